What follows belongs to an exercise in optimizing a design on an open flow for small area, a short achievable clock period and few clock cycles per item; a production flow would make more cautious choices. RTL that was checked went through simulation tests only; none was proved equivalent to the original. Runs are listed by start time; runs that overlapped did not see each other's results, and the first one shown may already differ from the original design. Not every run is shown, and edits may drop behaviour that the tests do not exercise. The RTL of runs 6 to 8, 10 to 20, 23 and 33 was laid out without a check of its function. Power is estimated from default activity; no workload was simulated.

==> design/flow/design.v <==
module tsq_decoder (
    input  wire        clk,
    input  wire        rst,           
    input  wire        start,         
    input  wire        ext,           
    input  wire [22:0] in_size,       
    output wire        idle,
    input  wire        in_valid,
    input  wire [7:0]  in_data,
    output wire        in_ready,
    output wire        mem_re,
    output wire [17:0] mem_raddr,
    input  wire [7:0]  mem_rdata,     
    output wire        mem_we,
    output wire [17:0] mem_waddr,
    output wire [7:0]  mem_wdata,
    output wire        done,          
    output wire [3:0]  status,
    output wire [18:0] out_size
);
    localparam [18:0] BLOCK_SIZE  = 19'd262144;    
    localparam [22:0] OUTPUT_SIZE = 23'd327680;    
    localparam [3:0] ST_OK       = 4'd0;
    localparam [3:0] ERR_SIZE    = 4'd2;
    localparam [3:0] ERR_INSIZE  = 4'd3;
    localparam [3:0] ERR_UNDERRUN= 4'd4;
    localparam [3:0] ERR_OFFSET  = 4'd5;
    localparam [3:0] ERR_OVERLAP = 4'd6;
    localparam [3:0] ERR_OVERRUN = 4'd7;
    localparam [3:0] S_IDLE  = 4'd0,
                     S_CHECK = 4'd1,
                     S_HDR   = 4'd2,    
                     S_SYM   = 4'd3,    
                     S_GHDR  = 4'd4,    
                     S_LIT   = 4'd5,
                     S_OFF0  = 4'd6,
                     S_OFF1  = 4'd7,
                     S_RD    = 4'd8,
                     S_WR    = 4'd9,
                     S_DONE  = 4'd10;
    reg [3:0]  state;
    reg        r_ext;
    reg [19:0] r_in_size;      
    reg [19:0] d_i;            
    reg [18:0] d_j;            
    reg [18:0] d_size;         
    reg [18:0] d_anchor;
    reg [18:0] d_src;
    reg [2:0]  bcnt;           
    reg [7:0]  d_ctrl;
    reg [31:0] d_sz;           
    reg [3:0]  k;              
    reg [6:0]  len;            
    reg [7:0]  off_lo;
    reg [3:0]  r_status;
    reg [18:0] r_out_size;
    wire       sym_c   = d_ctrl[3'd7 - k[2:0]];
    wire [7:0] sym_szb = d_sz[{~k[2:1], 3'b000} +: 8];
    wire [3:0] sym_nib = k[0] ? sym_szb[3:0] : sym_szb[7:4];
    wire [6:0] sym_len = (!sym_c && r_ext && sym_nib <= 4'd2)
                         ? (7'd32 + {1'b0, sym_nib[1:0], 4'd0})
                         : ({3'd0, sym_nib} + 7'd1);
    wire take_state = (state == S_HDR) || (state == S_GHDR) || (state == S_LIT) ||
                      (state == S_OFF0) || (state == S_OFF1);
    wire take = take_state && in_valid;
    assign idle      = (state == S_IDLE);
    assign in_ready  = take_state;
    assign mem_re    = (state == S_RD);
    assign mem_raddr = d_src[17:0];
    assign mem_we    = (state == S_WR) || ((state == S_LIT) && in_valid);
    assign mem_waddr = d_j[17:0];
    assign mem_wdata = (state == S_WR) ? mem_rdata : in_data;
    assign done      = (state == S_DONE);
    assign status    = r_status;
    assign out_size  = r_out_size;
    wire [15:0] off      = {in_data, off_lo};
    wire [19:0] src_end  = {1'b0, d_anchor} - {4'd0, off} + {13'd0, len};
    always @(posedge clk) begin
        if (rst) begin
            state <= S_IDLE;
        end else begin
            case (state)
            S_IDLE: begin
                if (start) begin
                    r_ext     <= ext;
                    r_in_size <= in_size[19:0];
                    state     <= (in_size > OUTPUT_SIZE || in_size < 23'd3) ? S_CHECK : S_HDR;
                    r_status  <= ERR_INSIZE;
                    bcnt      <= 3'd0;
                    d_i       <= 20'd0;
                    d_j       <= 19'd0;
                end
            end
            S_CHECK: begin    
                r_out_size <= 19'd0;
                state      <= S_DONE;
            end
            S_HDR: if (take) begin
                d_i  <= d_i + 20'd1;
                bcnt <= bcnt + 3'd1;
                case (bcnt)
                3'd0: d_size[7:0]  <= in_data;
                3'd1: d_size[15:8] <= in_data;
                default: begin
                    if ({in_data, d_size[15:0]} > {5'd0, BLOCK_SIZE}) begin
                        r_status   <= ERR_SIZE;
                        r_out_size <= 19'd0;
                        state      <= S_DONE;
                    end else begin
                        d_size[18:16] <= in_data[2:0];
                        k     <= 4'd8;
                        state <= S_SYM;
                    end
                end
                endcase
            end
            S_SYM: begin
                if (d_j >= d_size) begin
                    r_status   <= ST_OK;
                    r_out_size <= d_size;
                    state      <= S_DONE;
                end else if (k == 4'd8) begin
                    if (d_i + 20'd5 > r_in_size) begin
                        r_status   <= ERR_UNDERRUN;
                        r_out_size <= 19'd0;
                        state      <= S_DONE;
                    end else begin
                        bcnt  <= 3'd0;
                        state <= S_GHDR;
                    end
                end else begin
                    if (!k[0])
                        d_anchor <= d_j;
                    len <= sym_len;
                    if (sym_c) begin
                        if (d_i + {13'd0, sym_len} > r_in_size) begin
                            r_status   <= ERR_UNDERRUN;
                            r_out_size <= 19'd0;
                            state      <= S_DONE;
                        end else if ({1'b0, d_j} + {13'd0, sym_len} > {1'b0, d_size}) begin
                            r_status   <= ERR_OVERRUN;
                            r_out_size <= 19'd0;
                            state      <= S_DONE;
                        end else begin
                            state <= S_LIT;
                        end
                    end else begin
                        if (d_i + 20'd2 > r_in_size) begin
                            r_status   <= ERR_UNDERRUN;
                            r_out_size <= 19'd0;
                            state      <= S_DONE;
                        end else begin
                            state <= S_OFF0;
                        end
                    end
                end
            end
            S_GHDR: if (take) begin
                d_i  <= d_i + 20'd1;
                bcnt <= bcnt + 3'd1;
                case (bcnt)
                3'd0: d_ctrl       <= in_data;
                3'd1: d_sz[31:24] <= in_data;
                3'd2: d_sz[23:16] <= in_data;
                3'd3: d_sz[15:8]  <= in_data;
                default: begin
                    d_sz[7:0] <= in_data;
                    k         <= 4'd0;
                    state     <= S_SYM;
                end
                endcase
            end
            S_LIT: if (take) begin
                d_i <= d_i + 20'd1;
                d_j <= d_j + 19'd1;
                len <= len - 7'd1;
                if (len == 7'd1) begin
                    k     <= k + 4'd1;
                    state <= S_SYM;
                end
            end
            S_OFF0: if (take) begin
                d_i    <= d_i + 20'd1;
                off_lo <= in_data;
                state  <= S_OFF1;
            end
            S_OFF1: if (take) begin
                d_i <= d_i + 20'd1;
                if (off == 16'd0 || {3'd0, off} > d_anchor) begin
                    r_status   <= ERR_OFFSET;
                    r_out_size <= 19'd0;
                    state      <= S_DONE;
                end else if (src_end > {1'b0, d_anchor}) begin
                    r_status   <= ERR_OVERLAP;
                    r_out_size <= 19'd0;
                    state      <= S_DONE;
                end else if ({1'b0, d_j} + {13'd0, len} > {1'b0, d_size}) begin
                    r_status   <= ERR_OVERRUN;
                    r_out_size <= 19'd0;
                    state      <= S_DONE;
                end else begin
                    d_src <= d_anchor - {3'd0, off};
                    state <= S_RD;
                end
            end
            S_RD: begin
                state <= S_WR;
            end
            S_WR: begin
                d_j   <= d_j + 19'd1;
                d_src <= d_src + 19'd1;
                len   <= len - 7'd1;
                if (len == 7'd1) begin
                    k     <= k + 4'd1;
                    state <= S_SYM;
                end else begin
                    state <= S_RD;
                end
            end
            S_DONE: begin
                state <= S_IDLE;
            end
            default: state <= S_IDLE;
            endcase
        end
    end
endmodule
==> design/flow/run.sh <==
#!/bin/bash
# synth_recipe.tcl (not shown) runs the flow's synth.tcl, then flattens the netlist and writes it again
# the make line also repeats each setting of config.mk as NAME=value (left out here)
make -C /OpenROAD-flow-scripts/flow DESIGN_CONFIG=/design/flow/config.mk WORK_HOME=/design/flow/orfs CLKGATE_MAP_FILE= SYNTH_SCRIPT=/design/flow/synth_recipe.tcl finish
==> design/flow/config.mk <==
export PLATFORM = sky130hd
export DESIGN_NAME = tsq_decoder
export DESIGN_NICKNAME = tsq_decoder
export VERILOG_FILES = /design/flow/design.v
export SDC_FILE = /design/flow/constraint.sdc
export NUM_CORES = 4
export LEC_CHECK = 0
export CAP_MARGIN = 20
export CORE_MARGIN = 2
export CORE_UTILIZATION = 40
export SLEW_MARGIN = 20
==> design/flow/constraint.sdc <==
create_clock -name core_clock -period 7.5 [get_ports {clk}]
set_input_delay 1.5000 -clock core_clock [delete_from_list [all_inputs] [get_ports {clk}]]
set_output_delay 1.5000 -clock core_clock [all_outputs]
set_load 0.01 [all_outputs]
==> implementation parameters, run 1 <==
Parameter                              Value

Placement
  Count of buffers inserted at the top-level ports    114
  Placed inst area    18,300 µm²
  Half-perimeter wire length after placement    37,500 µm
  Final Wtd Congestion    0.913

Worst hold path
  End point of the worst hold path    bcnt[0]
  Class of the tightest hold or removal check    flip-flop to flip-flop
  HP Start    bcnt[0]
  Worst Hold Depth    1

Worst setup path
  Startpoint kind of the worst setup timing path    flip-flop
  Number of buffer and inverter instances along the worst setup path    1
  R2r worst-path depth    26
  Delay-heaviest family, CP    compound AO/OA/AOI/OAI gates
  Worst-path cell with the longest stage delay    edfxtp_1
  Endpoint kind of the worst setup timing path    flip-flop
  Critical path required time    7.76 ns
  Stage delay of the slowest cell on the critical path    0.71 ns
  Flop-to-flop setup slack    0.63 ns
  Critical path data arrival time    7.13 ns
  Endpoint of the worst-slack reg-to-reg timing path    r_out_size[3]
  Worst Setup Path Type    flip-flop to flip-flop
  Reg2reg start    k[2]
  Largest fanout on the critical path    19

Floorplan
  Core Box Area    40,900 µm²
  Floorplan die area    43,200 µm²
  Total number of placement rows    74
  Vert. Die Dim    208 µm
  Die extent in x    208 µm
  Starting utilization of the core area    40.6%
  Top-level port count    116

STA
  Sum of negative setup slack    0 ns
  Endpoints failing setup    0
  Final Hold Vio Count    0
  Maximum operating frequency    146 MHz
  Clock period minus final worst setup slack    6.87 ns
  RSZ-0062 raised after global routing    no
  Slew at the pin closest to its max-slew limit    0.879 ns
  Worst-case hold slack    0.631 ns
  Final worst clock skew    0.0232 ns
  Share of the clock period used by the worst path after layout    91.6%
  Worst slew slack as a fraction of its limit    41.3%
  Fin. max-slew vios    0

Cells and area
  Final cell utilization of the core    46.7%
  Final Cell Area    19,100 µm²
  Post-synthesis to final-layout area growth    14.9%
  Commonest non-fill, non-tap cells in the layout    213 x ha_1, 200 x edfxtp_1, 152 x inv_1, 135 x nor2_1, 124 x nand2_1
  Fraction of layout instances using a drive strength above 1    5.44%
  Antenna cells    0
  Leading cell type in the layout, fill and taps excluded    ha_1
  Nets@finish    2,076

Synthesis
  Post-synth net total    1,986
  Post-Syn Area per Cell    9.72 µm²
  Syn Inst Count    1,710
  Sequential fraction of the synthesis area    36.6%
  FFs w/ async S/R, synth    0%
  Ys flop type    edfxtp_1
  Cell area after synthesis    16,600 µm²
  Number of flops mapped to enable cells by yosys    200
  Synth Register Bits    204
  Number of distinct library cell variants in the gate-level netlist after synthesis    86
  Yosys warnings    1

Global routing
  Global routing met2 resource utilization    33.8%
  M1 GR Usage    32.8%
  Met3 demand-to-capacity share in global routing    3.72%
  Number of global-route vias before repair    12,852
  Top Usage Layer GRT    met2
  Overall overflow remaining after global route    0
  First-pass GRT wire length    75,300 µm
  Largest net degree at the start of global routing    40
  Antenna violations before repair    1
  Total global routing track utilization    22.3%

Route
  Remaining design rule violation count    0
  Violation count after the first detailed-route iteration    925
  Ratio of routed vias to standard cells    5.62
  Number of iterations in the first detailed-routing pass    5
  Routed WL per cell    20.8 µm
  Number of routed nets with antenna violations    0
  Overall routed net length    48,900 µm
  Via Count    13,224

Pwr
  Register share of total power    35.5%
  Switch share    38.8%
  Power Internal    3.06 mW
  Overall power after layout    4.99 mW
  Highest ir drop seen on vdd    0.000143 V
  Power share of the combinational group    39.8%
  Net load switching power    1.94 mW
  Leakage power figure    7.63 nW
  Clock share of power    24.7%
  Power per standard cell area    261 nW/µm²

Job
  Max cap viols    0

CTS
  Skew-Pair Late Insertion Delay    0.56 ns
  H-tree levels    1
  Total clock buffers created by CTS    25
  Resized cells post-CTS    0
  Hold buffers post-CTS    0
  Post CTS Setup Buffer Count    0
  TritonCTS clock tree    built
  Clock sink count    204
  CTS Root Cell    clkbuf_16
  Deepest clock path buffer count    3
  Reg clk slew, reported paths    0.06 ns

Outcome
  Outcome  timing/DRC/antenna clean
## layer usage
| layer | vias up | share of wire [%] |
|---|---|---|
| met3 | 58 | 6.7 |
| met2 | 423 | 43 |
| met1 | 6428 | 48 |
| met5 | - | 0 |
| li1 | 6315 | - |
| met4 | 0 | 2.2 |
## power groups by stage
stage               clock network [mW]  registers, mW  logic [mW]
CTS                               1.26           1.77        1.97
detailed placement                   0           1.79        1.96
global placement                     0           1.79        1.91
floorplan                            0           1.59        1.48
global route                      1.29           1.80        2.22
finish                            1.23           1.77        1.99
## cells in the mapped netlist, types with 4 or more instances
cell,instances,area [µm²]
a2111oi_0,5,43.8
a211o_1,5,43.8
a211oi_1,13,97.6
a21o_1,28,210
a21oi_1,102,510
a31oi_1,8,50.1
and2_1,7,43.8
and3_1,21,131
and4_1,11,96.3
buf_1,5,18.8
buf_2,4,20.0
buf_4,20,150
clkbuf_1,43,161
dfxtp_1,4,80.1
edfxtp_1,200,6010
fa_1,19,380
ha_1,213,2670
inv_1,152,571
mux2i_1,6,60.1
mux4_2,8,180
nand2_1,124,465
nand2b_1,23,144
nand3_1,55,275
nand4_1,33,206
nor2_1,136,510
nor2b_1,21,131
nor3_1,48,240
nor4_1,17,106
o211ai_1,12,90.1
o21a_1,12,90.1
o21ai_0,80,400
o21bai_1,8,60.1
o31a_1,5,43.8
o31ai_1,6,45.0
or2_2,4,25.0
or3_1,22,138
xnor2_1,98,858
xor2_1,65,569
## cell families (layout without fill, tap and decap cells)
family                     Yosys count  count (layout)  share of synthesized area [%]
and+or+nand+nor                    538             538                           16.0
adders and majority gates          232             232                           18.3
buffers and inverters              227             336                           5.66
other                                1               1                         0.0226
AOI/OAI and AO/OA                  326             326                           12.8
DFF                                204             204                           36.6
xor gates and xnor gates           163             163                           8.59
muxes                               19              19                           2.03
## worst max path at each step
| stage | start | end | cells after the start |
|---|---|---|---|
| final | k[2] | r_out_size[3] | 26 |
| after global routing | k[2] | r_out_size[3] | 24 |
| after CTS | k[2] | r_out_size[3] | 26 |
| after detailed placement | in_data[3] | d_src[15] | 18 |
| after global placement | in_data[4] | d_src[15] | 18 |
| after floorplan | k[2] | r_out_size[0] | 25 |
## flip-flops by register name, indices dropped and copies added (netlist names)
signal and count:
bcnt 3, d_anchor 19, d_ctrl 8, d_i 20, d_j 19, d_size 19
d_src 18, d_sz 32, k 4, len 7, off_lo 8, r_ext 1
r_in_size 20, r_out_size 19, r_status 3, state 4
## stage by stage
step	setup WS [ns]	std cells
after global placement	0.717	2304
after global routing	0.283	2351
after detailed placement	0.502	2304
final	0.633	2351
after floorplan	1.33	1710
after CTS	0.683	2350
## area by class of cell
type | instances | area, µm²
inverters | 153 | 574
well taps | 532 | 666
fillers | 3861 | 21800
repair buffers | 137 | 1320
multi-input cells | 1279 | 9630
clock inverters | 20 | 199
flip-flops and latches | 204 | 6090
clock buffers | 26 | 629
Testbench counts, summed over its fixed seeds: cycles 696,528, bytes 355,495.
==> inputs of run 2 (changes only) <==
==> design/flow/design.v (replaced) <==
module tsq_decoder (
    input  wire        clk,
    input  wire        rst,           
    input  wire        start,         
    input  wire        ext,           
    input  wire [22:0] in_size,       
    output wire        idle,
    input  wire        in_valid,
    input  wire [7:0]  in_data,
    output wire        in_ready,
    output wire        mem_re,
    output wire [17:0] mem_raddr,
    input  wire [7:0]  mem_rdata,     
    output wire        mem_we,
    output wire [17:0] mem_waddr,
    output wire [7:0]  mem_wdata,
    output wire        done,          
    output wire [3:0]  status,
    output wire [18:0] out_size
);
    localparam [22:0] OUTPUT_SIZE = 23'd327680;
    localparam [2:0] ST_OK       = 3'd0;
    localparam [2:0] ERR_SIZE    = 3'd2;
    localparam [2:0] ERR_INSIZE  = 3'd3;
    localparam [2:0] ERR_UNDERRUN= 3'd4;
    localparam [2:0] ERR_OFFSET  = 3'd5;
    localparam [2:0] ERR_OVERLAP = 3'd6;
    localparam [2:0] ERR_OVERRUN = 3'd7;
    localparam [3:0] P_IDLE = 4'd0,
                     P_HDR  = 4'd1,    
                     P_DISP = 4'd2,    
                     P_GHDR = 4'd3,    
                     P_LIT  = 4'd4,    
                     P_OFF0 = 4'd5,
                     P_OFF1 = 4'd6,
                     P_VAL  = 4'd7,    
                     P_FIN  = 4'd8,    
                     P_DONE = 4'd9;
    reg [3:0]  ps;
    reg [2:0]  st;
    reg        r_ext;
    reg [18:0] irem;           
    reg [18:0] orem;           
    reg [18:0] pj;             
    reg [17:0] anchor;
    reg [4:0]  cnt;            
    reg [7:0]  ctrl;
    reg [7:0]  sz0, sz1, sz2, sz3;
    reg [3:0]  k;              
    reg        s_c;            
    reg [6:0]  s_len;          
    reg [6:0]  r_len;          
    reg        r_ovr;          
    reg [7:0]  off_lo, off_hi;
    reg        e_act;
    reg [17:0] e_src;
    reg [6:0]  e_len;          
    reg        rd_pend;        
    reg        we_r;
    reg [7:0]  wdata;
    reg [17:0] wj;
    function [6:0] dec_len(input c, input [3:0] nib, input e);
        dec_len = (!c && e && nib <= 4'd2) ? (7'd32 + {1'b0, nib[1:0], 4'd0})
                                           : ({3'd0, nib} + 7'd1);
    endfunction
    wire [2:0] kn = k[2:0] + 3'd1;                        
    wire       kn_c = ctrl[3'd7 - kn];
    reg  [7:0] kn_szb;
    always @(*) begin
        case (kn[2:1])
        2'd0: kn_szb = sz0;
        2'd1: kn_szb = sz1;
        2'd2: kn_szb = sz2;
        default: kn_szb = sz3;
        endcase
    end
    wire [3:0] kn_nib = kn[0] ? kn_szb[3:0] : kn_szb[7:4];
    wire lit_rdy  = !e_act && !rd_pend;
    wire rdy      = (ps == P_HDR) || (ps == P_GHDR) || (ps == P_OFF0) ||
                    (ps == P_OFF1) || ((ps == P_LIT) && lit_rdy);
    wire take     = rdy && in_valid;
    wire lit_take = (ps == P_LIT) && lit_rdy && in_valid;
    wire last     = (cnt == 5'd0);
    assign idle      = (ps == P_IDLE);
    assign in_ready  = rdy;
    assign mem_re    = e_act;
    assign mem_raddr = e_src;
    assign mem_we    = we_r;
    assign mem_waddr = wj;
    assign mem_wdata = wdata;
    assign done      = (ps == P_DONE);
    assign status    = {1'b0, st};
    assign out_size  = (st == ST_OK) ? pj : 19'd0;
    wire orem_zero  = (orem == 19'd0);
    wire irem_small = (irem[18:5] == 14'd0);
    wire grp_uf     = irem_small && (irem[4:0] < 5'd5);
    wire lit_uf     = irem_small && (irem[4:0] < s_len[4:0]);
    wire ref_uf     = irem_small && (irem[4:0] < 5'd2);
    wire sym_ovr    = (orem[18:7] == 12'd0) && (orem[6:0] < s_len);
    wire [18:0] idec = k[3] ? 19'd5 : (s_c ? {12'd0, s_len} : 19'd2);
    wire [15:0] off   = {off_hi, off_lo};
    wire [18:0] diff  = {1'b0, anchor} - {3'd0, off};
    wire v_eoff  = (off == 16'd0) || diff[18];
    wire v_eovl  = (off[15:7] == 9'd0) && (off[6:0] < r_len);
    wire v_err   = v_eoff || v_eovl || r_ovr;
    wire v_small = (off[15:2] == 14'd0);
    wire v_acc   = v_small ? (!e_act && !rd_pend) : (!e_act || e_len == 7'd1);
    wire v_go    = (ps == P_VAL) && !v_err && v_acc;
    wire disp = (ps == P_DISP) || v_go ||
                (((ps == P_GHDR) || (ps == P_LIT)) && take && last);
    wire kill = (ps == P_DONE);
    always @(posedge clk) begin
        if (rst) begin
            ps      <= P_IDLE;
            e_act   <= 1'b0;
            rd_pend <= 1'b0;
            we_r    <= 1'b0;
        end else begin
            we_r    <= !kill && (rd_pend || lit_take);
            rd_pend <= !kill && e_act;
            wdata   <= rd_pend ? mem_rdata : in_data;
            if (we_r) wj <= wj + 18'd1;
            if (v_go) begin
                e_act <= 1'b1;
                e_src <= diff[17:0];
                e_len <= r_len;
            end else if (e_act) begin
                e_src <= e_src + 18'd1;
                e_len <= e_len - 7'd1;
                if (e_len == 7'd1) e_act <= 1'b0;
            end
            if (kill) e_act <= 1'b0;
            if (take) cnt <= cnt - 5'd1;
            case (ps)
            P_IDLE: if (start) begin
                r_ext <= ext;
                irem  <= in_size[18:0];
                pj    <= 19'd0;
                wj    <= 18'd0;
                k     <= 4'd8;
                cnt   <= 5'd2;
                if (in_size > OUTPUT_SIZE || in_size < 23'd3) begin
                    st <= ERR_INSIZE;
                    ps <= P_DONE;
                end else begin
                    ps <= P_HDR;
                end
            end
            P_HDR: if (take) begin
                case (cnt[1:0])
                2'd2: orem[7:0]  <= in_data;
                2'd1: orem[15:8] <= in_data;
                default: begin
                    orem[18:16] <= in_data[2:0];
                    irem <= irem - 19'd3;
                    if (in_data[7:3] != 5'd0 ||
                        (in_data[2] && (in_data[1:0] != 2'd0 || orem[15:0] != 16'd0))) begin
                        st <= ERR_SIZE;
                        ps <= P_DONE;
                    end else begin
                        ps <= P_DISP;
                    end
                end
                endcase
            end
            P_GHDR: if (take) begin
                case (cnt[2:0])
                3'd4: ctrl <= in_data;
                3'd3: begin
                    sz0   <= in_data;
                    k     <= 4'd0;
                    s_c   <= ctrl[7];
                    s_len <= dec_len(ctrl[7], in_data[7:4], r_ext);
                end
                3'd2: sz1 <= in_data;
                3'd1: sz2 <= in_data;
                default: sz3 <= in_data;
                endcase
            end
            P_OFF0: if (take) begin
                off_lo <= in_data;
                ps     <= P_OFF1;
            end
            P_OFF1: if (take) begin
                off_hi <= in_data;
                ps     <= P_VAL;
            end
            P_VAL: if (v_err) begin
                st <= v_eoff ? ERR_OFFSET : (v_eovl ? ERR_OVERLAP : ERR_OVERRUN);
                ps <= P_DONE;
            end
            P_FIN: if (!e_act) begin
                st <= ST_OK;
                ps <= P_DONE;
            end
            P_DONE: ps <= P_IDLE;
            default: ;
            endcase
            if (disp) begin
                if (orem_zero) begin
                    ps <= P_FIN;
                end else if (k[3]) begin
                    if (grp_uf) begin
                        st <= ERR_UNDERRUN;
                        ps <= P_DONE;
                    end else begin
                        ps  <= P_GHDR;
                        cnt <= 5'd4;
                    end
                end else if (s_c) begin
                    if (lit_uf) begin
                        st <= ERR_UNDERRUN;
                        ps <= P_DONE;
                    end else if (sym_ovr) begin
                        st <= ERR_OVERRUN;
                        ps <= P_DONE;
                    end else begin
                        ps  <= P_LIT;
                        cnt <= s_len[4:0] - 5'd1;
                    end
                end else begin
                    if (ref_uf) begin
                        st <= ERR_UNDERRUN;
                        ps <= P_DONE;
                    end else begin
                        ps <= P_OFF0;
                    end
                end
                irem <= irem - idec;
                if (!k[3] && !orem_zero) begin
                    orem  <= orem - {12'd0, s_len};
                    pj    <= pj + {12'd0, s_len};
                    r_len <= s_len;
                    r_ovr <= sym_ovr;
                    if (!k[0]) anchor <= pj[17:0];
                    k     <= k + 4'd1;
                    s_c   <= kn_c;
                    s_len <= dec_len(kn_c, kn_nib, r_ext);
                end
            end
        end
    end
endmodule
==> implementation parameters, run 2 <==
Parameter                              Value

Route
  Number of iterations in the first detailed-routing pass    5 (unchanged)
  Remaining design rule violation count    0 (unchanged)
  Overall routed net length    35,900 µm (-27%)
  Routed WL per cell    18.7 µm (-9.8%)
  Number of routed nets with antenna violations    0 (unchanged)
  Ratio of routed vias to standard cells    5.62 (-0.17%)
  Violation count after the first detailed-route iteration    700 (-24%)
  Via Count    10,742 (-19%)

Synthesis
  Area share of the leading cell type in the synthesized netlist    47.2% (+11 points)
  Post-synth net total    1,448 (-27%)
  Share of the synthesized netlist area taken by xor and xnor gates    5.03% (-3.6 points)
  Most instantiated cells after synthesis    211 x edfxtp_1, 116 x nor2_1, 108 x nand2_1
  Fraction of the mapped netlist area in adder cells    6.47% (-12 points)
  Simple logic cell fraction of the synthesized area    17.6% (+1.7 points)
  FFs w/ async S/R, synth    0% (unchanged)
  Cell type with the highest aggregate area in the netlist    edfxtp_1
  Mux share of post-synthesis cell area    2.98% (+0.94 points)
  Sequential fraction of the synthesis area    48.3% (+12 points)
  Synth Register Bits    218 (+6.9%)
  Cell area after synthesis    13,400 µm² (-19%)
  Yosys warnings    1 (unchanged)
  Post-Syn Area per Cell    10.0 µm² (+3.2%)
  Dominant combinational cell family by area after synthesis    simple AND/OR/NAND/NOR gates
  Share of the synthesized area in compound gates (AO/OA/AOI/OAI)    16.1% (+3.3 points)
  Ys flop type    edfxtp_1
  Number of flops mapped to enable cells by yosys    211 (+5.5%)
  Most instantiated library cell after synthesis    edfxtp_1
  Number of distinct library cell variants in the gate-level netlist after synthesis    83 (-3.5%)
  Main area contributors after synthesis    edfxtp_1 47%, ha_1 5.9%, a21oi_1 4.0%, nor2_1 3.2%, xnor2_1 3.1%
  Syn Inst Count    1,337 (-22%)

Cells and area
  Sequential cell area    6480 µm² (+6.4%)
  Commonest non-fill, non-tap cells in the layout    211 x edfxtp_1, 114 x nor2_1, 114 x clkdlybuf4s50_1, 108 x nand2_1, 106 x a21oi_1
  Fraction of layout instances using a drive strength above 1    7.51% (+2.1 points)
  Leading cell type in the layout, fill and taps excluded    edfxtp_1
  Nets@finish    1,560 (-25%)
  Largest registers    irem: 19 flops, orem: 19 flops, pj: 19 flops
  Final cell utilization of the core    48.0% (+1.3 points)
  Antenna cells    0 (unchanged)
  Layout filler cell count    3,124 (-19%)
  Multi-input gate area    6510 µm² (-32%)
  Final Cell Area    16,000 µm² (-16%)
  Post-synthesis to final-layout area growth    19.0%

STA
  Final Hold Vio Count    0 (unchanged)
  Share of the clock period used by the worst path after layout    60.8% (-31 points)
  Fin. max-slew vios    0 (unchanged)
  RSZ-0062 raised after global routing    no
  Slew at the pin closest to its max-slew limit    1.07 ns (+0.191 ns)
  Worst slew slack as a fraction of its limit    28.6% (-13 points)
  Minimum setup slack in the final design    2.94 ns (+2.30 ns)
  Final worst clock skew    0.0125 ns (-0.0107 ns)
  Clock period minus final worst setup slack    4.56 ns (-2.30 ns)
  Endpoints failing setup    0 (unchanged)
  Sum of negative setup slack    0 ns (unchanged)
  Worst-case hold slack    0.542 ns (-0.0898 ns)
  Maximum operating frequency    219 MHz (+51%)

CTS
  Total clock buffers created by CTS    25 (unchanged)
  Clock sink count    218 (+6.9%)
  Skew-Pair Late Insertion Delay    0.52 ns (-0.04 ns)
  H-tree levels    1 (unchanged)
  CTS Root Cell    clkbuf_16
  Post CTS Setup Buffer Count    0 (unchanged)
  Resized cells post-CTS    0 (unchanged)
  Hold buffers post-CTS    0 (unchanged)
  Reg clk slew, reported paths    0.06 ns (about the same)
  Deepest clock path buffer count    3 (unchanged)
  TritonCTS clock tree    built

Floorplan
  Floorplan die area    35,000 µm² (-19%)
  Starting utilization of the core area    40.3% (-0.33 points)
  Top-level port count    116 (unchanged)
  Die extent in x    187 µm (-10%)
  Core Box Area    33,300 µm² (-19%)
  Vert. Die Dim    187 µm (-10%)
  Total number of placement rows    67 (-9.5%)

Worst setup path
  Critical path required time    7.65 ns (-0.11 ns)
  Endpoint kind of the worst setup timing path    flip-flop
  Delay-heaviest family, CP    simple AND/OR/NAND/NOR gates
  Worst Setup Path Type    input pin to flip-flop
  Stage delay of the slowest cell on the critical path    0.62 ns (-0.09 ns)
  Number of buffer and inverter instances along the worst setup path    4 (+3)
  R2r worst-path depth    12 (-54%)
  Startpoint of the worst setup timing path    in_valid
  Worst-path cell with the longest stage delay    nor4_2
  Startpoint kind of the worst setup timing path    input pin
  Critical path data arrival time    4.71 ns (-2.42 ns)
  Cell occurring most often along the worst timing path    buf_4
  Largest fanout on the critical path    48 (+29)
  Reg2reg start    off_lo[0]
  Sequence of cells on the critical path    clkdlybuf4s50_1 -> inv_1 -> nor4_2 -> a21oi_1 -> or2_2 -> o21ai_2 -> buf_4 -> nand2_1 -> buf_4 -> nor2_1
  Cell count along the critical path    10 (-62%)

Job
  Max cap viols    0 (unchanged)

Pwr
  Power per standard cell area    245 nW/µm² (-6.4%)
  Leakage power figure    5.73 nW (-25%)
  Highest ir drop seen on vdd    0.000151 V (+5.6%)

Placement
  Post-placement worst setup slack    2.46 ns (+1.96 ns)
  Placed inst area    15,100 µm² (-17%)
  Final Wtd Congestion    0.915 (+0.24%)
  Half-perimeter wire length after placement    25,500 µm (-32%)
  Count of buffers inserted at the top-level ports    114 (unchanged)

Global routing
  Total global routing track utilization    19.9% (-2.4 points)
  Number of global-route vias before repair    10,310 (-20%)
  Overall overflow remaining after global route    0 (unchanged)
  Antenna violations before repair    0 (-1)
  Largest net degree at the start of global routing    60 (+50%)
  First-pass GRT wire length    56,000 µm (-26%)

Worst hold path
  HP Start    pj[14]
  Worst Hold Depth    0 (-1)
  Class of the tightest hold or removal check    flip-flop to flip-flop

Outcome
  Outcome  timing/DRC/antenna clean
-- run 2: cell count changes after synthesis, sizes merged, moves of 20 or more --
| cell | previous run | this run |
|---|---|---|
| ha | 213 | 63 |
| inv | 152 | 70 |
| xnor2 | 98 | 48 |
| xor2 | 65 | 29 |
| and2 | 7 | 29 |
| buf | 30 | 9 |
| o22ai | 1 | 22 |
| nor2 | 137 | 117 |
-- run 2: per-stage QoR --
stage / std cells / total power [mW]
2_1_floorplan: 1337 / 2.28
3_3_place_gp: 1870 / 2.63
3_5_place_dp: 1870 / 2.64
4_1_cts: 1913 / 3.93
5_1_grt: 1913 / 4.10
6_report: 1913 / 3.91
-- run 2: metal layers --
layer / GRT usage (%) / part of all wire, % / vias to the layer above
met5: 0 / 0 / -
met4: 5.19 / 2.2 / 0
met3: 2.36 / 5.1 / 58
met2: 34.2 / 49 / 324
met1: 26.6 / 44 / 5148
li1: - / - / 5212
-- run 2: cell families (layout without fill, tap and decap cells) --
| family | after synthesis | in the layout |
|---|---|---|
| multiplexers | 36 | 36 |
| AO/OA/AOI/OAI | 342 | 342 |
| buffers and inverters | 121 | 249 |
| other | 1 | 1 |
| XOR/XNOR | 77 | 77 |
| flip-flops | 218 | 218 |
| AND/OR/NAND/NOR | 475 | 475 |
| adder cells (fa/ha/maj) | 67 | 67 |
-- run 2: final timing paths --
| path | to | slack, ns |
|---|---|---|
| setup / recovery | r_len[3] | 2.94 |
| hold / removal | anchor[14] | 0.54 |
| hold reg to reg | anchor[14] | 0.54 |
| setup reg to reg | r_len[3] | 3.18 |
-- run 2: area by class of cell --
type,instances,share of cell area [%]
Multi-Input combinational cell,998,40.8
Sequential cell,218,40.6
Inverter,70,1.65
Clock inverter,15,1.29
Timing Repair Buffer,136,8.18
Clock buffer,28,3.99
Tap cell,448,3.51
-- run 2: where the power goes --
group / total (mW) / switching (mW) / internal (mW) / leakage [nW]
clock: 1.28 / 0.505 / 0.779 / 0.397
combinational: 0.974 / 0.547 / 0.427 / 3.29
sequential: 1.65 / 0.158 / 1.49 / 2.04
total: 3.91 / 1.21 / 2.70 / 5.73
Testbench counts for the RTL of run 2, summed over its fixed seeds: cycles 399,179, bytes 355,495.
==> inputs of run 3 (changes only) <==
--- a/design/flow/config.mk
+++ b/design/flow/config.mk
@@ -10,2 +10,3 @@
 export CORE_UTILIZATION = 40
+export SETUP_SLACK_MARGIN = 3.5
 export SLEW_MARGIN = 20
==> implementation parameters, run 3 <==
Parameter                              Value

Outcome
  Outcome  timing/DRC/antenna clean

Synthesis
  Synth Register Bits    218 (unchanged)
  Sequential fraction of the synthesis area    48.3% (unchanged)
  Most instantiated cells after synthesis    211 x edfxtp_1, 116 x nor2_1, 108 x nand2_1
  Yosys warnings    1 (unchanged)
  Most instantiated library cell after synthesis    edfxtp_1
  FFs w/ async S/R, synth    0% (unchanged)
  Post-Syn Area per Cell    10.0 µm² (unchanged)
  Area share of the leading cell type in the synthesized netlist    47.2% (unchanged)
  Cell area after synthesis    13,400 µm² (unchanged)
  Syn Inst Count    1,337 (unchanged)
  Number of distinct library cell variants in the gate-level netlist after synthesis    83 (unchanged)
  Ys flop type    edfxtp_1
  Cell type with the highest aggregate area in the netlist    edfxtp_1
  Number of flops mapped to enable cells by yosys    211 (unchanged)
  Post-synth net total    1,448 (unchanged)
  Main area contributors after synthesis    edfxtp_1 47%, ha_1 5.9%, a21oi_1 4.0%, nor2_1 3.2%, xnor2_1 3.1%

Global routing
  Overall overflow remaining after global route    0 (unchanged)
  Number of global-route vias before repair    10,389 (+0.77%)
  First-pass GRT wire length    57,100 µm (+2.0%)
  Largest net degree at the start of global routing    64 (+6.7%)
  Total global routing track utilization    20.3% (+0.45 points)
  Antenna violations before repair    0 (unchanged)

Worst setup path
  Largest fanout on the critical path    16 (-67%)
  Worst-path cell with the longest stage delay    nor2_1
  Worst Setup Path Type    flip-flop to primary output
  Stage delay of the slowest cell on the critical path    0.56 ns (-0.06 ns)
  Flop-to-flop setup slack    3.64 ns (+0.46 ns)
  R2r worst-path depth    11 (-1)
  Startpoint kind of the worst setup timing path    flip-flop
  Sequence of cells on the critical path    nor2_1 -> nand2_1 -> inv_1 -> clkdlybuf4s50_1
  Critical path data arrival time    2.43 ns (-2.28 ns)
  Critical path required time    6.00 ns (-1.65 ns)
  Endpoint kind of the worst setup timing path    primary output
  Reg2reg start    off_lo[1]
  Endpoint of the worst-slack reg-to-reg timing path    orem[9]

Cells and area
  Commonest non-fill, non-tap cells in the layout    211 x edfxtp_1, 114 x clkdlybuf4s50_1, 111 x nor2_1, 108 x nand2_1, 105 x a21oi_1
  Final Cell Area    16,100 µm² (+0.63%)
  Nets@finish    1,566 (+0.38%)
  Final cell utilization of the core    48.3% (+0.30 points)
  Antenna cells    0 (unchanged)
  Largest registers    irem: 19 flops, orem: 19 flops, pj: 19 flops
  Leading cell type in the layout, fill and taps excluded    edfxtp_1
  Post-synthesis to final-layout area growth    19.8%
  Fraction of layout instances using a drive strength above 1    8.48% (+0.97 points)

Floorplan
  Core Box Area    33,300 µm² (unchanged)
  Die extent in x    187 µm (unchanged)
  Top-level port count    116 (unchanged)
  Floorplan die area    35,000 µm² (unchanged)
  Total number of placement rows    67 (unchanged)
  Vert. Die Dim    187 µm (unchanged)
  Starting utilization of the core area    40.3% (unchanged)

CTS
  Total clock buffers created by CTS    26 (+4.0%)
  CTS Root Cell    clkbuf_16
  TritonCTS clock tree    built
  Skew-Pair Late Insertion Delay    0.54 ns (+0.02 ns)
  Clock sink count    218 (unchanged)
  H-tree levels    1 (unchanged)
  Deepest clock path buffer count    3 (unchanged)
  Reg clk slew, reported paths    0.06 ns (about the same)

STA
  Maximum operating frequency    255 MHz (+16%)
  Clock period minus final worst setup slack    3.93 ns (-0.637 ns)
  Sum of negative setup slack    0 ns (unchanged)
  Worst-case hold slack    0.546 ns (+0.00468 ns)
  Fin. max-slew vios    0 (unchanged)
  Final worst clock skew    0.0242 ns (+0.0117 ns)
  Final Hold Vio Count    0 (unchanged)
  Endpoints failing setup    0 (unchanged)
  Worst slew slack as a fraction of its limit    28.8% (+0.12 points)
  RSZ-0062 raised after global routing    no
  Slew at the pin closest to its max-slew limit    1.07 ns (-0.00481 ns)
  Share of the clock period used by the worst path after layout    52.3% (-8.5 points)

Pwr
  Leakage power figure    5.76 nW (+0.48%)
  Highest ir drop seen on vdd    0.000167 V (+10%)
  Overall power after layout    3.84 mW (-1.7%)
  Power per standard cell area    239 nW/µm² (-2.3%)

Route
  Number of iterations in the first detailed-routing pass    6 (+1)
  Routed WL per cell    18.9 µm (+0.85%)
  Ratio of routed vias to standard cells    5.64 (+0.38%)
  Violation count after the first detailed-route iteration    814 (+16%)
  Via Count    10,834 (+0.86%)
  Number of routed nets with antenna violations    0 (unchanged)
  Overall routed net length    36,300 µm (+1.3%)
  Remaining design rule violation count    0 (unchanged)

Worst hold path
  Class of the tightest hold or removal check    flip-flop to flip-flop
  End point of the worst hold path    anchor[14]
  Worst Hold Depth    0 (unchanged)
  HP Start    pj[14]

Job
  Max cap viols    0 (unchanged)

Placement
  Final Wtd Congestion    0.852 (-6.8%)
  Placed inst area    15,100 µm² (about the same)
  Count of buffers inserted at the top-level ports    114 (unchanged)
  Half-perimeter wire length after placement    25,500 µm (about the same)
## run 3: cell counts after synthesis
Identical to the previous run, type by type.
## run 3: worst max path at each step
stage | startpoint | endpoint | slack [ns] | cells after the start
2_1_floorplan | rst | sz2[0] | 3.48 | 4
3_3_place_gp | in_valid | sz0[0] | 2.64 | 6
3_5_place_dp | in_valid | sz0[0] | 2.61 | 6
4_1_cts | st[1] | out_size[0] | 3.51 | 3
5_1_grt | off_lo[1] | orem[11] | 3.53 | 11
6_report | ps[3] | idle | 3.57 | 4
## run 3: cell families after synthesis
kind of cell / Yosys count / synth area share (%)
and+or+nand+nor: 475 / 17.6
adders and majority gates: 67 / 6.47
other: 1 / 0.0280
buffers and inverters: 121 / 3.44
DFF: 218 / 48.3
AOI/OAI and AO/OA: 342 / 16.1
muxes: 36 / 2.98
xor gates and xnor gates: 77 / 5.03
## run 3: critical path: cells and delay by family (launching register included)
family	cells	cell delay, ns
buffers and inverters	2	0.68
and+or+nand+nor	2	0.76
DFF	1	0.43
## run 3: per-layer routing
layer	part of all wire, %	vias up	routed length [µm]	global-route usage (%)
met5	0	-	0	0
met2	48	314	17500	34.8
met1	44	5244	16100	27.2
met3	5.3	60	1920	2.53
li1	-	5216	-	-
met4	2.2	0	805	5.65
## run 3: cell type report
type	instances	area, µm²
fillers	3148	17200
flip-flops and latches	218	6480
clock buffers	40	744
well taps	448	561
inverters	70	267
multi-input cells	999	6580
repair buffers	140	1390
clock inverters	7	37.5
## run 3: timing repair
action | in CTS | in global routing
pin swaps | 3 | 4
setup endpoints to repair | 68 | 65
setup buffers | 3 | 4
hold buffers | 0 | 0
resized for setup | 9 | 8
gates cloned | 1 | 0
hold endpoints to repair | 0 | 0
## run 3: per-stage QoR
step	std cells	worst slack (ns)
final	1922	3.57
after global routing	1922	3.53
after CTS	1917	3.51
after detailed placement	1866	2.61
after global placement	1866	2.64
after floorplan	1337	3.48
## run 3: where the power goes
part	internal, mW	total [mW]	switching, mW
combinational	0.448	1.01	0.561
clock	0.679	1.18	0.501
sequential	1.49	1.65	0.159
==> inputs of run 4 (changes only) <==
--- a/design/flow/design.v
+++ b/design/flow/design.v
@@ -30,3 +30,3 @@
                      P_HDR  = 4'd1,    
-                     P_DISP = 4'd2,    
+                     P_WAIT = 4'd2,    
                      P_GHDR = 4'd3,    
@@ -38,10 +38,18 @@
                      P_DONE = 4'd9;
+    localparam [2:0] I_GHDR = 3'd0,
+                     I_LIT  = 3'd1,
+                     I_REF  = 3'd2,
+                     I_FIN  = 3'd3,
+                     I_ERR  = 3'd4;
     reg [3:0]  ps;
+    reg [4:0]  cnt;            
     reg [2:0]  st;
     reg        r_ext;
+    reg        d_en;           
+    reg        h_pend;         
     reg [18:0] irem;           
     reg [18:0] orem;           
+    reg        orem_z;         
     reg [18:0] pj;             
     reg [17:0] anchor;
-    reg [4:0]  cnt;            
     reg [7:0]  ctrl;
@@ -51,6 +59,13 @@
     reg [6:0]  s_len;          
-    reg [6:0]  r_len;          
-    reg        r_ovr;          
+    reg        n_v;
+    reg [2:0]  n_kind;
+    reg [6:0]  n_len;          
+    reg        n_ovr;
+    reg [6:0]  r_len;
+    reg        r_ovr;
     reg [7:0]  off_lo, off_hi;
+    reg        lo_gt, lo_z, lo_lt;
+    reg        v_eoff, v_eovl, v_small;
     reg        e_act;
+    reg        e_last;
     reg [17:0] e_src;
@@ -93,3 +108,7 @@
     assign out_size  = (st == ST_OK) ? pj : 19'd0;
-    wire orem_zero  = (orem == 19'd0);
+    wire [15:0] off   = {off_hi, off_lo};
+    wire [18:0] diff  = {1'b0, anchor} - {3'd0, off};
+    wire v_err   = v_eoff || v_eovl || r_ovr;
+    wire v_acc   = v_small ? (!e_act && !rd_pend) : (!e_act || e_last);
+    wire v_go    = (ps == P_VAL) && !v_err && v_acc;
     wire irem_small = (irem[18:5] == 14'd0);
@@ -100,13 +119,9 @@
     wire [18:0] idec = k[3] ? 19'd5 : (s_c ? {12'd0, s_len} : 19'd2);
-    wire [15:0] off   = {off_hi, off_lo};
-    wire [18:0] diff  = {1'b0, anchor} - {3'd0, off};
-    wire v_eoff  = (off == 16'd0) || diff[18];
-    wire v_eovl  = (off[15:7] == 9'd0) && (off[6:0] < r_len);
-    wire v_err   = v_eoff || v_eovl || r_ovr;
-    wire v_small = (off[15:2] == 14'd0);
-    wire v_acc   = v_small ? (!e_act && !rd_pend) : (!e_act || e_len == 7'd1);
-    wire v_go    = (ps == P_VAL) && !v_err && v_acc;
-    wire disp = (ps == P_DISP) || v_go ||
-                (((ps == P_GHDR) || (ps == P_LIT)) && take && last);
+    wire a_busy  = (ps == P_OFF0) || (ps == P_OFF1) || ((ps == P_VAL) && !v_go);
+    wire d_go    = d_en && !n_v && !h_pend && !(!k[3] && !k[0] && a_busy);
+    wire d_sym   = d_go && !k[3] && !orem_z;
+    wire c_end = (ps == P_WAIT) || v_go ||
+                 (((ps == P_GHDR) || (ps == P_LIT) || (ps == P_HDR)) && take && last);
     wire kill = (ps == P_DONE);
+    wire [18:0] orem_nx = orem - {12'd0, s_len};
     always @(posedge clk) begin
@@ -123,11 +138,58 @@
             if (v_go) begin
-                e_act <= 1'b1;
-                e_src <= diff[17:0];
-                e_len <= r_len;
+                e_act  <= 1'b1;
+                e_src  <= diff[17:0];
+                e_len  <= r_len;
+                e_last <= (r_len == 7'd1);
             end else if (e_act) begin
-                e_src <= e_src + 18'd1;
-                e_len <= e_len - 7'd1;
-                if (e_len == 7'd1) e_act <= 1'b0;
+                e_src  <= e_src + 18'd1;
+                e_len  <= e_len - 7'd1;
+                e_last <= (e_len == 7'd2);
+                if (e_last) e_act <= 1'b0;
             end
             if (kill) e_act <= 1'b0;
+            if (d_go) begin
+                n_v <= 1'b1;
+                if (orem_z) begin
+                    n_kind <= I_FIN;
+                    d_en   <= 1'b0;
+                end else if (k[3]) begin
+                    h_pend <= 1'b1;
+                    if (grp_uf) begin
+                        n_kind <= I_ERR;
+                        n_len  <= {4'd0, ERR_UNDERRUN};
+                        d_en   <= 1'b0;
+                    end else begin
+                        n_kind <= I_GHDR;
+                    end
+                end else if (s_c) begin
+                    if (lit_uf || sym_ovr) begin
+                        n_kind <= I_ERR;
+                        n_len  <= {4'd0, lit_uf ? ERR_UNDERRUN : ERR_OVERRUN};
+                        d_en   <= 1'b0;
+                    end else begin
+                        n_kind <= I_LIT;
+                        n_len  <= s_len;
+                    end
+                end else begin
+                    if (ref_uf) begin
+                        n_kind <= I_ERR;
+                        n_len  <= {4'd0, ERR_UNDERRUN};
+                        d_en   <= 1'b0;
+                    end else begin
+                        n_kind <= I_REF;
+                        n_len  <= s_len;
+                        n_ovr  <= sym_ovr;
+                    end
+                end
+                irem <= irem - idec;
+            end
+            if (d_sym) begin
+                orem   <= orem_nx;
+                orem_z <= (orem_nx == 19'd0);
+                pj     <= pj + {12'd0, s_len};
+                if (!k[0]) anchor <= pj[17:0];
+                k      <= k + 4'd1;
+                s_c    <= kn_c;
+                s_len  <= dec_len(kn_c, kn_nib, r_ext);
+            end
             if (take) cnt <= cnt - 5'd1;
@@ -135,8 +197,11 @@
             P_IDLE: if (start) begin
-                r_ext <= ext;
-                irem  <= in_size[18:0];
-                pj    <= 19'd0;
-                wj    <= 18'd0;
-                k     <= 4'd8;
-                cnt   <= 5'd2;
+                r_ext  <= ext;
+                irem   <= in_size[18:0];
+                pj     <= 19'd0;
+                wj     <= 18'd0;
+                k      <= 4'd8;
+                cnt    <= 5'd2;
+                d_en   <= 1'b0;
+                h_pend <= 1'b0;
+                n_v    <= 1'b0;
                 if (in_size > OUTPUT_SIZE || in_size < 23'd3) begin
@@ -154,10 +219,5 @@
                     orem[18:16] <= in_data[2:0];
-                    irem <= irem - 19'd3;
-                    if (in_data[7:3] != 5'd0 ||
-                        (in_data[2] && (in_data[1:0] != 2'd0 || orem[15:0] != 16'd0))) begin
-                        st <= ERR_SIZE;
-                        ps <= P_DONE;
-                    end else begin
-                        ps <= P_DISP;
-                    end
+                    orem_z <= (in_data[2:0] == 3'd0) && (orem[15:0] == 16'd0);
+                    irem   <= irem - 19'd3;
+                    d_en   <= 1'b1;
                 end
@@ -169,6 +229,7 @@
                 3'd3: begin
-                    sz0   <= in_data;
-                    k     <= 4'd0;
-                    s_c   <= ctrl[7];
-                    s_len <= dec_len(ctrl[7], in_data[7:4], r_ext);
+                    sz0    <= in_data;
+                    k      <= 4'd0;
+                    h_pend <= 1'b0;
+                    s_c    <= ctrl[7];
+                    s_len  <= dec_len(ctrl[7], in_data[7:4], r_ext);
                 end
@@ -181,2 +242,5 @@
                 off_lo <= in_data;
+                lo_gt  <= (in_data > anchor[7:0]);
+                lo_z   <= (in_data == 8'd0);
+                lo_lt  <= !in_data[7] && (in_data[6:0] < r_len);
                 ps     <= P_OFF1;
@@ -184,4 +248,9 @@
             P_OFF1: if (take) begin
-                off_hi <= in_data;
-                ps     <= P_VAL;
+                off_hi  <= in_data;
+                v_eoff  <= (lo_z && in_data == 8'd0) ||
+                           (anchor[17:16] == 2'd0 &&
+                            (in_data > anchor[15:8] || (in_data == anchor[15:8] && lo_gt)));
+                v_eovl  <= (in_data == 8'd0) && lo_lt;
+                v_small <= (in_data == 8'd0) && (off_lo[7:2] == 6'd0);
+                ps      <= P_VAL;
             end
@@ -198,43 +267,22 @@
             endcase
-            if (disp) begin
-                if (orem_zero) begin
-                    ps <= P_FIN;
-                end else if (k[3]) begin
-                    if (grp_uf) begin
-                        st <= ERR_UNDERRUN;
-                        ps <= P_DONE;
-                    end else begin
-                        ps  <= P_GHDR;
-                        cnt <= 5'd4;
-                    end
-                end else if (s_c) begin
-                    if (lit_uf) begin
-                        st <= ERR_UNDERRUN;
-                        ps <= P_DONE;
-                    end else if (sym_ovr) begin
-                        st <= ERR_OVERRUN;
-                        ps <= P_DONE;
-                    end else begin
-                        ps  <= P_LIT;
-                        cnt <= s_len[4:0] - 5'd1;
-                    end
+            if (c_end) begin
+                if (!n_v) begin
+                    ps <= P_WAIT;
                 end else begin
-                    if (ref_uf) begin
-                        st <= ERR_UNDERRUN;
-                        ps <= P_DONE;
-                    end else begin
-                        ps <= P_OFF0;
-                    end
-                end
-                irem <= irem - idec;
-                if (!k[3] && !orem_zero) begin
-                    orem  <= orem - {12'd0, s_len};
-                    pj    <= pj + {12'd0, s_len};
-                    r_len <= s_len;
-                    r_ovr <= sym_ovr;
-                    if (!k[0]) anchor <= pj[17:0];
-                    k     <= k + 4'd1;
-                    s_c   <= kn_c;
-                    s_len <= dec_len(kn_c, kn_nib, r_ext);
-                end
+                    n_v <= 1'b0;
+                    case (n_kind)
+                    I_GHDR: begin ps <= P_GHDR; cnt <= 5'd4; end
+                    I_LIT:  begin ps <= P_LIT;  cnt <= n_len[4:0] - 5'd1; end
+                    I_REF:  begin ps <= P_OFF0; r_len <= n_len; r_ovr <= n_ovr; end
+                    I_FIN:  ps <= P_FIN;
+                    default: begin ps <= P_DONE; st <= n_len[2:0]; end
+                    endcase
+                end
+            end
+            if ((ps == P_HDR) && take && last &&
+                (in_data[7:3] != 5'd0 ||
+                 (in_data[2] && (in_data[1:0] != 2'd0 || orem[15:0] != 16'd0)))) begin
+                st   <= ERR_SIZE;
+                ps   <= P_DONE;
+                d_en <= 1'b0;
             end
--- a/design/flow/config.mk
+++ b/design/flow/config.mk
@@ -10,3 +10,2 @@
 export CORE_UTILIZATION = 40
-export SETUP_SLACK_MARGIN = 3.5
 export SLEW_MARGIN = 20
==> implementation parameters, run 4 <==
Parameter                              Value

Worst setup path
  Stage delay of the slowest cell on the critical path    0.79 ns (+0.23 ns)
  Worst Setup Path Type    flip-flop to primary output
  R2r worst-path depth    12 (+1)
  Worst-path cell with the longest stage delay    nor3_2
  Flop-to-flop setup slack    3.67 ns (+0.03 ns)
  Reg2reg start    k[3]
  Critical path required time    6.00 ns (about the same)
  Sequence of cells on the critical path    nor3_2 -> and2_1 -> clkdlybuf4s50_1
  Critical path data arrival time    2.63 ns (+0.20 ns)
  Endpoint of the worst-slack reg-to-reg timing path    irem[14]
  Startpoint kind of the worst setup timing path    flip-flop
  Endpoint kind of the worst setup timing path    primary output
  Largest fanout on the critical path    19 (+3)

Cells and area
  Commonest non-fill, non-tap cells in the layout    233 x edfxtp_1, 129 x nor2_1, 114 x clkdlybuf4s50_1, 112 x nand2_1, 89 x a21oi_1
  Post-synthesis to final-layout area growth    17.6%
  Nets@finish    1,705 (+8.9%)
  Final std cells w/o fill    2,109 (+9.7%)
  Leading cell type in the layout, fill and taps excluded    edfxtp_1
  Antenna cells    0 (unchanged)
  Largest registers    irem: 19 flops, orem: 19 flops, pj: 19 flops
  Fraction of layout instances using a drive strength above 1    7.13% (-1.3 points)

Route
  Violation count after the first detailed-route iteration    791 (-2.8%)
  Routed WL per cell    19.1 µm (+0.82%)
  Overall routed net length    40,200 µm (+11%)
  Via Count    11,759 (+8.5%)
  Remaining design rule violation count    0 (unchanged)
  Number of routed nets with antenna violations    0 (unchanged)
  Ratio of routed vias to standard cells    5.58 (-1.1%)
  Number of iterations in the first detailed-routing pass    5 (-1)

Worst hold path
  End point of the worst hold path    r_ovr
  Class of the tightest hold or removal check    flip-flop to flip-flop
  Worst Hold Depth    0 (unchanged)
  HP Start    n_ovr

CTS
  Deepest clock path buffer count    3 (unchanged)
  Hold buffers post-CTS    0 (unchanged)
  Resized cells post-CTS    0 (-9)
  Reg clk slew, reported paths    0.06 ns (about the same)
  CTS Root Cell    clkbuf_16
  Clock sink count    240 (+10%)
  TritonCTS clock tree    built
  H-tree levels    1 (unchanged)
  Post CTS Setup Buffer Count    0 (-3)
  Skew-Pair Late Insertion Delay    0.56 ns (+0.02 ns)
  Total clock buffers created by CTS    29 (+12%)

Synthesis
  Syn Inst Count    1,466 (+9.6%)
  Number of distinct library cell variants in the gate-level netlist after synthesis    93 (+12%)
  FFs w/ async S/R, synth    0% (unchanged)
  Synth Register Bits    240 (+10%)
  Ys flop type    edfxtp_1
  Sequential fraction of the synthesis area    47.4% (-0.90 points)
  Yosys warnings    1 (unchanged)
  Main area contributors after synthesis    edfxtp_1 46%, ha_1 6.6%, nor2_1 3.2%, xor2_1 3.0%, a21oi_1 3.0%
  Cell area after synthesis    15,100 µm² (+12%)
  Most instantiated library cell after synthesis    edfxtp_1
  Post-synth net total    1,594 (+10%)
  Number of flops mapped to enable cells by yosys    233 (+10%)
  Cell type with the highest aggregate area in the netlist    edfxtp_1
  Post-Syn Area per Cell    10.3 µm² (+2.4%)
  Most instantiated cells after synthesis    233 x edfxtp_1, 130 x nor2_1, 112 x nand2_1
  Area share of the leading cell type in the synthesized netlist    46.5% (-0.79 points)

Pwr
  Clock share of power    35.6% (+4.9 points)
  Net load switching power    1.11 mW (-8.8%)
  Power Internal    2.72 mW (+3.9%)
  Power per standard cell area    216 nW/µm² (-9.5%)
  Switch share    29.1% (-2.7 points)
  Register share of total power    44.4% (+1.4 points)
  Highest ir drop seen on vdd    0.000164 V (-1.7%)
  Overall power after layout    3.83 mW (-0.13%)
  Leakage power figure    6.38 nW (+11%)
  Power share of the combinational group    20.0% (-6.3 points)

Placement
  Total instance count after detailed placement    2,057 (+10%)
  Half-perimeter wire length after placement    28,600 µm (+12%)
  Final Wtd Congestion    0.876 (+2.8%)
  Count of buffers inserted at the top-level ports    114 (unchanged)

Floorplan
  Top-level port count    116 (unchanged)
  Core Box Area    37,400 µm² (+12%)
  Vert. Die Dim    198 µm (+5.8%)
  Total number of placement rows    71 (+6.0%)
  Floorplan die area    39,200 µm² (+12%)
  Starting utilization of the core area    40.3% (about the same)
  Die extent in x    198 µm (+5.8%)

Global routing
  Antenna violations before repair    0 (unchanged)
  Overall overflow remaining after global route    0 (unchanged)
  Total global routing track utilization    20.7% (+0.38 points)
  Number of global-route vias before repair    11,571 (+11%)
  First-pass GRT wire length    63,900 µm (+12%)
  Largest net degree at the start of global routing    69 (+7.8%)

STA
  Final worst clock skew    0.0123 ns (-0.0119 ns)
  Final Hold Vio Count    0 (unchanged)
  RSZ-0062 raised after global routing    no
  Fin. max-slew vios    0 (unchanged)
  Share of the clock period used by the worst path after layout    55.1% (+2.7 points)
  Slew at the pin closest to its max-slew limit    1.10 ns (+0.0391 ns)
  Clock period minus final worst setup slack    4.13 ns (+0.204 ns)
  Maximum operating frequency    242 MHz (-4.9%)
  Worst slew slack as a fraction of its limit    26.4% (-2.4 points)
  Sum of negative setup slack    0 ns (unchanged)
  Endpoints failing setup    0 (unchanged)

Outcome
  Outcome  timing/DRC/antenna clean

Job
  Max cap viols    0 (unchanged)
[run 4: area by class of cell]
cell class | instances | area [µm²]
tap | 511 | 639
sequential | 240 | 7140
inverter | 77 | 292
clock inverter | 17 | 158
clock buffer | 35 | 748
fill | 3484 | 19700
timing repair buffer | 133 | 1280
multi-input combinational | 1096 | 7460
[run 4: power by group through the flow]
stage	Sequential, mW	Combinational [mW]	Clock, mW
2_1_floorplan	1.68	0.529	0
3_3_place_gp	1.73	0.743	0
3_5_place_dp	1.73	0.759	0
4_1_cts	1.70	0.763	1.39
5_1_grt	1.72	0.853	1.44
6_report	1.70	0.766	1.36
[run 4: per-layer routing]
metal / part of all wire (%) / global-route usage (%) / vias up
met2: 48 / 35.2 / 355
met3: 5.4 / 2.45 / 66
met5: 0 / 0 / -
li1: - / - / 5680
met4: 2.5 / 6.77 / 0
met1: 44 / 27.5 / 5658
[run 4: how the worst max path moves through the flow]
stage | startpoint | endpoint | slack, ns | cells past startpoint
after floorplan | rst | cnt[0] | 3.26 | 2
after global placement | rst | pj[13] | 3.15 | 3
after detailed placement | in_valid | r_len[4] | 3.07 | 6
after CTS | st[1] | out_size[6] | 3.26 | 3
after global routing | st[1] | out_size[0] | 3.17 | 3
final | st[0] | out_size[6] | 3.37 | 3
[run 4: per-stage QoR]
step	hold WS [ns]	util (%)	instance area, µm²	setup slack (ns)
2_1_floorplan	0.400	-	15100	3.26
3_3_place_gp	0.440	44.9	16800	3.15
3_5_place_dp	0.446	44.9	16800	3.07
4_1_cts	0.459	47.3	17700	3.26
5_1_grt	0.462	47.4	17700	3.17
6_report	0.453	47.4	17700	3.37
[run 4: logic make-up (layout without fill, tap and decap cells)]
| group | count (synthesis) | in the layout | synth area share (%) |
|---|---|---|---|
| mux | 38 | 38 | 3.35 |
| xor+xnor | 101 | 101 | 5.97 |
| other cells | 1 | 1 | 0.0249 |
| compound gates | 340 | 340 | 14.7 |
| simple gates | 532 | 532 | 18.0 |
| fa+ha+maj | 84 | 84 | 7.18 |
| flops | 240 | 240 | 47.4 |
| buf+inv | 130 | 262 | 3.45 |
[run 4: worst max-delay path, delay by kind of cell (launching register included)]
family	cells	cell delay [ns]
flops	1	0.47
simple gates	2	1.06
buf+inv	1	0.54
Testbench counts for the RTL of run 4, summed over its fixed seeds: cycles 399,845, bytes 355,495.
==> inputs of run 5 (changes only) <==
--- a/design/flow/config.mk
+++ b/design/flow/config.mk
@@ -10,2 +10,3 @@
 export CORE_UTILIZATION = 40
+export SETUP_SLACK_MARGIN = 5
 export SLEW_MARGIN = 20
==> implementation parameters, run 5 <==
Parameter                              Value

Outcome
  Outcome  timing/DRC/antenna clean

Placement
  Final Wtd Congestion    0.884 (+0.92%)
  Placed inst area    17,200 µm² (+2.2%)
  Post-placement worst setup slack    3.32 ns (+0.247 ns)
  Total instance count after detailed placement    2,056 (-0.049%)
  Count of buffers inserted at the top-level ports    114 (unchanged)
  Half-perimeter wire length after placement    28,700 µm (+0.43%)

Worst setup path
  Worst Setup Path Type    flip-flop to primary output
  Flop-to-flop setup slack    4.50 ns (+0.83 ns)
  Critical path required time    6.00 ns (about the same)
  R2r worst-path depth    10 (-2)
  Startpoint kind of the worst setup timing path    flip-flop
  Reg2reg start    k[0]
  Number of buffer and inverter instances along the worst setup path    3 (+2)
  Worst-path cell with the longest stage delay    edfxtp_1
  Sequence of cells on the critical path    nor3_4 -> buf_6 -> clkbuf_16 -> and2_4 -> buf_6
  Delay-heaviest family, CP    flip-flops
  Endpoint kind of the worst setup timing path    primary output
  Largest fanout on the critical path    5 (-14)
  Stage delay of the slowest cell on the critical path    0.45 ns (-0.34 ns)
  Cell occurring most often along the worst timing path    buf_6
  Endpoint of the worst-slack reg-to-reg timing path    s_len[4]
  Critical path data arrival time    1.79 ns (-0.84 ns)

Floorplan
  Starting utilization of the core area    40.3% (unchanged)
  Total number of placement rows    71 (unchanged)
  Top-level port count    116 (unchanged)
  Die extent in x    198 µm (unchanged)
  Vert. Die Dim    198 µm (unchanged)
  Core Box Area    37,400 µm² (unchanged)
  Floorplan die area    39,200 µm² (unchanged)

Synthesis
  Post-synth net total    1,594 (unchanged)
  Synth Register Bits    240 (unchanged)
  Syn Inst Count    1,466 (unchanged)
  Number of flops mapped to enable cells by yosys    233 (unchanged)
  Most instantiated library cell after synthesis    edfxtp_1
  Ys flop type    edfxtp_1
  Area share of the leading cell type in the synthesized netlist    46.5% (unchanged)
  Cell type with the highest aggregate area in the netlist    edfxtp_1
  Cell area after synthesis    15,100 µm² (unchanged)
  Main area contributors after synthesis    edfxtp_1 46%, ha_1 6.6%, nor2_1 3.2%, xor2_1 3.0%, a21oi_1 3.0%
  Sequential fraction of the synthesis area    47.4% (unchanged)
  Yosys warnings    1 (unchanged)
  FFs w/ async S/R, synth    0% (unchanged)
  Post-Syn Area per Cell    10.3 µm² (unchanged)
  Number of distinct library cell variants in the gate-level netlist after synthesis    93 (unchanged)
  Most instantiated cells after synthesis    233 x edfxtp_1, 130 x nor2_1, 112 x nand2_1

STA
  Fin. max-slew vios    0 (unchanged)
  Final Hold Vio Count    0 (unchanged)
  Worst-case hold slack    0.422 ns (-0.0310 ns)
  Sum of negative setup slack    0 ns (unchanged)
  Maximum operating frequency    304 MHz (+25%)
  Minimum setup slack in the final design    4.21 ns (+0.836 ns)
  RSZ-0062 raised after global routing    yes
  Worst slew slack as a fraction of its limit    37.0% (+11 points)
  Share of the clock period used by the worst path after layout    43.9% (-11 points)
  Final worst clock skew    0.0125 ns (+0.000225 ns)
  Clock period minus final worst setup slack    3.29 ns (-0.836 ns)
  Slew at the pin closest to its max-slew limit    0.937 ns (-0.167 ns)
  Endpoints failing setup    0 (unchanged)

Route
  Routed WL per cell    21.1 µm (+11%)
  Remaining design rule violation count    0 (unchanged)
  Number of iterations in the first detailed-routing pass    5 (unchanged)
  Overall routed net length    50,900 µm (+27%)
  Ratio of routed vias to standard cells    5.65 (+1.4%)
  Number of routed nets with antenna violations    0 (unchanged)
  Violation count after the first detailed-route iteration    1,204 (+52%)
  Via Count    13,614 (+16%)

Global routing
  First-pass GRT wire length    73,600 µm (+15%)
  Overall overflow remaining after global route    0 (unchanged)
  Total global routing track utilization    24.1% (+3.4 points)
  Antenna violations before repair    1 (+1)
  Number of global-route vias before repair    12,943 (+12%)
  Largest net degree at the start of global routing    60 (-13%)

Cells and area
  Nets@finish    2,006 (+18%)
  Leading cell type in the layout, fill and taps excluded    edfxtp_1
  Largest registers    irem: 19 flops, orem: 19 flops, pj: 19 flops
  Fraction of layout instances using a drive strength above 1    40.7% (+34 points)
  Final Cell Area    22,200 µm² (+25%)
  Post-synthesis to final-layout area growth    47.5%
  Commonest non-fill, non-tap cells in the layout    233 x edfxtp_1, 219 x buf_4, 121 x nor2_1, 98 x buf_6, 93 x nand2_1
  Antenna cells    0 (unchanged)
  Final cell utilization of the core    59.4% (+12 points)
  Final std cells w/o fill    2,408 (+14%)

CTS
  Total clock buffers created by CTS    27 (-6.9%)
  Skew-Pair Late Insertion Delay    0.55 ns (about the same)
  Clock sink count    240 (unchanged)
  CTS Root Cell    clkbuf_16
  TritonCTS clock tree    built
  Hold buffers post-CTS    0 (unchanged)
  Deepest clock path buffer count    3 (unchanged)
  H-tree levels    1 (unchanged)
  Reg clk slew, reported paths    0.06 ns (about the same)

Worst hold path
  HP Start    n_len[5]
  End point of the worst hold path    r_len[5]
  Class of the tightest hold or removal check    flip-flop to flip-flop
  Worst Hold Depth    0 (unchanged)

Pwr
  Power per standard cell area    198 nW/µm² (-8.4%)
  Overall power after layout    4.40 mW (+15%)
  Highest ir drop seen on vdd    0.000134 V (-19%)
  Leakage power figure    8.50 nW (+33%)

Job
  Max cap viols    0 (unchanged)
[run 5: how the worst max path moves through the flow]
stage              from            to  slack (ns)  depth (start not counted)
6_report          st[1]   out_size[1]        4.21                          5
5_1_grt           st[1]  out_size[13]        4.15                          5
4_1_cts           st[0]  out_size[13]        4.16                          5
3_5_place_dp   in_valid        cnt[2]        3.32                          7
3_3_place_gp   in_valid         lo_gt        3.31                          5
2_1_floorplan       rst        cnt[0]        3.92                          2
[run 5: final cells by class]
cell class	count	area, µm²
Tap cell	511	639
Inverter	77	323
Clock buffer	36	729
Fill cell	2959	15200
Clock inverter	12	134
Timing Repair Buffer	434	3960
Sequential cell	240	7160
Multi-Input combinational cell	1098	9270
[run 5: cell families after synthesis]
kind of cell	after synthesis	share of synthesized area (%)
and+or+nand+nor	532	18.0
AOI/OAI and AO/OA	340	14.7
DFF	240	47.4
buffers and inverters	130	3.45
xor gates and xnor gates	101	5.97
adders and majority gates	84	7.18
muxes	38	3.35
other	1	0.0249
[run 5: power by group]
group,total [mW],internal (mW),switching [mW]
combinational,1.38,0.676,0.703
clock,1.33,0.781,0.546
sequential,1.70,1.58,0.117
[run 5: what timing repair did]
item,in CTS,in global routing
pin swaps,116,133
endpoints found under the setup margin,427,297
cloned,7,4
gates resized for setup,645,216
setup buffers,197,96
endpoints found under the hold margin,0,0
[run 5: metal layers]
layer / vias to the layer above / track usage, % / wire length, µm
met5: - / 0 / 11
met4: 2 / 8.13 / 1810
met3: 116 / 3.36 / 3110
met2: 491 / 40.7 / 24700
met1: 6707 / 32.0 / 21300
li1: 6298 / - / -
==> inputs of run 6 (changes only) <==
--- a/design/flow/design.v
+++ b/design/flow/design.v
@@ -28,12 +28,22 @@
     localparam [2:0] ERR_OVERRUN = 3'd7;
-    localparam [3:0] P_IDLE = 4'd0,
-                     P_HDR  = 4'd1,    
-                     P_WAIT = 4'd2,    
-                     P_GHDR = 4'd3,    
-                     P_LIT  = 4'd4,    
-                     P_OFF0 = 4'd5,
-                     P_OFF1 = 4'd6,
-                     P_VAL  = 4'd7,    
-                     P_FIN  = 4'd8,    
-                     P_DONE = 4'd9;
+    localparam B_IDLE = 0,
+               B_HDR  = 1,    
+               B_WAIT = 2,    
+               B_GHDR = 3,    
+               B_LIT  = 4,    
+               B_OFF0 = 5,
+               B_OFF1 = 6,
+               B_VAL  = 7,    
+               B_FIN  = 8,    
+               B_DONE = 9;
+    localparam [9:0] P_IDLE = 10'd1 << B_IDLE,
+                     P_HDR  = 10'd1 << B_HDR,
+                     P_WAIT = 10'd1 << B_WAIT,
+                     P_GHDR = 10'd1 << B_GHDR,
+                     P_LIT  = 10'd1 << B_LIT,
+                     P_OFF0 = 10'd1 << B_OFF0,
+                     P_OFF1 = 10'd1 << B_OFF1,
+                     P_VAL  = 10'd1 << B_VAL,
+                     P_FIN  = 10'd1 << B_FIN,
+                     P_DONE = 10'd1 << B_DONE;
     localparam [2:0] I_GHDR = 3'd0,
@@ -43,3 +53,4 @@
                      I_ERR  = 3'd4;
-    reg [3:0]  ps;
+    reg [9:0]  ps;
+    reg        okf;            
     reg [4:0]  cnt;            
@@ -93,8 +104,8 @@
     wire lit_rdy  = !e_act && !rd_pend;
-    wire rdy      = (ps == P_HDR) || (ps == P_GHDR) || (ps == P_OFF0) ||
-                    (ps == P_OFF1) || ((ps == P_LIT) && lit_rdy);
+    wire rdy      = ps[B_HDR] || ps[B_GHDR] || ps[B_OFF0] ||
+                    ps[B_OFF1] || (ps[B_LIT] && lit_rdy);
     wire take     = rdy && in_valid;
-    wire lit_take = (ps == P_LIT) && lit_rdy && in_valid;
+    wire lit_take = ps[B_LIT] && lit_rdy && in_valid;
     wire last     = (cnt == 5'd0);
-    assign idle      = (ps == P_IDLE);
+    assign idle      = ps[B_IDLE];
     assign in_ready  = rdy;
@@ -105,5 +116,5 @@
     assign mem_wdata = wdata;
-    assign done      = (ps == P_DONE);
+    assign done      = ps[B_DONE];
     assign status    = {1'b0, st};
-    assign out_size  = (st == ST_OK) ? pj : 19'd0;
+    assign out_size  = okf ? pj : 19'd0;
     wire [15:0] off   = {off_hi, off_lo};
@@ -112,3 +123,3 @@
     wire v_acc   = v_small ? (!e_act && !rd_pend) : (!e_act || e_last);
-    wire v_go    = (ps == P_VAL) && !v_err && v_acc;
+    wire v_go    = ps[B_VAL] && !v_err && v_acc;
     wire irem_small = (irem[18:5] == 14'd0);
@@ -119,8 +130,8 @@
     wire [18:0] idec = k[3] ? 19'd5 : (s_c ? {12'd0, s_len} : 19'd2);
-    wire a_busy  = (ps == P_OFF0) || (ps == P_OFF1) || ((ps == P_VAL) && !v_go);
+    wire a_busy  = ps[B_OFF0] || ps[B_OFF1] || (ps[B_VAL] && !v_go);
     wire d_go    = d_en && !n_v && !h_pend && !(!k[3] && !k[0] && a_busy);
     wire d_sym   = d_go && !k[3] && !orem_z;
-    wire c_end = (ps == P_WAIT) || v_go ||
-                 (((ps == P_GHDR) || (ps == P_LIT) || (ps == P_HDR)) && take && last);
-    wire kill = (ps == P_DONE);
+    wire c_end = ps[B_WAIT] || v_go ||
+                 ((ps[B_GHDR] || ps[B_LIT] || ps[B_HDR]) && take && last);
+    wire kill = ps[B_DONE];
     wire [18:0] orem_nx = orem - {12'd0, s_len};
@@ -195,4 +206,4 @@
             if (take) cnt <= cnt - 5'd1;
-            case (ps)
-            P_IDLE: if (start) begin
+            case (1'b1)
+            ps[B_IDLE]: if (start) begin
                 r_ext  <= ext;
@@ -207,3 +218,3 @@
                 if (in_size > OUTPUT_SIZE || in_size < 23'd3) begin
-                    st <= ERR_INSIZE;
+                    st <= ERR_INSIZE; okf <= 1'b0;
                     ps <= P_DONE;
@@ -213,3 +224,3 @@
             end
-            P_HDR: if (take) begin
+            ps[B_HDR]: if (take) begin
                 case (cnt[1:0])
@@ -225,3 +236,3 @@
             end
-            P_GHDR: if (take) begin
+            ps[B_GHDR]: if (take) begin
                 case (cnt[2:0])
@@ -240,3 +251,3 @@
             end
-            P_OFF0: if (take) begin
+            ps[B_OFF0]: if (take) begin
                 off_lo <= in_data;
@@ -247,3 +258,3 @@
             end
-            P_OFF1: if (take) begin
+            ps[B_OFF1]: if (take) begin
                 off_hi  <= in_data;
@@ -256,11 +267,11 @@
             end
-            P_VAL: if (v_err) begin
-                st <= v_eoff ? ERR_OFFSET : (v_eovl ? ERR_OVERLAP : ERR_OVERRUN);
+            ps[B_VAL]: if (v_err) begin
+                st <= v_eoff ? ERR_OFFSET : (v_eovl ? ERR_OVERLAP : ERR_OVERRUN); okf <= 1'b0;
                 ps <= P_DONE;
             end
-            P_FIN: if (!e_act) begin
-                st <= ST_OK;
+            ps[B_FIN]: if (!e_act) begin
+                st <= ST_OK; okf <= 1'b1;
                 ps <= P_DONE;
             end
-            P_DONE: ps <= P_IDLE;
+            ps[B_DONE]: ps <= P_IDLE;
             default: ;
@@ -277,3 +288,3 @@
                     I_FIN:  ps <= P_FIN;
-                    default: begin ps <= P_DONE; st <= n_len[2:0]; end
+                    default: begin ps <= P_DONE; st <= n_len[2:0]; okf <= 1'b0; end
                     endcase
@@ -281,6 +292,6 @@
             end
-            if ((ps == P_HDR) && take && last &&
+            if (ps[B_HDR] && take && last &&
                 (in_data[7:3] != 5'd0 ||
                  (in_data[2] && (in_data[1:0] != 2'd0 || orem[15:0] != 16'd0)))) begin
-                st   <= ERR_SIZE;
+                st   <= ERR_SIZE; okf <= 1'b0;
                 ps   <= P_DONE;
==> implementation parameters, run 6 <==
Parameter                              Value

STA
  Sum of negative setup slack    0 ns (unchanged)
  Minimum setup slack in the final design    4.46 ns (+0.254 ns)
  Slew at the pin closest to its max-slew limit    0.817 ns (-0.120 ns)
  Fin. max-slew vios    0 (unchanged)
  Share of the clock period used by the worst path after layout    40.5% (-3.4 points)
  Endpoints failing setup    0 (unchanged)
  Clock period minus final worst setup slack    3.04 ns (-0.254 ns)
  Maximum operating frequency    329 MHz (+8.3%)
  Final Hold Vio Count    0 (unchanged)
  Final worst clock skew    0.0246 ns (+0.0121 ns)
  Worst slew slack as a fraction of its limit    45.1% (+8.1 points)
  RSZ-0062 raised after global routing    yes

Worst setup path
  Critical path required time    6.00 ns (about the same)
  Worst Setup Path Type    flip-flop to primary output
  Reg2reg start    k[0]
  Startpoint kind of the worst setup timing path    flip-flop
  Largest fanout on the critical path    10 (+5)
  Startpoint of the worst setup timing path    okf
  Critical path data arrival time    1.54 ns (-0.25 ns)
  Endpoint kind of the worst setup timing path    primary output

Synthesis
  FFs w/ async S/R, synth    0% (unchanged)
  Synth Register Bits    247 (+2.9%)
  Post-synth net total    1,632 (+2.4%)
  Sequential fraction of the synthesis area    48.0% (+0.66 points)
  Number of flops mapped to enable cells by yosys    234 (+0.43%)
  Ys flop type    edfxtp_1
  Most instantiated library cell after synthesis    edfxtp_1
  Number of distinct library cell variants in the gate-level netlist after synthesis    77 (-17%)
  Area share of the leading cell type in the synthesized netlist    46.3% (-0.12 points)
  Most instantiated cells after synthesis    234 x edfxtp_1, 145 x nor2_1, 138 x nand2_1
  Post-Syn Area per Cell    10.1 µm² (-1.8%)
  Yosys warnings    1 (unchanged)
  Cell type with the highest aggregate area in the netlist    edfxtp_1
  Syn Inst Count    1,504 (+2.6%)
  Cell area after synthesis    15,200 µm² (+0.70%)
  Main area contributors after synthesis    edfxtp_1 46%, ha_1 6.6%, nor2_1 3.6%, a21oi_1 3.5%, nand2_1 3.4%

Job
  Max cap viols    0 (unchanged)

Placement
  Count of buffers inserted at the top-level ports    114 (unchanged)
  Post-placement worst setup slack    2.66 ns (-0.665 ns)
  Half-perimeter wire length after placement    29,400 µm (+2.2%)
  Final Wtd Congestion    0.863 (-2.4%)

Global routing
  Overall overflow remaining after global route    0 (unchanged)
  Largest net degree at the start of global routing    76 (+27%)
  Antenna violations before repair    2 (+1)
  Total global routing track utilization    23.7% (-0.47 points)
  First-pass GRT wire length    71,600 µm (-2.8%)
  Number of global-route vias before repair    12,508 (-3.4%)

Floorplan
  Starting utilization of the core area    40.5% (+0.18 points)
  Top-level port count    116 (unchanged)
  Vert. Die Dim    199 µm (+0.34%)
  Core Box Area    37,500 µm² (+0.24%)
  Die extent in x    199 µm (+0.34%)
  Total number of placement rows    71 (unchanged)
  Floorplan die area    39,500 µm² (+0.68%)

Pwr
  Leakage power figure    8.45 nW (-0.60%)
  Highest ir drop seen on vdd    0.000152 V (+14%)
  Power per standard cell area    174 nW/µm² (-12%)

Cells and area
  Largest registers    irem: 19 flops, orem: 19 flops, pj: 19 flops
  Nets@finish    2,002 (-0.20%)
  Commonest non-fill, non-tap cells in the layout    234 x edfxtp_1, 205 x buf_4, 126 x nor2_1, 122 x nand2_1, 80 x buf_6
  Layout filler cell count    3,054 (+3.2%)
  Leading cell type in the layout, fill and taps excluded    edfxtp_1
  Fraction of layout instances using a drive strength above 1    39.0% (-1.7 points)
  Post-synthesis to final-layout area growth    45.5%

Route
  Violation count after the first detailed-route iteration    1,233 (+2.4%)
  Overall routed net length    49,300 µm (-3.2%)
  Number of iterations in the first detailed-routing pass    6 (+1)
  Remaining design rule violation count    0 (unchanged)
  Ratio of routed vias to standard cells    5.60 (-0.98%)
  Routed WL per cell    20.5 µm (-3.2%)
  Number of routed nets with antenna violations    0 (unchanged)
  Via Count    13,480 (-0.98%)

CTS
  Hold buffers post-CTS    0 (unchanged)
  TritonCTS clock tree    built
  Clock sink count    247 (+2.9%)
  Deepest clock path buffer count    3 (unchanged)
  Total clock buffers created by CTS    28 (+3.7%)
  CTS Root Cell    clkbuf_16
  H-tree levels    1 (unchanged)
  Skew-Pair Late Insertion Delay    0.56 ns (about the same)
  Reg clk slew, reported paths    0.06 ns (about the same)

Outcome
  Outcome  timing/DRC/antenna clean

Worst hold path
  Class of the tightest hold or removal check    flip-flop to flip-flop
  HP Start    n_len[5]
[run 6: changes by cell type in the layout (fill, tap and decap cells not counted), moves of 10 or more]
cell / change
buf_6: -18
buf_4: -14
nand2b_1: -10
a21oi_1: +10
nand2_1: +29
xnor2_1: +11
[run 6: cell type report]
| class | count | area [µm²] | share of cell area, % |
|---|---|---|---|
| Clock buffer | 38 | 800 | 3.62 |
| Multi-Input combinational cell | 1119 | 9130 | 41.4 |
| Timing Repair inverter | 1 | 7.51 | 0.0340 |
| Sequential cell | 247 | 7310 | 33.1 |
| Clock inverter | 14 | 155 | 0.703 |
| Tap cell | 511 | 639 | 2.90 |
| Timing Repair Buffer | 399 | 3720 | 16.9 |
| Antenna cell | 1 | 2.50 | 0.0113 |
| Inverter | 78 | 303 | 1.37 |
[run 6: final timing paths]
path	endpoint	slack, ns	cells after the start
worst max-delay path	out_size[1]	4.46	4
worst min-delay path	r_len[5]	0.45	0
worst max register to register	s_len[5]	4.52	10
worst min register to register	r_len[5]	0.45	0
[run 6: power by group]
part / internal [mW] / switching [mW]
Combinational: 0.392 / 0.395
Sequential: 1.57 / 0.0640
Clock: 0.848 / 0.574
[run 6: timing repair]
item                       in CTS  in global routing
pin swaps                      79                 97
setup endpoints to repair     435                282
cloned                          8                  5
gates resized for setup       645                177
setup buffers                 180                 76
[run 6: layer usage]
layer | track usage [%] | wire [µm]
met1 | 32.2 | 20700
met2 | 39.3 | 24100
met3 | 3.42 | 3140
met4 | 6.97 | 1430
met5 | 0 | 8
[run 6: kinds of logic after synthesis]
group,synth area share [%]
mux,2.72
compound gates,14.1
fa+ha+maj,7.13
buf+inv,3.51
simple gates,18.6
other cells,0.0247
xor+xnor,5.88
flops,48.0
[run 6: metrics by stage]
| stage | cell area, µm² | std cells | total power [mW] | hold slack, ns | util, % |
|---|---|---|---|---|---|
| floorplan | 15800 | 1504 | 1.97 | 0.400 | - |
| finish | 22100 | 2408 | 3.84 | 0.445 | 58.9 |
| global placement | 17300 | 2086 | 2.14 | 0.436 | 46.2 |
| detailed placement | 17300 | 2086 | 2.14 | 0.429 | 46.2 |
| CTS | 20600 | 2326 | 3.73 | 0.443 | 55.1 |
| global route | 22100 | 2407 | 3.97 | 0.463 | 58.9 |
[run 6: critical path: stages (launching register included)]
cell and delay [ns]:
edfxtp_1 0.41, buf_6 0.14, buf_12 0.13, and2_4 0.17, buf_6 0.12
==> inputs of run 7 (changes only) <==
--- a/design/flow/config.mk
+++ b/design/flow/config.mk
@@ -10,3 +10,3 @@
 export CORE_UTILIZATION = 40
-export SETUP_SLACK_MARGIN = 5
+export SETUP_SLACK_MARGIN = 4.0
 export SLEW_MARGIN = 20
==> implementation parameters, run 7 <==
Parameter                              Value

STA
  Share of the clock period used by the worst path after layout    45.7% (+5.1 points)
  Worst slew slack as a fraction of its limit    36.3% (-8.8 points)
  Sum of negative setup slack    0 ns (unchanged)
  Final worst clock skew    0.0154 ns (-0.00923 ns)
  Fin. max-slew vios    0 (unchanged)
  Endpoints failing setup    0 (unchanged)
  Maximum operating frequency    292 MHz (-11%)
  RSZ-0062 raised after global routing    yes
  Final Hold Vio Count    0 (unchanged)
  Slew at the pin closest to its max-slew limit    0.955 ns (+0.138 ns)
  Clock period minus final worst setup slack    3.43 ns (+0.385 ns)

Route
  Ratio of routed vias to standard cells    5.57 (-0.43%)
  Overall routed net length    41,100 µm (-17%)
  Number of iterations in the first detailed-routing pass    6 (unchanged)
  Violation count after the first detailed-route iteration    734 (-40%)
  Via Count    11,973 (-11%)
  Remaining design rule violation count    0 (unchanged)
  Routed WL per cell    19.2 µm (-6.4%)
  Number of routed nets with antenna violations    0 (unchanged)

Floorplan
  Floorplan die area    39,500 µm² (unchanged)
  Starting utilization of the core area    40.5% (unchanged)
  Core Box Area    37,500 µm² (unchanged)
  Vert. Die Dim    199 µm (unchanged)
  Top-level port count    116 (unchanged)
  Die extent in x    199 µm (unchanged)
  Total number of placement rows    71 (unchanged)

Worst setup path
  R2r worst-path depth    6 (-4)
  Endpoint kind of the worst setup timing path    flip-flop
  Worst Setup Path Type    flip-flop to flip-flop
  Flop-to-flop setup slack    4.07 ns (-0.45 ns)
  Critical path data arrival time    3.70 ns (+2.16 ns)
  Largest fanout on the critical path    22 (+12)
  Startpoint kind of the worst setup timing path    flip-flop
  Endpoint of the worst-slack reg-to-reg timing path    cnt[1]
  Critical path required time    7.77 ns (+1.77 ns)
  Reg2reg start    rd_pend

Placement
  Final Wtd Congestion    0.852 (-1.3%)
  Placed inst area    16,900 µm² (-2.6%)
  Half-perimeter wire length after placement    28,700 µm (-2.1%)
  Count of buffers inserted at the top-level ports    114 (unchanged)

Pwr
  Power per standard cell area    196 nW/µm² (+13%)
  Leakage power figure    6.53 nW (-23%)
  Highest ir drop seen on vdd    0.000202 V (+33%)

Cells and area
  Commonest non-fill, non-tap cells in the layout    234 x edfxtp_1, 143 x nor2_1, 137 x nand2_1, 111 x clkdlybuf4s50_1, 105 x a21oi_1
  Fraction of layout instances using a drive strength above 1    7.40% (-32 points)
  Leading cell type in the layout, fill and taps excluded    edfxtp_1
  Layout filler cell count    3,517 (+15%)
  Nets@finish    1,742 (-13%)
  Largest registers    irem: 19 flops, orem: 19 flops, pj: 19 flops
  Post-synthesis to final-layout area growth    18.5%
  Final Cell Area    18,000 µm² (-19%)

CTS
  Clock sink count    247 (unchanged)
  Deepest clock path buffer count    3 (unchanged)
  Skew-Pair Late Insertion Delay    0.55 ns (about the same)
  Total clock buffers created by CTS    29 (+3.6%)
  Reg clk slew, reported paths    0.06 ns (about the same)
  H-tree levels    1 (unchanged)
  TritonCTS clock tree    built
  Hold buffers post-CTS    0 (unchanged)
  CTS Root Cell    clkbuf_16

Synthesis
  Number of distinct library cell variants in the gate-level netlist after synthesis    77 (unchanged)
  Syn Inst Count    1,504 (unchanged)
  Main area contributors after synthesis    edfxtp_1 46%, ha_1 6.6%, nor2_1 3.6%, a21oi_1 3.5%, nand2_1 3.4%
  Most instantiated cells after synthesis    234 x edfxtp_1, 145 x nor2_1, 138 x nand2_1
  Cell area after synthesis    15,200 µm² (unchanged)
  Synth Register Bits    247 (unchanged)
  Ys flop type    edfxtp_1
  Post-Syn Area per Cell    10.1 µm² (unchanged)
  Number of flops mapped to enable cells by yosys    234 (unchanged)
  Post-synth net total    1,632 (unchanged)
  Area share of the leading cell type in the synthesized netlist    46.3% (unchanged)
  Cell type with the highest aggregate area in the netlist    edfxtp_1
  Yosys warnings    1 (unchanged)
  FFs w/ async S/R, synth    0% (unchanged)
  Most instantiated library cell after synthesis    edfxtp_1
  Sequential fraction of the synthesis area    48.0% (unchanged)

Worst hold path
  End point of the worst hold path    r_len[6]
  Class of the tightest hold or removal check    flip-flop to flip-flop
  HP Start    n_len[6]
  Worst Hold Depth    0 (unchanged)

Global routing
  Overall overflow remaining after global route    0 (unchanged)
  Largest net degree at the start of global routing    76 (unchanged)
  Antenna violations before repair    1 (-1)
  Total global routing track utilization    20.7% (-2.9 points)
  Number of global-route vias before repair    11,747 (-6.1%)
  First-pass GRT wire length    64,200 µm (-10%)

Outcome
  Outcome  timing/DRC/antenna clean

Job
  Max cap viols    0 (unchanged)
==> run 7: layout make-up <==
class	instances	area, µm²	area share [%]
multi-input combinational	1118	7440	41.4
sequential	247	7290	40.5
timing repair buffer	139	1350	7.52
clock buffer	39	773	4.30
tap	511	639	3.56
inverter	78	297	1.65
clock inverter	14	174	0.967
timing repair inverter	1	7.51	0.0418
antenna	1	2.50	0.0139
==> run 7: power by group <==
group          switching (mW)  internal [mW]  leakage [nW]
Clock                   0.568          0.858         0.458
Sequential             0.0715           1.57          2.32
Combinational           0.258          0.206          3.75
==> run 7: worst max path at each step <==
stage | start | end | slack [ns] | cells past startpoint
CTS | ps[5] | in_ready | 3.81 | 3
detailed placement | in_valid | irem[16] | 3.17 | 7
floorplan | rst | cnt[0] | 3.89 | 2
global route | rd_pend | cnt[1] | 3.85 | 6
global placement | rst | pj[15] | 3.27 | 3
finish | rd_pend | cnt[1] | 4.07 | 6
==> run 7: per-stage QoR <==
stage | hold slack [ns] | instances | power [mW] | setup WS, ns | util (%)
after floorplan | 0.400 | 1504 | 1.94 | 3.89 | -
after global placement | 0.435 | 2086 | 2.11 | 3.27 | 45.0
after detailed placement | 0.440 | 2086 | 2.12 | 3.17 | 45.0
after CTS | 0.442 | 2143 | 3.55 | 3.81 | 47.7
after global routing | 0.441 | 2147 | 3.67 | 3.85 | 47.9
final | 0.453 | 2148 | 3.53 | 4.07 | 48.0
==> run 7: logic make-up after synthesis <==
kind of cell | count (synthesis) | synth area share, %
buffers and inverters | 139 | 3.51
adders and majority gates | 84 | 7.13
xor gates and xnor gates | 101 | 5.88
and+or+nand+nor | 564 | 18.6
other | 1 | 0.0247
muxes | 30 | 2.72
DFF | 247 | 48.0
AOI/OAI and AO/OA | 338 | 14.1
==> run 7: critical path, cell delays in order (launching register included) <==
cell and delay (ns):
dfxtp_2 0.64, o21ai_0 0.26, and3_1 0.56, a311oi_4 0.78, nor2_1 0.35, a2111oi_0 0.49
a21oi_1 0.07
==> run 7: routing by layer <==
metal | wire (µm) | global-route usage, %
met1 | 18000 | 27.0
met2 | 19600 | 35.5
met3 | 2320 | 3.26
met4 | 1190 | 6.44
met5 | 13 | 0
==> run 7: what timing repair did <==
action                                  4_1_cts  5_1_grt
cloned                                        1        0
setup buffers                                 3        4
pin swaps                                     1        2
resized for setup                            10       12
endpoints found under the setup margin      146       59
endpoints found under the hold margin         0        0
==> inputs of run 8 (changes only) <==
--- a/design/flow/config.mk
+++ b/design/flow/config.mk
@@ -10,3 +10,3 @@
 export CORE_UTILIZATION = 40
-export SETUP_SLACK_MARGIN = 4.0
+export SETUP_SLACK_MARGIN = 3.5
 export SLEW_MARGIN = 20
==> implementation parameters, run 8 <==
Parameter                              Value

Cells and area
  Largest registers    irem: 19 flops, orem: 19 flops, pj: 19 flops
  Sequential cell area    7290 µm² (about the same)
  Final Cell Area    17,800 µm² (-0.97%)
  Antenna cells    0 (-1)
  Layout filler cell count    3,480 (-1.1%)
  Commonest non-fill, non-tap cells in the layout    234 x edfxtp_1, 145 x nor2_1, 137 x nand2_1, 113 x clkdlybuf4s50_1, 105 x a21oi_1
  Nets@finish    1,734 (-0.46%)
  Final std cells w/o fill    2,140 (-0.37%)
  Leading cell type in the layout, fill and taps excluded    edfxtp_1
  Post-synthesis to final-layout area growth    17.4%
  Multi-input gate area    7390 µm² (-0.72%)
  Fraction of layout instances using a drive strength above 1    6.51% (-0.89 points)

Synthesis
  Main area contributors after synthesis    edfxtp_1 46%, ha_1 6.6%, nor2_1 3.6%, a21oi_1 3.5%, nand2_1 3.4%
  Post-synth net total    1,632 (unchanged)
  Cell area after synthesis    15,200 µm² (unchanged)
  Ys flop type    edfxtp_1
  Number of distinct library cell variants in the gate-level netlist after synthesis    77 (unchanged)
  Sequential fraction of the synthesis area    48.0% (unchanged)
  Syn Inst Count    1,504 (unchanged)
  Synth Register Bits    247 (unchanged)
  Most instantiated cells after synthesis    234 x edfxtp_1, 145 x nor2_1, 138 x nand2_1
  Most instantiated library cell after synthesis    edfxtp_1
  FFs w/ async S/R, synth    0% (unchanged)
  Area share of the leading cell type in the synthesized netlist    46.3% (unchanged)
  Cell type with the highest aggregate area in the netlist    edfxtp_1
  Post-Syn Area per Cell    10.1 µm² (unchanged)
  Number of flops mapped to enable cells by yosys    234 (unchanged)
  Yosys warnings    1 (unchanged)

Floorplan
  Die extent in x    199 µm (unchanged)
  Starting utilization of the core area    40.5% (unchanged)
  Top-level port count    116 (unchanged)
  Total number of placement rows    71 (unchanged)
  Floorplan die area    39,500 µm² (unchanged)
  Core Box Area    37,500 µm² (unchanged)
  Vert. Die Dim    199 µm (unchanged)

Pwr
  Register share of total power    47.7% (+1.2 points)
  Leakage power figure    6.45 nW (-1.2%)
  Power Internal    2.56 mW (-2.6%)
  Power per standard cell area    194 nW/µm² (-1.3%)
  Highest ir drop seen on vdd    0.000147 V (-27%)
  Power share of the combinational group    12.9% (-0.2 points)
  Overall power after layout    3.45 mW (-2.2%)
  Net load switching power    0.886 mW (-1.3%)
  Switch share    25.7% (+0.24 points)
  Clock share of power    39.4% (-1.0 points)

Worst setup path
  Critical path required time    6.00 ns (-1.77 ns)
  Startpoint kind of the worst setup timing path    flip-flop
  Worst Setup Path Type    flip-flop to primary output
  Endpoint kind of the worst setup timing path    primary output
  Largest fanout on the critical path    14 (-36%)
  Critical path data arrival time    2.35 ns (-1.35 ns)

Placement
  Half-perimeter wire length after placement    28,900 µm (+0.52%)
  Count of buffers inserted at the top-level ports    114 (unchanged)
  Placed inst area    16,900 µm² (about the same)
  Final Wtd Congestion    0.881 (+3.4%)
  Total instance count after detailed placement    2,086 (unchanged)

Job
  Max cap viols    0 (unchanged)

STA
  Fin. max-slew vios    0 (unchanged)
  Share of the clock period used by the worst path after layout    51.3% (+5.6 points)
  Maximum operating frequency    260 MHz (-11%)
  RSZ-0062 raised after global routing    yes
  Clock period minus final worst setup slack    3.85 ns (+0.420 ns)
  Sum of negative setup slack    0 ns (unchanged)
  Worst slew slack as a fraction of its limit    27.9% (-8.4 points)
  Final worst clock skew    0.0132 ns (-0.00217 ns)
  Slew at the pin closest to its max-slew limit    1.08 ns (+0.125 ns)
  Final Hold Vio Count    0 (unchanged)
  Endpoints failing setup    0 (unchanged)

Route
  Overall routed net length    40,600 µm (-1.2%)
  Via Count    11,989 (+0.13%)
  Number of routed nets with antenna violations    0 (unchanged)
  Remaining design rule violation count    0 (unchanged)
  Number of iterations in the first detailed-routing pass    5 (-1)
  Ratio of routed vias to standard cells    5.60 (+0.51%)
  Violation count after the first detailed-route iteration    796 (+8.4%)
  Routed WL per cell    19.0 µm (-0.86%)

Worst hold path
  Class of the tightest hold or removal check    flip-flop to flip-flop

Outcome
  Outcome  timing/DRC/antenna clean

Global routing
  Largest net degree at the start of global routing    51 (-33%)
  Overall overflow remaining after global route    0 (unchanged)
  Number of global-route vias before repair    11,776 (+0.25%)
  Antenna violations before repair    2 (+1)
  First-pass GRT wire length    64,300 µm (+0.20%)
  Total global routing track utilization    20.7% (-0.074 points)

CTS
  Total clock buffers created by CTS    29 (unchanged)
  Post CTS Setup Buffer Count    0 (-3)
  CTS Root Cell    clkbuf_16
  H-tree levels    1 (unchanged)
  TritonCTS clock tree    built
  Hold buffers post-CTS    0 (unchanged)
  Clock sink count    247 (unchanged)
  Skew-Pair Late Insertion Delay    0.55 ns (about the same)
  Deepest clock path buffer count    3 (unchanged)
  Reg clk slew, reported paths    0.06 ns (about the same)
-- run 8: layer usage --
layer / vias up / global-route usage (%) / share of wire [%]
met5: - / 0 / 0.064
met4: 4 / 5.64 / 2.1
met3: 61 / 2.81 / 5.5
met2: 350 / 35.4 / 48
met1: 5807 / 27.5 / 44
li1: 5767 / - / -
-- run 8: logic make-up (layout without fill, tap and decap cells) --
group / after synthesis / count (layout) / share of synthesized area (%)
buf+inv: 139 / 264 / 3.51
xor+xnor: 101 / 101 / 5.88
flops: 247 / 247 / 48.0
simple gates: 564 / 564 / 18.6
mux: 30 / 30 / 2.72
compound gates: 338 / 338 / 14.1
other cells: 1 / 1 / 0.0247
fa+ha+maj: 84 / 84 / 7.13
-- run 8: path summary, 6_finish.rpt --
path | startpoint | end | slack (ns) | depth (start not counted)
max | rd_pend | in_ready | 3.65 | 2
min | n_len[5] | r_len[5] | 0.43 | 0
max reg2reg | k[0] | s_len[4] | 3.72 | 10
min reg2reg | n_len[5] | r_len[5] | 0.43 | 0
-- run 8: stage by stage --
stage	utilization [%]	hold WS [ns]	setup WS (ns)
floorplan	-	0.400	3.58
global placement	45.0	0.414	2.97
detailed placement	45.0	0.416	2.94
CTS	47.4	0.432	3.51
global route	47.5	0.437	3.49
finish	47.5	0.431	3.65
-- run 8: power by group through the flow --
stage	combinational, mW	sequential (mW)	clock (mW)
final	0.445	1.65	1.36
after global routing	0.496	1.66	1.44
after CTS	0.445	1.65	1.39
after detailed placement	0.443	1.67	0
after global placement	0.435	1.67	0
after floorplan	0.293	1.64	0
-- run 8: area by class of cell --
class	count	share of cell area (%)
Tap cell	511	3.59
Multi-Input combinational cell	1118	41.5
Inverter	78	1.67
Clock buffer	39	4.40
Sequential cell	247	40.9
Clock inverter	15	0.703
Timing Repair Buffer	132	7.20
-- run 8: critical path, cell delays in order (launching register included) --
cell and delay, ns:
dfxtp_1 0.85, o21ai_1 0.34, clkdlybuf4s50_1 0.60
-- run 8: what timing repair did --
item                                    in CTS  in global routing
gates resized for setup                      1                  5
endpoints found under the setup margin       1                 60
cloned                                       0                  0
pin swaps                                    0                  0
==> inputs of run 9 (changes only) <==
==> design/flow/design.v: back to that of run 2 <==
--- a/design/flow/config.mk
+++ b/design/flow/config.mk
@@ -10,3 +10,3 @@
 export CORE_UTILIZATION = 40
-export SETUP_SLACK_MARGIN = 3.5
+export SETUP_SLACK_MARGIN = 4.0
 export SLEW_MARGIN = 20
==> implementation parameters, run 9 <==
Parameter                              Value

Pwr
  Clock share of power    31.6% (-7.8 points)
  Power per standard cell area    241 nW/µm² (+24%)
  Net load switching power    1.28 mW (+45%)
  Switch share    32.1% (+6.4 points)
  Register share of total power    41.2% (-6.5 points)
  Overall power after layout    4.00 mW (+16%)
  Leakage power figure    6.05 nW (-6.3%)
  Highest ir drop seen on vdd    0.000156 V (+6.4%)
  Power share of the combinational group    27.2% (+14 points)
  Power Internal    2.71 mW (+5.8%)

STA
  Fin. max-slew vios    0 (unchanged)
  Worst slew slack as a fraction of its limit    26.0% (-1.9 points)
  RSZ-0062 raised after global routing    yes
  Sum of negative setup slack    0 ns (unchanged)
  Endpoints failing setup    0 (unchanged)
  Slew at the pin closest to its max-slew limit    1.11 ns (+0.0303 ns)
  Final worst clock skew    0.0142 ns (+0.000922 ns)
  Clock period minus final worst setup slack    3.55 ns (-0.292 ns)
  Final Hold Vio Count    0 (unchanged)
  Maximum operating frequency    281 MHz (+8.2%)
  Share of the clock period used by the worst path after layout    47.4% (-3.9 points)

Worst setup path
  Number of buffer and inverter instances along the worst setup path    2 (+1)
  Stage delay of the slowest cell on the critical path    0.53 ns (-0.32 ns)
  Largest fanout on the critical path    19 (+5)
  Sequence of cells on the critical path    nor3_4 -> buf_12 -> and2_1 -> clkdlybuf4s50_1
  Endpoint of the worst-slack reg-to-reg timing path    cnt[2]
  R2r worst-path depth    11 (+1)
  Worst Setup Path Type    flip-flop to primary output
  Startpoint kind of the worst setup timing path    flip-flop
  Critical path required time    6.00 ns (about the same)
  Delay-heaviest family, CP    buffers and inverters
  Endpoint kind of the worst setup timing path    primary output
  Critical path data arrival time    2.05 ns (-0.30 ns)
  Worst-path cell with the longest stage delay    clkdlybuf4s50_1
  Reg2reg start    off_lo[0]
  Flop-to-flop setup slack    4.12 ns (+0.40 ns)

Synthesis
  Sequential fraction of the synthesis area    48.3% (+0.24 points)
  Area share of the leading cell type in the synthesized netlist    47.2% (+0.91 points)
  Most instantiated cells after synthesis    211 x edfxtp_1, 116 x nor2_1, 108 x nand2_1
  Number of flops mapped to enable cells by yosys    211 (-9.8%)
  Cell type with the highest aggregate area in the netlist    edfxtp_1
  Post-synth net total    1,448 (-11%)
  Main area contributors after synthesis    edfxtp_1 47%, ha_1 5.9%, a21oi_1 4.0%, nor2_1 3.2%, xnor2_1 3.1%
  Most instantiated library cell after synthesis    edfxtp_1
  Ys flop type    edfxtp_1
  FFs w/ async S/R, synth    0% (unchanged)
  Post-Syn Area per Cell    10.0 µm² (-0.53%)
  Syn Inst Count    1,337 (-11%)
  Yosys warnings    1 (unchanged)
  Cell area after synthesis    13,400 µm² (-12%)
  Synth Register Bits    218 (-12%)
  Number of distinct library cell variants in the gate-level netlist after synthesis    83 (+7.8%)

Placement
  Count of buffers inserted at the top-level ports    114 (unchanged)
  Half-perimeter wire length after placement    25,600 µm (-11%)
  Total instance count after detailed placement    1,866 (-11%)
  Final Wtd Congestion    0.899 (+2.1%)

Route
  Ratio of routed vias to standard cells    5.61 (about the same)
  Violation count after the first detailed-route iteration    753 (-5.4%)
  Via Count    10,950 (-8.7%)
  Number of routed nets with antenna violations    0 (unchanged)
  Routed WL per cell    19.2 µm (+1.1%)
  Overall routed net length    37,500 µm (-7.8%)
  Number of iterations in the first detailed-routing pass    6 (+1)
  Remaining design rule violation count    0 (unchanged)

Outcome
  Outcome  timing/DRC/antenna clean

Worst hold path
  Class of the tightest hold or removal check    flip-flop to flip-flop
  HP Start    pj[11]
  Worst Hold Depth    0 (unchanged)
  End point of the worst hold path    anchor[11]

CTS
  H-tree levels    1 (unchanged)
  Reg clk slew, reported paths    0.06 ns (about the same)
  Skew-Pair Late Insertion Delay    0.54 ns (about the same)
  Deepest clock path buffer count    3 (unchanged)
  CTS Root Cell    clkbuf_16
  Clock sink count    218 (-12%)
  Total clock buffers created by CTS    27 (-6.9%)
  TritonCTS clock tree    built

Floorplan
  Vert. Die Dim    187 µm (-5.8%)
  Floorplan die area    35,000 µm² (-11%)
  Starting utilization of the core area    40.3% (-0.16 points)
  Total number of placement rows    67 (-5.6%)
  Top-level port count    116 (unchanged)
  Die extent in x    187 µm (-5.8%)
  Core Box Area    33,300 µm² (-11%)

Global routing
  Number of global-route vias before repair    10,413 (-12%)
  Largest net degree at the start of global routing    55 (+7.8%)
  Total global routing track utilization    20.8% (+0.091 points)
  Antenna violations before repair    0 (-2)
  First-pass GRT wire length    58,300 µm (-9.4%)
  Overall overflow remaining after global route    0 (unchanged)

Cells and area
  Nets@finish    1,595 (-8.0%)
  Leading cell type in the layout, fill and taps excluded    edfxtp_1
  Multi-input gate area    6790 µm² (-8.2%)
  Fraction of layout instances using a drive strength above 1    12.7% (+6.2 points)
  Sequential cell area    6490 µm² (-11%)
  Layout filler cell count    3,054 (-12%)
  Antenna cells    0 (unchanged)
  Final std cells w/o fill    1,953 (-8.7%)
  Post-synthesis to final-layout area growth    23.8%
  Largest registers    irem: 19 flops, orem: 19 flops, pj: 19 flops
  Commonest non-fill, non-tap cells in the layout    211 x edfxtp_1, 108 x clkdlybuf4s50_1, 106 x nand2_1, 105 x nor2_1, 103 x a21oi_1

Job
  Max cap viols    0 (unchanged)
==> run 9: kinds of logic after synthesis <==
logic type                 share of synthesized area [%]
buffers and inverters                               3.44
other                                             0.0280
adders and majority gates                           6.47
xor gates and xnor gates                            5.03
muxes                                               2.98
AOI/OAI and AO/OA                                   16.1
DFF                                                 48.3
and+or+nand+nor                                     17.6
==> run 9: timing repair <==
action / CTS / global route
setup endpoints to repair: 182 / 115
pin swaps: 9 / 7
resized for setup: 38 / 36
hold buffers: 0 / 0
setup buffers: 21 / 10
cloned: 3 / 3
==> run 9: how the worst max path moves through the flow <==
stage	cells after the start	slack (ns)	end	startpoint
after floorplan	4	3.69	sz1[0]	rst
after global placement	8	2.27	anchor[10]	in_valid
after detailed placement	8	2.24	anchor[10]	in_valid
after CTS	4	3.92	out_size[4]	st[2]
after global routing	4	3.88	out_size[17]	st[2]
final	4	3.95	out_size[4]	st[2]
==> run 9: stage by stage <==
step                utilization [%]  area, µm²  worst slack [ns]  hold slack [ns]
finish                         49.9      16600              3.95            0.549
global route                   49.9      16600              3.88            0.577
CTS                            49.1      16400              3.92            0.554
detailed placement             45.5      15100              2.24            0.539
global placement               45.5      15100              2.27            0.537
floorplan                         -      13500              3.69            0.471
==> run 9: power by group through the flow <==
| stage | sequential, mW | clock (mW) | combinational (mW) |
|---|---|---|---|
| finish | 1.65 | 1.26 | 1.09 |
| global route | 1.66 | 1.34 | 1.20 |
| CTS | 1.65 | 1.29 | 1.04 |
| detailed placement | 1.67 | 0 | 0.977 |
| global placement | 1.67 | 0 | 0.963 |
| floorplan | 1.61 | 0 | 0.682 |
==> run 9: layer usage <==
metal  global-route usage [%]  vias up  share of wire (%)
li1                         -     5277                  -
met1                     27.8     5289                 44
met2                     36.0      333                 49
met3                     2.38       51                5.0
met4                     5.04        0                2.1
met5                        0        -                  0
==> run 9: area by class of cell <==
| type | count | share of cell area [%] |
|---|---|---|
| Clock buffer | 32 | 4.18 |
| Clock inverter | 18 | 0.949 |
| Inverter | 70 | 1.60 |
| Multi-Input combinational cell | 1000 | 40.9 |
| Sequential cell | 218 | 39.1 |
| Tap cell | 448 | 3.38 |
| Timing Repair Buffer | 166 | 9.89 |
| Timing Repair inverter | 1 | 0.0301 |
Testbench counts for the RTL of run 9, summed over its fixed seeds: cycles 399,179, bytes 355,495.
==> inputs of run 10 (changes only) <==
==> design/flow/design.v: back to that of run 6 <==
--- a/design/flow/config.mk
+++ b/design/flow/config.mk
@@ -10,3 +10,3 @@
 export CORE_UTILIZATION = 40
-export SETUP_SLACK_MARGIN = 4.0
+export SETUP_SLACK_MARGIN = 4.5
 export SLEW_MARGIN = 20
==> implementation parameters, run 10 <==
Parameter                              Value

CTS
  Skew-Pair Late Insertion Delay    0.55 ns (about the same)
  Clock sink count    247 (+13%)
  CTS Root Cell    clkbuf_16
  Total clock buffers created by CTS    28 (+3.7%)
  Hold buffers post-CTS    0 (unchanged)
  H-tree levels    1 (unchanged)
  Reg clk slew, reported paths    0.07 ns (about the same)
  TritonCTS clock tree    built
  Deepest clock path buffer count    3 (unchanged)

Route
  Number of iterations in the first detailed-routing pass    5 (-1)
  Remaining design rule violation count    0 (unchanged)
  Routed WL per cell    19.5 µm (+1.6%)
  Via Count    12,426 (+13%)
  Ratio of routed vias to standard cells    5.59 (-0.35%)
  Number of routed nets with antenna violations    0 (unchanged)
  Overall routed net length    43,400 µm (+16%)
  Violation count after the first detailed-route iteration    923 (+23%)

STA
  Slew at the pin closest to its max-slew limit    0.974 ns (-0.137 ns)
  RSZ-0062 raised after global routing    yes
  Maximum operating frequency    308 MHz (+9.3%)
  Endpoints failing setup    0 (unchanged)
  Clock period minus final worst setup slack    3.25 ns (-0.303 ns)
  Final Hold Vio Count    0 (unchanged)
  Fin. max-slew vios    0 (unchanged)
  Final worst clock skew    0.0181 ns (+0.00394 ns)
  Sum of negative setup slack    0 ns (unchanged)
  Worst-case hold slack    0.497 ns (-0.0520 ns)
  Worst slew slack as a fraction of its limit    35.1% (+9.1 points)
  Share of the clock period used by the worst path after layout    43.3% (-4.0 points)

Synthesis
  Yosys warnings    1 (unchanged)
  Syn Inst Count    1,504 (+12%)
  Sequential fraction of the synthesis area    48.0% (-0.24 points)
  Number of distinct library cell variants in the gate-level netlist after synthesis    77 (-7.2%)
  FFs w/ async S/R, synth    0% (unchanged)
  Cell area after synthesis    15,200 µm² (+13%)
  Main area contributors after synthesis    edfxtp_1 46%, ha_1 6.6%, nor2_1 3.6%, a21oi_1 3.5%, nand2_1 3.4%
  Ys flop type    edfxtp_1
  Number of flops mapped to enable cells by yosys    234 (+11%)
  Post-synth net total    1,632 (+13%)
  Most instantiated cells after synthesis    234 x edfxtp_1, 145 x nor2_1, 138 x nand2_1
  Cell type with the highest aggregate area in the netlist    edfxtp_1
  Most instantiated library cell after synthesis    edfxtp_1
  Post-Syn Area per Cell    10.1 µm² (+0.53%)
  Synth Register Bits    247 (+13%)
  Area share of the leading cell type in the synthesized netlist    46.3% (-0.91 points)

Global routing
  Antenna violations before repair    1 (+1)
  Number of global-route vias before repair    12,050 (+16%)
  Overall overflow remaining after global route    0 (unchanged)
  Largest net degree at the start of global routing    72 (+31%)
  First-pass GRT wire length    67,700 µm (+16%)
  Total global routing track utilization    21.7% (+0.97 points)

Cells and area
  Post-synthesis to final-layout area growth    25.2%
  Leading cell type in the layout, fill and taps excluded    edfxtp_1
  Nets@finish    1,818 (+14%)
  Fraction of layout instances using a drive strength above 1    17.0% (+4.3 points)
  Largest registers    irem: 19 flops, orem: 19 flops, pj: 19 flops
  Commonest non-fill, non-tap cells in the layout    234 x edfxtp_1, 143 x nor2_1, 134 x nand2_1, 98 x a21oi_1, 81 x buf_4

Pwr
  Power per standard cell area    188 nW/µm² (-22%)
  Highest ir drop seen on vdd    0.000144 V (-8.2%)
  Leakage power figure    7.21 nW (+19%)

Worst hold path
  Worst Hold Depth    0 (unchanged)
  HP Start    n_len[6]
  End point of the worst hold path    r_len[6]
  Class of the tightest hold or removal check    flip-flop to flip-flop

Placement
  Count of buffers inserted at the top-level ports    114 (unchanged)
  Half-perimeter wire length after placement    29,100 µm (+14%)
  Final Wtd Congestion    0.871 (-3.1%)

Worst setup path
  Startpoint kind of the worst setup timing path    flip-flop
  Worst Setup Path Type    flip-flop to primary output
  Flop-to-flop setup slack    4.50 ns (+0.38 ns)
  Critical path data arrival time    1.75 ns (-0.30 ns)
  Endpoint kind of the worst setup timing path    primary output
  Critical path required time    6.00 ns (about the same)
  R2r worst-path depth    12 (+1)
  Endpoint of the worst-slack reg-to-reg timing path    s_len[4]
  Reg2reg start    k[0]
  Largest fanout on the critical path    2 (-17)

Floorplan
  Vert. Die Dim    199 µm (+6.2%)
  Starting utilization of the core area    40.5% (+0.16 points)
  Die extent in x    199 µm (+6.2%)
  Floorplan die area    39,500 µm² (+13%)
  Top-level port count    116 (unchanged)
  Total number of placement rows    71 (+6.0%)
  Core Box Area    37,500 µm² (+13%)

Job
  Max cap viols    0 (unchanged)

Outcome
  Outcome  timing/DRC/antenna clean
-- run 10: cell types whose count changed in the layout (fill, tap and decap cells not counted), moves of 17 or more --
cell,delta
and2_4,+19
o21ai_1,-17
o22ai_1,-20
and2_1,-19
dlygate4sd2_1,+23
nor2_1,+38
edfxtp_1,+23
nand2_1,+28
buf_4,+41
buf_6,+32
nor4_1,+18
clkdlybuf4s50_1,-54
-- run 10: power by group --
group          switching (mW)  internal [mW]
Clock                   0.576          0.801
Combinational           0.297          0.259
Sequential             0.0672           1.57
-- run 10: worst max-delay path, stage by stage (launching register included) --
cell and delay (ns):
edfxtp_1 0.43, buf_6 0.15, buf_6 0.10, buf_6 0.12
buf_4 0.13, and2_4 0.15, buf_6 0.11
-- run 10: worst max path at each step --
stage,cells after the start,startpoint,to,slack [ns]
after floorplan,2,rst,cnt[0],3.89
after CTS,3,ps[1],in_ready,4.19
after detailed placement,7,in_valid,irem[16],3.13
after global routing,6,okf,out_size[5],4.21
after global placement,7,in_valid,irem[16],3.30
final,6,okf,out_size[3],4.25
-- run 10: cells by family after synthesis --
group                      synth area share (%)
DFF                                        48.0
muxes                                      2.72
and+or+nand+nor                            18.6
buffers and inverters                      3.51
AOI/OAI and AO/OA                          14.1
xor gates and xnor gates                   5.88
other                                    0.0247
adders and majority gates                  7.13
-- run 10: area by class of cell --
cell class,count,area (µm²)
fill,3440,18500
multi-input combinational,1118,7760
sequential,247,7300
timing repair buffer,217,2070
clock buffer,45,878
tap,511,639
inverter,78,300
clock inverter,7,43.8
antenna,1,2.50
-- run 10: per-stage QoR --
stage,cells,utilization [%],power (mW),setup slack [ns],cell area [µm²]
global placement,2088,45.1,2.11,3.30,16900
detailed placement,2088,45.1,2.12,3.13,16900
floorplan,1504,-,1.94,3.89,15200
finish,2224,50.7,3.57,4.25,19000
CTS,2197,49.2,3.54,4.19,18400
global route,2223,50.7,3.69,4.21,19000
-- run 10: metal layers --
layer | wire [µm] | global-route usage [%] | share of wire (%)
met5 | 0 | 0 | 0
met1 | 18800 | 29.7 | 43
met2 | 21100 | 37.4 | 49
met3 | 2790 | 2.36 | 6.4
met4 | 704 | 4.59 | 1.6
-- run 10: timing repair --
item | 4_1_cts | 5_1_grt
endpoints found under the setup margin | 233 | 103
setup buffers | 56 | 26
gates resized for setup | 185 | 97
pin swaps | 12 | 19
gates cloned | 1 | 0
hold endpoints to repair | 0 | 0
==> inputs of run 11 (changes only) <==
--- a/design/flow/design.v
+++ b/design/flow/design.v
@@ -67,3 +67,5 @@
     reg [7:0]  sz0, sz1, sz2, sz3;
-    reg [3:0]  k;              
+    reg        ex;             
+    reg        par;            
+    reg [2:0]  kn;             
     reg        s_c;            
@@ -91,3 +93,2 @@
     endfunction
-    wire [2:0] kn = k[2:0] + 3'd1;                        
     wire       kn_c = ctrl[3'd7 - kn];
@@ -103,3 +104,3 @@
     wire [3:0] kn_nib = kn[0] ? kn_szb[3:0] : kn_szb[7:4];
-    wire lit_rdy  = !e_act && !rd_pend;
+    reg  lit_rdy;              
     wire rdy      = ps[B_HDR] || ps[B_GHDR] || ps[B_OFF0] ||
@@ -129,6 +130,6 @@
     wire sym_ovr    = (orem[18:7] == 12'd0) && (orem[6:0] < s_len);
-    wire [18:0] idec = k[3] ? 19'd5 : (s_c ? {12'd0, s_len} : 19'd2);
+    wire [18:0] idec = ex ? 19'd5 : (s_c ? {12'd0, s_len} : 19'd2);
     wire a_busy  = ps[B_OFF0] || ps[B_OFF1] || (ps[B_VAL] && !v_go);
-    wire d_go    = d_en && !n_v && !h_pend && !(!k[3] && !k[0] && a_busy);
-    wire d_sym   = d_go && !k[3] && !orem_z;
+    wire d_go    = d_en && !n_v && !h_pend && !(!ex && !par && a_busy);
+    wire d_sym   = d_go && !ex && !orem_z;
     wire c_end = ps[B_WAIT] || v_go ||
@@ -138,10 +139,6 @@
     always @(posedge clk) begin
-        if (rst) begin
-            ps      <= P_IDLE;
-            e_act   <= 1'b0;
-            rd_pend <= 1'b0;
-            we_r    <= 1'b0;
-        end else begin
+        begin
             we_r    <= !kill && (rd_pend || lit_take);
             rd_pend <= !kill && e_act;
+            lit_rdy <= !e_act && !v_go;
             wdata   <= rd_pend ? mem_rdata : in_data;
@@ -165,3 +162,3 @@
                     d_en   <= 1'b0;
-                end else if (k[3]) begin
+                end else if (ex) begin
                     h_pend <= 1'b1;
@@ -200,4 +197,6 @@
                 pj     <= pj + {12'd0, s_len};
-                if (!k[0]) anchor <= pj[17:0];
-                k      <= k + 4'd1;
+                if (!par) anchor <= pj[17:0];
+                par    <= !par;
+                kn     <= kn + 3'd1;
+                ex     <= (kn == 3'd0);
                 s_c    <= kn_c;
@@ -212,3 +211,3 @@
                 wj     <= 18'd0;
-                k      <= 4'd8;
+                ex     <= 1'b1;
                 cnt    <= 5'd2;
@@ -241,3 +240,5 @@
                     sz0    <= in_data;
-                    k      <= 4'd0;
+                    ex     <= 1'b0;
+                    par    <= 1'b0;
+                    kn     <= 3'd1;
                     h_pend <= 1'b0;
@@ -300,2 +301,8 @@
         end
+        if (rst) begin
+            ps      <= P_IDLE;
+            e_act   <= 1'b0;
+            rd_pend <= 1'b0;
+            we_r    <= 1'b0;
+        end
     end
--- a/design/flow/config.mk
+++ b/design/flow/config.mk
@@ -10,3 +10,3 @@
 export CORE_UTILIZATION = 40
-export SETUP_SLACK_MARGIN = 4.5
+export SETUP_SLACK_MARGIN = 4.0
 export SLEW_MARGIN = 20
==> implementation parameters, run 11 <==
Parameter                              Value

Synthesis
  FFs w/ async S/R, synth    0% (unchanged)
  Ys flop type    edfxtp_1
  Cell type with the highest aggregate area in the netlist    edfxtp_1
  Cell area after synthesis    13,800 µm² (-9.1%)
  Sequential fraction of the synthesis area    45.3% (-2.7 points)
  Most instantiated library cell after synthesis    nand2_1
  Syn Inst Count    1,439 (-4.3%)
  Post-Syn Area per Cell    9.58 µm² (-5.0%)
  Post-synth net total    1,569 (-3.9%)
  Yosys warnings    1 (unchanged)
  Number of flops mapped to enable cells by yosys    126 (-46%)
  Synth Register Bits    249 (+0.81%)
  Most instantiated cells after synthesis    144 x nand2_1, 134 x nor2_1, 126 x edfxtp_1
  Number of distinct library cell variants in the gate-level netlist after synthesis    74 (-3.9%)
  Main area contributors after synthesis    edfxtp_1 27%, dfxtp_1 18%, ha_1 7.4%, nand2_1 3.9%, xor2_1 3.8%
  Area share of the leading cell type in the synthesized netlist    27.5% (-19 points)

Worst hold path
  HP Start    n_len[5]
  Class of the tightest hold or removal check    flip-flop to flip-flop

Worst setup path
  Critical path data arrival time    1.91 ns (+0.16 ns)
  Critical path required time    6.00 ns (about the same)
  Startpoint of the worst setup timing path    ps[1]
  Startpoint kind of the worst setup timing path    flip-flop
  Endpoint kind of the worst setup timing path    primary output
  Reg2reg start    s_len[1]
  Worst Setup Path Type    flip-flop to primary output
  Largest fanout on the critical path    7 (+5)

Floorplan
  Top-level port count    116 (unchanged)
  Total number of placement rows    67 (-5.6%)
  Core Box Area    33,700 µm² (-10%)
  Starting utilization of the core area    40.9% (+0.43 points)
  Die extent in x    190 µm (-4.6%)
  Floorplan die area    36,000 µm² (-9.0%)
  Vert. Die Dim    190 µm (-4.6%)

Job
  Max cap viols    0 (unchanged)

Pwr
  Leakage power figure    6.27 nW (-13%)
  Highest ir drop seen on vdd    0.000168 V (+17%)
  Power per standard cell area    214 nW/µm² (+14%)

Route
  Ratio of routed vias to standard cells    5.45 (-2.5%)
  Overall routed net length    36,700 µm (-15%)
  Via Count    11,038 (-11%)
  Number of iterations in the first detailed-routing pass    5 (unchanged)
  Routed WL per cell    18.1 µm (-7.1%)
  Number of routed nets with antenna violations    0 (unchanged)
  Remaining design rule violation count    0 (unchanged)
  Violation count after the first detailed-route iteration    750 (-19%)

Cells and area
  Commonest non-fill, non-tap cells in the layout    142 x nand2_1, 132 x nor2_1, 126 x edfxtp_1, 122 x dfxtp_1, 112 x clkdlybuf4s50_1
  Largest registers    irem: 19 flops, orem: 19 flops, pj: 19 flops
  Final std cells w/o fill    2,026 (-8.9%)
  Fraction of layout instances using a drive strength above 1    7.29% (-9.7 points)
  Leading cell type in the layout, fill and taps excluded    nand2_1
  Antenna cells    0 (-1)
  Post-synthesis to final-layout area growth    19.5%
  Final cell utilization of the core    48.9% (-1.8 points)
  Nets@finish    1,686 (-7.3%)

STA
  Final Hold Vio Count    0 (unchanged)
  Clock period minus final worst setup slack    3.41 ns (+0.157 ns)
  Share of the clock period used by the worst path after layout    45.4% (+2.1 points)
  Endpoints failing setup    0 (unchanged)
  Minimum setup slack in the final design    4.09 ns (-0.157 ns)
  RSZ-0062 raised after global routing    no
  Worst slew slack as a fraction of its limit    36.0% (+0.91 points)
  Fin. max-slew vios    0 (unchanged)
  Final worst clock skew    0.0177 ns (-0.000422 ns)
  Maximum operating frequency    293 MHz (-4.6%)
  Sum of negative setup slack    0 ns (unchanged)
  Slew at the pin closest to its max-slew limit    0.956 ns (-0.0172 ns)

Placement
  Post-placement worst setup slack    3.30 ns (+0.172 ns)
  Count of buffers inserted at the top-level ports    114 (unchanged)
  Total instance count after detailed placement    1,973 (-5.5%)
  Final Wtd Congestion    0.884 (+1.5%)
  Half-perimeter wire length after placement    26,400 µm (-9.4%)

Global routing
  Largest net degree at the start of global routing    68 (-5.6%)
  Overall overflow remaining after global route    0 (unchanged)
  Antenna violations before repair    0 (-1)
  Total global routing track utilization    20.5% (-1.3 points)
  First-pass GRT wire length    58,900 µm (-13%)
  Number of global-route vias before repair    10,936 (-9.2%)

CTS
  CTS Root Cell    clkbuf_16
  Reg clk slew, reported paths    0.06 ns (about the same)
  Skew-Pair Late Insertion Delay    0.55 ns (about the same)
  Post CTS Setup Buffer Count    0 (-100%)
  TritonCTS clock tree    built
  H-tree levels    1 (unchanged)
  Clock sink count    249 (+0.81%)
  Deepest clock path buffer count    3 (unchanged)
  Hold buffers post-CTS    0 (unchanged)
  Total clock buffers created by CTS    28 (unchanged)

Outcome
  Outcome  timing/DRC/antenna clean
-- run 11: changes by cell type after synthesis, sizes merged, moves of 6 or more --
cell | previous run | this run
a21oi | 106 | 86
clkbuf | 48 | 35
dfxtp | 13 | 123
edfxtp | 234 | 126
inv | 77 | 83
nand2 | 138 | 144
nand2b | 13 | 19
nor2 | 145 | 134
nor3 | 51 | 42
nor3b | 13 | 4
nor4 | 34 | 18
o21ai | 81 | 90
xnor2 | 56 | 41
xor2 | 45 | 60
-- run 11: cells by family after synthesis --
kind of cell             after synthesis  share of synthesized area [%]
multiplexers                          32                           3.30
adder cells (fa/ha/maj)               86                           8.03
AO/OA/AOI/OAI                        313                           14.3
AND/OR/NAND/NOR                      531                           19.1
XOR/XNOR                             101                           6.42
flip-flops                           249                           45.3
other                                  1                         0.0272
buffers and inverters                126                           3.49
-- run 11: per-layer routing --
| metal | vias to the layer above | track usage (%) | share of wire (%) |
|---|---|---|---|
| li1 | 5421 | - | - |
| met1 | 5291 | 25.6 | 44 |
| met2 | 267 | 37.0 | 49 |
| met3 | 59 | 2.56 | 4.2 |
| met4 | 0 | 5.75 | 2.5 |
| met5 | - | 0 | 0 |
-- run 11: path summary, 6_finish.rpt --
| path | end | slack [ns] | cells after the start |
|---|---|---|---|
| setup / recovery | in_ready | 4.09 | 3 |
| hold reg to reg | r_len[5] | 0.42 | 0 |
| setup reg to reg | irem[17] | 4.18 | 10 |
| hold / removal | r_len[5] | 0.42 | 0 |
-- run 11: report_power, final --
group | internal [mW] | switching (mW) | total, mW
clock | 0.866 | 0.567 | 1.43
sequential | 1.47 | 0.100 | 1.57
combinational | 0.233 | 0.289 | 0.522
total | 2.57 | 0.957 | 3.53
-- run 11: final cells by class --
class,count,area [µm²]
clock buffer,40,861
sequential,249,6250
timing repair buffer,129,1260
timing repair inverter,1,5.00
inverter,83,315
multi-input combinational,1064,7100
tap,448,561
fill,3179,17200
clock inverter,12,114
-- run 11: worst max-delay path, stage by stage, from the launching register on --
cell,delay (ns)
dfxtp_1,0.47
nor2_2,0.11
nand3b_1,0.20
clkdlybuf4s50_1,0.58
-- run 11: metrics by stage --
| stage | cell area, µm² | hold slack [ns] | power [mW] |
|---|---|---|---|
| floorplan | 13800 | 0.400 | 1.93 |
| global placement | 15400 | 0.405 | 2.11 |
| detailed placement | 15400 | 0.407 | 2.12 |
| CTS | 16400 | 0.415 | 3.55 |
| global route | 16500 | 0.432 | 3.67 |
| finish | 16500 | 0.420 | 3.53 |
-- run 11: repair_timing --
action                     4_1_cts  5_1_grt
setup endpoints to repair       46       39
resized for setup                7        9
gates cloned                     0        1
==> inputs of run 12 (changes only) <==
--- a/design/flow/config.mk
+++ b/design/flow/config.mk
@@ -10,3 +10,3 @@
 export CORE_UTILIZATION = 40
-export SETUP_SLACK_MARGIN = 4.0
+export SETUP_SLACK_MARGIN = 4.5
 export SLEW_MARGIN = 20
==> implementation parameters, run 12 <==
Parameter                              Value

Synthesis
  Ys flop type    edfxtp_1
  Post-synth net total    1,569 (unchanged)
  Synth Register Bits    249 (unchanged)
  Yosys warnings    1 (unchanged)
  Fraction of the mapped netlist area in adder cells    8.03% (unchanged)
  Area share of the leading cell type in the synthesized netlist    27.5% (unchanged)
  Syn Inst Count    1,439 (unchanged)
  Number of flops mapped to enable cells by yosys    126 (unchanged)
  Most instantiated cells after synthesis    144 x nand2_1, 134 x nor2_1, 126 x edfxtp_1
  Share of the synthesized netlist area taken by xor and xnor gates    6.42% (unchanged)
  Main area contributors after synthesis    edfxtp_1 27%, dfxtp_1 18%, ha_1 7.4%, nand2_1 3.9%, xor2_1 3.8%
  Most instantiated library cell after synthesis    nand2_1
  Dominant combinational cell family by area after synthesis    simple AND/OR/NAND/NOR gates
  Simple logic cell fraction of the synthesized area    19.1% (unchanged)
  Number of distinct library cell variants in the gate-level netlist after synthesis    74 (unchanged)
  Mux share of post-synthesis cell area    3.30% (unchanged)
  Cell type with the highest aggregate area in the netlist    edfxtp_1
  Cell area after synthesis    13,800 µm² (unchanged)
  Sequential fraction of the synthesis area    45.3% (unchanged)
  Share of the synthesized area in compound gates (AO/OA/AOI/OAI)    14.3% (unchanged)
  Post-Syn Area per Cell    9.58 µm² (unchanged)
  FFs w/ async S/R, synth    0% (unchanged)

Pwr
  Overall power after layout    3.53 mW (about the same)
  Power per standard cell area    209 nW/µm² (-2.4%)
  Power Internal    2.57 mW (about the same)
  Power share of the combinational group    15.3% (+0.5 points)
  Net load switching power    0.962 mW (+0.60%)
  Register share of total power    44.5% (about the same)
  Clock share of power    40.2% (-0.4 points)
  Switch share    27.2% (+0.13 points)
  Leakage power figure    6.84 nW (+9.0%)
  Highest ir drop seen on vdd    0.000167 V (-0.19%)

Floorplan
  Floorplan die area    36,000 µm² (unchanged)
  Core Box Area    33,700 µm² (unchanged)
  Top-level port count    116 (unchanged)
  Total number of placement rows    67 (unchanged)
  Die extent in x    190 µm (unchanged)
  Starting utilization of the core area    40.9% (unchanged)
  Vert. Die Dim    190 µm (unchanged)

Route
  Ratio of routed vias to standard cells    5.41 (-0.70%)
  Routed WL per cell    18.1 µm (-0.30%)
  Violation count after the first detailed-route iteration    575 (-23%)
  Overall routed net length    37,000 µm (+0.88%)
  Number of iterations in the first detailed-routing pass    5 (unchanged)
  Via Count    11,091 (+0.48%)
  Number of routed nets with antenna violations    0 (unchanged)
  Remaining design rule violation count    0 (unchanged)

STA
  Clock period minus final worst setup slack    2.98 ns (-0.431 ns)
  Final Hold Vio Count    0 (unchanged)
  Fin. max-slew vios    0 (unchanged)
  Worst slew slack as a fraction of its limit    30.9% (-5.1 points)
  Slew at the pin closest to its max-slew limit    1.03 ns (+0.0760 ns)
  Share of the clock period used by the worst path after layout    39.7% (-5.7 points)
  Final worst clock skew    0.0113 ns (-0.00639 ns)
  Endpoints failing setup    0 (unchanged)
  Maximum operating frequency    336 MHz (+14%)
  Sum of negative setup slack    0 ns (unchanged)
  RSZ-0062 raised after global routing    yes
  Minimum setup slack in the final design    4.52 ns (+0.431 ns)
  Worst-case hold slack    0.418 ns (-0.00162 ns)

Global routing
  Top Usage Layer GRT    met2
  Global routing met2 resource utilization    36.1% (-0.96 points)
  Total global routing track utilization    20.5% (+0.074 points)
  First-pass GRT wire length    59,000 µm (+0.16%)
  Largest net degree at the start of global routing    45 (-34%)
  Met3 demand-to-capacity share in global routing    2.27% (-0.30 points)
  Antenna violations before repair    0 (unchanged)
  Overall overflow remaining after global route    0 (unchanged)
  M1 GR Usage    26.5% (+0.92 points)
  Number of global-route vias before repair    11,032 (+0.88%)

CTS
  CTS Root Cell    clkbuf_16
  Deepest clock path buffer count    3 (unchanged)
  Clock sink count    249 (unchanged)
  Total clock buffers created by CTS    28 (unchanged)
  Skew-Pair Late Insertion Delay    0.55 ns (about the same)
  Reg clk slew, reported paths    0.06 ns (about the same)
  TritonCTS clock tree    built
  H-tree levels    1 (unchanged)
  Hold buffers post-CTS    0 (unchanged)

Worst setup path
  Endpoint kind of the worst setup timing path    flip-flop
  Cell occurring most often along the worst timing path    a21oi_1
  Stage delay of the slowest cell on the critical path    0.64 ns (+0.06 ns)
  Worst-path cell with the longest stage delay    clkdlybuf4s50_1
  Startpoint kind of the worst setup timing path    input pin
  Worst Setup Path Type    input pin to flip-flop
  Sequence of cells on the critical path    clkdlybuf4s50_1 -> nand2_8 -> inv_8 -> a21oi_1 -> o21bai_1 -> a31oi_1 -> nor2b_1 -> o31ai_2 -> a21oi_1
  Critical path data arrival time    3.38 ns (+1.47 ns)
  Critical path required time    7.91 ns (+1.91 ns)
  Largest fanout on the critical path    25 (+18)

Placement
  Post-placement worst setup slack    3.16 ns (-0.144 ns)
  Count of buffers inserted at the top-level ports    114 (unchanged)
  Half-perimeter wire length after placement    26,000 µm (-1.3%)
  Final Wtd Congestion    0.875 (-1.0%)

Cells and area
  Antenna cells    0 (unchanged)
  Leading cell type in the layout, fill and taps excluded    nand2_1
  Fraction of layout instances using a drive strength above 1    11.6% (+4.3 points)
  Commonest non-fill, non-tap cells in the layout    140 x nand2_1, 131 x nor2_1, 126 x edfxtp_1, 109 x dfxtp_1, 89 x o21ai_0
  Nets@finish    1,710 (+1.4%)
  Largest registers    irem: 19 flops, orem: 19 flops, pj: 19 flops
  Post-synthesis to final-layout area growth    22.6%

Job
  Max cap viols    0 (unchanged)

Worst hold path
  Class of the tightest hold or removal check    flip-flop to flip-flop

Outcome
  Outcome  timing/DRC/antenna clean
==> run 12: cell count changes in the layout (fill, tap and decap cells not counted), moves of 3 or more <==
cell	change
buf_4	+16
nor4_2	+4
clkbuf_2	+13
dlygate4sd2_1	+20
buf_12	+7
clkdlybuf4s50_1	-65
a21oi_1	-3
dfxtp_1	-13
dlymetal6s2s_1	+22
dfxtp_2	+12
clkdlybuf4s15_1	+9
nor4_1	-4
==> run 12: area by class of cell <==
type                       instances  area, µm²
fill                            3142      16800
multi-input combinational       1064       7270
sequential                       249       6270
timing repair buffer             153       1500
clock buffer                      41        847
tap                              448        561
inverter                          83        325
clock inverter                    11        115
timing repair inverter             1       7.51
==> run 12: what timing repair did <==
item	in CTS	in global routing
setup buffers	16	10
resized for setup	111	69
pin swaps	4	9
gates cloned	1	0
setup endpoints to repair	201	90
==> run 12: power by group through the flow <==
stage | logic (mW) | clock network (mW) | registers (mW)
6_report | 0.540 | 1.42 | 1.57
5_1_grt | 0.602 | 1.50 | 1.58
4_1_cts | 0.527 | 1.45 | 1.57
3_5_place_dp | 0.510 | 0 | 1.60
3_3_place_gp | 0.502 | 0 | 1.60
2_1_floorplan | 0.384 | 0 | 1.55
==> run 12: critical path, delay by kind of cell <==
family                 cells  cell delay, ns
and+or+nand+nor            2            0.27
AOI/OAI and AO/OA          5            0.77
buffers and inverters      2            0.83
==> run 12: cells by family after synthesis <==
logic type | after synthesis
AND/OR/NAND/NOR | 531
AO/OA/AOI/OAI | 313
flip-flops | 249
buffers and inverters | 126
XOR/XNOR | 101
adder cells (fa/ha/maj) | 86
multiplexers | 32
other | 1
==> run 12: per-stage QoR <==
step           std cells  util, %  area, µm²
2_1_floorplan       1439        -      13800
6_report            2050     50.1      16900
3_5_place_dp        1971     45.8      15400
3_3_place_gp        1971     45.8      15400
4_1_cts             2040     49.4      16700
5_1_grt             2050     50.1      16900
==> run 12: worst paths after layout <==
path / slack [ns] / from / cells after the start / to
worst max-delay path: 4.52 / start / 9 / ps[9]
worst max register to register: 4.69 / s_len[6] / 8 / n_len[4]
worst min register to register: 0.42 / n_len[6] / 0 / r_len[6]
worst min-delay path: 0.42 / n_len[6] / 0 / r_len[6]
==> run 12: layer usage <==
layer | share of wire, % | wire [µm]
met5 | 0 | 0
met3 | 4.8 | 1780
met2 | 49 | 18200
met4 | 2.7 | 982
met1 | 43 | 16100
==> inputs of run 13 (changes only) <==
==> design/flow/design.v (replaced) <==
module tsq_decoder (
    input  wire        clk,
    input  wire        rst,           
    input  wire        start,         
    input  wire        ext,           
    input  wire [22:0] in_size,       
    output wire        idle,
    input  wire        in_valid,
    input  wire [7:0]  in_data,
    output wire        in_ready,
    output wire        mem_re,
    output wire [17:0] mem_raddr,
    input  wire [7:0]  mem_rdata,     
    output wire        mem_we,
    output wire [17:0] mem_waddr,
    output wire [7:0]  mem_wdata,
    output wire        done,          
    output wire [3:0]  status,
    output wire [18:0] out_size
);
    localparam [22:0] OUTPUT_SIZE = 23'd327680;
    localparam [2:0] ST_OK       = 3'd0;
    localparam [2:0] ERR_SIZE    = 3'd2;
    localparam [2:0] ERR_INSIZE  = 3'd3;
    localparam [2:0] ERR_UNDERRUN= 3'd4;
    localparam [2:0] ERR_OFFSET  = 3'd5;
    localparam [2:0] ERR_OVERLAP = 3'd6;
    localparam [2:0] ERR_OVERRUN = 3'd7;
    localparam B_IDLE = 0,
               B_HDR  = 1,    
               B_DISP = 2,    
               B_GHDR = 3,    
               B_LIT  = 4,    
               B_OFF0 = 5,
               B_OFF1 = 6,
               B_VAL  = 7,    
               B_FIN  = 8,    
               B_DONE = 9;
    localparam [9:0] P_IDLE = 10'd1 << B_IDLE,
                     P_HDR  = 10'd1 << B_HDR,
                     P_DISP = 10'd1 << B_DISP,
                     P_GHDR = 10'd1 << B_GHDR,
                     P_LIT  = 10'd1 << B_LIT,
                     P_OFF0 = 10'd1 << B_OFF0,
                     P_OFF1 = 10'd1 << B_OFF1,
                     P_VAL  = 10'd1 << B_VAL,
                     P_FIN  = 10'd1 << B_FIN,
                     P_DONE = 10'd1 << B_DONE;
    reg [9:0]  ps;
    reg        okf;            
    reg [2:0]  st;
    reg        r_ext;
    reg [18:0] irem;           
    reg [18:0] orem;           
    reg [18:0] pj;             
    reg [17:0] anchor;
    reg [4:0]  cnt;            
    reg [7:0]  ctrl;
    reg [7:0]  sz0, sz1, sz2, sz3;
    reg        ex;             
    reg        par;            
    reg [2:0]  kn;             
    reg        s_c;            
    reg [6:0]  s_len;          
    reg [6:0]  r_len;          
    reg        r_ovr;          
    reg [7:0]  off_lo, off_hi;
    reg        e_act;
    reg [17:0] e_src;
    reg [6:0]  e_len;          
    reg        rd_pend;        
    reg        we_r;
    reg [7:0]  wdata;
    reg [17:0] wj;
    function [6:0] dec_len(input c, input [3:0] nib, input e);
        dec_len = (!c && e && nib <= 4'd2) ? (7'd32 + {1'b0, nib[1:0], 4'd0})
                                           : ({3'd0, nib} + 7'd1);
    endfunction
    wire       kn_c = ctrl[3'd7 - kn];
    reg  [7:0] kn_szb;
    always @(*) begin
        case (kn[2:1])
        2'd0: kn_szb = sz0;
        2'd1: kn_szb = sz1;
        2'd2: kn_szb = sz2;
        default: kn_szb = sz3;
        endcase
    end
    wire [3:0] kn_nib = kn[0] ? kn_szb[3:0] : kn_szb[7:4];
    wire lit_rdy  = !e_act && !rd_pend;
    wire rdy      = ps[B_HDR] || ps[B_GHDR] || ps[B_OFF0] ||
                    ps[B_OFF1] || (ps[B_LIT] && lit_rdy);
    wire take     = rdy && in_valid;
    wire lit_take = ps[B_LIT] && lit_rdy && in_valid;
    wire last     = (cnt == 5'd0);
    assign idle      = ps[B_IDLE];
    assign in_ready  = rdy;
    assign mem_re    = e_act;
    assign mem_raddr = e_src;
    assign mem_we    = we_r;
    assign mem_waddr = wj;
    assign mem_wdata = wdata;
    assign done      = ps[B_DONE];
    assign status    = {1'b0, st};
    assign out_size  = okf ? pj : 19'd0;
    wire orem_zero  = (orem == 19'd0);
    wire irem_small = (irem[18:5] == 14'd0);
    wire grp_uf     = irem_small && (irem[4:0] < 5'd5);
    wire lit_uf     = irem_small && (irem[4:0] < s_len[4:0]);
    wire ref_uf     = irem_small && (irem[4:0] < 5'd2);
    wire sym_ovr    = (orem[18:7] == 12'd0) && (orem[6:0] < s_len);
    wire [18:0] idec = ex ? 19'd5 : (s_c ? {12'd0, s_len} : 19'd2);
    wire [15:0] off   = {off_hi, off_lo};
    wire [18:0] diff  = {1'b0, anchor} - {3'd0, off};
    wire v_eoff  = (off == 16'd0) || diff[18];
    wire v_eovl  = (off[15:7] == 9'd0) && (off[6:0] < r_len);
    wire v_err   = v_eoff || v_eovl || r_ovr;
    wire v_small = (off[15:2] == 14'd0);
    wire v_acc   = v_small ? (!e_act && !rd_pend) : (!e_act || e_len == 7'd1);
    wire v_go    = ps[B_VAL] && !v_err && v_acc;
    wire disp = ps[B_DISP] || v_go ||
                ((ps[B_GHDR] || ps[B_LIT]) && take && last);
    wire kill = ps[B_DONE];
    always @(posedge clk) begin
        begin
            we_r    <= !kill && (rd_pend || lit_take);
            rd_pend <= !kill && e_act;
            wdata   <= rd_pend ? mem_rdata : in_data;
            if (we_r) wj <= wj + 18'd1;
            if (v_go) begin
                e_act <= 1'b1;
                e_src <= diff[17:0];
                e_len <= r_len;
            end else if (e_act) begin
                e_src <= e_src + 18'd1;
                e_len <= e_len - 7'd1;
                if (e_len == 7'd1) e_act <= 1'b0;
            end
            if (kill) e_act <= 1'b0;
            if (take) cnt <= cnt - 5'd1;
            case (1'b1)
            ps[B_IDLE]: if (start) begin
                r_ext <= ext;
                irem  <= in_size[18:0];
                pj    <= 19'd0;
                wj    <= 18'd0;
                ex    <= 1'b1;
                cnt   <= 5'd2;
                if (in_size > OUTPUT_SIZE || in_size < 23'd3) begin
                    st <= ERR_INSIZE; okf <= 1'b0;
                    ps <= P_DONE;
                end else begin
                    ps <= P_HDR;
                end
            end
            ps[B_HDR]: if (take) begin
                case (cnt[1:0])
                2'd2: orem[7:0]  <= in_data;
                2'd1: orem[15:8] <= in_data;
                default: begin
                    orem[18:16] <= in_data[2:0];
                    irem <= irem - 19'd3;
                    if (in_data[7:3] != 5'd0 ||
                        (in_data[2] && (in_data[1:0] != 2'd0 || orem[15:0] != 16'd0))) begin
                        st <= ERR_SIZE; okf <= 1'b0;
                        ps <= P_DONE;
                    end else begin
                        ps <= P_DISP;
                    end
                end
                endcase
            end
            ps[B_GHDR]: if (take) begin
                case (cnt[2:0])
                3'd4: ctrl <= in_data;
                3'd3: begin
                    sz0   <= in_data;
                    ex    <= 1'b0;
                    par   <= 1'b0;
                    kn    <= 3'd1;
                    s_c   <= ctrl[7];
                    s_len <= dec_len(ctrl[7], in_data[7:4], r_ext);
                end
                3'd2: sz1 <= in_data;
                3'd1: sz2 <= in_data;
                default: sz3 <= in_data;
                endcase
            end
            ps[B_OFF0]: if (take) begin
                off_lo <= in_data;
                ps     <= P_OFF1;
            end
            ps[B_OFF1]: if (take) begin
                off_hi <= in_data;
                ps     <= P_VAL;
            end
            ps[B_VAL]: if (v_err) begin
                st <= v_eoff ? ERR_OFFSET : (v_eovl ? ERR_OVERLAP : ERR_OVERRUN); okf <= 1'b0;
                ps <= P_DONE;
            end
            ps[B_FIN]: if (!e_act) begin
                st <= ST_OK; okf <= 1'b1;
                ps <= P_DONE;
            end
            ps[B_DONE]: ps <= P_IDLE;
            default: ;
            endcase
            if (disp) begin
                if (orem_zero) begin
                    ps <= P_FIN;
                end else if (ex) begin
                    if (grp_uf) begin
                        st <= ERR_UNDERRUN; okf <= 1'b0;
                        ps <= P_DONE;
                    end else begin
                        ps  <= P_GHDR;
                        cnt <= 5'd4;
                    end
                end else if (s_c) begin
                    if (lit_uf) begin
                        st <= ERR_UNDERRUN; okf <= 1'b0;
                        ps <= P_DONE;
                    end else if (sym_ovr) begin
                        st <= ERR_OVERRUN; okf <= 1'b0;
                        ps <= P_DONE;
                    end else begin
                        ps  <= P_LIT;
                        cnt <= s_len[4:0] - 5'd1;
                    end
                end else begin
                    if (ref_uf) begin
                        st <= ERR_UNDERRUN; okf <= 1'b0;
                        ps <= P_DONE;
                    end else begin
                        ps <= P_OFF0;
                    end
                end
                irem <= irem - idec;
                if (!ex && !orem_zero) begin
                    orem  <= orem - {12'd0, s_len};
                    pj    <= pj + {12'd0, s_len};
                    r_len <= s_len;
                    r_ovr <= sym_ovr;
                    if (!par) anchor <= pj[17:0];
                    par   <= !par;
                    kn    <= kn + 3'd1;
                    ex    <= (kn == 3'd0);
                    s_c   <= kn_c;
                    s_len <= dec_len(kn_c, kn_nib, r_ext);
                end
            end
        end
        if (rst) begin
            ps      <= P_IDLE;
            e_act   <= 1'b0;
            rd_pend <= 1'b0;
            we_r    <= 1'b0;
        end
    end
endmodule
==> implementation parameters, run 13 <==
Parameter                              Value

Outcome
  Outcome  timing/DRC/antenna clean

CTS
  CTS Root Cell    clkbuf_16
  Hold buffers post-CTS    0 (unchanged)
  H-tree levels    1 (unchanged)
  Reg clk slew, reported paths    0.06 ns (about the same)
  Deepest clock path buffer count    3 (unchanged)
  TritonCTS clock tree    built
  Skew-Pair Late Insertion Delay    0.54 ns (about the same)
  Total clock buffers created by CTS    26 (-7.1%)
  Clock sink count    226 (-9.2%)

Synthesis
  Most instantiated library cell after synthesis    nand2_1
  Sequential fraction of the synthesis area    43.1% (-2.2 points)
  Ys flop type    edfxtp_1
  Synth Register Bits    226 (-9.2%)
  Post-Syn Area per Cell    9.62 µm² (+0.44%)
  Syn Inst Count    1,397 (-2.9%)
  Main area contributors after synthesis    edfxtp_1 28%, dfxtp_1 15%, ha_1 6.0%, nand2_1 3.8%, xnor2_1 3.5%
  Cell type with the highest aggregate area in the netlist    edfxtp_1
  Yosys warnings    1 (unchanged)
  Number of flops mapped to enable cells by yosys    127 (+0.79%)
  Area share of the leading cell type in the synthesized netlist    28.4% (+0.92 points)
  Cell area after synthesis    13,400 µm² (-2.5%)
  Post-synth net total    1,509 (-3.8%)
  Most instantiated cells after synthesis    136 x nand2_1, 127 x edfxtp_1, 115 x nor2_1
  FFs w/ async S/R, synth    0% (unchanged)
  Number of distinct library cell variants in the gate-level netlist after synthesis    87 (+18%)

Global routing
  Largest net degree at the start of global routing    52 (+16%)
  Overall overflow remaining after global route    0 (unchanged)
  Total global routing track utilization    21.0% (+0.50 points)
  Number of global-route vias before repair    10,870 (-1.5%)
  First-pass GRT wire length    59,300 µm (+0.56%)
  Antenna violations before repair    0 (unchanged)

Route
  Violation count after the first detailed-route iteration    735 (+28%)
  Number of iterations in the first detailed-routing pass    6 (+1)
  Via Count    11,345 (+2.3%)
  Number of routed nets with antenna violations    0 (unchanged)
  Ratio of routed vias to standard cells    5.57 (+2.9%)
  Overall routed net length    39,300 µm (+6.3%)
  Routed WL per cell    19.3 µm (+6.9%)
  Remaining design rule violation count    0 (unchanged)

Floorplan
  Vert. Die Dim    187 µm (-1.2%)
  Core Box Area    33,300 µm² (-1.2%)
  Total number of placement rows    67 (unchanged)
  Starting utilization of the core area    40.4% (-0.52 points)
  Floorplan die area    35,100 µm² (-2.4%)
  Top-level port count    116 (unchanged)
  Die extent in x    187 µm (-1.2%)

Pwr
  Power per standard cell area    168 nW/µm² (-20%)
  Leakage power figure    6.78 nW (-0.82%)
  Highest ir drop seen on vdd    0.000144 V (-14%)

Worst setup path
  Largest fanout on the critical path    2 (-92%)
  Critical path data arrival time    1.81 ns (-1.57 ns)
  Critical path required time    6.00 ns (-1.91 ns)
  Startpoint kind of the worst setup timing path    flip-flop
  Endpoint kind of the worst setup timing path    primary output
  Worst Setup Path Type    flip-flop to primary output

Placement
  Count of buffers inserted at the top-level ports    114 (unchanged)
  Final Wtd Congestion    0.884 (+0.98%)
  Post-placement worst setup slack    2.63 ns (-0.525 ns)
  Half-perimeter wire length after placement    25,500 µm (-1.9%)

Job
  Max cap viols    0 (unchanged)

STA
  Minimum setup slack in the final design    4.19 ns (-0.336 ns)
  Fin. max-slew vios    0 (unchanged)
  Maximum operating frequency    302 MHz (-10%)
  RSZ-0062 raised after global routing    yes
  Final Hold Vio Count    0 (unchanged)
  Slew at the pin closest to its max-slew limit    1.03 ns (-0.000870 ns)
  Share of the clock period used by the worst path after layout    44.2% (+4.5 points)
  Clock period minus final worst setup slack    3.31 ns (+0.336 ns)
  Worst slew slack as a fraction of its limit    30.4% (-0.51 points)
  Sum of negative setup slack    0 ns (unchanged)
  Endpoints failing setup    0 (unchanged)
  Final worst clock skew    0.00828 ns (-0.00302 ns)

Cells and area
  Largest registers    irem: 19 flops, orem: 19 flops, pj: 19 flops
  Post-synthesis to final-layout area growth    26.8%
  Leading cell type in the layout, fill and taps excluded    nand2_1
  Layout filler cell count    3,068 (-2.4%)
  Fraction of layout instances using a drive strength above 1    18.3% (+6.7 points)
  Nets@finish    1,682 (-1.6%)
  Antenna cells    0 (unchanged)
  Commonest non-fill, non-tap cells in the layout    133 x nand2_1, 127 x edfxtp_1, 106 x nor2_1, 76 x dfxtp_1, 72 x a21oi_1

Worst hold path
  Class of the tightest hold or removal check    flip-flop to flip-flop
run 13: changes by cell type in the layout (fill, tap and decap cells not counted), sizes merged, moves of 16 or more:
| cell | change |
|---|---|
| ha | -18 |
| buf | +59 |
| o21ai | -27 |
| nor2 | -19 |
| mux2i | +24 |
| xor2 | -16 |
| dfxtp | -24 |
run 13: final timing paths:
path              cells after the start  slack (ns)  endpoint       from
setup / recovery                      3        4.19  in_ready      ps[3]
hold / removal                        2        0.51     pj[5]      pj[5]
setup reg to reg                     12        4.52       s_c  off_hi[7]
hold reg to reg                       2        0.51     pj[5]      pj[5]
run 13: kinds of logic (layout without fill, tap and decap cells):
kind of cell             count (synthesis)  after routing  synth area share, %
flip-flops                             226            226                 43.1
other                                    1              1               0.0279
XOR/XNOR                                97             97                 6.32
adder cells (fa/ha/maj)                 68             68                 6.55
AO/OA/AOI/OAI                          287            290                 14.6
multiplexers                            64             64                 5.85
buffers and inverters                  134            324                 4.17
AND/OR/NAND/NOR                        520            520                 19.4
run 13: critical path: stages, from the launching register on:
cell and delay [ns]:
dfxtp_4 0.35, or4_4 0.53, or2_4 0.27, buf_6 0.13
run 13: what timing repair did:
| action | in CTS | in global routing |
|---|---|---|
| setup endpoints to repair | 246 | 181 |
| gates resized for setup | 172 | 104 |
| setup buffers | 31 | 38 |
| pin swaps | 20 | 26 |
| gates cloned | 4 | 4 |
run 13: layer usage:
metal	part of all wire, %	track usage [%]	wire length [µm]	vias to the layer above
met4	3.4	8.33	1350	0
met3	4.4	2.38	1720	86
li1	-	-	-	5462
met2	48	36.1	18900	313
met5	0	0	0	-
met1	44	27.1	17400	5484
run 13: final cells by class:
class	instances	area [µm²]	area share, %
clock buffers	35	746	4.38
clock inverters	13	125	0.735
inverters	73	290	1.70
multi-input cells	1040	7520	44.1
flip-flops and latches	226	5840	34.3
well taps	448	561	3.29
repair buffers	202	1950	11.5
repair inverters	1	5.00	0.0294
run 13: per-stage QoR:
step / cell area (µm²) / total power [mW] / instances / utilization, % / hold slack (ns)
floorplan: 13600 / 1.49 / 1397 / - / 0.406
global placement: 15100 / 1.57 / 1913 / 45.2 / 0.499
detailed placement: 15100 / 1.58 / 1913 / 45.2 / 0.496
CTS: 16400 / 2.87 / 1996 / 49.2 / 0.509
global route: 17000 / 2.95 / 2038 / 51.2 / 0.516
finish: 17000 / 2.87 / 2038 / 51.2 / 0.510
run 13: power breakdown:
| group | internal (mW) | switching (mW) |
|---|---|---|
| Clock | 0.766 | 0.531 |
| Combinational | 0.0996 | 0.128 |
| Sequential | 1.32 | 0.0207 |
==> inputs of run 14 (changes only) <==
==> design/flow/design.v: back to that of run 11 <==
--- a/design/flow/config.mk
+++ b/design/flow/config.mk
@@ -10,3 +10,3 @@
 export CORE_UTILIZATION = 40
-export SETUP_SLACK_MARGIN = 4.5
+export SETUP_SLACK_MARGIN = 5.0
 export SLEW_MARGIN = 20
==> implementation parameters, run 14 <==
Parameter                              Value

Synthesis
  Area share of the leading cell type in the synthesized netlist    27.5% (-0.92 points)
  Post-Syn Area per Cell    9.58 µm² (-0.44%)
  Main area contributors after synthesis    edfxtp_1 27%, dfxtp_1 18%, ha_1 7.4%, nand2_1 3.9%, xor2_1 3.8%
  Syn Inst Count    1,439 (+3.0%)
  Number of distinct library cell variants in the gate-level netlist after synthesis    74 (-15%)
  Most instantiated cells after synthesis    144 x nand2_1, 134 x nor2_1, 126 x edfxtp_1
  Cell area after synthesis    13,800 µm² (+2.6%)
  Sequential fraction of the synthesis area    45.3% (+2.2 points)
  Synth Register Bits    249 (+10%)
  Ys flop type    edfxtp_1
  Most instantiated library cell after synthesis    nand2_1
  Yosys warnings    1 (unchanged)
  FFs w/ async S/R, synth    0% (unchanged)
  Cell type with the highest aggregate area in the netlist    edfxtp_1
  Post-synth net total    1,569 (+4.0%)
  Number of flops mapped to enable cells by yosys    126 (-0.79%)

Global routing
  Total global routing track utilization    22.3% (+1.3 points)
  Largest net degree at the start of global routing    37 (-29%)
  First-pass GRT wire length    62,700 µm (+5.8%)
  Overall overflow remaining after global route    0 (unchanged)
  Number of global-route vias before repair    11,378 (+4.7%)
  Antenna violations before repair    0 (unchanged)

STA
  Endpoints failing setup    0 (unchanged)
  Worst slew slack as a fraction of its limit    42.1% (+12 points)
  Final worst clock skew    0.0107 ns (+0.00238 ns)
  Maximum operating frequency    349 MHz (+16%)
  RSZ-0062 raised after global routing    yes
  Share of the clock period used by the worst path after layout    38.2% (-6.0 points)
  Slew at the pin closest to its max-slew limit    0.866 ns (-0.166 ns)
  Final Hold Vio Count    0 (unchanged)
  Fin. max-slew vios    0 (unchanged)
  Sum of negative setup slack    0 ns (unchanged)
  Clock period minus final worst setup slack    2.86 ns (-0.450 ns)

Placement
  Half-perimeter wire length after placement    26,800 µm (+4.7%)
  Total instance count after detailed placement    1,971 (+3.0%)
  Count of buffers inserted at the top-level ports    114 (unchanged)
  Final Wtd Congestion    0.848 (-4.1%)

Route
  Routed WL per cell    19.2 µm (-0.58%)
  Violation count after the first detailed-route iteration    806 (+9.7%)
  Overall routed net length    41,200 µm (+4.7%)
  Number of routed nets with antenna violations    0 (unchanged)
  Number of iterations in the first detailed-routing pass    5 (-1)
  Ratio of routed vias to standard cells    5.44 (-2.2%)
  Via Count    11,684 (+3.0%)
  Remaining design rule violation count    0 (unchanged)

Floorplan
  Vert. Die Dim    190 µm (+1.2%)
  Die extent in x    190 µm (+1.2%)
  Top-level port count    116 (unchanged)
  Starting utilization of the core area    40.9% (+0.52 points)
  Floorplan die area    36,000 µm² (+2.5%)
  Total number of placement rows    67 (unchanged)
  Core Box Area    33,700 µm² (+1.3%)

Cells and area
  Largest registers    irem: 19 flops, orem: 19 flops, pj: 19 flops
  Final std cells w/o fill    2,147 (+5.3%)
  Fraction of layout instances using a drive strength above 1    30.0% (+12 points)
  Leading cell type in the layout, fill and taps excluded    nand2_1
  Post-synthesis to final-layout area growth    34.8%
  Nets@finish    1,807 (+7.4%)
  Antenna cells    0 (unchanged)
  Commonest non-fill, non-tap cells in the layout    133 x nand2_1, 126 x edfxtp_1, 123 x nor2_1, 112 x buf_4, 76 x a21oi_1

CTS
  Skew-Pair Late Insertion Delay    0.54 ns (about the same)
  H-tree levels    1 (unchanged)
  Total clock buffers created by CTS    28 (+7.7%)
  Reg clk slew, reported paths    0.06 ns (about the same)
  Deepest clock path buffer count    3 (unchanged)
  TritonCTS clock tree    built
  Clock sink count    249 (+10%)
  CTS Root Cell    clkbuf_16

Worst setup path
  Startpoint kind of the worst setup timing path    flip-flop
  Number of buffer and inverter instances along the worst setup path    2 (+1)
  Worst Setup Path Type    flip-flop to primary output
  Delay-heaviest family, CP    flip-flops
  Critical path data arrival time    1.36 ns (-0.45 ns)
  Worst-path cell with the longest stage delay    dfxtp_4
  Stage delay of the slowest cell on the critical path    0.37 ns (-0.16 ns)
  Sequence of cells on the critical path    buf_12 -> and2_1 -> buf_2
  Endpoint kind of the worst setup timing path    primary output
  Critical path required time    6.00 ns (about the same)
  Largest fanout on the critical path    10 (+8)

Pwr
  Highest ir drop seen on vdd    0.000174 V (+21%)
  Leakage power figure    7.33 nW (+8.0%)
  Power per standard cell area    199 nW/µm² (+18%)

Worst hold path
  Class of the tightest hold or removal check    flip-flop to flip-flop

Outcome
  Outcome  timing/DRC/antenna clean

Job
  Max cap viols    0 (unchanged)
[run 14: changes by cell type after synthesis, moves of 11 or more]
cell      change
buf_2        -14
nor3_1       -14
a211oi_1     -13
a21oi_1      +13
mux2i_1      -24
nor2_1       +19
dfxtp_1      +24
and2_1       +13
a22o_1       -11
xor2_1       +16
o21ai_0      +37
o211ai_1     -14
ha_1         +18
xnor2_1      -12
[run 14: worst paths after layout]
check | depth (start not counted) | endpoint | slack (ns) | from
worst min-delay path | 0 | r_len[6] | 0.42 | n_len[6]
worst min register to register | 0 | r_len[6] | 0.42 | n_len[6]
worst max-delay path | 3 | out_size[9] | 4.64 | okf
worst max register to register | 7 | orem_z | 5.04 | s_len[5]
[run 14: cells by family (layout without fill, tap and decap cells)]
| logic type | after synthesis | count (layout) | synth area share (%) |
|---|---|---|---|
| buffers and inverters | 126 | 386 | 3.49 |
| other | 1 | 1 | 0.0272 |
| muxes | 32 | 32 | 3.30 |
| DFF | 249 | 249 | 45.3 |
| and+or+nand+nor | 531 | 531 | 19.1 |
| adders and majority gates | 86 | 86 | 8.03 |
| AOI/OAI and AO/OA | 313 | 313 | 14.3 |
| xor gates and xnor gates | 101 | 101 | 6.42 |
[run 14: final cells by class]
class                      count  area [µm²]
fill                        2916       15100
sequential                   249        6360
multi-input combinational   1064        8060
timing repair buffer         251        2310
tap                          448         561
clock buffer                  35         768
inverter                      83         320
clock inverter                17         200
[run 14: repair_timing]
action / 4_1_cts / 5_1_grt
setup buffers: 93 / 28
hold buffers: 0 / 0
endpoints found under the setup margin: 300 / 156
cloned: 3 / 0
gates resized for setup: 596 / 113
pin swaps: 53 / 61
[run 14: per-stage QoR]
stage | utilization, % | hold slack (ns) | cell area, µm² | setup slack, ns | power, mW
2_1_floorplan | - | 0.400 | 14100 | 4.61 | 1.95
3_3_place_gp | 46.5 | 0.416 | 15700 | 3.62 | 2.12
3_5_place_dp | 46.5 | 0.406 | 15700 | 3.57 | 2.13
4_1_cts | 53.2 | 0.421 | 17900 | 4.63 | 3.64
5_1_grt | 55.1 | 0.435 | 18600 | 4.59 | 3.84
6_report | 55.1 | 0.424 | 18600 | 4.64 | 3.69
[run 14: worst reg2reg max path, stage by stage, from the launching register on]
cell and delay, ns:
dfxtp_2 0.49, inv_1 0.08, ha_1 0.24, or2_2 0.31, o311a_4 0.41, or4b_2 0.61
o31a_1 0.13, o21ai_1 0.12
[run 14: power breakdown]
group	leakage [nW]	internal (mW)	switching (mW)	total, mW
sequential	2.19	1.48	0.107	1.58
clock	0.472	0.866	0.577	1.44
combinational	4.66	0.306	0.354	0.660
[run 14: layer usage]
metal  global-route usage, %  up-vias  share of wire [%]
met5                       0        -                  0
met4                    6.53        0                2.5
met3                    3.04       64                4.5
met2                    39.0      279                 50
met1                    28.9     5660                 44
li1                        -     5681                  -
==> inputs of run 15 (changes only) <==
--- a/design/flow/design.v
+++ b/design/flow/design.v
@@ -37,13 +37,15 @@
                B_FIN  = 8,    
-               B_DONE = 9;
-    localparam [9:0] P_IDLE = 10'd1 << B_IDLE,
-                     P_HDR  = 10'd1 << B_HDR,
-                     P_WAIT = 10'd1 << B_WAIT,
-                     P_GHDR = 10'd1 << B_GHDR,
-                     P_LIT  = 10'd1 << B_LIT,
-                     P_OFF0 = 10'd1 << B_OFF0,
-                     P_OFF1 = 10'd1 << B_OFF1,
-                     P_VAL  = 10'd1 << B_VAL,
-                     P_FIN  = 10'd1 << B_FIN,
-                     P_DONE = 10'd1 << B_DONE;
+               B_DONE = 9,
+               B_CHK  = 10;   
+    localparam [10:0] P_IDLE = 11'd1 << B_IDLE,
+                      P_CHK  = 11'd1 << B_CHK,
+                      P_HDR  = 11'd1 << B_HDR,
+                      P_WAIT = 11'd1 << B_WAIT,
+                      P_GHDR = 11'd1 << B_GHDR,
+                      P_LIT  = 11'd1 << B_LIT,
+                      P_OFF0 = 11'd1 << B_OFF0,
+                      P_OFF1 = 11'd1 << B_OFF1,
+                      P_VAL  = 11'd1 << B_VAL,
+                      P_FIN  = 11'd1 << B_FIN,
+                      P_DONE = 11'd1 << B_DONE;
     localparam [2:0] I_GHDR = 3'd0,
@@ -53,3 +55,4 @@
                      I_ERR  = 3'd4;
-    reg [9:0]  ps;
+    reg [10:0] ps;
+    reg        r_bad;          
     reg        okf;            
@@ -78,4 +81,6 @@
     reg        r_ovr;
-    reg [7:0]  off_lo, off_hi;
-    reg        lo_gt, lo_z, lo_lt;
+    reg [7:0]  off_lo;         
+    reg [9:0]  off_hi;         
+    reg        b0;             
+    reg        lo_z, lo_lt, lo_sm;
     reg        v_eoff, v_eovl, v_small;
@@ -120,4 +125,10 @@
     assign out_size  = okf ? pj : 19'd0;
-    wire [15:0] off   = {off_hi, off_lo};
-    wire [18:0] diff  = {1'b0, anchor} - {3'd0, off};
+    wire [10:0] dh    = {1'b0, anchor[17:8]} - {3'd0, in_data} - {10'd0, b0};
+    wire hi_z    = (in_data == 8'd0);
+    wire f_eoff  = (lo_z && hi_z) || dh[10];
+    wire f_eovl  = hi_z && lo_lt;
+    wire f_small = hi_z && lo_sm;
+    wire f_err   = f_eoff || f_eovl || r_ovr;
+    wire f_acc   = f_small ? (!e_act && !rd_pend) : (!e_act || e_last);
+    wire f_go    = ps[B_OFF1] && in_valid && f_acc;
     wire v_err   = v_eoff || v_eovl || r_ovr;
@@ -125,2 +136,3 @@
     wire v_go    = ps[B_VAL] && !v_err && v_acc;
+    wire e_go    = v_go || f_go;
     wire irem_small = (irem[18:5] == 14'd0);
@@ -131,6 +143,6 @@
     wire [18:0] idec = ex ? 19'd5 : (s_c ? {12'd0, s_len} : 19'd2);
-    wire a_busy  = ps[B_OFF0] || ps[B_OFF1] || (ps[B_VAL] && !v_go);
+    wire a_busy  = ps[B_OFF0] || ps[B_OFF1];
     wire d_go    = d_en && !n_v && !h_pend && !(!ex && !par && a_busy);
     wire d_sym   = d_go && !ex && !orem_z;
-    wire c_end = ps[B_WAIT] || v_go ||
+    wire c_end = ps[B_WAIT] || v_go || f_go ||
                  ((ps[B_GHDR] || ps[B_LIT] || ps[B_HDR]) && take && last);
@@ -142,8 +154,8 @@
             rd_pend <= !kill && e_act;
-            lit_rdy <= !e_act && !v_go;
+            lit_rdy <= !e_act && !e_go;
             wdata   <= rd_pend ? mem_rdata : in_data;
             if (we_r) wj <= wj + 18'd1;
-            if (v_go) begin
+            if (e_go) begin
                 e_act  <= 1'b1;
-                e_src  <= diff[17:0];
+                e_src  <= ps[B_VAL] ? {off_hi, off_lo} : {dh[9:0], off_lo};
                 e_len  <= r_len;
@@ -206,5 +218,6 @@
             case (1'b1)
-            ps[B_IDLE]: if (start) begin
+            ps[B_IDLE]: begin
                 r_ext  <= ext;
                 irem   <= in_size[18:0];
+                r_bad  <= (in_size > OUTPUT_SIZE || in_size < 23'd3);
                 pj     <= 19'd0;
@@ -216,3 +229,6 @@
                 n_v    <= 1'b0;
-                if (in_size > OUTPUT_SIZE || in_size < 23'd3) begin
+                if (start) ps <= P_CHK;
+            end
+            ps[B_CHK]: begin
+                if (r_bad) begin
                     st <= ERR_INSIZE; okf <= 1'b0;
@@ -253,6 +269,6 @@
             ps[B_OFF0]: if (take) begin
-                off_lo <= in_data;
-                lo_gt  <= (in_data > anchor[7:0]);
+                {b0, off_lo} <= {1'b0, anchor[7:0]} - {1'b0, in_data};
                 lo_z   <= (in_data == 8'd0);
                 lo_lt  <= !in_data[7] && (in_data[6:0] < r_len);
+                lo_sm  <= (in_data[7:2] == 6'd0);
                 ps     <= P_OFF1;
@@ -260,8 +276,6 @@
             ps[B_OFF1]: if (take) begin
-                off_hi  <= in_data;
-                v_eoff  <= (lo_z && in_data == 8'd0) ||
-                           (anchor[17:16] == 2'd0 &&
-                            (in_data > anchor[15:8] || (in_data == anchor[15:8] && lo_gt)));
-                v_eovl  <= (in_data == 8'd0) && lo_lt;
-                v_small <= (in_data == 8'd0) && (off_lo[7:2] == 6'd0);
+                off_hi  <= dh[9:0];
+                v_eoff  <= f_eoff;
+                v_eovl  <= f_eovl;
+                v_small <= f_small;
                 ps      <= P_VAL;
@@ -293,2 +307,6 @@
             end
+            if (f_go && f_err) begin
+                st  <= f_eoff ? ERR_OFFSET : (f_eovl ? ERR_OVERLAP : ERR_OVERRUN); okf <= 1'b0;
+                ps  <= P_DONE;
+            end
             if (ps[B_HDR] && take && last &&
--- a/design/flow/config.mk
+++ b/design/flow/config.mk
@@ -10,3 +10,3 @@
 export CORE_UTILIZATION = 40
-export SETUP_SLACK_MARGIN = 5.0
+export SETUP_SLACK_MARGIN = 4.5
 export SLEW_MARGIN = 20
==> implementation parameters, run 15 <==
Parameter                              Value

CTS
  Reg clk slew, reported paths    0.06 ns (about the same)
  H-tree levels    1 (unchanged)
  Clock sink count    254 (+2.0%)
  Total clock buffers created by CTS    28 (unchanged)
  CTS Root Cell    clkbuf_16
  Hold buffers post-CTS    0 (unchanged)
  Skew-Pair Late Insertion Delay    0.54 ns (about the same)
  TritonCTS clock tree    built
  Deepest clock path buffer count    3 (unchanged)

STA
  Slew at the pin closest to its max-slew limit    1.16 ns (+0.291 ns)
  Final Hold Vio Count    0 (unchanged)
  Endpoints failing setup    0 (unchanged)
  Clock period minus final worst setup slack    3.39 ns (+0.524 ns)
  Sum of negative setup slack    0 ns (unchanged)
  Maximum operating frequency    295 MHz (-15%)
  Final worst clock skew    0.0101 ns (-0.000527 ns)
  RSZ-0062 raised after global routing    yes
  Worst slew slack as a fraction of its limit    22.5% (-20 points)
  Fin. max-slew vios    0 (unchanged)
  Share of the clock period used by the worst path after layout    45.2% (+7.0 points)

Worst setup path
  R2r worst-path depth    9 (+2)
  Critical path data arrival time    3.86 ns (+2.50 ns)
  Largest fanout on the critical path    4 (-6)
  Endpoint kind of the worst setup timing path    flip-flop
  Worst Setup Path Type    input pin to flip-flop
  Startpoint kind of the worst setup timing path    input pin
  Critical path required time    7.97 ns (+1.97 ns)

Synthesis
  Post-synth net total    1,557 (-0.76%)
  Post-Syn Area per Cell    9.61 µm² (+0.39%)
  Syn Inst Count    1,436 (-0.21%)
  Sequential fraction of the synthesis area    46.3% (+0.93 points)
  Yosys warnings    1 (unchanged)
  Number of distinct library cell variants in the gate-level netlist after synthesis    84 (+14%)
  Most instantiated cells after synthesis    144 x nand2_1, 137 x nor2_1, 130 x edfxtp_1
  Main area contributors after synthesis    edfxtp_1 28%, dfxtp_1 18%, ha_1 6.4%, nand2_1 3.9%, nor2_1 3.7%
  Cell type with the highest aggregate area in the netlist    edfxtp_1
  Most instantiated library cell after synthesis    nand2_1
  Number of flops mapped to enable cells by yosys    130 (+3.2%)
  Synth Register Bits    254 (+2.0%)
  Ys flop type    edfxtp_1
  FFs w/ async S/R, synth    0% (unchanged)
  Area share of the leading cell type in the synthesized netlist    28.3% (+0.82 points)
  Cell area after synthesis    13,800 µm² (+0.18%)

Pwr
  Power per standard cell area    174 nW/µm² (-12%)
  Highest ir drop seen on vdd    0.000150 V (-14%)
  Leakage power figure    6.84 nW (-6.6%)

Global routing
  Total global routing track utilization    21.8% (-0.58 points)
  First-pass GRT wire length    61,900 µm (-1.4%)
  Largest net degree at the start of global routing    32 (-14%)
  Antenna violations before repair    1 (+1)
  Overall overflow remaining after global route    0 (unchanged)
  Number of global-route vias before repair    11,128 (-2.2%)

Route
  Via Count    11,701 (+0.15%)
  Remaining design rule violation count    0 (unchanged)
  Violation count after the first detailed-route iteration    1,018 (+26%)
  Ratio of routed vias to standard cells    5.54 (+1.8%)
  Number of routed nets with antenna violations    0 (unchanged)
  Routed WL per cell    19.1 µm (-0.46%)
  Overall routed net length    40,300 µm (-2.1%)
  Number of iterations in the first detailed-routing pass    5 (unchanged)

Floorplan
  Starting utilization of the core area    40.3% (-0.63 points)
  Core Box Area    34,300 µm² (+1.7%)
  Vert. Die Dim    190 µm (about the same)
  Die extent in x    190 µm (about the same)
  Floorplan die area    36,000 µm² (+0.18%)
  Top-level port count    116 (unchanged)
  Total number of placement rows    68 (+1.5%)

Placement
  Final Wtd Congestion    0.868 (+2.3%)
  Count of buffers inserted at the top-level ports    114 (unchanged)
  Half-perimeter wire length after placement    27,200 µm (+1.7%)

Cells and area
  Nets@finish    1,755 (-2.9%)
  Post-synthesis to final-layout area growth    30.0%
  Leading cell type in the layout, fill and taps excluded    nor2_1
  Largest registers    irem: 19 flops, orem: 19 flops, pj: 19 flops
  Final cell utilization of the core    52.4% (-2.8 points)
  Commonest non-fill, non-tap cells in the layout    135 x nor2_1, 134 x nand2_1, 130 x edfxtp_1, 103 x dfxtp_1, 72 x inv_1
  Fraction of layout instances using a drive strength above 1    18.5% (-11 points)

Worst hold path
  Class of the tightest hold or removal check    flip-flop to flip-flop
  Worst Hold Depth    0 (unchanged)

Outcome
  Outcome  timing/DRC/antenna clean

Job
  Max cap viols    0 (unchanged)
==> run 15: metrics by stage <==
step	setup WS, ns	hold WS [ns]	cells	total power, mW	area, µm²
global route	4.06	0.448	2111	3.23	17900
CTS	4.00	0.437	2081	3.13	17300
global placement	2.63	0.407	1975	1.74	15700
finish	4.11	0.438	2112	3.12	18000
detailed placement	2.50	0.431	1975	1.74	15700
floorplan	3.92	0.400	1436	1.65	14100
==> run 15: final timing paths <==
check	startpoint	to	slack, ns
worst max-delay path	in_data[0]	ps[4]	4.11
worst min-delay path	n_len[5]	r_len[5]	0.44
worst max register to register	s_len[6]	n_len[3]	4.56
worst min register to register	n_len[5]	r_len[5]	0.44
==> run 15: metal layers <==
| layer | vias to the layer above | part of all wire [%] | GRT usage (%) |
|---|---|---|---|
| li1 | 5663 | - | - |
| met2 | 367 | 47 | 36.2 |
| met4 | 0 | 2.9 | 6.41 |
| met3 | 77 | 5.2 | 2.80 |
| met1 | 5594 | 45 | 29.7 |
| met5 | - | 0 | 0 |
==> run 15: cells by family (layout without fill, tap and decap cells) <==
group	Yosys count	in the layout	share of synthesized area, %
buffers and inverters	133	349	3.71
AOI/OAI and AO/OA	307	307	14.5
and+or+nand+nor	553	557	20.1
muxes	24	24	2.66
other	1	2	0.0272
xor gates and xnor gates	87	87	5.52
adders and majority gates	77	77	7.30
DFF	254	254	46.3
==> run 15: area by class of cell <==
| type | count | area, µm² |
|---|---|---|
| Fill cell | 3087 | 16300 |
| Multi-Input combinational cell | 1053 | 7560 |
| Sequential cell | 254 | 6420 |
| Timing Repair Buffer | 210 | 2100 |
| Clock buffer | 39 | 825 |
| Tap cell | 455 | 569 |
| Inverter | 87 | 380 |
| Clock inverter | 13 | 91.3 |
| Antenna cell | 1 | 2.50 |
==> run 15: critical path: stages <==
cell	delay [ns]
buf_6	0.10
buf_12	0.13
inv_12	0.05
fa_2	0.20
inv_2	0.04
fa_2	0.37
a21boi_4	0.19
o22ai_4	0.09
o211a_4	0.25
o31ai_4	0.21
buf_4	0.16
or3b_4	0.42
a21oi_2	0.13
==> run 15: report_power, final <==
part           switching (mW)  internal, mW
Combinational           0.139         0.124
Sequential             0.0209          1.47
Clock                   0.572         0.800
==> run 15: timing repair <==
action / CTS / global route
gates cloned: 5 / 5
setup buffers: 49 / 24
endpoints found under the setup margin: 243 / 113
pin swaps: 30 / 31
gates resized for setup: 173 / 104
==> inputs of run 16 (changes only) <==
--- a/design/flow/design.v
+++ b/design/flow/design.v
@@ -81,6 +81,4 @@
     reg        r_ovr;
-    reg [7:0]  off_lo;         
-    reg [9:0]  off_hi;         
-    reg        b0;             
-    reg        lo_z, lo_lt, lo_sm;
+    reg [7:0]  off_lo, off_hi;
+    reg        lo_gt, lo_z, lo_lt;
     reg        v_eoff, v_eovl, v_small;
@@ -125,10 +123,4 @@
     assign out_size  = okf ? pj : 19'd0;
-    wire [10:0] dh    = {1'b0, anchor[17:8]} - {3'd0, in_data} - {10'd0, b0};
-    wire hi_z    = (in_data == 8'd0);
-    wire f_eoff  = (lo_z && hi_z) || dh[10];
-    wire f_eovl  = hi_z && lo_lt;
-    wire f_small = hi_z && lo_sm;
-    wire f_err   = f_eoff || f_eovl || r_ovr;
-    wire f_acc   = f_small ? (!e_act && !rd_pend) : (!e_act || e_last);
-    wire f_go    = ps[B_OFF1] && in_valid && f_acc;
+    wire [15:0] off   = {off_hi, off_lo};
+    wire [18:0] diff  = {1'b0, anchor} - {3'd0, off};
     wire v_err   = v_eoff || v_eovl || r_ovr;
@@ -136,3 +128,2 @@
     wire v_go    = ps[B_VAL] && !v_err && v_acc;
-    wire e_go    = v_go || f_go;
     wire irem_small = (irem[18:5] == 14'd0);
@@ -143,6 +134,6 @@
     wire [18:0] idec = ex ? 19'd5 : (s_c ? {12'd0, s_len} : 19'd2);
-    wire a_busy  = ps[B_OFF0] || ps[B_OFF1];
+    wire a_busy  = ps[B_OFF0] || ps[B_OFF1] || ps[B_VAL];
     wire d_go    = d_en && !n_v && !h_pend && !(!ex && !par && a_busy);
     wire d_sym   = d_go && !ex && !orem_z;
-    wire c_end = ps[B_WAIT] || v_go || f_go ||
+    wire c_end = ps[B_WAIT] || v_go ||
                  ((ps[B_GHDR] || ps[B_LIT] || ps[B_HDR]) && take && last);
@@ -154,8 +145,8 @@
             rd_pend <= !kill && e_act;
-            lit_rdy <= !e_act && !e_go;
+            lit_rdy <= !e_act && !v_go;
             wdata   <= rd_pend ? mem_rdata : in_data;
             if (we_r) wj <= wj + 18'd1;
-            if (e_go) begin
+            if (v_go) begin
                 e_act  <= 1'b1;
-                e_src  <= ps[B_VAL] ? {off_hi, off_lo} : {dh[9:0], off_lo};
+                e_src  <= diff[17:0];
                 e_len  <= r_len;
@@ -269,6 +260,6 @@
             ps[B_OFF0]: if (take) begin
-                {b0, off_lo} <= {1'b0, anchor[7:0]} - {1'b0, in_data};
+                off_lo <= in_data;
+                lo_gt  <= (in_data > anchor[7:0]);
                 lo_z   <= (in_data == 8'd0);
                 lo_lt  <= !in_data[7] && (in_data[6:0] < r_len);
-                lo_sm  <= (in_data[7:2] == 6'd0);
                 ps     <= P_OFF1;
@@ -276,6 +267,8 @@
             ps[B_OFF1]: if (take) begin
-                off_hi  <= dh[9:0];
-                v_eoff  <= f_eoff;
-                v_eovl  <= f_eovl;
-                v_small <= f_small;
+                off_hi  <= in_data;
+                v_eoff  <= (lo_z && in_data == 8'd0) ||
+                           (anchor[17:16] == 2'd0 &&
+                            (in_data > anchor[15:8] || (in_data == anchor[15:8] && lo_gt)));
+                v_eovl  <= (in_data == 8'd0) && lo_lt;
+                v_small <= (in_data == 8'd0) && (off_lo[7:2] == 6'd0);
                 ps      <= P_VAL;
@@ -307,6 +300,2 @@
             end
-            if (f_go && f_err) begin
-                st  <= f_eoff ? ERR_OFFSET : (f_eovl ? ERR_OVERLAP : ERR_OVERRUN); okf <= 1'b0;
-                ps  <= P_DONE;
-            end
             if (ps[B_HDR] && take && last &&
==> implementation parameters, run 16 <==
Parameter                              Value

Outcome
  Outcome  timing/DRC/antenna clean

Global routing
  Global routing met2 resource utilization    34.7% (-1.6 points)
  Antenna violations before repair    0 (-1)
  Met3 demand-to-capacity share in global routing    2.89% (+0.085 points)
  Largest net degree at the start of global routing    47 (+47%)
  Top Usage Layer GRT    met2
  First-pass GRT wire length    59,300 µm (-4.2%)
  Overall overflow remaining after global route    0 (unchanged)
  Number of global-route vias before repair    10,693 (-3.9%)
  M1 GR Usage    28.2% (-1.5 points)
  Total global routing track utilization    20.6% (-1.1 points)

STA
  Maximum operating frequency    327 MHz (+11%)
  Final worst clock skew    0.0142 ns (+0.00402 ns)
  Slew at the pin closest to its max-slew limit    1.06 ns (-0.0968 ns)
  Endpoints failing setup    0 (unchanged)
  Fin. max-slew vios    0 (unchanged)
  RSZ-0062 raised after global routing    yes
  Share of the clock period used by the worst path after layout    40.8% (-4.4 points)
  Worst slew slack as a fraction of its limit    28.8% (+6.3 points)
  Final Hold Vio Count    0 (unchanged)
  Sum of negative setup slack    0 ns (unchanged)
  Clock period minus final worst setup slack    3.06 ns (-0.328 ns)

Worst hold path
  Class of the tightest hold or removal check    flip-flop to flip-flop
  Worst Hold Depth    0 (unchanged)

Floorplan
  Floorplan die area    36,300 µm² (+0.87%)
  Top-level port count    116 (unchanged)
  Total number of placement rows    68 (unchanged)
  Starting utilization of the core area    40.4% (+0.16 points)
  Die extent in x    191 µm (+0.43%)
  Vert. Die Dim    191 µm (+0.43%)
  Core Box Area    34,500 µm² (+0.50%)

Synthesis
  Syn Inst Count    1,457 (+1.5%)
  Synth Register Bits    251 (-1.2%)
  Sequential fraction of the synthesis area    45.2% (-1.1 points)
  Cell type with the highest aggregate area in the netlist    edfxtp_1
  Post-synth net total    1,587 (+1.9%)
  Ys flop type    edfxtp_1
  FFs w/ async S/R, synth    0% (unchanged)
  Post-Syn Area per Cell    9.56 µm² (-0.57%)
  Most instantiated library cell after synthesis    nor2_1
  Area share of the leading cell type in the synthesized netlist    27.4% (-0.90 points)
  Yosys warnings    1 (unchanged)
  Most instantiated cells after synthesis    142 x nor2_1, 127 x edfxtp_1, 124 x dfxtp_1
  Number of flops mapped to enable cells by yosys    127 (-2.3%)
  Main area contributors after synthesis    edfxtp_1 27%, dfxtp_1 18%, ha_1 7.4%, nor2_1 3.8%, xnor2_1 3.3%
  Cell area after synthesis    13,900 µm² (+0.89%)
  Number of distinct library cell variants in the gate-level netlist after synthesis    82 (-2.4%)

Worst setup path
  Worst-path cell with the longest stage delay    dfxtp_4
  R2r worst-path depth    5 (-4)
  Worst Setup Path Type    flip-flop to primary output
  Number of buffer and inverter instances along the worst setup path    1 (-4)
  Delay-heaviest family, CP    simple AND/OR/NAND/NOR gates
  Sequence of cells on the critical path    or2_4 -> nor3_4 -> nand2_2 -> buf_6
  Stage delay of the slowest cell on the critical path    0.34 ns (-0.08 ns)
  Endpoint kind of the worst setup timing path    primary output
  Critical path required time    6.00 ns (-1.97 ns)
  Startpoint kind of the worst setup timing path    flip-flop
  Critical path data arrival time    1.56 ns (-2.30 ns)
  Flop-to-flop setup slack    4.63 ns (+0.07 ns)
  Cell count along the critical path    4 (-9)
  Largest fanout on the critical path    3 (-1)

Pwr
  Power per standard cell area    197 nW/µm² (+13%)
  Leakage power figure    6.52 nW (-4.7%)
  Highest ir drop seen on vdd    0.000152 V (+1.7%)

CTS
  Clock sink count    251 (-1.2%)
  Skew-Pair Late Insertion Delay    0.55 ns (about the same)
  TritonCTS clock tree    built
  CTS Root Cell    clkbuf_16
  Deepest clock path buffer count    3 (unchanged)
  Hold buffers post-CTS    0 (unchanged)
  Total clock buffers created by CTS    29 (+3.6%)
  Reg clk slew, reported paths    0.06 ns (about the same)
  H-tree levels    1 (unchanged)

Route
  Routed WL per cell    18.2 µm (-4.5%)
  Number of routed nets with antenna violations    0 (unchanged)
  Overall routed net length    37,500 µm (-7.0%)
  Via Count    11,236 (-4.0%)
  Violation count after the first detailed-route iteration    654 (-36%)
  Number of iterations in the first detailed-routing pass    5 (unchanged)
  Remaining design rule violation count    0 (unchanged)
  Ratio of routed vias to standard cells    5.46 (-1.4%)

Placement
  Placed inst area    15,600 µm² (-0.99%)
  Half-perimeter wire length after placement    26,400 µm (-3.0%)
  Count of buffers inserted at the top-level ports    114 (unchanged)
  Final Wtd Congestion    0.872 (+0.51%)

Cells and area
  Antenna cells    0 (-1)
  Largest registers    irem: 19 flops, orem: 19 flops, pj: 19 flops
  Leading cell type in the layout, fill and taps excluded    nor2_1
  Nets@finish    1,708 (-2.7%)
  Commonest non-fill, non-tap cells in the layout    142 x nor2_1, 127 x edfxtp_1, 117 x nand2_1, 105 x dfxtp_1, 88 x a21oi_1
  Post-synthesis to final-layout area growth    21.6%
  Fraction of layout instances using a drive strength above 1    10.6% (-7.9 points)
  Final Cell Area    16,900 µm² (-5.7%)

Job
  Max cap viols    0 (unchanged)
==> run 16: cell types whose count changed after synthesis, sizes merged, moves of 5 or more <==
cell / previous run / this run
clkbuf: 35 / 45
mux2: 1 / 7
a21oi: 65 / 88
ha: 71 / 82
nor2: 137 / 142
or4: 13 / 7
and2: 32 / 24
o31ai: 26 / 12
and3: 7 / 17
or3: 17 / 24
nand3: 40 / 45
nand2: 144 / 119
a211oi: 7 / 15
==> run 16: worst paths after layout <==
check                           startpoint        to
worst min-delay path              n_len[6]  r_len[6]
worst max-delay path                 ps[6]  in_ready
worst max register to register       ps[0]    sz3[3]
worst min register to register    n_len[6]  r_len[6]
==> run 16: where the power goes <==
part           internal (mW)  leakage [nW]  switching [mW]
registers               1.46          2.18          0.0381
logic                  0.115          3.83           0.145
clock network          0.989         0.510           0.591
==> run 16: repair_timing <==
item / CTS / global route
setup endpoints to repair: 131 / 77
setup buffers: 14 / 5
gates resized for setup: 107 / 45
cloned: 0 / 0
pin swaps: 2 / 4
==> run 16: layout make-up <==
type,count,area [µm²]
multi-input cells,1060,7230
well taps,455,569
flip-flops and latches,251,6340
repair buffers,147,1390
inverters,89,334
clock buffers,33,741
clock inverters,21,327
fillers,3224,17500
==> run 16: logic make-up (layout without fill, tap and decap cells) <==
group,after synthesis,count (layout),share of synthesized area (%)
AOI/OAI and AO/OA,323,323,14.9
xor gates and xnor gates,91,91,5.72
adders and majority gates,86,86,7.94
buffers and inverters,146,290,4.07
DFF,251,251,45.2
muxes,29,29,3.05
other,1,1,0.0269
and+or+nand+nor,530,530,19.1
==> run 16: per-stage QoR <==
step	hold WS [ns]	util, %	std cells	worst slack, ns	power [mW]
after floorplan	0.400	-	1457	4.48	1.67
after global placement	0.457	45.2	1983	3.37	1.77
after detailed placement	0.441	45.2	1983	3.23	1.78
after CTS	0.447	48.7	2051	4.33	3.36
after global routing	0.460	49.1	2056	4.38	3.46
final	0.465	49.1	2056	4.44	3.34
==> run 16: layer usage <==
metal | routed length (µm) | up-vias
li1 | - | 5518
met1 | 17200 | 5376
met2 | 17600 | 291
met3 | 2040 | 51
met4 | 699 | 0
met5 | 0 | -
==> inputs of run 17 (changes only) <==
--- a/design/flow/design.v
+++ b/design/flow/design.v
@@ -108,4 +108,3 @@
     reg  lit_rdy;              
-    wire rdy      = ps[B_HDR] || ps[B_GHDR] || ps[B_OFF0] ||
-                    ps[B_OFF1] || (ps[B_LIT] && lit_rdy);
+    reg  rdy;                  
     wire take     = rdy && in_valid;
@@ -141,4 +140,37 @@
     wire [18:0] orem_nx = orem - {12'd0, s_len};
+    wire size_err = (in_data[7:3] != 5'd0 ||
+                     (in_data[2] && (in_data[1:0] != 2'd0 || orem[15:0] != 16'd0)));
+    reg [10:0] ps_nx;
+    always @(*) begin
+        ps_nx = ps;
+        case (1'b1)
+        ps[B_IDLE]: if (start) ps_nx = P_CHK;
+        ps[B_CHK]:  ps_nx = r_bad ? P_DONE : P_HDR;
+        ps[B_OFF0]: if (take) ps_nx = P_OFF1;
+        ps[B_OFF1]: if (take) ps_nx = P_VAL;
+        ps[B_VAL]:  if (v_err) ps_nx = P_DONE;
+        ps[B_FIN]:  if (!e_act) ps_nx = P_DONE;
+        ps[B_DONE]: ps_nx = P_IDLE;
+        default: ;
+        endcase
+        if (c_end) begin
+            if (!n_v) ps_nx = P_WAIT;
+            else begin
+                case (n_kind)
+                I_GHDR:  ps_nx = P_GHDR;
+                I_LIT:   ps_nx = P_LIT;
+                I_REF:   ps_nx = P_OFF0;
+                I_FIN:   ps_nx = P_FIN;
+                default: ps_nx = P_DONE;
+                endcase
+            end
+        end
+        if (ps[B_HDR] && take && last && size_err) ps_nx = P_DONE;
+        if (rst) ps_nx = P_IDLE;
+    end
     always @(posedge clk) begin
         begin
+            ps      <= ps_nx;
+            rdy     <= ps_nx[B_HDR] || ps_nx[B_GHDR] || ps_nx[B_OFF0] || ps_nx[B_OFF1] ||
+                       (ps_nx[B_LIT] && !e_act && !v_go);
             we_r    <= !kill && (rd_pend || lit_take);
@@ -220,3 +252,2 @@
                 n_v    <= 1'b0;
-                if (start) ps <= P_CHK;
             end
@@ -225,5 +256,2 @@
                     st <= ERR_INSIZE; okf <= 1'b0;
-                    ps <= P_DONE;
-                end else begin
-                    ps <= P_HDR;
                 end
@@ -264,3 +292,2 @@
                 lo_lt  <= !in_data[7] && (in_data[6:0] < r_len);
-                ps     <= P_OFF1;
             end
@@ -273,3 +300,2 @@
                 v_small <= (in_data == 8'd0) && (off_lo[7:2] == 6'd0);
-                ps      <= P_VAL;
             end
@@ -277,3 +303,2 @@
                 st <= v_eoff ? ERR_OFFSET : (v_eovl ? ERR_OVERLAP : ERR_OVERRUN); okf <= 1'b0;
-                ps <= P_DONE;
             end
@@ -281,5 +306,3 @@
                 st <= ST_OK; okf <= 1'b1;
-                ps <= P_DONE;
             end
-            ps[B_DONE]: ps <= P_IDLE;
             default: ;
@@ -287,12 +310,10 @@
             if (c_end) begin
-                if (!n_v) begin
-                    ps <= P_WAIT;
-                end else begin
+                if (n_v) begin
                     n_v <= 1'b0;
                     case (n_kind)
-                    I_GHDR: begin ps <= P_GHDR; cnt <= 5'd4; end
-                    I_LIT:  begin ps <= P_LIT;  cnt <= n_len[4:0] - 5'd1; end
-                    I_REF:  begin ps <= P_OFF0; r_len <= n_len; r_ovr <= n_ovr; end
-                    I_FIN:  ps <= P_FIN;
-                    default: begin ps <= P_DONE; st <= n_len[2:0]; okf <= 1'b0; end
+                    I_GHDR: cnt <= 5'd4;
+                    I_LIT:  cnt <= n_len[4:0] - 5'd1;
+                    I_REF:  begin r_len <= n_len; r_ovr <= n_ovr; end
+                    I_FIN:  ;
+                    default: begin st <= n_len[2:0]; okf <= 1'b0; end
                     endcase
@@ -300,7 +321,4 @@
             end
-            if (ps[B_HDR] && take && last &&
-                (in_data[7:3] != 5'd0 ||
-                 (in_data[2] && (in_data[1:0] != 2'd0 || orem[15:0] != 16'd0)))) begin
+            if (ps[B_HDR] && take && last && size_err) begin
                 st   <= ERR_SIZE; okf <= 1'b0;
-                ps   <= P_DONE;
                 d_en <= 1'b0;
@@ -309,3 +327,2 @@
         if (rst) begin
-            ps      <= P_IDLE;
             e_act   <= 1'b0;
==> implementation parameters, run 17 <==
Parameter                              Value

Outcome
  Outcome  timing/DRC/antenna clean

Job
  Max cap viols    0 (unchanged)

Cells and area
  Layout filler cell count    3,184 (-1.2%)
  Multi-input gate area    7240 µm² (+0.10%)
  Nets@finish    1,710 (+0.12%)
  Leading cell type in the layout, fill and taps excluded    nor2_1
  Post-synthesis to final-layout area growth    22.0%
  Commonest non-fill, non-tap cells in the layout    149 x nor2_1, 127 x edfxtp_1, 113 x nand2_1, 109 x dfxtp_1, 98 x o21ai_0
  Largest registers    irem: 19 flops, orem: 19 flops, pj: 19 flops
  Fraction of layout instances using a drive strength above 1    12.3% (+1.7 points)
  Sequential cell area    6340 µm² (about the same)
  Antenna cells    0 (unchanged)

Synthesis
  Yosys warnings    1 (unchanged)
  Share of the synthesized area in compound gates (AO/OA/AOI/OAI)    14.9% (-0.031 points)
  Synth Register Bits    252 (+0.40%)
  Syn Inst Count    1,445 (-0.82%)
  Most instantiated library cell after synthesis    nor2_1
  Ys flop type    edfxtp_1
  Post-synth net total    1,575 (-0.76%)
  Sequential fraction of the synthesis area    45.7% (+0.52 points)
  Number of distinct library cell variants in the gate-level netlist after synthesis    81 (-1.2%)
  Area share of the leading cell type in the synthesized netlist    27.6% (+0.23 points)
  Main area contributors after synthesis    edfxtp_1 28%, dfxtp_1 18%, ha_1 7.4%, nor2_1 4.2%, o21ai_0 3.8%
  Simple logic cell fraction of the synthesized area    18.7% (-0.41 points)
  Post-Syn Area per Cell    9.56 µm² (about the same)
  Cell area after synthesis    13,800 µm² (-0.82%)
  Fraction of the mapped netlist area in adder cells    8.01% (+0.065 points)
  Cell type with the highest aggregate area in the netlist    edfxtp_1
  Most instantiated cells after synthesis    153 x nor2_1, 127 x edfxtp_1, 125 x dfxtp_1
  Dominant combinational cell family by area after synthesis    simple AND/OR/NAND/NOR gates
  Mux share of post-synthesis cell area    2.70% (-0.35 points)
  FFs w/ async S/R, synth    0% (unchanged)
  Number of flops mapped to enable cells by yosys    127 (unchanged)
  Share of the synthesized netlist area taken by xor and xnor gates    6.15% (+0.43 points)

STA
  Share of the clock period used by the worst path after layout    41.4% (+0.62 points)
  Endpoints failing setup    0 (unchanged)
  Clock period minus final worst setup slack    3.11 ns (+0.0466 ns)
  Maximum operating frequency    322 MHz (-1.5%)
  Final Hold Vio Count    0 (unchanged)
  Final worst clock skew    0.0166 ns (+0.00245 ns)
  Slew at the pin closest to its max-slew limit    0.914 ns (-0.146 ns)
  Sum of negative setup slack    0 ns (unchanged)
  RSZ-0062 raised after global routing    yes
  Fin. max-slew vios    0 (unchanged)
  Worst slew slack as a fraction of its limit    39.0% (+10 points)

Route
  Number of iterations in the first detailed-routing pass    5 (unchanged)
  Remaining design rule violation count    0 (unchanged)
  Violation count after the first detailed-route iteration    653 (-0.15%)
  Number of routed nets with antenna violations    0 (unchanged)
  Routed WL per cell    17.8 µm (-2.7%)
  Via Count    11,116 (-1.1%)
  Ratio of routed vias to standard cells    5.40 (-1.1%)
  Overall routed net length    36,500 µm (-2.6%)

Worst setup path
  Largest fanout on the critical path    14 (+11)
  Endpoint kind of the worst setup timing path    flip-flop
  Startpoint kind of the worst setup timing path    input pin
  Critical path data arrival time    3.54 ns (+1.98 ns)
  Worst Setup Path Type    input pin to flip-flop
  Critical path required time    7.93 ns (+1.93 ns)

Pwr
  Overall power after layout    3.12 mW (-6.4%)
  Register share of total power    47.8% (+2.9 points)
  Power share of the combinational group    7.5% (-0.3 points)
  Highest ir drop seen on vdd    0.000171 V (+12%)
  Power per standard cell area    185 nW/µm² (-6.0%)
  Power Internal    2.39 mW (-6.7%)
  Net load switching power    0.733 mW (-5.3%)
  Leakage power figure    6.69 nW (+2.5%)
  Clock share of power    44.7% (-2.6 points)
  Switch share    23.5% (+0.27 points)

CTS
  H-tree levels    1 (unchanged)
  Deepest clock path buffer count    3 (unchanged)
  Clock sink count    252 (+0.40%)
  Reg clk slew, reported paths    0.06 ns (about the same)
  Total clock buffers created by CTS    28 (-3.4%)
  Hold buffers post-CTS    0 (unchanged)
  CTS Root Cell    clkbuf_16
  Skew-Pair Late Insertion Delay    0.55 ns (about the same)
  TritonCTS clock tree    built

Global routing
  Antenna violations before repair    0 (unchanged)
  Total global routing track utilization    20.3% (-0.30 points)
  Number of global-route vias before repair    10,798 (+0.98%)
  Overall overflow remaining after global route    0 (unchanged)
  First-pass GRT wire length    58,200 µm (-1.9%)
  Largest net degree at the start of global routing    83 (+77%)

Floorplan
  Total number of placement rows    68 (unchanged)
  Starting utilization of the core area    40.3% (-0.13 points)
  Die extent in x    190 µm (-0.40%)
  Vert. Die Dim    190 µm (-0.40%)
  Core Box Area    34,300 µm² (-0.49%)
  Top-level port count    116 (unchanged)
  Floorplan die area    36,000 µm² (-0.80%)

Worst hold path
  Class of the tightest hold or removal check    flip-flop to flip-flop

Placement
  Half-perimeter wire length after placement    26,000 µm (-1.5%)
  Final Wtd Congestion    0.881 (+1.0%)
  Count of buffers inserted at the top-level ports    114 (unchanged)
[run 17: cell count changes in the layout (fill, tap and decap cells not counted), sizes merged, moves of 8 or more]
cell	before	now
xnor2	53	38
o21ai	83	105
nor3	46	54
o2111ai	1	9
nand3	45	36
xor2	38	59
nor2	142	153
[run 17: worst paths after layout]
kind	depth (start not counted)	to	startpoint	slack (ns)
worst min register to register	0	r_len[5]	n_len[5]	0.47
worst max-delay path	9	rdy	in_data[2]	4.39
worst min-delay path	0	r_len[5]	n_len[5]	0.47
worst max register to register	9	rdy	rd_pend	4.63
[run 17: what timing repair did]
| item | 4_1_cts | 5_1_grt |
|---|---|---|
| setup buffers | 22 | 2 |
| gates cloned | 1 | 0 |
| pin swaps | 7 | 11 |
| hold endpoints to repair | 0 | 0 |
| endpoints found under the setup margin | 180 | 116 |
| gates resized for setup | 98 | 61 |
[run 17: per-stage QoR]
step / setup WS [ns] / std cells / instance area, µm² / hold WS, ns / utilization (%)
floorplan: 4.36 / 1445 / 13900 / 0.400 / -
finish: 4.39 / 2057 / 16900 / 0.473 / 49.2
detailed placement: 2.99 / 1979 / 15500 / 0.468 / 45.2
CTS: 4.40 / 2054 / 16700 / 0.465 / 48.7
global placement: 3.11 / 1979 / 15500 / 0.480 / 45.2
global route: 4.37 / 2057 / 16900 / 0.466 / 49.2
[run 17: area by class of cell]
cell class | instances | share of cell area (%)
clock inverters | 18 | 1.05
well taps | 455 | 3.38
clock buffers | 34 | 4.48
multi-input cells | 1058 | 42.9
inverters | 86 | 1.92
repair buffers | 154 | 8.63
flip-flops and latches | 252 | 37.6
[run 17: cells by family after synthesis]
family,after synthesis
AND/OR/NAND/NOR,523
AO/OA/AOI/OAI,326
flip-flops,252
buffers and inverters,136
XOR/XNOR,97
adder cells (fa/ha/maj),86
multiplexers,24
other,1
[run 17: power groups by stage]
stage,Clock [mW],Combinational (mW),Sequential [mW]
floorplan,0,0.126,1.51
global placement,0,0.205,1.53
detailed placement,0,0.208,1.53
CTS,1.42,0.231,1.49
global route,1.47,0.261,1.50
finish,1.39,0.235,1.49
[run 17: worst max-delay path: stages]
cell,delay [ns]
clkdlybuf4s50_1,0.49
buf_6,0.23
inv_1,0.15
a31oi_2,0.25
o211a_1,0.27
nor2_1,0.09
nand2_2,0.13
a21oi_1,0.05
a2111o_1,0.39
[run 17: metal layers]
layer | up-vias | share of wire, % | track usage (%)
met3 | 68 | 5.4 | 2.75
met4 | 0 | 3.0 | 6.08
li1 | 5474 | - | -
met2 | 271 | 48 | 35.0
met5 | - | 0 | 0
met1 | 5303 | 44 | 26.6
==> inputs of run 18 (changes only) <==
--- a/design/flow/config.mk
+++ b/design/flow/config.mk
@@ -10,3 +10,3 @@
 export CORE_UTILIZATION = 40
-export SETUP_SLACK_MARGIN = 4.5
+export SETUP_SLACK_MARGIN = 4.7
 export SLEW_MARGIN = 20
==> implementation parameters, run 18 <==
Parameter                              Value

STA
  Endpoints failing setup    0 (unchanged)
  RSZ-0062 raised after global routing    yes
  Maximum operating frequency    341 MHz (+6.1%)
  Minimum setup slack in the final design    4.57 ns (+0.178 ns)
  Fin. max-slew vios    0 (unchanged)
  Final worst clock skew    0.00909 ns (-0.00752 ns)
  Slew at the pin closest to its max-slew limit    1.08 ns (+0.161 ns)
  Share of the clock period used by the worst path after layout    39.0% (-2.4 points)
  Clock period minus final worst setup slack    2.93 ns (-0.178 ns)
  Sum of negative setup slack    0 ns (unchanged)
  Worst slew slack as a fraction of its limit    28.3% (-11 points)
  Final Hold Vio Count    0 (unchanged)

CTS
  Hold buffers post-CTS    0 (unchanged)
  TritonCTS clock tree    built
  CTS Root Cell    clkbuf_16
  Skew-Pair Late Insertion Delay    0.55 ns (about the same)
  Reg clk slew, reported paths    0.06 ns (about the same)
  H-tree levels    1 (unchanged)
  Deepest clock path buffer count    3 (unchanged)
  Total clock buffers created by CTS    28 (unchanged)
  Clock sink count    252 (unchanged)

Worst setup path
  Endpoint kind of the worst setup timing path    primary output
  Flop-to-flop setup slack    4.83 ns (+0.20 ns)
  Critical path data arrival time    1.43 ns (-2.11 ns)
  Sequence of cells on the critical path    buf_12 -> buf_6 -> and2_4 -> buf_6
  Largest fanout on the critical path    7 (-7)
  Worst Setup Path Type    flip-flop to primary output
  Delay-heaviest family, CP    buffers and inverters
  Critical path required time    6.00 ns (-1.93 ns)
  Cell occurring most often along the worst timing path    buf_6
  Stage delay of the slowest cell on the critical path    0.36 ns (-0.13 ns)
  Number of buffer and inverter instances along the worst setup path    3 (unchanged)
  Worst-path cell with the longest stage delay    dfxtp_4
  Startpoint kind of the worst setup timing path    flip-flop

Outcome
  Outcome  timing/DRC/antenna clean

Placement
  Post-placement worst setup slack    3.32 ns (+0.327 ns)
  Final Wtd Congestion    0.869 (-1.4%)
  Count of buffers inserted at the top-level ports    114 (unchanged)
  Half-perimeter wire length after placement    26,400 µm (+1.5%)
  Total instance count after detailed placement    1,977 (-0.10%)
  Placed inst area    15,600 µm² (+0.67%)

Global routing
  Number of global-route vias before repair    11,034 (+2.2%)
  Antenna violations before repair    1 (+1)
  Largest net degree at the start of global routing    57 (-31%)
  First-pass GRT wire length    59,100 µm (+1.5%)
  Overall overflow remaining after global route    0 (unchanged)
  Total global routing track utilization    20.7% (+0.42 points)

Route
  Routed length on met1    16,600 µm (+4.2%)
  Number of iterations in the first detailed-routing pass    4 (-1)
  Via Count    11,150 (+0.31%)
  Number of routed nets with antenna violations    0 (unchanged)
  Violation count after the first detailed-route iteration    449 (-31%)
  Top layer reached by signal wires    met4
  Wire length on met2    18,400 µm (+4.9%)
  Metal3 WL    1640 µm (-16%)
  Remaining design rule violation count    0 (unchanged)
  Routed WL per cell    18.0 µm (+1.3%)
  Overall routed net length    37,700 µm (+3.1%)
  Ratio of routed vias to standard cells    5.32 (-1.5%)

Cells and area
  Post-synthesis to final-layout area growth    27.6%
  Nets@finish    1,745 (+2.0%)
  Fraction of layout instances using a drive strength above 1    18.6% (+6.3 points)
  Final std cells w/o fill    2,094 (+1.8%)
  Largest registers    irem: 19 flops, orem: 19 flops, pj: 19 flops
  Final Cell Area    17,600 µm² (+4.6%)
  Final cell utilization of the core    51.4% (+2.3 points)
  Leading cell type in the layout, fill and taps excluded    nor2_1
  Commonest non-fill, non-tap cells in the layout    145 x nor2_1, 127 x edfxtp_1, 112 x nand2_1, 103 x dfxtp_1, 88 x o21ai_0

Synthesis
  Number of flops mapped to enable cells by yosys    127 (unchanged)
  Synth Register Bits    252 (unchanged)
  Syn Inst Count    1,445 (unchanged)
  Most instantiated cells after synthesis    153 x nor2_1, 127 x edfxtp_1, 125 x dfxtp_1
  Area share of the leading cell type in the synthesized netlist    27.6% (unchanged)
  Yosys warnings    1 (unchanged)
  Post-synth net total    1,575 (unchanged)
  FFs w/ async S/R, synth    0% (unchanged)
  Number of distinct library cell variants in the gate-level netlist after synthesis    81 (unchanged)
  Cell area after synthesis    13,800 µm² (unchanged)
  Sequential fraction of the synthesis area    45.7% (unchanged)
  Main area contributors after synthesis    edfxtp_1 28%, dfxtp_1 18%, ha_1 7.4%, nor2_1 4.2%, o21ai_0 3.8%
  Most instantiated library cell after synthesis    nor2_1
  Ys flop type    edfxtp_1
  Cell type with the highest aggregate area in the netlist    edfxtp_1
  Post-Syn Area per Cell    9.56 µm² (unchanged)

Floorplan
  Total number of placement rows    68 (unchanged)
  Starting utilization of the core area    40.3% (unchanged)
  Vert. Die Dim    190 µm (unchanged)
  Top-level port count    116 (unchanged)
  Floorplan die area    36,000 µm² (unchanged)
  Core Box Area    34,300 µm² (unchanged)
  Die extent in x    190 µm (unchanged)

Worst hold path
  Class of the tightest hold or removal check    flip-flop to flip-flop

Pwr
  Leakage power figure    6.93 nW (+3.7%)
  Power per standard cell area    187 nW/µm² (+1.0%)
  Highest ir drop seen on vdd    0.000144 V (-16%)

Job
  Max cap viols    0 (unchanged)
run 18: cell counts after synthesis:
No cell type changed its count.
run 18: area by class of cell:
type                       instances  area, µm²
multi-input combinational       1057       7520
timing repair buffer             190       1800
inverter                          86        333
fill                            3140      16700
sequential                       252       6350
clock inverter                    20        264
antenna                            2       5.00
clock buffer                      32        778
tap                              455        569
run 18: logic make-up (layout without fill, tap and decap cells):
group / after synthesis / in the layout / synth area share [%]
other: 1 / 3 / 0.0271
AND/OR/NAND/NOR: 523 / 523 / 18.7
XOR/XNOR: 97 / 97 / 6.15
buffers and inverters: 136 / 328 / 3.85
flip-flops: 252 / 252 / 45.7
multiplexers: 24 / 24 / 2.70
AO/OA/AOI/OAI: 326 / 326 / 14.9
adder cells (fa/ha/maj): 86 / 86 / 8.01
run 18: final timing paths:
check / startpoint / to / cells past startpoint
worst max-delay path: okf / out_size[3] / 4
worst min register to register: n_len[5] / r_len[5] / 0
worst max register to register: off_lo[0] / e_src[16] / 10
worst min-delay path: n_len[5] / r_len[5] / 0
run 18: per-stage QoR:
stage / power (mW) / hold WS [ns]
after global placement: 1.73 / 0.481
after floorplan: 1.64 / 0.400
final: 3.30 / 0.495
after global routing: 3.41 / 0.490
after CTS: 3.31 / 0.488
after detailed placement: 1.74 / 0.476
run 18: timing repair:
item                                   CTS  global route
setup endpoints to repair              219           169
setup buffers                           42            20
pin swaps                               12            22
resized for setup                      232            79
cloned                                   1             0
endpoints found under the hold margin    0             0
run 18: power breakdown:
part           switching (mW)  total [mW]  internal (mW)
Combinational           0.143       0.273          0.130
Sequential             0.0301        1.49           1.46
Clock                   0.581        1.53          0.951
Total                   0.754        3.30           2.54
run 18: layer usage:
layer / global-route usage (%) / vias up
met4: 6.80 / 0
met1: 26.4 / 5321
met2: 36.2 / 239
li1: - / 5528
met3: 2.84 / 62
met5: 0 / -
==> inputs of run 19 (changes only) <==
--- a/design/flow/config.mk
+++ b/design/flow/config.mk
@@ -7,2 +7,3 @@
 export LEC_CHECK = 0
+export ABC_AREA = 1
 export CAP_MARGIN = 20
@@ -10,3 +11,3 @@
 export CORE_UTILIZATION = 40
-export SETUP_SLACK_MARGIN = 4.7
+export SETUP_SLACK_MARGIN = 4.6
 export SLEW_MARGIN = 20
==> implementation parameters, run 19 <==
Parameter                              Value

CTS
  Clock sink count    252 (unchanged)
  Hold buffers post-CTS    0 (unchanged)
  TritonCTS clock tree    built
  Skew-Pair Late Insertion Delay    0.56 ns (about the same)
  H-tree levels    1 (unchanged)
  Deepest clock path buffer count    3 (unchanged)
  CTS Root Cell    clkbuf_16
  Total clock buffers created by CTS    29 (+3.6%)
  Reg clk slew, reported paths    0.06 ns (about the same)

Worst setup path
  Startpoint kind of the worst setup timing path    flip-flop
  R2r worst-path depth    7 (-3)
  Critical path required time    6.00 ns (about the same)
  Critical path data arrival time    1.48 ns (+0.05 ns)
  Worst Setup Path Type    flip-flop to primary output
  Endpoint kind of the worst setup timing path    primary output
  Worst setup path end    out_size[6]
  Startpoint of the worst setup timing path    okf
  Reg2reg start    ps[0]
  Flop-to-flop setup slack    4.80 ns (-0.03 ns)
  Largest fanout on the critical path    5 (-2)
  Endpoint of the worst-slack reg-to-reg timing path    orem[8]

Synthesis
  Number of flops mapped to enable cells by yosys    127 (unchanged)
  Ys flop type    edfxtp_1
  Post-synth net total    2,084 (+32%)
  Area share of the leading cell type in the synthesized netlist    25.6% (-2.0 points)
  Main area contributors after synthesis    edfxtp_1 26%, dfxtp_1 17%, nand2_1 11%, inv_1 6.9%, ha_1 6.9%
  Post-Syn Area per Cell    7.62 µm² (-20%)
  Share of the synthesized area in compound gates (AO/OA/AOI/OAI)    12.2% (-2.7 points)
  Most instantiated cells after synthesis    433 x nand2_1, 274 x inv_1, 196 x nor2_1
  Yosys warnings    1 (unchanged)
  Fraction of the mapped netlist area in adder cells    7.43% (-0.58 points)
  Most instantiated library cell after synthesis    nand2_1
  Syn Inst Count    1,954 (+35%)
  Cell type with the highest aggregate area in the netlist    edfxtp_1
  FFs w/ async S/R, synth    0% (unchanged)
  Mux share of post-synthesis cell area    0% (-2.7 points)
  Simple logic cell fraction of the synthesized area    26.2% (+7.5 points)
  Share of the synthesized netlist area taken by xor and xnor gates    3.29% (-2.9 points)
  Synth Register Bits    252 (unchanged)
  Sequential fraction of the synthesis area    42.4% (-3.3 points)
  Cell area after synthesis    14,900 µm² (+7.8%)
  Dominant combinational cell family by area after synthesis    simple AND/OR/NAND/NOR gates
  Number of distinct library cell variants in the gate-level netlist after synthesis    52 (-36%)

STA
  Maximum operating frequency    336 MHz (-1.7%)
  Final worst clock skew    0.0164 ns (+0.00736 ns)
  Clock period minus final worst setup slack    2.98 ns (+0.0499 ns)
  Final Hold Vio Count    0 (unchanged)
  RSZ-0062 raised after global routing    yes
  Share of the clock period used by the worst path after layout    39.7% (+0.67 points)
  Sum of negative setup slack    0 ns (unchanged)
  Fin. max-slew vios    0 (unchanged)
  Endpoints failing setup    0 (unchanged)
  Worst slew slack as a fraction of its limit    40.9% (+13 points)
  Minimum setup slack in the final design    4.52 ns (-0.0499 ns)
  Slew at the pin closest to its max-slew limit    0.885 ns (-0.190 ns)

Worst hold path
  Class of the tightest hold or removal check    flip-flop to flip-flop
  HP Start    n_len[5]
  Worst Hold Depth    0 (unchanged)

Floorplan
  Starting utilization of the core area    40.7% (+0.39 points)
  Vert. Die Dim    197 µm (+3.7%)
  Floorplan die area    38,800 µm² (+7.6%)
  Total number of placement rows    70 (+2.9%)
  Top-level port count    116 (unchanged)
  Die extent in x    197 µm (+3.7%)
  Core Box Area    36,600 µm² (+6.8%)

Outcome
  Outcome  timing/DRC/antenna clean

Cells and area
  Largest registers    irem: 19 flops, orem: 19 flops, pj: 19 flops
  Leading cell type in the layout, fill and taps excluded    nand2_1
  Layout filler cell count    3,619 (+15%)
  Fraction of layout instances using a drive strength above 1    10.2% (-8.5 points)
  Commonest non-fill, non-tap cells in the layout    416 x nand2_1, 263 x inv_1, 188 x nor2_1, 132 x nand3_1, 132 x a21oi_1
  Antenna cells    0 (-2)
  Post-synthesis to final-layout area growth    21.7%
  Nets@finish    2,239 (+28%)

Route
  Via Count    13,659 (+23%)
  Number of iterations in the first detailed-routing pass    5 (+1)
  Remaining design rule violation count    0 (unchanged)
  Overall routed net length    43,500 µm (+15%)
  Violation count after the first detailed-route iteration    861 (+92%)
  Ratio of routed vias to standard cells    5.25 (-1.3%)
  Routed WL per cell    16.7 µm (-7.0%)
  Number of routed nets with antenna violations    0 (unchanged)

Pwr
  Highest ir drop seen on vdd    0.000173 V (+20%)
  Power per standard cell area    182 nW/µm² (-2.5%)
  Leakage power figure    8.12 nW (+17%)
  Overall power after layout    3.31 mW (+0.22%)

Placement
  Half-perimeter wire length after placement    31,300 µm (+19%)
  Post-placement worst setup slack    3.62 ns (+0.303 ns)
  Final Wtd Congestion    0.921 (+6.0%)
  Count of buffers inserted at the top-level ports    114 (unchanged)

Global routing
  Largest net degree at the start of global routing    47 (-18%)
  Overall overflow remaining after global route    0 (unchanged)
  First-pass GRT wire length    68,500 µm (+16%)
  Number of global-route vias before repair    13,251 (+20%)
  Total global routing track utilization    22.1% (+1.3 points)
  Antenna violations before repair    0 (-1)

Job
  Max cap viols    0 (unchanged)
==> run 19: cell count changes in the layout (fill, tap and decap cells not counted), moves of 19 or more <==
cell and delta:
xor2_1 -19, inv_1 +182, nand4_1 +34, a21oi_1 +55, buf_4 -27, o21ai_0 +23
xnor2_1 -22, nand2_1 +304, a21o_1 -19, nor2_1 +43, nand3_1 +97, or3_1 -21
==> run 19: kinds of logic after synthesis <==
| family | Yosys count |
|---|---|
| adders and majority gates | 86 |
| AOI/OAI and AO/OA | 329 |
| buffers and inverters | 325 |
| DFF | 252 |
| and+or+nand+nor | 905 |
| other | 1 |
| xor gates and xnor gates | 56 |
==> run 19: power breakdown <==
part | internal (mW) | switching (mW)
Clock | 1.03 | 0.601
Sequential | 1.45 | 0.0172
Combinational | 0.0890 | 0.120
==> run 19: final cells by class <==
class	instances	area [µm²]	area share, %
inverter	285	1080	5.99
tap	468	586	3.23
timing repair inverter	1	7.51	0.0414
multi-input combinational	1378	7460	41.2
sequential	252	6340	35.0
timing repair buffer	162	1530	8.45
clock buffer	35	788	4.35
clock inverter	19	318	1.75
==> run 19: metal layers <==
metal  global-route usage, %  up-vias  share of wire, %
li1                        -     6852                 -
met1                    28.1     6359                43
met2                    39.4      364                49
met3                    2.46       84               5.0
met4                    6.54        0               2.8
met5                       0        -                 0
==> run 19: how the worst min path moves through the flow <==
stage	endpoint	slack (ns)
4_1_cts	we_r	0.46
2_1_floorplan	r_len[5]	0.40
3_3_place_gp	r_len[5]	0.44
6_report	r_len[5]	0.45
5_1_grt	r_len[6]	0.46
3_5_place_dp	r_len[6]	0.44
==> run 19: worst max-delay path, cell delays in order (launching register included) <==
cell and delay [ns]:
dfxtp_4 0.41, buf_6 0.14, buf_16 0.12, nand2_2 0.07
inv_1 0.06, buf_2 0.12
==> run 19: repair_timing <==
| action | CTS | global route |
|---|---|---|
| gates cloned | 3 | 2 |
| setup endpoints to repair | 221 | 91 |
| endpoints found under the hold margin | 0 | 0 |
| gates resized for setup | 180 | 56 |
| pin swaps | 0 | 2 |
| setup buffers | 26 | 9 |
==> run 19: through the flow <==
| step | util, % | area [µm²] | cells | hold WS [ns] |
|---|---|---|---|---|
| 2_1_floorplan | - | 14900 | 1954 | 0.400 |
| 3_3_place_gp | 45.1 | 16500 | 2506 | 0.439 |
| 3_5_place_dp | 45.1 | 16500 | 2506 | 0.443 |
| 4_1_cts | 48.8 | 17900 | 2589 | 0.457 |
| 5_1_grt | 49.5 | 18100 | 2600 | 0.465 |
| 6_report | 49.5 | 18100 | 2600 | 0.449 |
==> inputs of run 20 (changes only) <==
--- a/design/flow/config.mk
+++ b/design/flow/config.mk
@@ -7,6 +7,5 @@
 export LEC_CHECK = 0
-export ABC_AREA = 1
 export CAP_MARGIN = 20
 export CORE_MARGIN = 2
-export CORE_UTILIZATION = 40
+export CORE_UTILIZATION = 60
 export SETUP_SLACK_MARGIN = 4.6
==> implementation parameters, run 20 <==
Parameter                              Value

Synthesis
  Area share of the leading cell type in the synthesized netlist    27.6% (+2.0 points)
  Sequential fraction of the synthesis area    45.7% (+3.3 points)
  Cell area after synthesis    13,800 µm² (-7.2%)
  Share of the synthesized area in compound gates (AO/OA/AOI/OAI)    14.9% (+2.7 points)
  Simple logic cell fraction of the synthesized area    18.7% (-7.5 points)
  Share of the synthesized netlist area taken by xor and xnor gates    6.15% (+2.9 points)
  Ys flop type    edfxtp_1
  Post-Syn Area per Cell    9.56 µm² (+25%)
  Cell type with the highest aggregate area in the netlist    edfxtp_1
  Main area contributors after synthesis    edfxtp_1 28%, dfxtp_1 18%, ha_1 7.4%, nor2_1 4.2%, o21ai_0 3.8%
  Number of distinct library cell variants in the gate-level netlist after synthesis    81 (+56%)
  Most instantiated cells after synthesis    153 x nor2_1, 127 x edfxtp_1, 125 x dfxtp_1
  Number of flops mapped to enable cells by yosys    127 (unchanged)
  Dominant combinational cell family by area after synthesis    simple AND/OR/NAND/NOR gates
  Mux share of post-synthesis cell area    2.70% (+2.7 points)
  FFs w/ async S/R, synth    0% (unchanged)
  Most instantiated library cell after synthesis    nor2_1
  Synth Register Bits    252 (unchanged)
  Yosys warnings    1 (unchanged)
  Syn Inst Count    1,445 (-26%)
  Post-synth net total    1,575 (-24%)
  Fraction of the mapped netlist area in adder cells    8.01% (+0.58 points)

Floorplan
  Starting utilization of the core area    61.0% (+20 points)
  Top-level port count    116 (unchanged)
  Die extent in x    156 µm (-21%)
  Vert. Die Dim    156 µm (-21%)
  Core Box Area    22,600 µm² (-38%)
  Total number of placement rows    55 (-21%)
  Floorplan die area    24,300 µm² (-37%)

STA
  Maximum operating frequency    343 MHz (+2.1%)
  Endpoints failing setup    0 (unchanged)
  Minimum setup slack in the final design    4.58 ns (+0.0605 ns)
  Final worst clock skew    0.0122 ns (-0.00428 ns)
  Sum of negative setup slack    0 ns (unchanged)
  Fin. max-slew vios    0 (unchanged)
  Slew at the pin closest to its max-slew limit    0.970 ns (+0.0858 ns)
  Share of the clock period used by the worst path after layout    38.9% (-0.81 points)
  Worst slew slack as a fraction of its limit    35.0% (-5.9 points)
  Final Hold Vio Count    0 (unchanged)
  Clock period minus final worst setup slack    2.92 ns (-0.0605 ns)
  RSZ-0062 raised after global routing    yes

Global routing
  Total global routing track utilization    29.6% (+7.6 points)
  Top Usage Layer GRT    met2
  Largest net degree at the start of global routing    39 (-17%)
  Global routing met2 resource utilization    49.3% (+9.8 points)
  Number of global-route vias before repair    10,901 (-18%)
  M1 GR Usage    41.0% (+13 points)
  Overall overflow remaining after global route    0 (unchanged)
  Met3 demand-to-capacity share in global routing    3.86% (+1.4 points)
  First-pass GRT wire length    57,000 µm (-17%)
  Antenna violations before repair    0 (unchanged)

CTS
  TritonCTS clock tree    built
  Deepest clock path buffer count    3 (unchanged)
  H-tree levels    1 (unchanged)
  CTS Root Cell    clkbuf_16
  Total clock buffers created by CTS    28 (-3.4%)
  Clock sink count    252 (unchanged)
  Skew-Pair Late Insertion Delay    0.54 ns (-0.02 ns)
  Reg clk slew, reported paths    0.06 ns (about the same)
  Hold buffers post-CTS    0 (unchanged)

Worst setup path
  Critical path required time    6.00 ns (about the same)
  Startpoint of the worst setup timing path    ps[0]
  Stage delay of the slowest cell on the critical path    0.53 ns (+0.12 ns)
  Critical path data arrival time    1.42 ns (-0.06 ns)
  Number of buffer and inverter instances along the worst setup path    1 (-3)
  Worst Setup Path Type    flip-flop to primary output
  Endpoint kind of the worst setup timing path    primary output
  Largest fanout on the critical path    4 (-1)
  Startpoint kind of the worst setup timing path    flip-flop
  Worst-path cell with the longest stage delay    clkdlybuf4s50_1
  Delay-heaviest family, CP    buffers and inverters
  Reg2reg start    s_len[6]
  Sequence of cells on the critical path    clkdlybuf4s50_1

Job
  Max cap viols    0 (unchanged)

Pwr
  Power per standard cell area    184 nW/µm² (+0.66%)
  Highest ir drop seen on vdd    0.000144 V (-17%)
  Leakage power figure    6.68 nW (-18%)
  Overall power after layout    3.08 mW (-7.0%)

Route
  Via Count    11,426 (-16%)
  Violation count after the first detailed-route iteration    1,015 (+18%)
  Routed WL per cell    19.3 µm (+15%)
  Number of routed nets with antenna violations    0 (unchanged)
  Number of iterations in the first detailed-routing pass    7 (+2)
  Overall routed net length    36,500 µm (-16%)
  Ratio of routed vias to standard cells    6.03 (+15%)
  Remaining design rule violation count    0 (unchanged)

Placement
  Final Wtd Congestion    0.922 (about the same)
  Half-perimeter wire length after placement    25,100 µm (-20%)
  Post-placement worst setup slack    3.33 ns (-0.287 ns)
  Count of buffers inserted at the top-level ports    114 (unchanged)

Cells and area
  Commonest non-fill, non-tap cells in the layout    147 x nor2_1, 127 x edfxtp_1, 112 x nand2_1, 108 x dfxtp_1, 93 x o21ai_0
  Largest registers    irem: 19 flops, orem: 19 flops, pj: 19 flops
  Antenna cells    0 (unchanged)
  Fraction of layout instances using a drive strength above 1    13.7% (+3.5 points)
  Nets@finish    1,719 (-23%)
  Layout filler cell count    1,727 (-52%)
  Leading cell type in the layout, fill and taps excluded    nor2_1
  Post-synthesis to final-layout area growth    21.2%

Worst hold path
  HP Start    n_len[6]
  Class of the tightest hold or removal check    flip-flop to flip-flop

Outcome
  Outcome  timing/DRC/antenna clean
-- run 20: cell count changes after synthesis, sizes merged, moves of 34 or more --
cell   change
nand2    -324
inv      -198
nand3     -98
a21oi     -52
nor2      -51
nand4     -34
-- run 20: power breakdown --
group | switching, mW | total (mW) | internal (mW)
clock | 0.566 | 1.34 | 0.772
sequential | 0.0321 | 1.50 | 1.46
combinational | 0.130 | 0.242 | 0.112
total | 0.728 | 3.08 | 2.35
-- run 20: cells by family (layout without fill, tap and decap cells) --
kind of cell	after synthesis	after routing
and+or+nand+nor	523	524
DFF	252	252
xor gates and xnor gates	97	97
AOI/OAI and AO/OA	326	326
other	1	1
buffers and inverters	136	300
muxes	24	24
adders and majority gates	86	86
-- run 20: final timing paths --
check	end	slack (ns)	cells past startpoint
max	idle	4.58	1
max reg2reg	n_kind[2]	4.68	9
min	r_len[6]	0.42	0
min reg2reg	r_len[6]	0.42	0
-- run 20: per-stage QoR --
stage               instances  hold WS [ns]  cell area (µm²)  utilization [%]
detailed placement       1806         0.405            15300             67.8
finish                   1895         0.423            16700             74.0
global placement         1806         0.413            15300             67.8
CTS                      1876         0.419            16400             72.5
floorplan                1445         0.400            14000                -
global route             1895         0.425            16700             74.0
-- run 20: final cells by class --
class / instances / area (µm²) / area share, %
clock buffer: 38 / 791 / 4.72
clock inverter: 13 / 100 / 0.598
inverter: 86 / 327 / 1.95
multi-input combinational: 1058 / 7370 / 44.0
sequential: 252 / 6340 / 37.9
tap: 285 / 357 / 2.13
timing repair buffer: 163 / 1450 / 8.68
-- run 20: what timing repair did --
action | in CTS | in global routing
resized for setup | 168 | 50
gates cloned | 0 | 2
pin swaps | 5 | 13
endpoints found under the setup margin | 188 | 69
setup buffers | 19 | 17
-- run 20: per-layer routing --
layer  wire length [µm]  share of wire [%]
met2              17200                 47
met4                781                2.1
met3               2610                7.2
met5                  0                  0
met1              15900                 44
==> inputs of run 21 (changes only) <==
--- a/design/flow/design.v
+++ b/design/flow/design.v
@@ -57,3 +57,2 @@
     reg        r_bad;          
-    reg        okf;            
     reg [4:0]  cnt;            
@@ -64,2 +63,3 @@
     reg [18:0] irem;           
+    reg        first;          
     reg [18:0] orem;           
@@ -121,3 +121,3 @@
     assign status    = {1'b0, st};
-    assign out_size  = okf ? pj : 19'd0;
+    assign out_size  = pj;             
     wire [15:0] off   = {off_hi, off_lo};
@@ -128,3 +128,3 @@
     wire irem_small = (irem[18:5] == 14'd0);
-    wire grp_uf     = irem_small && (irem[4:0] < 5'd5);
+    wire grp_uf     = irem_small && (irem[4:0] < (first ? 5'd8 : 5'd5));
     wire lit_uf     = irem_small && (irem[4:0] < s_len[4:0]);
@@ -132,3 +132,3 @@
     wire sym_ovr    = (orem[18:7] == 12'd0) && (orem[6:0] < s_len);
-    wire [18:0] idec = ex ? 19'd5 : (s_c ? {12'd0, s_len} : 19'd2);
+    wire [18:0] idec = ex ? (first ? 19'd8 : 19'd5) : (s_c ? {12'd0, s_len} : 19'd2);
     wire a_busy  = ps[B_OFF0] || ps[B_OFF1] || ps[B_VAL];
@@ -199,2 +199,3 @@
                     h_pend <= 1'b1;
+                    first  <= 1'b0;
                     if (grp_uf) begin
@@ -244,2 +245,3 @@
                 irem   <= in_size[18:0];
+                first  <= 1'b1;
                 r_bad  <= (in_size > OUTPUT_SIZE || in_size < 23'd3);
@@ -255,3 +257,3 @@
                 if (r_bad) begin
-                    st <= ERR_INSIZE; okf <= 1'b0;
+                    st <= ERR_INSIZE;
                 end
@@ -265,3 +267,2 @@
                     orem_z <= (in_data[2:0] == 3'd0) && (orem[15:0] == 16'd0);
-                    irem   <= irem - 19'd3;
                     d_en   <= 1'b1;
@@ -302,6 +303,7 @@
             ps[B_VAL]: if (v_err) begin
-                st <= v_eoff ? ERR_OFFSET : (v_eovl ? ERR_OVERLAP : ERR_OVERRUN); okf <= 1'b0;
+                st <= v_eoff ? ERR_OFFSET : (v_eovl ? ERR_OVERLAP : ERR_OVERRUN);
+                pj <= 19'd0;
             end
             ps[B_FIN]: if (!e_act) begin
-                st <= ST_OK; okf <= 1'b1;
+                st <= ST_OK;
             end
@@ -317,3 +319,3 @@
                     I_FIN:  ;
-                    default: begin st <= n_len[2:0]; okf <= 1'b0; end
+                    default: begin st <= n_len[2:0]; pj <= 19'd0; end
                     endcase
@@ -322,3 +324,3 @@
             if (ps[B_HDR] && take && last && size_err) begin
-                st   <= ERR_SIZE; okf <= 1'b0;
+                st   <= ERR_SIZE;
                 d_en <= 1'b0;
--- a/design/flow/config.mk
+++ b/design/flow/config.mk
@@ -9,3 +9,3 @@
 export CORE_MARGIN = 2
-export CORE_UTILIZATION = 60
+export CORE_UTILIZATION = 40
 export SETUP_SLACK_MARGIN = 4.6
==> implementation parameters, run 21 <==
Parameter                              Value

STA
  Share of the clock period used by the worst path after layout    38.9% (about the same)
  Slew at the pin closest to its max-slew limit    0.978 ns (+0.00713 ns)
  RSZ-0062 raised after global routing    yes
  Final worst clock skew    0.00830 ns (-0.00386 ns)
  Final Hold Vio Count    0 (unchanged)
  Worst slew slack as a fraction of its limit    34.8% (-0.27 points)
  Clock period minus final worst setup slack    2.92 ns (-0.00239 ns)
  Endpoints failing setup    0 (unchanged)
  Fin. max-slew vios    0 (unchanged)
  Maximum operating frequency    343 MHz (about the same)
  Minimum setup slack in the final design    4.58 ns (+0.00239 ns)
  Sum of negative setup slack    0 ns (unchanged)
  Worst-case hold slack    0.493 ns (+0.0698 ns)

Worst setup path
  R2r worst-path depth    10 (+1)
  Critical path data arrival time    3.33 ns (+1.91 ns)
  Flop-to-flop setup slack    4.69 ns (about the same)
  Largest fanout on the critical path    17 (+13)
  Endpoint kind of the worst setup timing path    flip-flop
  Worst Setup Path Type    input pin to flip-flop
  Critical path required time    7.92 ns (+1.92 ns)
  Startpoint kind of the worst setup timing path    input pin
  Endpoint of the worst-slack reg-to-reg timing path    orem_z
  Reg2reg start    orem[0]

Synthesis
  Ys flop type    edfxtp_1
  Share of the synthesized netlist area taken by xor and xnor gates    7.05% (+0.90 points)
  Area share of the leading cell type in the synthesized netlist    32.1% (+4.5 points)
  Simple logic cell fraction of the synthesized area    18.3% (-0.34 points)
  Fraction of the mapped netlist area in adder cells    8.18% (+0.18 points)
  Sequential fraction of the synthesis area    47.6% (+1.9 points)
  Synth Register Bits    252 (unchanged)
  FFs w/ async S/R, synth    0% (unchanged)
  Syn Inst Count    1,380 (-4.5%)
  Mux share of post-synthesis cell area    2.25% (-0.45 points)
  Number of flops mapped to enable cells by yosys    146 (+15%)
  Main area contributors after synthesis    edfxtp_1 32%, dfxtp_1 16%, ha_1 7.6%, nor2_1 4.1%, xor2_1 3.6%
  Post-synth net total    1,511 (-4.1%)
  Share of the synthesized area in compound gates (AO/OA/AOI/OAI)    12.4% (-2.4 points)
  Cell area after synthesis    13,700 µm² (-1.1%)
  Post-Syn Area per Cell    9.90 µm² (+3.6%)
  Most instantiated cells after synthesis    148 x nor2_1, 146 x edfxtp_1, 127 x nand2_1
  Dominant combinational cell family by area after synthesis    simple AND/OR/NAND/NOR gates
  Yosys warnings    1 (unchanged)
  Number of distinct library cell variants in the gate-level netlist after synthesis    80 (-1.2%)
  Cell type with the highest aggregate area in the netlist    edfxtp_1
  Most instantiated library cell after synthesis    nor2_1

Route
  Remaining design rule violation count    0 (unchanged)
  Number of iterations in the first detailed-routing pass    5 (-2)
  Ratio of routed vias to standard cells    5.39 (-11%)
  Violation count after the first detailed-route iteration    808 (-20%)
  Number of routed nets with antenna violations    0 (unchanged)
  Overall routed net length    35,200 µm (-3.5%)
  Routed WL per cell    17.6 µm (-8.6%)
  Via Count    10,778 (-5.7%)

CTS
  H-tree levels    1 (unchanged)
  CTS Root Cell    clkbuf_16
  Hold buffers post-CTS    0 (unchanged)
  Skew-Pair Late Insertion Delay    0.54 ns (about the same)
  TritonCTS clock tree    built
  Reg clk slew, reported paths    0.06 ns (about the same)
  Deepest clock path buffer count    3 (unchanged)
  Total clock buffers created by CTS    28 (unchanged)
  Clock sink count    252 (unchanged)

Global routing
  Top Usage Layer GRT    met2
  Met3 demand-to-capacity share in global routing    2.27% (-1.6 points)
  Total global routing track utilization    19.4% (-10 points)
  Global routing met2 resource utilization    31.5% (-18 points)
  Overall overflow remaining after global route    0 (unchanged)
  Number of global-route vias before repair    10,279 (-5.7%)
  First-pass GRT wire length    55,800 µm (-2.2%)
  M1 GR Usage    27.7% (-13 points)
  Antenna violations before repair    1 (+1)
  Largest net degree at the start of global routing    82 (+110%)

Placement
  Post-placement worst setup slack    3.12 ns (-0.215 ns)
  Half-perimeter wire length after placement    25,000 µm (-0.10%)
  Final Wtd Congestion    0.857 (-7.1%)
  Total instance count after detailed placement    1,909 (+5.7%)
  Count of buffers inserted at the top-level ports    114 (unchanged)

Job
  Max cap viols    0 (unchanged)

Worst hold path
  HP Start    pj[5]
  Class of the tightest hold or removal check    flip-flop to flip-flop
  Worst Hold Depth    0 (unchanged)
  End point of the worst hold path    anchor[5]

Cells and area
  Largest registers    irem: 19 flops, orem: 19 flops, pj: 19 flops
  Leading cell type in the layout, fill and taps excluded    edfxtp_1
  Layout filler cell count    3,102 (+80%)
  Post-synthesis to final-layout area growth    23.3%
  Nets@finish    1,662 (-3.3%)
  Fraction of layout instances using a drive strength above 1    13.8% (+0.053 points)
  Commonest non-fill, non-tap cells in the layout    146 x edfxtp_1, 143 x nor2_1, 124 x nand2_1, 86 x inv_1, 81 x ha_1
  Final std cells w/o fill    2,001 (+5.6%)
  Antenna cells    0 (unchanged)

Pwr
  Power per standard cell area    185 nW/µm² (+0.82%)
  Overall power after layout    3.12 mW (+1.4%)
  Leakage power figure    6.80 nW (+1.8%)
  Highest ir drop seen on vdd    0.000178 V (+23%)

Floorplan
  Starting utilization of the core area    40.7% (-20 points)
  Core Box Area    33,600 µm² (+48%)
  Floorplan die area    35,700 µm² (+47%)
  Top-level port count    116 (unchanged)
  Total number of placement rows    67 (+22%)
  Die extent in x    189 µm (+21%)
  Vert. Die Dim    189 µm (+21%)

Outcome
  Outcome  timing/DRC/antenna clean
==> run 21: repair_timing <==
| action | 4_1_cts | 5_1_grt |
|---|---|---|
| cloned | 0 | 1 |
| gates resized for setup | 142 | 56 |
| endpoints found under the setup margin | 240 | 102 |
| setup buffers | 16 | 23 |
| pin swaps | 4 | 10 |
==> run 21: worst max-delay path, cell delays in order <==
cell and delay, ns:
clkdlybuf4s50_1 0.47, buf_6 0.21, inv_1 0.13, nand3_2 0.14
o211a_4 0.25, nor2_2 0.07, nand2_2 0.13, a21oi_1 0.05
a2111o_1 0.38
==> run 21: stage by stage <==
stage	area, µm²	utilization [%]
2_1_floorplan	13800	-
3_3_place_gp	15300	45.6
3_5_place_dp	15300	45.6
4_1_cts	16500	49.0
5_1_grt	16800	50.1
6_report	16800	50.1
==> run 21: metal layers <==
layer	up-vias	share of wire, %
li1	5252	-
met2	277	46
met1	5186	46
met4	0	2.5
met3	63	5.6
met5	-	0
==> run 21: where the power goes <==
| group | internal [mW] | switching (mW) |
|---|---|---|
| registers | 1.48 | 0.0261 |
| logic | 0.103 | 0.129 |
| clock network | 0.814 | 0.567 |
| total | 2.40 | 0.722 |
==> run 21: logic make-up (layout without fill, tap and decap cells) <==
family,after synthesis,after routing
AO/OA/AOI/OAI,272,273
XOR/XNOR,110,110
adder cells (fa/ha/maj),87,87
buffers and inverters,134,306
flip-flops,252,252
multiplexers,20,20
other,1,1
AND/OR/NAND/NOR,504,504
==> run 21: worst max path at each step <==
stage                    start  cells past startpoint   to  slack, ns
finish              in_data[4]                      9  rdy       4.58
global placement      in_valid                      9  rdy       3.22
CTS                    rd_pend                      9  rdy       4.45
detailed placement    in_valid                      9  rdy       3.12
global route        in_data[4]                      9  rdy       4.51
floorplan             in_valid                      9  rdy       4.52
==> run 21: layout make-up <==
cell class,count,area (µm²),area share (%)
multi-input cells,995,6950,41.3
flip-flops and latches,252,6550,38.9
repair buffers,165,1500,8.90
clock buffers,35,790,4.69
well taps,448,561,3.33
inverters,89,349,2.07
clock inverters,17,146,0.869
Testbench counts for the RTL of run 21, summed over its fixed seeds: cycles 400,444, bytes 355,495.
==> inputs of run 22 (changes only) <==
--- a/design/flow/config.mk
+++ b/design/flow/config.mk
@@ -9,3 +9,3 @@
 export CORE_MARGIN = 2
-export CORE_UTILIZATION = 40
+export CORE_UTILIZATION = 70
 export SETUP_SLACK_MARGIN = 4.6
==> implementation parameters, run 22 <==
Parameter                              Value

CTS
  H-tree levels    1 (unchanged)
  Clock sink count    252 (unchanged)
  TritonCTS clock tree    built
  Deepest clock path buffer count    3 (unchanged)
  Skew-Pair Late Insertion Delay    0.53 ns (about the same)
  Total clock buffers created by CTS    26 (-7.1%)
  Reg clk slew, reported paths    0.07 ns (about the same)
  CTS Root Cell    clkbuf_16

Cells and area
  Leading cell type in the layout, fill and taps excluded    edfxtp_1
  Multi-input gate area    7000 µm² (+0.68%)
  Nets@finish    1,669 (+0.42%)
  Sequential cell area    6550 µm² (unchanged)
  Post-synthesis to final-layout area growth    22.2%
  Antenna cells    0 (unchanged)
  Commonest non-fill, non-tap cells in the layout    146 x edfxtp_1, 141 x nor2_1, 124 x nand2_1, 86 x inv_1, 80 x ha_1
  Layout filler cell count    1,013 (-67%)
  Largest registers    irem: 19 flops, orem: 19 flops, pj: 19 flops
  Final cell utilization of the core    86.4% (+36 points)
  Fraction of layout instances using a drive strength above 1    14.8% (+1.0 points)

Global routing
  Overall overflow remaining after global route    0 (unchanged)
  First-pass GRT wire length    54,900 µm (-1.5%)
  Largest net degree at the start of global routing    49 (-40%)
  Number of global-route vias before repair    10,471 (+1.9%)
  Total global routing track utilization    33.7% (+14 points)
  Antenna violations before repair    0 (-1)

Synthesis
  Most instantiated cells after synthesis    148 x nor2_1, 146 x edfxtp_1, 127 x nand2_1
  FFs w/ async S/R, synth    0% (unchanged)
  Syn Inst Count    1,380 (unchanged)
  Post-synth net total    1,511 (unchanged)
  Synth Register Bits    252 (unchanged)
  Number of flops mapped to enable cells by yosys    146 (unchanged)
  Cell area after synthesis    13,700 µm² (unchanged)
  Yosys warnings    1 (unchanged)
  Area share of the leading cell type in the synthesized netlist    32.1% (unchanged)
  Post-Syn Area per Cell    9.90 µm² (unchanged)
  Cell type with the highest aggregate area in the netlist    edfxtp_1
  Sequential fraction of the synthesis area    47.6% (unchanged)
  Ys flop type    edfxtp_1
  Most instantiated library cell after synthesis    nor2_1
  Number of distinct library cell variants in the gate-level netlist after synthesis    80 (unchanged)
  Main area contributors after synthesis    edfxtp_1 32%, dfxtp_1 16%, ha_1 7.6%, nor2_1 4.1%, xor2_1 3.6%

Floorplan
  Starting utilization of the core area    70.7% (+30 points)
  Floorplan die area    20,700 µm² (-42%)
  Total number of placement rows    51 (-24%)
  Top-level port count    116 (unchanged)
  Die extent in x    144 µm (-24%)
  Vert. Die Dim    144 µm (-24%)
  Core Box Area    19,300 µm² (-42%)

Placement
  Count of buffers inserted at the top-level ports    114 (unchanged)
  Final Wtd Congestion    0.939 (+9.6%)
  Post-placement worst setup slack    3.18 ns (+0.0638 ns)
  Half-perimeter wire length after placement    23,800 µm (-5.1%)

Pwr
  Leakage power figure    6.85 nW (+0.79%)
  Power per standard cell area    186 nW/µm² (+0.46%)
  Highest ir drop seen on vdd    0.000164 V (-8.1%)

Route
  Via Count    11,485 (+6.6%)
  Overall routed net length    37,100 µm (+5.2%)
  Ratio of routed vias to standard cells    6.30 (+17%)
  Remaining design rule violation count    0 (unchanged)
  Violation count after the first detailed-route iteration    1,347 (+67%)
  Number of routed nets with antenna violations    0 (unchanged)
  Routed WL per cell    20.3 µm (+15%)
  Number of iterations in the first detailed-routing pass    6 (+1)

STA
  Sum of negative setup slack    0 ns (unchanged)
  Endpoints failing setup    0 (unchanged)
  Clock period minus final worst setup slack    2.90 ns (-0.0147 ns)
  Minimum setup slack in the final design    4.60 ns (+0.0147 ns)
  Final Hold Vio Count    0 (unchanged)
  Share of the clock period used by the worst path after layout    38.7% (-0.20 points)
  RSZ-0062 raised after global routing    yes
  Maximum operating frequency    345 MHz (+0.51%)
  Worst-case hold slack    0.462 ns (-0.0309 ns)
  Fin. max-slew vios    0 (unchanged)
  Final worst clock skew    0.00997 ns (+0.00167 ns)
  Worst slew slack as a fraction of its limit    34.1% (-0.70 points)
  Slew at the pin closest to its max-slew limit    0.989 ns (+0.0116 ns)

Outcome
  Outcome  timing/DRC/antenna clean

Worst hold path
  Worst Hold Depth    0 (unchanged)
  HP Start    n_len[5]
  End point of the worst hold path    r_len[5]
  Class of the tightest hold or removal check    flip-flop to flip-flop

Worst setup path
  R2r worst-path depth    10 (unchanged)
  Number of buffer and inverter instances along the worst setup path    1 (-2)
  Startpoint kind of the worst setup timing path    input pin
  Sequence of cells on the critical path    buf_4 -> ha_1 -> nor2b_1 -> o21ai_1 -> nand2b_1 -> a21oi_2 -> nor2_2 -> a2111oi_4 -> o41ai_2
  Worst-path cell with the longest stage delay    a2111oi_4
  Largest fanout on the critical path    15 (-2)
  Critical path data arrival time    3.18 ns (-0.15 ns)
  Delay-heaviest family, CP    compound AO/OA/AOI/OAI gates
  Flop-to-flop setup slack    4.64 ns (-0.05 ns)
  Endpoint of the worst-slack reg-to-reg timing path    rdy
  Endpoint kind of the worst setup timing path    flip-flop
  Critical path required time    7.77 ns (-0.15 ns)
  Worst Setup Path Type    input pin to flip-flop
  Stage delay of the slowest cell on the critical path    0.35 ns (-0.12 ns)
  Reg2reg start    rd_pend

Job
  Max cap viols    0 (unchanged)
## run 22: through the flow
step                      instance area (µm²)  total power, mW  std cells
after floorplan                         13800             1.65       1380
after global placement                  15100             1.73       1724
after detailed placement                15100             1.74       1724
after CTS                               16300             3.08       1797
after global routing                    16700             3.18       1823
final                                   16700             3.11       1823
## run 22: worst max path at each step
stage                from      end  slack [ns]  depth (start not counted)
6_report       in_data[1]   v_eoff        4.60                          9
5_1_grt          s_len[1]  irem[7]        4.53                         11
4_1_cts        in_data[2]      rdy        4.56                          9
3_5_place_dp     in_valid      rdy        3.18                          9
3_3_place_gp     in_valid      rdy        3.31                          9
2_1_floorplan    in_valid      rdy        4.52                          9
## run 22: logic make-up (layout without fill, tap and decap cells)
family / count (synthesis) / after routing / synth area share (%)
XOR/XNOR: 110 / 110 / 7.05
adder cells (fa/ha/maj): 87 / 87 / 8.18
AND/OR/NAND/NOR: 504 / 504 / 18.3
flip-flops: 252 / 252 / 47.6
AO/OA/AOI/OAI: 272 / 272 / 12.4
multiplexers: 20 / 20 / 2.25
other: 1 / 1 / 0.0274
buffers and inverters: 134 / 312 / 4.11
## run 22: timing repair
action / in CTS / in global routing
resized for setup: 142 / 67
endpoints found under the setup margin: 247 / 105
setup buffers: 25 / 26
pin swaps: 7 / 19
hold buffers: 0 / 0
cloned: 0 / 0
## run 22: routing by layer
layer  part of all wire [%]  vias to the layer above  GRT usage [%]
met4                    3.9                        0           11.2
met1                     40                     5413           47.4
met3                    9.4                      126           4.17
li1                       -                     5270              -
met2                     47                      676           54.9
met5                      0                        -              0
## run 22: power breakdown
group	internal [mW]	switching, mW	total [mW]
logic	0.104	0.135	0.239
clock network	0.813	0.548	1.36
registers	1.48	0.0282	1.51
## run 22: layout make-up
class	instances	share of cell area (%)
clock buffers	32	4.28
multi-input cells	994	41.9
well taps	265	1.98
repair buffers	175	9.51
flip-flops and latches	252	39.2
clock inverters	16	1.06
inverters	89	2.04
==> inputs of run 23 (changes only) <==
--- a/design/flow/design.v
+++ b/design/flow/design.v
@@ -81,5 +81,8 @@
     reg        r_ovr;
-    reg [7:0]  off_lo, off_hi;
-    reg        lo_gt, lo_z, lo_lt;
-    reg        v_eoff, v_eovl, v_small;
+    reg [7:0]  off_lo;         
+    reg [9:0]  off_hi;         
+    reg        b0;             
+    reg        lo_z, lo_lt, lo_sm;
+    reg        v_eoff, v_eovl, v_ovr;
+    reg        v_chk;          
     reg        e_act;
@@ -122,7 +125,13 @@
     assign out_size  = pj;             
-    wire [15:0] off   = {off_hi, off_lo};
-    wire [18:0] diff  = {1'b0, anchor} - {3'd0, off};
-    wire v_err   = v_eoff || v_eovl || r_ovr;
-    wire v_acc   = v_small ? (!e_act && !rd_pend) : (!e_act || e_last);
-    wire v_go    = ps[B_VAL] && !v_err && v_acc;
+    wire [10:0] dh    = {1'b0, anchor[17:8]} - {3'd0, in_data} - {10'd0, b0};
+    wire hi_z    = (in_data == 8'd0);
+    wire f_eoff  = (lo_z && hi_z) || dh[10];
+    wire f_eovl  = hi_z && lo_lt;
+    wire f_err   = f_eoff || f_eovl || r_ovr;
+    wire e_free  = lo_sm ? (!e_act && !rd_pend) : (!e_act || e_last);
+    wire f_go    = ps[B_OFF1] && in_valid && e_free && !(n_v && n_kind == I_ERR);
+    wire v_err   = v_eoff || v_eovl || v_ovr;
+    wire v_go    = ps[B_VAL] && !v_err && e_free;
+    wire e_go    = v_go || f_go;
+    wire v_bad   = v_chk && v_err;
     wire irem_small = (irem[18:5] == 14'd0);
@@ -133,6 +142,6 @@
     wire [18:0] idec = ex ? (first ? 19'd8 : 19'd5) : (s_c ? {12'd0, s_len} : 19'd2);
-    wire a_busy  = ps[B_OFF0] || ps[B_OFF1] || ps[B_VAL];
+    wire a_busy  = ps[B_OFF0] || ps[B_OFF1];
     wire d_go    = d_en && !n_v && !h_pend && !(!ex && !par && a_busy);
     wire d_sym   = d_go && !ex && !orem_z;
-    wire c_end = ps[B_WAIT] || v_go ||
+    wire c_end = ps[B_WAIT] || v_go || f_go ||
                  ((ps[B_GHDR] || ps[B_LIT] || ps[B_HDR]) && take && last);
@@ -149,3 +158,3 @@
         ps[B_OFF0]: if (take) ps_nx = P_OFF1;
-        ps[B_OFF1]: if (take) ps_nx = P_VAL;
+        ps[B_OFF1]: if (take && !f_go) ps_nx = P_VAL;
         ps[B_VAL]:  if (v_err) ps_nx = P_DONE;
@@ -168,2 +177,3 @@
         if (ps[B_HDR] && take && last && size_err) ps_nx = P_DONE;
+        if (v_bad) ps_nx = P_DONE;
         if (rst) ps_nx = P_IDLE;
@@ -173,12 +183,13 @@
             ps      <= ps_nx;
-            rdy     <= ps_nx[B_HDR] || ps_nx[B_GHDR] || ps_nx[B_OFF0] || ps_nx[B_OFF1] ||
-                       (ps_nx[B_LIT] && !e_act && !v_go);
+            rdy     <= (ps_nx[B_HDR] || ps_nx[B_GHDR] || ps_nx[B_OFF0] || ps_nx[B_OFF1] ||
+                        (ps_nx[B_LIT] && !e_act && !e_go)) && !(f_go && f_err);
+            v_chk   <= f_go;
             we_r    <= !kill && (rd_pend || lit_take);
             rd_pend <= !kill && e_act;
-            lit_rdy <= !e_act && !v_go;
+            lit_rdy <= !e_act && !e_go;
             wdata   <= rd_pend ? mem_rdata : in_data;
             if (we_r) wj <= wj + 18'd1;
-            if (v_go) begin
+            if (e_go) begin
                 e_act  <= 1'b1;
-                e_src  <= diff[17:0];
+                e_src  <= ps[B_VAL] ? {off_hi, off_lo} : {dh[9:0], off_lo};
                 e_len  <= r_len;
@@ -289,18 +300,12 @@
             ps[B_OFF0]: if (take) begin
-                off_lo <= in_data;
-                lo_gt  <= (in_data > anchor[7:0]);
+                {b0, off_lo} <= {1'b0, anchor[7:0]} - {1'b0, in_data};
                 lo_z   <= (in_data == 8'd0);
                 lo_lt  <= !in_data[7] && (in_data[6:0] < r_len);
+                lo_sm  <= (in_data[7:2] == 6'd0);
             end
             ps[B_OFF1]: if (take) begin
-                off_hi  <= in_data;
-                v_eoff  <= (lo_z && in_data == 8'd0) ||
-                           (anchor[17:16] == 2'd0 &&
-                            (in_data > anchor[15:8] || (in_data == anchor[15:8] && lo_gt)));
-                v_eovl  <= (in_data == 8'd0) && lo_lt;
-                v_small <= (in_data == 8'd0) && (off_lo[7:2] == 6'd0);
-            end
-            ps[B_VAL]: if (v_err) begin
-                st <= v_eoff ? ERR_OFFSET : (v_eovl ? ERR_OVERLAP : ERR_OVERRUN);
-                pj <= 19'd0;
+                off_hi <= dh[9:0];
+                v_eoff <= f_eoff;
+                v_eovl <= f_eovl;
+                v_ovr  <= r_ovr;
             end
@@ -323,2 +328,6 @@
             end
+            if ((ps[B_VAL] || v_chk) && v_err) begin
+                st <= v_eoff ? ERR_OFFSET : (v_eovl ? ERR_OVERLAP : ERR_OVERRUN);
+                pj <= 19'd0;
+            end
             if (ps[B_HDR] && take && last && size_err) begin
==> design/flow/flow/run.sh (new file) <==
#!/bin/bash
# The standard layout, with the port buffers placed as the smallest buffer
# cell (the resizer sizes them up where timing needs it).
set -euo pipefail
export BUFFER_PORTS_ARGS="-buffer_cell sky130_fd_sc_hd__buf_1"
bash standard.sh > standard.log 2>&1
==> design/flow/standard.sh (new file) <==
#!/bin/bash
# synth_recipe.tcl (not shown) runs the flow's synth.tcl, then flattens the netlist and writes it again
# the make line also repeats each setting of config.mk as NAME=value (left out here)
make -C /OpenROAD-flow-scripts/flow DESIGN_CONFIG=/design/flow/config.mk WORK_HOME=/design/flow/orfs CLKGATE_MAP_FILE= SYNTH_SCRIPT=/design/flow/synth_recipe.tcl "${@:-finish}"
--- a/design/flow/config.mk
+++ b/design/flow/config.mk
@@ -9,3 +9,3 @@
 export CORE_MARGIN = 2
-export CORE_UTILIZATION = 70
+export CORE_UTILIZATION = 60
 export SETUP_SLACK_MARGIN = 4.6
removed: design/flow/run.sh
==> implementation parameters, run 23 <==
Parameter                              Value

Worst setup path
  Flop-to-flop setup slack    4.65 ns (about the same)
  Reg2reg start    rd_pend
  Endpoint kind of the worst setup timing path    flip-flop
  Critical path data arrival time    3.70 ns (+0.52 ns)
  Startpoint kind of the worst setup timing path    input pin
  R2r worst-path depth    8 (-2)
  Endpoint of the worst-slack reg-to-reg timing path    rdy
  Critical path required time    7.79 ns (+0.02 ns)
  Worst Setup Path Type    input pin to flip-flop
  Largest fanout on the critical path    2 (-13)

Route
  Number of routed nets with antenna violations    0 (unchanged)
  Via Count    10,615 (-7.6%)
  Overall routed net length    34,200 µm (-7.7%)
  Number of iterations in the first detailed-routing pass    6 (unchanged)
  Violation count after the first detailed-route iteration    884 (-34%)
  Routed WL per cell    18.7 µm (-7.8%)
  Remaining design rule violation count    0 (unchanged)
  Ratio of routed vias to standard cells    5.82 (-7.7%)

Pwr
  Leakage power figure    6.12 nW (-11%)
  Power share of the combinational group    7.7% (about the same)
  Net load switching power    0.713 mW (+0.21%)
  Register share of total power    48.0% (-0.5 points)
  Clock share of power    44.3% (+0.5 points)
  Power Internal    2.48 mW (+3.3%)
  Power per standard cell area    197 nW/µm² (+5.7%)
  Switch share    22.4% (-0.53 points)
  Highest ir drop seen on vdd    0.000211 V (+29%)

Synthesis
  Ys flop type    edfxtp_1
  Most instantiated library cell after synthesis    edfxtp_1
  Synth Register Bits    256 (+1.6%)
  Sequential fraction of the synthesis area    48.7% (+1.1 points)
  Post-Syn Area per Cell    9.97 µm² (+0.63%)
  Cell type with the highest aggregate area in the netlist    edfxtp_1
  FFs w/ async S/R, synth    0% (unchanged)
  Main area contributors after synthesis    edfxtp_1 33%, dfxtp_1 16%, ha_1 6.8%, nor2_1 3.9%, nand2_1 3.5%
  Yosys warnings    1 (unchanged)
  Syn Inst Count    1,364 (-1.2%)
  Area share of the leading cell type in the synthesized netlist    32.9% (+0.84 points)
  Number of distinct library cell variants in the gate-level netlist after synthesis    78 (-2.5%)
  Most instantiated cells after synthesis    149 x edfxtp_1, 141 x nor2_1, 127 x nand2_1
  Post-synth net total    1,488 (-1.5%)
  Number of flops mapped to enable cells by yosys    149 (+2.1%)
  Cell area after synthesis    13,600 µm² (-0.54%)

Cells and area
  Nets@finish    1,644 (-1.5%)
  Final cell utilization of the core    72.3% (-14 points)
  Largest registers    irem: 19 flops, orem: 19 flops, pj: 19 flops
  Post-synthesis to final-layout area growth    19.3%
  Antenna cells    0 (unchanged)
  Sequential cell area    6630 µm² (+1.2%)
  Leading cell type in the layout, fill and taps excluded    edfxtp_1
  Layout filler cell count    1,708 (+69%)
  Fraction of layout instances using a drive strength above 1    14.2% (-0.61 points)
  Multi-input gate area    6980 µm² (-0.21%)
  Commonest non-fill, non-tap cells in the layout    149 x edfxtp_1, 136 x nor2_1, 124 x nand2_1, 113 x buf_1, 101 x dfxtp_1

STA
  Fin. max-slew vios    0 (unchanged)
  RSZ-0062 raised after global routing    yes
  Slew at the pin closest to its max-slew limit    0.966 ns (-0.0235 ns)
  Share of the clock period used by the worst path after layout    45.5% (+6.8 points)
  Worst slew slack as a fraction of its limit    35.6% (+1.6 points)
  Worst-case hold slack    0.418 ns (-0.0442 ns)
  Final Hold Vio Count    0 (unchanged)
  Sum of negative setup slack    0 ns (unchanged)
  Endpoints failing setup    0 (unchanged)
  Maximum operating frequency    293 MHz (-15%)
  Final worst clock skew    0.0157 ns (+0.00571 ns)
  Clock period minus final worst setup slack    3.41 ns (+0.513 ns)

CTS
  Reg clk slew, reported paths    0.07 ns (about the same)
  H-tree levels    1 (unchanged)
  Clock sink count    256 (+1.6%)
  Deepest clock path buffer count    3 (unchanged)
  Skew-Pair Late Insertion Delay    0.54 ns (about the same)
  Total clock buffers created by CTS    27 (+3.8%)
  CTS Root Cell    clkbuf_16
  TritonCTS clock tree    built

Global routing
  First-pass GRT wire length    52,800 µm (-3.8%)
  Overall overflow remaining after global route    0 (unchanged)
  Antenna violations before repair    1 (+1)
  Total global routing track utilization    27.8% (-5.9 points)
  Number of global-route vias before repair    9,925 (-5.2%)
  Largest net degree at the start of global routing    56 (+14%)

Floorplan
  Vert. Die Dim    155 µm (+7.5%)
  Total number of placement rows    55 (+7.8%)
  Top-level port count    116 (unchanged)
  Core Box Area    22,400 µm² (+16%)
  Die extent in x    155 µm (+7.5%)
  Starting utilization of the core area    60.6% (-10 points)
  Floorplan die area    23,900 µm² (+16%)

Worst hold path
  End point of the worst hold path    r_len[6]
  Class of the tightest hold or removal check    flip-flop to flip-flop
  HP Start    n_len[6]
  Worst Hold Depth    0 (unchanged)

Placement
  Half-perimeter wire length after placement    22,700 µm (-4.3%)
  Final Wtd Congestion    0.933 (-0.56%)
  Count of buffers inserted at the top-level ports    114 (unchanged)

Outcome
  Outcome  timing/DRC/antenna clean

Job
  Max cap viols    0 (unchanged)
==> run 23: worst max path at each step <==
stage | startpoint | end | depth (start not counted)
CTS | in_data[0] | e_src[15] | 13
detailed placement | in_data[1] | e_src[15] | 11
global route | in_data[0] | e_src[15] | 13
finish | in_data[0] | e_src[15] | 13
floorplan | in_data[0] | e_src[15] | 11
global placement | in_data[1] | e_src[15] | 11
==> run 23: logic make-up after synthesis <==
family	Yosys count	synth area share [%]
AOI/OAI and AO/OA	273	12.2
xor gates and xnor gates	105	6.77
adders and majority gates	80	7.70
buffers and inverters	128	3.76
DFF	256	48.7
muxes	24	2.72
other	1	0.0276
and+or+nand+nor	497	18.1
==> run 23: power groups by stage <==
stage	registers, mW	clock network (mW)	logic, mW
final	1.53	1.41	0.245
after detailed placement	1.56	0	0.191
after CTS	1.53	1.43	0.218
after global placement	1.56	0	0.188
after global routing	1.53	1.48	0.268
after floorplan	1.56	0	0.129
==> run 23: cell type report <==
cell class,count,share of cell area [%]
clock buffer,38,4.80
clock inverter,11,0.988
inverter,85,2.11
multi-input combinational,980,43.1
sequential,256,40.9
tap,285,2.20
timing repair buffer,169,5.88
timing repair inverter,1,0.0540
==> run 23: per-stage QoR <==
step                      total power, mW  std cells  instance area [µm²]  setup slack (ns)
after floorplan                      1.69       1364                13900              3.91
after global placement               1.75       1734                14500              3.16
after detailed placement             1.75       1734                14500              3.10
after CTS                            3.18       1808                15900              4.14
after global routing                 3.28       1825                16200              4.06
final                                3.19       1825                16200              4.09
==> run 23: layer usage <==
layer | up-vias | track usage [%] | wire, µm
met5 | - | 0 | 0
met3 | 62 | 4.26 | 2050
li1 | 5181 | - | -
met2 | 354 | 46.3 | 16300
met4 | 0 | 8.16 | 906
met1 | 5018 | 38.2 | 15000
==> run 23: worst max-delay path, stage by stage <==
cell      delay (ns)
buf_1           0.09
buf_6           0.14
inv_8           0.04
fa_2            0.37
ha_4            0.29
nand2_2         0.04
nand3b_1        0.14
a21oi_2         0.07
o21bai_1        0.13
a21o_1          0.15
a21oi_2         0.07
or4b_4          0.51
and3_4          0.15
==> run 23: timing repair <==
action | in CTS | in global routing
setup endpoints to repair | 114 | 164
hold buffers | 0 | 0
pin swaps | 26 | 32
setup buffers | 24 | 16
gates resized for setup | 45 | 53
gates cloned | 1 | 1
==> inputs of run 24 (changes only) <==
==> design/flow/design.v: back to that of run 21 <==
--- a/design/flow/config.mk
+++ b/design/flow/config.mk
@@ -10,2 +10,4 @@
 export CORE_UTILIZATION = 60
+export CTS_CLUSTER_DIAMETER = 60
+export CTS_CLUSTER_SIZE = 20
 export SETUP_SLACK_MARGIN = 4.6
==> implementation parameters, run 24 <==
Parameter                              Value

Floorplan
  Starting utilization of the core area    60.7% (+0.14 points)
  Die extent in x    155 µm (+0.27%)
  Core Box Area    22,500 µm² (+0.31%)
  Total number of placement rows    55 (unchanged)
  Floorplan die area    24,000 µm² (+0.53%)
  Top-level port count    116 (unchanged)
  Vert. Die Dim    155 µm (+0.27%)

CTS
  Total clock buffers created by CTS    20 (-26%)
  Clock sink count    252 (-1.6%)
  H-tree levels    1 (unchanged)
  TritonCTS clock tree    built
  Deepest clock path buffer count    3 (unchanged)
  Hold buffers post-CTS    0 (unchanged)
  Skew-Pair Late Insertion Delay    0.52 ns (-0.02 ns)
  CTS Root Cell    clkbuf_16
  Reg clk slew, reported paths    0.08 ns (about the same)

Cells and area
  Post-synthesis to final-layout area growth    13.4%
  Largest registers    irem: 19 flops, orem: 19 flops, pj: 19 flops
  Nets@finish    1,636 (-0.49%)
  Leading cell type in the layout, fill and taps excluded    edfxtp_1
  Final std cells w/o fill    1,804 (-1.2%)
  Final cell utilization of the core    68.9% (-3.4 points)
  Fraction of layout instances using a drive strength above 1    10.1% (-4.1 points)
  Commonest non-fill, non-tap cells in the layout    146 x edfxtp_1, 143 x nor2_1, 124 x nand2_1, 111 x buf_1, 94 x dfxtp_1
  Antenna cells    0 (unchanged)

STA
  RSZ-0062 raised after global routing    yes
  Fin. max-slew vios    0 (unchanged)
  Final worst clock skew    0.0238 ns (+0.00812 ns)
  Endpoints failing setup    0 (unchanged)
  Slew at the pin closest to its max-slew limit    0.962 ns (-0.00328 ns)
  Sum of negative setup slack    0 ns (unchanged)
  Maximum operating frequency    345 MHz (+18%)
  Final Hold Vio Count    0 (unchanged)
  Share of the clock period used by the worst path after layout    38.6% (-6.9 points)
  Clock period minus final worst setup slack    2.90 ns (-0.516 ns)
  Worst slew slack as a fraction of its limit    35.8% (+0.15 points)

Synthesis
  Post-synth net total    1,511 (+1.5%)
  Number of flops mapped to enable cells by yosys    146 (-2.0%)
  Most instantiated cells after synthesis    148 x nor2_1, 146 x edfxtp_1, 127 x nand2_1
  Main area contributors after synthesis    edfxtp_1 32%, dfxtp_1 16%, ha_1 7.6%, nor2_1 4.1%, xor2_1 3.6%
  Syn Inst Count    1,380 (+1.2%)
  Cell area after synthesis    13,700 µm² (+0.54%)
  FFs w/ async S/R, synth    0% (unchanged)
  Sequential fraction of the synthesis area    47.6% (-1.1 points)
  Number of distinct library cell variants in the gate-level netlist after synthesis    80 (+2.6%)
  Ys flop type    edfxtp_1
  Post-Syn Area per Cell    9.90 µm² (-0.62%)
  Cell type with the highest aggregate area in the netlist    edfxtp_1
  Area share of the leading cell type in the synthesized netlist    32.1% (-0.84 points)
  Synth Register Bits    252 (-1.6%)
  Yosys warnings    1 (unchanged)
  Most instantiated library cell after synthesis    nor2_1

Route
  Number of iterations in the first detailed-routing pass    5 (-1)
  Violation count after the first detailed-route iteration    891 (+0.79%)
  Number of routed nets with antenna violations    0 (unchanged)
  Overall routed net length    33,100 µm (-3.4%)
  Routed WL per cell    18.3 µm (-2.2%)
  Ratio of routed vias to standard cells    5.90 (+1.5%)
  Remaining design rule violation count    0 (unchanged)
  Via Count    10,652 (+0.35%)

Worst setup path
  Reg2reg start    irem[10]
  Critical path required time    7.90 ns (+0.11 ns)
  Flop-to-flop setup slack    4.69 ns (+0.04 ns)
  R2r worst-path depth    9 (+1)
  Largest fanout on the critical path    11 (+9)
  Critical path data arrival time    3.29 ns (-0.41 ns)
  Endpoint kind of the worst setup timing path    flip-flop
  Startpoint kind of the worst setup timing path    input pin
  Worst Setup Path Type    input pin to flip-flop
  Endpoint of the worst-slack reg-to-reg timing path    d_en

Worst hold path
  HP Start    n_len[5]
  End point of the worst hold path    r_len[5]
  Worst Hold Depth    0 (unchanged)
  Class of the tightest hold or removal check    flip-flop to flip-flop

Placement
  Final Wtd Congestion    0.896 (-4.0%)
  Total instance count after detailed placement    1,745 (+0.63%)
  Half-perimeter wire length after placement    22,900 µm (+0.84%)
  Count of buffers inserted at the top-level ports    114 (unchanged)

Pwr
  Highest ir drop seen on vdd    0.000208 V (-1.3%)
  Leakage power figure    6.03 nW (-1.6%)
  Power per standard cell area    180 nW/µm² (-8.4%)

Outcome
  Outcome  timing/DRC/antenna clean

Job
  Max cap viols    0 (unchanged)

Global routing
  Overall overflow remaining after global route    0 (unchanged)
  First-pass GRT wire length    51,400 µm (-2.8%)
  Antenna violations before repair    1 (unchanged)
  Number of global-route vias before repair    9,775 (-1.5%)
  Total global routing track utilization    26.9% (-0.93 points)
  Largest net degree at the start of global routing    49 (-13%)
## run 24: changes by cell type after synthesis, moves of 5 or more
cell	previous run	this run
a211oi_1	13	6
a21oi_1	91	74
inv_1	82	87
or3_1	13	8
o21ai_0	74	86
nor4_1	13	21
ha_1	74	83
and2_1	12	2
a31oi_1	10	17
nor2_1	141	148
o211ai_1	3	8
## run 24: what timing repair did
action,in CTS,in global routing
gates resized for setup,39,29
setup buffers,4,17
setup endpoints to repair,115,62
pin swaps,4,9
cloned,1,1
## run 24: critical path, cell delays in order
cell and delay [ns]:
buf_2 0.26, nor2_1 0.11, and4_1 0.20, a21oi_1 0.21, o211a_2 0.37, nor2_2 0.08, nand2_2 0.11, a21oi_1 0.05
a2111o_1 0.38
## run 24: cells by family after synthesis
| family | synth area share [%] |
|---|---|
| buffers and inverters | 4.11 |
| flip-flops | 47.6 |
| adder cells (fa/ha/maj) | 8.18 |
| XOR/XNOR | 7.05 |
| other | 0.0274 |
| AND/OR/NAND/NOR | 18.3 |
| AO/OA/AOI/OAI | 12.4 |
| multiplexers | 2.25 |
## run 24: how the worst max path moves through the flow
| stage | startpoint | end | slack [ns] | cells past startpoint |
|---|---|---|---|---|
| floorplan | in_valid | rdy | 4.52 | 9 |
| CTS | rd_pend | rdy | 4.61 | 9 |
| global placement | in_valid | rdy | 3.64 | 9 |
| global route | in_data[0] | rdy | 4.51 | 9 |
| detailed placement | in_data[1] | rdy | 3.50 | 9 |
| finish | in_data[0] | rdy | 4.60 | 9 |
## run 24: area by class of cell
class / instances / area [µm²]
fillers: 1853 / 7010
clock buffers: 23 / 543
multi-input cells: 995 / 6850
clock inverters: 13 / 113
repair buffers: 147 / 759
well taps: 285 / 357
flip-flops and latches: 252 / 6530
inverters: 89 / 342
## run 24: layer usage
layer | part of all wire [%] | wire [µm] | track usage, % | vias to the layer above
met5 | 0.048 | 16 | 0 | -
met4 | 2.3 | 758 | 6.75 | 2
met3 | 5.5 | 1800 | 3.15 | 54
met2 | 46 | 15200 | 43.6 | 305
met1 | 46 | 15300 | 38.9 | 5109
li1 | - | - | - | 5182
## run 24: report_power, final
part,leakage (nW),total (mW),internal (mW),switching (mW)
Clock,0.329,1.08,0.542,0.534
Combinational,3.54,0.211,0.0854,0.125
Sequential,2.16,1.50,1.48,0.0263
## run 24: per-stage QoR
stage | instance area [µm²] | worst slack, ns | hold WS [ns] | total power, mW
after CTS | 15200 | 4.61 | 0.467 | 2.79
after global routing | 15500 | 4.51 | 0.480 | 2.88
after floorplan | 13800 | 4.52 | 0.400 | 1.65
final | 15500 | 4.60 | 0.467 | 2.79
after global placement | 14400 | 3.64 | 0.448 | 1.72
after detailed placement | 14400 | 3.50 | 0.459 | 1.72
Testbench counts for the RTL of run 24, summed over its fixed seeds: cycles 400,444, bytes 355,495.
==> inputs of run 25 (changes only) <==
--- a/design/flow/config.mk
+++ b/design/flow/config.mk
@@ -10,4 +10,2 @@
 export CORE_UTILIZATION = 60
-export CTS_CLUSTER_DIAMETER = 60
-export CTS_CLUSTER_SIZE = 20
 export SETUP_SLACK_MARGIN = 4.6
==> implementation parameters, run 25 <==
Parameter                              Value

Placement
  Post-placement worst setup slack    3.50 ns (unchanged)
  Placed inst area    14,400 µm² (unchanged)
  Total instance count after detailed placement    1,745 (unchanged)
  Count of buffers inserted at the top-level ports    114 (unchanged)
  Half-perimeter wire length after placement    22,900 µm (unchanged)
  Final Wtd Congestion    0.896 (unchanged)

Synthesis
  Fraction of the mapped netlist area in adder cells    8.18% (unchanged)
  Main area contributors after synthesis    edfxtp_1 32%, dfxtp_1 16%, ha_1 7.6%, nor2_1 4.1%, xor2_1 3.6%
  Cell area after synthesis    13,700 µm² (unchanged)
  Post-synth net total    1,511 (unchanged)
  Area share of the leading cell type in the synthesized netlist    32.1% (unchanged)
  Yosys warnings    1 (unchanged)
  Dominant combinational cell family by area after synthesis    simple AND/OR/NAND/NOR gates
  Synth Register Bits    252 (unchanged)
  Share of the synthesized area in compound gates (AO/OA/AOI/OAI)    12.4% (unchanged)
  Syn Inst Count    1,380 (unchanged)
  Cell type with the highest aggregate area in the netlist    edfxtp_1
  Number of distinct library cell variants in the gate-level netlist after synthesis    80 (unchanged)
  Post-Syn Area per Cell    9.90 µm² (unchanged)
  Ys flop type    edfxtp_1
  Simple logic cell fraction of the synthesized area    18.3% (unchanged)
  Sequential fraction of the synthesis area    47.6% (unchanged)
  Most instantiated cells after synthesis    148 x nor2_1, 146 x edfxtp_1, 127 x nand2_1
  FFs w/ async S/R, synth    0% (unchanged)
  Most instantiated library cell after synthesis    nor2_1
  Mux share of post-synthesis cell area    2.25% (unchanged)
  Share of the synthesized netlist area taken by xor and xnor gates    7.05% (unchanged)
  Number of flops mapped to enable cells by yosys    146 (unchanged)

CTS
  TritonCTS clock tree    built
  H-tree levels    1 (unchanged)
  Clock sink count    252 (unchanged)
  Total clock buffers created by CTS    28 (+40%)
  Reg clk slew, reported paths    0.06 ns (-0.02 ns)
  CTS Root Cell    clkbuf_16
  Skew-Pair Late Insertion Delay    0.55 ns (+0.03 ns)
  Deepest clock path buffer count    3 (unchanged)

STA
  Share of the clock period used by the worst path after layout    38.1% (-0.52 points)
  Maximum operating frequency    350 MHz (+1.4%)
  Clock period minus final worst setup slack    2.86 ns (-0.0387 ns)
  Worst-case hold slack    0.489 ns (+0.0218 ns)
  RSZ-0062 raised after global routing    yes
  Endpoints failing setup    0 (unchanged)
  Minimum setup slack in the final design    4.64 ns (+0.0387 ns)
  Slew at the pin closest to its max-slew limit    0.944 ns (-0.0183 ns)
  Final worst clock skew    0.0165 ns (-0.00734 ns)
  Sum of negative setup slack    0 ns (unchanged)
  Final Hold Vio Count    0 (unchanged)
  Fin. max-slew vios    0 (unchanged)
  Worst slew slack as a fraction of its limit    37.0% (+1.2 points)

Cells and area
  Final cell utilization of the core    70.3% (+1.4 points)
  Fraction of layout instances using a drive strength above 1    11.0% (+0.92 points)
  Antenna cells    0 (unchanged)
  Largest registers    irem: 19 flops, orem: 19 flops, pj: 19 flops
  Final Cell Area    15,800 µm² (+2.1%)
  Commonest non-fill, non-tap cells in the layout    146 x edfxtp_1, 143 x nor2_1, 124 x nand2_1, 111 x buf_1, 94 x dfxtp_1
  Nets@finish    1,638 (+0.12%)
  Leading cell type in the layout, fill and taps excluded    edfxtp_1
  Post-synthesis to final-layout area growth    15.7%
  Final std cells w/o fill    1,814 (+0.55%)

Outcome
  Outcome  timing/DRC/antenna clean

Worst setup path
  Startpoint of the worst setup timing path    s_len[1]
  Worst Setup Path Type    flip-flop to flip-flop
  Reg2reg start    s_len[1]
  Worst-path cell with the longest stage delay    dfxtp_2
  R2r worst-path depth    10 (+1)
  Startpoint kind of the worst setup timing path    flip-flop
  Endpoint kind of the worst setup timing path    flip-flop
  Largest fanout on the critical path    9 (-2)
  Critical path data arrival time    3.15 ns (-0.14 ns)
  Stage delay of the slowest cell on the critical path    0.43 ns (+0.05 ns)
  Critical path required time    7.79 ns (-0.11 ns)
  Sequence of cells on the critical path    inv_1 -> ha_1 -> nor2b_1 -> o2111ai_1 -> a31oi_1 -> nor3_2 -> buf_4 -> and3_2 -> o21a_4 -> or2_2
  Flop-to-flop setup slack    4.64 ns (-0.05 ns)
  Endpoint of the worst-slack reg-to-reg timing path    n_len[2]

Worst hold path
  HP Start    n_ovr
  Class of the tightest hold or removal check    flip-flop to flip-flop
  Worst Hold Depth    0 (unchanged)
  End point of the worst hold path    r_ovr

Floorplan
  Total number of placement rows    55 (unchanged)
  Top-level port count    116 (unchanged)
  Die extent in x    155 µm (unchanged)
  Core Box Area    22,500 µm² (unchanged)
  Floorplan die area    24,000 µm² (unchanged)
  Starting utilization of the core area    60.7% (unchanged)
  Vert. Die Dim    155 µm (unchanged)

Route
  Routed WL per cell    18.3 µm (about the same)
  Via Count    10,667 (+0.14%)
  Violation count after the first detailed-route iteration    832 (-6.6%)
  Number of iterations in the first detailed-routing pass    5 (unchanged)
  Number of routed nets with antenna violations    0 (unchanged)
  Ratio of routed vias to standard cells    5.88 (-0.41%)
  Overall routed net length    33,200 µm (+0.47%)
  Remaining design rule violation count    0 (unchanged)

Pwr
  Power per standard cell area    200 nW/µm² (+11%)
  Overall power after layout    3.16 mW (+13%)
  Leakage power figure    6.15 nW (+2.1%)
  Highest ir drop seen on vdd    0.000193 V (-7.2%)

Global routing
  Total global routing track utilization    27.0% (+0.14 points)
  Largest net degree at the start of global routing    49 (unchanged)
  Antenna violations before repair    1 (unchanged)
  First-pass GRT wire length    51,600 µm (+0.51%)
  Number of global-route vias before repair    9,876 (+1.0%)
  Overall overflow remaining after global route    0 (unchanged)

Job
  Max cap viols    0 (unchanged)
==> run 25: kinds of logic after synthesis <==
logic type                 count (synthesis)
and+or+nand+nor                          504
AOI/OAI and AO/OA                        272
DFF                                      252
buffers and inverters                    134
xor gates and xnor gates                 110
adders and majority gates                 87
muxes                                     20
other                                      1
==> run 25: worst max-delay path: cells and delay by family (launching register included) <==
| family | cells | cell delay, ns |
|---|---|---|
| buf+inv | 2 | 0.32 |
| simple gates | 4 | 0.79 |
| compound gates | 3 | 0.77 |
| fa+ha+maj | 1 | 0.29 |
| flops | 1 | 0.43 |
==> run 25: repair_timing <==
item	4_1_cts	5_1_grt
gates cloned	1	1
pin swaps	4	8
setup endpoints to repair	115	78
setup buffers	4	11
hold buffers	0	0
resized for setup	34	40
==> run 25: how the worst max path moves through the flow <==
| stage | endpoint | slack [ns] | cells after the start |
|---|---|---|---|
| 2_1_floorplan | rdy | 4.52 | 9 |
| 3_3_place_gp | rdy | 3.64 | 9 |
| 3_5_place_dp | rdy | 3.50 | 9 |
| 4_1_cts | irem[13] | 4.57 | 11 |
| 5_1_grt | n_len[2] | 4.52 | 10 |
| 6_report | n_len[2] | 4.64 | 10 |
==> run 25: layout make-up <==
type,count,area (µm²)
Clock inverter,15,158
Tap cell,285,357
Multi-Input combinational cell,995,6870
Sequential cell,252,6530
Clock buffer,37,838
Timing Repair Buffer,141,721
Fill cell,1805,6690
Inverter,89,345
==> run 25: power by group <==
group / total, mW / switching (mW) / leakage (nW) / internal (mW)
clock network: 1.45 / 0.562 / 0.499 / 0.888
logic: 0.205 / 0.124 / 3.49 / 0.0818
registers: 1.51 / 0.0265 / 2.16 / 1.48
==> run 25: routing by layer <==
layer | share of wire (%) | routed length, µm | up-vias | track usage, %
met5 | 0.021 | 7 | - | 0
met3 | 5.4 | 1790 | 66 | 3.06
met2 | 46 | 15300 | 316 | 43.7
met1 | 46 | 15200 | 5079 | 38.9
li1 | - | - | 5204 | -
met4 | 2.7 | 893 | 2 | 7.72
==> inputs of run 26 (changes only) <==
--- a/design/flow/config.mk
+++ b/design/flow/config.mk
@@ -10,3 +10,5 @@
 export CORE_UTILIZATION = 60
-export SETUP_SLACK_MARGIN = 4.6
+export CTS_CLUSTER_DIAMETER = 60
+export CTS_CLUSTER_SIZE = 20
+export SETUP_SLACK_MARGIN = 4.8
 export SLEW_MARGIN = 20
==> implementation parameters, run 26 <==
Parameter                              Value

Worst setup path
  Startpoint kind of the worst setup timing path    input pin
  Largest fanout on the critical path    6 (-3)
  Critical path required time    7.95 ns (+0.16 ns)
  Worst Setup Path Type    input pin to flip-flop
  Startpoint of the worst setup timing path    in_valid
  Endpoint kind of the worst setup timing path    flip-flop
  Reg2reg start    anchor[0]
  Critical path data arrival time    3.17 ns (+0.02 ns)

Placement
  Count of buffers inserted at the top-level ports    114 (unchanged)
  Total instance count after detailed placement    1,745 (unchanged)
  Placed inst area    14,500 µm² (+0.63%)
  Post-placement worst setup slack    3.53 ns (+0.0316 ns)
  Half-perimeter wire length after placement    22,600 µm (-1.5%)
  Final Wtd Congestion    0.962 (+7.4%)

Pwr
  Power per standard cell area    182 nW/µm² (-9.2%)
  Leakage power figure    6.25 nW (+1.6%)
  Highest ir drop seen on vdd    0.000241 V (+25%)
  Overall power after layout    2.95 mW (-6.8%)

Job
  Max cap viols    0 (unchanged)

Route
  Ratio of routed vias to standard cells    5.85 (-0.44%)
  Number of routed nets with antenna violations    0 (unchanged)
  Violation count after the first detailed-route iteration    786 (-5.5%)
  Number of iterations in the first detailed-routing pass    6 (+1)
  Remaining design rule violation count    0 (unchanged)
  Overall routed net length    33,200 µm (+0.11%)
  Routed WL per cell    18.1 µm (-0.98%)
  Via Count    10,737 (+0.66%)

Synthesis
  Main area contributors after synthesis    edfxtp_1 32%, dfxtp_1 16%, ha_1 7.6%, nor2_1 4.1%, xor2_1 3.6%
  Cell area after synthesis    13,700 µm² (unchanged)
  Synth Register Bits    252 (unchanged)
  Syn Inst Count    1,380 (unchanged)
  FFs w/ async S/R, synth    0% (unchanged)
  Post-synth net total    1,511 (unchanged)
  Number of flops mapped to enable cells by yosys    146 (unchanged)
  Area share of the leading cell type in the synthesized netlist    32.1% (unchanged)
  Sequential fraction of the synthesis area    47.6% (unchanged)
  Ys flop type    edfxtp_1
  Number of distinct library cell variants in the gate-level netlist after synthesis    80 (unchanged)
  Cell type with the highest aggregate area in the netlist    edfxtp_1
  Post-Syn Area per Cell    9.90 µm² (unchanged)
  Most instantiated cells after synthesis    148 x nor2_1, 146 x edfxtp_1, 127 x nand2_1
  Most instantiated library cell after synthesis    nor2_1
  Yosys warnings    1 (unchanged)

STA
  Share of the clock period used by the worst path after layout    36.2% (-1.9 points)
  Worst slew slack as a fraction of its limit    34.3% (-2.7 points)
  Maximum operating frequency    368 MHz (+5.2%)
  Clock period minus final worst setup slack    2.72 ns (-0.142 ns)
  Sum of negative setup slack    0 ns (unchanged)
  Slew at the pin closest to its max-slew limit    0.985 ns (+0.0409 ns)
  RSZ-0062 raised after global routing    yes
  Endpoints failing setup    0 (unchanged)
  Final worst clock skew    0.0152 ns (-0.00125 ns)
  Worst-case hold slack    0.460 ns (-0.0286 ns)
  Minimum setup slack in the final design    4.78 ns (+0.142 ns)
  Fin. max-slew vios    0 (unchanged)
  Final Hold Vio Count    0 (unchanged)

Floorplan
  Total number of placement rows    55 (unchanged)
  Vert. Die Dim    155 µm (unchanged)
  Die extent in x    155 µm (unchanged)
  Top-level port count    116 (unchanged)
  Starting utilization of the core area    60.7% (unchanged)
  Floorplan die area    24,000 µm² (unchanged)
  Core Box Area    22,500 µm² (unchanged)

Global routing
  M1 GR Usage    39.1% (+0.17 points)
  Top Usage Layer GRT    met2
  Global routing met2 resource utilization    43.6% (-0.15 points)
  Overall overflow remaining after global route    0 (unchanged)
  Number of global-route vias before repair    10,066 (+1.9%)
  First-pass GRT wire length    51,800 µm (+0.29%)
  Antenna violations before repair    0 (-1)
  Met3 demand-to-capacity share in global routing    3.04% (-0.028 points)
  Largest net degree at the start of global routing    49 (unchanged)
  Total global routing track utilization    26.9% (-0.10 points)

Cells and area
  Layout filler cell count    1,682 (-6.8%)
  Post-synthesis to final-layout area growth    18.8%
  Leading cell type in the layout, fill and taps excluded    edfxtp_1
  Largest registers    irem: 19 flops, orem: 19 flops, pj: 19 flops
  Commonest non-fill, non-tap cells in the layout    146 x edfxtp_1, 137 x nor2_1, 123 x nand2_1, 110 x buf_1, 86 x dfxtp_1
  Nets@finish    1,664 (+1.6%)
  Final cell utilization of the core    72.1% (+1.8 points)
  Final Cell Area    16,200 µm² (+2.6%)
  Antenna cells    0 (unchanged)
  Final std cells w/o fill    1,834 (+1.1%)
  Fraction of layout instances using a drive strength above 1    15.8% (+4.8 points)

CTS
  TritonCTS clock tree    built
  H-tree levels    1 (unchanged)
  CTS Root Cell    clkbuf_16
  Clock sink count    252 (unchanged)
  Hold buffers post-CTS    0 (unchanged)
  Skew-Pair Late Insertion Delay    0.52 ns (-0.03 ns)
  Total clock buffers created by CTS    22 (-21%)
  Deepest clock path buffer count    3 (unchanged)
  Reg clk slew, reported paths    0.08 ns (+0.02 ns)

Outcome
  Outcome  timing/DRC/antenna clean

Worst hold path
  HP Start    n_len[5]
  Class of the tightest hold or removal check    flip-flop to flip-flop
[run 26: worst paths after layout]
kind | slack [ns] | cells past startpoint | endpoint
hold reg to reg | 0.46 | 0 | r_len[5]
setup reg to reg | 4.80 | 11 | e_src[16]
setup / recovery | 4.78 | 11 | ps[9]
hold / removal | 0.46 | 0 | r_len[5]
[run 26: critical path, cell delays in order]
cell and delay, ns:
buf_6 0.11, nand2_8 0.09, nor4_4 0.05, nor2b_4 0.17
a211o_4 0.35, buf_4 0.14, buf_4 0.12, or3_1 0.33
nand2_1 0.08, nand2_1 0.05, a31oi_1 0.17
[run 26: power by group]
part / switching, mW / internal, mW
Combinational: 0.136 / 0.101
Clock: 0.555 / 0.653
Sequential: 0.0261 / 1.48
[run 26: area by class of cell]
type,count,area [µm²],area share (%)
Clock buffer,24,579,3.57
Clock inverter,16,189,1.16
Inverter,89,350,2.16
Multi-Input combinational cell,994,7160,44.1
Sequential cell,252,6540,40.3
Tap cell,285,357,2.20
Timing Repair Buffer,174,1050,6.46
[run 26: kinds of logic after synthesis]
group	Yosys count	share of synthesized area [%]
fa+ha+maj	87	8.18
other cells	1	0.0274
buf+inv	134	4.11
mux	20	2.25
flops	252	47.6
xor+xnor	110	7.05
simple gates	504	18.3
compound gates	272	12.4
[run 26: layer usage]
metal / part of all wire [%] / wire [µm]
met1: 46 / 15200
met2: 46 / 15300
met3: 5.7 / 1880
met4: 2.6 / 879
met5: 0 / 0
[run 26: what timing repair did]
item / in CTS / in global routing
resized for setup: 69 / 78
setup buffers: 23 / 23
pin swaps: 11 / 29
endpoints found under the setup margin: 159 / 107
gates cloned: 1 / 2
==> inputs of run 27 (changes only) <==
--- a/design/flow/design.v
+++ b/design/flow/design.v
@@ -79,4 +79,3 @@
     reg        n_ovr;
-    reg [6:0]  r_len;
-    reg        r_ovr;
+    reg        n_held;         
     reg [7:0]  off_lo, off_hi;
@@ -124,3 +123,3 @@
     wire [18:0] diff  = {1'b0, anchor} - {3'd0, off};
-    wire v_err   = v_eoff || v_eovl || r_ovr;
+    wire v_err   = v_eoff || v_eovl || n_ovr;
     wire v_acc   = v_small ? (!e_act && !rd_pend) : (!e_act || e_last);
@@ -133,4 +132,3 @@
     wire [18:0] idec = ex ? (first ? 19'd8 : 19'd5) : (s_c ? {12'd0, s_len} : 19'd2);
-    wire a_busy  = ps[B_OFF0] || ps[B_OFF1] || ps[B_VAL];
-    wire d_go    = d_en && !n_v && !h_pend && !(!ex && !par && a_busy);
+    wire d_go    = d_en && !n_v && !h_pend;
     wire d_sym   = d_go && !ex && !orem_z;
@@ -156,3 +154,3 @@
         if (c_end) begin
-            if (!n_v) ps_nx = P_WAIT;
+            if (!n_v || n_held) ps_nx = P_WAIT;
             else begin
@@ -181,6 +179,10 @@
             if (v_go) begin
+                n_v    <= 1'b0;
+                n_held <= 1'b0;
+            end
+            if (v_go) begin
                 e_act  <= 1'b1;
                 e_src  <= diff[17:0];
-                e_len  <= r_len;
-                e_last <= (r_len == 7'd1);
+                e_len  <= n_len;
+                e_last <= (n_len == 7'd1);
             end else if (e_act) begin
@@ -254,2 +256,3 @@
                 n_v    <= 1'b0;
+                n_held <= 1'b0;
             end
@@ -292,3 +295,3 @@
                 lo_z   <= (in_data == 8'd0);
-                lo_lt  <= !in_data[7] && (in_data[6:0] < r_len);
+                lo_lt  <= !in_data[7] && (in_data[6:0] < n_len);
             end
@@ -312,3 +315,3 @@
             if (c_end) begin
-                if (n_v) begin
+                if (n_v && !n_held) begin
                     n_v <= 1'b0;
@@ -317,3 +320,3 @@
                     I_LIT:  cnt <= n_len[4:0] - 5'd1;
-                    I_REF:  begin r_len <= n_len; r_ovr <= n_ovr; end
+                    I_REF:  begin n_v <= 1'b1; n_held <= 1'b1; end
                     I_FIN:  ;
--- a/design/flow/config.mk
+++ b/design/flow/config.mk
@@ -12,3 +12,3 @@
 export CTS_CLUSTER_SIZE = 20
-export SETUP_SLACK_MARGIN = 4.8
+export SETUP_SLACK_MARGIN = 4.6
 export SLEW_MARGIN = 20
==> implementation parameters, run 27 <==
Parameter                              Value

Outcome
  Outcome  timing/DRC/antenna clean

Pwr
  Register share of total power    51.0% (about the same)
  Net load switching power    0.673 mW (-6.2%)
  Power per standard cell area    186 nW/µm² (+2.6%)
  Clock share of power    44.0% (+3.0 points)
  Power share of the combinational group    5.0% (-3.0 points)
  Highest ir drop seen on vdd    0.000177 V (-26%)
  Leakage power figure    5.86 nW (-6.3%)
  Power Internal    2.16 mW (-3.2%)
  Switch share    23.7% (-0.58 points)
  Overall power after layout    2.83 mW (-3.9%)

STA
  Fin. max-slew vios    0 (unchanged)
  Endpoints failing setup    0 (unchanged)
  Worst slew slack as a fraction of its limit    41.7% (+7.4 points)
  RSZ-0062 raised after global routing    yes
  Share of the clock period used by the worst path after layout    37.8% (+1.6 points)
  Maximum operating frequency    353 MHz (-4.2%)
  Clock period minus final worst setup slack    2.83 ns (+0.118 ns)
  Final Hold Vio Count    0 (unchanged)
  Sum of negative setup slack    0 ns (unchanged)
  Final worst clock skew    0.0283 ns (+0.0131 ns)
  Slew at the pin closest to its max-slew limit    0.872 ns (-0.113 ns)

Worst setup path
  Worst Setup Path Type    input pin to flip-flop
  Endpoint kind of the worst setup timing path    flip-flop
  R2r worst-path depth    11 (unchanged)
  Largest fanout on the critical path    19 (+13)
  Flop-to-flop setup slack    4.72 ns (-0.08 ns)
  Critical path required time    7.90 ns (-0.05 ns)
  Critical path data arrival time    3.23 ns (+0.06 ns)
  Startpoint kind of the worst setup timing path    input pin
  Endpoint of the worst-slack reg-to-reg timing path    irem[18]
  Reg2reg start    s_c

CTS
  Clock sink count    245 (-2.8%)
  Skew-Pair Late Insertion Delay    0.54 ns (+0.02 ns)
  CTS Root Cell    clkbuf_16
  Total clock buffers created by CTS    21 (-4.5%)
  Deepest clock path buffer count    3 (unchanged)
  H-tree levels    1 (unchanged)
  Hold buffers post-CTS    0 (unchanged)
  Reg clk slew, reported paths    0.08 ns (about the same)
  TritonCTS clock tree    built

Synthesis
  Main area contributors after synthesis    edfxtp_1 31%, dfxtp_1 16%, ha_1 7.8%, nand2_1 3.7%, nor2_1 3.7%
  Synth Register Bits    245 (-2.8%)
  Post-Syn Area per Cell    9.81 µm² (-0.98%)
  Most instantiated library cell after synthesis    edfxtp_1
  Post-synth net total    1,504 (-0.46%)
  Ys flop type    edfxtp_1
  Cell type with the highest aggregate area in the netlist    edfxtp_1
  Area share of the leading cell type in the synthesized netlist    30.8% (-1.3 points)
  Cell area after synthesis    13,500 µm² (-1.6%)
  Most instantiated cells after synthesis    138 x edfxtp_1, 133 x nand2_1, 132 x nor2_1
  Syn Inst Count    1,372 (-0.58%)
  Number of flops mapped to enable cells by yosys    138 (-5.5%)
  FFs w/ async S/R, synth    0% (unchanged)
  Simple logic cell fraction of the synthesized area    18.8% (+0.45 points)
  Yosys warnings    1 (unchanged)
  Sequential fraction of the synthesis area    46.7% (-0.88 points)
  Share of the synthesized area in compound gates (AO/OA/AOI/OAI)    13.7% (+1.3 points)
  Mux share of post-synthesis cell area    1.95% (-0.30 points)
  Dominant combinational cell family by area after synthesis    simple AND/OR/NAND/NOR gates
  Share of the synthesized netlist area taken by xor and xnor gates    6.44% (-0.60 points)
  Fraction of the mapped netlist area in adder cells    8.41% (+0.22 points)
  Number of distinct library cell variants in the gate-level netlist after synthesis    87 (+8.8%)

Global routing
  First-pass GRT wire length    54,500 µm (+5.3%)
  Antenna violations before repair    0 (unchanged)
  Number of global-route vias before repair    10,315 (+2.5%)
  Total global routing track utilization    28.7% (+1.7 points)
  Overall overflow remaining after global route    0 (unchanged)
  Largest net degree at the start of global routing    43 (-12%)

Cells and area
  Largest registers    irem: 19 flops, orem: 19 flops, pj: 19 flops
  Fraction of layout instances using a drive strength above 1    8.85% (-6.9 points)
  Commonest non-fill, non-tap cells in the layout    138 x edfxtp_1, 133 x nand2_1, 129 x nor2_1, 112 x buf_1, 97 x dfxtp_1
  Leading cell type in the layout, fill and taps excluded    edfxtp_1
  Post-synthesis to final-layout area growth    13.0%
  Antenna cells    0 (unchanged)
  Nets@finish    1,620 (-2.6%)

Route
  Via Count    10,719 (-0.17%)
  Wire length on met2    17,100 µm (+12%)
  Routed length on met1    14,600 µm (-4.0%)
  Number of iterations in the first detailed-routing pass    5 (-1)
  Top layer reached by signal wires    met4
  Remaining design rule violation count    0 (unchanged)
  Violation count after the first detailed-route iteration    898 (+14%)
  Routed WL per cell    19.3 µm (+6.7%)
  Metal3 WL    1940 µm (+3.2%)
  Overall routed net length    34,500 µm (+3.8%)
  Number of routed nets with antenna violations    0 (unchanged)
  Ratio of routed vias to standard cells    6.01 (+2.7%)

Floorplan
  Starting utilization of the core area    61.5% (+0.73 points)
  Total number of placement rows    54 (-1.8%)
  Vert. Die Dim    154 µm (-0.76%)
  Top-level port count    116 (unchanged)
  Floorplan die area    23,600 µm² (-1.5%)
  Core Box Area    21,900 µm² (-2.7%)
  Die extent in x    154 µm (-0.76%)

Job
  Max cap viols    0 (unchanged)

Placement
  Final Wtd Congestion    0.875 (-9.0%)
  Count of buffers inserted at the top-level ports    114 (unchanged)
  Half-perimeter wire length after placement    24,400 µm (+8.2%)

Worst hold path
  End point of the worst hold path    n_held
  Worst Hold Depth    1 (+1)
  HP Start    n_held
  Class of the tightest hold or removal check    flip-flop to flip-flop
run 27: cell types whose count changed after synthesis, moves of 9 or more:
cell	change
nor2_1	-16
o21ai_0	-22
a21oi_1	-10
nand4_1	+10
nor4_1	-9
nor3_1	+9
run 27: final cells by class:
type | instances | area, µm²
Clock buffer | 22 | 529
Tap cell | 280 | 350
Sequential cell | 245 | 6300
Inverter | 87 | 339
Clock inverter | 16 | 253
Timing Repair Buffer | 138 | 639
Fill cell | 1747 | 6680
Multi-Input combinational cell | 995 | 6790
run 27: how the worst max path moves through the flow:
| stage | endpoint | slack (ns) | from |
|---|---|---|---|
| floorplan | sz1[0] | 4.40 | in_valid |
| global placement | sz1[1] | 3.77 | in_valid |
| global route | irem[17] | 4.55 | s_len[1] |
| detailed placement | sz1[6] | 3.63 | in_valid |
| CTS | irem[18] | 4.62 | s_c |
| finish | pj[8] | 4.67 | in_valid |
run 27: per-layer routing:
metal	GRT usage (%)	up-vias
met5	0	-
met2	50.2	344
met1	37.6	5107
met4	8.39	0
met3	3.49	62
li1	-	5206
run 27: power by group through the flow:
stage	logic, mW	registers [mW]	clock network (mW)
final	0.142	1.44	1.25
after detailed placement	0.134	1.48	0
after global routing	0.157	1.45	1.31
after floorplan	0.0857	1.47	0
after global placement	0.131	1.48	0
after CTS	0.139	1.44	1.26
run 27: critical path, stage by stage:
cell and delay (ns):
buf_1 0.18, and3b_1 0.23, nor4b_2 0.33, or3_1 0.32, nand3_2 0.20, o211ai_4 0.32, nor2_1 0.13
run 27: what timing repair did:
item | 4_1_cts | 5_1_grt
resized for setup | 20 | 28
setup buffers | 6 | 7
setup endpoints to repair | 62 | 74
pin swaps | 0 | 0
run 27: metrics by stage:
stage                     instances  setup slack (ns)  utilization [%]  area (µm²)  hold WS, ns
after floorplan                1372              4.40                -       13500        0.460
after global placement         1732              3.77             64.6       14100        0.473
after detailed placement       1732              3.63             64.6       14100        0.484
after CTS                      1776              4.62             68.8       15100        0.503
after global routing           1783              4.55             69.5       15200        0.535
final                          1783              4.67             69.5       15200        0.509
run 27: kinds of logic (layout without fill, tap and decap cells):
family                   after synthesis  after routing
adder cells (fa/ha/maj)               88             88
other                                  1              1
multiplexers                          18             18
flip-flops                           245            245
AO/OA/AOI/OAI                        279            279
buffers and inverters                132            263
XOR/XNOR                              99             99
AND/OR/NAND/NOR                      510            510
Testbench counts for the RTL of run 27, summed over its fixed seeds: cycles 402,748, bytes 355,495.
==> inputs of run 28 (changes only) <==
--- a/design/flow/design.v
+++ b/design/flow/design.v
@@ -79,3 +79,4 @@
     reg        n_ovr;
-    reg        n_held;         
+    reg [6:0]  r_len;
+    reg        r_ovr;
     reg [7:0]  off_lo, off_hi;
@@ -123,3 +124,3 @@
     wire [18:0] diff  = {1'b0, anchor} - {3'd0, off};
-    wire v_err   = v_eoff || v_eovl || n_ovr;
+    wire v_err   = v_eoff || v_eovl || r_ovr;
     wire v_acc   = v_small ? (!e_act && !rd_pend) : (!e_act || e_last);
@@ -132,3 +133,4 @@
     wire [18:0] idec = ex ? (first ? 19'd8 : 19'd5) : (s_c ? {12'd0, s_len} : 19'd2);
-    wire d_go    = d_en && !n_v && !h_pend;
+    wire a_busy  = ps[B_OFF0] || ps[B_OFF1] || ps[B_VAL];
+    wire d_go    = d_en && !n_v && !h_pend && !(!ex && !par && a_busy);
     wire d_sym   = d_go && !ex && !orem_z;
@@ -154,3 +156,3 @@
         if (c_end) begin
-            if (!n_v || n_held) ps_nx = P_WAIT;
+            if (!n_v) ps_nx = P_WAIT;
             else begin
@@ -179,10 +181,6 @@
             if (v_go) begin
-                n_v    <= 1'b0;
-                n_held <= 1'b0;
-            end
-            if (v_go) begin
                 e_act  <= 1'b1;
                 e_src  <= diff[17:0];
-                e_len  <= n_len;
-                e_last <= (n_len == 7'd1);
+                e_len  <= r_len;
+                e_last <= (r_len == 7'd1);
             end else if (e_act) begin
@@ -256,3 +254,2 @@
                 n_v    <= 1'b0;
-                n_held <= 1'b0;
             end
@@ -295,3 +292,3 @@
                 lo_z   <= (in_data == 8'd0);
-                lo_lt  <= !in_data[7] && (in_data[6:0] < n_len);
+                lo_lt  <= !in_data[7] && (in_data[6:0] < r_len);
             end
@@ -315,3 +312,3 @@
             if (c_end) begin
-                if (n_v && !n_held) begin
+                if (n_v) begin
                     n_v <= 1'b0;
@@ -320,3 +317,3 @@
                     I_LIT:  cnt <= n_len[4:0] - 5'd1;
-                    I_REF:  begin n_v <= 1'b1; n_held <= 1'b1; end
+                    I_REF:  begin r_len <= n_len; r_ovr <= n_ovr; end
                     I_FIN:  ;
--- a/design/flow/config.mk
+++ b/design/flow/config.mk
@@ -12,3 +12,3 @@
 export CTS_CLUSTER_SIZE = 20
-export SETUP_SLACK_MARGIN = 4.6
+export SETUP_SLACK_MARGIN = 5.0
 export SLEW_MARGIN = 20
==> implementation parameters, run 28 <==
Parameter                              Value

Outcome
  Outcome  timing/DRC/antenna clean

CTS
  Clock sink count    252 (+2.9%)
  Total clock buffers created by CTS    21 (unchanged)
  Skew-Pair Late Insertion Delay    0.53 ns (about the same)
  Hold buffers post-CTS    0 (unchanged)
  TritonCTS clock tree    built
  CTS Root Cell    clkbuf_16
  Deepest clock path buffer count    3 (unchanged)
  Reg clk slew, reported paths    0.07 ns (about the same)
  H-tree levels    1 (unchanged)

Cells and area
  Commonest non-fill, non-tap cells in the layout    157 x buf_4, 146 x edfxtp_1, 130 x nor2_1, 119 x nand2_1, 76 x inv_1
  Antenna cells    0 (unchanged)
  Leading cell type in the layout, fill and taps excluded    buf_4
  Nets@finish    1,803 (+11%)
  Largest registers    irem: 19 flops, orem: 19 flops, pj: 19 flops
  Post-synthesis to final-layout area growth    35.1%
  Fraction of layout instances using a drive strength above 1    33.3% (+24 points)

Synthesis
  Yosys warnings    1 (unchanged)
  Simple logic cell fraction of the synthesized area    18.3% (-0.45 points)
  Main area contributors after synthesis    edfxtp_1 32%, dfxtp_1 16%, ha_1 7.6%, nor2_1 4.1%, xor2_1 3.6%
  FFs w/ async S/R, synth    0% (unchanged)
  Ys flop type    edfxtp_1
  Most instantiated cells after synthesis    148 x nor2_1, 146 x edfxtp_1, 127 x nand2_1
  Post-synth net total    1,511 (+0.47%)
  Area share of the leading cell type in the synthesized netlist    32.1% (+1.3 points)
  Synth Register Bits    252 (+2.9%)
  Number of flops mapped to enable cells by yosys    146 (+5.8%)
  Share of the synthesized area in compound gates (AO/OA/AOI/OAI)    12.4% (-1.3 points)
  Cell area after synthesis    13,700 µm² (+1.6%)
  Fraction of the mapped netlist area in adder cells    8.18% (-0.22 points)
  Post-Syn Area per Cell    9.90 µm² (+0.99%)
  Cell type with the highest aggregate area in the netlist    edfxtp_1
  Mux share of post-synthesis cell area    2.25% (+0.30 points)
  Most instantiated library cell after synthesis    nor2_1
  Number of distinct library cell variants in the gate-level netlist after synthesis    80 (-8.0%)
  Share of the synthesized netlist area taken by xor and xnor gates    7.05% (+0.60 points)
  Sequential fraction of the synthesis area    47.6% (+0.88 points)
  Dominant combinational cell family by area after synthesis    simple AND/OR/NAND/NOR gates
  Syn Inst Count    1,380 (+0.58%)

Worst hold path
  HP Start    n_len[5]
  Class of the tightest hold or removal check    flip-flop to flip-flop
  End point of the worst hold path    r_len[5]
  Worst Hold Depth    0 (-1)

STA
  Maximum operating frequency    363 MHz (+2.9%)
  RSZ-0062 raised after global routing    yes
  Clock period minus final worst setup slack    2.75 ns (-0.0800 ns)
  Sum of negative setup slack    0 ns (unchanged)
  Final Hold Vio Count    0 (unchanged)
  Endpoints failing setup    0 (unchanged)
  Slew at the pin closest to its max-slew limit    1.01 ns (+0.137 ns)
  Fin. max-slew vios    0 (unchanged)
  Worst-case hold slack    0.450 ns (-0.0583 ns)
  Worst slew slack as a fraction of its limit    32.7% (-9.0 points)
  Share of the clock period used by the worst path after layout    36.7% (-1.1 points)
  Final worst clock skew    0.0181 ns (-0.0102 ns)

Route
  Violation count after the first detailed-route iteration    1,174 (+31%)
  Routed WL per cell    20.2 µm (+4.5%)
  Overall routed net length    39,900 µm (+16%)
  Number of iterations in the first detailed-routing pass    6 (+1)
  Number of routed nets with antenna violations    0 (unchanged)
  Ratio of routed vias to standard cells    6.02 (+0.18%)
  Remaining design rule violation count    0 (unchanged)
  Via Count    11,877 (+11%)

Pwr
  Highest ir drop seen on vdd    0.000223 V (+26%)
  Power Internal    2.20 mW (+1.8%)
  Power per standard cell area    161 nW/µm² (-14%)
  Net load switching power    0.769 mW (+14%)
  Power share of the combinational group    10.8% (+5.8 points)
  Leakage power figure    7.43 nW (+27%)
  Register share of total power    50.4% (-0.6 points)
  Clock share of power    38.8% (-5.2 points)
  Switch share    25.9% (+2.2 points)

Worst setup path
  Endpoint of the worst-slack reg-to-reg timing path    e_src[16]
  Critical path data arrival time    3.03 ns (-0.20 ns)
  Startpoint kind of the worst setup timing path    flip-flop
  Worst Setup Path Type    flip-flop to flip-flop
  Largest fanout on the critical path    3 (-16)
  Reg2reg start    anchor[0]
  Critical path required time    7.77 ns (-0.13 ns)
  Endpoint kind of the worst setup timing path    flip-flop
  Flop-to-flop setup slack    4.75 ns (+0.03 ns)
  R2r worst-path depth    11 (unchanged)

Global routing
  Overall overflow remaining after global route    0 (unchanged)
  Number of global-route vias before repair    10,850 (+5.2%)
  Largest net degree at the start of global routing    49 (+14%)
  Total global routing track utilization    29.8% (+1.2 points)
  First-pass GRT wire length    56,800 µm (+4.1%)
  Antenna violations before repair    1 (+1)

Floorplan
  Die extent in x    155 µm (+0.77%)
  Floorplan die area    24,000 µm² (+1.5%)
  Core Box Area    22,500 µm² (+2.8%)
  Vert. Die Dim    155 µm (+0.77%)
  Top-level port count    116 (unchanged)
  Total number of placement rows    55 (+1.9%)
  Starting utilization of the core area    60.7% (-0.73 points)

Placement
  Half-perimeter wire length after placement    22,700 µm (-7.2%)
  Final Wtd Congestion    0.907 (+3.6%)
  Count of buffers inserted at the top-level ports    114 (unchanged)

Job
  Max cap viols    0 (unchanged)
-- run 28: cell count changes in the layout (fill, tap and decap cells not counted), sizes merged, moves of 9 or more --
| cell | delta |
|---|---|
| a21oi | +10 |
| buf | +155 |
| clkbuf | +18 |
| nand4 | -10 |
| nor2 | +17 |
| nor4 | +10 |
| o21ai | +16 |
| o31ai | -9 |
-- run 28: cell type report --
cell class | count | area [µm²]
Tap cell | 285 | 357
Inverter | 89 | 362
Fill cell | 1312 | 4040
Multi-Input combinational cell | 996 | 7850
Clock inverter | 14 | 164
Clock buffer | 24 | 541
Sequential cell | 252 | 6660
Timing Repair Buffer | 312 | 2530
-- run 28: power groups by stage --
stage / clock, mW / sequential, mW / combinational, mW
final: 1.15 / 1.50 / 0.322
after global routing: 1.21 / 1.50 / 0.342
after CTS: 1.16 / 1.50 / 0.255
after detailed placement: 0 / 1.54 / 0.188
after global placement: 0 / 1.54 / 0.184
after floorplan: 0 / 1.53 / 0.132
-- run 28: metrics by stage --
| stage | area [µm²] | setup slack (ns) | cells | total power [mW] | utilization [%] |
|---|---|---|---|---|---|
| 5_1_grt | 18500 | 4.63 | 1972 | 3.05 | 82.1 |
| 2_1_floorplan | 14000 | 4.56 | 1380 | 1.66 | - |
| 6_report | 18500 | 4.75 | 1972 | 2.97 | 82.1 |
| 4_1_cts | 17200 | 4.80 | 1909 | 2.91 | 76.6 |
| 3_3_place_gp | 14600 | 3.58 | 1745 | 1.72 | 64.9 |
| 3_5_place_dp | 14600 | 3.43 | 1745 | 1.73 | 64.9 |
-- run 28: cells by family (layout without fill, tap and decap cells) --
logic type      after synthesis  count (layout)
fa+ha+maj                    87              87
other cells                   1               1
flops                       252             252
buf+inv                     134             439
mux                          20              20
compound gates              272             273
simple gates                504             505
xor+xnor                    110             110
-- run 28: routing by layer --
layer	up-vias	part of all wire [%]	track usage, %
met5	-	0.028	0
met4	2	4.2	10.1
met3	126	7.2	5.57
met2	552	48	49.4
met1	5655	41	39.8
li1	5542	-	-
-- run 28: worst max path at each step --
stage | startpoint | to | slack, ns | cells after the start
floorplan | in_valid | orem_z | 4.56 | 7
global placement | in_valid | rdy | 3.58 | 9
detailed placement | in_valid | rdy | 3.43 | 9
CTS | anchor[0] | e_src[16] | 4.80 | 11
global route | anchor[0] | e_src[16] | 4.63 | 11
finish | anchor[0] | e_src[16] | 4.75 | 11
-- run 28: critical path, cell delays in order (launching register included) --
cell and delay, ns:
edfxtp_1 0.40, inv_1 0.09, ha_2 0.19, fa_2 0.22, nor2b_2 0.05, o31a_1 0.26, o41a_1 0.36, o211ai_1 0.31
nand3_1 0.17, a31oi_4 0.24, xnor2_2 0.13, a21oi_1 0.08
-- run 28: timing repair --
action,CTS,global route
gates resized for setup,269,162
setup buffers,120,62
cloned,6,1
endpoints found under the setup margin,237,206
hold endpoints to repair,0,0
pin swaps,44,94
Testbench counts for the RTL of run 28, summed over its fixed seeds: cycles 400,444, bytes 355,495.
==> inputs of run 29 (changes only) <==
--- a/design/flow/design.v
+++ b/design/flow/design.v
@@ -79,4 +79,3 @@
     reg        n_ovr;
-    reg [6:0]  r_len;
-    reg        r_ovr;
+    reg        n_held;         
     reg [7:0]  off_lo, off_hi;
@@ -124,3 +123,3 @@
     wire [18:0] diff  = {1'b0, anchor} - {3'd0, off};
-    wire v_err   = v_eoff || v_eovl || r_ovr;
+    wire v_err   = v_eoff || v_eovl || n_ovr;
     wire v_acc   = v_small ? (!e_act && !rd_pend) : (!e_act || e_last);
@@ -133,4 +132,3 @@
     wire [18:0] idec = ex ? (first ? 19'd8 : 19'd5) : (s_c ? {12'd0, s_len} : 19'd2);
-    wire a_busy  = ps[B_OFF0] || ps[B_OFF1] || ps[B_VAL];
-    wire d_go    = d_en && !n_v && !h_pend && !(!ex && !par && a_busy);
+    wire d_go    = d_en && !n_v && !h_pend;
     wire d_sym   = d_go && !ex && !orem_z;
@@ -156,3 +154,3 @@
         if (c_end) begin
-            if (!n_v) ps_nx = P_WAIT;
+            if (!n_v || n_held) ps_nx = P_WAIT;
             else begin
@@ -181,6 +179,10 @@
             if (v_go) begin
+                n_v    <= 1'b0;
+                n_held <= 1'b0;
+            end
+            if (v_go) begin
                 e_act  <= 1'b1;
                 e_src  <= diff[17:0];
-                e_len  <= r_len;
-                e_last <= (r_len == 7'd1);
+                e_len  <= n_len;
+                e_last <= (n_len == 7'd1);
             end else if (e_act) begin
@@ -254,2 +256,3 @@
                 n_v    <= 1'b0;
+                n_held <= 1'b0;
             end
@@ -292,3 +295,3 @@
                 lo_z   <= (in_data == 8'd0);
-                lo_lt  <= !in_data[7] && (in_data[6:0] < r_len);
+                lo_lt  <= !in_data[7] && (in_data[6:0] < n_len);
             end
@@ -312,3 +315,3 @@
             if (c_end) begin
-                if (n_v) begin
+                if (n_v && !n_held) begin
                     n_v <= 1'b0;
@@ -317,3 +320,3 @@
                     I_LIT:  cnt <= n_len[4:0] - 5'd1;
-                    I_REF:  begin r_len <= n_len; r_ovr <= n_ovr; end
+                    I_REF:  begin n_v <= 1'b1; n_held <= 1'b1; end
                     I_FIN:  ;
--- a/design/flow/config.mk
+++ b/design/flow/config.mk
@@ -12,3 +12,3 @@
 export CTS_CLUSTER_SIZE = 20
-export SETUP_SLACK_MARGIN = 5.0
+export SETUP_SLACK_MARGIN = 4.9
 export SLEW_MARGIN = 20
==> implementation parameters, run 29 <==
Parameter                              Value

Pwr
  Power share of the combinational group    6.2% (-4.6 points)
  Power Internal    2.17 mW (-1.6%)
  Highest ir drop seen on vdd    0.000190 V (-15%)
  Net load switching power    0.770 mW (about the same)
  Power per standard cell area    178 nW/µm² (+11%)
  Register share of total power    49.1% (-1.3 points)
  Leakage power figure    6.50 nW (-13%)
  Switch share    26.2% (+0.32 points)
  Overall power after layout    2.94 mW (-1.1%)
  Clock share of power    44.7% (+5.9 points)

Global routing
  Antenna violations before repair    0 (-1)
  Total global routing track utilization    30.1% (+0.27 points)
  Number of global-route vias before repair    10,949 (+0.91%)
  First-pass GRT wire length    57,300 µm (+0.89%)
  Overall overflow remaining after global route    0 (unchanged)
  Largest net degree at the start of global routing    42 (-14%)

Worst setup path
  Largest fanout on the critical path    4 (+1)
  Startpoint kind of the worst setup timing path    flip-flop
  Worst-path cell with the longest stage delay    edfxtp_1
  Critical path data arrival time    1.16 ns (-1.87 ns)
  Endpoint kind of the worst setup timing path    primary output
  R2r worst-path depth    7 (-4)
  Number of buffer and inverter instances along the worst setup path    1 (unchanged)
  Delay-heaviest family, CP    flip-flops
  Worst Setup Path Type    flip-flop to primary output
  Flop-to-flop setup slack    4.88 ns (+0.13 ns)
  Worst setup path end    mem_raddr[2]
  Reg2reg start    irem[11]
  Cell count along the critical path    1 (-10)
  Stage delay of the slowest cell on the critical path    0.45 ns (+0.05 ns)
  Endpoint of the worst-slack reg-to-reg timing path    n_len[1]
  Startpoint of the worst setup timing path    e_src[2]
  Critical path required time    6.00 ns (-1.77 ns)
  Sequence of cells on the critical path    clkbuf_2

Route
  Remaining design rule violation count    0 (unchanged)
  Number of routed nets with antenna violations    0 (unchanged)
  Overall routed net length    36,800 µm (-7.8%)
  Number of iterations in the first detailed-routing pass    7 (+1)
  Routed WL per cell    19.8 µm (-2.1%)
  Ratio of routed vias to standard cells    6.03 (+0.14%)
  Via Count    11,206 (-5.6%)
  Violation count after the first detailed-route iteration    933 (-21%)

Synthesis
  Ys flop type    edfxtp_1
  Synth Register Bits    245 (-2.8%)
  Cell type with the highest aggregate area in the netlist    edfxtp_1
  Yosys warnings    1 (unchanged)
  Sequential fraction of the synthesis area    46.7% (-0.88 points)
  Main area contributors after synthesis    edfxtp_1 31%, dfxtp_1 16%, ha_1 7.8%, nand2_1 3.7%, nor2_1 3.7%
  Most instantiated library cell after synthesis    edfxtp_1
  Most instantiated cells after synthesis    138 x edfxtp_1, 133 x nand2_1, 132 x nor2_1
  Area share of the leading cell type in the synthesized netlist    30.8% (-1.3 points)
  Number of flops mapped to enable cells by yosys    138 (-5.5%)
  Post-synth net total    1,504 (-0.46%)
  Number of distinct library cell variants in the gate-level netlist after synthesis    87 (+8.8%)
  Cell area after synthesis    13,500 µm² (-1.6%)
  FFs w/ async S/R, synth    0% (unchanged)
  Syn Inst Count    1,372 (-0.58%)
  Post-Syn Area per Cell    9.81 µm² (-0.98%)

Floorplan
  Total number of placement rows    54 (-1.8%)
  Vert. Die Dim    154 µm (-0.76%)
  Floorplan die area    23,600 µm² (-1.5%)
  Die extent in x    154 µm (-0.76%)
  Top-level port count    116 (unchanged)
  Core Box Area    21,900 µm² (-2.7%)
  Starting utilization of the core area    61.5% (+0.73 points)

Cells and area
  Fraction of layout instances using a drive strength above 1    23.4% (-9.9 points)
  Commonest non-fill, non-tap cells in the layout    138 x edfxtp_1, 128 x nand2_1, 125 x nor2_1, 83 x inv_1, 81 x buf_4
  Post-synthesis to final-layout area growth    22.6%
  Largest registers    irem: 19 flops, orem: 19 flops, pj: 19 flops
  Nets@finish    1,692 (-6.2%)
  Antenna cells    0 (unchanged)
  Leading cell type in the layout, fill and taps excluded    edfxtp_1

CTS
  CTS Root Cell    clkbuf_16
  TritonCTS clock tree    built
  Clock sink count    245 (-2.8%)
  Deepest clock path buffer count    3 (unchanged)
  H-tree levels    1 (unchanged)
  Skew-Pair Late Insertion Delay    0.56 ns (+0.03 ns)
  Total clock buffers created by CTS    24 (+14%)
  Hold buffers post-CTS    0 (unchanged)
  Reg clk slew, reported paths    0.08 ns (about the same)

STA
  RSZ-0062 raised after global routing    yes
  Clock period minus final worst setup slack    2.66 ns (-0.0978 ns)
  Final worst clock skew    0.0176 ns (-0.000470 ns)
  Endpoints failing setup    0 (unchanged)
  Share of the clock period used by the worst path after layout    35.4% (-1.3 points)
  Worst slew slack as a fraction of its limit    48.1% (+15 points)
  Slew at the pin closest to its max-slew limit    0.774 ns (-0.236 ns)
  Minimum setup slack in the final design    4.84 ns (+0.0978 ns)
  Maximum operating frequency    376 MHz (+3.7%)
  Sum of negative setup slack    0 ns (unchanged)
  Final Hold Vio Count    0 (unchanged)
  Fin. max-slew vios    0 (unchanged)

Outcome
  Outcome  timing/DRC/antenna clean

Placement
  Final Wtd Congestion    0.920 (+1.4%)
  Post-placement worst setup slack    3.79 ns (+0.355 ns)
  Half-perimeter wire length after placement    23,900 µm (+5.6%)
  Count of buffers inserted at the top-level ports    114 (unchanged)

Job
  Max cap viols    0 (unchanged)

Worst hold path
  Class of the tightest hold or removal check    flip-flop to flip-flop
==> run 29: cell type report <==
class                           instances  area, µm²
Clock inverter                         17        226
Tap cell                              280        350
Clock buffer                           27        643
Fill cell                            1552       5400
Multi-Input combinational cell        998       7270
Timing Repair inverter                  1       5.00
Timing Repair Buffer                  203       1250
Sequential cell                       245       6400
Inverter                               87        342
==> run 29: metrics by stage <==
stage               util, %  hold WS (ns)  instance area [µm²]  std cells
detailed placement     65.4         0.477                14300       1732
global placement       65.4         0.470                14300       1732
global route           75.3         0.452                16500       1858
finish                 75.3         0.442                16500       1858
floorplan                 -         0.460                13700       1372
CTS                    72.5         0.475                15900       1822
==> run 29: how the worst min path moves through the flow <==
stage               depth (start not counted)  slack [ns]    from         end
global placement                            1        0.47  n_held      n_held
finish                                      1        0.44   ps[9]       e_act
floorplan                                   1        0.46  n_held      n_held
CTS                                         0        0.47  pj[16]  anchor[16]
detailed placement                          1        0.48  n_held      n_held
global route                                1        0.45   ps[9]       e_act
==> run 29: kinds of logic after synthesis <==
family | share of synthesized area [%]
other | 0.0279
adder cells (fa/ha/maj) | 8.41
buffers and inverters | 3.94
XOR/XNOR | 6.44
AND/OR/NAND/NOR | 18.8
AO/OA/AOI/OAI | 13.7
flip-flops | 46.7
multiplexers | 1.95
==> run 29: routing by layer <==
metal  global-route usage (%)  routed length [µm]  vias up
li1                         -                   -     5369
met1                     39.8               15300     5362
met2                     51.7               17800      406
met3                     3.78                2430       69
met4                     9.92                1200        0
met5                        0                   0        -
==> run 29: timing repair <==
| action | CTS | global route |
|---|---|---|
| endpoints found under the setup margin | 195 | 133 |
| cloned | 2 | 2 |
| gates resized for setup | 126 | 121 |
| pin swaps | 24 | 36 |
| setup buffers | 44 | 34 |
==> run 29: power by group through the flow <==
stage / clock (mW) / sequential, mW / combinational (mW)
floorplan: 0 / 1.47 / 0.0879
global route: 1.37 / 1.44 / 0.198
global placement: 0 / 1.48 / 0.130
detailed placement: 0 / 1.48 / 0.134
CTS: 1.32 / 1.44 / 0.160
finish: 1.31 / 1.44 / 0.182
Testbench counts for the RTL of run 29, summed over its fixed seeds: cycles 402,748, bytes 355,495.
==> inputs of run 30 (changes only) <==
--- a/design/flow/config.mk
+++ b/design/flow/config.mk
@@ -12,3 +12,3 @@
 export CTS_CLUSTER_SIZE = 20
-export SETUP_SLACK_MARGIN = 4.9
+export SETUP_SLACK_MARGIN = 4.8
 export SLEW_MARGIN = 20
==> implementation parameters, run 30 <==
Parameter                              Value

CTS
  Total clock buffers created by CTS    20 (-17%)
  Deepest clock path buffer count    3 (unchanged)
  Hold buffers post-CTS    0 (unchanged)
  TritonCTS clock tree    built
  Clock sink count    245 (unchanged)
  Reg clk slew, reported paths    0.08 ns (about the same)
  H-tree levels    1 (unchanged)
  CTS Root Cell    clkbuf_16
  Skew-Pair Late Insertion Delay    0.51 ns (-0.05 ns)

Pwr
  Overall power after layout    2.72 mW (-7.4%)
  Power per standard cell area    173 nW/µm² (-2.9%)
  Highest ir drop seen on vdd    0.000171 V (-10%)
  Leakage power figure    6.04 nW (-7.1%)

STA
  Maximum operating frequency    375 MHz (-0.38%)
  Clock period minus final worst setup slack    2.67 ns (+0.0101 ns)
  Worst slew slack as a fraction of its limit    42.0% (-6.2 points)
  Fin. max-slew vios    0 (unchanged)
  Final worst clock skew    0.0152 ns (-0.00242 ns)
  Share of the clock period used by the worst path after layout    35.6% (+0.13 points)
  Endpoints failing setup    0 (unchanged)
  Sum of negative setup slack    0 ns (unchanged)
  RSZ-0062 raised after global routing    yes
  Final Hold Vio Count    0 (unchanged)
  Slew at the pin closest to its max-slew limit    0.868 ns (+0.0949 ns)
  Minimum setup slack in the final design    4.83 ns (-0.0101 ns)

Floorplan
  Top-level port count    116 (unchanged)
  Vert. Die Dim    154 µm (unchanged)
  Core Box Area    21,900 µm² (unchanged)
  Die extent in x    154 µm (unchanged)
  Starting utilization of the core area    61.5% (unchanged)
  Total number of placement rows    54 (unchanged)
  Floorplan die area    23,600 µm² (unchanged)

Worst setup path
  Largest fanout on the critical path    6 (+2)
  Critical path required time    6.00 ns (about the same)
  Delay-heaviest family, CP    flip-flops
  Worst-path cell with the longest stage delay    dfxtp_1
  Stage delay of the slowest cell on the critical path    0.46 ns (about the same)
  Worst Setup Path Type    flip-flop to primary output
  Critical path data arrival time    1.17 ns (about the same)
  Startpoint kind of the worst setup timing path    flip-flop
  Number of buffer and inverter instances along the worst setup path    1 (unchanged)
  Sequence of cells on the critical path    buf_1
  Endpoint kind of the worst setup timing path    primary output

Synthesis
  Main area contributors after synthesis    edfxtp_1 31%, dfxtp_1 16%, ha_1 7.8%, nand2_1 3.7%, nor2_1 3.7%
  Most instantiated library cell after synthesis    edfxtp_1
  Cell area after synthesis    13,500 µm² (unchanged)
  FFs w/ async S/R, synth    0% (unchanged)
  Syn Inst Count    1,372 (unchanged)
  Sequential fraction of the synthesis area    46.7% (unchanged)
  Synth Register Bits    245 (unchanged)
  Post-Syn Area per Cell    9.81 µm² (unchanged)
  Cell type with the highest aggregate area in the netlist    edfxtp_1
  Number of flops mapped to enable cells by yosys    138 (unchanged)
  Post-synth net total    1,504 (unchanged)
  Most instantiated cells after synthesis    138 x edfxtp_1, 133 x nand2_1, 132 x nor2_1
  Number of distinct library cell variants in the gate-level netlist after synthesis    87 (unchanged)
  Area share of the leading cell type in the synthesized netlist    30.8% (unchanged)
  Yosys warnings    1 (unchanged)
  Ys flop type    edfxtp_1

Route
  Overall routed net length    34,800 µm (-5.5%)
  Routed WL per cell    19.2 µm (-3.1%)
  Ratio of routed vias to standard cells    6.04 (+0.12%)
  Remaining design rule violation count    0 (unchanged)
  Via Count    10,942 (-2.4%)
  Number of routed nets with antenna violations    0 (unchanged)
  Violation count after the first detailed-route iteration    650 (-30%)
  Number of iterations in the first detailed-routing pass    5 (-2)

Cells and area
  Final Cell Area    15,700 µm² (-4.6%)
  Commonest non-fill, non-tap cells in the layout    138 x edfxtp_1, 131 x nand2_1, 128 x nor2_1, 111 x buf_1, 94 x dfxtp_1
  Leading cell type in the layout, fill and taps excluded    edfxtp_1
  Post-synthesis to final-layout area growth    17.0%
  Fraction of layout instances using a drive strength above 1    12.8% (-11 points)
  Antenna cells    0 (unchanged)
  Layout filler cell count    1,694 (+9.1%)
  Largest registers    irem: 19 flops, orem: 19 flops, pj: 19 flops
  Nets@finish    1,650 (-2.5%)

Outcome
  Outcome  timing/DRC/antenna clean

Global routing
  Total global routing track utilization    28.4% (-1.7 points)
  First-pass GRT wire length    54,300 µm (-5.2%)
  Overall overflow remaining after global route    0 (unchanged)
  Number of global-route vias before repair    10,330 (-5.7%)
  Antenna violations before repair    0 (unchanged)
  Largest net degree at the start of global routing    31 (-26%)

Worst hold path
  Class of the tightest hold or removal check    flip-flop to flip-flop

Placement
  Post-placement worst setup slack    3.84 ns (+0.0532 ns)
  Count of buffers inserted at the top-level ports    114 (unchanged)
  Final Wtd Congestion    0.923 (+0.34%)
  Placed inst area    14,300 µm² (-0.17%)
  Half-perimeter wire length after placement    24,000 µm (about the same)

Job
  Max cap viols    0 (unchanged)
-- run 30: cell counts after synthesis --
Identical to the previous run, type by type.
-- run 30: repair_timing --
action / in CTS / in global routing
setup endpoints to repair: 159 / 127
hold endpoints to repair: 0 / 0
gates cloned: 1 / 3
gates resized for setup: 41 / 52
setup buffers: 16 / 23
pin swaps: 7 / 20
-- run 30: logic make-up (layout without fill, tap and decap cells) --
logic type | Yosys count | count (layout) | synth area share (%)
xor+xnor | 99 | 99 | 6.44
simple gates | 510 | 510 | 18.8
fa+ha+maj | 88 | 88 | 8.41
other cells | 1 | 1 | 0.0279
buf+inv | 132 | 290 | 3.94
compound gates | 279 | 281 | 13.7
flops | 245 | 245 | 46.7
mux | 18 | 18 | 1.95
-- run 30: final timing paths --
check	slack (ns)	end	start	cells after the start
max	4.83	out_size[8]	pj[8]	1
max reg2reg	4.84	irem[14]	s_c	11
min	0.49	n_held	n_held	1
min reg2reg	0.49	n_held	n_held	1
-- run 30: metal layers --
metal	wire [µm]	GRT usage, %	vias to the layer above	share of wire, %
li1	-	-	5281	-
met1	14800	38.2	5251	43
met2	17300	49.4	351	50
met3	1900	2.68	59	5.5
met4	782	7.60	0	2.2
met5	0	0	-	0
-- run 30: final cells by class --
class	instances	area [µm²]	share of cell area, %
well taps	280	350	2.23
multi-input cells	997	7090	45.0
inverters	87	343	2.18
flip-flops and latches	245	6310	40.1
clock inverters	12	120	0.763
clock buffers	24	558	3.55
repair buffers	167	965	6.13
-- run 30: where the power goes --
part / internal, mW / switching [mW]
combinational: 0.0732 / 0.103
sequential: 1.43 / 0.0162
clock: 0.558 / 0.542
total: 2.06 / 0.661
-- run 30: metrics by stage --
step,utilization (%),hold WS (ns),std cells
final,71.9,0.492,1812
after global routing,71.9,0.515,1812
after CTS,70.0,0.494,1786
after detailed placement,65.3,0.476,1733
after global placement,65.3,0.468,1733
after floorplan,-,0.460,1372
==> inputs of run 31 (changes only) <==
--- a/design/flow/config.mk
+++ b/design/flow/config.mk
@@ -10,4 +10,5 @@
 export CORE_UTILIZATION = 60
-export CTS_CLUSTER_DIAMETER = 60
-export CTS_CLUSTER_SIZE = 20
+export CTS_BUF_LIST = sky130_fd_sc_hd__clkbuf_8
+export CTS_CLUSTER_DIAMETER = 50
+export CTS_CLUSTER_SIZE = 14
 export SETUP_SLACK_MARGIN = 4.8
==> implementation parameters, run 31 <==
Parameter                              Value

Route
  Remaining design rule violation count    0 (unchanged)
  Violation count after the first detailed-route iteration    716 (+10%)
  Ratio of routed vias to standard cells    5.97 (-1.1%)
  Overall routed net length    35,000 µm (+0.59%)
  Routed WL per cell    19.0 µm (-0.89%)
  Number of routed nets with antenna violations    0 (unchanged)
  Via Count    10,988 (+0.42%)
  Number of iterations in the first detailed-routing pass    5 (unchanged)

Cells and area
  Final cell utilization of the core    72.0% (about the same)
  Sequential cell area    6350 µm² (+0.55%)
  Layout filler cell count    1,708 (+0.83%)
  Final std cells w/o fill    1,839 (+1.5%)
  Commonest non-fill, non-tap cells in the layout    138 x edfxtp_1, 131 x nand2_1, 127 x nor2_1, 107 x buf_1, 88 x inv_1
  Largest registers    irem: 19 flops, orem: 19 flops, pj: 19 flops
  Fraction of layout instances using a drive strength above 1    16.2% (+3.4 points)
  Post-synthesis to final-layout area growth    17.1% (about the same)
  Multi-input gate area    7050 µm² (-0.51%)
  Nets@finish    1,669 (+1.2%)
  Antenna cells    0 (unchanged)
  Leading cell type in the layout, fill and taps excluded    edfxtp_1

STA
  Endpoints failing setup    0 (unchanged)
  Share of the clock period used by the worst path after layout    36.2% (+0.60 points)
  Minimum setup slack in the final design    4.79 ns (-0.0451 ns)
  Clock period minus final worst setup slack    2.71 ns (+0.0451 ns)
  Worst slew slack as a fraction of its limit    42.3% (+0.37 points)
  RSZ-0062 raised after global routing    yes
  Final Hold Vio Count    0 (unchanged)
  Sum of negative setup slack    0 ns (unchanged)
  Fin. max-slew vios    0 (unchanged)
  Maximum operating frequency    369 MHz (-1.7%)
  Slew at the pin closest to its max-slew limit    0.863 ns (-0.00549 ns)
  Final worst clock skew    0.0172 ns (+0.00207 ns)

Global routing
  First-pass GRT wire length    55,400 µm (+2.1%)
  Overall overflow remaining after global route    0 (unchanged)
  Number of global-route vias before repair    10,580 (+2.4%)
  Total global routing track utilization    29.0% (+0.65 points)
  Largest net degree at the start of global routing    31 (unchanged)
  Antenna violations before repair    0 (unchanged)

Floorplan
  Core Box Area    21,900 µm² (unchanged)
  Total number of placement rows    54 (unchanged)
  Die extent in x    154 µm (unchanged)
  Starting utilization of the core area    61.5% (unchanged)
  Floorplan die area    23,600 µm² (unchanged)
  Vert. Die Dim    154 µm (unchanged)
  Top-level port count    116 (unchanged)

Synthesis
  Yosys warnings    1 (unchanged)
  FFs w/ async S/R, synth    0% (unchanged)
  Number of flops mapped to enable cells by yosys    138 (unchanged)
  Main area contributors after synthesis    edfxtp_1 31%, dfxtp_1 16%, ha_1 7.8%, nand2_1 3.7%, nor2_1 3.7%
  Most instantiated library cell after synthesis    edfxtp_1
  Post-synth net total    1,504 (unchanged)
  Post-Syn Area per Cell    9.81 µm² (unchanged)
  Cell area after synthesis    13,500 µm² (unchanged)
  Area share of the leading cell type in the synthesized netlist    30.8% (unchanged)
  Number of distinct library cell variants in the gate-level netlist after synthesis    87 (unchanged)
  Syn Inst Count    1,372 (unchanged)
  Most instantiated cells after synthesis    138 x edfxtp_1, 133 x nand2_1, 132 x nor2_1
  Sequential fraction of the synthesis area    46.7% (unchanged)
  Synth Register Bits    245 (unchanged)
  Ys flop type    edfxtp_1
  Cell type with the highest aggregate area in the netlist    edfxtp_1

CTS
  Deepest clock path buffer count    3 (unchanged)
  Reg clk slew, reported paths    0.09 ns (about the same)
  CTS Root Cell    clkbuf_8
  Clock sink count    245 (unchanged)
  Hold buffers post-CTS    0 (unchanged)
  H-tree levels    1 (unchanged)
  Total clock buffers created by CTS    29 (+45%)
  Skew-Pair Late Insertion Delay    0.58 ns (+0.07 ns)
  TritonCTS clock tree    built

Pwr
  Overall power after layout    2.60 mW (-4.3%)
  Highest ir drop seen on vdd    0.000177 V (+3.5%)
  Power per standard cell area    165 nW/µm² (-4.4%)
  Leakage power figure    6.09 nW (+0.79%)

Outcome
  Outcome  timing/DRC/antenna clean

Placement
  Half-perimeter wire length after placement    24,000 µm (unchanged)
  Total instance count after detailed placement    1,733 (unchanged)
  Final Wtd Congestion    0.923 (unchanged)
  Post-placement worst setup slack    3.84 ns (unchanged)
  Count of buffers inserted at the top-level ports    114 (unchanged)

Worst setup path
  Reg2reg start    s_c
  Flop-to-flop setup slack    4.85 ns (about the same)
  Delay-heaviest family, CP    flip-flops
  Sequence of cells on the critical path    buf_1
  Critical path required time    6.00 ns (about the same)
  Worst Setup Path Type    flip-flop to primary output
  Startpoint kind of the worst setup timing path    flip-flop
  Cell count along the critical path    1 (unchanged)
  Stage delay of the slowest cell on the critical path    0.45 ns (about the same)
  Critical path data arrival time    1.21 ns (+0.04 ns)
  Startpoint of the worst setup timing path    rdy
  R2r worst-path depth    12 (+1)
  Worst-path cell with the longest stage delay    dfxtp_1
  Endpoint kind of the worst setup timing path    primary output
  Worst setup path end    in_ready
  Endpoint of the worst-slack reg-to-reg timing path    irem[10]
  Largest fanout on the critical path    4 (-2)
  Number of buffer and inverter instances along the worst setup path    1 (unchanged)

Job
  Max cap viols    0 (unchanged)

Worst hold path
  Class of the tightest hold or removal check    flip-flop to flip-flop
[run 31: cell counts after synthesis]
Identical to the previous run, type by type.
[run 31: what timing repair did]
item | 4_1_cts | 5_1_grt
endpoints found under the setup margin | 160 | 105
setup buffers | 22 | 28
gates cloned | 2 | 1
resized for setup | 54 | 68
pin swaps | 3 | 23
[run 31: per-layer routing]
layer	part of all wire, %	up-vias	global-route usage [%]
met5	0	-	0
met4	2.0	0	6.73
met3	5.2	51	3.58
met2	50	314	51.3
met1	43	5311	38.3
li1	-	5312	-
[run 31: final cells by class]
type,instances,area share (%)
tap,280,2.22
multi-input combinational,996,44.8
sequential,245,40.3
inverter,87,2.20
timing repair buffer,178,6.65
clock inverter,23,1.23
clock buffer,30,2.62
[run 31: cell families after synthesis]
family	count (synthesis)	share of synthesized area [%]
adder cells (fa/ha/maj)	88	8.41
multiplexers	18	1.95
other	1	0.0279
AND/OR/NAND/NOR	510	18.8
AO/OA/AOI/OAI	279	13.7
buffers and inverters	132	3.94
XOR/XNOR	99	6.44
flip-flops	245	46.7
[run 31: how the worst min path moves through the flow]
stage	from	to	slack, ns	cells past startpoint
floorplan	n_held	n_held	0.46	1
global placement	n_held	n_held	0.47	1
detailed placement	n_held	n_held	0.48	1
CTS	ps[9]	e_act	0.49	1
global route	pj[12]	anchor[12]	0.50	0
finish	pj[12]	anchor[12]	0.48	0
[run 31: where the power goes]
part           internal, mW  switching [mW]  leakage [nW]
clock network         0.437           0.550         0.323
registers              1.43          0.0157          2.09
logic                0.0718           0.102          3.67
total                  1.94           0.667          6.09
[run 31: worst reg2reg max path: stages (launching register included)]
cell and delay, ns:
dfxtp_4 0.39, nor2b_4 0.20, a21o_1 0.18, ha_4 0.15
fa_2 0.21, nor2b_2 0.05, o21ai_2 0.17, a21boi_2 0.08
o21a_1 0.23, o21a_4 0.26, buf_4 0.14, or3_1 0.30
a31oi_1 0.16
[run 31: stage by stage]
stage | hold WS [ns] | area [µm²]
CTS | 0.492 | 15300
finish | 0.479 | 15800
detailed placement | 0.476 | 14300
global placement | 0.468 | 14300
floorplan | 0.460 | 13700
global route | 0.500 | 15800
==> inputs of run 32 (changes only) <==
--- a/design/flow/config.mk
+++ b/design/flow/config.mk
@@ -10,5 +10,5 @@
 export CORE_UTILIZATION = 60
-export CTS_BUF_LIST = sky130_fd_sc_hd__clkbuf_8
-export CTS_CLUSTER_DIAMETER = 50
-export CTS_CLUSTER_SIZE = 14
+export CTS_CLUSTER_DIAMETER = 60
+export CTS_CLUSTER_SIZE = 20
+export PLACE_DENSITY = 0.75
 export SETUP_SLACK_MARGIN = 4.8
==> implementation parameters, run 32 <==
Parameter                              Value

Synthesis
  Yosys warnings    1 (unchanged)
  Cell type with the highest aggregate area in the netlist    edfxtp_1
  Number of distinct library cell variants in the gate-level netlist after synthesis    87 (unchanged)
  Post-Syn Area per Cell    9.81 µm² (unchanged)
  Area share of the leading cell type in the synthesized netlist    30.8% (unchanged)
  Cell area after synthesis    13,500 µm² (unchanged)
  Most instantiated library cell after synthesis    edfxtp_1
  Number of flops mapped to enable cells by yosys    138 (unchanged)
  Post-synth net total    1,504 (unchanged)
  Most instantiated cells after synthesis    138 x edfxtp_1, 133 x nand2_1, 132 x nor2_1
  FFs w/ async S/R, synth    0% (unchanged)
  Ys flop type    edfxtp_1
  Sequential fraction of the synthesis area    46.7% (unchanged)
  Main area contributors after synthesis    edfxtp_1 31%, dfxtp_1 16%, ha_1 7.8%, nand2_1 3.7%, nor2_1 3.7%
  Synth Register Bits    245 (unchanged)
  Syn Inst Count    1,372 (unchanged)

Route
  Number of routed nets with antenna violations    0 (unchanged)
  Remaining design rule violation count    0 (unchanged)
  Ratio of routed vias to standard cells    6.09 (+1.9%)
  Number of iterations in the first detailed-routing pass    5 (unchanged)
  Overall routed net length    34,200 µm (-2.2%)
  Via Count    11,023 (+0.32%)
  Violation count after the first detailed-route iteration    945 (+32%)
  Routed WL per cell    18.9 µm (-0.61%)

Cells and area
  Post-synthesis to final-layout area growth    16.7%
  Fraction of layout instances using a drive strength above 1    13.3% (-2.9 points)
  Final cell utilization of the core    71.7% (-0.21 points)
  Commonest non-fill, non-tap cells in the layout    138 x edfxtp_1, 131 x nand2_1, 128 x nor2_1, 110 x buf_1, 95 x dfxtp_1
  Largest registers    irem: 19 flops, orem: 19 flops, pj: 19 flops
  Nets@finish    1,650 (-1.1%)
  Antenna cells    0 (unchanged)
  Multi-input gate area    7130 µm² (+1.2%)
  Sequential cell area    6310 µm² (-0.57%)
  Leading cell type in the layout, fill and taps excluded    edfxtp_1
  Layout filler cell count    1,677 (-1.8%)

Floorplan
  Core Box Area    21,900 µm² (unchanged)
  Die extent in x    154 µm (unchanged)
  Vert. Die Dim    154 µm (unchanged)
  Total number of placement rows    54 (unchanged)
  Top-level port count    116 (unchanged)
  Floorplan die area    23,600 µm² (unchanged)
  Starting utilization of the core area    61.5% (unchanged)

Worst hold path
  End point of the worst hold path    n_held
  Worst Hold Depth    1 (+1)
  HP Start    n_held
  Class of the tightest hold or removal check    flip-flop to flip-flop

Global routing
  Overall overflow remaining after global route    0 (unchanged)
  Number of global-route vias before repair    10,124 (-4.3%)
  Antenna violations before repair    0 (unchanged)
  Largest net degree at the start of global routing    49 (+58%)
  First-pass GRT wire length    52,200 µm (-5.7%)
  Total global routing track utilization    27.1% (-1.9 points)

CTS
  H-tree levels    1 (unchanged)
  CTS Root Cell    clkbuf_16
  Total clock buffers created by CTS    19 (-34%)
  Deepest clock path buffer count    3 (unchanged)
  Hold buffers post-CTS    0 (unchanged)
  Clock sink count    245 (unchanged)
  TritonCTS clock tree    built
  Reg clk slew, reported paths    0.08 ns (about the same)
  Skew-Pair Late Insertion Delay    0.51 ns (-0.07 ns)

Placement
  Final Wtd Congestion    0.938 (+1.7%)
  Count of buffers inserted at the top-level ports    114 (unchanged)
  Half-perimeter wire length after placement    22,800 µm (-4.9%)

Worst setup path
  Critical path data arrival time    3.10 ns (+1.89 ns)
  Startpoint kind of the worst setup timing path    input pin
  Endpoint kind of the worst setup timing path    flip-flop
  Critical path required time    7.90 ns (+1.90 ns)
  Largest fanout on the critical path    4 (unchanged)
  Flop-to-flop setup slack    4.82 ns (-0.03 ns)
  Reg2reg start    s_c
  Worst Setup Path Type    input pin to flip-flop
  Endpoint of the worst-slack reg-to-reg timing path    irem[12]
  R2r worst-path depth    12 (unchanged)

STA
  Clock period minus final worst setup slack    2.69 ns (-0.0176 ns)
  RSZ-0062 raised after global routing    yes
  Endpoints failing setup    0 (unchanged)
  Share of the clock period used by the worst path after layout    35.9% (-0.23 points)
  Worst slew slack as a fraction of its limit    43.3% (+1.0 points)
  Final Hold Vio Count    0 (unchanged)
  Final worst clock skew    0.0223 ns (+0.00507 ns)
  Fin. max-slew vios    0 (unchanged)
  Sum of negative setup slack    0 ns (unchanged)
  Slew at the pin closest to its max-slew limit    0.848 ns (-0.0149 ns)
  Maximum operating frequency    371 MHz (+0.65%)

Pwr
  Leakage power figure    6.02 nW (-1.1%)
  Highest ir drop seen on vdd    0.000184 V (+3.6%)
  Power per standard cell area    170 nW/µm² (+2.6%)

Job
  Max cap viols    0 (unchanged)

Outcome
  Outcome  timing/DRC/antenna clean
run 32: cell counts after synthesis:
No cell type changed its count.
run 32: final cells by class:
type	instances	share of cell area [%]
Clock buffer	24	3.43
Clock inverter	9	0.526
Inverter	87	2.18
Multi-Input combinational cell	997	45.4
Sequential cell	245	40.2
Tap cell	280	2.23
Timing Repair Buffer	168	6.02
run 32: per-stage QoR:
stage	std cells	hold slack, ns	area, µm²	setup slack, ns	power [mW]
3_5_place_dp	1733	0.484	14300	3.86	1.61
6_report	1810	0.503	15700	4.81	2.66
2_1_floorplan	1372	0.460	13700	4.65	1.56
5_1_grt	1810	0.524	15700	4.69	2.74
3_3_place_gp	1733	0.470	14300	3.87	1.61
4_1_cts	1789	0.507	15300	4.59	2.65
run 32: worst max-delay path by stage:
stage                     from  endpoint  slack (ns)  depth (start not counted)
floorplan           in_data[1]    v_eoff        4.65                          8
global placement      in_valid  s_len[1]        3.87                          7
detailed placement    in_valid  s_len[0]        3.86                          7
CTS                      ps[0]      idle        4.59                          2
global route               s_c  irem[16]        4.69                         12
finish                in_valid       rdy        4.81                          9
run 32: kinds of logic after synthesis:
family | share of synthesized area, %
other | 0.0279
multiplexers | 1.95
adder cells (fa/ha/maj) | 8.41
buffers and inverters | 3.94
AND/OR/NAND/NOR | 18.8
XOR/XNOR | 6.44
flip-flops | 46.7
AO/OA/AOI/OAI | 13.7
run 32: power by group:
group | internal [mW] | switching [mW]
Combinational | 0.0740 | 0.106
Sequential | 1.43 | 0.0171
Clock | 0.528 | 0.511
run 32: timing repair:
action,4_1_cts,5_1_grt
cloned,0,4
resized for setup,49,57
endpoints found under the setup margin,127,85
setup buffers,23,17
pin swaps,10,32
run 32: worst max-delay path, cell delays in order:
cell     delay (ns)
buf_8          0.10
and3b_2        0.19
nor4b_4        0.13
buf_4          0.17
o31ai_4        0.34
nor3_4         0.07
a32oi_1        0.16
nor2_1         0.08
a221o_1        0.35
run 32: layer usage:
layer | vias up | track usage [%] | routed length (µm)
li1 | 5292 | - | -
met1 | 5295 | 37.6 | 14900
met2 | 350 | 43.9 | 16000
met3 | 86 | 3.86 | 1990
met4 | 0 | 9.70 | 1310
met5 | - | 0 | 0
==> inputs of run 33 (changes only) <==
--- a/design/flow/design.v
+++ b/design/flow/design.v
@@ -66,4 +66,5 @@
     reg        orem_z;         
-    reg [18:0] pj;             
-    reg [17:0] anchor;
+    reg [18:0] pa;             
+    reg [7:0]  plen;           
+    wire [17:0] anchor = pa[17:0];
     reg [7:0]  ctrl;
@@ -120,3 +121,3 @@
     assign status    = {1'b0, st};
-    assign out_size  = pj;             
+    assign out_size  = pa;             
     wire [15:0] off   = {off_hi, off_lo};
@@ -197,2 +198,3 @@
                 if (orem_z) begin
+                    pa     <= pa + {11'd0, plen};    
                     n_kind <= I_FIN;
@@ -234,4 +236,8 @@
                 orem_z <= (orem_nx == 19'd0);
-                pj     <= pj + {12'd0, s_len};
-                if (!par) anchor <= pj[17:0];
+                if (!par) begin
+                    pa   <= pa + {11'd0, plen};
+                    plen <= {1'b0, s_len};
+                end else begin
+                    plen <= plen + {1'b0, s_len};
+                end
                 par    <= !par;
@@ -249,3 +255,4 @@
                 r_bad  <= (in_size > OUTPUT_SIZE || in_size < 23'd3);
-                pj     <= 19'd0;
+                pa     <= 19'd0;
+                plen   <= 8'd0;
                 wj     <= 18'd0;
@@ -307,3 +314,3 @@
                 st <= v_eoff ? ERR_OFFSET : (v_eovl ? ERR_OVERLAP : ERR_OVERRUN);
-                pj <= 19'd0;
+                pa <= 19'd0;
             end
@@ -322,3 +329,3 @@
                     I_FIN:  ;
-                    default: begin st <= n_len[2:0]; pj <= 19'd0; end
+                    default: begin st <= n_len[2:0]; pa <= 19'd0; end
                     endcase
--- a/design/flow/config.mk
+++ b/design/flow/config.mk
@@ -12,3 +12,2 @@
 export CTS_CLUSTER_SIZE = 20
-export PLACE_DENSITY = 0.75
 export SETUP_SLACK_MARGIN = 4.8
==> implementation parameters, run 33 <==
Parameter                              Value

Cells and area
  Post-synthesis to final-layout area growth    19.8%
  Final std cells w/o fill    1,893 (+4.6%)
  Multi-input gate area    7650 µm² (+7.2%)
  Commonest non-fill, non-tap cells in the layout    135 x nor2_1, 133 x nand2_1, 120 x edfxtp_1, 112 x buf_1, 91 x dfxtp_1
  Nets@finish    1,740 (+5.5%)
  Layout filler cell count    1,653 (-1.4%)
  Final cell utilization of the core    73.6% (+1.9 points)
  Sequential cell area    5960 µm² (-5.7%)
  Final Cell Area    16,100 µm² (+2.6%)
  Largest registers    irem: 19 flops, orem: 19 flops, pa: 19 flops
  Fraction of layout instances using a drive strength above 1    16.2% (+2.9 points)
  Leading cell type in the layout, fill and taps excluded    nor2_1
  Antenna cells    0 (unchanged)

Worst setup path
  Flop-to-flop setup slack    4.77 ns (-0.05 ns)
  Worst Setup Path Type    flip-flop to flip-flop
  R2r worst-path depth    8 (-4)
  Critical path required time    7.89 ns (about the same)
  Reg2reg start    orem[9]
  Largest fanout on the critical path    6 (+2)
  Startpoint kind of the worst setup timing path    flip-flop
  Endpoint of the worst-slack reg-to-reg timing path    ps[9]
  Critical path data arrival time    3.12 ns (+0.02 ns)
  Startpoint of the worst setup timing path    orem[9]
  Endpoint kind of the worst setup timing path    flip-flop

CTS
  CTS Root Cell    clkbuf_16
  TritonCTS clock tree    built
  H-tree levels    1 (unchanged)
  Skew-Pair Late Insertion Delay    0.51 ns (about the same)
  Deepest clock path buffer count    3 (unchanged)
  Hold buffers post-CTS    0 (unchanged)
  Clock sink count    235 (-4.1%)
  Reg clk slew, reported paths    0.08 ns (about the same)
  Total clock buffers created by CTS    19 (unchanged)

Route
  Number of iterations in the first detailed-routing pass    5 (unchanged)
  Remaining design rule violation count    0 (unchanged)
  Number of routed nets with antenna violations    0 (unchanged)
  Ratio of routed vias to standard cells    5.96 (-2.2%)
  Overall routed net length    35,100 µm (+2.6%)
  Violation count after the first detailed-route iteration    805 (-15%)
  Routed WL per cell    18.5 µm (-1.9%)
  Via Count    11,275 (+2.3%)

Floorplan
  Top-level port count    116 (unchanged)
  Starting utilization of the core area    61.4% (about the same)
  Die extent in x    154 µm (about the same)
  Total number of placement rows    54 (unchanged)
  Floorplan die area    23,600 µm² (about the same)
  Vert. Die Dim    154 µm (about the same)
  Core Box Area    21,900 µm² (unchanged)

Synthesis
  Post-Syn Area per Cell    9.43 µm² (-3.8%)
  Ys flop type    edfxtp_1
  Synth Register Bits    235 (-4.1%)
  Syn Inst Count    1,426 (+3.9%)
  Cell area after synthesis    13,400 µm² (about the same)
  Number of flops mapped to enable cells by yosys    120 (-13%)
  Sequential fraction of the synthesis area    43.9% (-2.8 points)
  Yosys warnings    1 (unchanged)
  Most instantiated cells after synthesis    141 x nor2_1, 139 x nand2_1, 120 x edfxtp_1
  Most instantiated library cell after synthesis    nor2_1
  Main area contributors after synthesis    edfxtp_1 27%, dfxtp_1 17%, ha_1 8.5%, nor2_1 3.9%, nand2_1 3.9%
  Area share of the leading cell type in the synthesized netlist    26.8% (-4.0 points)
  Number of distinct library cell variants in the gate-level netlist after synthesis    70 (-20%)
  Post-synth net total    1,566 (+4.1%)
  FFs w/ async S/R, synth    0% (unchanged)
  Cell type with the highest aggregate area in the netlist    edfxtp_1

Pwr
  Highest ir drop seen on vdd    0.000221 V (+20%)
  Leakage power figure    6.16 nW (+2.3%)
  Overall power after layout    2.62 mW (-1.6%)
  Power per standard cell area    163 nW/µm² (-4.1%)

Placement
  Final Wtd Congestion    0.918 (-2.2%)
  Count of buffers inserted at the top-level ports    114 (unchanged)
  Total instance count after detailed placement    1,788 (+3.2%)
  Post-placement worst setup slack    3.57 ns (-0.282 ns)
  Placed inst area    14,300 µm² (+0.34%)
  Half-perimeter wire length after placement    23,500 µm (+3.3%)

STA
  Final Hold Vio Count    0 (unchanged)
  Sum of negative setup slack    0 ns (unchanged)
  RSZ-0062 raised after global routing    yes
  Share of the clock period used by the worst path after layout    36.4% (+0.48 points)
  Maximum operating frequency    366 MHz (-1.3%)
  Worst-case hold slack    0.502 ns (-0.000787 ns)
  Clock period minus final worst setup slack    2.73 ns (+0.0361 ns)
  Minimum setup slack in the final design    4.77 ns (-0.0361 ns)
  Fin. max-slew vios    0 (unchanged)
  Worst slew slack as a fraction of its limit    26.5% (-17 points)
  Final worst clock skew    0.0135 ns (-0.00881 ns)
  Slew at the pin closest to its max-slew limit    1.09 ns (+0.243 ns)
  Endpoints failing setup    0 (unchanged)

Global routing
  Antenna violations before repair    0 (unchanged)
  Overall overflow remaining after global route    0 (unchanged)
  First-pass GRT wire length    55,000 µm (+5.2%)
  Largest net degree at the start of global routing    44 (-10%)
  Total global routing track utilization    28.9% (+1.7 points)
  Number of global-route vias before repair    10,614 (+4.8%)

Outcome
  Outcome  timing/DRC/antenna clean

Worst hold path
  Worst Hold Depth    1 (unchanged)
  End point of the worst hold path    n_held
  Class of the tightest hold or removal check    flip-flop to flip-flop
  HP Start    n_held

Job
  Max cap viols    0 (unchanged)
[run 33: layout make-up]
| class | instances | area share [%] |
|---|---|---|
| Clock buffer | 20 | 2.98 |
| Clock inverter | 14 | 0.885 |
| Inverter | 89 | 2.16 |
| Multi-Input combinational cell | 1059 | 47.4 |
| Sequential cell | 235 | 37.0 |
| Tap cell | 280 | 2.17 |
| Timing Repair Buffer | 196 | 7.41 |
[run 33: critical path, stage by stage (launching register included)]
cell and delay (ns):
dfxtp_1 0.35, or4_4 0.55, or4_4 0.49, o41ai_4 0.38, a41oi_4 0.17, buf_4 0.17, buf_4 0.16, a2111oi_1 0.26
nor2_1 0.08
[run 33: metal layers]
| metal | GRT usage (%) | wire [µm] | up-vias |
|---|---|---|---|
| li1 | - | - | 5506 |
| met1 | 38.7 | 14900 | 5327 |
| met2 | 47.7 | 17000 | 375 |
| met3 | 3.78 | 2000 | 67 |
| met4 | 11.8 | 1170 | 0 |
| met5 | 0 | 0 | - |
[run 33: cell families after synthesis]
logic type | count (synthesis) | share of synthesized area (%)
AND/OR/NAND/NOR | 528 | 19.1
XOR/XNOR | 101 | 6.58
other | 1 | 0.0279
AO/OA/AOI/OAI | 299 | 14.1
buffers and inverters | 135 | 3.81
multiplexers | 31 | 3.29
adder cells (fa/ha/maj) | 96 | 9.21
flip-flops | 235 | 43.9
[run 33: worst max path at each step]
stage | endpoint | cells past startpoint
2_1_floorplan | pa[17] | 10
3_3_place_gp | rdy | 10
3_5_place_dp | rdy | 10
4_1_cts | rdy | 10
5_1_grt | irem[3] | 16
6_report | ps[9] | 8
[run 33: timing repair]
action,4_1_cts,5_1_grt
gates resized for setup,65,77
gates cloned,4,1
endpoints found under the setup margin,148,78
setup buffers,43,23
pin swaps,21,16
[run 33: power by group]
part           internal, mW  switching [mW]
Sequential             1.36          0.0213
Combinational        0.0919           0.112
Clock                 0.525           0.510
==> inputs of run 34 (changes only) <==
--- a/design/flow/design.v
+++ b/design/flow/design.v
@@ -66,5 +66,4 @@
     reg        orem_z;         
-    reg [18:0] pa;             
-    reg [7:0]  plen;           
-    wire [17:0] anchor = pa[17:0];
+    reg [18:0] pj;             
+    reg [17:0] anchor;
     reg [7:0]  ctrl;
@@ -121,3 +120,3 @@
     assign status    = {1'b0, st};
-    assign out_size  = pa;             
+    assign out_size  = pj;             
     wire [15:0] off   = {off_hi, off_lo};
@@ -198,3 +197,2 @@
                 if (orem_z) begin
-                    pa     <= pa + {11'd0, plen};    
                     n_kind <= I_FIN;
@@ -236,8 +234,4 @@
                 orem_z <= (orem_nx == 19'd0);
-                if (!par) begin
-                    pa   <= pa + {11'd0, plen};
-                    plen <= {1'b0, s_len};
-                end else begin
-                    plen <= plen + {1'b0, s_len};
-                end
+                pj     <= pj + {12'd0, s_len};
+                if (!par) anchor <= pj[17:0];
                 par    <= !par;
@@ -255,4 +249,3 @@
                 r_bad  <= (in_size > OUTPUT_SIZE || in_size < 23'd3);
-                pa     <= 19'd0;
-                plen   <= 8'd0;
+                pj     <= 19'd0;
                 wj     <= 18'd0;
@@ -314,3 +307,3 @@
                 st <= v_eoff ? ERR_OFFSET : (v_eovl ? ERR_OVERLAP : ERR_OVERRUN);
-                pa <= 19'd0;
+                pj <= 19'd0;
             end
@@ -329,3 +322,3 @@
                     I_FIN:  ;
-                    default: begin st <= n_len[2:0]; pa <= 19'd0; end
+                    default: begin st <= n_len[2:0]; pj <= 19'd0; end
                     endcase
--- a/design/flow/config.mk
+++ b/design/flow/config.mk
@@ -7,3 +7,3 @@
 export LEC_CHECK = 0
-export CAP_MARGIN = 20
+export CAP_MARGIN = 0
 export CORE_MARGIN = 2
@@ -13,2 +13,2 @@
 export SETUP_SLACK_MARGIN = 4.8
-export SLEW_MARGIN = 20
+export SLEW_MARGIN = 0
==> implementation parameters, run 34 <==
Parameter                              Value

Outcome
  Outcome  timing/DRC/antenna clean

Route
  Routed length on met1    14,800 µm (-0.91%)
  Violation count after the first detailed-route iteration    650 (-19%)
  Remaining design rule violation count    0 (unchanged)
  Via Count    10,942 (-3.0%)
  Wire length on met2    17,300 µm (+1.7%)
  Ratio of routed vias to standard cells    6.04 (+1.4%)
  Top layer reached by signal wires    met4
  Metal3 WL    1900 µm (-5.0%)
  Number of routed nets with antenna violations    0 (unchanged)
  Overall routed net length    34,800 µm (-0.94%)
  Routed WL per cell    19.2 µm (+3.5%)
  Number of iterations in the first detailed-routing pass    5 (unchanged)

Placement
  Placed inst area    14,300 µm² (-0.34%)
  Half-perimeter wire length after placement    24,000 µm (+1.8%)
  Count of buffers inserted at the top-level ports    114 (unchanged)
  Final Wtd Congestion    0.923 (+0.54%)

Global routing
  Overall overflow remaining after global route    0 (unchanged)
  Number of global-route vias before repair    10,330 (-2.7%)
  Total global routing track utilization    28.4% (-0.50 points)
  First-pass GRT wire length    54,300 µm (-1.3%)
  Antenna violations before repair    0 (unchanged)
  Largest net degree at the start of global routing    31 (-30%)

Worst setup path
  Worst-path cell with the longest stage delay    dfxtp_1
  Largest fanout on the critical path    6 (unchanged)
  Startpoint kind of the worst setup timing path    flip-flop
  Delay-heaviest family, CP    flip-flops
  Stage delay of the slowest cell on the critical path    0.46 ns (-0.09 ns)
  Reg2reg start    s_c
  Flop-to-flop setup slack    4.84 ns (+0.07 ns)
  Sequence of cells on the critical path    buf_1
  Startpoint of the worst setup timing path    pj[8]
  Endpoint kind of the worst setup timing path    primary output
  R2r worst-path depth    11 (+3)
  Critical path required time    6.00 ns (-1.89 ns)
  Worst Setup Path Type    flip-flop to primary output
  Critical path data arrival time    1.17 ns (-1.95 ns)
  Number of buffer and inverter instances along the worst setup path    1 (-1)
  Endpoint of the worst-slack reg-to-reg timing path    irem[14]

CTS
  Total clock buffers created by CTS    20 (+1)
  CTS Root Cell    clkbuf_16
  Skew-Pair Late Insertion Delay    0.51 ns (about the same)
  Reg clk slew, reported paths    0.08 ns (about the same)
  Deepest clock path buffer count    3 (unchanged)
  H-tree levels    1 (unchanged)
  TritonCTS clock tree    built
  Hold buffers post-CTS    0 (unchanged)
  Clock sink count    245 (+4.3%)

Synthesis
  Post-Syn Area per Cell    9.81 µm² (+4.0%)
  Most instantiated cells after synthesis    138 x edfxtp_1, 133 x nand2_1, 132 x nor2_1
  Area share of the leading cell type in the synthesized netlist    30.8% (+4.0 points)
  Most instantiated library cell after synthesis    edfxtp_1
  Syn Inst Count    1,372 (-3.8%)
  Main area contributors after synthesis    edfxtp_1 31%, dfxtp_1 16%, ha_1 7.8%, nand2_1 3.7%, nor2_1 3.7%
  Synth Register Bits    245 (+4.3%)
  Cell type with the highest aggregate area in the netlist    edfxtp_1
  FFs w/ async S/R, synth    0% (unchanged)
  Post-synth net total    1,504 (-4.0%)
  Number of distinct library cell variants in the gate-level netlist after synthesis    87 (+24%)
  Sequential fraction of the synthesis area    46.7% (+2.8 points)
  Cell area after synthesis    13,500 µm² (about the same)
  Number of flops mapped to enable cells by yosys    138 (+15%)
  Ys flop type    edfxtp_1
  Yosys warnings    1 (unchanged)

Pwr
  Leakage power figure    6.04 nW (-1.9%)
  Highest ir drop seen on vdd    0.000171 V (-23%)
  Power per standard cell area    173 nW/µm² (+6.3%)
  Overall power after layout    2.72 mW (+3.8%)

STA
  RSZ-0062 raised after global routing    yes
  Sum of negative setup slack    0 ns (unchanged)
  Clock period minus final worst setup slack    2.67 ns (-0.0635 ns)
  Final worst clock skew    0.0152 ns (+0.00167 ns)
  Final Hold Vio Count    0 (unchanged)
  Fin. max-slew vios    0 (unchanged)
  Worst slew slack as a fraction of its limit    42.0% (+15 points)
  Worst-case hold slack    0.492 ns (-0.00939 ns)
  Endpoints failing setup    0 (unchanged)
  Maximum operating frequency    375 MHz (+2.4%)
  Slew at the pin closest to its max-slew limit    0.868 ns (-0.222 ns)
  Share of the clock period used by the worst path after layout    35.6% (-0.85 points)

Cells and area
  Nets@finish    1,650 (-5.2%)
  Largest registers    irem: 19 flops, orem: 19 flops, pj: 19 flops
  Leading cell type in the layout, fill and taps excluded    edfxtp_1
  Fraction of layout instances using a drive strength above 1    12.8% (-3.4 points)
  Final cell utilization of the core    71.9% (-1.7 points)
  Commonest non-fill, non-tap cells in the layout    138 x edfxtp_1, 131 x nand2_1, 128 x nor2_1, 111 x buf_1, 94 x dfxtp_1
  Final Cell Area    15,700 µm² (-2.4%)
  Post-synthesis to final-layout area growth    17.0%
  Antenna cells    0 (unchanged)

Floorplan
  Core Box Area    21,900 µm² (unchanged)
  Vert. Die Dim    154 µm (about the same)
  Top-level port count    116 (unchanged)
  Starting utilization of the core area    61.5% (about the same)
  Total number of placement rows    54 (unchanged)
  Die extent in x    154 µm (about the same)
  Floorplan die area    23,600 µm² (about the same)

Worst hold path
  End point of the worst hold path    n_held
  Worst Hold Depth    1 (unchanged)
  HP Start    n_held
  Class of the tightest hold or removal check    flip-flop to flip-flop

Job
  Max cap viols    0 (unchanged)
==> run 34: final cells by class <==
| class | count | area (µm²) |
|---|---|---|
| Tap cell | 280 | 350 |
| Sequential cell | 245 | 6310 |
| Fill cell | 1694 | 6150 |
| Inverter | 87 | 343 |
| Clock buffer | 24 | 558 |
| Multi-Input combinational cell | 997 | 7090 |
| Timing Repair Buffer | 167 | 965 |
| Clock inverter | 12 | 120 |
==> run 34: cells by family after synthesis <==
logic type / synth area share [%]
adders and majority gates: 8.41
xor gates and xnor gates: 6.44
and+or+nand+nor: 18.8
buffers and inverters: 3.94
muxes: 1.95
AOI/OAI and AO/OA: 13.7
DFF: 46.7
other: 0.0279
==> run 34: stage by stage <==
| stage | cells | setup slack (ns) |
|---|---|---|
| after floorplan | 1372 | 4.65 |
| after global placement | 1733 | 3.93 |
| after detailed placement | 1733 | 3.84 |
| after CTS | 1786 | 4.72 |
| after global routing | 1812 | 4.72 |
| final | 1812 | 4.83 |
==> run 34: where the power goes <==
part / switching [mW] / leakage [nW] / internal (mW)
Combinational: 0.103 / 3.64 / 0.0732
Clock: 0.542 / 0.326 / 0.558
Sequential: 0.0162 / 2.08 / 1.43
Total: 0.661 / 6.04 / 2.06
==> run 34: repair_timing <==
action,4_1_cts,5_1_grt
setup endpoints to repair,159,127
gates resized for setup,41,52
endpoints found under the hold margin,0,0
pin swaps,7,20
cloned,1,3
setup buffers,16,23
==> run 34: worst max-delay path by stage <==
stage,slack (ns),cells after the start,endpoint
final,4.83,1,out_size[8]
after global routing,4.72,9,orem[12]
after CTS,4.72,2,idle
after detailed placement,3.84,8,rdy
after global placement,3.93,7,v_eoff
after floorplan,4.65,8,v_eoff
==> run 34: metal layers <==
layer	vias to the layer above	global-route usage, %
li1	5281	-
met5	-	0
met2	351	49.4
met1	5251	38.2
met4	0	7.60
met3	59	2.68
Testbench counts for the RTL of run 34, summed over its fixed seeds: cycles 402,748, bytes 355,495.
==> inputs of run 35 (changes only) <==
--- a/design/flow/config.mk
+++ b/design/flow/config.mk
@@ -7,3 +7,3 @@
 export LEC_CHECK = 0
-export CAP_MARGIN = 0
+export CAP_MARGIN = 20
 export CORE_MARGIN = 2
@@ -12,3 +12,4 @@
 export CTS_CLUSTER_SIZE = 20
+export GPL_TIMING_DRIVEN = 0
 export SETUP_SLACK_MARGIN = 4.8
-export SLEW_MARGIN = 0
+export SLEW_MARGIN = 20
==> implementation parameters, run 35 <==
Parameter                              Value

Outcome
  Outcome  timing/DRC/antenna clean

Synthesis
  Area share of the leading cell type in the synthesized netlist    30.8% (unchanged)
  Cell type with the highest aggregate area in the netlist    edfxtp_1
  Cell area after synthesis    13,500 µm² (unchanged)
  Main area contributors after synthesis    edfxtp_1 31%, dfxtp_1 16%, ha_1 7.8%, nand2_1 3.7%, nor2_1 3.7%
  Most instantiated library cell after synthesis    edfxtp_1
  Yosys warnings    1 (unchanged)
  Number of distinct library cell variants in the gate-level netlist after synthesis    87 (unchanged)
  Synth Register Bits    245 (unchanged)
  FFs w/ async S/R, synth    0% (unchanged)
  Syn Inst Count    1,372 (unchanged)
  Post-Syn Area per Cell    9.81 µm² (unchanged)
  Post-synth net total    1,504 (unchanged)
  Number of flops mapped to enable cells by yosys    138 (unchanged)
  Most instantiated cells after synthesis    138 x edfxtp_1, 133 x nand2_1, 132 x nor2_1
  Ys flop type    edfxtp_1
  Sequential fraction of the synthesis area    46.7% (unchanged)

Route
  Remaining design rule violation count    0 (unchanged)
  Ratio of routed vias to standard cells    6.05 (+0.18%)
  Violation count after the first detailed-route iteration    912 (+40%)
  Routed WL per cell    19.7 µm (+2.7%)
  Number of iterations in the first detailed-routing pass    5 (unchanged)
  Overall routed net length    36,400 µm (+4.7%)
  Via Count    11,180 (+2.2%)
  Number of routed nets with antenna violations    0 (unchanged)

Pwr
  Power per standard cell area    176 nW/µm² (+1.6%)
  Power share of the combinational group    6.4% (about the same)
  Highest ir drop seen on vdd    0.000200 V (+17%)
  Power Internal    2.16 mW (+4.7%)
  Clock share of power    42.3% (+1.9 points)
  Net load switching power    0.659 mW (-0.23%)
  Register share of total power    51.3% (-1.8 points)
  Switch share    23.4% (-0.88 points)
  Leakage power figure    6.20 nW (+2.6%)
  Overall power after layout    2.82 mW (+3.5%)

Worst setup path
  Critical path data arrival time    2.98 ns (+1.81 ns)
  Worst Setup Path Type    flip-flop to flip-flop
  R2r worst-path depth    7 (-4)
  Endpoint kind of the worst setup timing path    flip-flop
  Startpoint kind of the worst setup timing path    flip-flop
  Critical path required time    7.77 ns (+1.77 ns)
  Largest fanout on the critical path    4 (-2)

Floorplan
  Top-level port count    116 (unchanged)
  Starting utilization of the core area    61.5% (unchanged)
  Floorplan die area    23,600 µm² (unchanged)
  Total number of placement rows    54 (unchanged)
  Vert. Die Dim    154 µm (unchanged)
  Core Box Area    21,900 µm² (unchanged)
  Die extent in x    154 µm (unchanged)

Placement
  Post-placement worst setup slack    3.42 ns (-0.415 ns)
  Total instance count after detailed placement    1,766 (+1.9%)
  Count of buffers inserted at the top-level ports    114 (unchanged)
  Half-perimeter wire length after placement    25,600 µm (+6.6%)
  Final Wtd Congestion    0.925 (+0.25%)

Job
  Max cap viols    0 (unchanged)

STA
  RSZ-0062 raised after global routing    yes
  Final worst clock skew    0.0256 ns (+0.0104 ns)
  Maximum operating frequency    369 MHz (-1.7%)
  Minimum setup slack in the final design    4.79 ns (-0.0468 ns)
  Endpoints failing setup    0 (unchanged)
  Worst slew slack as a fraction of its limit    43.0% (+1.0 points)
  Clock period minus final worst setup slack    2.71 ns (+0.0468 ns)
  Fin. max-slew vios    0 (unchanged)
  Share of the clock period used by the worst path after layout    36.2% (+0.62 points)
  Slew at the pin closest to its max-slew limit    0.855 ns (-0.0133 ns)
  Final Hold Vio Count    0 (unchanged)
  Sum of negative setup slack    0 ns (unchanged)

Cells and area
  Commonest non-fill, non-tap cells in the layout    138 x edfxtp_1, 128 x nand2_1, 127 x nor2_1, 104 x buf_1, 97 x dfxtp_1
  Nets@finish    1,685 (+2.1%)
  Layout filler cell count    1,644 (-3.0%)
  Largest registers    irem: 19 flops, orem: 19 flops, pj: 19 flops
  Antenna cells    0 (unchanged)
  Fraction of layout instances using a drive strength above 1    15.0% (+2.2 points)
  Post-synthesis to final-layout area growth    19.2%
  Leading cell type in the layout, fill and taps excluded    edfxtp_1
  Final std cells w/o fill    1,848 (+2.0%)

CTS
  Clock sink count    245 (unchanged)
  Reg clk slew, reported paths    0.07 ns (about the same)
  Deepest clock path buffer count    3 (unchanged)
  TritonCTS clock tree    built
  Total clock buffers created by CTS    22 (+10%)
  CTS Root Cell    clkbuf_16
  H-tree levels    1 (unchanged)
  Skew-Pair Late Insertion Delay    0.52 ns (about the same)

Global routing
  Largest net degree at the start of global routing    28 (-9.7%)
  Overall overflow remaining after global route    0 (unchanged)
  Total global routing track utilization    29.4% (+1.1 points)
  First-pass GRT wire length    55,500 µm (+2.4%)
  Antenna violations before repair    0 (unchanged)
  Number of global-route vias before repair    10,553 (+2.2%)

Worst hold path
  Worst Hold Depth    1 (unchanged)
  Class of the tightest hold or removal check    flip-flop to flip-flop
==> run 35: cell counts after synthesis <==
Identical to the previous run, type by type.
==> run 35: timing repair <==
action / CTS / global route
hold buffers: 0 / 0
pin swaps: 9 / 29
endpoints found under the setup margin: 130 / 123
resized for setup: 69 / 85
setup buffers: 13 / 27
hold endpoints to repair: 0 / 0
gates cloned: 1 / 2
==> run 35: critical path, stage by stage, from the launching register on <==
cell	delay [ns]
edfxtp_1	0.43
or3_4	0.44
or4_4	0.47
or3b_4	0.43
a211oi_4	0.29
or2_1	0.19
nor2_2	0.06
a21o_1	0.15
==> run 35: cell families after synthesis <==
family,share of synthesized area [%]
and+or+nand+nor,18.8
AOI/OAI and AO/OA,13.7
DFF,46.7
buffers and inverters,3.94
xor gates and xnor gates,6.44
adders and majority gates,8.41
muxes,1.95
other,0.0279
==> run 35: power groups by stage <==
stage	Combinational [mW]	Clock, mW	Sequential, mW
2_1_floorplan	0.0874	0	1.47
3_3_place_gp	0.139	0	1.48
3_5_place_dp	0.142	0	1.48
4_1_cts	0.156	1.20	1.44
5_1_grt	0.197	1.24	1.45
6_report	0.179	1.19	1.45
==> run 35: metal layers <==
metal | global-route usage (%) | vias to the layer above | wire, µm
li1 | - | 5365 | -
met1 | 38.8 | 5312 | 14900
met2 | 50.2 | 425 | 17700
met3 | 4.03 | 78 | 2640
met4 | 10.0 | 0 | 1120
met5 | 0 | - | 0
==> run 35: per-stage QoR <==
step,hold WS [ns],area (µm²),util [%]
global route,0.509,16000,73.3
floorplan,0.460,13700,-
global placement,0.472,14400,65.9
finish,0.494,16000,73.3
detailed placement,0.478,14400,65.9
CTS,0.494,15500,70.9
==> run 35: final timing paths <==
check / slack, ns / start / end
min: 0.49 / n_held / n_held
min reg2reg: 0.49 / n_held / n_held
max reg2reg: 4.79 / irem[11] / n_len[0]
max: 4.79 / irem[11] / n_len[0]
==> run 35: area by class of cell <==
cell class                      instances  area, µm²  area share [%]
Clock buffer                           30        643            4.01
Tap cell                              280        350            2.18
Sequential cell                       245       6300            39.3
Clock inverter                          9        111           0.694
Timing Repair Buffer                  156        841            5.24
Inverter                               87        330            2.06
Buffer                                 45        277            1.72
Multi-Input combinational cell        996       7190            44.8
==> inputs of run 36 (changes only) <==
--- a/design/flow/config.mk
+++ b/design/flow/config.mk
@@ -12,4 +12,3 @@
 export CTS_CLUSTER_SIZE = 20
-export GPL_TIMING_DRIVEN = 0
-export SETUP_SLACK_MARGIN = 4.8
+export SETUP_SLACK_MARGIN = 4.7
 export SLEW_MARGIN = 20
==> implementation parameters, run 36 <==
Parameter                              Value

Outcome
  Outcome  timing/DRC/antenna clean

Worst setup path
  Critical path data arrival time    1.26 ns (-1.72 ns)
  Sequence of cells on the critical path    buf_12 -> buf_1
  Endpoint kind of the worst setup timing path    primary output
  Flop-to-flop setup slack    4.76 ns (-0.03 ns)
  Delay-heaviest family, CP    flip-flops
  Number of buffer and inverter instances along the worst setup path    2 (+2)
  R2r worst-path depth    7 (unchanged)
  Worst Setup Path Type    flip-flop to primary output
  Startpoint kind of the worst setup timing path    flip-flop
  Critical path required time    6.00 ns (-1.77 ns)
  Stage delay of the slowest cell on the critical path    0.40 ns (-0.07 ns)
  Worst-path cell with the longest stage delay    dfxtp_4
  Reg2reg start    s_len[4]
  Largest fanout on the critical path    15 (+11)
  Endpoint of the worst-slack reg-to-reg timing path    n_len[1]

CTS
  Total clock buffers created by CTS    24 (+9.1%)
  Skew-Pair Late Insertion Delay    0.54 ns (+0.02 ns)
  Clock sink count    245 (unchanged)
  TritonCTS clock tree    built
  H-tree levels    1 (unchanged)
  CTS Root Cell    clkbuf_16
  Reg clk slew, reported paths    0.08 ns (about the same)
  Hold buffers post-CTS    0 (unchanged)
  Deepest clock path buffer count    3 (unchanged)

STA
  Minimum setup slack in the final design    4.74 ns (-0.0442 ns)
  Worst slew slack as a fraction of its limit    40.5% (-2.5 points)
  Final worst clock skew    0.0210 ns (-0.00452 ns)
  Sum of negative setup slack    0 ns (unchanged)
  Maximum operating frequency    363 MHz (-1.6%)
  Clock period minus final worst setup slack    2.76 ns (+0.0442 ns)
  Fin. max-slew vios    0 (unchanged)
  Endpoints failing setup    0 (unchanged)
  RSZ-0062 raised after global routing    yes
  Slew at the pin closest to its max-slew limit    0.890 ns (+0.0353 ns)
  Final Hold Vio Count    0 (unchanged)
  Share of the clock period used by the worst path after layout    36.8% (+0.59 points)

Global routing
  Antenna violations before repair    0 (unchanged)
  Total global routing track utilization    29.3% (-0.10 points)
  Overall overflow remaining after global route    0 (unchanged)
  Number of global-route vias before repair    10,534 (-0.18%)
  First-pass GRT wire length    55,700 µm (+0.32%)
  Largest net degree at the start of global routing    31 (+11%)

Synthesis
  Dominant combinational cell family by area after synthesis    simple AND/OR/NAND/NOR gates
  Fraction of the mapped netlist area in adder cells    8.41% (unchanged)
  Share of the synthesized netlist area taken by xor and xnor gates    6.44% (unchanged)
  Most instantiated cells after synthesis    138 x edfxtp_1, 133 x nand2_1, 132 x nor2_1
  Number of distinct library cell variants in the gate-level netlist after synthesis    87 (unchanged)
  Share of the synthesized area in compound gates (AO/OA/AOI/OAI)    13.7% (unchanged)
  Syn Inst Count    1,372 (unchanged)
  Cell area after synthesis    13,500 µm² (unchanged)
  Post-Syn Area per Cell    9.81 µm² (unchanged)
  Post-synth net total    1,504 (unchanged)
  Simple logic cell fraction of the synthesized area    18.8% (unchanged)
  Number of flops mapped to enable cells by yosys    138 (unchanged)
  Ys flop type    edfxtp_1
  Sequential fraction of the synthesis area    46.7% (unchanged)
  Yosys warnings    1 (unchanged)
  FFs w/ async S/R, synth    0% (unchanged)
  Area share of the leading cell type in the synthesized netlist    30.8% (unchanged)
  Mux share of post-synthesis cell area    1.95% (unchanged)
  Synth Register Bits    245 (unchanged)
  Most instantiated library cell after synthesis    edfxtp_1
  Main area contributors after synthesis    edfxtp_1 31%, dfxtp_1 16%, ha_1 7.8%, nand2_1 3.7%, nor2_1 3.7%
  Cell type with the highest aggregate area in the netlist    edfxtp_1

Route
  Via Count    10,897 (-2.5%)
  Violation count after the first detailed-route iteration    723 (-21%)
  Ratio of routed vias to standard cells    6.06 (+0.23%)
  Overall routed net length    35,200 µm (-3.4%)
  Number of iterations in the first detailed-routing pass    5 (unchanged)
  Number of routed nets with antenna violations    0 (unchanged)
  Routed WL per cell    19.6 µm (-0.66%)
  Remaining design rule violation count    0 (unchanged)

Cells and area
  Layout filler cell count    1,726 (+5.0%)
  Post-synthesis to final-layout area growth    15.9%
  Nets@finish    1,631 (-3.2%)
  Commonest non-fill, non-tap cells in the layout    138 x edfxtp_1, 132 x nand2_1, 128 x nor2_1, 113 x buf_1, 97 x dfxtp_1
  Largest registers    irem: 19 flops, orem: 19 flops, pj: 19 flops
  Leading cell type in the layout, fill and taps excluded    edfxtp_1
  Antenna cells    0 (unchanged)
  Final Cell Area    15,600 µm² (-2.8%)
  Fraction of layout instances using a drive strength above 1    11.1% (-3.8 points)

Pwr
  Highest ir drop seen on vdd    0.000216 V (+8.1%)
  Leakage power figure    6.01 nW (-3.0%)
  Power per standard cell area    187 nW/µm² (+6.4%)
  Overall power after layout    2.91 mW (+3.4%)

Floorplan
  Die extent in x    154 µm (unchanged)
  Top-level port count    116 (unchanged)
  Core Box Area    21,900 µm² (unchanged)
  Vert. Die Dim    154 µm (unchanged)
  Floorplan die area    23,600 µm² (unchanged)
  Total number of placement rows    54 (unchanged)
  Starting utilization of the core area    61.5% (unchanged)

Placement
  Post-placement worst setup slack    3.64 ns (+0.213 ns)
  Count of buffers inserted at the top-level ports    114 (unchanged)
  Half-perimeter wire length after placement    24,200 µm (-5.3%)
  Final Wtd Congestion    0.901 (-2.6%)
  Placed inst area    14,200 µm² (-1.3%)

Worst hold path
  End point of the worst hold path    n_held
  HP Start    n_held
  Worst Hold Depth    1 (unchanged)
  Class of the tightest hold or removal check    flip-flop to flip-flop

Job
  Max cap viols    0 (unchanged)
[run 36: cell counts after synthesis]
Identical to the previous run, type by type.
[run 36: report_power, final]
group / internal, mW / switching, mW / total [mW] / leakage (nW)
sequential: 1.43 / 0.0156 / 1.44 / 2.08
combinational: 0.0619 / 0.0954 / 0.157 / 3.50
clock: 0.694 / 0.617 / 1.31 / 0.428
total: 2.18 / 0.728 / 2.91 / 6.01
[run 36: how the worst max path moves through the flow]
stage	from	end	slack, ns	cells after the start
floorplan	in_data[1]	v_eoff	4.65	8
global placement	in_valid	cnt[1]	3.77	7
detailed placement	in_valid	cnt[1]	3.64	7
CTS	orem_z	orem_z	4.71	8
global route	anchor[0]	e_src[16]	4.63	10
finish	ps[0]	idle	4.74	2
[run 36: per-stage QoR]
| step | std cells | hold slack [ns] | util (%) |
|---|---|---|---|
| after global routing | 1797 | 0.524 | 71.2 |
| after floorplan | 1372 | 0.460 | - |
| after CTS | 1786 | 0.498 | 70.1 |
| after global placement | 1733 | 0.471 | 65.1 |
| after detailed placement | 1733 | 0.478 | 65.1 |
| final | 1797 | 0.494 | 71.2 |
[run 36: kinds of logic after synthesis]
family	Yosys count
muxes	18
adders and majority gates	88
other	1
xor gates and xnor gates	99
DFF	245
AOI/OAI and AO/OA	279
buffers and inverters	132
and+or+nand+nor	510
[run 36: timing repair]
item	CTS	global route
setup buffers	7	11
gates cloned	2	0
endpoints found under the setup margin	118	91
pin swaps	2	12
gates resized for setup	29	45
[run 36: final cells by class]
class	count	area [µm²]	share of cell area, %
multi-input combinational	995	6950	44.6
sequential	245	6310	40.5
timing repair buffer	146	768	4.93
clock buffer	27	676	4.33
tap	280	350	2.25
inverter	87	343	2.20
clock inverter	17	193	1.24
[run 36: worst reg2reg max path, cell delays in order, from the launching register on]
cell	delay, ns
dfxtp_1	0.51
inv_1	0.20
ha_1	0.29
or3_1	0.39
nand3b_1	0.27
a211oi_4	0.40
o31ai_2	0.23
a21o_1	0.22
[run 36: metal layers]
layer  track usage (%)  routed length, µm  vias to the layer above
met5                 0                  0                        -
met4              7.86                890                        0
met3              3.24               2200                       62
met2              52.2              17600                      364
met1              38.2              14500                     5236
li1                  -                  -                     5235
==> inputs of run 37 (changes only) <==
--- a/design/flow/config.mk
+++ b/design/flow/config.mk
@@ -12,3 +12,3 @@
 export CTS_CLUSTER_SIZE = 20
-export SETUP_SLACK_MARGIN = 4.7
+export SETUP_SLACK_MARGIN = 4.85
 export SLEW_MARGIN = 20
==> implementation parameters, run 37 <==
Parameter                              Value

Global routing
  Overall overflow remaining after global route    0 (unchanged)
  First-pass GRT wire length    55,400 µm (-0.55%)
  Antenna violations before repair    0 (unchanged)
  Number of global-route vias before repair    10,380 (-1.5%)
  Largest net degree at the start of global routing    42 (+35%)
  Total global routing track utilization    29.0% (-0.32 points)

Synthesis
  Area share of the leading cell type in the synthesized netlist    30.8% (unchanged)
  Syn Inst Count    1,372 (unchanged)
  Post-Syn Area per Cell    9.81 µm² (unchanged)
  Post-synth net total    1,504 (unchanged)
  Cell type with the highest aggregate area in the netlist    edfxtp_1
  Yosys warnings    1 (unchanged)
  Main area contributors after synthesis    edfxtp_1 31%, dfxtp_1 16%, ha_1 7.8%, nand2_1 3.7%, nor2_1 3.7%
  Most instantiated library cell after synthesis    edfxtp_1
  Number of distinct library cell variants in the gate-level netlist after synthesis    87 (unchanged)
  Cell area after synthesis    13,500 µm² (unchanged)
  Synth Register Bits    245 (unchanged)
  Sequential fraction of the synthesis area    46.7% (unchanged)
  Number of flops mapped to enable cells by yosys    138 (unchanged)
  Most instantiated cells after synthesis    138 x edfxtp_1, 133 x nand2_1, 132 x nor2_1
  FFs w/ async S/R, synth    0% (unchanged)
  Ys flop type    edfxtp_1

STA
  Worst-case hold slack    0.492 ns (-0.00198 ns)
  Maximum operating frequency    372 MHz (+2.5%)
  Clock period minus final worst setup slack    2.69 ns (-0.0679 ns)
  Slew at the pin closest to its max-slew limit    1.00 ns (+0.112 ns)
  Fin. max-slew vios    0 (unchanged)
  RSZ-0062 raised after global routing    yes
  Endpoints failing setup    0 (unchanged)
  Sum of negative setup slack    0 ns (unchanged)
  Final worst clock skew    0.0154 ns (-0.00565 ns)
  Final Hold Vio Count    0 (unchanged)
  Share of the clock period used by the worst path after layout    35.9% (-0.91 points)
  Worst slew slack as a fraction of its limit    33.1% (-7.4 points)

Worst setup path
  Critical path data arrival time    3.10 ns (+1.84 ns)
  Critical path required time    7.91 ns (+1.91 ns)
  Startpoint of the worst setup timing path    in_valid
  Worst Setup Path Type    input pin to flip-flop
  Startpoint kind of the worst setup timing path    input pin
  Endpoint kind of the worst setup timing path    flip-flop
  Largest fanout on the critical path    6 (-9)
  R2r worst-path depth    10 (+3)
  Endpoint of the worst-slack reg-to-reg timing path    irem[14]
  Worst setup path end    rdy
  Flop-to-flop setup slack    4.81 ns (+0.05 ns)
  Reg2reg start    s_c

Cells and area
  Final cell utilization of the core    73.5% (+2.2 points)
  Largest registers    irem: 19 flops, orem: 19 flops, pj: 19 flops
  Final Cell Area    16,100 µm² (+3.1%)
  Fraction of layout instances using a drive strength above 1    16.8% (+5.7 points)
  Nets@finish    1,668 (+2.3%)
  Layout filler cell count    1,633 (-5.4%)
  Post-synthesis to final-layout area growth    19.5%
  Antenna cells    0 (unchanged)
  Final std cells w/o fill    1,830 (+1.8%)
  Commonest non-fill, non-tap cells in the layout    138 x edfxtp_1, 129 x nand2_1, 126 x nor2_1, 109 x buf_1, 83 x inv_1
  Leading cell type in the layout, fill and taps excluded    edfxtp_1

Route
  Overall routed net length    35,900 µm (+2.0%)
  Ratio of routed vias to standard cells    6.03 (-0.54%)
  Routed WL per cell    19.6 µm (+0.19%)
  Violation count after the first detailed-route iteration    768 (+6.2%)
  Remaining design rule violation count    0 (unchanged)
  Number of iterations in the first detailed-routing pass    5 (unchanged)
  Number of routed nets with antenna violations    0 (unchanged)
  Via Count    11,037 (+1.3%)

Pwr
  Power per standard cell area    171 nW/µm² (-8.6%)
  Switch share    25.0% (-0.033 points)
  Net load switching power    0.685 mW (-5.9%)
  Highest ir drop seen on vdd    0.000199 V (-7.6%)
  Register share of total power    52.7% (+3.1 points)
  Power Internal    2.06 mW (-5.7%)
  Clock share of power    40.8% (-4.2 points)
  Power share of the combinational group    6.6% (+1.2 points)
  Leakage power figure    6.14 nW (+2.2%)

CTS
  Reg clk slew, reported paths    0.08 ns (about the same)
  CTS Root Cell    clkbuf_16
  Skew-Pair Late Insertion Delay    0.52 ns (-0.02 ns)
  Deepest clock path buffer count    3 (unchanged)
  TritonCTS clock tree    built
  H-tree levels    1 (unchanged)
  Clock sink count    245 (unchanged)
  Total clock buffers created by CTS    21 (-13%)

Job
  Max cap viols    0 (unchanged)

Placement
  Count of buffers inserted at the top-level ports    114 (unchanged)
  Half-perimeter wire length after placement    23,900 µm (-1.1%)
  Final Wtd Congestion    0.916 (+1.6%)
  Placed inst area    14,300 µm² (+0.46%)
  Total instance count after detailed placement    1,733 (unchanged)

Floorplan
  Starting utilization of the core area    61.5% (unchanged)
  Vert. Die Dim    154 µm (unchanged)
  Top-level port count    116 (unchanged)
  Die extent in x    154 µm (unchanged)
  Floorplan die area    23,600 µm² (unchanged)
  Core Box Area    21,900 µm² (unchanged)
  Total number of placement rows    54 (unchanged)

Worst hold path
  Class of the tightest hold or removal check    flip-flop to flip-flop

Outcome
  Outcome  timing/DRC/antenna clean
run 37: cell count changes in the layout (fill, tap and decap cells not counted), moves of 4 or more:
cell       previous run  this run
buf_1               113       109
buf_4                23        59
clkbuf_16            27        23
dfxtp_1              97        74
dfxtp_2               5        28
ha_1                 80        76
ha_4                  3         7
o21ai_0              60        56
o21ai_1               7        11
o31ai_1              14         9
o31ai_4               0         4
run 37: worst max-delay path, cell delays in order:
cell and delay, ns:
clkbuf_4 0.15, and3b_2 0.22, nor4b_4 0.31, buf_4 0.20, nor3_4 0.07, a32oi_1 0.25
nor2_1 0.09, a221o_1 0.31
run 37: logic make-up (layout without fill, tap and decap cells):
group	after synthesis	in the layout	synth area share, %
buffers and inverters	132	307	3.94
AO/OA/AOI/OAI	279	282	13.7
flip-flops	245	245	46.7
XOR/XNOR	99	99	6.44
other	1	1	0.0279
multiplexers	18	18	1.95
AND/OR/NAND/NOR	510	510	18.8
adder cells (fa/ha/maj)	88	88	8.41
run 37: power by group through the flow:
| stage | Sequential, mW | Clock, mW | Combinational, mW |
|---|---|---|---|
| 2_1_floorplan | 1.47 | 0 | 0.0876 |
| 3_3_place_gp | 1.48 | 0 | 0.130 |
| 3_5_place_dp | 1.48 | 0 | 0.133 |
| 4_1_cts | 1.44 | 1.13 | 0.151 |
| 5_1_grt | 1.45 | 1.18 | 0.198 |
| 6_report | 1.45 | 1.12 | 0.180 |
run 37: how the worst min path moves through the flow:
stage	cells past startpoint	slack, ns	endpoint	start
2_1_floorplan	1	0.46	n_held	n_held
3_3_place_gp	1	0.47	n_held	n_held
3_5_place_dp	1	0.47	n_held	n_held
4_1_cts	1	0.49	n_held	n_held
5_1_grt	0	0.51	anchor[4]	pj[4]
6_report	1	0.49	n_held	n_held
run 37: repair_timing:
| item | 4_1_cts | 5_1_grt |
|---|---|---|
| cloned | 1 | 4 |
| pin swaps | 7 | 36 |
| setup endpoints to repair | 151 | 123 |
| hold buffers | 0 | 0 |
| setup buffers | 23 | 32 |
| hold endpoints to repair | 0 | 0 |
| resized for setup | 62 | 92 |
run 37: layer usage:
layer / wire length [µm] / vias to the layer above / GRT usage [%]
li1: - / 5310 / -
met3: 2020 / 53 / 3.18
met4: 840 / 0 / 6.86
met5: 0 / - / 0
met1: 15200 / 5334 / 39.9
met2: 17800 / 340 / 49.7
run 37: layout make-up:
type | count | area, µm² | area share (%)
clock buffers | 24 | 547 | 3.40
clock inverters | 13 | 144 | 0.895
inverters | 87 | 343 | 2.13
multi-input cells | 998 | 7290 | 45.4
flip-flops and latches | 245 | 6340 | 39.4
well taps | 280 | 350 | 2.18
repair buffers | 183 | 1060 | 6.61
run 37: through the flow:
| stage | power, mW | setup WS (ns) |
|---|---|---|
| finish | 2.75 | 4.81 |
| global route | 2.83 | 4.69 |
| CTS | 2.73 | 4.74 |
| detailed placement | 1.61 | 3.83 |
| global placement | 1.61 | 3.90 |
| floorplan | 1.56 | 4.65 |

## static timing again, ports no longer ideal
The flow's constraints put no driver on any port. The routed layouts listed below were extracted and timed again, unchanged, in two steps. Step 1, drivers: a clkbuf_16 drives clk and a buf_2 each remaining input, both assumed. Step 2 adds t to the input delays and takes it off the output delays; t is the mean of the earliest and latest rising clock arrival at the registers after step 1. Input paths then give back, and output paths get back, about the clock's delay inside the block. a / b / c = no drivers / after step 1 / after step 2; a / b = the first two.
run | t, ns | setup slack, ns | worst setup path at the end
run 1 | 0.607 | 0.633 / 0.633 / 0.435 | input to register
run 2 | 0.572 | 2.937 / 2.963 / 2.391 | input to register
run 3 | 0.581 | 3.575 / 3.525 / 3.170 | input to register
run 4 | 0.611 | 3.371 / 3.313 / 3.069 | input to register
run 5 | 0.593 | 4.206 / 4.151 / 4.239 | input to register
run 6 | 0.605 | 4.460 / 4.400 / 4.229 | input to register
run 7 | 0.595 | 4.075 / 4.068 / 3.514 | input to register
run 8 | 0.601 | 3.655 / 3.598 / 3.085 | input to register
run 9 | 0.585 | 3.946 / 3.894 / 3.503 | input to register
run 10 | 0.595 | 4.250 / 4.199 / 3.913 | input to register
run 11 | 0.588 | 4.093 / 4.043 / 3.573 | input to register
run 12 | 0.591 | 4.523 / 4.489 / 3.947 | input to register
run 13 | 0.589 | 4.187 / 4.135 / 3.984 | input to register
run 14 | 0.587 | 4.637 / 4.588 / 4.286 | input to register
run 15 | 0.589 | 4.112 / 4.134 / 3.545 | input to register
run 16 | 0.595 | 4.440 / 4.389 / 3.980 | input to register
run 17 | 0.591 | 4.394 / 4.419 / 3.829 | input to register
run 18 | 0.597 | 4.571 / 4.519 / 4.144 | input to register
run 19 | 0.600 | 4.522 / 4.470 / 4.093 | input to register
run 20 | 0.583 | 4.582 / 4.533 / 4.072 | input to register
run 21 | 0.587 | 4.584 / 4.611 / 4.024 | input to register
run 22 | 0.571 | 4.599 / 4.588 / 4.049 | input to register
run 23 | 0.579 | 4.086 / 4.114 / 3.535 | input to register
run 24 | 0.554 | 4.602 / 4.625 / 4.071 | input to register
run 25 | 0.587 | 4.641 / 4.617 / 4.161 | input to register
run 26 | 0.562 | 4.783 / 4.779 / 4.217 | input to register
run 27 | 0.570 | 4.666 / 4.672 / 4.120 | input to register
run 28 | 0.570 | 4.746 / 4.746 / 4.252 | input to register
run 29 | 0.599 | 4.843 / 4.796 / 4.306 | input to register
run 30 | 0.554 | 4.833 / 4.787 / 4.304 | input to register
run 31 | 0.614 | 4.788 / 4.745 / 4.218 | input to register
run 32 | 0.552 | 4.806 / 4.772 / 4.256 | input to register
run 33 | 0.556 | 4.770 / 4.770 / 4.251 | input to register
run 34 | 0.554 | 4.833 / 4.787 / 4.304 | input to register
run 35 | 0.561 | 4.787 / 4.786 / 4.271 | input to register
run 36 | 0.576 | 4.742 / 4.696 / 4.228 | input to register
run 37 | 0.562 | 4.810 / 4.812 / 4.273 | input to register
After both steps every run listed still meets setup and hold. The setup slack of run 12, which loses most, moves by -0.034 ns with the drivers and by -0.576 ns with both steps.
